Background: an optimization exercise with open tools, aiming at small area, a short achievable clock period and few clock cycles. Do not read the settings as production practice.
Where RTL was checked, it was by simulation tests only, not by an equivalence proof against the original.
Runs are listed by start time; runs that overlapped did not see each other's results, and the first one shown may already differ from the original design.
The series may have gaps, and a smaller design here may also do less where the tests do not look.
Function not checked in runs 3 to 7, 11 to 13, 16 to 20, 22, 25, 27 and 29: the RTL went through the layout flow alone.

### design/flow/design.v
module sdio_spi_engine (
    input  wire        clk,
    input  wire        rst,             
    input  wire        op_valid,
    output wire        op_ready,
    input  wire [7:0]  op_sel,          
    input  wire [7:0]  op_index,
    input  wire [31:0] op_arg,
    input  wire [16:0] op_count,
    input  wire [9:0]  op_block_size,
    input  wire        op_mode,
    input  wire [1:0]  op_fn,
    input  wire [2:0]  op_width,
    output reg         res_valid,
    output reg  [3:0]  res_code,
    output reg  [7:0]  res_status,
    output reg  [7:0]  res_stuff,
    output reg         ev_valid,
    output reg  [2:0]  ev_kind,
    output reg  [7:0]  ev_tx,
    input  wire        ev_ready,
    input  wire [7:0]  ev_rx,
    input  wire        wd_valid,
    output wire        wd_ready,
    input  wire [7:0]  wd_data,
    output reg         rd_valid,
    output reg  [7:0]  rd_data
);
    localparam [2:0] EV_CS1   = 3'd0,
                     EV_CS0   = 3'd1,
                     EV_TX    = 3'd2,
                     EV_RX    = 3'd3,
                     EV_CRIT1 = 3'd4,
                     EV_CRIT0 = 3'd5;
    localparam [3:0] R_SUCCESS       = 4'd0,
                     R_UNSPECIFIED   = 4'd1,
                     R_NOT_READY     = 4'd2,
                     R_INV_RESP      = 4'd3,
                     R_INV_RESP_DATA = 4'd4,
                     R_INV_CRC       = 4'd5,
                     R_TIMEOUT       = 4'd6,
                     R_FAULT         = 4'd8;
    localparam [7:0] SEL_SEND_COMMAND = 8'h10,
                     SEL_GET_DATA     = 8'h20,
                     SEL_PUT_DATA     = 8'h21,
                     SEL_SET_ADDR     = 8'h30;
    localparam [7:0] MODE_SWITCH_INDEX = 8'd63;
    localparam [16:0] KH_ADDR_B2 = 17'h10000,
                      KH_ADDR_B3 = 17'h10001,
                      KH_ADDR_AW = 17'h10002;
    localparam [7:0] N_READY  = 8'd200,
                     N_RESP   = 8'd200,
                     N_START  = 8'd200,
                     N_WREADY = 8'd200,
                     N_DRT    = 8'd4,
                     N_FINAL  = 8'd255;
    localparam [7:0] TOK_START = 8'hFE,
                     TOK_MULTI = 8'hFC,
                     TOK_STOP  = 8'hFD,
                     BUS_IDLE  = 8'hFF;
    function [6:0] crc7_byte(input [6:0] acc, input [7:0] b);
        integer k;
        reg [6:0] r;
        reg fb;
        begin
            r = acc;
            for (k = 7; k >= 0; k = k - 1) begin
                fb = b[k] ^ r[6];
                r  = {r[5:0], 1'b0};
                if (fb) r = r ^ 7'h09;
            end
            crc7_byte = r;
        end
    endfunction
    function [15:0] crc16_byte(input [15:0] acc, input [7:0] b);
        integer k;
        reg [15:0] r;
        begin
            r = acc ^ {b, 8'h00};
            for (k = 0; k < 8; k = k + 1) begin
                if (r[15]) r = {r[14:0], 1'b0} ^ 16'h1021;
                else       r = {r[14:0], 1'b0};
            end
            crc16_byte = r;
        end
    endfunction
    localparam [5:0] S_IDLE     = 6'd0,
                     S_DONE     = 6'd1,
                     S_C_CS1    = 6'd2,
                     S_C_RDY    = 6'd3,
                     S_C_CRC    = 6'd4,
                     S_C_TX     = 6'd5,
                     S_C_RESP   = 6'd6,
                     S_C_STUFF  = 6'd7,
                     S_C_CS0    = 6'd8,
                     S_G_CS1    = 6'd10,
                     S_G_TOK    = 6'd11,
                     S_G_PAY    = 6'd12,
                     S_G_CRCH   = 6'd13,
                     S_G_CRCL   = 6'd14,
                     S_G_CS0    = 6'd15,
                     S_P_CS1    = 6'd20,
                     S_P_RDY    = 6'd21,
                     S_P_TOK    = 6'd22,
                     S_P_DAT    = 6'd23,
                     S_P_CRCH   = 6'd24,
                     S_P_CRCL   = 6'd25,
                     S_P_CRIT1  = 6'd26,
                     S_P_DRT    = 6'd27,
                     S_P_CRIT0  = 6'd28,
                     S_P_STOP   = 6'd29,
                     S_P_FIN    = 6'd30,
                     S_P_CS0    = 6'd31;
    reg [5:0]  state;
    reg [7:0]  sel;
    reg [16:0] count;
    reg [9:0]  bsize;
    reg        mode;
    reg [1:0]  fn;
    reg [31:0] addr;
    reg [7:0]  aw_code;
    reg [7:0]  cmd_idx;
    reg [31:0] cmd_arg;
    reg [6:0]  crc7;
    reg [2:0]  fidx;           
    reg        cmd_nr;         
    reg [1:0]  aw_step;        
    reg [7:0]  status;
    reg [7:0]  stuff;
    reg [7:0]  poll;           
    reg [16:0] rem;            
    reg [9:0]  blk_len;        
    reg [9:0]  bcnt;           
    reg [16:0] blk;            
    reg [15:0] crc16;
    reg [7:0]  crc_hi;
    reg [7:0]  tok;
    reg [3:0]  res;
    reg [7:0] frame_byte;
    always @(*) begin
        case (fidx)
            3'd0:    frame_byte = 8'h40 | cmd_idx;
            3'd1:    frame_byte = cmd_arg[31:24];
            3'd2:    frame_byte = cmd_arg[23:16];
            3'd3:    frame_byte = cmd_arg[15:8];
            3'd4:    frame_byte = cmd_arg[7:0];
            default: frame_byte = (cmd_idx == MODE_SWITCH_INDEX) ? 8'hFF : {crc7, 1'b1};
        endcase
    end
    wire [16:0] put_nblk  = mode ? count : 17'd1;
    wire [9:0]  put_blen  = mode ? bsize : count[9:0];
    wire        put_multi = mode && (count > 17'd1);
    function [31:0] aw_arg(input [1:0] step, input [1:0] f, input [31:0] a, input [7:0] code);
        begin
            case (step)
                2'd0:    aw_arg = {1'b1, f, 1'b0, 1'b0, 1'b0, KH_ADDR_B2, 1'b0, a[23:16]};
                2'd1:    aw_arg = {1'b1, f, 1'b0, 1'b0, 1'b0, KH_ADDR_B3, 1'b0, a[31:24]};
                default: aw_arg = {1'b1, f, 1'b0, 1'b0, 1'b0, KH_ADDR_AW, 1'b0, code};
            endcase
        end
    endfunction
    wire idx_ok   = (op_index == 8'd0) || (op_index == 8'd52) ||
                    (op_index == 8'd53) || (op_index == 8'd63);
    wire bs_ok    = (op_block_size >= 10'd1) && (op_block_size <= 10'd512);
    wire width_ok = (op_width == 3'd1) || (op_width == 3'd2) || (op_width == 3'd4);
    wire fn_ok    = (op_fn == 2'd1) || (op_fn == 2'd2);
    wire put_ok   = (!op_mode || bs_ok) && (op_count >= 17'd1) &&
                    (op_mode || op_count <= 17'd512);
    assign op_ready = (state == S_IDLE);
    assign wd_ready = (state == S_P_DAT) && !ev_valid;
    always @(posedge clk) begin
        if (rst) begin
            state     <= S_IDLE;
            ev_valid  <= 1'b0;
            res_valid <= 1'b0;
            rd_valid  <= 1'b0;
        end else begin
            res_valid <= 1'b0;
            rd_valid  <= 1'b0;
            case (state)
            S_IDLE: begin
                if (op_valid) begin
                    sel     <= op_sel;
                    count   <= op_count;
                    bsize   <= op_block_size;
                    mode    <= op_mode;
                    fn      <= op_fn;
                    addr    <= op_arg;
                    aw_code <= (op_width == 3'd1) ? 8'h00 :
                               (op_width == 3'd2) ? 8'h01 : 8'h02;
                    case (op_sel)
                        SEL_SEND_COMMAND: begin
                            if (!idx_ok) begin
                                res   <= R_FAULT;
                                state <= S_DONE;
                            end else begin
                                cmd_idx <= op_index;
                                cmd_arg <= op_arg;
                                state   <= S_C_CS1;
                            end
                        end
                        SEL_SET_ADDR: begin
                            if (!width_ok || !fn_ok) begin
                                res   <= R_FAULT;
                                state <= S_DONE;
                            end else begin
                                aw_step <= 2'd0;
                                cmd_idx <= 8'd52;
                                cmd_arg <= aw_arg(2'd0, op_fn, op_arg, 8'h00);
                                state   <= S_C_CS1;
                            end
                        end
                        SEL_GET_DATA: begin
                            if (!bs_ok) begin
                                res   <= R_FAULT;
                                state <= S_DONE;
                            end else begin
                                state <= S_G_CS1;
                            end
                        end
                        SEL_PUT_DATA: begin
                            if (!put_ok) begin
                                res   <= R_FAULT;
                                state <= S_DONE;
                            end else begin
                                state <= S_P_CS1;
                            end
                        end
                        default: begin
                            res   <= R_FAULT;
                            state <= S_DONE;
                        end
                    endcase
                end
            end
            S_DONE: begin
                res_valid <= 1'b1;
                res_code  <= res;
                if (sel == SEL_SEND_COMMAND) begin
                    res_status <= status;
                    res_stuff  <= stuff;
                end
                state <= S_IDLE;
            end
            S_C_CS1: begin
                if (!ev_valid) begin
                    ev_valid <= 1'b1;
                    ev_kind  <= EV_CS1;
                end else if (ev_ready) begin
                    ev_valid <= 1'b0;
                    poll     <= 8'd0;
                    cmd_nr   <= 1'b0;
                    crc7     <= 7'd0;
                    fidx     <= 3'd0;
                    if (cmd_idx == MODE_SWITCH_INDEX) state <= S_C_CRC;
                    else                              state <= S_C_RDY;
                end
            end
            S_C_RDY: begin
                if (!ev_valid) begin
                    ev_valid <= 1'b1;
                    ev_kind  <= EV_RX;
                end else if (ev_ready) begin
                    ev_valid <= 1'b0;
                    if (ev_rx == BUS_IDLE) begin
                        state <= S_C_CRC;
                    end else if (poll == N_READY - 8'd1) begin
                        cmd_nr <= 1'b1;
                        state  <= S_C_CS0;
                    end else begin
                        poll <= poll + 8'd1;
                    end
                end
            end
            S_C_CRC: begin
                crc7 <= crc7_byte(crc7, frame_byte);
                if (fidx == 3'd4) begin
                    fidx  <= 3'd0;
                    state <= S_C_TX;
                end else begin
                    fidx <= fidx + 3'd1;
                end
            end
            S_C_TX: begin
                if (!ev_valid) begin
                    ev_valid <= 1'b1;
                    ev_kind  <= EV_TX;
                    ev_tx    <= frame_byte;
                end else if (ev_ready) begin
                    ev_valid <= 1'b0;
                    if (fidx == 3'd5) begin
                        poll  <= 8'd0;
                        state <= S_C_RESP;
                    end else begin
                        fidx <= fidx + 3'd1;
                    end
                end
            end
            S_C_RESP: begin
                if (!ev_valid) begin
                    ev_valid <= 1'b1;
                    ev_kind  <= EV_RX;
                end else if (ev_ready) begin
                    ev_valid <= 1'b0;
                    status   <= ev_rx;
                    if (ev_rx != BUS_IDLE || poll == N_RESP - 8'd1)
                        state <= S_C_STUFF;
                    else
                        poll <= poll + 8'd1;
                end
            end
            S_C_STUFF: begin
                if (!ev_valid) begin
                    ev_valid <= 1'b1;
                    ev_kind  <= EV_RX;
                end else if (ev_ready) begin
                    ev_valid <= 1'b0;
                    stuff    <= ev_rx;
                    state    <= S_C_CS0;
                end
            end
            S_C_CS0: begin
                if (!ev_valid) begin
                    ev_valid <= 1'b1;
                    ev_kind  <= EV_CS0;
                end else if (ev_ready) begin
                    ev_valid <= 1'b0;
                    if (cmd_nr) begin
                        res   <= R_NOT_READY;
                        state <= S_DONE;
                    end else if (status != 8'h00) begin
                        res   <= R_INV_RESP;
                        state <= S_DONE;
                    end else if (cmd_idx == 8'd53 && stuff != 8'h00) begin
                        res   <= R_INV_RESP_DATA;
                        state <= S_DONE;
                    end else if (sel == SEL_SET_ADDR && aw_step != 2'd2) begin
                        aw_step <= aw_step + 2'd1;
                        cmd_arg <= aw_arg(aw_step + 2'd1, fn, addr, aw_code);
                        state   <= S_C_CS1;
                    end else begin
                        res   <= R_SUCCESS;
                        state <= S_DONE;
                    end
                end
            end
            S_G_CS1: begin
                if (!ev_valid) begin
                    ev_valid <= 1'b1;
                    ev_kind  <= EV_CS1;
                end else if (ev_ready) begin
                    ev_valid <= 1'b0;
                    rem      <= count;
                    poll     <= 8'd0;
                    if (count == 17'd0) begin
                        res   <= R_SUCCESS;
                        state <= S_G_CS0;
                    end else begin
                        state <= S_G_TOK;
                    end
                end
            end
            S_G_TOK: begin
                if (!ev_valid) begin
                    ev_valid <= 1'b1;
                    ev_kind  <= EV_RX;
                end else if (ev_ready) begin
                    ev_valid <= 1'b0;
                    if (ev_rx == TOK_START) begin
                        blk_len <= (rem < {7'd0, bsize}) ? rem[9:0] : bsize;
                        bcnt    <= 10'd0;
                        crc16   <= 16'h0000;
                        state   <= S_G_PAY;
                    end else if (poll == N_START - 8'd1) begin
                        res   <= R_TIMEOUT;
                        state <= S_G_CS0;
                    end else begin
                        poll <= poll + 8'd1;
                    end
                end
            end
            S_G_PAY: begin
                if (!ev_valid) begin
                    ev_valid <= 1'b1;
                    ev_kind  <= EV_RX;
                end else if (ev_ready) begin
                    ev_valid <= 1'b0;
                    crc16    <= crc16_byte(crc16, ev_rx);
                    rd_valid <= 1'b1;
                    rd_data  <= ev_rx;
                    if (bcnt == blk_len - 10'd1) state <= S_G_CRCH;
                    else                         bcnt  <= bcnt + 10'd1;
                end
            end
            S_G_CRCH: begin
                if (!ev_valid) begin
                    ev_valid <= 1'b1;
                    ev_kind  <= EV_RX;
                end else if (ev_ready) begin
                    ev_valid <= 1'b0;
                    crc_hi   <= ev_rx;
                    state    <= S_G_CRCL;
                end
            end
            S_G_CRCL: begin
                if (!ev_valid) begin
                    ev_valid <= 1'b1;
                    ev_kind  <= EV_RX;
                end else if (ev_ready) begin
                    ev_valid <= 1'b0;
                    if ({crc_hi, ev_rx} != crc16) begin
                        res   <= R_INV_CRC;
                        state <= S_G_CS0;
                    end else if (rem == {7'd0, blk_len}) begin
                        rem   <= 17'd0;
                        res   <= R_SUCCESS;
                        state <= S_G_CS0;
                    end else begin
                        rem   <= rem - {7'd0, blk_len};
                        poll  <= 8'd0;
                        state <= S_G_TOK;
                    end
                end
            end
            S_G_CS0: begin
                if (!ev_valid) begin
                    ev_valid <= 1'b1;
                    ev_kind  <= EV_CS0;
                end else if (ev_ready) begin
                    ev_valid <= 1'b0;
                    state    <= S_DONE;
                end
            end
            S_P_CS1: begin
                if (!ev_valid) begin
                    ev_valid <= 1'b1;
                    ev_kind  <= EV_CS1;
                end else if (ev_ready) begin
                    ev_valid <= 1'b0;
                    blk      <= 17'd0;
                    poll     <= 8'd0;
                    res      <= R_SUCCESS;
                    state    <= S_P_RDY;
                end
            end
            S_P_RDY: begin
                if (!ev_valid) begin
                    ev_valid <= 1'b1;
                    ev_kind  <= EV_RX;
                end else if (ev_ready) begin
                    ev_valid <= 1'b0;
                    if (ev_rx == BUS_IDLE) begin
                        state <= S_P_TOK;
                    end else if (poll == N_WREADY - 8'd1) begin
                        res   <= R_NOT_READY;
                        poll  <= 8'd0;
                        state <= S_P_FIN;
                    end else begin
                        poll <= poll + 8'd1;
                    end
                end
            end
            S_P_TOK: begin
                if (!ev_valid) begin
                    ev_valid <= 1'b1;
                    ev_kind  <= EV_TX;
                    ev_tx    <= put_multi ? TOK_MULTI : TOK_START;
                end else if (ev_ready) begin
                    ev_valid <= 1'b0;
                    bcnt     <= 10'd0;
                    crc16    <= 16'h0000;
                    state    <= S_P_DAT;
                end
            end
            S_P_DAT: begin
                if (!ev_valid) begin
                    if (wd_valid) begin
                        ev_valid <= 1'b1;
                        ev_kind  <= EV_TX;
                        ev_tx    <= wd_data;
                        crc16    <= crc16_byte(crc16, wd_data);
                    end
                end else if (ev_ready) begin
                    ev_valid <= 1'b0;
                    if (bcnt == put_blen - 10'd1) state <= S_P_CRCH;
                    else                          bcnt  <= bcnt + 10'd1;
                end
            end
            S_P_CRCH: begin
                if (!ev_valid) begin
                    ev_valid <= 1'b1;
                    ev_kind  <= EV_TX;
                    ev_tx    <= crc16[15:8];
                end else if (ev_ready) begin
                    ev_valid <= 1'b0;
                    state    <= S_P_CRCL;
                end
            end
            S_P_CRCL: begin
                if (!ev_valid) begin
                    ev_valid <= 1'b1;
                    ev_kind  <= EV_TX;
                    ev_tx    <= crc16[7:0];
                end else if (ev_ready) begin
                    ev_valid <= 1'b0;
                    state    <= S_P_CRIT1;
                end
            end
            S_P_CRIT1: begin
                if (!ev_valid) begin
                    ev_valid <= 1'b1;
                    ev_kind  <= EV_CRIT1;
                end else if (ev_ready) begin
                    ev_valid <= 1'b0;
                    poll     <= 8'd0;
                    state    <= S_P_DRT;
                end
            end
            S_P_DRT: begin
                if (!ev_valid) begin
                    ev_valid <= 1'b1;
                    ev_kind  <= EV_RX;
                end else if (ev_ready) begin
                    ev_valid <= 1'b0;
                    tok      <= ev_rx;
                    if (ev_rx != BUS_IDLE || poll == N_DRT - 8'd1)
                        state <= S_P_CRIT0;
                    else
                        poll <= poll + 8'd1;
                end
            end
            S_P_CRIT0: begin
                if (!ev_valid) begin
                    ev_valid <= 1'b1;
                    ev_kind  <= EV_CRIT0;
                end else if (ev_ready) begin
                    ev_valid <= 1'b0;
                    poll     <= 8'd0;
                    if (tok == 8'hE5) begin
                        if (blk == put_nblk - 17'd1) begin
                            state <= put_multi ? S_P_STOP : S_P_FIN;
                        end else begin
                            blk   <= blk + 17'd1;
                            state <= S_P_RDY;
                        end
                    end else begin
                        if (tok == 8'hEB || tok == 8'hED) res <= R_INV_RESP;
                        else if (tok == BUS_IDLE)         res <= R_TIMEOUT;
                        else                              res <= R_UNSPECIFIED;
                        state <= S_P_FIN;
                    end
                end
            end
            S_P_STOP: begin
                if (!ev_valid) begin
                    ev_valid <= 1'b1;
                    ev_kind  <= EV_TX;
                    ev_tx    <= TOK_STOP;
                end else if (ev_ready) begin
                    ev_valid <= 1'b0;
                    poll     <= 8'd0;
                    state    <= S_P_FIN;
                end
            end
            S_P_FIN: begin
                if (!ev_valid) begin
                    ev_valid <= 1'b1;
                    ev_kind  <= EV_RX;
                end else if (ev_ready) begin
                    ev_valid <= 1'b0;
                    if (ev_rx == BUS_IDLE || poll == N_FINAL - 8'd1)
                        state <= S_P_CS0;
                    else
                        poll <= poll + 8'd1;
                end
            end
            S_P_CS0: begin
                if (!ev_valid) begin
                    ev_valid <= 1'b1;
                    ev_kind  <= EV_CS0;
                end else if (ev_ready) begin
                    ev_valid <= 1'b0;
                    state    <= S_DONE;
                end
            end
            default: state <= S_IDLE;
            endcase
        end
    end
endmodule
### design/flow/run.sh
#!/bin/bash
# synth_recipe.tcl (not shown) runs the flow's synth.tcl, then flattens the netlist and writes it again
# the make line also repeats each setting of config.mk as NAME=value (left out here)
make -C /OpenROAD-flow-scripts/flow DESIGN_CONFIG=/design/flow/config.mk WORK_HOME=/design/flow/orfs CLKGATE_MAP_FILE= SYNTH_SCRIPT=/design/flow/synth_recipe.tcl finish
### design/flow/config.mk
export PLATFORM = sky130hd
export DESIGN_NAME = sdio_spi_engine
export DESIGN_NICKNAME = sdio_spi_engine
export VERILOG_FILES = /design/flow/design.v
export SDC_FILE = /design/flow/constraint.sdc
export NUM_CORES = 4
export LEC_CHECK = 0
export CAP_MARGIN = 20
export CORE_MARGIN = 2
export CORE_UTILIZATION = 40
export SLEW_MARGIN = 20
### design/flow/constraint.sdc
create_clock -name core_clock -period 5.0 [get_ports {clk}]
set_input_delay 1.0000 -clock core_clock [delete_from_list [all_inputs] [get_ports {clk}]]
set_output_delay 1.0000 -clock core_clock [all_outputs]
set_load 0.01 [all_outputs]
==> results of run 1 <==
cell usage after synthesis, types with 36 or more instances:
cell type	count	share of area
sky130_fd_sc_hd__edfxtp_1	262	0.49
sky130_fd_sc_hd__nor2_1	137	0.032
sky130_fd_sc_hd__nand2_1	94	0.022
sky130_fd_sc_hd__xnor2_1	74	0.040
sky130_fd_sc_hd__clkbuf_1	71	0.016
sky130_fd_sc_hd__xor2_1	67	0.036
sky130_fd_sc_hd__a21oi_1	63	0.019
sky130_fd_sc_hd__o21ai_0	57	0.018
sky130_fd_sc_hd__nand3_1	51	0.016
sky130_fd_sc_hd__inv_1	45	0.010
sky130_fd_sc_hd__nor3_1	45	0.014
sky130_fd_sc_hd__nor4_1	38	0.015
sky130_fd_sc_hd__a22oi_1	36	0.017
worst max-delay path: stages (launching register included):
cell and delay (ns):
sky130_fd_sc_hd__dfxtp_1 0.30, sky130_fd_sc_hd__buf_4 0.27, sky130_fd_sc_hd__inv_1 0.51, sky130_fd_sc_hd__nand3b_1 0.32, sky130_fd_sc_hd__inv_1 0.32, sky130_fd_sc_hd__clkdlybuf4s50_1 0.63
cell families (layout without fill, tap and decap cells):
group                    Yosys count  count (layout)  share of synthesized area
AND/OR/NAND/NOR                  582             582                      0.194
XOR/XNOR                         143             143                     0.0786
AO/OA/AOI/OAI                    327             327                      0.140
adder cells (fa/ha/maj)           36              36                     0.0282
multiplexers                      46              46                     0.0295
flip-flops                       270             270                      0.495
buffers and inverters            140             278                     0.0343
state kept, by name, summed over array words and instances (netlist names), 7 cells and up:
name,cells
cmd_arg,32
blk,17
count,17
rem,17
addr,16
crc16,16
bcnt,10
blk_len,10
bsize,10
cmd_idx,8
crc_hi,8
ev_tx,8
poll,8
rd_data,8
res_status,8
res_stuff,8
sel,8
status,8
stuff,8
tok,8
crc7,7
metal layers:
| metal | GRT usage | part of all wire | vias to the layer above |
|---|---|---|---|
| li1 | - | - | 6095 |
| met3 | 0.0401 | 0.072 | 105 |
| met4 | 0.0719 | 0.031 | 2 |
| met1 | 0.308 | 0.45 | 6282 |
| met2 | 0.339 | 0.44 | 528 |
| met5 | 0 | 0.00035 | - |
area by class of cell:
| type | instances | share of cell area |
|---|---|---|
| timing repair buffer | 178 | 0.0881 |
| clock inverter | 23 | 0.0160 |
| multi-input combinational | 1134 | 0.397 |
| clock buffer | 32 | 0.0393 |
| sequential | 270 | 0.416 |
| tap | 525 | 0.0341 |
| inverter | 45 | 0.00876 |
how the worst max path moves through the flow:
stage,from,endpoint,slack [ns],cells past startpoint
after floorplan,mode,blk[0],0.38,17
after global placement,ev_rx[4],poll[4],1.19,9
after detailed placement,ev_rx[4],state[2],1.11,9
after CTS,state[3],op_ready,1.09,5
after global routing,state[3],op_ready,0.94,5
final,state[3],op_ready,1.06,5
metrics by stage:
stage | setup slack, ns | cell area (um^2) | cells
after floorplan | 0.382 | 16200 | 1544
final | 1.06 | 19300 | 2207
after global routing | 0.935 | 19300 | 2207
after CTS | 1.09 | 19300 | 2207
after global placement | 1.19 | 18200 | 2152
after detailed placement | 1.11 | 18200 | 2152
==> results_dict.tcl, run 1 <==
set metrics [dict create \
    numClockSinks 270 \
    timing.final.crit_share 0.788 \
    most_common_cell_after_layout_fill_and_taps_aside "sky130_fd_sc_hd__edfxtp_1" \
    mapped_nets 1682 \
    fin_util 0.483 \
    routabilityCongestion 0.953 \
    required_time_worst_endpoint_ns 4.00 \
    antenna_nets_post_route 0 \
    num-fill-cells 3671 \
    crit-reg2reg-capture "blk[16]" \
    grt_util_all_layers 0.218 \
    port_bufs 145 \
    netlist-cell-type-count 95 \
    clockBufferDepth 3 \
    drt_iter0_drcs 1346 \
    cts_root_buf "sky130_fd_sc_hd__clkbuf_16" \
    depth_of_the_worst_register_to_register_path 10 \
    fp.dieH_um 205 \
    min_from "status[6]" \
    max_freq_ghz 0.254 \
    cts-htree-levels 1 \
    worst_setup_hold_path_clk_slew_ns 0.06 \
    cts_resized 0 \
    yosysWarningCount 1 \
    initial_antenna_violation_count 2 \
    dr.pass1.iters 6 \
    synth_seq_cells 270 \
    core_area_um2 39900 \
    total_area_of_multi_input_combinational_cells_um2 7660 \
    timing.max_slew.rel_slack 0.309 \
    worstHoldPathCells 0 \
    cts_buffers 30 \
    worst_slew_pin_slew_ns 1.03 \
    final-max-slew-violation-count 0 \
    die_x_um 205 \
    ioPinCount 146 \
    wire_per_inst_um 21.0 \
    hold_buffers 0 \
    run_status "complete, no violations" \
    cap_viol_max_count 0 \
    drcViolationCount 0 \
    worst-setup-path-type "flop to output pin" \
    seq_area_frac_synth 0.495 \
    critical_path.max_fanout 43 \
    final-setup-viol-count 0 \
    grt_setup_unrepaired "no" \
    crit_path_start_kind "flop" \
    async_reset_ff_frac 0 \
    syn_area_um2 16200 \
    critical_path.endpoint_type "output pin" \
    antenna_cells 0 \
    postSynthAreaPerCell_um2 10.5 \
    vias_per_cell 5.90 \
    ys_dominant_reg_cell "sky130_fd_sc_hd__edfxtp_1" \
    hold_viol_final 0 \
    regToRegSetupSlack_ns 1.21 \
    detail_route.wirelength_um 46400 \
    grt_pass1_vias 12400 \
    finClkSkew_ns 0.0112 \
    clock_tree_from_tritoncts "done" \
    worst_hold_path.endpoint "res_status[6]" \
    rows 73 \
    grt_max_degree 44 \
    layout-drive-gt1-share 0.0755 \
    layout.cells.most_common_list "sky130_fd_sc_hd__edfxtp_1 (262), sky130_fd_sc_hd__clkdlybuf4s50_1 (145), sky130_fd_sc_hd__nor2_1 (136)" \
    tns_ns 0 \
    floorplan.initialDensity 0.406 \
    worst_hold_slack_ns 0.451 \
    cts_setup_buffers 0 \
    final-seq-area_um2 8030 \
    min_period_ns 3.94 \
    rr_startpoint "mode" \
    global_route.overflow_total 0 \
    number_of_enable_flip_flop_cells_after_synthesis 262 \
    total_vias_in_the_final_route 13000 \
    postSynthCellCount 1544 \
    holdCritPathClass "flop to flop" \
    grt_pass1_wl_um 71600 \
    clkLatencyLatePin_ns 0.58 \
    final_net_count 1797 \
    worst_ep_arrival_time_ns 2.94 \
    area_delta_synth_final_pct 18.9 \
    post-dp-hpwl_um 34500 \
    dieArea_um2 42200 \
]
Testbench counts, summed over its fixed seeds: cycles 465,743.
Power of run 1 is not shown: the default activity estimate is doubtful for this run.
==> run 2: changes to the inputs <==
==> design/flow/design.v (replaced) <==
module sdio_spi_engine (
    input  wire        clk,
    input  wire        rst,             
    input  wire        op_valid,
    output wire        op_ready,
    input  wire [7:0]  op_sel,          
    input  wire [7:0]  op_index,
    input  wire [31:0] op_arg,
    input  wire [16:0] op_count,
    input  wire [9:0]  op_block_size,
    input  wire        op_mode,
    input  wire [1:0]  op_fn,
    input  wire [2:0]  op_width,
    output wire        res_valid,
    output wire [3:0]  res_code,
    output wire [7:0]  res_status,
    output wire [7:0]  res_stuff,
    output wire        ev_valid,
    output wire [2:0]  ev_kind,
    output reg  [7:0]  ev_tx,
    input  wire        ev_ready,
    input  wire [7:0]  ev_rx,
    input  wire        wd_valid,
    output wire        wd_ready,
    input  wire [7:0]  wd_data,
    output wire        rd_valid,
    output wire [7:0]  rd_data
);
    function [6:0] crc7_byte(input [6:0] acc, input [7:0] b);
        integer k;
        reg [6:0] r;
        reg fb;
        begin
            r = acc;
            for (k = 7; k >= 0; k = k - 1) begin
                fb = b[k] ^ r[6];
                r  = {r[5:0], 1'b0};
                if (fb) r = r ^ 7'h09;
            end
            crc7_byte = r;
        end
    endfunction
    function [15:0] crc16_byte(input [15:0] acc, input [7:0] b);
        integer k;
        reg [15:0] r;
        begin
            r = acc ^ {b, 8'h00};
            for (k = 0; k < 8; k = k + 1) begin
                if (r[15]) r = {r[14:0], 1'b0} ^ 16'h1021;
                else       r = {r[14:0], 1'b0};
            end
            crc16_byte = r;
        end
    endfunction
    localparam [5:0] S_CS1   = {3'd0, 3'd0},    
                     S_CS0   = {3'd0, 3'd1},    
                     S_CTX   = {3'd0, 3'd2},    
                     S_PTOK  = {3'd1, 3'd2},    
                     S_PDAT  = {3'd2, 3'd2},    
                     S_PCRC  = {3'd3, 3'd2},    
                     S_PSTOP = {3'd4, 3'd2},    
                     S_RDY   = {3'd0, 3'd3},    
                     S_RESP  = {3'd1, 3'd3},    
                     S_STUFF = {3'd2, 3'd3},    
                     S_GTOK  = {3'd3, 3'd3},    
                     S_GPAY  = {3'd4, 3'd3},    
                     S_GCRC  = {3'd5, 3'd3},    
                     S_DRT   = {3'd6, 3'd3},    
                     S_FIN   = {3'd7, 3'd3},    
                     S_CRIT1 = {3'd0, 3'd4},
                     S_CRIT0 = {3'd0, 3'd5},
                     S_IDLE  = {3'd0, 3'd6},
                     S_PWAIT = {3'd1, 3'd6},    
                     S_FAULT = {3'd0, 3'd7},    
                     S_DONE  = {3'd1, 3'd7};    
    localparam [2:0] R_SUCCESS       = 3'd0,
                     R_UNSPECIFIED   = 3'd1,
                     R_NOT_READY     = 3'd2,
                     R_INV_RESP      = 3'd3,
                     R_INV_RESP_DATA = 3'd4,
                     R_INV_CRC       = 3'd5,
                     R_TIMEOUT       = 3'd6;
    localparam [1:0] T_CMD = 2'd0, T_SET = 2'd1, T_GET = 2'd2, T_PUT = 2'd3;
    reg [5:0]  state;
    reg [1:0]  optype;
    reg [1:0]  idx;        
    reg [1:0]  step;       
    reg [2:0]  res;
    reg [9:0]  cnt;        
    reg [15:0] crc;        
    reg [31:0] u;
    wire acc = ev_valid & ev_ready;
    wire rx_ff = (ev_rx == 8'hFF);
    wire cnt1  = (cnt == 10'd1);
    wire [16:0] rem = u[16:0];
    wire rem1 = (rem == 17'd1);
    wire rem0 = (rem == 17'd0);
    assign ev_valid = ~(state[2] & state[1]);
    assign ev_kind  = state[2:0];
    assign op_ready = (state == S_IDLE);
    assign res_valid = (state[2:0] == 3'd7);
    assign res_code  = state[3] ? {1'b0, res} : 4'd8;
    assign res_status = u[15:8];
    assign res_stuff  = u[7:0];
    assign rd_valid  = (state == S_GPAY) & ev_ready;
    assign rd_data   = ev_rx;
    assign wd_ready  = (state == S_PWAIT) | (((state == S_PTOK) | ((state == S_PDAT) & ~cnt1)) & ev_ready);
    wire idx_ok   = (op_index == 8'd0) || (op_index == 8'd52) ||
                    (op_index == 8'd53) || (op_index == 8'd63);
    wire bs_ok    = (op_block_size >= 10'd1) && (op_block_size <= 10'd512);
    wire width_ok = (op_width == 3'd1) || (op_width == 3'd2) || (op_width == 3'd4);
    wire fn_ok    = (op_fn == 2'd1) || (op_fn == 2'd2);
    wire put_ok   = (!op_mode || bs_ok) && (op_count >= 17'd1) &&
                    (op_mode || op_count <= 17'd512);
    wire [7:0] fb0 = (idx == 2'd0) ? 8'h40 : (idx == 2'd1) ? 8'h74 :
                     (idx == 2'd2) ? 8'h75 : 8'h7F;
    wire is_set = (optype == T_SET);
    wire [1:0] aw_fn   = u[3:2];
    wire [1:0] aw_code = u[1:0];
    wire [7:0] fb1 = is_set ? {1'b1, aw_fn, 5'b00010} : u[31:24];
    wire [7:0] fb2 = is_set ? 8'h00 : u[23:16];
    wire [7:0] fb3 = is_set ? {5'b00000, step, 1'b0} : u[15:8];
    wire [7:0] fb4 = is_set ? ((step == 2'd0) ? u[23:16] :
                               (step == 2'd1) ? u[31:24] : {6'd0, aw_code}) : u[7:0];
    wire [6:0] crc7_nx = crc7_byte(crc[6:0], ev_tx);
    wire [7:0] fb5 = (idx == 2'd3) ? 8'hFF : {crc7_nx, 1'b1};
    wire [15:0] crc16_rx = crc16_byte(crc, ev_rx);
    wire [15:0] crc16_wd = crc16_byte(crc, wd_data);
    wire [2:0] drt_res = (ev_rx == 8'hE5) ? R_SUCCESS :
                         (ev_rx == 8'hEB || ev_rx == 8'hED) ? R_INV_RESP :
                         rx_ff ? R_TIMEOUT : R_UNSPECIFIED;
    always @(posedge clk) begin
        if (rst) begin
            state <= S_IDLE;
        end else begin
            case (state)
            S_IDLE: begin
                if (op_valid) begin
                    res  <= R_SUCCESS;
                    step <= 2'd0;
                    u    <= op_arg;
                    case (op_sel)
                        8'h10: begin
                            optype <= T_CMD;
                            idx    <= (op_index == 8'd0)  ? 2'd0 :
                                      (op_index == 8'd52) ? 2'd1 :
                                      (op_index == 8'd53) ? 2'd2 : 2'd3;
                            state  <= idx_ok ? S_CS1 : S_FAULT;
                        end
                        8'h30: begin
                            optype <= T_SET;
                            idx    <= 2'd1;
                            u[3:0] <= {op_fn, (op_width == 3'd1) ? 2'd0 :
                                              (op_width == 3'd2) ? 2'd1 : 2'd2};
                            state  <= (width_ok && fn_ok) ? S_CS1 : S_FAULT;
                        end
                        8'h20: begin
                            optype    <= T_GET;
                            u[16:0]   <= op_count;
                            u[26:17]  <= op_block_size;
                            state     <= bs_ok ? S_CS1 : S_FAULT;
                        end
                        8'h21: begin
                            optype    <= T_PUT;
                            u[16:0]   <= op_mode ? op_count : 17'd1;
                            u[26:17]  <= op_mode ? op_block_size : op_count[9:0];
                            u[27]     <= op_mode && (op_count[16:1] != 16'd0);
                            state     <= put_ok ? S_CS1 : S_FAULT;
                        end
                        default: state <= S_FAULT;
                    endcase
                end
            end
            S_FAULT, S_DONE: state <= S_IDLE;
            S_CS1: if (ev_ready) begin
                cnt <= 10'd200;
                if (optype == T_GET) begin
                    state <= rem0 ? S_CS0 : S_GTOK;
                end else if (optype == T_CMD && idx == 2'd3) begin
                    ev_tx <= fb0;
                    cnt   <= 10'd6;
                    state <= S_CTX;
                end else begin
                    state <= S_RDY;
                end
            end
            S_RDY: begin
                crc <= 16'h0000;
                ev_tx <= (optype == T_PUT) ? (u[27] ? 8'hFC : 8'hFE) : fb0;
                if (ev_ready) begin
                    if (rx_ff) begin
                        cnt   <= 10'd6;
                        state <= (optype == T_PUT) ? S_PTOK : S_CTX;
                    end else if (cnt1) begin
                        res   <= R_NOT_READY;
                        cnt   <= 10'd255;
                        state <= (optype == T_PUT) ? S_FIN : S_CS0;
                    end else begin
                        cnt <= cnt - 10'd1;
                    end
                end
            end
            S_CTX: if (ev_ready) begin
                crc[6:0] <= crc7_nx;
                cnt      <= cnt - 10'd1;
                case (cnt[2:0])
                    3'd6:    ev_tx <= fb1;
                    3'd5:    ev_tx <= fb2;
                    3'd4:    ev_tx <= fb3;
                    3'd3:    ev_tx <= fb4;
                    default: ev_tx <= fb5;
                endcase
                if (cnt1) begin
                    cnt   <= 10'd200;
                    state <= S_RESP;
                end
            end
            S_RESP: if (ev_ready) begin
                u[15:8] <= ev_rx;
                res     <= (ev_rx != 8'h00) ? R_INV_RESP : R_SUCCESS;
                cnt     <= cnt - 10'd1;
                if (!rx_ff || cnt1) state <= S_STUFF;
            end
            S_STUFF: if (ev_ready) begin
                if (!is_set) u[7:0] <= ev_rx;
                if (res == R_SUCCESS && idx == 2'd2 && ev_rx != 8'h00)
                    res <= R_INV_RESP_DATA;
                state <= S_CS0;
            end
            S_CS0: if (ev_ready) begin
                if (is_set && step != 2'd2 && res == R_SUCCESS) begin
                    step  <= step + 2'd1;
                    state <= S_CS1;
                end else begin
                    state <= S_DONE;
                end
            end
            S_GTOK: begin
                crc <= 16'h0000;
                if (ev_ready) begin
                    cnt <= cnt - 10'd1;
                    if (ev_rx == 8'hFE) begin
                        cnt   <= u[26:17];
                        state <= S_GPAY;
                    end else if (cnt1) begin
                        res   <= R_TIMEOUT;
                        state <= S_CS0;
                    end
                end
            end
            S_GPAY: if (ev_ready) begin
                crc     <= crc16_rx;
                u[16:0] <= rem - 17'd1;
                cnt     <= cnt - 10'd1;
                if (cnt1 || rem1) begin
                    cnt   <= 10'd2;
                    state <= S_GCRC;
                end
            end
            S_GCRC: if (ev_ready) begin
                crc <= crc16_rx;
                cnt <= cnt - 10'd1;
                if (cnt1) begin
                    if (crc16_rx != 16'h0000) begin
                        res   <= R_INV_CRC;
                        state <= S_CS0;
                    end else if (rem0) begin
                        state <= S_CS0;
                    end else begin
                        cnt   <= 10'd200;
                        state <= S_GTOK;
                    end
                end
            end
            S_PTOK: if (ev_ready) begin
                cnt <= u[26:17];
                if (wd_valid) begin
                    ev_tx <= wd_data;
                    crc   <= crc16_wd;
                    state <= S_PDAT;
                end else begin
                    state <= S_PWAIT;
                end
            end
            S_PWAIT: if (wd_valid) begin
                ev_tx <= wd_data;
                crc   <= crc16_wd;
                state <= S_PDAT;
            end
            S_PDAT: if (ev_ready) begin
                cnt <= cnt - 10'd1;
                if (cnt1) begin
                    ev_tx <= crc[15:8];
                    cnt   <= 10'd2;
                    state <= S_PCRC;
                end else if (wd_valid) begin
                    ev_tx <= wd_data;
                    crc   <= crc16_wd;
                end else begin
                    state <= S_PWAIT;
                end
            end
            S_PCRC: if (ev_ready) begin
                ev_tx <= crc[7:0];
                cnt   <= cnt - 10'd1;
                if (cnt1) state <= S_CRIT1;
            end
            S_CRIT1: if (ev_ready) begin
                cnt   <= 10'd4;
                state <= S_DRT;
            end
            S_DRT: if (ev_ready) begin
                cnt <= cnt - 10'd1;
                if (!rx_ff || cnt1) begin
                    res   <= drt_res;
                    state <= S_CRIT0;
                end
            end
            S_CRIT0: if (ev_ready) begin
                cnt <= 10'd255;
                ev_tx <= 8'hFD;
                if (res != R_SUCCESS) begin
                    state <= S_FIN;
                end else if (rem1) begin
                    state <= u[27] ? S_PSTOP : S_FIN;
                end else begin
                    u[16:0] <= rem - 17'd1;
                    cnt     <= 10'd200;
                    state   <= S_RDY;
                end
            end
            S_PSTOP: if (ev_ready) begin
                cnt   <= 10'd255;
                state <= S_FIN;
            end
            S_FIN: if (ev_ready) begin
                cnt <= cnt - 10'd1;
                if (rx_ff || cnt1) state <= S_CS0;
            end
            default: state <= S_IDLE;
            endcase
        end
    end
endmodule
==> run 2 against run 1 <==
Against the previous run: first-iteration DRC count fell by 29%; global-route usage rose by 7.3 points; cell area fell by 51%; area after synthesis fell by 52%; via count fell by 38%; count of clock-buffer cells in the layout fell by 21; die area fell by 51%; critical endpoint is now wd_ready; fmax fell by 4.5%.
==> results_dict.tcl, run 2 <==
set metrics [dict create \
    run_status "complete, no violations" \
    cts_setup_buffers 0 \
    finClkSkew_ns 0.00859 \
    routed-wl-met3_um 2760 \
    worst_hold_path.endpoint "state[4]" \
    die_x_um 143 \
    timing.critical_path.depth 6 \
    floorplan.initialDensity 0.411 \
    critical_path.max_fanout 22 \
    routed.top_layer "met4" \
    hold_buffers 0 \
    final-setup-viol-count 0 \
    final_net_count 1125 \
    cts_resized 0 \
    required_time_worst_endpoint_ns 4.00 \
    drt_iter0_drcs 956 \
    critical_path_cell_by_cell "inv_1 > nor2_1 > nand3_1 > a21boi_2 > nor2_1 > clkdlybuf4s50_1" \
    fin_util 0.500 \
    grt_max_degree 30 \
    rows 50 \
    async_reset_ff_frac 0 \
    cap_viol_max_count 0 \
    ys_dominant_reg_cell "sky130_fd_sc_hd__edfxtp_1" \
    crit-reg2reg-capture "ev_tx[6]" \
    total_vias_in_the_final_route 8034 \
    slowest_stage "sky130_fd_sc_hd__dfxtp_1" \
    min_period_ns 4.12 \
    top_register "u" \
    routabilityCongestion 0.993 \
    worst-setup-path-type "flop to output pin" \
    critical_path.endpoint_type "output pin" \
    antenna_cells 0 \
    worst_setup_hold_path_clk_slew_ns 0.06 \
    final-max-slew-violation-count 0 \
    netlist-cell-type-count 85 \
    final-seq-area_um2 2370 \
    worstHoldPathCells 1 \
    num-fill-cells 1875 \
    initial_antenna_violation_count 0 \
    regToRegSetupSlack_ns 1.49 \
    yosysMostFrequentCell "sky130_fd_sc_hd__nand2_1" \
    timing.final.crit_share 0.825 \
    area_delta_synth_final_pct 21.8 \
    crit_family "buffers and inverters" \
    depth_of_the_worst_register_to_register_path 5 \
    layout.cells.most_common_list "sky130_fd_sc_hd__clkdlybuf4s50_1 (145), sky130_fd_sc_hd__nand2_1 (96), sky130_fd_sc_hd__nor2_1 (80)" \
    global_route.overflow_total 0 \
    most_common_cell_after_layout_fill_and_taps_aside "sky130_fd_sc_hd__clkdlybuf4s50_1" \
    dieArea_um2 20500 \
    wire_per_inst_um 23.3 \
    core_area_um2 18900 \
    path_common_cell "sky130_fd_sc_hd__nor2_1" \
    detail_route.wirelength_um 29800 \
    synth_seq_cells 81 \
    total_area_of_multi_input_combinational_cells_um2 4830 \
    fp.dieH_um 143 \
    grt_pass1_vias 7727 \
    syn_area_um2 7760 \
    grt_setup_unrepaired "no" \
    clkLatencyLatePin_ns 0.36 \
    timing.critical_path.slowest_cell_delay_ns 0.85 \
    layout_top_registers "u (32), crc (16), cnt (10)" \
    port_bufs 145 \
    synthDominantAreaCellType "sky130_fd_sc_hd__edfxtp_1" \
    yosysWarningCount 1 \
    grt_pass1_wl_um 45300 \
    vias_per_cell 6.29 \
    crit_path_start_kind "flop" \
    max_reg_flops 32 \
    detail_route.wirelength.met1_um 12800 \
    antenna_nets_post_route 0 \
    post-dp-hpwl_um 23300 \
    postSynthCellCount 927 \
    cts-htree-levels 3 \
    cts_root_buf "sky130_fd_sc_hd__clkbuf_16" \
    clockBufferDepth 2 \
    grt_util_all_layers 0.291 \
    number_of_enable_flip_flop_cells_after_synthesis 75 \
    holdCritPathClass "flop to flop" \
    tns_ns 0 \
    numClockSinks 81 \
    synth_top_area_share 0.290 \
    cts_buffers 9 \
    seq_area_frac_synth 0.306 \
    mapped_nets 1039 \
    area_contributors_post_synth "sky130_fd_sc_hd__edfxtp_1 (29%), sky130_fd_sc_hd__xnor2_1 (5.2%), sky130_fd_sc_hd__nand2_1 (4.6%), sky130_fd_sc_hd__o21ai_0 (4.0%), sky130_fd_sc_hd__a21oi_1 (3.9%)" \
    min_from "state[4]" \
    dr.pass1.iters 5 \
    wp_buf_inv 2 \
    detail_route_met2_wl_um 13400 \
    postSynthAreaPerCell_um2 8.37 \
    layout-drive-gt1-share 0.0609 \
    worst_ep_arrival_time_ns 3.12 \
    hold_viol_final 0 \
    timing.max_slew.rel_slack 0.258 \
    rr_startpoint "state[2]" \
    drcViolationCount 0 \
    timing.final.ws_setup_ns 0.877 \
    max_freq_ghz 0.243 \
    place_ws_ns 1.15 \
    ioPinCount 146 \
    clock_tree_from_tritoncts "done" \
    synth_common_cells "sky130_fd_sc_hd__nand2_1 (96), sky130_fd_sc_hd__nor2_1 (80), sky130_fd_sc_hd__edfxtp_1 (75), sky130_fd_sc_hd__o21ai_0 (62), sky130_fd_sc_hd__a21oi_1 (61)" \
    worst_slew_pin_slew_ns 1.11 \
]
## run 2: worst max path at each step
stage / from / end / slack (ns)
6_report: state[3] / wd_ready / 0.88
5_1_grt: state[3] / wd_ready / 0.71
4_1_cts: state[3] / wd_ready / 0.92
3_5_place_dp: ev_rx[5] / cnt[5] / 1.15
3_3_place_gp: ev_rx[4] / res[1] / 1.19
2_1_floorplan: ev_rx[6] / cnt[1] / 1.93
## run 2: layout make-up
type	instances	share of cell area
multi-input combinational	743	0.511
timing repair buffer	160	0.165
clock inverter	5	0.00596
clock buffer	11	0.0246
tap	260	0.0344
sequential	81	0.251
inverter	18	0.00715
## run 2: kinds of logic (layout without fill, tap and decap cells)
logic type | count (synthesis) | count (layout) | synth area share
flops | 81 | 81 | 0.306
buf+inv | 103 | 194 | 0.0716
mux | 30 | 30 | 0.0397
fa+ha+maj | 10 | 10 | 0.0161
compound gates | 272 | 272 | 0.244
xor+xnor | 80 | 80 | 0.0922
simple gates | 351 | 351 | 0.230
## run 2: per-stage QoR
stage,instance area (um^2),std cells,hold WS [ns]
floorplan,7760,927,0.541
global placement,9160,1262,0.543
detailed placement,9160,1262,0.552
CTS,9450,1278,0.562
global route,9450,1278,0.594
finish,9450,1278,0.564
## run 2: per-layer routing
metal | track usage | up-vias
li1 | - | 3660
met1 | 0.400 | 3786
met2 | 0.455 | 522
met3 | 0.0580 | 66
met4 | 0.108 | 0
met5 | 0 | -
Testbench counts for the RTL of run 2, summed over its fixed seeds: cycles 293,774.
Power of run 2 is not shown: the default activity estimate is doubtful for this run.
==> run 3: changes to the inputs <==
--- a/design/flow/design.v
+++ b/design/flow/design.v
@@ -25,3 +25,3 @@
     input  wire [7:0]  wd_data,
-    output wire        rd_valid,
+    output reg         rd_valid,
     output wire [7:0]  rd_data
@@ -91,2 +91,4 @@
     reg [31:0] u;
+    reg [7:0]  wbuf;       
+    reg        wfull;
     wire acc = ev_valid & ev_ready;
@@ -104,5 +106,7 @@
     assign res_stuff  = u[7:0];
-    assign rd_valid  = (state == S_GPAY) & ev_ready;
-    assign rd_data   = ev_rx;
-    assign wd_ready  = (state == S_PWAIT) | (((state == S_PTOK) | ((state == S_PDAT) & ~cnt1)) & ev_ready);
+    assign rd_data   = ev_tx;      
+    wire cnt0  = (cnt == 10'd0);
+    wire pdata = (state == S_PTOK) | (state == S_PDAT) | (state == S_PWAIT);
+    assign wd_ready  = pdata & ~wfull & ~cnt0;
+    wire take = wd_valid & wd_ready;
     wire idx_ok   = (op_index == 8'd0) || (op_index == 8'd52) ||
@@ -126,4 +130,3 @@
     wire [7:0] fb5 = (idx == 2'd3) ? 8'hFF : {crc7_nx, 1'b1};
-    wire [15:0] crc16_rx = crc16_byte(crc, ev_rx);
-    wire [15:0] crc16_wd = crc16_byte(crc, wd_data);
+    wire [15:0] crc16_nx = crc16_byte(crc, ev_tx);
     wire [2:0] drt_res = (ev_rx == 8'hE5) ? R_SUCCESS :
@@ -132,2 +135,3 @@
     always @(posedge clk) begin
+        rd_valid <= ~rst & (state == S_GPAY) & ev_ready;
         if (rst) begin
@@ -191,3 +195,4 @@
                     if (rx_ff) begin
-                        cnt   <= 10'd6;
+                        cnt   <= (optype == T_PUT) ? u[26:17] : 10'd6;
+                        wfull <= 1'b0;
                         state <= (optype == T_PUT) ? S_PTOK : S_CTX;
@@ -238,4 +243,5 @@
             S_GTOK: begin
-                crc <= 16'h0000;
+                crc <= 16'hFE00;
                 if (ev_ready) begin
+                    ev_tx <= ev_rx;
                     cnt <= cnt - 10'd1;
@@ -251,3 +257,4 @@
             S_GPAY: if (ev_ready) begin
-                crc     <= crc16_rx;
+                crc     <= crc16_nx;
+                ev_tx   <= ev_rx;
                 u[16:0] <= rem - 17'd1;
@@ -260,6 +267,7 @@
             S_GCRC: if (ev_ready) begin
-                crc <= crc16_rx;
-                cnt <= cnt - 10'd1;
+                crc   <= crc16_nx;
+                ev_tx <= ev_rx;
+                cnt   <= cnt - 10'd1;
                 if (cnt1) begin
-                    if (crc16_rx != 16'h0000) begin
+                    if ({ev_tx, ev_rx} != crc) begin
                         res   <= R_INV_CRC;
@@ -274,28 +282,27 @@
             end
-            S_PTOK: if (ev_ready) begin
-                cnt <= u[26:17];
-                if (wd_valid) begin
-                    ev_tx <= wd_data;
-                    crc   <= crc16_wd;
+            S_PTOK, S_PWAIT, S_PDAT: begin
+                if (take) cnt <= cnt - 10'd1;
+                if (state == S_PWAIT) begin
+                    if (take) begin
+                        ev_tx <= wd_data;
+                        state <= S_PDAT;
+                    end
+                end else if (ev_ready) begin
+                    if (state == S_PDAT) crc <= crc16_nx;
                     state <= S_PDAT;
-                end else begin
-                    state <= S_PWAIT;
-                end
-            end
-            S_PWAIT: if (wd_valid) begin
-                ev_tx <= wd_data;
-                crc   <= crc16_wd;
-                state <= S_PDAT;
-            end
-            S_PDAT: if (ev_ready) begin
-                cnt <= cnt - 10'd1;
-                if (cnt1) begin
-                    ev_tx <= crc[15:8];
-                    cnt   <= 10'd2;
-                    state <= S_PCRC;
-                end else if (wd_valid) begin
-                    ev_tx <= wd_data;
-                    crc   <= crc16_wd;
-                end else begin
-                    state <= S_PWAIT;
+                    if (wfull) begin
+                        ev_tx <= wbuf;
+                        wfull <= 1'b0;
+                    end else if (take) begin
+                        ev_tx <= wd_data;
+                    end else if (cnt0 && state == S_PDAT) begin
+                        ev_tx <= crc16_nx[15:8];
+                        cnt   <= 10'd2;
+                        state <= S_PCRC;
+                    end else begin
+                        state <= S_PWAIT;
+                    end
+                end else if (take) begin
+                    wbuf  <= wd_data;
+                    wfull <= 1'b1;
                 end
--- a/design/flow/config.mk
+++ b/design/flow/config.mk
@@ -10,2 +10,3 @@
 export CORE_UTILIZATION = 40
+export SETUP_SLACK_MARGIN = 2.0
 export SLEW_MARGIN = 20
==> run 3 against run 2 <==
Against the previous run: worst hold slack improved by 0.11 ns; global-route usage grew 2.9 points; area after synthesis increased by 11%; critical endpoint is now ev_tx[2]; die area rose by 10%; sequential share of layout area fell by 0.16 points; critical path type is now flop to flop; non-clock buffer count is 34 higher; setup slack better by 1.2 ns; cell count increased by 10%; largest cell class unchanged; count of clock-buffer cells in the layout shrank 2; fmax grew 39%; synthesized cell count rose by 9.9%.
==> results_dict.tcl, run 3 <==
set metrics [dict create \
    run_status "complete, no violations" \
    synthDominantAreaCellType "sky130_fd_sc_hd__edfxtp_1" \
    port_bufs 145 \
    wire_per_inst_um 26.1 \
    grt_util_met2 0.496 \
    finClkSkew_ns 0.0124 \
    postSynthAreaPerCell_um2 8.43 \
    clockBufferDepth 2 \
    layout-drive-gt1-share 0.145 \
    clock_tree_from_tritoncts "done" \
    max_reg_flops 32 \
    drcViolationCount 0 \
    grtUsageMet1 0.436 \
    synth_top_area_share 0.294 \
    vias_per_cell 6.62 \
    synth-xor-area-share 0.0795 \
    max_freq_ghz 0.337 \
    yosysWarningCount 1 \
    synth.area.mux_share 0.0124 \
    dieArea_um2 22700 \
    ys_dominant_reg_cell "sky130_fd_sc_hd__edfxtp_1" \
    synth-compound-area-share 0.266 \
    syn_area_um2 8590 \
    post-dp-hpwl_um 28400 \
    hold_viol_final 0 \
    global_route.overflow_total 0 \
    yosysMostFrequentCell "sky130_fd_sc_hd__nand2_1" \
    crit_path_start_kind "flop" \
    dr.pass1.iters 7 \
    grt_max_degree 27 \
    grt_pass1_wl_um 54000 \
    routabilityCongestion 0.994 \
    hold_buffers 0 \
    critical_path.max_fanout 13 \
    final-max-slew-violation-count 0 \
    timing.max_slew.rel_slack 0.342 \
    final-setup-viol-count 0 \
    postSynthCellCount 1019 \
    async_reset_ff_frac 0 \
    floorplan.initialDensity 0.409 \
    most_common_cell_after_layout_fill_and_taps_aside "sky130_fd_sc_hd__clkdlybuf4s50_1" \
    clkLatencyLatePin_ns 0.36 \
    top_register "u" \
    fraction_of_the_mapped_netlist_area_in_adder_cells 0.0146 \
    post_synth_and_or_nand_nor_area_fraction 0.244 \
    cts-htree-levels 3 \
    initial_antenna_violation_count 0 \
    cts_buffers 9 \
    total_area_of_multi_input_combinational_cells_um2 5510 \
    cap_viol_max_count 0 \
    globalRouteMet3Util 0.0588 \
    synth_comb_area_leader "compound AO/OA/AOI/OAI gates" \
    mapped_nets 1131 \
    worst_setup_hold_path_clk_slew_ns 0.08 \
    gr_peak_layer "met2" \
    synth_seq_cells 91 \
    critical_path.endpoint_type "flop" \
    layoutNonFillerInstCount 1409 \
    rows 53 \
    final-seq-area_um2 2680 \
    drt_iter0_drcs 1205 \
    worst_slew_pin_slew_ns 0.987 \
    post-place-cells 1375 \
    total_vias_in_the_final_route 9327 \
    numClockSinks 91 \
    cts_root_buf "sky130_fd_sc_hd__clkbuf_16" \
    num-fill-cells 2023 \
    area_contributors_post_synth "sky130_fd_sc_hd__edfxtp_1 (29%), sky130_fd_sc_hd__xnor2_1 (5.2%), sky130_fd_sc_hd__nand2_1 (3.8%), sky130_fd_sc_hd__a21oi_1 (3.7%), sky130_fd_sc_hd__nor2_1 (3.1%)" \
    tns_ns 0 \
    grt_pass1_vias 8646 \
    number_of_enable_flip_flop_cells_after_synthesis 84 \
    grt_util_all_layers 0.320 \
    timing.final.crit_share 0.593 \
    layout_top_registers "u (32), crc (16), cnt (10)" \
    grt_setup_unrepaired "no" \
    antenna_cells 0 \
    final_net_count 1241 \
    netlist-cell-type-count 94 \
    core_area_um2 21000 \
    antenna_nets_post_route 0 \
    die_x_um 151 \
    area_delta_synth_final_pct 24.9 \
    layout.cells.most_common_list "sky130_fd_sc_hd__clkdlybuf4s50_1 (134), sky130_fd_sc_hd__nand2_1 (86), sky130_fd_sc_hd__edfxtp_1 (84)" \
    holdCritPathClass "flop to flop" \
    fp.dieH_um 151 \
    min_period_ns 2.97 \
    worst-setup-path-type "flop to flop" \
    seq_area_frac_synth 0.310 \
    ioPinCount 146 \
    detail_route.wirelength_um 36700 \
    worst_ep_arrival_time_ns 3.05 \
    fin_util 0.510 \
    required_time_worst_endpoint_ns 5.08 \
    synth_common_cells "sky130_fd_sc_hd__nand2_1 (88), sky130_fd_sc_hd__edfxtp_1 (84), sky130_fd_sc_hd__nor2_1 (71), sky130_fd_sc_hd__a21oi_1 (63), sky130_fd_sc_hd__xnor2_1 (51)" \
]
## run 3: final timing paths
check             cells past startpoint  slack [ns]        to  startpoint
setup / recovery                      8        2.03  ev_tx[2]      cnt[1]
hold / removal                        2        0.67  ev_tx[0]     wbuf[0]
setup reg to reg                      8        2.03  ev_tx[2]      cnt[1]
hold reg to reg                       2        0.67  ev_tx[0]     wbuf[0]
## run 3: repair_timing
| action | in CTS | in global routing |
|---|---|---|
| cloned | 0 | 0 |
| pin swaps | 5 | 6 |
| setup endpoints to repair | 76 | 69 |
| gates resized for setup | 59 | 29 |
| setup buffers | 10 | 8 |
## run 3: area by class of cell
class | count | area share
repair buffers | 194 | 0.170
multi-input cells | 811 | 0.513
clock inverters | 7 | 0.00595
clock buffers | 9 | 0.0210
flip-flops and latches | 91 | 0.249
inverters | 22 | 0.00816
well taps | 275 | 0.0321
## run 3: critical path, cell delays in order (launching register included)
cell,delay (ns)
sky130_fd_sc_hd__edfxtp_1,0.43
sky130_fd_sc_hd__buf_4,0.19
sky130_fd_sc_hd__ha_1,0.31
sky130_fd_sc_hd__or3b_2,0.50
sky130_fd_sc_hd__a21oi_1,0.16
sky130_fd_sc_hd__buf_4,0.25
sky130_fd_sc_hd__a31oi_1,0.11
sky130_fd_sc_hd__a222oi_1,0.57
sky130_fd_sc_hd__o211ai_1,0.17
## run 3: logic make-up after synthesis
kind of cell	Yosys count
and+or+nand+nor	396
AOI/OAI and AO/OA	317
buffers and inverters	117
DFF	91
muxes	10
adders and majority gates	10
xor gates and xnor gates	78
## run 3: per-layer routing
layer  vias to the layer above  part of all wire
met2                       653              0.45
met3                        93              0.10
met4                         0             0.047
li1                       4166                 -
met1                      4415              0.41
met5                         -                 0
## run 3: per-stage QoR
step,worst slack [ns],area [um^2],hold WS [ns]
after global placement,1.14,10100,0.660
final,2.03,10700,0.675
after global routing,1.99,10700,0.716
after floorplan,2.06,8600,0.551
after CTS,1.99,10600,0.676
after detailed placement,1.12,10100,0.663
Power of run 3 is not shown: the default activity estimate is doubtful for this run.
==> run 4: changes to the inputs <==
--- a/design/flow/config.mk
+++ b/design/flow/config.mk
@@ -10,3 +10,3 @@
 export CORE_UTILIZATION = 40
-export SETUP_SLACK_MARGIN = 2.0
+export SETUP_SLACK_MARGIN = 2.6
 export SLEW_MARGIN = 20
==> run 4 against run 3 <==
Against the previous run: core utilization is 11 points higher; critical path depth is 2 lower; area after synthesis stayed put; wire length is 7.7% higher; critical endpoint is now wd_ready; register-to-register slack better by 0.28 ns; fmax is 8.9% higher; count of clock-buffer cells in the layout stayed put; die area stayed put.
==> results_dict.tcl, run 4 <==
set metrics [dict create \
    worstSetupStartpoint "cnt[1]" \
    initial_antenna_violation_count 0 \
    timing.final.crit_share 0.545 \
    ioPinCount 146 \
    yosysWarningCount 1 \
    postSynthAreaPerCell_um2 8.43 \
    timing.final.ws_setup_ns 2.28 \
    syn_area_um2 8590 \
    run_status "complete, no violations" \
    layout.cells.most_common_list "sky130_fd_sc_hd__buf_4 (133), sky130_fd_sc_hd__edfxtp_1 (84), sky130_fd_sc_hd__nand2_1 (81)" \
    dr.pass1.iters 6 \
    grt_pass1_wl_um 58200 \
    cts-htree-levels 3 \
    timing.max_slew.rel_slack 0.525 \
    finClkSkew_ns 0.0150 \
    core_area_um2 21000 \
    area_contributors_post_synth "sky130_fd_sc_hd__edfxtp_1 (29%), sky130_fd_sc_hd__xnor2_1 (5.2%), sky130_fd_sc_hd__nand2_1 (3.8%), sky130_fd_sc_hd__a21oi_1 (3.7%), sky130_fd_sc_hd__nor2_1 (3.1%)" \
    worst_setup_hold_path_clk_slew_ns 0.08 \
    worst-setup-path-type "flop to output pin" \
    post-dp-hpwl_um 27800 \
    drcViolationCount 0 \
    worst_slew_pin_slew_ns 0.706 \
    fp.dieH_um 151 \
    hold_buffers 0 \
    antenna_nets_post_route 0 \
    netlist-cell-type-count 94 \
    critical_path.endpoint_type "output pin" \
    postSynthCellCount 1019 \
    min_period_ns 2.72 \
    port_bufs 145 \
    clkLatencyLatePin_ns 0.37 \
    synthDominantAreaCellType "sky130_fd_sc_hd__edfxtp_1" \
    seq_area_frac_synth 0.310 \
    rr_startpoint "u[10]" \
    timing.critical_path.slowest_cell_delay_ns 0.47 \
    wire_per_inst_um 26.0 \
    crit_path_start_kind "flop" \
    max_reg_flops 32 \
    cts_buffers 9 \
    top_register "u" \
    detail_route.wirelength_um 39500 \
    total_area_of_multi_input_combinational_cells_um2 6690 \
    mapped_nets 1131 \
    synth_top_area_share 0.294 \
    hold_viol_final 0 \
    final_cell_area_um2 13000 \
    grt_setup_unrepaired "yes" \
    most_common_cell_after_layout_fill_and_taps_aside "sky130_fd_sc_hd__buf_4" \
    final-seq-area_um2 2680 \
    ys_dominant_reg_cell "sky130_fd_sc_hd__edfxtp_1" \
    critical_path.max_fanout 3 \
    final-max-slew-violation-count 0 \
    area_delta_synth_final_pct 51.6 \
    number_of_enable_flip_flop_cells_after_synthesis 84 \
    numClockSinks 91 \
    cap_viol_max_count 0 \
    drt_iter0_drcs 1277 \
    routabilityCongestion 1.02 \
    worst_hold_slack_ns 0.655 \
    holdCritPathClass "flop to flop" \
    final-setup-viol-count 0 \
    placed_cell_area_um2 10300 \
    antenna_cells 0 \
    synth_seq_cells 91 \
    async_reset_ff_frac 0 \
    rows 53 \
    slowest_stage "sky130_fd_sc_hd__edfxtp_1" \
    yosysMostFrequentCell "sky130_fd_sc_hd__nand2_1" \
    clock_tree_from_tritoncts "done" \
    clockBufferDepth 2 \
    global_route.overflow_total 0 \
    grt_util_all_layers 0.344 \
    floorplan.initialDensity 0.409 \
    tns_ns 0 \
    num-fill-cells 1755 \
    layout-drive-gt1-share 0.340 \
    min_from "wbuf[0]" \
    max_freq_ghz 0.367 \
    layout_top_registers "u (32), crc (16), cnt (10)" \
    cts_root_buf "sky130_fd_sc_hd__clkbuf_16" \
    final_net_count 1355 \
    dieArea_um2 22700 \
    worst_ep_arrival_time_ns 1.72 \
    vias_per_cell 6.58 \
    total_vias_in_the_final_route 10000 \
    critical_path_cell_by_cell "inv_2 > ha_4 > nor3b_4 > nand3_2 > and2_4 > buf_6" \
    grt_pass1_vias 9608 \
    grt_max_degree 27 \
    die_x_um 151 \
    synth_common_cells "sky130_fd_sc_hd__nand2_1 (88), sky130_fd_sc_hd__edfxtp_1 (84), sky130_fd_sc_hd__nor2_1 (71), sky130_fd_sc_hd__a21oi_1 (63), sky130_fd_sc_hd__xnor2_1 (51)" \
    place_ws_ns 1.27 \
    required_time_worst_endpoint_ns 4.00 \
]
run 4: cell counts after synthesis:
Identical to the previous run, type by type.
run 4: layout make-up:
class,instances,share of cell area
well taps,275,0.0264
flip-flops and latches,91,0.206
multi-input cells,813,0.514
inverters,22,0.00730
clock buffers,9,0.0173
clock inverters,6,0.00692
repair buffers,306,0.222
run 4: kinds of logic (layout without fill, tap and decap cells):
logic type               count (synthesis)  in the layout  synth area share
buffers and inverters                  117            343            0.0740
AND/OR/NAND/NOR                        396            398             0.244
XOR/XNOR                                78             78            0.0795
flip-flops                              91             91             0.310
multiplexers                            10             10            0.0124
adder cells (fa/ha/maj)                 10             10            0.0146
AO/OA/AOI/OAI                          317            317             0.266
run 4: critical path: cells and delay by family (launching register included):
| kind | cells | cell delay (ns) |
|---|---|---|
| adders and majority gates | 1 | 0.14 |
| and+or+nand+nor | 3 | 0.53 |
| buffers and inverters | 2 | 0.22 |
| DFF | 1 | 0.47 |
run 4: path summary, 6_finish.rpt:
path | endpoint | slack, ns | depth (start not counted)
max reg2reg | cnt[9] | 2.31 | 7
min reg2reg | ev_tx[0] | 0.66 | 2
min | ev_tx[0] | 0.66 | 2
max | wd_ready | 2.28 | 6
run 4: stage by stage:
step	std cells	util
global route	1522	0.619
finish	1522	0.619
floorplan	1019	-
global placement	1365	0.489
CTS	1496	0.592
detailed placement	1365	0.489
run 4: metal layers:
metal,up-vias,part of all wire,GRT usage
met4,0,0.068,0.205
li1,4391,-,-
met1,4754,0.39,0.435
met2,701,0.44,0.533
met5,-,0,0
met3,164,0.10,0.0794
run 4: timing repair:
item | in CTS | in global routing
setup buffers | 112 | 25
gates resized for setup | 335 | 90
cloned | 4 | 1
pin swaps | 78 | 33
endpoints found under the setup margin | 184 | 123
Power of run 4 is not shown: the default activity estimate is doubtful for this run.
==> run 5: changes to the inputs <==
--- a/design/flow/design.v
+++ b/design/flow/design.v
@@ -85,3 +85,3 @@
     reg [1:0]  optype;
-    reg [1:0]  idx;        
+    reg [2:0]  idx;        
     reg [1:0]  step;       
@@ -99,2 +99,28 @@
     wire rem0 = (rem == 17'd0);
+    function [16:0] dec17(input [16:0] a);
+        integer i;
+        reg bw;
+        begin
+            bw = 1'b1;
+            for (i = 0; i < 17; i = i + 1) begin
+                dec17[i] = a[i] ^ bw;
+                bw = bw & ~a[i];
+            end
+        end
+    endfunction
+    function [9:0] dec10(input [9:0] a);
+        integer i;
+        reg bw;
+        begin
+            bw = 1'b1;
+            for (i = 0; i < 10; i = i + 1) begin
+                dec10[i] = a[i] ^ bw;
+                bw = bw & ~a[i];
+            end
+        end
+    endfunction
+    wire [16:0] rem_dec = dec17(rem);
+    wire [9:0]  cnt_dec = dec10(cnt);
+    wire is63 = idx[1];
+    wire is53 = idx[0] & ~idx[1];
     assign ev_valid = ~(state[2] & state[1]);
@@ -111,11 +137,12 @@
     wire take = wd_valid & wd_ready;
-    wire idx_ok   = (op_index == 8'd0) || (op_index == 8'd52) ||
-                    (op_index == 8'd53) || (op_index == 8'd63);
-    wire bs_ok    = (op_block_size >= 10'd1) && (op_block_size <= 10'd512);
+    wire [5:0] ix = op_index[5:0];
+    wire idx_ok   = (op_index[7:6] == 2'b00) &&
+                    ((ix == 6'd0) || (ix[5:1] == 5'b11010) || (ix == 6'd63));
+    wire bs_ok    = op_block_size[9] == (op_block_size[8:0] == 9'd0);
     wire width_ok = (op_width == 3'd1) || (op_width == 3'd2) || (op_width == 3'd4);
-    wire fn_ok    = (op_fn == 2'd1) || (op_fn == 2'd2);
-    wire put_ok   = (!op_mode || bs_ok) && (op_count >= 17'd1) &&
-                    (op_mode || op_count <= 17'd512);
-    wire [7:0] fb0 = (idx == 2'd0) ? 8'h40 : (idx == 2'd1) ? 8'h74 :
-                     (idx == 2'd2) ? 8'h75 : 8'h7F;
+    wire fn_ok    = op_fn[1] ^ op_fn[0];
+    wire cnt_nz   = (op_count != 17'd0);
+    wire cnt_le512 = (op_count[16:10] == 7'd0) && (!op_count[9] || op_count[8:0] == 9'd0);
+    wire put_ok   = cnt_nz && (op_mode ? bs_ok : cnt_le512);
+    wire [7:0] fb0 = {2'b01, idx[2], idx[2], idx[1], idx[2], idx[1], idx[0]};
     wire is_set = (optype == T_SET);
@@ -129,3 +156,3 @@
     wire [6:0] crc7_nx = crc7_byte(crc[6:0], ev_tx);
-    wire [7:0] fb5 = (idx == 2'd3) ? 8'hFF : {crc7_nx, 1'b1};
+    wire [7:0] fb5 = is63 ? 8'hFF : {crc7_nx, 1'b1};
     wire [15:0] crc16_nx = crc16_byte(crc, ev_tx);
@@ -148,5 +175,3 @@
                             optype <= T_CMD;
-                            idx    <= (op_index == 8'd0)  ? 2'd0 :
-                                      (op_index == 8'd52) ? 2'd1 :
-                                      (op_index == 8'd53) ? 2'd2 : 2'd3;
+                            idx    <= {op_index[4], op_index[3], op_index[0]};
                             state  <= idx_ok ? S_CS1 : S_FAULT;
@@ -155,5 +180,4 @@
                             optype <= T_SET;
-                            idx    <= 2'd1;
-                            u[3:0] <= {op_fn, (op_width == 3'd1) ? 2'd0 :
-                                              (op_width == 3'd2) ? 2'd1 : 2'd2};
+                            idx    <= 3'b100;
+                            u[3:0] <= {op_fn, op_width[2], op_width[1]};
                             state  <= (width_ok && fn_ok) ? S_CS1 : S_FAULT;
@@ -182,3 +206,3 @@
                     state <= rem0 ? S_CS0 : S_GTOK;
-                end else if (optype == T_CMD && idx == 2'd3) begin
+                end else if (optype == T_CMD && is63) begin
                     ev_tx <= fb0;
@@ -203,3 +227,3 @@
                     end else begin
-                        cnt <= cnt - 10'd1;
+                        cnt <= cnt_dec;
                     end
@@ -209,3 +233,3 @@
                 crc[6:0] <= crc7_nx;
-                cnt      <= cnt - 10'd1;
+                cnt      <= cnt_dec;
                 case (cnt[2:0])
@@ -225,3 +249,3 @@
                 res     <= (ev_rx != 8'h00) ? R_INV_RESP : R_SUCCESS;
-                cnt     <= cnt - 10'd1;
+                cnt     <= cnt_dec;
                 if (!rx_ff || cnt1) state <= S_STUFF;
@@ -230,3 +254,3 @@
                 if (!is_set) u[7:0] <= ev_rx;
-                if (res == R_SUCCESS && idx == 2'd2 && ev_rx != 8'h00)
+                if (res == R_SUCCESS && is53 && ev_rx != 8'h00)
                     res <= R_INV_RESP_DATA;
@@ -246,3 +270,3 @@
                     ev_tx <= ev_rx;
-                    cnt <= cnt - 10'd1;
+                    cnt <= cnt_dec;
                     if (ev_rx == 8'hFE) begin
@@ -259,4 +283,4 @@
                 ev_tx   <= ev_rx;
-                u[16:0] <= rem - 17'd1;
-                cnt     <= cnt - 10'd1;
+                u[16:0] <= rem_dec;
+                cnt     <= cnt_dec;
                 if (cnt1 || rem1) begin
@@ -269,3 +293,3 @@
                 ev_tx <= ev_rx;
-                cnt   <= cnt - 10'd1;
+                cnt   <= cnt_dec;
                 if (cnt1) begin
@@ -283,3 +307,3 @@
             S_PTOK, S_PWAIT, S_PDAT: begin
-                if (take) cnt <= cnt - 10'd1;
+                if (take) cnt <= cnt_dec;
                 if (state == S_PWAIT) begin
@@ -311,3 +335,3 @@
                 ev_tx <= crc[7:0];
-                cnt   <= cnt - 10'd1;
+                cnt   <= cnt_dec;
                 if (cnt1) state <= S_CRIT1;
@@ -319,3 +343,3 @@
             S_DRT: if (ev_ready) begin
-                cnt <= cnt - 10'd1;
+                cnt <= cnt_dec;
                 if (!rx_ff || cnt1) begin
@@ -333,3 +357,3 @@
                 end else begin
-                    u[16:0] <= rem - 17'd1;
+                    u[16:0] <= rem_dec;
                     cnt     <= 10'd200;
@@ -343,3 +367,3 @@
             S_FIN: if (ev_ready) begin
-                cnt <= cnt - 10'd1;
+                cnt <= cnt_dec;
                 if (rx_ff || cnt1) state <= S_CS0;
==> run 5 against run 4 <==
Against the previous run: global-route usage down 3.5 points; critical path type is now flop to flop; cell area shrank 0.29%; register-to-register slack worse by 0.72 ns; critical path depth rose by 12; still clean on timing, DRC and antenna; fmax decreased by 20%; wire length shrank 11%; core utilization increased by 4.1 points; sequential cell count rose by 1; first-iteration DRC count is 16% lower; critical endpoint is now u[15]; sequential share of layout area grew 0.28 points; synthesized cell count is 4.9% lower.
==> results_dict.tcl, run 5 <==
set metrics [dict create \
    run_status "complete, no violations" \
    crit-reg2reg-capture "u[15]" \
    dr.pass1.iters 6 \
    grt_pass1_vias 8868 \
    layout-drive-gt1-share 0.352 \
    clock_tree_from_tritoncts "done" \
    worst-setup-path-type "flop to flop" \
    synth_seq_cells 92 \
    grt_util_all_layers 0.308 \
    worstSetupStartpoint "u[1]" \
    depth_of_the_worst_register_to_register_path 18 \
    ioPinCount 146 \
    holdCritPathClass "flop to flop" \
    required_time_worst_endpoint_ns 5.13 \
    hold_buffers 0 \
    drt_iter0_drcs 1073 \
    min_from "step[0]" \
    tns_ns 0 \
    cts_buffers 9 \
    drcViolationCount 0 \
    die_x_um 146 \
    cts_root_buf "sky130_fd_sc_hd__clkbuf_16" \
    wire_per_inst_um 23.5 \
    final-max-slew-violation-count 0 \
    worst_ep_arrival_time_ns 3.54 \
    total_vias_in_the_final_route 9356 \
    min_period_ns 3.41 \
    number_of_enable_flip_flop_cells_after_synthesis 85 \
    crit_path_start_kind "flop" \
    seq_area_frac_synth 0.333 \
    mapped_nets 1102 \
    grt_setup_unrepaired "yes" \
    syn_area_um2 8080 \
    postSynthCellCount 969 \
    area_delta_synth_final_pct 60.7 \
    hold_viol_final 0 \
    finClkSkew_ns 0.0189 \
    yosysMostFrequentCell "sky130_fd_sc_hd__nand2_1" \
    final_net_count 1356 \
    clkLatencyLatePin_ns 0.37 \
    clockBufferDepth 2 \
    critical_path.endpoint_type "flop" \
    netlist-cell-type-count 78 \
    dieArea_um2 21300 \
    max_reg_flops 32 \
    yosysWarningCount 1 \
    rr_startpoint "u[1]" \
    detail_route_met2_wl_um 16200 \
    core_area_um2 19700 \
    timing.final.crit_share 0.682 \
    detail_route.wirelength.met1_um 13300 \
    routed-wl-met3_um 3470 \
    post-dp-hpwl_um 23500 \
    fp.dieH_um 146 \
    async_reset_ff_frac 0 \
    routed.top_layer "met4" \
    worstSetupEndpoint "u[15]" \
    grt_max_degree 33 \
    max_freq_ghz 0.293 \
    floorplan.initialDensity 0.411 \
    routabilityCongestion 0.929 \
    rows 51 \
    global_route.overflow_total 0 \
    vias_per_cell 6.27 \
    synth_top_area_share 0.316 \
    antenna_nets_post_route 0 \
    top_register "u" \
    critical_path.max_fanout 2 \
    final-setup-viol-count 0 \
    synthDominantAreaCellType "sky130_fd_sc_hd__edfxtp_1" \
    cap_viol_max_count 0 \
    layout_top_registers "u (32), crc (16), cnt (10)" \
    synth_common_cells "sky130_fd_sc_hd__nand2_1 (103), sky130_fd_sc_hd__nor2_1 (88), sky130_fd_sc_hd__edfxtp_1 (85), sky130_fd_sc_hd__o21ai_0 (62), sky130_fd_sc_hd__clkbuf_1 (51)" \
    cts-htree-levels 3 \
    regToRegSetupSlack_ns 1.59 \
    layout.cells.most_common_list "sky130_fd_sc_hd__buf_4 (128), sky130_fd_sc_hd__clkdlybuf4s50_1 (92), sky130_fd_sc_hd__edfxtp_1 (85)" \
    postSynthAreaPerCell_um2 8.34 \
    grt_pass1_wl_um 51100 \
    ys_dominant_reg_cell "sky130_fd_sc_hd__edfxtp_1" \
    detail_route.wirelength_um 35000 \
    most_common_cell_after_layout_fill_and_taps_aside "sky130_fd_sc_hd__buf_4" \
    port_bufs 145 \
    timing.max_slew.rel_slack 0.369 \
    initial_antenna_violation_count 0 \
    fin_util 0.660 \
    antenna_cells 0 \
    worst_slew_pin_slew_ns 0.941 \
    worst_setup_hold_path_clk_slew_ns 0.08 \
    numClockSinks 92 \
    area_contributors_post_synth "sky130_fd_sc_hd__edfxtp_1 (32%), sky130_fd_sc_hd__ha_1 (4.8%), sky130_fd_sc_hd__nand2_1 (4.8%), sky130_fd_sc_hd__nor2_1 (4.1%), sky130_fd_sc_hd__o21ai_0 (3.8%)" \
]
[run 5: cell families (layout without fill, tap and decap cells)]
| kind of cell | after synthesis | after routing | synth area share |
|---|---|---|---|
| and+or+nand+nor | 384 | 388 | 0.243 |
| adders and majority gates | 31 | 31 | 0.0480 |
| DFF | 92 | 92 | 0.333 |
| AOI/OAI and AO/OA | 270 | 270 | 0.231 |
| muxes | 12 | 12 | 0.0149 |
| buffers and inverters | 127 | 382 | 0.0731 |
| xor gates and xnor gates | 53 | 53 | 0.0575 |
[run 5: how the worst min path moves through the flow]
stage	end	slack (ns)	cells after the start
finish	step[0]	0.64	1
CTS	step[0]	0.64	1
floorplan	ev_tx[0]	0.53	1
detailed placement	step[0]	0.63	1
global placement	cnt[8]	0.62	2
global route	step[0]	0.69	1
[run 5: critical path, cell delays in order, from the launching register on]
cell,delay [ns]
sky130_fd_sc_hd__edfxtp_1,0.37
sky130_fd_sc_hd__inv_2,0.06
sky130_fd_sc_hd__ha_4,0.17
sky130_fd_sc_hd__ha_4,0.16
sky130_fd_sc_hd__ha_4,0.16
sky130_fd_sc_hd__ha_4,0.16
sky130_fd_sc_hd__ha_4,0.16
sky130_fd_sc_hd__ha_4,0.16
sky130_fd_sc_hd__ha_4,0.15
sky130_fd_sc_hd__ha_4,0.15
sky130_fd_sc_hd__ha_4,0.15
sky130_fd_sc_hd__ha_4,0.15
sky130_fd_sc_hd__ha_4,0.16
sky130_fd_sc_hd__ha_4,0.15
sky130_fd_sc_hd__ha_4,0.16
sky130_fd_sc_hd__ha_4,0.16
sky130_fd_sc_hd__ha_4,0.24
sky130_fd_sc_hd__nor2_1,0.03
sky130_fd_sc_hd__a221o_1,0.25
[run 5: through the flow]
| step | setup slack, ns | instance area (um^2) | hold slack, ns | std cells |
|---|---|---|---|---|
| after floorplan | 1.64 | 8610 | 0.530 | 969 |
| after global placement | 1.25 | 9940 | 0.624 | 1308 |
| after detailed placement | 1.23 | 9940 | 0.633 | 1308 |
| after CTS | 1.60 | 11800 | 0.637 | 1434 |
| after global routing | 1.53 | 13000 | 0.688 | 1493 |
| final | 1.59 | 13000 | 0.638 | 1493 |
[run 5: final cells by class]
type                            count  area, um^2
Sequential cell                    92        2710
Fill cell                        1620        6670
Clock inverter                      7        78.8
Timing Repair Buffer              327        3220
Tap cell                          265         332
Multi-Input combinational cell    754        6260
Clock buffer                        9         225
Inverter                           39         158
[run 5: routing by layer]
layer  vias to the layer above  GRT usage
met5                         -          0
met4                         0      0.150
met3                       162     0.0622
met2                       642      0.501
met1                      4414      0.392
li1                       4138          -
[run 5: what timing repair did]
| action | in CTS | in global routing |
|---|---|---|
| setup endpoints to repair | 184 | 123 |
| resized for setup | 269 | 171 |
| pin swaps | 49 | 66 |
| setup buffers | 105 | 55 |
| gates cloned | 5 | 4 |
Power of run 5 is not shown: the default activity estimate is doubtful for this run.
==> run 6: changes to the inputs <==
--- a/design/flow/design.v
+++ b/design/flow/design.v
@@ -91,4 +91,2 @@
     reg [31:0] u;
-    reg [7:0]  wbuf;       
-    reg        wfull;
     wire acc = ev_valid & ev_ready;
@@ -101,9 +99,6 @@
         integer i;
-        reg bw;
         begin
-            bw = 1'b1;
-            for (i = 0; i < 17; i = i + 1) begin
-                dec17[i] = a[i] ^ bw;
-                bw = bw & ~a[i];
-            end
+            dec17[0] = ~a[0];
+            for (i = 1; i < 17; i = i + 1)
+                dec17[i] = a[i] ^ ((a & ((17'd1 << i) - 17'd1)) == 17'd0);
         end
@@ -112,9 +107,6 @@
         integer i;
-        reg bw;
         begin
-            bw = 1'b1;
-            for (i = 0; i < 10; i = i + 1) begin
-                dec10[i] = a[i] ^ bw;
-                bw = bw & ~a[i];
-            end
+            dec10[0] = ~a[0];
+            for (i = 1; i < 10; i = i + 1)
+                dec10[i] = a[i] ^ ((a & ((10'd1 << i) - 10'd1)) == 10'd0);
         end
@@ -133,6 +125,4 @@
     assign rd_data   = ev_tx;      
-    wire cnt0  = (cnt == 10'd0);
-    wire pdata = (state == S_PTOK) | (state == S_PDAT) | (state == S_PWAIT);
-    assign wd_ready  = pdata & ~wfull & ~cnt0;
-    wire take = wd_valid & wd_ready;
+    assign wd_ready  = (state == S_PWAIT) |
+                       (((state == S_PTOK) | ((state == S_PDAT) & ~cnt1)) & ev_ready);
     wire [5:0] ix = op_index[5:0];
@@ -219,4 +209,3 @@
                     if (rx_ff) begin
-                        cnt   <= (optype == T_PUT) ? u[26:17] : 10'd6;
-                        wfull <= 1'b0;
+                        cnt   <= 10'd6;
                         state <= (optype == T_PUT) ? S_PTOK : S_CTX;
@@ -306,27 +295,26 @@
             end
-            S_PTOK, S_PWAIT, S_PDAT: begin
-                if (take) cnt <= cnt_dec;
-                if (state == S_PWAIT) begin
-                    if (take) begin
-                        ev_tx <= wd_data;
-                        state <= S_PDAT;
-                    end
-                end else if (ev_ready) begin
-                    if (state == S_PDAT) crc <= crc16_nx;
+            S_PTOK: if (ev_ready) begin
+                cnt <= u[26:17];
+                if (wd_valid) begin
+                    ev_tx <= wd_data;
                     state <= S_PDAT;
-                    if (wfull) begin
-                        ev_tx <= wbuf;
-                        wfull <= 1'b0;
-                    end else if (take) begin
-                        ev_tx <= wd_data;
-                    end else if (cnt0 && state == S_PDAT) begin
-                        ev_tx <= crc16_nx[15:8];
-                        cnt   <= 10'd2;
-                        state <= S_PCRC;
-                    end else begin
-                        state <= S_PWAIT;
-                    end
-                end else if (take) begin
-                    wbuf  <= wd_data;
-                    wfull <= 1'b1;
+                end else begin
+                    state <= S_PWAIT;
+                end
+            end
+            S_PWAIT: if (wd_valid) begin
+                ev_tx <= wd_data;
+                state <= S_PDAT;
+            end
+            S_PDAT: if (ev_ready) begin
+                cnt <= cnt_dec;
+                crc <= crc16_nx;
+                if (cnt1) begin
+                    ev_tx <= crc16_nx[15:8];
+                    cnt   <= 10'd2;
+                    state <= S_PCRC;
+                end else if (wd_valid) begin
+                    ev_tx <= wd_data;
+                end else begin
+                    state <= S_PWAIT;
                 end
--- a/design/flow/config.mk
+++ b/design/flow/config.mk
@@ -10,3 +10,3 @@
 export CORE_UTILIZATION = 40
-export SETUP_SLACK_MARGIN = 2.6
+export SETUP_SLACK_MARGIN = 1.5
 export SLEW_MARGIN = 20
==> run 6 against run 5 <==
Against the previous run: still clean on timing, DRC and antenna; first-iteration DRC count is 23% lower; non-clock buffer count decreased by 165; count of clock-buffer cells in the layout is the same; cell count fell by 16%; die area down 4.8%; core utilization fell by 16 points; wire length fell by 17%; critical path type is now primary input to flop; critical endpoint is now state[3].
==> results_dict.tcl, run 6 <==
set metrics [dict create \
    number_of_enable_flip_flop_cells_after_synthesis 76 \
    post-dp-hpwl_um 22400 \
    syn_area_um2 7680 \
    crit_path_start_kind "primary input" \
    grt_setup_unrepaired "yes" \
    layout.cells.most_common_list "sky130_fd_sc_hd__clkdlybuf4s50_1 (139), sky130_fd_sc_hd__nand2_1 (95), sky130_fd_sc_hd__nor2_1 (79)" \
    core_area_um2 18800 \
    slowest_stage "sky130_fd_sc_hd__clkdlybuf4s50_1" \
    ioPinCount 146 \
    timing.critical_path.slowest_cell_delay_ns 0.77 \
    grt_util_all_layers 0.282 \
    max_freq_ghz 0.292 \
    ys_dominant_reg_cell "sky130_fd_sc_hd__edfxtp_1" \
    clockBufferDepth 2 \
    yosysMostFrequentCell "sky130_fd_sc_hd__nand2_1" \
    grt_pass1_wl_um 43400 \
    required_time_worst_endpoint_ns 5.22 \
    synth_seq_cells 83 \
    worst_setup_hold_path_clk_slew_ns 0.07 \
    worstHoldPathCells 1 \
    final-setup-viol-count 0 \
    clock_tree_from_tritoncts "done" \
    cts_buffers 9 \
    layout_top_registers "u (32), crc (16), cnt (10)" \
    cts-htree-levels 3 \
    area_delta_synth_final_pct 23.0 \
    seq_area_frac_synth 0.315 \
    antenna_nets_post_route 0 \
    total_area_of_multi_input_combinational_cells_um2 4730 \
    tns_ns 0 \
    synthDominantAreaCellType "sky130_fd_sc_hd__edfxtp_1" \
    vias_per_cell 6.23 \
    dr.pass1.iters 7 \
    min_period_ns 3.43 \
    total_vias_in_the_final_route 7811 \
    area_contributors_post_synth "sky130_fd_sc_hd__edfxtp_1 (30%), sky130_fd_sc_hd__xnor2_1 (5.6%), sky130_fd_sc_hd__nand2_1 (4.6%), sky130_fd_sc_hd__a21oi_1 (4.1%), sky130_fd_sc_hd__nor2_1 (3.9%)" \
    critical_path.endpoint_type "flop" \
    worst_hold_slack_ns 0.693 \
    dieArea_um2 20300 \
    holdCritPathClass "flop to flop" \
    critical_path_cell_by_cell "clkdlybuf4s50_1 > nand3_1 > o311ai_4 > a22oi_2 > o31ai_4 > o2111ai_4 > nor3_1 > a211oi_1" \
    mapped_nets 1044 \
    routabilityCongestion 0.980 \
    synth_common_cells "sky130_fd_sc_hd__nand2_1 (95), sky130_fd_sc_hd__nor2_1 (79), sky130_fd_sc_hd__edfxtp_1 (76), sky130_fd_sc_hd__a21oi_1 (63), sky130_fd_sc_hd__xnor2_1 (49)" \
    grt_pass1_vias 7294 \
    floorplan.initialDensity 0.409 \
    rows 50 \
    num-fill-cells 1816 \
    cts_root_buf "sky130_fd_sc_hd__clkbuf_16" \
    postSynthAreaPerCell_um2 8.30 \
    run_status "complete, no violations" \
    grt_max_degree 38 \
    initial_antenna_violation_count 0 \
    hold_viol_final 0 \
    drcViolationCount 0 \
    cap_viol_max_count 0 \
    worst-setup-path-type "primary input to flop" \
    final-max-slew-violation-count 0 \
    regToRegSetupSlack_ns 1.77 \
    top_register "u" \
    layout-drive-gt1-share 0.0648 \
    worst_slew_pin_slew_ns 1.09 \
    final-seq-area_um2 2430 \
    netlist-cell-type-count 89 \
    wire_per_inst_um 23.1 \
    async_reset_ff_frac 0 \
    yosysWarningCount 1 \
    critical_path.max_fanout 10 \
    most_common_cell_after_layout_fill_and_taps_aside "sky130_fd_sc_hd__clkdlybuf4s50_1" \
    global_route.overflow_total 0 \
    timing.max_slew.rel_slack 0.272 \
    depth_of_the_worst_register_to_register_path 10 \
    max_reg_flops 32 \
    antenna_cells 0 \
    drt_iter0_drcs 827 \
    worst_ep_arrival_time_ns 3.64 \
    clkLatencyLatePin_ns 0.36 \
    numClockSinks 83 \
    port_bufs 145 \
    finClkSkew_ns 0.00870 \
    detail_route.wirelength_um 28900 \
    timing.final.crit_share 0.686 \
    final_net_count 1133 \
    synth_top_area_share 0.297 \
    postSynthCellCount 925 \
    fp.dieH_um 143 \
    die_x_um 143 \
]
-- run 6: changes by cell type after synthesis, sizes merged, moves of 14 or more --
cell,before,now
xnor2,29,51
nand3,46,20
a221o,20,3
buf,37,53
clkbuf,51,31
a31oi,10,24
a21oi,50,65
ha,31,17
-- run 6: layout make-up --
class,instances,area share
inverters,28,0.0113
clock buffers,9,0.0238
clock inverters,7,0.00795
well taps,234,0.0310
multi-input cells,730,0.500
flip-flops and latches,83,0.257
repair buffers,162,0.169
-- run 6: repair_timing --
item                       in CTS  in global routing
setup buffers                   1                  0
hold buffers                    0                  0
setup endpoints to repair       2                 16
gates resized for setup         9                 10
hold endpoints to repair        0                  0
-- run 6: path summary, 6_finish.rpt --
| check | start | end |
|---|---|---|
| max reg2reg | u[4] | cnt[3] |
| max | ev_rx[5] | state[3] |
| min | cnt[0] | cnt[0] |
| min reg2reg | cnt[0] | cnt[0] |
-- run 6: kinds of logic after synthesis --
family / count (synthesis) / synth area share
AND/OR/NAND/NOR: 356 / 0.239
multiplexers: 16 / 0.0220
flip-flops: 83 / 0.315
XOR/XNOR: 66 / 0.0772
buffers and inverters: 112 / 0.0753
adder cells (fa/ha/maj): 17 / 0.0277
AO/OA/AOI/OAI: 275 / 0.243
-- run 6: worst max-delay path, delay by kind of cell --
kind                   cells  cell delay (ns)
and+or+nand+nor            2             0.57
buffers and inverters      1             0.77
AOI/OAI and AO/OA          5             1.29
-- run 6: per-layer routing --
layer	GRT usage	vias to the layer above	routed length, um	share of wire
met5	0	-	0	0
met4	0.0792	0	498	0.017
met2	0.438	435	13000	0.45
met3	0.0508	37	2560	0.089
met1	0.402	3699	12800	0.44
li1	-	3640	-	-
-- run 6: per-stage QoR --
step	instance area, um^2	instances	worst slack, ns	util
after global routing	9450	1253	1.49	0.503
after floorplan	7680	925	1.86	-
after global placement	9080	1236	1.26	0.484
final	9450	1253	1.57	0.503
after detailed placement	9080	1236	1.18	0.484
after CTS	9410	1253	1.51	0.501
Power of run 6 is not shown: the default activity estimate is doubtful for this run.
==> run 7: changes to the inputs <==
--- a/design/flow/config.mk
+++ b/design/flow/config.mk
@@ -10,3 +10,3 @@
 export CORE_UTILIZATION = 40
-export SETUP_SLACK_MARGIN = 1.5
+export SETUP_SLACK_MARGIN = 2.0
 export SLEW_MARGIN = 20
==> run 7 against run 6 <==
Against the previous run: still clean; clock skew is 0.0026 ns higher; via count rose by 1.8%; register-to-register slack improved by 0.34 ns; wire length up 1.4%; global-route usage is 0.56 points higher; critical endpoint is now wd_ready; highest routed layer unchanged.
==> results_dict.tcl, run 7 <==
set metrics [dict create \
    run_status "complete, no violations" \
    fraction_of_the_mapped_netlist_area_in_adder_cells 0.0277 \
    cts-htree-levels 3 \
    crit-reg2reg-capture "cnt[7]" \
    yosysMostFrequentCell "sky130_fd_sc_hd__nand2_1" \
    total_vias_in_the_final_route 7952 \
    synth-compound-area-share 0.243 \
    async_reset_ff_frac 0 \
    clockBufferDepth 2 \
    initial_antenna_violation_count 0 \
    worst_slew_pin_slew_ns 0.906 \
    min_from "state[1]" \
    postSynthAreaPerCell_um2 8.30 \
    dieArea_um2 20300 \
    clock_tree_from_tritoncts "done" \
    cts_buffers 9 \
    vias_per_cell 6.31 \
    post_synth_and_or_nand_nor_area_fraction 0.239 \
    crit_family "buffers and inverters" \
    drt_iter0_drcs 1001 \
    wp_buf_inv 4 \
    timing.critical_path.slowest_cell_delay_ns 0.47 \
    mapped_nets 1044 \
    antenna_cells 0 \
    critical_path_cell_by_cell "clkdlybuf4s50_1 > buf_6 > clkinvlp_4 > a21oi_2 > clkdlybuf4s15_2" \
    tns_ns 0 \
    crit_path_start_kind "primary input" \
    synthDominantAreaCellType "sky130_fd_sc_hd__edfxtp_1" \
    required_time_worst_endpoint_ns 4.00 \
    top_register "u" \
    regToRegSetupSlack_ns 2.11 \
    most_common_cell_after_layout_fill_and_taps_aside "sky130_fd_sc_hd__clkdlybuf4s50_1" \
    synth.area.mux_share 0.0220 \
    hold_buffers 0 \
    synth-xor-area-share 0.0772 \
    core_area_um2 18800 \
    grt_setup_unrepaired "yes" \
    synth_seq_cells 83 \
    synth_top_area_share 0.297 \
    final-setup-viol-count 0 \
    worst_setup_hold_path_clk_slew_ns 0.07 \
    clkLatencyLatePin_ns 0.36 \
    worstHoldPathCells 2 \
    synth_comb_area_leader "compound AO/OA/AOI/OAI gates" \
    final_net_count 1142 \
    finClkSkew_ns 0.0113 \
    layout.cells.most_common_list "sky130_fd_sc_hd__clkdlybuf4s50_1 (134), sky130_fd_sc_hd__nand2_1 (94), sky130_fd_sc_hd__nor2_1 (78)" \
    die_x_um 143 \
    wire_per_inst_um 23.3 \
    syn_area_um2 7680 \
    postSynthCellCount 925 \
    global_route.overflow_total 0 \
    detail_route.wirelength_um 29300 \
    final-max-slew-violation-count 0 \
    grt_pass1_vias 7509 \
    synth_common_cells "sky130_fd_sc_hd__nand2_1 (95), sky130_fd_sc_hd__nor2_1 (79), sky130_fd_sc_hd__edfxtp_1 (76), sky130_fd_sc_hd__a21oi_1 (63), sky130_fd_sc_hd__xnor2_1 (49)" \
    port_bufs 145 \
    timing.max_slew.rel_slack 0.392 \
    cap_viol_max_count 0 \
    seq_area_frac_synth 0.315 \
    netlist-cell-type-count 89 \
    holdCritPathClass "flop to flop" \
    grt_max_degree 38 \
    numClockSinks 83 \
    floorplan.initialDensity 0.409 \
    layout_top_registers "u (32), crc (16), cnt (10)" \
    min_period_ns 3.03 \
    post-dp-hpwl_um 22600 \
    number_of_enable_flip_flop_cells_after_synthesis 76 \
    worst-setup-path-type "primary input to output pin" \
    rows 50 \
    slowest_stage "sky130_fd_sc_hd__clkdlybuf4s50_1" \
    antenna_nets_post_route 0 \
    hold_viol_final 0 \
    routabilityCongestion 0.986 \
    grt_util_all_layers 0.288 \
    drcViolationCount 0 \
    rr_startpoint "state[5]" \
    max_freq_ghz 0.330 \
    area_contributors_post_synth "sky130_fd_sc_hd__edfxtp_1 (30%), sky130_fd_sc_hd__xnor2_1 (5.6%), sky130_fd_sc_hd__nand2_1 (4.6%), sky130_fd_sc_hd__a21oi_1 (4.1%), sky130_fd_sc_hd__nor2_1 (3.9%)" \
    fp.dieH_um 143 \
    worst_hold_path.endpoint "state[1]" \
    critical_path.endpoint_type "output pin" \
    max_reg_flops 32 \
    yosysWarningCount 1 \
    area_delta_synth_final_pct 24.5 \
    timing.final.crit_share 0.607 \
    ys_dominant_reg_cell "sky130_fd_sc_hd__edfxtp_1" \
    worst_ep_arrival_time_ns 2.03 \
    depth_of_the_worst_register_to_register_path 7 \
    critical_path.max_fanout 2 \
    cts_root_buf "sky130_fd_sc_hd__clkbuf_16" \
    layout-drive-gt1-share 0.0994 \
    ioPinCount 146 \
    dr.pass1.iters 6 \
    grt_pass1_wl_um 44400 \
]
run 7: cell counts after synthesis:
No cell type changed its count.
run 7: how the worst max path moves through the flow:
stage | startpoint | cells past startpoint | to | slack, ns
finish | ev_ready | 5 | wd_ready | 1.97
global route | ev_ready | 5 | wd_ready | 1.90
detailed placement | ev_rx[2] | 8 | cnt[2] | 1.22
global placement | ev_rx[2] | 8 | cnt[2] | 1.30
CTS | state[3] | 4 | wd_ready | 1.87
floorplan | ev_rx[6] | 8 | cnt[2] | 2.18
run 7: repair_timing:
| item | in CTS | in global routing |
|---|---|---|
| setup endpoints to repair | 66 | 39 |
| cloned | 0 | 0 |
| setup buffers | 3 | 6 |
| pin swaps | 1 | 4 |
| resized for setup | 50 | 23 |
run 7: logic make-up after synthesis:
family,count (synthesis)
compound gates,275
xor+xnor,66
fa+ha+maj,17
buf+inv,112
flops,83
mux,16
simple gates,356
run 7: final cells by class:
cell class	instances	area (um^2)
clock buffers	10	229
clock inverters	4	28.8
fillers	1824	9210
inverters	28	121
multi-input cells	730	4810
flip-flops and latches	83	2440
well taps	234	293
repair buffers	171	1650
run 7: worst reg2reg max path: cells and delay by family (launching register included):
family                 cells  cell delay (ns)
AO/OA/AOI/OAI              2             0.62
buffers and inverters      1             0.23
flip-flops                 1             0.43
AND/OR/NAND/NOR            4             1.45
run 7: through the flow:
stage          cells  utilization  worst slack [ns]  hold WS, ns  cell area [um^2]
3_3_place_gp    1237        0.484              1.30        0.643              9090
6_report        1260        0.510              1.97        0.642              9560
5_1_grt         1260        0.510              1.90        0.678              9560
4_1_cts         1254        0.505              1.87        0.644              9480
3_5_place_dp    1237        0.484              1.22        0.648              9090
2_1_floorplan    925            -              2.18        0.563              7680
run 7: per-layer routing:
metal | vias up | share of wire | global-route usage
met4 | 0 | 0.025 | 0.0928
met2 | 464 | 0.44 | 0.444
met5 | - | 0 | 0
met1 | 3774 | 0.43 | 0.408
met3 | 58 | 0.098 | 0.0511
li1 | 3656 | - | -
Power of run 7 is not shown: the default activity estimate is doubtful for this run.
==> run 8: changes to the inputs <==
--- a/design/flow/design.v
+++ b/design/flow/design.v
@@ -123,3 +123,3 @@
     assign res_status = u[15:8];
-    assign res_stuff  = u[7:0];
+    assign res_stuff  = ev_tx;     
     assign rd_data   = ev_tx;      
@@ -148,5 +148,4 @@
     wire [15:0] crc16_nx = crc16_byte(crc, ev_tx);
-    wire [2:0] drt_res = (ev_rx == 8'hE5) ? R_SUCCESS :
-                         (ev_rx == 8'hEB || ev_rx == 8'hED) ? R_INV_RESP :
-                         rx_ff ? R_TIMEOUT : R_UNSPECIFIED;
+    wire [2:0] drt_res = (ev_tx == 8'hEB || ev_tx == 8'hED) ? R_INV_RESP :
+                         (ev_tx == 8'hFF) ? R_TIMEOUT : R_UNSPECIFIED;
     always @(posedge clk) begin
@@ -242,3 +241,3 @@
             S_STUFF: if (ev_ready) begin
-                if (!is_set) u[7:0] <= ev_rx;
+                ev_tx <= ev_rx;
                 if (res == R_SUCCESS && is53 && ev_rx != 8'h00)
@@ -331,7 +330,5 @@
             S_DRT: if (ev_ready) begin
-                cnt <= cnt_dec;
-                if (!rx_ff || cnt1) begin
-                    res   <= drt_res;
-                    state <= S_CRIT0;
-                end
+                cnt   <= cnt_dec;
+                ev_tx <= ev_rx;
+                if (!rx_ff || cnt1) state <= S_CRIT0;
             end
@@ -340,3 +337,4 @@
                 ev_tx <= 8'hFD;
-                if (res != R_SUCCESS) begin
+                if (ev_tx != 8'hE5) begin
+                    res   <= drt_res;
                     state <= S_FIN;
--- a/design/flow/config.mk
+++ b/design/flow/config.mk
@@ -10,3 +10,3 @@
 export CORE_UTILIZATION = 40
-export SETUP_SLACK_MARGIN = 2.0
+export SETUP_SLACK_MARGIN = 2.6
 export SLEW_MARGIN = 20
==> run 8 against run 7 <==
Against the previous run: still clean; first-iteration DRC count is 2.5% higher; critical path depth stayed put; setup slack better by 0.26 ns; critical path type is now flop to output pin.
==> results_dict.tcl, run 8 <==
set metrics [dict create \
    run_status "complete, no violations" \
    grt_pass1_wl_um 50300 \
    timing.final.crit_share 0.554 \
    antenna_nets_post_route 0 \
    clockBufferDepth 2 \
    worstSetupStartpoint "cnt[8]" \
    netlist-cell-type-count 82 \
    antenna_cells 0 \
    seq_area_frac_synth 0.315 \
    yosysMostFrequentCell "sky130_fd_sc_hd__nand2_1" \
    max_reg_flops 32 \
    cts_buffers 9 \
    cts_root_buf "sky130_fd_sc_hd__clkbuf_16" \
    worst_setup_hold_path_clk_slew_ns 0.07 \
    floorplan.initialDensity 0.409 \
    worst-setup-path-type "flop to output pin" \
    post-dp-hpwl_um 23000 \
    tns_ns 0 \
    timing.max_slew.rel_slack 0.409 \
    layout.cells.most_common_list "sky130_fd_sc_hd__buf_4 (129), sky130_fd_sc_hd__clkdlybuf4s50_1 (91), sky130_fd_sc_hd__edfxtp_1 (76)" \
    global_route.overflow_total 0 \
    grt_setup_unrepaired "yes" \
    cts-htree-levels 3 \
    depth_of_the_worst_register_to_register_path 9 \
    max_freq_ghz 0.361 \
    synth_common_cells "sky130_fd_sc_hd__nand2_1 (86), sky130_fd_sc_hd__edfxtp_1 (76), sky130_fd_sc_hd__nor2_1 (67), sky130_fd_sc_hd__a21oi_1 (53), sky130_fd_sc_hd__o21ai_0 (45)" \
    regToRegSetupSlack_ns 2.48 \
    dr.pass1.iters 6 \
    clock_tree_from_tritoncts "done" \
    final_cell_area_um2 12600 \
    vias_per_cell 6.53 \
    cap_viol_max_count 0 \
    total_vias_in_the_final_route 9196 \
    clkLatencyLatePin_ns 0.37 \
    die_x_um 143 \
    number_of_enable_flip_flop_cells_after_synthesis 76 \
    drt_iter0_drcs 1026 \
    final-max-slew-violation-count 0 \
    rr_startpoint "state[2]" \
    synth_top_area_share 0.297 \
    most_common_cell_after_layout_fill_and_taps_aside "sky130_fd_sc_hd__buf_4" \
    final_net_count 1288 \
    finClkSkew_ns 0.0117 \
    crit_path_start_kind "flop" \
    postSynthAreaPerCell_um2 8.36 \
    drcViolationCount 0 \
    core_area_um2 18800 \
    async_reset_ff_frac 0 \
    hold_viol_final 0 \
    yosysWarningCount 1 \
    final-setup-viol-count 0 \
    postSynthCellCount 919 \
    worst_slew_pin_slew_ns 0.880 \
    mapped_nets 1038 \
    placed_cell_area_um2 9180 \
    syn_area_um2 7680 \
    wire_per_inst_um 24.9 \
    top_register "u" \
    area_contributors_post_synth "sky130_fd_sc_hd__edfxtp_1 (30%), sky130_fd_sc_hd__xnor2_1 (4.8%), sky130_fd_sc_hd__nand2_1 (4.2%), sky130_fd_sc_hd__a21oi_1 (3.5%), sky130_fd_sc_hd__nor2_1 (3.3%)" \
    numClockSinks 83 \
    rows 50 \
    grt_util_all_layers 0.326 \
    layoutNonFillerInstCount 1408 \
    min_period_ns 2.77 \
    area_delta_synth_final_pct 63.5 \
    synthDominantAreaCellType "sky130_fd_sc_hd__edfxtp_1" \
    ioPinCount 146 \
    worstSetupEndpoint "wd_ready" \
    layout_top_registers "u (32), crc (16), cnt (10)" \
    layout-drive-gt1-share 0.391 \
    grt_pass1_vias 8602 \
    ys_dominant_reg_cell "sky130_fd_sc_hd__edfxtp_1" \
    routabilityCongestion 1.00 \
    post-place-cells 1226 \
    required_time_worst_endpoint_ns 4.00 \
    dieArea_um2 20300 \
    critical_path.endpoint_type "output pin" \
    initial_antenna_violation_count 0 \
    synth_seq_cells 83 \
    num-fill-cells 1490 \
    worst_ep_arrival_time_ns 1.77 \
    detail_route.wirelength_um 35100 \
    crit-reg2reg-capture "ev_tx[1]" \
    grt_max_degree 27 \
    holdCritPathClass "flop to flop" \
    port_bufs 145 \
    critical_path.max_fanout 2 \
    fp.dieH_um 143 \
]
run 8: cell count changes after synthesis, sizes merged, moves of 10 or more:
cell	before	now
nor2	80	70
o21ai	60	48
a21oi	65	53
a211oi	11	26
o221ai	14	3
nand3	20	30
run 8: worst min-delay path by stage:
| stage | from | to | slack [ns] | cells past startpoint |
|---|---|---|---|---|
| finish | state[5] | state[5] | 0.61 | 2 |
| global route | u[0] | u[0] | 0.66 | 1 |
| CTS | u[0] | u[0] | 0.64 | 1 |
| detailed placement | u[0] | u[0] | 0.63 | 1 |
| global placement | u[0] | u[0] | 0.62 | 1 |
| floorplan | idx[0] | ev_tx[0] | 0.58 | 1 |
run 8: layer usage:
metal	vias up	global-route usage	part of all wire	wire length, um
met5	-	0	0	0
met4	0	0.170	0.063	2220
met3	171	0.0670	0.11	3690
met2	696	0.535	0.46	16100
met1	4329	0.403	0.37	13000
li1	4000	-	-	-
run 8: area by class of cell:
cell class	instances	area [um^2]	share of cell area
clock buffer	10	229	0.0182
clock inverter	6	73.8	0.00588
inverter	28	133	0.0106
multi-input combinational	721	6150	0.490
sequential	83	2440	0.194
tap	234	293	0.0233
timing repair buffer	326	3240	0.258
run 8: repair_timing:
| action | 4_1_cts | 5_1_grt |
|---|---|---|
| gates cloned | 11 | 2 |
| hold buffers | 0 | 0 |
| setup buffers | 93 | 60 |
| resized for setup | 326 | 168 |
| endpoints found under the setup margin | 178 | 118 |
| pin swaps | 71 | 63 |
run 8: stage by stage:
stage | hold WS (ns) | setup slack [ns] | util
2_1_floorplan | 0.577 | 2.18 | -
3_3_place_gp | 0.616 | 1.41 | 0.489
3_5_place_dp | 0.632 | 1.42 | 0.489
4_1_cts | 0.640 | 2.23 | 0.604
5_1_grt | 0.658 | 2.17 | 0.669
6_report | 0.606 | 2.23 | 0.669
run 8: critical path, stage by stage (launching register included):
cell	delay (ns)
sky130_fd_sc_hd__edfxtp_1	0.43
sky130_fd_sc_hd__nor4_4	0.44
sky130_fd_sc_hd__a311oi_4	0.16
sky130_fd_sc_hd__o211ai_4	0.21
sky130_fd_sc_hd__nor2_2	0.04
sky130_fd_sc_hd__buf_2	0.13
run 8: cells by family (layout without fill, tap and decap cells):
kind of cell,count (synthesis),in the layout,share of synthesized area
AND/OR/NAND/NOR,333,335,0.223
AO/OA/AOI/OAI,291,291,0.268
buffers and inverters,117,370,0.0751
flip-flops,83,83,0.315
XOR/XNOR,65,65,0.0741
adder cells (fa/ha/maj),17,17,0.0277
multiplexers,13,13,0.0173
Testbench counts for the RTL of run 8, summed over its fixed seeds: cycles 293,774.
Power of run 8 is not shown: the default activity estimate is doubtful for this run.
==> run 9: changes to the inputs <==
--- a/design/flow/config.mk
+++ b/design/flow/config.mk
@@ -10,3 +10,3 @@
 export CORE_UTILIZATION = 40
-export SETUP_SLACK_MARGIN = 2.6
+export SETUP_SLACK_MARGIN = 2.3
 export SLEW_MARGIN = 20
==> run 9 against run 8 <==
Against the previous run: still clean; fmax decreased by 0.59%; sequential cell count unchanged; register-to-register slack got worse by 0.23 ns; die area unchanged; global-route usage decreased by 3.1 points; first-iteration DRC count decreased by 20%; worst hold slack improved by 0.044 ns; wire length decreased by 13%; setup slack got worse by 0.016 ns; non-clock buffer count decreased by 129; cell area decreased by 19%; area after synthesis unchanged; largest cell class unchanged; highest routed layer unchanged.
==> results_dict.tcl, run 9 <==
set metrics [dict create \
    run_status "complete, no violations" \
    floorplan.initialDensity 0.409 \
    top_register "u" \
    final_net_count 1158 \
    most_common_cell_after_layout_fill_and_taps_aside "sky130_fd_sc_hd__clkdlybuf4s50_1" \
    grt_setup_unrepaired "yes" \
    worst_setup_hold_path_clk_slew_ns 0.06 \
    critical_path.max_fanout 3 \
    dieArea_um2 20300 \
    netlist-cell-type-count 82 \
    synth_common_cells "sky130_fd_sc_hd__nand2_1 (86), sky130_fd_sc_hd__edfxtp_1 (76), sky130_fd_sc_hd__nor2_1 (67), sky130_fd_sc_hd__a21oi_1 (53), sky130_fd_sc_hd__o21ai_0 (45)" \
    seq_area_frac_synth 0.315 \
    rows 50 \
    critical_path.endpoint_type "output pin" \
    grt_util_all_layers 0.294 \
    max_freq_ghz 0.359 \
    final-setup-viol-count 0 \
    gr_peak_layer "met2" \
    fraction_of_the_mapped_netlist_area_in_adder_cells 0.0277 \
    min_from "u[0]" \
    wire_per_inst_um 23.9 \
    grt_max_degree 37 \
    dr.pass1.iters 6 \
    cts_root_buf "sky130_fd_sc_hd__clkbuf_16" \
    worst_hold_path.endpoint "u[0]" \
    crit_path_start_kind "flop" \
    global_route.overflow_total 0 \
    finClkSkew_ns 0.0103 \
    area_delta_synth_final_pct 32.6 \
    mapped_nets 1038 \
    vias_per_cell 6.50 \
    number_of_enable_flip_flop_cells_after_synthesis 76 \
    timing.critical_path.slowest_cell_delay_ns 0.45 \
    grtUsageMet1 0.379 \
    globalRouteMet3Util 0.0431 \
    worst_slew_pin_slew_ns 0.943 \
    worst-setup-path-type "flop to output pin" \
    clockBufferDepth 2 \
    total_vias_in_the_final_route 8311 \
    slowest_stage "sky130_fd_sc_hd__edfxtp_1" \
    die_x_um 143 \
    grt_util_met2 0.482 \
    clkLatencyLatePin_ns 0.36 \
    synth_seq_cells 83 \
    antenna_nets_post_route 0 \
    antenna_cells 0 \
    cts_buffers 9 \
    synth.area.mux_share 0.0173 \
    area_contributors_post_synth "sky130_fd_sc_hd__edfxtp_1 (30%), sky130_fd_sc_hd__xnor2_1 (4.8%), sky130_fd_sc_hd__nand2_1 (4.2%), sky130_fd_sc_hd__a21oi_1 (3.5%), sky130_fd_sc_hd__nor2_1 (3.3%)" \
    fp.dieH_um 143 \
    numClockSinks 83 \
    yosysMostFrequentCell "sky130_fd_sc_hd__nand2_1" \
    synthDominantAreaCellType "sky130_fd_sc_hd__edfxtp_1" \
    synth-compound-area-share 0.268 \
    synth_top_area_share 0.297 \
    drcViolationCount 0 \
    min_period_ns 2.79 \
    critical_path_cell_by_cell "nor4_4 > buf_4 > a311oi_2 > o211ai_2 > nor2_1 > buf_2" \
    layout-drive-gt1-share 0.182 \
    crit-reg2reg-capture "crc[4]" \
    postSynthCellCount 919 \
    grt_pass1_wl_um 45600 \
    grt_pass1_vias 7831 \
    postSynthAreaPerCell_um2 8.36 \
    post-dp-hpwl_um 22800 \
    syn_area_um2 7680 \
    ys_dominant_reg_cell "sky130_fd_sc_hd__edfxtp_1" \
    ioPinCount 146 \
    final-max-slew-violation-count 0 \
    initial_antenna_violation_count 0 \
    cap_viol_max_count 0 \
    rr_startpoint "state[3]" \
    post_synth_and_or_nand_nor_area_fraction 0.223 \
    synth_comb_area_leader "compound AO/OA/AOI/OAI gates" \
    required_time_worst_endpoint_ns 4.00 \
    holdCritPathClass "flop to flop" \
    hold_viol_final 0 \
    core_area_um2 18800 \
    drt_iter0_drcs 822 \
    tns_ns 0 \
    layout.cells.most_common_list "sky130_fd_sc_hd__clkdlybuf4s50_1 (118), sky130_fd_sc_hd__nand2_1 (81), sky130_fd_sc_hd__edfxtp_1 (76)" \
    cts-htree-levels 3 \
    synth-xor-area-share 0.0741 \
    worstHoldPathCells 1 \
    routabilityCongestion 1.01 \
    regToRegSetupSlack_ns 2.25 \
    port_bufs 145 \
    worst_ep_arrival_time_ns 1.79 \
    clock_tree_from_tritoncts "done" \
    layout_top_registers "u (32), crc (16), cnt (10)" \
    yosysWarningCount 1 \
    max_reg_flops 32 \
    timing.final.crit_share 0.557 \
    depth_of_the_worst_register_to_register_path 5 \
    hold_buffers 0 \
    timing.max_slew.rel_slack 0.367 \
    detail_route.wirelength_um 30500 \
    async_reset_ff_frac 0 \
]
[run 9: metal layers]
layer  up-vias  part of all wire
met1      3879              0.40
li1       3748                 -
met4         0             0.051
met2       570              0.46
met3       114             0.092
met5         -                 0
[run 9: timing repair]
item	in CTS	in global routing
cloned	1	2
gates resized for setup	113	73
setup buffers	24	10
pin swaps	22	19
endpoints found under the setup margin	135	75
[run 9: cells by family after synthesis]
family	after synthesis
buffers and inverters	117
AOI/OAI and AO/OA	291
adders and majority gates	17
xor gates and xnor gates	65
and+or+nand+nor	333
muxes	13
DFF	83
[run 9: per-stage QoR]
stage                      util  setup WS (ns)  instances  hold WS, ns  instance area, um^2
final                     0.543           2.21       1278        0.651                10200
after floorplan               -           2.18        919        0.577                 7730
after CTS                 0.526           2.12       1266        0.651                 9880
after global placement    0.484           1.40       1225        0.618                 9090
after global routing      0.543           2.16       1278        0.679                10200
after detailed placement  0.485           1.36       1225        0.627                 9100
[run 9: how the worst max path moves through the flow]
stage | start | endpoint | cells after the start
2_1_floorplan | op_sel[2] | optype[0] | 5
3_3_place_gp | ev_rx[6] | state[4] | 7
3_5_place_dp | ev_rx[6] | state[0] | 7
4_1_cts | cnt[6] | wd_ready | 6
5_1_grt | cnt[5] | wd_ready | 6
6_report | cnt[5] | wd_ready | 6
[run 9: area by class of cell]
cell class	count	area [um^2]
tap	234	293
fill	1761	8580
sequential	83	2430
timing repair buffer	197	1890
multi-input combinational	720	5160
inverter	28	115
clock inverter	7	76.3
clock buffer	9	225
[run 9: critical path, delay by kind of cell, from the launching register on]
family                 cells  cell delay [ns]
flip-flops                 1             0.45
AND/OR/NAND/NOR            2             0.34
buffers and inverters      2             0.31
AO/OA/AOI/OAI              2             0.32
Power of run 9 is not shown: the default activity estimate is doubtful for this run.
==> run 10: changes to the inputs <==
==> design/flow/flow/run.sh (new file) <==
#!/bin/bash
# Layout flow: the standard ORFS flow, with the port buffers that
# buffer_ports inserts made from plain sky130_fd_sc_hd__buf_1 cells
# instead of the delay-buffer cell it picks by default. The make output
# of every step goes to standard.log; ORFS keeps each tool's own log
# under orfs/logs/.
set -euo pipefail
export BUFFER_PORTS_ARGS="-buffer_cell sky130_fd_sc_hd__buf_1"
bash standard.sh finish > standard.log 2>&1
==> design/flow/standard.sh (new file) <==
#!/bin/bash
# synth_recipe.tcl (not shown) runs the flow's synth.tcl, then flattens the netlist and writes it again
# the make line also repeats each setting of config.mk as NAME=value (left out here)
make -C /OpenROAD-flow-scripts/flow DESIGN_CONFIG=/design/flow/config.mk WORK_HOME=/design/flow/orfs CLKGATE_MAP_FILE= SYNTH_SCRIPT=/design/flow/synth_recipe.tcl "${@:-finish}"
--- a/design/flow/config.mk
+++ b/design/flow/config.mk
@@ -10,3 +10,3 @@
 export CORE_UTILIZATION = 40
-export SETUP_SLACK_MARGIN = 2.3
+export SETUP_SLACK_MARGIN = 2.0
 export SLEW_MARGIN = 20
removed: design/flow/run.sh
==> run 10 against run 9 <==
Against the previous run: global-route usage is 1.4 points lower; via count is 3.6% lower; non-clock buffer count fell by 31; clock skew fell by 0.0026 ns; sequential share of layout area up 4.1 points.
==> results_dict.tcl, run 10 <==
set metrics [dict create \
    run_status "complete, no violations" \
    worst_slew_pin_slew_ns 1.29 \
    worst-setup-path-type "flop to output pin" \
    timing.final.crit_share 0.593 \
    yosysMostFrequentCell "sky130_fd_sc_hd__nand2_1" \
    grt_util_all_layers 0.280 \
    finClkSkew_ns 0.00771 \
    port_bufs 145 \
    routabilityCongestion 1.02 \
    ys_dominant_reg_cell "sky130_fd_sc_hd__edfxtp_1" \
    drcViolationCount 0 \
    min_from "u[0]" \
    critical_path.endpoint_type "output pin" \
    worstHoldPathCells 1 \
    layout.cells.most_common_list "sky130_fd_sc_hd__buf_1 (145), sky130_fd_sc_hd__nand2_1 (85), sky130_fd_sc_hd__edfxtp_1 (76)" \
    total_area_of_multi_input_combinational_cells_um2 4820 \
    rr_startpoint "state[2]" \
    synthDominantAreaCellType "sky130_fd_sc_hd__edfxtp_1" \
    grt_setup_unrepaired "yes" \
    min_period_ns 2.97 \
    seq_area_frac_synth 0.315 \
    holdCritPathClass "flop to flop" \
    top_register "u" \
    post-dp-hpwl_um 21900 \
    floorplan.initialDensity 0.409 \
    layout_top_registers "u (32), crc (16), cnt (10)" \
    ioPinCount 146 \
    clkLatencyLatePin_ns 0.35 \
    wire_per_inst_um 22.9 \
    initial_antenna_violation_count 0 \
    clockBufferDepth 2 \
    numClockSinks 83 \
    vias_per_cell 6.43 \
    dieArea_um2 20300 \
    max_reg_flops 32 \
    grt_pass1_vias 7507 \
    core_area_um2 18800 \
    num-fill-cells 1897 \
    layout-drive-gt1-share 0.0830 \
    worst_setup_hold_path_clk_slew_ns 0.07 \
    postSynthAreaPerCell_um2 8.36 \
    area_contributors_post_synth "sky130_fd_sc_hd__edfxtp_1 (30%), sky130_fd_sc_hd__xnor2_1 (4.8%), sky130_fd_sc_hd__nand2_1 (4.2%), sky130_fd_sc_hd__a21oi_1 (3.5%), sky130_fd_sc_hd__nor2_1 (3.3%)" \
    rows 50 \
    hold_viol_final 0 \
    global_route.overflow_total 0 \
    tns_ns 0 \
    regToRegSetupSlack_ns 2.09 \
    timing.max_slew.rel_slack 0.141 \
    die_x_um 143 \
    antenna_nets_post_route 0 \
    grt_max_degree 28 \
    synth_top_area_share 0.297 \
    worst_ep_arrival_time_ns 1.97 \
    antenna_cells 0 \
    clock_tree_from_tritoncts "done" \
    drt_iter0_drcs 813 \
    final_net_count 1126 \
    yosysWarningCount 1 \
    postSynthCellCount 919 \
    most_common_cell_after_layout_fill_and_taps_aside "sky130_fd_sc_hd__buf_1" \
    synth_common_cells "sky130_fd_sc_hd__nand2_1 (86), sky130_fd_sc_hd__edfxtp_1 (76), sky130_fd_sc_hd__nor2_1 (67), sky130_fd_sc_hd__a21oi_1 (53), sky130_fd_sc_hd__o21ai_0 (45)" \
    final-setup-viol-count 0 \
    required_time_worst_endpoint_ns 4.00 \
    crit-reg2reg-capture "u[3]" \
    syn_area_um2 7680 \
    cts-htree-levels 3 \
    cap_viol_max_count 0 \
    critical_path.max_fanout 10 \
    max_freq_ghz 0.337 \
    worst_hold_path.endpoint "u[0]" \
    cts_root_buf "sky130_fd_sc_hd__clkbuf_16" \
    mapped_nets 1038 \
    async_reset_ff_frac 0 \
    dr.pass1.iters 8 \
    final-max-slew-violation-count 0 \
    detail_route.wirelength_um 28500 \
    area_delta_synth_final_pct 12.8 \
    final-seq-area_um2 2420 \
    depth_of_the_worst_register_to_register_path 7 \
    number_of_enable_flip_flop_cells_after_synthesis 76 \
    cts_buffers 9 \
    grt_pass1_wl_um 43600 \
    fp.dieH_um 143 \
    synth_seq_cells 83 \
    crit_path_start_kind "flop" \
    total_vias_in_the_final_route 8009 \
    netlist-cell-type-count 82 \
]
[run 10: stage by stage]
stage / std cells / setup slack [ns] / hold slack, ns / instance area, um^2 / utilization
after detailed placement: 1225 / 1.44 / 0.643 / 8170 / 0.435
final: 1246 / 2.03 / 0.650 / 8660 / 0.462
after CTS: 1243 / 2.02 / 0.653 / 8540 / 0.455
after floorplan: 919 / 2.07 / 0.577 / 7680 / -
after global routing: 1246 / 1.93 / 0.661 / 8660 / 0.462
after global placement: 1225 / 1.48 / 0.620 / 8170 / 0.435
[run 10: final cells by class]
class,count,area share
multi-input combinational,719,0.556
sequential,83,0.280
timing repair buffer,166,0.0829
tap,234,0.0338
clock buffer,9,0.0260
inverter,28,0.0126
clock inverter,7,0.00852
[run 10: worst max-delay path by stage]
stage	from	endpoint	slack, ns
detailed placement	op_sel[6]	u[7]	1.44
finish	cnt[2]	wd_ready	2.03
global placement	op_sel[6]	u[7]	1.48
CTS	u[9]	state[4]	2.02
floorplan	op_sel[6]	u[15]	2.07
global route	cnt[1]	wd_ready	1.93
[run 10: cells by family after synthesis]
kind of cell             share of synthesized area
XOR/XNOR                                    0.0741
flip-flops                                   0.315
AND/OR/NAND/NOR                              0.223
multiplexers                                0.0173
buffers and inverters                       0.0751
AO/OA/AOI/OAI                                0.268
adder cells (fa/ha/maj)                     0.0277
[run 10: per-layer routing]
| metal | vias to the layer above | wire, um | track usage |
|---|---|---|---|
| met5 | - | 0 | 0 |
| met3 | 87 | 2860 | 0.0444 |
| met4 | 0 | 1210 | 0.134 |
| met2 | 528 | 12800 | 0.441 |
| met1 | 3727 | 11600 | 0.375 |
| li1 | 3667 | - | - |
[run 10: critical path: stages, from the launching register on]
cell and delay [ns]:
sky130_fd_sc_hd__edfxtp_1 0.53, sky130_fd_sc_hd__nor4_1 0.35, sky130_fd_sc_hd__buf_4 0.20, sky130_fd_sc_hd__a311oi_1 0.11
sky130_fd_sc_hd__o211ai_2 0.22, sky130_fd_sc_hd__nor2_1 0.07, sky130_fd_sc_hd__buf_1 0.12
[run 10: repair_timing]
item,4_1_cts,5_1_grt
hold buffers,0,0
setup endpoints to repair,46,49
resized for setup,15,16
pin swaps,1,1
setup buffers,2,3
Power of run 10 is not shown: the default activity estimate is doubtful for this run.
==> run 11: changes to the inputs <==
--- a/design/flow/design.v
+++ b/design/flow/design.v
@@ -150,2 +150,27 @@
                          (ev_tx == 8'hFF) ? R_TIMEOUT : R_UNSPECIFIED;
+    wire take = wd_valid & wd_ready;
+    always @(posedge clk) begin
+        if (state == S_CS1 || state == S_RDY)
+            ev_tx <= (optype == T_PUT) ? (u[27] ? 8'hFC : 8'hFE) : fb0;
+        else if (ev_kind == 3'd3 && ev_ready)
+            ev_tx <= ev_rx;
+        else if (take)
+            ev_tx <= wd_data;
+        else if (ev_ready) begin
+            case (state)
+                S_CTX:
+                    case (cnt[2:0])
+                        3'd6:    ev_tx <= fb1;
+                        3'd5:    ev_tx <= fb2;
+                        3'd4:    ev_tx <= fb3;
+                        3'd3:    ev_tx <= fb4;
+                        default: ev_tx <= fb5;
+                    endcase
+                S_PDAT:  ev_tx <= crc16_nx[15:8];
+                S_PCRC:  ev_tx <= crc[7:0];
+                S_CRIT0: ev_tx <= 8'hFD;
+                default: ;
+            endcase
+        end
+    end
     always @(posedge clk) begin
@@ -181,5 +206,6 @@
                             optype    <= T_PUT;
-                            u[16:0]   <= op_mode ? op_count : 17'd1;
-                            u[26:17]  <= op_mode ? op_block_size : op_count[9:0];
+                            u[16:0]   <= op_count;
+                            u[26:17]  <= op_block_size;
                             u[27]     <= op_mode && (op_count[16:1] != 16'd0);
+                            u[28]     <= op_mode;
                             state     <= put_ok ? S_CS1 : S_FAULT;
@@ -196,3 +222,2 @@
                 end else if (optype == T_CMD && is63) begin
-                    ev_tx <= fb0;
                     cnt   <= 10'd6;
@@ -204,5 +229,3 @@
             S_RDY: begin
-                crc <= 16'h0000;
-                ev_tx <= (optype == T_PUT) ? (u[27] ? 8'hFC : 8'hFE) : fb0;
-                if (ev_ready) begin
+                crc <= 16'h0000;                if (ev_ready) begin
                     if (rx_ff) begin
@@ -222,9 +245,2 @@
                 cnt      <= cnt_dec;
-                case (cnt[2:0])
-                    3'd6:    ev_tx <= fb1;
-                    3'd5:    ev_tx <= fb2;
-                    3'd4:    ev_tx <= fb3;
-                    3'd3:    ev_tx <= fb4;
-                    default: ev_tx <= fb5;
-                endcase
                 if (cnt1) begin
@@ -241,3 +257,2 @@
             S_STUFF: if (ev_ready) begin
-                ev_tx <= ev_rx;
                 if (res == R_SUCCESS && is53 && ev_rx != 8'h00)
@@ -257,3 +272,2 @@
                 if (ev_ready) begin
-                    ev_tx <= ev_rx;
                     cnt <= cnt_dec;
@@ -270,3 +284,2 @@
                 crc     <= crc16_nx;
-                ev_tx   <= ev_rx;
                 u[16:0] <= rem_dec;
@@ -280,3 +293,2 @@
                 crc   <= crc16_nx;
-                ev_tx <= ev_rx;
                 cnt   <= cnt_dec;
@@ -295,14 +307,6 @@
             S_PTOK: if (ev_ready) begin
-                cnt <= u[26:17];
-                if (wd_valid) begin
-                    ev_tx <= wd_data;
-                    state <= S_PDAT;
-                end else begin
-                    state <= S_PWAIT;
-                end
-            end
-            S_PWAIT: if (wd_valid) begin
-                ev_tx <= wd_data;
-                state <= S_PDAT;
+                cnt <= u[28] ? u[26:17] : u[9:0];
+                state <= wd_valid ? S_PDAT : S_PWAIT;
             end
+            S_PWAIT: if (wd_valid) state <= S_PDAT;
             S_PDAT: if (ev_ready) begin
@@ -311,8 +315,5 @@
                 if (cnt1) begin
-                    ev_tx <= crc16_nx[15:8];
                     cnt   <= 10'd2;
                     state <= S_PCRC;
-                end else if (wd_valid) begin
-                    ev_tx <= wd_data;
-                end else begin
+                end else if (!wd_valid) begin
                     state <= S_PWAIT;
@@ -321,3 +322,2 @@
             S_PCRC: if (ev_ready) begin
-                ev_tx <= crc[7:0];
                 cnt   <= cnt_dec;
@@ -331,3 +331,2 @@
                 cnt   <= cnt_dec;
-                ev_tx <= ev_rx;
                 if (!rx_ff || cnt1) state <= S_CRIT0;
@@ -336,3 +335,2 @@
                 cnt <= 10'd255;
-                ev_tx <= 8'hFD;
                 if (ev_tx != 8'hE5) begin
@@ -340,3 +338,3 @@
                     state <= S_FIN;
-                end else if (rem1) begin
+                end else if (!u[28] || rem1) begin
                     state <= u[27] ? S_PSTOP : S_FIN;
--- a/design/flow/config.mk
+++ b/design/flow/config.mk
@@ -10,3 +10,3 @@
 export CORE_UTILIZATION = 40
-export SETUP_SLACK_MARGIN = 2.0
+export SETUP_SLACK_MARGIN = 2.3
 export SLEW_MARGIN = 20
==> run 11 against run 10 <==
Against the previous run: wire length fell by 7.4%; count of clock-buffer cells in the layout did not move; core utilization rose by 5.6 points; area after synthesis fell by 7.0%.
==> results_dict.tcl, run 11 <==
set metrics [dict create \
    run_status "complete, no violations" \
    fp.dieH_um 138 \
    rr_startpoint "u[4]" \
    final-max-slew-violation-count 0 \
    grt_max_degree 33 \
    async_reset_ff_frac 0 \
    area_delta_synth_final_pct 25.8 \
    core_area_um2 17400 \
    top_register "u" \
    dr.pass1.iters 6 \
    synth_common_cells "sky130_fd_sc_hd__nand2_1 (125), sky130_fd_sc_hd__edfxtp_1 (76), sky130_fd_sc_hd__nor2_1 (70), sky130_fd_sc_hd__a21oi_1 (61), sky130_fd_sc_hd__o21ai_0 (57)" \
    cap_viol_max_count 0 \
    layout_top_registers "u (32), crc (16), cnt (10)" \
    clockBufferDepth 2 \
    critical_path.endpoint_type "flop" \
    min_period_ns 2.96 \
    synth_top_area_share 0.319 \
    initial_antenna_violation_count 0 \
    layout.cells.most_common_list "sky130_fd_sc_hd__buf_1 (134), sky130_fd_sc_hd__nand2_1 (121), sky130_fd_sc_hd__edfxtp_1 (76)" \
    critical_path_cell_by_cell "or4_4 > or4_4 > and2_4 > or4_4 > o21ai_4 > buf_6 > a21o_1 > o32a_1" \
    worst_slew_pin_slew_ns 1.04 \
    wire_per_inst_um 21.1 \
    timing.final.crit_share 0.592 \
    timing.critical_path.slowest_cell_delay_ns 0.59 \
    netlist-cell-type-count 73 \
    grt_pass1_wl_um 39600 \
    mapped_nets 990 \
    drt_iter0_drcs 707 \
    ys_dominant_reg_cell "sky130_fd_sc_hd__edfxtp_1" \
    area_contributors_post_synth "sky130_fd_sc_hd__edfxtp_1 (32%), sky130_fd_sc_hd__nand2_1 (6.6%), sky130_fd_sc_hd__xnor2_1 (6.5%), sky130_fd_sc_hd__a21oi_1 (4.3%), sky130_fd_sc_hd__o21ai_0 (4.0%)" \
    port_bufs 145 \
    number_of_enable_flip_flop_cells_after_synthesis 76 \
    path_common_cell "sky130_fd_sc_hd__or4_4" \
    postSynthCellCount 871 \
    drcViolationCount 0 \
    max_reg_flops 32 \
    max_freq_ghz 0.338 \
    tns_ns 0 \
    fin_util 0.518 \
    critical_path.max_fanout 4 \
    ioPinCount 146 \
    hold_viol_final 0 \
    slowest_stage "sky130_fd_sc_hd__or4_4" \
    yosysMostFrequentCell "sky130_fd_sc_hd__nand2_1" \
    global_route.overflow_total 0 \
    clkLatencyLatePin_ns 0.36 \
    antenna_nets_post_route 0 \
    total_vias_in_the_final_route 7643 \
    worst_setup_hold_path_clk_slew_ns 0.07 \
    die_x_um 138 \
    finClkSkew_ns 0.0108 \
    globalRouteMet3Util 0.0633 \
    rows 48 \
    grtUsageMet1 0.366 \
    seq_area_frac_synth 0.339 \
    holdCritPathClass "flop to flop" \
    gr_peak_layer "met2" \
    post-dp-hpwl_um 19400 \
    grt_util_all_layers 0.278 \
    grt_setup_unrepaired "yes" \
    postSynthAreaPerCell_um2 8.20 \
    antenna_cells 0 \
    synth_seq_cells 83 \
    worst-setup-path-type "flop to flop" \
    crit_path_start_kind "flop" \
    routabilityCongestion 1.01 \
    yosysWarningCount 1 \
    cts_buffers 9 \
    cts-htree-levels 3 \
    timing.max_slew.rel_slack 0.306 \
    grt_pass1_vias 7021 \
    numClockSinks 83 \
    most_common_cell_after_layout_fill_and_taps_aside "sky130_fd_sc_hd__buf_1" \
    synthDominantAreaCellType "sky130_fd_sc_hd__edfxtp_1" \
    floorplan.initialDensity 0.412 \
    final_net_count 1139 \
    grt_util_met2 0.441 \
    crit_family "simple AND/OR/NAND/NOR gates" \
    dieArea_um2 18900 \
    vias_per_cell 6.11 \
    min_from "step[0]" \
    detail_route.wirelength_um 26400 \
    worst_ep_arrival_time_ns 3.25 \
    cts_root_buf "sky130_fd_sc_hd__clkbuf_16" \
    required_time_worst_endpoint_ns 5.29 \
    worstSetupStartpoint "u[4]" \
    wp_buf_inv 1 \
    layout-drive-gt1-share 0.186 \
    syn_area_um2 7140 \
    clock_tree_from_tritoncts "done" \
    final-setup-viol-count 0 \
]
[run 11: cell types whose count changed in the layout (fill, tap and decap cells not counted), moves of 7 or more]
cell,change
sky130_fd_sc_hd__buf_4,+38
sky130_fd_sc_hd__a21oi_2,+7
sky130_fd_sc_hd__nor4_1,-8
sky130_fd_sc_hd__nand2_1,+36
sky130_fd_sc_hd__a211oi_1,-20
sky130_fd_sc_hd__nor3_1,-7
sky130_fd_sc_hd__o22ai_1,-9
sky130_fd_sc_hd__o21ai_0,+7
sky130_fd_sc_hd__buf_1,-11
sky130_fd_sc_hd__mux2i_1,-7
sky130_fd_sc_hd__nand3_1,-10
sky130_fd_sc_hd__a31oi_1,-17
[run 11: final timing paths]
check	slack (ns)	end	cells past startpoint
hold / removal	0.65	step[0]	1
hold reg to reg	0.65	step[0]	1
setup reg to reg	2.04	state[1]	8
setup / recovery	2.04	state[1]	8
[run 11: cell families (layout without fill, tap and decap cells)]
group,after synthesis,in the layout,share of synthesized area
AOI/OAI and AO/OA,244,244,0.226
xor gates and xnor gates,72,72,0.0883
adders and majority gates,17,17,0.0298
buffers and inverters,98,251,0.0657
DFF,83,83,0.339
muxes,5,5,0.00718
and+or+nand+nor,352,353,0.244
[run 11: cell type report]
type                    instances  area (um^2)
fillers                      1646         8370
flip-flops and latches         83         2430
inverters                      25         93.8
clock inverters                 7         65.1
well taps                     225          282
clock buffers                   9          225
multi-input cells             691         4800
repair buffers                210         1090
[run 11: through the flow]
| step | setup WS, ns | cells | hold slack [ns] | instance area (um^2) |
|---|---|---|---|---|
| after detailed placement | 1.37 | 1177 | 0.631 | 7710 |
| after CTS | 2.05 | 1222 | 0.632 | 8490 |
| after global placement | 1.54 | 1177 | 0.616 | 7710 |
| final | 2.04 | 1250 | 0.645 | 8990 |
| after floorplan | 1.98 | 871 | 0.559 | 7200 |
| after global routing | 1.99 | 1250 | 0.652 | 8990 |
[run 11: layer usage]
| metal | part of all wire | up-vias | routed length [um] |
|---|---|---|---|
| met5 | 0 | - | 0 |
| met4 | 0.039 | 0 | 1040 |
| met3 | 0.11 | 89 | 2780 |
| met2 | 0.45 | 537 | 11900 |
| met1 | 0.40 | 3504 | 10700 |
| li1 | - | 3513 | - |
[run 11: repair_timing]
item / CTS / global route
hold endpoints to repair: 0 / 0
hold buffers: 0 / 0
setup buffers: 29 / 27
resized for setup: 72 / 70
cloned: 0 / 1
endpoints found under the setup margin: 103 / 90
pin swaps: 15 / 32
Power of run 11 is not shown: the default activity estimate is doubtful for this run.
==> run 12: changes to the inputs <==
--- a/design/flow/config.mk
+++ b/design/flow/config.mk
@@ -10,3 +10,3 @@
 export CORE_UTILIZATION = 40
-export SETUP_SLACK_MARGIN = 2.3
+export SETUP_SLACK_MARGIN = 2.6
 export SLEW_MARGIN = 20
==> run 12 against run 11 <==
Against the previous run: core utilization rose by 4.3 points; cell area grew 8.3%; cell count up 3.4%; register-to-register slack improved by 0.04 ns; non-clock buffer count rose by 41; area after synthesis stayed put; count of clock-buffer cells in the layout stayed put; first-iteration DRC count grew 47%; global-route usage increased by 0.55 points; critical path depth down 1; via count rose by 4.5%; die area unchanged.
==> results_dict.tcl, run 12 <==
set metrics [dict create \
    layout-drive-gt1-share 0.261 \
    clkLatencyLatePin_ns 0.37 \
    numClockSinks 83 \
    ys_dominant_reg_cell "sky130_fd_sc_hd__edfxtp_1" \
    grt_setup_unrepaired "yes" \
    worstSetupStartpoint "cnt[1]" \
    synth_top_area_share 0.319 \
    cts-htree-levels 3 \
    floorplan.initialDensity 0.412 \
    netlist-cell-type-count 73 \
    postSynthCellCount 871 \
    top_register "u" \
    vias_per_cell 6.18 \
    max_reg_flops 32 \
    antenna_cells 0 \
    worst_setup_hold_path_clk_slew_ns 0.07 \
    synth_common_cells "sky130_fd_sc_hd__nand2_1 (125), sky130_fd_sc_hd__edfxtp_1 (76), sky130_fd_sc_hd__nor2_1 (70), sky130_fd_sc_hd__a21oi_1 (61), sky130_fd_sc_hd__o21ai_0 (57)" \
    holdCritPathClass "flop to flop" \
    final-max-slew-violation-count 0 \
    layout.cells.most_common_list "sky130_fd_sc_hd__buf_1 (134), sky130_fd_sc_hd__nand2_1 (120), sky130_fd_sc_hd__buf_4 (79)" \
    clock_tree_from_tritoncts "done" \
    grt_max_degree 33 \
    total_vias_in_the_final_route 7985 \
    worst_ep_arrival_time_ns 1.93 \
    mapped_nets 990 \
    detail_route.wirelength.met1_um 11200 \
    slowest_stage "sky130_fd_sc_hd__edfxtp_1" \
    dieArea_um2 18900 \
    drcViolationCount 0 \
    crit_path_start_kind "flop" \
    area_contributors_post_synth "sky130_fd_sc_hd__edfxtp_1 (32%), sky130_fd_sc_hd__nand2_1 (6.6%), sky130_fd_sc_hd__xnor2_1 (6.5%), sky130_fd_sc_hd__a21oi_1 (4.3%), sky130_fd_sc_hd__o21ai_0 (4.0%)" \
    area_delta_synth_final_pct 36.2 \
    port_bufs 145 \
    grt_pass1_wl_um 40200 \
    tns_ns 0 \
    detail_route.wirelength_um 27900 \
    routed.top_layer "met4" \
    number_of_enable_flip_flop_cells_after_synthesis 76 \
    cts_root_buf "sky130_fd_sc_hd__clkbuf_16" \
    hold_viol_final 0 \
    timing.critical_path.slowest_cell_delay_ns 0.44 \
    global_route.overflow_total 0 \
    ioPinCount 146 \
    dr.pass1.iters 8 \
    cap_viol_max_count 0 \
    grt_pass1_vias 6951 \
    layoutNonFillerInstCount 1293 \
    worst_slew_pin_slew_ns 0.653 \
    rows 48 \
    yosysWarningCount 1 \
    finClkSkew_ns 0.00951 \
    syn_area_um2 7140 \
    core_area_um2 17400 \
    fp.dieH_um 138 \
    critical_path_cell_by_cell "inv_2 > ha_4 > nor3b_4 > nand4_1 > a21oi_2 > o21ai_2 > buf_1" \
    cts_buffers 9 \
    post-dp-hpwl_um 19400 \
    synth_seq_cells 83 \
    wp_buf_inv 2 \
    post-place-cells 1180 \
    final-setup-viol-count 0 \
    run_status "complete, no violations" \
    routabilityCongestion 0.961 \
    wire_per_inst_um 21.6 \
    routed-wl-met3_um 2940 \
    crit_family "flip-flops" \
    synthDominantAreaCellType "sky130_fd_sc_hd__edfxtp_1" \
    antenna_nets_post_route 0 \
    yosysMostFrequentCell "sky130_fd_sc_hd__nand2_1" \
    final_net_count 1182 \
    hold_buffers 0 \
    most_common_cell_after_layout_fill_and_taps_aside "sky130_fd_sc_hd__buf_1" \
    drt_iter0_drcs 1036 \
    initial_antenna_violation_count 0 \
    required_time_worst_endpoint_ns 4.00 \
    rr_startpoint "u[6]" \
    async_reset_ff_frac 0 \
    critical_path.endpoint_type "output pin" \
    clockBufferDepth 2 \
    max_freq_ghz 0.341 \
    detail_route_met2_wl_um 12500 \
    min_from "state[5]" \
    grt_util_all_layers 0.283 \
    die_x_um 138 \
    critical_path.max_fanout 2 \
    postSynthAreaPerCell_um2 8.20 \
    timing.final.crit_share 0.587 \
    worst-setup-path-type "flop to output pin" \
    seq_area_frac_synth 0.339 \
    timing.max_slew.rel_slack 0.554 \
    layout_top_registers "u (32), crc (16), cnt (10)" \
    min_period_ns 2.93 \
]
[run 12: cell types whose count changed in the layout (fill, tap and decap cells not counted), moves of 5 or more]
| cell | change |
|---|---|
| sky130_fd_sc_hd__nor2_2 | +9 |
| sky130_fd_sc_hd__clkbuf_4 | -5 |
| sky130_fd_sc_hd__buf_4 | +22 |
| sky130_fd_sc_hd__o21ai_0 | -6 |
| sky130_fd_sc_hd__buf_6 | +16 |
| sky130_fd_sc_hd__nor2_1 | -9 |
[run 12: cell families after synthesis]
group	synth area share
flops	0.339
compound gates	0.226
simple gates	0.244
mux	0.00718
fa+ha+maj	0.0298
xor+xnor	0.0883
buf+inv	0.0657
[run 12: final cells by class]
cell class / instances / area [um^2]
Fill cell: 1558 / 7620
Multi-Input combinational cell: 693 / 5120
Sequential cell: 83 / 2440
Timing Repair Buffer: 251 / 1510
Tap cell: 225 / 282
Clock buffer: 9 / 225
Inverter: 25 / 100
Clock inverter: 7 / 57.6
[run 12: metal layers]
metal	track usage	vias to the layer above
met3	0.0648	93
met4	0.109	0
li1	-	3601
met2	0.433	551
met1	0.387	3740
met5	0	-
[run 12: stage by stage]
| stage | worst slack, ns | hold WS, ns | util | cell area (um^2) |
|---|---|---|---|---|
| 3_5_place_dp | 1.59 | 0.515 | 0.456 | 7910 |
| 4_1_cts | 2.07 | 0.518 | 0.512 | 8880 |
| 5_1_grt | 2.02 | 0.517 | 0.561 | 9730 |
| 3_3_place_gp | 1.64 | 0.515 | 0.456 | 7910 |
| 6_report | 2.07 | 0.505 | 0.561 | 9730 |
| 2_1_floorplan | 1.98 | 0.550 | - | 7390 |
[run 12: path summary, 6_finish.rpt]
check | endpoint | slack [ns] | cells past startpoint
hold reg to reg | state[5] | 0.51 | 1
hold / removal | state[5] | 0.51 | 1
setup / recovery | wd_ready | 2.07 | 7
setup reg to reg | state[1] | 2.08 | 7
[run 12: repair_timing]
item	CTS	global route
endpoints found under the setup margin	126	80
gates resized for setup	80	115
setup buffers	47	46
pin swaps	26	45
gates cloned	1	3
[run 12: worst reg2reg max path, delay by kind of cell (launching register included)]
family          cells  cell delay (ns)
flops               1             0.41
compound gates      2             0.55
simple gates        5             1.86
Power of run 12 is not shown: the default activity estimate is doubtful for this run.
==> run 13: changes to the inputs <==
--- a/design/flow/design.v
+++ b/design/flow/design.v
@@ -95,4 +95,3 @@
     wire [16:0] rem = u[16:0];
-    wire rem1 = (rem == 17'd1);
-    wire rem0 = (rem == 17'd0);
+    reg  rem1, rem0;
     function [16:0] dec17(input [16:0] a);
@@ -186,2 +185,4 @@
                     u    <= op_arg;
+                    rem1 <= (op_count == 17'd1);
+                    rem0 <= (op_count == 17'd0);
                     case (op_sel)
@@ -285,2 +286,4 @@
                 u[16:0] <= rem_dec;
+                rem1    <= (rem == 17'd2);
+                rem0    <= rem1;
                 cnt     <= cnt_dec;
@@ -342,2 +345,4 @@
                     u[16:0] <= rem_dec;
+                    rem1    <= (rem == 17'd2);
+                    rem0    <= rem1;
                     cnt     <= 10'd200;
--- a/design/flow/config.mk
+++ b/design/flow/config.mk
@@ -10,3 +10,3 @@
 export CORE_UTILIZATION = 40
-export SETUP_SLACK_MARGIN = 2.6
+export SETUP_SLACK_MARGIN = 2.3
 export SLEW_MARGIN = 20
==> run 13 against run 12 <==
Against the previous run: cell count is 0.23% lower; count of clock-buffer cells in the layout stayed put; critical endpoint is now u[28]; sequential share of layout area is 1.7 points higher.
==> results_dict.tcl, run 13 <==
set metrics [dict create \
    run_status "complete, no violations" \
    timing.max_slew.rel_slack 0.350 \
    synth_common_cells "sky130_fd_sc_hd__nand2_1 (123), sky130_fd_sc_hd__nor2_1 (80), sky130_fd_sc_hd__edfxtp_1 (78), sky130_fd_sc_hd__xnor2_1 (57), sky130_fd_sc_hd__o21ai_0 (53)" \
    gr_peak_layer "met2" \
    grt_setup_unrepaired "yes" \
    numClockSinks 85 \
    final-setup-viol-count 0 \
    vias_per_cell 6.20 \
    clock_tree_from_tritoncts "done" \
    grt_pass1_wl_um 43300 \
    dr.pass1.iters 6 \
    cap_viol_max_count 0 \
    dieArea_um2 19500 \
    postSynthCellCount 896 \
    mapped_nets 1014 \
    yosysWarningCount 1 \
    timing.final.crit_share 0.562 \
    required_time_worst_endpoint_ns 5.11 \
    grt_max_degree 19 \
    core_area_um2 18000 \
    clockBufferDepth 2 \
    postSynthAreaPerCell_um2 8.23 \
    critical_path.max_fanout 4 \
    hold_viol_final 0 \
    cts_root_buf "sky130_fd_sc_hd__clkbuf_16" \
    layout_top_registers "u (32), crc (16), cnt (10)" \
    layout.cells.most_common_list "sky130_fd_sc_hd__buf_1 (135), sky130_fd_sc_hd__nand2_1 (116), sky130_fd_sc_hd__edfxtp_1 (78)" \
    post-dp-hpwl_um 20400 \
    antenna_nets_post_route 0 \
    cts-htree-levels 3 \
    timing.critical_path.slowest_cell_delay_ns 0.55 \
    final-max-slew-violation-count 0 \
    tns_ns 0 \
    grt_util_met2 0.456 \
    max_reg_flops 32 \
    floorplan.initialDensity 0.409 \
    ys_dominant_reg_cell "sky130_fd_sc_hd__edfxtp_1" \
    final_net_count 1173 \
    detail_route.wirelength_um 28700 \
    worst_ep_arrival_time_ns 2.92 \
    die_x_um 140 \
    number_of_enable_flip_flop_cells_after_synthesis 78 \
    worst_setup_hold_path_clk_slew_ns 0.08 \
    fp.dieH_um 140 \
    ioPinCount 146 \
    async_reset_ff_frac 0 \
    synth_seq_cells 85 \
    syn_area_um2 7370 \
    area_delta_synth_final_pct 27.0 \
    top_register "u" \
    global_route.overflow_total 0 \
    area_contributors_post_synth "sky130_fd_sc_hd__edfxtp_1 (32%), sky130_fd_sc_hd__xnor2_1 (6.8%), sky130_fd_sc_hd__nand2_1 (6.3%), sky130_fd_sc_hd__nor2_1 (4.1%), sky130_fd_sc_hd__o21ai_0 (3.6%)" \
    drcViolationCount 0 \
    total_vias_in_the_final_route 7996 \
    grt_util_all_layers 0.283 \
    yosysMostFrequentCell "sky130_fd_sc_hd__nand2_1" \
    initial_antenna_violation_count 1 \
    synth_top_area_share 0.318 \
    critical_path_cell_by_cell "buf_1 > or4_4 > or4b_4 > buf_12 > clkinv_8 > buf_4 > buf_8 > nand2_4 > mux2_4" \
    num-fill-cells 1734 \
    rows 49 \
    synthDominantAreaCellType "sky130_fd_sc_hd__edfxtp_1" \
    grt_pass1_vias 7507 \
    worst-setup-path-type "primary input to flop" \
    seq_area_frac_synth 0.337 \
    routabilityCongestion 0.983 \
    max_freq_ghz 0.356 \
    wire_per_inst_um 22.3 \
    port_bufs 145 \
    crit_path_start_kind "primary input" \
    worst_slew_pin_slew_ns 0.975 \
    globalRouteMet3Util 0.0637 \
    slowest_stage "sky130_fd_sc_hd__or4b_4" \
    hold_buffers 0 \
    cts_buffers 9 \
    holdCritPathClass "flop to flop" \
    layoutNonFillerInstCount 1290 \
    crit_family "simple AND/OR/NAND/NOR gates" \
    drt_iter0_drcs 841 \
    layout-drive-gt1-share 0.181 \
    min_period_ns 2.81 \
    finClkSkew_ns 0.0159 \
    most_common_cell_after_layout_fill_and_taps_aside "sky130_fd_sc_hd__buf_1" \
    post-place-cells 1203 \
    critical_path.endpoint_type "flop" \
    grtUsageMet1 0.375 \
    clkLatencyLatePin_ns 0.36 \
    wp_buf_inv 5 \
    netlist-cell-type-count 80 \
]
[run 13: cell count changes in the layout (fill, tap and decap cells not counted), moves of 5 or more]
cell,delta
sky130_fd_sc_hd__buf_6,-20
sky130_fd_sc_hd__nor2_1,+19
sky130_fd_sc_hd__a21oi_1,-7
sky130_fd_sc_hd__nor2_2,-7
sky130_fd_sc_hd__nor2b_1,+5
sky130_fd_sc_hd__xnor2_1,+11
sky130_fd_sc_hd__nand3_1,+5
sky130_fd_sc_hd__buf_4,-15
sky130_fd_sc_hd__a31oi_1,+6
sky130_fd_sc_hd__inv_1,+8
[run 13: timing repair]
item	4_1_cts	5_1_grt
setup buffers	40	25
hold endpoints to repair	0	0
gates cloned	4	1
resized for setup	88	54
endpoints found under the setup margin	107	89
pin swaps	11	14
[run 13: layout make-up]
class / instances / area [um^2] / area share
Multi-Input combinational cell: 705 / 4780 / 0.511
Tap cell: 229 / 287 / 0.0306
Antenna cell: 1 / 2.50 / 0.000267
Clock inverter: 7 / 97.6 / 0.0104
Timing Repair Buffer: 222 / 1320 / 0.141
Timing Repair inverter: 1 / 16.3 / 0.00174
Sequential cell: 85 / 2500 / 0.267
Inverter: 31 / 131 / 0.0140
Clock buffer: 9 / 225 / 0.0240
[run 13: cell families after synthesis]
logic type,synth area share
AOI/OAI and AO/OA,0.228
muxes,0.0139
and+or+nand+nor,0.233
adders and majority gates,0.0272
xor gates and xnor gates,0.0891
buffers and inverters,0.0719
DFF,0.337
[run 13: layer usage]
layer  share of wire  routed length (um)
met5               0                   0
met4           0.036                1040
met3           0.097                2790
met2            0.46               13300
met1            0.40               11600
[run 13: worst min-delay path: stages (launching register included)]
cell                        delay [ns]
sky130_fd_sc_hd__edfxtp_1         0.36
sky130_fd_sc_hd__nand2_1          0.06
sky130_fd_sc_hd__o2111ai_1        0.08
[run 13: through the flow]
step / hold slack, ns / instance area [um^2] / setup slack, ns / utilization
CTS: 0.605 / 8940 / 2.14 / 0.496
global placement: 0.577 / 7880 / 1.15 / 0.437
finish: 0.619 / 9370 / 2.19 / 0.520
floorplan: 0.527 / 7400 / 2.00 / -
detailed placement: 0.602 / 7880 / 1.19 / 0.437
global route: 0.644 / 9370 / 2.14 / 0.520
[run 13: final timing paths]
check | from | end | slack (ns) | depth (start not counted)
max | op_sel[6] | u[28] | 2.19 | 9
min | u[17] | cnt[0] | 0.62 | 2
max reg2reg | ev_tx[6] | cnt[5] | 2.36 | 7
min reg2reg | u[17] | cnt[0] | 0.62 | 2
Power of run 13 is not shown: the default activity estimate is doubtful for this run.
==> run 14: changes to the inputs <==
==> design/flow/design.v: back to that of run 8 <==
==> run 14 against run 13 <==
Against the previous run: still clean; via count is 2.4% higher; fmax is 1.1% higher; wire length is 3.1% higher; critical path type is now flop to output pin; highest routed layer unchanged.
==> results_dict.tcl, run 14 <==
set metrics [dict create \
    run_status "complete, no violations" \
    yosysWarningCount 1 \
    grt_max_degree 29 \
    final_net_count 1151 \
    crit_family "flip-flops" \
    worst_setup_hold_path_clk_slew_ns 0.07 \
    rr_startpoint "u[10]" \
    post-place-cells 1222 \
    cts_buffers 9 \
    wp_buf_inv 1 \
    port_bufs 145 \
    postSynthCellCount 919 \
    max_reg_flops 32 \
    post-dp-hpwl_um 22000 \
    detail_route.wirelength_um 29600 \
    synth_seq_cells 83 \
    final_cell_area_um2 9120 \
    critical_path.endpoint_type "output pin" \
    worst_ep_arrival_time_ns 1.78 \
    global_route.overflow_total 0 \
    timing.critical_path.slowest_cell_delay_ns 0.57 \
    required_time_worst_endpoint_ns 4.00 \
    min_from "u[0]" \
    tns_ns 0 \
    synthDominantAreaCellType "sky130_fd_sc_hd__edfxtp_1" \
    layout.cells.most_common_list "sky130_fd_sc_hd__buf_1 (134), sky130_fd_sc_hd__nand2_1 (84), sky130_fd_sc_hd__edfxtp_1 (76)" \
    netlist-cell-type-count 82 \
    cts_root_buf "sky130_fd_sc_hd__clkbuf_16" \
    critical_path.max_fanout 10 \
    seq_area_frac_synth 0.315 \
    die_x_um 143 \
    wire_per_inst_um 23.3 \
    layout_top_registers "u (32), crc (16), cnt (10)" \
    final-setup-viol-count 0 \
    layout-drive-gt1-share 0.149 \
    layoutNonFillerInstCount 1271 \
    top_register "u" \
    initial_antenna_violation_count 0 \
    number_of_enable_flip_flop_cells_after_synthesis 76 \
    clockBufferDepth 2 \
    floorplan.initialDensity 0.409 \
    async_reset_ff_frac 0 \
    ys_dominant_reg_cell "sky130_fd_sc_hd__edfxtp_1" \
    grt_pass1_vias 7428 \
    cts-htree-levels 3 \
    cap_viol_max_count 0 \
    holdCritPathClass "flop to flop" \
    rows 50 \
    worst_slew_pin_slew_ns 0.867 \
    mapped_nets 1038 \
    worstSetupStartpoint "cnt[2]" \
    routabilityCongestion 1.01 \
    vias_per_cell 6.44 \
    yosysMostFrequentCell "sky130_fd_sc_hd__nand2_1" \
    drt_iter0_drcs 900 \
    grt_pass1_wl_um 44300 \
    synth_common_cells "sky130_fd_sc_hd__nand2_1 (86), sky130_fd_sc_hd__edfxtp_1 (76), sky130_fd_sc_hd__nor2_1 (67), sky130_fd_sc_hd__a21oi_1 (53), sky130_fd_sc_hd__o21ai_0 (45)" \
    clkLatencyLatePin_ns 0.35 \
    area_contributors_post_synth "sky130_fd_sc_hd__edfxtp_1 (30%), sky130_fd_sc_hd__xnor2_1 (4.8%), sky130_fd_sc_hd__nand2_1 (4.2%), sky130_fd_sc_hd__a21oi_1 (3.5%), sky130_fd_sc_hd__nor2_1 (3.3%)" \
    grt_setup_unrepaired "yes" \
    dieArea_um2 20300 \
    antenna_cells 0 \
    final-max-slew-violation-count 0 \
    finClkSkew_ns 0.0112 \
    core_area_um2 18800 \
    timing.final.crit_share 0.556 \
    max_freq_ghz 0.360 \
    synth_top_area_share 0.297 \
    total_vias_in_the_final_route 8191 \
    num-fill-cells 1873 \
    hold_viol_final 0 \
    postSynthAreaPerCell_um2 8.36 \
    numClockSinks 83 \
    min_period_ns 2.78 \
    crit_path_start_kind "flop" \
    placed_cell_area_um2 8170 \
    fp.dieH_um 143 \
    antenna_nets_post_route 0 \
    total_area_of_multi_input_combinational_cells_um2 5010 \
    critical_path_cell_by_cell "nor4_4 > a311oi_2 > o211ai_2 > nor2_1 > buf_2" \
    dr.pass1.iters 6 \
    ioPinCount 146 \
    grt_util_all_layers 0.287 \
    final-seq-area_um2 2440 \
    most_common_cell_after_layout_fill_and_taps_aside "sky130_fd_sc_hd__buf_1" \
    clock_tree_from_tritoncts "done" \
    syn_area_um2 7680 \
    timing.max_slew.rel_slack 0.407 \
    drcViolationCount 0 \
    slowest_stage "sky130_fd_sc_hd__edfxtp_1" \
    area_delta_synth_final_pct 18.7 \
    worst-setup-path-type "flop to output pin" \
]
==> run 14: cell types whose count changed in the layout (fill, tap and decap cells not counted), moves of 11 or more <==
cell                       previous run  this run
sky130_fd_sc_hd__buf_4               64        40
sky130_fd_sc_hd__a211oi_1             8        24
sky130_fd_sc_hd__a31oi_1             14        27
sky130_fd_sc_hd__xnor2_1             53        40
sky130_fd_sc_hd__nand2_1            116        84
sky130_fd_sc_hd__nor2_1              73        62
==> run 14: per-stage QoR <==
step / utilization / hold slack (ns) / worst slack, ns
floorplan: - / 0.577 / 2.18
global placement: 0.435 / 0.605 / 1.28
detailed placement: 0.435 / 0.615 / 1.22
CTS: 0.469 / 0.625 / 2.21
global route: 0.486 / 0.650 / 2.15
finish: 0.486 / 0.622 / 2.22
==> run 14: area by class of cell <==
| type | count | share of cell area |
|---|---|---|
| tap | 234 | 0.0321 |
| timing repair buffer | 189 | 0.102 |
| timing repair inverter | 1 | 0.000823 |
| clock inverter | 6 | 0.0107 |
| clock buffer | 10 | 0.0251 |
| inverter | 28 | 0.0119 |
| multi-input combinational | 720 | 0.550 |
| sequential | 83 | 0.268 |
==> run 14: what timing repair did <==
action	in CTS	in global routing
gates resized for setup	55	39
endpoints found under the setup margin	112	71
pin swaps	8	23
hold buffers	0	0
gates cloned	2	0
setup buffers	12	19
==> run 14: metal layers <==
metal,GRT usage,vias up,share of wire
li1,-,3723,-
met1,0.383,3790,0.41
met2,0.458,591,0.45
met3,0.0461,87,0.093
met4,0.131,0,0.044
met5,0,-,0
==> run 14: cells by family after synthesis <==
group	count (synthesis)	synth area share
fa+ha+maj	17	0.0277
buf+inv	117	0.0751
simple gates	333	0.223
flops	83	0.315
compound gates	291	0.268
mux	13	0.0173
xor+xnor	65	0.0741
==> run 14: worst paths after layout <==
kind | slack, ns | end | cells after the start
max reg2reg | 2.35 | state[3] | 9
min | 0.62 | u[0] | 1
min reg2reg | 0.62 | u[0] | 1
max | 2.22 | wd_ready | 5
==> run 14: worst register-to-register path, cell delays in order (launching register included) <==
cell	delay [ns]
sky130_fd_sc_hd__edfxtp_1	0.41
sky130_fd_sc_hd__or2_4	0.26
sky130_fd_sc_hd__or4_4	0.56
sky130_fd_sc_hd__nor4_4	0.15
sky130_fd_sc_hd__ha_2	0.26
sky130_fd_sc_hd__buf_4	0.12
sky130_fd_sc_hd__nor2_1	0.04
sky130_fd_sc_hd__and3_4	0.24
sky130_fd_sc_hd__nor4_2	0.33
sky130_fd_sc_hd__a211oi_1	0.12
Testbench counts for the RTL of run 14, summed over its fixed seeds: cycles 293,774.
Power of run 14 is not shown: the default activity estimate is doubtful for this run.
==> run 15: changes to the inputs <==
--- a/design/flow/config.mk
+++ b/design/flow/config.mk
@@ -10,2 +10,3 @@
 export CORE_UTILIZATION = 40
+export CTS_BUF_LIST = sky130_fd_sc_hd__clkbuf_8
 export SETUP_SLACK_MARGIN = 2.3
==> run 15 against run 14 <==
Against the previous run: via count grew 1.2%; die area is the same; cell area shrank 0.74%; sequential share of layout area grew 0.20 points; count of clock-buffer cells in the layout shrank 1; synthesized cell count is the same; clock skew grew 0.0047 ns; core utilization shrank 0.36 points.
==> results_dict.tcl, run 15 <==
set metrics [dict create \
    area_delta_synth_final_pct 17.8 \
    required_time_worst_endpoint_ns 4.00 \
    core_area_um2 18800 \
    fraction_of_the_mapped_netlist_area_in_adder_cells 0.0277 \
    rr_startpoint "u[10]" \
    cts_buffers 9 \
    clockBufferDepth 2 \
    routabilityCongestion 1.01 \
    yosysWarningCount 1 \
    fp.dieH_um 143 \
    async_reset_ff_frac 0 \
    final-setup-viol-count 0 \
    worst-setup-path-type "flop to output pin" \
    worst_setup_hold_path_clk_slew_ns 0.09 \
    postSynthCellCount 919 \
    cap_viol_max_count 0 \
    synth_comb_area_leader "compound AO/OA/AOI/OAI gates" \
    drcViolationCount 0 \
    drt_iter0_drcs 933 \
    top_register "u" \
    finClkSkew_ns 0.0159 \
    ioPinCount 146 \
    yosysMostFrequentCell "sky130_fd_sc_hd__nand2_1" \
    seq_area_frac_synth 0.315 \
    postSynthAreaPerCell_um2 8.36 \
    numClockSinks 83 \
    syn_area_um2 7680 \
    port_bufs 145 \
    synth-xor-area-share 0.0741 \
    final-max-slew-violation-count 0 \
    ys_dominant_reg_cell "sky130_fd_sc_hd__edfxtp_1" \
    synthDominantAreaCellType "sky130_fd_sc_hd__edfxtp_1" \
    routed-wl-met3_um 2900 \
    floorplan.initialDensity 0.409 \
    post-dp-hpwl_um 22000 \
    routed.top_layer "met4" \
    global_route.overflow_total 0 \
    dieArea_um2 20300 \
    critical_path.max_fanout 2 \
    clock_tree_from_tritoncts "done" \
    clkLatencyLatePin_ns 0.39 \
    hold_viol_final 0 \
    num-fill-cells 1875 \
    holdCritPathClass "flop to flop" \
    worstHoldPathCells 1 \
    initial_antenna_violation_count 0 \
    synth_common_cells "sky130_fd_sc_hd__nand2_1 (86), sky130_fd_sc_hd__edfxtp_1 (76), sky130_fd_sc_hd__nor2_1 (67), sky130_fd_sc_hd__a21oi_1 (53), sky130_fd_sc_hd__o21ai_0 (45)" \
    total_vias_in_the_final_route 8288 \
    detail_route.wirelength_um 29900 \
    grt_pass1_vias 7404 \
    worst_hold_path.endpoint "u[0]" \
    cts_root_buf "sky130_fd_sc_hd__clkbuf_8" \
    layout.cells.most_common_list "sky130_fd_sc_hd__buf_1 (134), sky130_fd_sc_hd__nand2_1 (84), sky130_fd_sc_hd__edfxtp_1 (76)" \
    wire_per_inst_um 23.4 \
    timing.max_slew.rel_slack 0.410 \
    synth.area.mux_share 0.0173 \
    grt_setup_unrepaired "yes" \
    layout-drive-gt1-share 0.152 \
    worst_slew_pin_slew_ns 0.863 \
    most_common_cell_after_layout_fill_and_taps_aside "sky130_fd_sc_hd__buf_1" \
    depth_of_the_worst_register_to_register_path 10 \
    grt_pass1_wl_um 44000 \
    synth_seq_cells 83 \
    vias_per_cell 6.49 \
    min_from "u[0]" \
    dr.pass1.iters 6 \
    max_freq_ghz 0.356 \
    detail_route_met2_wl_um 13600 \
    worst_ep_arrival_time_ns 1.81 \
    post_synth_and_or_nand_nor_area_fraction 0.223 \
    hold_buffers 0 \
    tns_ns 0 \
    synth_top_area_share 0.297 \
    run_status "complete, no violations" \
    final_net_count 1157 \
    regToRegSetupSlack_ns 2.38 \
    min_period_ns 2.81 \
    netlist-cell-type-count 82 \
    grt_util_all_layers 0.285 \
    critical_path.endpoint_type "output pin" \
    mapped_nets 1038 \
    area_contributors_post_synth "sky130_fd_sc_hd__edfxtp_1 (30%), sky130_fd_sc_hd__xnor2_1 (4.8%), sky130_fd_sc_hd__nand2_1 (4.2%), sky130_fd_sc_hd__a21oi_1 (3.5%), sky130_fd_sc_hd__nor2_1 (3.3%)" \
    grt_max_degree 29 \
    crit-reg2reg-capture "state[1]" \
    crit_path_start_kind "flop" \
    antenna_cells 0 \
    timing.final.crit_share 0.561 \
    cts-htree-levels 3 \
    max_reg_flops 32 \
    number_of_enable_flip_flop_cells_after_synthesis 76 \
    die_x_um 143 \
    detail_route.wirelength.met1_um 12000 \
    rows 50 \
    antenna_nets_post_route 0 \
    layout_top_registers "u (32), crc (16), cnt (10)" \
    synth-compound-area-share 0.268 \
]
[run 15: cell counts after synthesis]
No cell type changed its count.
[run 15: logic make-up (layout without fill, tap and decap cells)]
kind of cell / count (synthesis) / count (layout)
muxes: 13 / 13
AOI/OAI and AO/OA: 291 / 291
and+or+nand+nor: 333 / 334
adders and majority gates: 17 / 17
buffers and inverters: 117 / 240
DFF: 83 / 83
xor gates and xnor gates: 65 / 65
[run 15: timing repair]
action,in CTS,in global routing
pin swaps,8,21
endpoints found under the setup margin,112,71
setup buffers,13,24
cloned,1,1
resized for setup,55,39
[run 15: how the worst max path moves through the flow]
stage	start	to	slack, ns
finish	cnt[3]	wd_ready	2.19
global route	cnt[6]	wd_ready	2.10
CTS	cnt[3]	wd_ready	2.17
detailed placement	op_sel[2]	state[0]	1.22
global placement	state[0]	u[6]	1.28
floorplan	op_sel[2]	optype[0]	2.18
[run 15: worst max-delay path, cell delays in order, from the launching register on]
cell	delay, ns
sky130_fd_sc_hd__edfxtp_1	0.46
sky130_fd_sc_hd__nor4_4	0.45
sky130_fd_sc_hd__a311oi_2	0.16
sky130_fd_sc_hd__o211ai_2	0.18
sky130_fd_sc_hd__nor2_1	0.05
sky130_fd_sc_hd__buf_2	0.13
[run 15: through the flow]
stage,utilization,instances,setup WS [ns],hold slack [ns],area (um^2)
2_1_floorplan,-,919,2.18,0.577,7730
3_3_place_gp,0.435,1222,1.28,0.605,8160
3_5_place_dp,0.435,1222,1.22,0.615,8170
4_1_cts,0.464,1252,2.17,0.628,8710
5_1_grt,0.482,1277,2.10,0.654,9050
6_report,0.482,1277,2.19,0.624,9050
[run 15: metal layers]
layer | vias up | track usage
met2 | 590 | 0.456
met1 | 3878 | 0.382
met3 | 84 | 0.0451
met4 | 0 | 0.127
met5 | - | 0
li1 | 3736 | -
[run 15: cell type report]
cell class	instances	area [um^2]	share of cell area
repair inverters	1	7.51	0.000829
well taps	234	293	0.0323
flip-flops and latches	83	2440	0.270
repair buffers	195	966	0.107
multi-input cells	720	5010	0.553
clock inverters	7	101	0.0112
inverters	28	111	0.0123
clock buffers	9	124	0.0137
Power of run 15 is not shown: the default activity estimate is doubtful for this run.
==> run 16: changes to the inputs <==
--- a/design/flow/design.v
+++ b/design/flow/design.v
@@ -73,4 +73,3 @@
                      S_PWAIT = {3'd1, 3'd6},    
-                     S_FAULT = {3'd0, 3'd7},    
-                     S_DONE  = {3'd1, 3'd7};    
+                     S_DONE  = {3'd0, 3'd7};    
     localparam [2:0] R_SUCCESS       = 3'd0,
@@ -95,4 +94,3 @@
     wire [16:0] rem = u[16:0];
-    wire rem1 = (rem == 17'd1);
-    wire rem0 = (rem == 17'd0);
+    reg  rem1, rem0;
     function [16:0] dec17(input [16:0] a);
@@ -117,7 +115,8 @@
     wire is53 = idx[0] & ~idx[1];
-    assign ev_valid = ~(state[2] & state[1]);
+    reg fault;
+    assign ev_valid = ~(state[2] & state[1]) & ~fault;
     assign ev_kind  = state[2:0];
     assign op_ready = (state == S_IDLE);
-    assign res_valid = (state[2:0] == 3'd7);
-    assign res_code  = state[3] ? {1'b0, res} : 4'd8;
+    assign res_valid = (state == S_DONE);
+    assign res_code  = {fault, res};
     assign res_status = u[15:8];
@@ -136,2 +135,8 @@
     wire put_ok   = cnt_nz && (op_mode ? bs_ok : cnt_le512);
+    wire sel_data = op_sel[5] & ~op_sel[4];             
+    wire sel_hi0  = (op_sel[7:6] == 2'b00) && (op_sel[3:1] == 3'b000);
+    wire op_ok    = sel_hi0 && (
+                    (op_sel[5:4] == 2'b01 && !op_sel[0] && idx_ok) ||
+                    (op_sel[5:4] == 2'b11 && !op_sel[0] && width_ok && fn_ok) ||
+                    (op_sel[5:4] == 2'b10 && (op_sel[0] ? put_ok : bs_ok)));
     wire [7:0] fb0 = {2'b01, idx[2], idx[2], idx[1], idx[2], idx[1], idx[0]};
@@ -150,2 +155,27 @@
                          (ev_tx == 8'hFF) ? R_TIMEOUT : R_UNSPECIFIED;
+    wire take = wd_valid & wd_ready;
+    always @(posedge clk) begin
+        if (state == S_CS1 || state == S_RDY)
+            ev_tx <= (optype == T_PUT) ? (u[27] ? 8'hFC : 8'hFE) : fb0;
+        else if (ev_kind == 3'd3 && ev_ready)
+            ev_tx <= ev_rx;
+        else if (take)
+            ev_tx <= wd_data;
+        else if (ev_ready) begin
+            case (state)
+                S_CTX:
+                    case (cnt[2:0])
+                        3'd6:    ev_tx <= fb1;
+                        3'd5:    ev_tx <= fb2;
+                        3'd4:    ev_tx <= fb3;
+                        3'd3:    ev_tx <= fb4;
+                        default: ev_tx <= fb5;
+                    endcase
+                S_PDAT:  ev_tx <= crc16_nx[15:8];
+                S_PCRC:  ev_tx <= crc[7:0];
+                S_CRIT0: ev_tx <= 8'hFD;
+                default: ;
+            endcase
+        end
+    end
     always @(posedge clk) begin
@@ -161,33 +191,27 @@
                     u    <= op_arg;
-                    case (op_sel)
-                        8'h10: begin
-                            optype <= T_CMD;
-                            idx    <= {op_index[4], op_index[3], op_index[0]};
-                            state  <= idx_ok ? S_CS1 : S_FAULT;
-                        end
-                        8'h30: begin
-                            optype <= T_SET;
+                    rem1 <= (op_count == 17'd1);
+                    rem0 <= (op_count == 17'd0);
+                    state <= S_CS1;
+                    fault <= !op_ok;
+                    if (sel_data) begin
+                        optype   <= {1'b1, op_sel[0]};
+                        u[16:0]  <= op_count;
+                        u[26:17] <= op_block_size;
+                        u[27]    <= op_mode && (op_count[16:1] != 16'd0);
+                        u[28]    <= op_mode;
+                    end else begin
+                        optype <= {1'b0, op_sel[5]};
+                        if (op_sel[5]) begin
                             idx    <= 3'b100;
                             u[3:0] <= {op_fn, op_width[2], op_width[1]};
-                            state  <= (width_ok && fn_ok) ? S_CS1 : S_FAULT;
-                        end
-                        8'h20: begin
-                            optype    <= T_GET;
-                            u[16:0]   <= op_count;
-                            u[26:17]  <= op_block_size;
-                            state     <= bs_ok ? S_CS1 : S_FAULT;
-                        end
-                        8'h21: begin
-                            optype    <= T_PUT;
-                            u[16:0]   <= op_mode ? op_count : 17'd1;
-                            u[26:17]  <= op_mode ? op_block_size : op_count[9:0];
-                            u[27]     <= op_mode && (op_count[16:1] != 16'd0);
-                            state     <= put_ok ? S_CS1 : S_FAULT;
+                        end else begin
+                            idx    <= {op_index[4], op_index[3], op_index[0]};
                         end
-                        default: state <= S_FAULT;
-                    endcase
+                    end
                 end
             end
-            S_FAULT, S_DONE: state <= S_IDLE;
-            S_CS1: if (ev_ready) begin
+            S_DONE: state <= S_IDLE;
+            S_CS1: if (fault) begin
+                state <= S_DONE;
+            end else if (ev_ready) begin
                 cnt <= 10'd200;
@@ -196,3 +220,2 @@
                 end else if (optype == T_CMD && is63) begin
-                    ev_tx <= fb0;
                     cnt   <= 10'd6;
@@ -204,5 +227,3 @@
             S_RDY: begin
-                crc <= 16'h0000;
-                ev_tx <= (optype == T_PUT) ? (u[27] ? 8'hFC : 8'hFE) : fb0;
-                if (ev_ready) begin
+                crc <= 16'h0000;                if (ev_ready) begin
                     if (rx_ff) begin
@@ -222,9 +243,2 @@
                 cnt      <= cnt_dec;
-                case (cnt[2:0])
-                    3'd6:    ev_tx <= fb1;
-                    3'd5:    ev_tx <= fb2;
-                    3'd4:    ev_tx <= fb3;
-                    3'd3:    ev_tx <= fb4;
-                    default: ev_tx <= fb5;
-                endcase
                 if (cnt1) begin
@@ -241,3 +255,2 @@
             S_STUFF: if (ev_ready) begin
-                ev_tx <= ev_rx;
                 if (res == R_SUCCESS && is53 && ev_rx != 8'h00)
@@ -257,3 +270,2 @@
                 if (ev_ready) begin
-                    ev_tx <= ev_rx;
                     cnt <= cnt_dec;
@@ -270,4 +282,5 @@
                 crc     <= crc16_nx;
-                ev_tx   <= ev_rx;
                 u[16:0] <= rem_dec;
+                rem1    <= (rem == 17'd2);
+                rem0    <= rem1;
                 cnt     <= cnt_dec;
@@ -280,3 +293,2 @@
                 crc   <= crc16_nx;
-                ev_tx <= ev_rx;
                 cnt   <= cnt_dec;
@@ -295,14 +307,6 @@
             S_PTOK: if (ev_ready) begin
-                cnt <= u[26:17];
-                if (wd_valid) begin
-                    ev_tx <= wd_data;
-                    state <= S_PDAT;
-                end else begin
-                    state <= S_PWAIT;
-                end
-            end
-            S_PWAIT: if (wd_valid) begin
-                ev_tx <= wd_data;
-                state <= S_PDAT;
+                cnt <= u[28] ? u[26:17] : u[9:0];
+                state <= wd_valid ? S_PDAT : S_PWAIT;
             end
+            S_PWAIT: if (wd_valid) state <= S_PDAT;
             S_PDAT: if (ev_ready) begin
@@ -311,8 +315,5 @@
                 if (cnt1) begin
-                    ev_tx <= crc16_nx[15:8];
                     cnt   <= 10'd2;
                     state <= S_PCRC;
-                end else if (wd_valid) begin
-                    ev_tx <= wd_data;
-                end else begin
+                end else if (!wd_valid) begin
                     state <= S_PWAIT;
@@ -321,3 +322,2 @@
             S_PCRC: if (ev_ready) begin
-                ev_tx <= crc[7:0];
                 cnt   <= cnt_dec;
@@ -331,3 +331,2 @@
                 cnt   <= cnt_dec;
-                ev_tx <= ev_rx;
                 if (!rx_ff || cnt1) state <= S_CRIT0;
@@ -336,3 +335,2 @@
                 cnt <= 10'd255;
-                ev_tx <= 8'hFD;
                 if (ev_tx != 8'hE5) begin
@@ -340,3 +338,3 @@
                     state <= S_FIN;
-                end else if (rem1) begin
+                end else if (!u[28] || rem1) begin
                     state <= u[27] ? S_PSTOP : S_FIN;
@@ -344,2 +342,4 @@
                     u[16:0] <= rem_dec;
+                    rem1    <= (rem == 17'd2);
+                    rem0    <= rem1;
                     cnt     <= 10'd200;
--- a/design/flow/config.mk
+++ b/design/flow/config.mk
@@ -10,3 +10,2 @@
 export CORE_UTILIZATION = 40
-export CTS_BUF_LIST = sky130_fd_sc_hd__clkbuf_8
 export SETUP_SLACK_MARGIN = 2.3
==> run 16 against run 15 <==
Against the previous run: cell area is 1.4% higher; critical path depth unchanged; cell count rose by 2.2%; sequential cell count rose by 3; clock skew decreased by 0.0089 ns; die area is 0.68% higher; critical endpoint unchanged.
==> results_dict.tcl, run 16 <==
set metrics [dict create \
    run_status "complete, no violations" \
    number_of_enable_flip_flop_cells_after_synthesis 79 \
    worst_ep_arrival_time_ns 1.80 \
    grt_max_degree 35 \
    synthDominantAreaCellType "sky130_fd_sc_hd__edfxtp_1" \
    cts_buffers 9 \
    drcViolationCount 0 \
    worstHoldPathCells 2 \
    top_register "u" \
    synth-xor-area-share 0.0933 \
    worst_hold_path.endpoint "state[0]" \
    yosysMostFrequentCell "sky130_fd_sc_hd__nand2_1" \
    cap_viol_max_count 0 \
    critical_path.endpoint_type "output pin" \
    final_net_count 1158 \
    antenna_cells 0 \
    detail_route.wirelength_um 28900 \
    syn_area_um2 7730 \
    tns_ns 0 \
    synth-compound-area-share 0.224 \
    final-setup-viol-count 0 \
    die_x_um 143 \
    rows 50 \
    layout_top_registers "u (32), crc (16), cnt (10)" \
    crit_path_start_kind "primary input" \
    grtUsageMet1 0.383 \
    dr.pass1.iters 8 \
    final_cell_area_um2 9180 \
    post-dp-hpwl_um 21500 \
    synth.area.mux_share 0.0184 \
    grt_util_met2 0.439 \
    seq_area_frac_synth 0.325 \
    yosysWarningCount 1 \
    min_period_ns 2.80 \
    grt_pass1_wl_um 43600 \
    worst-setup-path-type "primary input to output pin" \
    routabilityCongestion 0.975 \
    worst_slew_pin_slew_ns 1.05 \
    grt_pass1_vias 7470 \
    port_bufs 145 \
    clkLatencyLatePin_ns 0.36 \
    max_freq_ghz 0.357 \
    regToRegSetupSlack_ns 2.36 \
    total_vias_in_the_final_route 8064 \
    area_delta_synth_final_pct 18.7 \
    hold_viol_final 0 \
    timing.final.crit_share 0.560 \
    initial_antenna_violation_count 0 \
    antenna_nets_post_route 0 \
    clock_tree_from_tritoncts "done" \
    global_route.overflow_total 0 \
    dieArea_um2 20500 \
    vias_per_cell 6.18 \
    synth_seq_cells 86 \
    synth_common_cells "sky130_fd_sc_hd__nand2_1 (132), sky130_fd_sc_hd__edfxtp_1 (79), sky130_fd_sc_hd__nor2_1 (59), sky130_fd_sc_hd__o21ai_0 (58), sky130_fd_sc_hd__a21oi_1 (50)" \
    crit-reg2reg-capture "state[0]" \
    wire_per_inst_um 22.2 \
    numClockSinks 86 \
    mapped_nets 1033 \
    holdCritPathClass "flop to flop" \
    most_common_cell_after_layout_fill_and_taps_aside "sky130_fd_sc_hd__buf_1" \
    critical_path.max_fanout 5 \
    depth_of_the_worst_register_to_register_path 8 \
    netlist-cell-type-count 87 \
    min_from "state[0]" \
    synth_comb_area_leader "simple AND/OR/NAND/NOR gates" \
    gr_peak_layer "met2" \
    grt_setup_unrepaired "yes" \
    area_contributors_post_synth "sky130_fd_sc_hd__edfxtp_1 (31%), sky130_fd_sc_hd__nand2_1 (6.4%), sky130_fd_sc_hd__xnor2_1 (4.9%), sky130_fd_sc_hd__o21ai_0 (3.8%), sky130_fd_sc_hd__a21oi_1 (3.2%)" \
    cts-htree-levels 3 \
    rr_startpoint "state[0]" \
    timing.max_slew.rel_slack 0.298 \
    fraction_of_the_mapped_netlist_area_in_adder_cells 0.0259 \
    layout.cells.most_common_list "sky130_fd_sc_hd__buf_1 (134), sky130_fd_sc_hd__nand2_1 (132), sky130_fd_sc_hd__edfxtp_1 (79)" \
    core_area_um2 18800 \
    ys_dominant_reg_cell "sky130_fd_sc_hd__edfxtp_1" \
    synth_top_area_share 0.307 \
    clockBufferDepth 2 \
    globalRouteMet3Util 0.0604 \
    final-max-slew-violation-count 0 \
    layout-drive-gt1-share 0.138 \
    fp.dieH_um 143 \
    worst_setup_hold_path_clk_slew_ns 0.07 \
    cts_root_buf "sky130_fd_sc_hd__clkbuf_16" \
    placed_cell_area_um2 8240 \
    grt_util_all_layers 0.279 \
    max_reg_flops 32 \
    floorplan.initialDensity 0.411 \
    drt_iter0_drcs 1092 \
    post_synth_and_or_nand_nor_area_fraction 0.242 \
    finClkSkew_ns 0.00707 \
    postSynthCellCount 915 \
    ioPinCount 146 \
    required_time_worst_endpoint_ns 4.00 \
    async_reset_ff_frac 0 \
    postSynthAreaPerCell_um2 8.45 \
]
==> run 16: cell type report <==
cell class | count | area, um^2
clock inverter | 6 | 70.1
tap | 260 | 325
inverter | 23 | 92.6
multi-input combinational | 723 | 4870
sequential | 86 | 2530
clock buffer | 10 | 229
timing repair buffer | 197 | 1070
fill | 1845 | 9650
==> run 16: layer usage <==
metal	up-vias	share of wire
met2	562	0.45
met3	71	0.11
li1	3657	-
met1	3774	0.42
met4	0	0.027
met5	-	0
==> run 16: cell families after synthesis <==
logic type | count (synthesis)
and+or+nand+nor | 364
AOI/OAI and AO/OA | 256
buffers and inverters | 106
DFF | 86
xor gates and xnor gates | 73
adders and majority gates | 16
muxes | 14
==> run 16: worst max-delay path, stage by stage <==
cell	delay (ns)
sky130_fd_sc_hd__buf_1	0.09
sky130_fd_sc_hd__buf_6	0.14
sky130_fd_sc_hd__clkinvlp_4	0.13
sky130_fd_sc_hd__o31ai_4	0.25
sky130_fd_sc_hd__buf_2	0.19
==> run 16: what timing repair did <==
| item | 4_1_cts | 5_1_grt |
|---|---|---|
| gates cloned | 2 | 1 |
| hold buffers | 0 | 0 |
| setup buffers | 17 | 20 |
| endpoints found under the setup margin | 97 | 60 |
| resized for setup | 55 | 24 |
| pin swaps | 5 | 9 |
==> run 16: stage by stage <==
step	hold slack [ns]	instances	setup slack [ns]	util
floorplan	0.568	915	2.30	-
global placement	0.631	1249	1.79	0.437
detailed placement	0.644	1249	1.74	0.437
CTS	0.653	1284	2.14	0.474
global route	0.671	1305	2.20	0.487
finish	0.653	1305	2.20	0.487
==> run 16: how the worst max path moves through the flow <==
stage / to / slack (ns) / cells past startpoint / start
6_report: wd_ready / 2.20 / 5 / ev_ready
5_1_grt: wd_ready / 2.20 / 5 / ev_ready
4_1_cts: wd_ready / 2.14 / 5 / ev_ready
3_5_place_dp: u[4] / 1.74 / 7 / state[3]
3_3_place_gp: wd_ready / 1.79 / 5 / ev_ready
2_1_floorplan: cnt[5] / 2.30 / 7 / ev_rx[0]
Power of run 16 is not shown: the default activity estimate is doubtful for this run.
==> run 17: changes to the inputs <==
--- a/design/flow/design.v
+++ b/design/flow/design.v
@@ -73,3 +73,4 @@
                      S_PWAIT = {3'd1, 3'd6},    
-                     S_DONE  = {3'd0, 3'd7};    
+                     S_FAULT = {3'd0, 3'd7},    
+                     S_DONE  = {3'd1, 3'd7};    
     localparam [2:0] R_SUCCESS       = 3'd0,
@@ -92,5 +93,10 @@
     wire rx_ff = (ev_rx == 8'hFF);
-    wire cnt1  = (cnt == 10'd1);
+    wire c_last199 = cnt[7] & cnt[6] & cnt[2] & cnt[1] & cnt[0];    
+    wire c_last254 = &cnt[7:1];                                        
+    wire c_last3   = cnt[1] & cnt[0];                                  
+    wire c_last5   = cnt[2] & cnt[0];                                  
+    wire c_last1   = cnt[0];                                           
     wire [16:0] rem = u[16:0];
-    reg  rem1, rem0;
+    wire rem1 = (rem == 17'd1);
+    wire rem0 = (rem == 17'd0);
     function [16:0] dec17(input [16:0] a);
@@ -103,8 +109,8 @@
     endfunction
-    function [9:0] dec10(input [9:0] a);
+    function [9:0] inc10(input [9:0] a);
         integer i;
         begin
-            dec10[0] = ~a[0];
+            inc10[0] = ~a[0];
             for (i = 1; i < 10; i = i + 1)
-                dec10[i] = a[i] ^ ((a & ((10'd1 << i) - 10'd1)) == 10'd0);
+                inc10[i] = a[i] ^ ((a | ~((10'd1 << i) - 10'd1)) == 10'h3FF);
         end
@@ -112,11 +118,11 @@
     wire [16:0] rem_dec = dec17(rem);
-    wire [9:0]  cnt_dec = dec10(cnt);
+    wire [9:0]  cnt_inc = inc10(cnt);
+    wire blk_last = (cnt_inc == u[26:17]);     
     wire is63 = idx[1];
     wire is53 = idx[0] & ~idx[1];
-    reg fault;
-    assign ev_valid = ~(state[2] & state[1]) & ~fault;
+    assign ev_valid = ~(state[2] & state[1]);
     assign ev_kind  = state[2:0];
     assign op_ready = (state == S_IDLE);
-    assign res_valid = (state == S_DONE);
-    assign res_code  = {fault, res};
+    assign res_valid = (state[2:0] == 3'd7);
+    assign res_code  = state[3] ? {1'b0, res} : 4'd8;
     assign res_status = u[15:8];
@@ -125,3 +131,3 @@
     assign wd_ready  = (state == S_PWAIT) |
-                       (((state == S_PTOK) | ((state == S_PDAT) & ~cnt1)) & ev_ready);
+                       (((state == S_PTOK) | ((state == S_PDAT) & ~blk_last)) & ev_ready);
     wire [5:0] ix = op_index[5:0];
@@ -135,8 +141,2 @@
     wire put_ok   = cnt_nz && (op_mode ? bs_ok : cnt_le512);
-    wire sel_data = op_sel[5] & ~op_sel[4];             
-    wire sel_hi0  = (op_sel[7:6] == 2'b00) && (op_sel[3:1] == 3'b000);
-    wire op_ok    = sel_hi0 && (
-                    (op_sel[5:4] == 2'b01 && !op_sel[0] && idx_ok) ||
-                    (op_sel[5:4] == 2'b11 && !op_sel[0] && width_ok && fn_ok) ||
-                    (op_sel[5:4] == 2'b10 && (op_sel[0] ? put_ok : bs_ok)));
     wire [7:0] fb0 = {2'b01, idx[2], idx[2], idx[1], idx[2], idx[1], idx[0]};
@@ -155,27 +155,2 @@
                          (ev_tx == 8'hFF) ? R_TIMEOUT : R_UNSPECIFIED;
-    wire take = wd_valid & wd_ready;
-    always @(posedge clk) begin
-        if (state == S_CS1 || state == S_RDY)
-            ev_tx <= (optype == T_PUT) ? (u[27] ? 8'hFC : 8'hFE) : fb0;
-        else if (ev_kind == 3'd3 && ev_ready)
-            ev_tx <= ev_rx;
-        else if (take)
-            ev_tx <= wd_data;
-        else if (ev_ready) begin
-            case (state)
-                S_CTX:
-                    case (cnt[2:0])
-                        3'd6:    ev_tx <= fb1;
-                        3'd5:    ev_tx <= fb2;
-                        3'd4:    ev_tx <= fb3;
-                        3'd3:    ev_tx <= fb4;
-                        default: ev_tx <= fb5;
-                    endcase
-                S_PDAT:  ev_tx <= crc16_nx[15:8];
-                S_PCRC:  ev_tx <= crc[7:0];
-                S_CRIT0: ev_tx <= 8'hFD;
-                default: ;
-            endcase
-        end
-    end
     always @(posedge clk) begin
@@ -191,28 +166,34 @@
                     u    <= op_arg;
-                    rem1 <= (op_count == 17'd1);
-                    rem0 <= (op_count == 17'd0);
-                    state <= S_CS1;
-                    fault <= !op_ok;
-                    if (sel_data) begin
-                        optype   <= {1'b1, op_sel[0]};
-                        u[16:0]  <= op_count;
-                        u[26:17] <= op_block_size;
-                        u[27]    <= op_mode && (op_count[16:1] != 16'd0);
-                        u[28]    <= op_mode;
-                    end else begin
-                        optype <= {1'b0, op_sel[5]};
-                        if (op_sel[5]) begin
+                    case (op_sel)
+                        8'h10: begin
+                            optype <= T_CMD;
+                            idx    <= {op_index[4], op_index[3], op_index[0]};
+                            state  <= idx_ok ? S_CS1 : S_FAULT;
+                        end
+                        8'h30: begin
+                            optype <= T_SET;
                             idx    <= 3'b100;
                             u[3:0] <= {op_fn, op_width[2], op_width[1]};
-                        end else begin
-                            idx    <= {op_index[4], op_index[3], op_index[0]};
+                            state  <= (width_ok && fn_ok) ? S_CS1 : S_FAULT;
                         end
-                    end
+                        8'h20: begin
+                            optype    <= T_GET;
+                            u[16:0]   <= op_count;
+                            u[26:17]  <= op_block_size;
+                            state     <= bs_ok ? S_CS1 : S_FAULT;
+                        end
+                        8'h21: begin
+                            optype    <= T_PUT;
+                            u[16:0]   <= op_mode ? op_count : 17'd1;
+                            u[26:17]  <= op_mode ? op_block_size : op_count[9:0];
+                            u[27]     <= op_mode && (op_count[16:1] != 16'd0);
+                            state     <= put_ok ? S_CS1 : S_FAULT;
+                        end
+                        default: state <= S_FAULT;
+                    endcase
                 end
             end
-            S_DONE: state <= S_IDLE;
-            S_CS1: if (fault) begin
-                state <= S_DONE;
-            end else if (ev_ready) begin
-                cnt <= 10'd200;
+            S_FAULT, S_DONE: state <= S_IDLE;
+            S_CS1: if (ev_ready) begin
+                cnt <= 10'd0;
                 if (optype == T_GET) begin
@@ -220,3 +201,3 @@
                 end else if (optype == T_CMD && is63) begin
-                    cnt   <= 10'd6;
+                    ev_tx <= fb0;
                     state <= S_CTX;
@@ -227,12 +208,13 @@
             S_RDY: begin
-                crc <= 16'h0000;                if (ev_ready) begin
+                crc <= 16'h0000;
+                ev_tx <= (optype == T_PUT) ? (u[27] ? 8'hFC : 8'hFE) : fb0;
+                if (ev_ready) begin
+                    cnt <= cnt_inc;
                     if (rx_ff) begin
-                        cnt   <= 10'd6;
+                        cnt   <= 10'd0;
                         state <= (optype == T_PUT) ? S_PTOK : S_CTX;
-                    end else if (cnt1) begin
+                    end else if (c_last199) begin
                         res   <= R_NOT_READY;
-                        cnt   <= 10'd255;
+                        cnt   <= 10'd0;
                         state <= (optype == T_PUT) ? S_FIN : S_CS0;
-                    end else begin
-                        cnt <= cnt_dec;
                     end
@@ -242,5 +224,12 @@
                 crc[6:0] <= crc7_nx;
-                cnt      <= cnt_dec;
-                if (cnt1) begin
-                    cnt   <= 10'd200;
+                cnt      <= cnt_inc;
+                case (cnt[2:0])
+                    3'd0:    ev_tx <= fb1;
+                    3'd1:    ev_tx <= fb2;
+                    3'd2:    ev_tx <= fb3;
+                    3'd3:    ev_tx <= fb4;
+                    default: ev_tx <= fb5;
+                endcase
+                if (c_last5) begin
+                    cnt   <= 10'd0;
                     state <= S_RESP;
@@ -251,6 +240,7 @@
                 res     <= (ev_rx != 8'h00) ? R_INV_RESP : R_SUCCESS;
-                cnt     <= cnt_dec;
-                if (!rx_ff || cnt1) state <= S_STUFF;
+                cnt     <= cnt_inc;
+                if (!rx_ff || c_last199) state <= S_STUFF;
             end
             S_STUFF: if (ev_ready) begin
+                ev_tx <= ev_rx;
                 if (res == R_SUCCESS && is53 && ev_rx != 8'h00)
@@ -270,7 +260,8 @@
                 if (ev_ready) begin
-                    cnt <= cnt_dec;
+                    ev_tx <= ev_rx;
+                    cnt   <= cnt_inc;
                     if (ev_rx == 8'hFE) begin
-                        cnt   <= u[26:17];
+                        cnt   <= 10'd0;
                         state <= S_GPAY;
-                    end else if (cnt1) begin
+                    end else if (c_last199) begin
                         res   <= R_TIMEOUT;
@@ -282,8 +273,7 @@
                 crc     <= crc16_nx;
+                ev_tx   <= ev_rx;
                 u[16:0] <= rem_dec;
-                rem1    <= (rem == 17'd2);
-                rem0    <= rem1;
-                cnt     <= cnt_dec;
-                if (cnt1 || rem1) begin
-                    cnt   <= 10'd2;
+                cnt     <= cnt_inc;
+                if (blk_last || rem1) begin
+                    cnt   <= 10'd0;
                     state <= S_GCRC;
@@ -293,4 +283,6 @@
                 crc   <= crc16_nx;
-                cnt   <= cnt_dec;
-                if (cnt1) begin
+                ev_tx <= ev_rx;
+                cnt   <= cnt_inc;
+                if (c_last1) begin
+                    cnt <= 10'd0;
                     if ({ev_tx, ev_rx} != crc) begin
@@ -301,3 +293,2 @@
                     end else begin
-                        cnt   <= 10'd200;
                         state <= S_GTOK;
@@ -307,13 +298,24 @@
             S_PTOK: if (ev_ready) begin
-                cnt <= u[28] ? u[26:17] : u[9:0];
-                state <= wd_valid ? S_PDAT : S_PWAIT;
+                cnt <= 10'd0;
+                if (wd_valid) begin
+                    ev_tx <= wd_data;
+                    state <= S_PDAT;
+                end else begin
+                    state <= S_PWAIT;
+                end
+            end
+            S_PWAIT: if (wd_valid) begin
+                ev_tx <= wd_data;
+                state <= S_PDAT;
             end
-            S_PWAIT: if (wd_valid) state <= S_PDAT;
             S_PDAT: if (ev_ready) begin
-                cnt <= cnt_dec;
+                cnt <= cnt_inc;
                 crc <= crc16_nx;
-                if (cnt1) begin
-                    cnt   <= 10'd2;
+                if (blk_last) begin
+                    ev_tx <= crc16_nx[15:8];
+                    cnt   <= 10'd0;
                     state <= S_PCRC;
-                end else if (!wd_valid) begin
+                end else if (wd_valid) begin
+                    ev_tx <= wd_data;
+                end else begin
                     state <= S_PWAIT;
@@ -322,7 +324,8 @@
             S_PCRC: if (ev_ready) begin
-                cnt   <= cnt_dec;
-                if (cnt1) state <= S_CRIT1;
+                ev_tx <= crc[7:0];
+                cnt   <= cnt_inc;
+                if (c_last1) state <= S_CRIT1;
             end
             S_CRIT1: if (ev_ready) begin
-                cnt   <= 10'd4;
+                cnt   <= 10'd0;
                 state <= S_DRT;
@@ -330,7 +333,9 @@
             S_DRT: if (ev_ready) begin
-                cnt   <= cnt_dec;
-                if (!rx_ff || cnt1) state <= S_CRIT0;
+                ev_tx <= ev_rx;
+                if (!rx_ff || c_last3) state <= S_CRIT0;
+                else                   cnt   <= cnt_inc;
             end
             S_CRIT0: if (ev_ready) begin
-                cnt <= 10'd255;
+                cnt   <= 10'd0;
+                ev_tx <= 8'hFD;
                 if (ev_tx != 8'hE5) begin
@@ -338,3 +343,3 @@
                     state <= S_FIN;
-                end else if (!u[28] || rem1) begin
+                end else if (rem1) begin
                     state <= u[27] ? S_PSTOP : S_FIN;
@@ -342,5 +347,2 @@
                     u[16:0] <= rem_dec;
-                    rem1    <= (rem == 17'd2);
-                    rem0    <= rem1;
-                    cnt     <= 10'd200;
                     state   <= S_RDY;
@@ -349,3 +351,3 @@
             S_PSTOP: if (ev_ready) begin
-                cnt   <= 10'd255;
+                cnt   <= 10'd0;
                 state <= S_FIN;
@@ -353,4 +355,4 @@
             S_FIN: if (ev_ready) begin
-                cnt <= cnt_dec;
-                if (rx_ff || cnt1) state <= S_CS0;
+                cnt <= cnt_inc;
+                if (rx_ff || c_last254) state <= S_CS0;
             end
==> run 17 against run 16 <==
Against the previous run: still clean on timing, DRC and antenna; count of clock-buffer cells in the layout fell by 1; core utilization rose by 0.76 points; critical path depth rose by 7; first-iteration DRC count fell by 5.5%; sequential share of layout area fell by 0.89 points; via count fell by 2.7%; fmax fell by 21%; clock skew rose by 0.0022 ns; die area fell by 3.1%; setup slack got worse by 0.74 ns; critical path type is now flop to output pin; critical endpoint unchanged.
==> results_dict.tcl, run 17 <==
set metrics [dict create \
    run_status "complete, no violations" \
    cap_viol_max_count 0 \
    antenna_nets_post_route 0 \
    hold_viol_final 0 \
    timing.critical_path.slowest_cell_delay_ns 0.44 \
    core_area_um2 18500 \
    total_vias_in_the_final_route 7843 \
    floorplan.initialDensity 0.404 \
    final-max-slew-violation-count 0 \
    cts-htree-levels 3 \
    tns_ns 0 \
    global_route.overflow_total 0 \
    regToRegSetupSlack_ns 2.01 \
    holdCritPathClass "flop to flop" \
    crit-reg2reg-capture "state[5]" \
    yosysMostFrequentCell "sky130_fd_sc_hd__nand2_1" \
    drt_iter0_drcs 1032 \
    final_net_count 1142 \
    grtUsageMet1 0.382 \
    place_ws_ns 1.24 \
    layout_top_registers "u (32), crc (16), cnt (10)" \
    seq_area_frac_synth 0.323 \
    critical_path.max_fanout 3 \
    max_freq_ghz 0.282 \
    worstSetupStartpoint "cnt[0]" \
    final-setup-viol-count 0 \
    layout.cells.most_common_list "sky130_fd_sc_hd__buf_1 (140), sky130_fd_sc_hd__nand2_1 (78), sky130_fd_sc_hd__edfxtp_1 (76)" \
    numClockSinks 83 \
    synthDominantAreaCellType "sky130_fd_sc_hd__edfxtp_1" \
    vias_per_cell 6.21 \
    synth-xor-area-share 0.0889 \
    synth_top_area_share 0.305 \
    antenna_cells 0 \
    timing.final.ws_setup_ns 1.46 \
    initial_antenna_violation_count 0 \
    post-dp-hpwl_um 20200 \
    synth-compound-area-share 0.242 \
    async_reset_ff_frac 0 \
    cts_root_buf "sky130_fd_sc_hd__clkbuf_16" \
    mapped_nets 1006 \
    gr_peak_layer "met2" \
    most_common_cell_after_layout_fill_and_taps_aside "sky130_fd_sc_hd__buf_1" \
    fp.dieH_um 141 \
    clkLatencyLatePin_ns 0.36 \
    postSynthCellCount 887 \
    required_time_worst_endpoint_ns 4.00 \
    netlist-cell-type-count 77 \
    port_bufs 145 \
    max_reg_flops 32 \
    die_x_um 141 \
    fraction_of_the_mapped_netlist_area_in_adder_cells 0.0284 \
    cts_buffers 9 \
    grt_setup_unrepaired "yes" \
    ioPinCount 146 \
    timing.final.crit_share 0.708 \
    drcViolationCount 0 \
    top_register "u" \
    depth_of_the_worst_register_to_register_path 15 \
    synth.area.mux_share 0.0286 \
    worst-setup-path-type "flop to output pin" \
    grt_pass1_wl_um 41400 \
    postSynthAreaPerCell_um2 8.44 \
    worst_hold_slack_ns 0.639 \
    syn_area_um2 7490 \
    finClkSkew_ns 0.00930 \
    slowest_stage "sky130_fd_sc_hd__edfxtp_1" \
    post_synth_and_or_nand_nor_area_fraction 0.216 \
    critical_path_cell_by_cell "ha_4 > buf_4 > and3_4 > ha_4 > xnor2_1 > nand3_1 > nor3_2 > o211ai_4 > and2_4 > nor2_4 > a21oi_2 > buf_2" \
    grt_util_all_layers 0.269 \
    rr_startpoint "cnt[0]" \
    globalRouteMet3Util 0.0584 \
    worstSetupEndpoint "wd_ready" \
    worst_setup_hold_path_clk_slew_ns 0.07 \
    worst_slew_pin_slew_ns 1.17 \
    dieArea_um2 19800 \
    rows 50 \
    layout-drive-gt1-share 0.170 \
    fin_util 0.495 \
    dr.pass1.iters 6 \
    clock_tree_from_tritoncts "done" \
    wire_per_inst_um 21.6 \
    crit_path_start_kind "flop" \
    worst_ep_arrival_time_ns 2.54 \
    path_common_cell "sky130_fd_sc_hd__ha_4" \
    area_delta_synth_final_pct 22.4 \
    grt_max_degree 32 \
    ys_dominant_reg_cell "sky130_fd_sc_hd__edfxtp_1" \
    synth_seq_cells 83 \
    detail_route.wirelength_um 27300 \
    number_of_enable_flip_flop_cells_after_synthesis 76 \
    timing.max_slew.rel_slack 0.217 \
    synth_comb_area_leader "compound AO/OA/AOI/OAI gates" \
    clockBufferDepth 2 \
    min_period_ns 3.54 \
    hold_buffers 0 \
    grt_pass1_vias 7230 \
    yosysWarningCount 1 \
    synth_common_cells "sky130_fd_sc_hd__nand2_1 (81), sky130_fd_sc_hd__edfxtp_1 (76), sky130_fd_sc_hd__nor2_1 (66), sky130_fd_sc_hd__a21oi_1 (64), sky130_fd_sc_hd__o21ai_0 (60)" \
    routabilityCongestion 1.00 \
    grt_util_met2 0.404 \
    area_contributors_post_synth "sky130_fd_sc_hd__edfxtp_1 (30%), sky130_fd_sc_hd__xnor2_1 (5.1%), sky130_fd_sc_hd__a21oi_1 (4.3%), sky130_fd_sc_hd__nand2_1 (4.1%), sky130_fd_sc_hd__o21ai_0 (4.0%)" \
    critical_path.endpoint_type "output pin" \
]
-- run 17: cell type report --
type                            instances  area, um^2
Timing Repair Buffer                  204        1080
Clock inverter                          7        83.8
Sequential cell                        83        2440
Inverter                               30         116
Clock buffer                            9         225
Tap cell                              234         293
Multi-Input combinational cell        695        4930
Fill cell                            1805        9350
-- run 17: worst min path at each step --
stage                   end  cells after the start  startpoint
floorplan            cnt[4]                      1      cnt[4]
global placement     cnt[4]                      1      cnt[4]
detailed placement  step[0]                      1     step[0]
CTS                 step[0]                      1     step[0]
global route        step[0]                      1     step[0]
finish              step[0]                      1     step[0]
-- run 17: repair_timing --
| action | 4_1_cts | 5_1_grt |
|---|---|---|
| cloned | 2 | 0 |
| resized for setup | 60 | 39 |
| setup buffers | 38 | 6 |
| pin swaps | 19 | 19 |
| setup endpoints to repair | 116 | 80 |
-- run 17: logic make-up after synthesis --
logic type                 Yosys count
DFF                                 83
muxes                               21
buffers and inverters              110
and+or+nand+nor                    319
adders and majority gates           17
AOI/OAI and AO/OA                  261
xor gates and xnor gates            76
-- run 17: critical path: cells and delay by family, from the launching register on --
family                   cells  cell delay, ns
AND/OR/NAND/NOR              5            0.76
XOR/XNOR                     1            0.10
adder cells (fa/ha/maj)      2            0.45
flip-flops                   1            0.44
buffers and inverters        2            0.27
AO/OA/AOI/OAI                2            0.16
-- run 17: routing by layer --
metal | vias up | routed length (um) | share of wire
met4 | 0 | 820 | 0.030
li1 | 3589 | - | -
met1 | 3685 | 11800 | 0.43
met3 | 66 | 2760 | 0.10
met5 | - | 0 | 0
met2 | 503 | 11900 | 0.44
-- run 17: per-stage QoR --
stage,cells,instance area (um^2)
3_5_place_dp,1200,8070
3_3_place_gp,1200,8070
6_report,1262,9170
4_1_cts,1256,8920
2_1_floorplan,887,7570
5_1_grt,1262,9170
Power of run 17 is not shown: the default activity estimate is doubtful for this run.
==> run 18: changes to the inputs <==
--- a/design/flow/design.v
+++ b/design/flow/design.v
@@ -73,4 +73,3 @@
                      S_PWAIT = {3'd1, 3'd6},    
-                     S_FAULT = {3'd0, 3'd7},    
-                     S_DONE  = {3'd1, 3'd7};    
+                     S_DONE  = {3'd0, 3'd7};    
     localparam [2:0] R_SUCCESS       = 3'd0,
@@ -99,4 +98,3 @@
     wire [16:0] rem = u[16:0];
-    wire rem1 = (rem == 17'd1);
-    wire rem0 = (rem == 17'd0);
+    reg  rem1, rem0;
     function [16:0] dec17(input [16:0] a);
@@ -122,7 +120,8 @@
     wire is53 = idx[0] & ~idx[1];
-    assign ev_valid = ~(state[2] & state[1]);
+    reg fault;
+    assign ev_valid = ~(state[2] & state[1]) & ~fault;
     assign ev_kind  = state[2:0];
     assign op_ready = (state == S_IDLE);
-    assign res_valid = (state[2:0] == 3'd7);
-    assign res_code  = state[3] ? {1'b0, res} : 4'd8;
+    assign res_valid = (state == S_DONE);
+    assign res_code  = {fault, res};
     assign res_status = u[15:8];
@@ -141,2 +140,8 @@
     wire put_ok   = cnt_nz && (op_mode ? bs_ok : cnt_le512);
+    wire sel_data = op_sel[5] & ~op_sel[4];             
+    wire sel_hi0  = (op_sel[7:6] == 2'b00) && (op_sel[3:1] == 3'b000);
+    wire op_ok    = sel_hi0 && (
+                    (op_sel[5:4] == 2'b01 && !op_sel[0] && idx_ok) ||
+                    (op_sel[5:4] == 2'b11 && !op_sel[0] && width_ok && fn_ok) ||
+                    (op_sel[5:4] == 2'b10 && (op_sel[0] ? put_ok : bs_ok)));
     wire [7:0] fb0 = {2'b01, idx[2], idx[2], idx[1], idx[2], idx[1], idx[0]};
@@ -155,2 +160,27 @@
                          (ev_tx == 8'hFF) ? R_TIMEOUT : R_UNSPECIFIED;
+    wire take = wd_valid & wd_ready;
+    always @(posedge clk) begin
+        if (state == S_CS1 || state == S_RDY)
+            ev_tx <= (optype == T_PUT) ? (u[27] ? 8'hFC : 8'hFE) : fb0;
+        else if (ev_kind == 3'd3 && ev_ready)
+            ev_tx <= ev_rx;
+        else if (take)
+            ev_tx <= wd_data;
+        else if (ev_ready) begin
+            case (state)
+                S_CTX:
+                    case (cnt[2:0])
+                        3'd0:    ev_tx <= fb1;
+                        3'd1:    ev_tx <= fb2;
+                        3'd2:    ev_tx <= fb3;
+                        3'd3:    ev_tx <= fb4;
+                        default: ev_tx <= fb5;
+                    endcase
+                S_PDAT:  ev_tx <= crc16_nx[15:8];
+                S_PCRC:  ev_tx <= crc[7:0];
+                S_CRIT0: ev_tx <= 8'hFD;
+                default: ;
+            endcase
+        end
+    end
     always @(posedge clk) begin
@@ -166,33 +196,27 @@
                     u    <= op_arg;
-                    case (op_sel)
-                        8'h10: begin
-                            optype <= T_CMD;
-                            idx    <= {op_index[4], op_index[3], op_index[0]};
-                            state  <= idx_ok ? S_CS1 : S_FAULT;
-                        end
-                        8'h30: begin
-                            optype <= T_SET;
+                    rem1 <= (op_count == 17'd1);
+                    rem0 <= (op_count == 17'd0);
+                    state <= S_CS1;
+                    fault <= !op_ok;
+                    if (sel_data) begin
+                        optype   <= {1'b1, op_sel[0]};
+                        u[16:0]  <= op_count;
+                        u[26:17] <= (op_sel[0] && !op_mode) ? op_count[9:0] : op_block_size;
+                        u[27]    <= op_mode && (op_count[16:1] != 16'd0);
+                        u[28]    <= op_mode;
+                    end else begin
+                        optype <= {1'b0, op_sel[5]};
+                        if (op_sel[5]) begin
                             idx    <= 3'b100;
                             u[3:0] <= {op_fn, op_width[2], op_width[1]};
-                            state  <= (width_ok && fn_ok) ? S_CS1 : S_FAULT;
-                        end
-                        8'h20: begin
-                            optype    <= T_GET;
-                            u[16:0]   <= op_count;
-                            u[26:17]  <= op_block_size;
-                            state     <= bs_ok ? S_CS1 : S_FAULT;
-                        end
-                        8'h21: begin
-                            optype    <= T_PUT;
-                            u[16:0]   <= op_mode ? op_count : 17'd1;
-                            u[26:17]  <= op_mode ? op_block_size : op_count[9:0];
-                            u[27]     <= op_mode && (op_count[16:1] != 16'd0);
-                            state     <= put_ok ? S_CS1 : S_FAULT;
+                        end else begin
+                            idx    <= {op_index[4], op_index[3], op_index[0]};
                         end
-                        default: state <= S_FAULT;
-                    endcase
+                    end
                 end
             end
-            S_FAULT, S_DONE: state <= S_IDLE;
-            S_CS1: if (ev_ready) begin
+            S_DONE: state <= S_IDLE;
+            S_CS1: if (fault) begin
+                state <= S_DONE;
+            end else if (ev_ready) begin
                 cnt <= 10'd0;
@@ -201,3 +225,3 @@
                 end else if (optype == T_CMD && is63) begin
-                    ev_tx <= fb0;
+                    cnt   <= 10'd0;
                     state <= S_CTX;
@@ -208,6 +232,3 @@
             S_RDY: begin
-                crc <= 16'h0000;
-                ev_tx <= (optype == T_PUT) ? (u[27] ? 8'hFC : 8'hFE) : fb0;
-                if (ev_ready) begin
-                    cnt <= cnt_inc;
+                crc <= 16'h0000;                if (ev_ready) begin
                     if (rx_ff) begin
@@ -219,2 +240,4 @@
                         state <= (optype == T_PUT) ? S_FIN : S_CS0;
+                    end else begin
+                        cnt <= cnt_inc;
                     end
@@ -225,9 +248,2 @@
                 cnt      <= cnt_inc;
-                case (cnt[2:0])
-                    3'd0:    ev_tx <= fb1;
-                    3'd1:    ev_tx <= fb2;
-                    3'd2:    ev_tx <= fb3;
-                    3'd3:    ev_tx <= fb4;
-                    default: ev_tx <= fb5;
-                endcase
                 if (c_last5) begin
@@ -244,3 +260,2 @@
             S_STUFF: if (ev_ready) begin
-                ev_tx <= ev_rx;
                 if (res == R_SUCCESS && is53 && ev_rx != 8'h00)
@@ -260,4 +275,3 @@
                 if (ev_ready) begin
-                    ev_tx <= ev_rx;
-                    cnt   <= cnt_inc;
+                    cnt <= cnt_inc;
                     if (ev_rx == 8'hFE) begin
@@ -273,4 +287,5 @@
                 crc     <= crc16_nx;
-                ev_tx   <= ev_rx;
                 u[16:0] <= rem_dec;
+                rem1    <= (rem == 17'd2);
+                rem0    <= rem1;
                 cnt     <= cnt_inc;
@@ -283,6 +298,4 @@
                 crc   <= crc16_nx;
-                ev_tx <= ev_rx;
                 cnt   <= cnt_inc;
                 if (c_last1) begin
-                    cnt <= 10'd0;
                     if ({ev_tx, ev_rx} != crc) begin
@@ -293,2 +306,3 @@
                     end else begin
+                        cnt   <= 10'd0;
                         state <= S_GTOK;
@@ -299,13 +313,5 @@
                 cnt <= 10'd0;
-                if (wd_valid) begin
-                    ev_tx <= wd_data;
-                    state <= S_PDAT;
-                end else begin
-                    state <= S_PWAIT;
-                end
-            end
-            S_PWAIT: if (wd_valid) begin
-                ev_tx <= wd_data;
-                state <= S_PDAT;
+                state <= wd_valid ? S_PDAT : S_PWAIT;
             end
+            S_PWAIT: if (wd_valid) state <= S_PDAT;
             S_PDAT: if (ev_ready) begin
@@ -314,8 +320,5 @@
                 if (blk_last) begin
-                    ev_tx <= crc16_nx[15:8];
                     cnt   <= 10'd0;
                     state <= S_PCRC;
-                end else if (wd_valid) begin
-                    ev_tx <= wd_data;
-                end else begin
+                end else if (!wd_valid) begin
                     state <= S_PWAIT;
@@ -324,3 +327,2 @@
             S_PCRC: if (ev_ready) begin
-                ev_tx <= crc[7:0];
                 cnt   <= cnt_inc;
@@ -333,9 +335,7 @@
             S_DRT: if (ev_ready) begin
-                ev_tx <= ev_rx;
+                cnt   <= cnt_inc;
                 if (!rx_ff || c_last3) state <= S_CRIT0;
-                else                   cnt   <= cnt_inc;
             end
             S_CRIT0: if (ev_ready) begin
-                cnt   <= 10'd0;
-                ev_tx <= 8'hFD;
+                cnt <= 10'd0;
                 if (ev_tx != 8'hE5) begin
@@ -343,3 +343,3 @@
                     state <= S_FIN;
-                end else if (rem1) begin
+                end else if (!u[28] || rem1) begin
                     state <= u[27] ? S_PSTOP : S_FIN;
@@ -347,2 +347,5 @@
                     u[16:0] <= rem_dec;
+                    rem1    <= (rem == 17'd2);
+                    rem0    <= rem1;
+                    cnt     <= 10'd0;
                     state   <= S_RDY;
==> run 18 against run 17 <==
Against the previous run: still clean on timing, DRC and antenna; sequential cell count increased by 3; die area up 1.2%; cell area is 1.5% higher; global-route usage increased by 0.69 points; wire length is 5.7% higher; synthesized cell count rose by 0.56%; via count rose by 0.38%; clock skew up 0.0071 ns; critical path depth up 1; fmax fell by 8.2%.
==> results_dict.tcl, run 18 <==
set metrics [dict create \
    run_status "complete, no violations" \
    numClockSinks 86 \
    synthDominantAreaCellType "sky130_fd_sc_hd__edfxtp_1" \
    mapped_nets 1010 \
    min_from "state[5]" \
    top_register "u" \
    timing.final.crit_share 0.772 \
    critical_path.endpoint_type "output pin" \
    worstHoldPathCells 2 \
    max_freq_ghz 0.259 \
    netlist-cell-type-count 83 \
    depth_of_the_worst_register_to_register_path 14 \
    postSynthAreaPerCell_um2 8.50 \
    tns_ns 0 \
    detail_route.wirelength_um 28900 \
    die_x_um 142 \
    antenna_nets_post_route 0 \
    finClkSkew_ns 0.0164 \
    timing.max_slew.rel_slack 0.477 \
    antenna_cells 0 \
    wp_buf_inv 1 \
    core_area_um2 18600 \
    dr.pass1.iters 6 \
    required_time_worst_endpoint_ns 4.00 \
    crit_path_start_kind "flop" \
    crit_family "simple AND/OR/NAND/NOR gates" \
    rows 50 \
    most_common_cell_after_layout_fill_and_taps_aside "sky130_fd_sc_hd__buf_1" \
    yosysWarningCount 1 \
    hold_buffers 0 \
    vias_per_cell 6.20 \
    worst_hold_path.endpoint "state[5]" \
    layout-drive-gt1-share 0.150 \
    drcViolationCount 0 \
    worst_slew_pin_slew_ns 0.780 \
    hold_viol_final 0 \
    ys_dominant_reg_cell "sky130_fd_sc_hd__edfxtp_1" \
    number_of_enable_flip_flop_cells_after_synthesis 79 \
    initial_antenna_violation_count 0 \
    final-setup-viol-count 0 \
    clockBufferDepth 2 \
    regToRegSetupSlack_ns 1.58 \
    synth_seq_cells 86 \
    clkLatencyLatePin_ns 0.36 \
    critical_path.max_fanout 4 \
    worst-setup-path-type "flop to output pin" \
    post-dp-hpwl_um 20700 \
    cap_viol_max_count 0 \
    cts_root_buf "sky130_fd_sc_hd__clkbuf_16" \
    path_common_cell "sky130_fd_sc_hd__ha_4" \
    min_period_ns 3.86 \
    routabilityCongestion 0.995 \
    drt_iter0_drcs 1095 \
    floorplan.initialDensity 0.407 \
    grt_setup_unrepaired "yes" \
    rr_startpoint "cnt[1]" \
    layout.cells.most_common_list "sky130_fd_sc_hd__buf_1 (140), sky130_fd_sc_hd__nand2_1 (100), sky130_fd_sc_hd__edfxtp_1 (79)" \
    max_reg_flops 32 \
    layout_top_registers "u (32), crc (16), cnt (10)" \
    ioPinCount 146 \
    area_delta_synth_final_pct 22.7 \
    area_contributors_post_synth "sky130_fd_sc_hd__edfxtp_1 (31%), sky130_fd_sc_hd__xnor2_1 (5.8%), sky130_fd_sc_hd__nand2_1 (5.1%), sky130_fd_sc_hd__xor2_1 (3.8%), sky130_fd_sc_hd__o21ai_0 (3.5%)" \
    cts_buffers 9 \
    slowest_stage "sky130_fd_sc_hd__edfxtp_1" \
    yosysMostFrequentCell "sky130_fd_sc_hd__nand2_1" \
    fp.dieH_um 142 \
    num-fill-cells 1831 \
    cts-htree-levels 3 \
    worst_ep_arrival_time_ns 2.86 \
    async_reset_ff_frac 0 \
    grt_util_all_layers 0.276 \
    worst_setup_hold_path_clk_slew_ns 0.07 \
    clock_tree_from_tritoncts "done" \
    timing.critical_path.slowest_cell_delay_ns 0.43 \
    crit-reg2reg-capture "ev_tx[4]" \
    port_bufs 145 \
    grt_pass1_vias 7155 \
    postSynthCellCount 892 \
    final-max-slew-violation-count 0 \
    grt_max_degree 33 \
    holdCritPathClass "flop to flop" \
    critical_path_cell_by_cell "ha_4 > and3_4 > and4_4 > and2_4 > ha_4 > xnor3_1 > and3_1 > nand4_1 > nor3_4 > nor3_2 > a31oi_1 > nor2_1 > buf_2" \
    synth_top_area_share 0.313 \
    grt_pass1_wl_um 42000 \
    total_vias_in_the_final_route 7873 \
    wire_per_inst_um 22.7 \
    global_route.overflow_total 0 \
    synth_common_cells "sky130_fd_sc_hd__nand2_1 (104), sky130_fd_sc_hd__edfxtp_1 (79), sky130_fd_sc_hd__nor2_1 (70), sky130_fd_sc_hd__o21ai_0 (53), sky130_fd_sc_hd__xnor2_1 (50)" \
    dieArea_um2 20100 \
    final_net_count 1148 \
    syn_area_um2 7580 \
    seq_area_frac_synth 0.331 \
]
run 18: cell count changes in the layout (fill, tap and decap cells not counted), moves of 6 or more:
cell                       before  now
sky130_fd_sc_hd__buf_4         51   41
sky130_fd_sc_hd__o211ai_1       7   15
sky130_fd_sc_hd__ha_1           7   14
sky130_fd_sc_hd__a21oi_1       62   44
sky130_fd_sc_hd__o221ai_2       6    0
sky130_fd_sc_hd__o21ai_0       57   49
sky130_fd_sc_hd__xnor2_1       41   50
sky130_fd_sc_hd__nor2_1        59   65
sky130_fd_sc_hd__nand2_1       78  100
sky130_fd_sc_hd__buf_6          4   17
run 18: tightest hold or removal path: cells and delay by family (launching register included):
kind	cells	cell delay, ns
DFF	1	0.37
AOI/OAI and AO/OA	1	0.06
and+or+nand+nor	1	0.06
run 18: layer usage:
layer,wire length (um),vias to the layer above,global-route usage,part of all wire
li1,-,3558,-,-
met1,12100,3728,0.382,0.42
met2,13000,495,0.429,0.45
met3,2760,92,0.0533,0.096
met4,1020,0,0.101,0.035
met5,0,-,0,0
run 18: per-stage QoR:
stage | cells | cell area, um^2 | hold WS [ns] | setup slack (ns) | utilization
after detailed placement | 1205 | 8160 | 0.612 | 1.28 | 0.437
final | 1269 | 9300 | 0.520 | 1.14 | 0.499
after CTS | 1243 | 8800 | 0.591 | 1.21 | 0.472
after global routing | 1269 | 9300 | 0.529 | 1.05 | 0.499
after global placement | 1205 | 8160 | 0.615 | 1.38 | 0.437
after floorplan | 892 | 7660 | 0.543 | 1.74 | -
run 18: what timing repair did:
item                                    4_1_cts  5_1_grt
setup buffers                                21       23
endpoints found under the setup margin      116       73
cloned                                        1        3
pin swaps                                    13       11
resized for setup                            46       56
run 18: kinds of logic after synthesis:
family	after synthesis	synth area share
flip-flops	86	0.331
multiplexers	22	0.0290
buffers and inverters	109	0.0744
XOR/XNOR	87	0.108
AO/OA/AOI/OAI	226	0.200
AND/OR/NAND/NOR	346	0.231
adder cells (fa/ha/maj)	16	0.0264
run 18: worst max-delay path by stage:
stage          startpoint  slack, ns       end  depth (start not counted)
2_1_floorplan      cnt[0]       1.74  wd_ready                         12
6_report           cnt[1]       1.14  wd_ready                         13
3_5_place_dp     state[3]       1.28     u[15]                          7
4_1_cts            cnt[1]       1.21  wd_ready                         13
3_3_place_gp       cnt[0]       1.38  wd_ready                         13
5_1_grt            cnt[1]       1.05  wd_ready                         13
run 18: final cells by class:
class                           instances  area [um^2]  share of cell area
Multi-Input combinational cell        698         4900               0.527
Sequential cell                        86         2530               0.272
Timing Repair Buffer                  209         1200               0.129
Tap cell                              234          293              0.0315
Clock buffer                           12          236              0.0254
Inverter                               26          101              0.0109
Clock inverter                          4         47.5             0.00511
Power of run 18 is not shown: the default activity estimate is doubtful for this run.
==> run 19: changes to the inputs <==
--- a/design/flow/design.v
+++ b/design/flow/design.v
@@ -73,3 +73,4 @@
                      S_PWAIT = {3'd1, 3'd6},    
-                     S_DONE  = {3'd0, 3'd7};    
+                     S_FAULT = {3'd0, 3'd7},    
+                     S_DONE  = {3'd1, 3'd7};    
     localparam [2:0] R_SUCCESS       = 3'd0,
@@ -98,3 +99,4 @@
     wire [16:0] rem = u[16:0];
-    reg  rem1, rem0;
+    wire rem1 = (rem == 17'd1);
+    wire rem0 = (rem == 17'd0);
     function [16:0] dec17(input [16:0] a);
@@ -117,11 +119,10 @@
     wire [9:0]  cnt_inc = inc10(cnt);
-    wire blk_last = (cnt_inc == u[26:17]);     
+    wire blk_last = (cnt == u[26:17]);         
     wire is63 = idx[1];
     wire is53 = idx[0] & ~idx[1];
-    reg fault;
-    assign ev_valid = ~(state[2] & state[1]) & ~fault;
+    assign ev_valid = ~(state[2] & state[1]);
     assign ev_kind  = state[2:0];
     assign op_ready = (state == S_IDLE);
-    assign res_valid = (state == S_DONE);
-    assign res_code  = {fault, res};
+    assign res_valid = (state[2:0] == 3'd7);
+    assign res_code  = state[3] ? {1'b0, res} : 4'd8;
     assign res_status = u[15:8];
@@ -140,8 +141,2 @@
     wire put_ok   = cnt_nz && (op_mode ? bs_ok : cnt_le512);
-    wire sel_data = op_sel[5] & ~op_sel[4];             
-    wire sel_hi0  = (op_sel[7:6] == 2'b00) && (op_sel[3:1] == 3'b000);
-    wire op_ok    = sel_hi0 && (
-                    (op_sel[5:4] == 2'b01 && !op_sel[0] && idx_ok) ||
-                    (op_sel[5:4] == 2'b11 && !op_sel[0] && width_ok && fn_ok) ||
-                    (op_sel[5:4] == 2'b10 && (op_sel[0] ? put_ok : bs_ok)));
     wire [7:0] fb0 = {2'b01, idx[2], idx[2], idx[1], idx[2], idx[1], idx[0]};
@@ -160,27 +155,2 @@
                          (ev_tx == 8'hFF) ? R_TIMEOUT : R_UNSPECIFIED;
-    wire take = wd_valid & wd_ready;
-    always @(posedge clk) begin
-        if (state == S_CS1 || state == S_RDY)
-            ev_tx <= (optype == T_PUT) ? (u[27] ? 8'hFC : 8'hFE) : fb0;
-        else if (ev_kind == 3'd3 && ev_ready)
-            ev_tx <= ev_rx;
-        else if (take)
-            ev_tx <= wd_data;
-        else if (ev_ready) begin
-            case (state)
-                S_CTX:
-                    case (cnt[2:0])
-                        3'd0:    ev_tx <= fb1;
-                        3'd1:    ev_tx <= fb2;
-                        3'd2:    ev_tx <= fb3;
-                        3'd3:    ev_tx <= fb4;
-                        default: ev_tx <= fb5;
-                    endcase
-                S_PDAT:  ev_tx <= crc16_nx[15:8];
-                S_PCRC:  ev_tx <= crc[7:0];
-                S_CRIT0: ev_tx <= 8'hFD;
-                default: ;
-            endcase
-        end
-    end
     always @(posedge clk) begin
@@ -196,27 +166,33 @@
                     u    <= op_arg;
-                    rem1 <= (op_count == 17'd1);
-                    rem0 <= (op_count == 17'd0);
-                    state <= S_CS1;
-                    fault <= !op_ok;
-                    if (sel_data) begin
-                        optype   <= {1'b1, op_sel[0]};
-                        u[16:0]  <= op_count;
-                        u[26:17] <= (op_sel[0] && !op_mode) ? op_count[9:0] : op_block_size;
-                        u[27]    <= op_mode && (op_count[16:1] != 16'd0);
-                        u[28]    <= op_mode;
-                    end else begin
-                        optype <= {1'b0, op_sel[5]};
-                        if (op_sel[5]) begin
+                    case (op_sel)
+                        8'h10: begin
+                            optype <= T_CMD;
+                            idx    <= {op_index[4], op_index[3], op_index[0]};
+                            state  <= idx_ok ? S_CS1 : S_FAULT;
+                        end
+                        8'h30: begin
+                            optype <= T_SET;
                             idx    <= 3'b100;
                             u[3:0] <= {op_fn, op_width[2], op_width[1]};
-                        end else begin
-                            idx    <= {op_index[4], op_index[3], op_index[0]};
+                            state  <= (width_ok && fn_ok) ? S_CS1 : S_FAULT;
                         end
-                    end
+                        8'h20: begin
+                            optype    <= T_GET;
+                            u[16:0]   <= op_count;
+                            u[26:17]  <= op_block_size;
+                            state     <= bs_ok ? S_CS1 : S_FAULT;
+                        end
+                        8'h21: begin
+                            optype    <= T_PUT;
+                            u[16:0]   <= op_mode ? op_count : 17'd1;
+                            u[26:17]  <= op_mode ? op_block_size : op_count[9:0];
+                            u[27]     <= op_mode && (op_count[16:1] != 16'd0);
+                            state     <= put_ok ? S_CS1 : S_FAULT;
+                        end
+                        default: state <= S_FAULT;
+                    endcase
                 end
             end
-            S_DONE: state <= S_IDLE;
-            S_CS1: if (fault) begin
-                state <= S_DONE;
-            end else if (ev_ready) begin
+            S_FAULT, S_DONE: state <= S_IDLE;
+            S_CS1: if (ev_ready) begin
                 cnt <= 10'd0;
@@ -225,3 +201,3 @@
                 end else if (optype == T_CMD && is63) begin
-                    cnt   <= 10'd0;
+                    ev_tx <= fb0;
                     state <= S_CTX;
@@ -232,3 +208,6 @@
             S_RDY: begin
-                crc <= 16'h0000;                if (ev_ready) begin
+                crc <= 16'h0000;
+                ev_tx <= (optype == T_PUT) ? (u[27] ? 8'hFC : 8'hFE) : fb0;
+                if (ev_ready) begin
+                    cnt <= cnt_inc;
                     if (rx_ff) begin
@@ -240,4 +219,2 @@
                         state <= (optype == T_PUT) ? S_FIN : S_CS0;
-                    end else begin
-                        cnt <= cnt_inc;
                     end
@@ -248,2 +225,9 @@
                 cnt      <= cnt_inc;
+                case (cnt[2:0])
+                    3'd0:    ev_tx <= fb1;
+                    3'd1:    ev_tx <= fb2;
+                    3'd2:    ev_tx <= fb3;
+                    3'd3:    ev_tx <= fb4;
+                    default: ev_tx <= fb5;
+                endcase
                 if (c_last5) begin
@@ -260,2 +244,3 @@
             S_STUFF: if (ev_ready) begin
+                ev_tx <= ev_rx;
                 if (res == R_SUCCESS && is53 && ev_rx != 8'h00)
@@ -275,5 +260,6 @@
                 if (ev_ready) begin
-                    cnt <= cnt_inc;
+                    ev_tx <= ev_rx;
+                    cnt   <= cnt_inc;
                     if (ev_rx == 8'hFE) begin
-                        cnt   <= 10'd0;
+                        cnt   <= 10'd1;
                         state <= S_GPAY;
@@ -287,5 +273,4 @@
                 crc     <= crc16_nx;
+                ev_tx   <= ev_rx;
                 u[16:0] <= rem_dec;
-                rem1    <= (rem == 17'd2);
-                rem0    <= rem1;
                 cnt     <= cnt_inc;
@@ -298,4 +283,6 @@
                 crc   <= crc16_nx;
+                ev_tx <= ev_rx;
                 cnt   <= cnt_inc;
                 if (c_last1) begin
+                    cnt <= 10'd0;
                     if ({ev_tx, ev_rx} != crc) begin
@@ -306,3 +293,2 @@
                     end else begin
-                        cnt   <= 10'd0;
                         state <= S_GTOK;
@@ -312,6 +298,14 @@
             S_PTOK: if (ev_ready) begin
-                cnt <= 10'd0;
-                state <= wd_valid ? S_PDAT : S_PWAIT;
+                cnt <= 10'd1;
+                if (wd_valid) begin
+                    ev_tx <= wd_data;
+                    state <= S_PDAT;
+                end else begin
+                    state <= S_PWAIT;
+                end
+            end
+            S_PWAIT: if (wd_valid) begin
+                ev_tx <= wd_data;
+                state <= S_PDAT;
             end
-            S_PWAIT: if (wd_valid) state <= S_PDAT;
             S_PDAT: if (ev_ready) begin
@@ -320,5 +314,8 @@
                 if (blk_last) begin
+                    ev_tx <= crc16_nx[15:8];
                     cnt   <= 10'd0;
                     state <= S_PCRC;
-                end else if (!wd_valid) begin
+                end else if (wd_valid) begin
+                    ev_tx <= wd_data;
+                end else begin
                     state <= S_PWAIT;
@@ -327,2 +324,3 @@
             S_PCRC: if (ev_ready) begin
+                ev_tx <= crc[7:0];
                 cnt   <= cnt_inc;
@@ -335,7 +333,9 @@
             S_DRT: if (ev_ready) begin
-                cnt   <= cnt_inc;
+                ev_tx <= ev_rx;
                 if (!rx_ff || c_last3) state <= S_CRIT0;
+                else                   cnt   <= cnt_inc;
             end
             S_CRIT0: if (ev_ready) begin
-                cnt <= 10'd0;
+                cnt   <= 10'd0;
+                ev_tx <= 8'hFD;
                 if (ev_tx != 8'hE5) begin
@@ -343,3 +343,3 @@
                     state <= S_FIN;
-                end else if (!u[28] || rem1) begin
+                end else if (rem1) begin
                     state <= u[27] ? S_PSTOP : S_FIN;
@@ -347,5 +347,2 @@
                     u[16:0] <= rem_dec;
-                    rem1    <= (rem == 17'd2);
-                    rem0    <= rem1;
-                    cnt     <= 10'd0;
                     state   <= S_RDY;
==> run 19 against run 18 <==
Against the previous run: still clean on timing, DRC and antenna; core utilization rose by 1.3 points; register-to-register slack better by 0.59 ns; fmax increased by 28%; setup slack gained 0.85 ns; cell area shrank 0.20%.
==> results_dict.tcl, run 19 <==
set metrics [dict create \
    worst-setup-path-type "flop to output pin" \
    port_bufs 145 \
    core_area_um2 18100 \
    area_contributors_post_synth "sky130_fd_sc_hd__edfxtp_1 (31%), sky130_fd_sc_hd__xnor2_1 (5.2%), sky130_fd_sc_hd__nand2_1 (4.2%), sky130_fd_sc_hd__nor2_1 (4.2%), sky130_fd_sc_hd__a21oi_1 (3.9%)" \
    min_period_ns 3.01 \
    cap_viol_max_count 0 \
    netlist-cell-type-count 71 \
    hold_viol_final 0 \
    clkLatencyLatePin_ns 0.35 \
    total_vias_in_the_final_route 8128 \
    post-dp-hpwl_um 21000 \
    layout-drive-gt1-share 0.169 \
    tns_ns 0 \
    syn_area_um2 7460 \
    seq_area_frac_synth 0.325 \
    grt_setup_unrepaired "yes" \
    ioPinCount 146 \
    worst_slew_pin_slew_ns 0.808 \
    ys_dominant_reg_cell "sky130_fd_sc_hd__edfxtp_1" \
    finClkSkew_ns 0.0113 \
    worst_setup_hold_path_clk_slew_ns 0.07 \
    antenna_nets_post_route 0 \
    regToRegSetupSlack_ns 2.17 \
    layout_top_registers "u (32), crc (16), cnt (10)" \
    most_common_cell_after_layout_fill_and_taps_aside "sky130_fd_sc_hd__buf_1" \
    global_route.overflow_total 0 \
    grt_pass1_wl_um 42300 \
    synthDominantAreaCellType "sky130_fd_sc_hd__edfxtp_1" \
    antenna_cells 0 \
    initial_antenna_violation_count 0 \
    clockBufferDepth 2 \
    cts_buffers 9 \
    grt_pass1_vias 7392 \
    die_x_um 141 \
    holdCritPathClass "flop to flop" \
    top_register "u" \
    postSynthCellCount 909 \
    worst_ep_arrival_time_ns 2.01 \
    detail_route.wirelength_um 28700 \
    final-max-slew-violation-count 0 \
    mapped_nets 1028 \
    max_freq_ghz 0.333 \
    required_time_worst_endpoint_ns 4.00 \
    grt_max_degree 41 \
    wire_per_inst_um 22.5 \
    run_status "complete, no violations" \
    synth_seq_cells 83 \
    cts-htree-levels 3 \
    dr.pass1.iters 7 \
    grt_util_all_layers 0.276 \
    worst_hold_slack_ns 0.608 \
    synth_common_cells "sky130_fd_sc_hd__nand2_1 (84), sky130_fd_sc_hd__nor2_1 (83), sky130_fd_sc_hd__edfxtp_1 (76), sky130_fd_sc_hd__a21oi_1 (58), sky130_fd_sc_hd__o21ai_0 (56)" \
    crit_path_start_kind "flop" \
    postSynthAreaPerCell_um2 8.21 \
    final-setup-viol-count 0 \
    drcViolationCount 0 \
    drt_iter0_drcs 1231 \
    critical_path.endpoint_type "output pin" \
    num-fill-cells 1749 \
    number_of_enable_flip_flop_cells_after_synthesis 76 \
    synth_top_area_share 0.306 \
    timing.final.crit_share 0.601 \
    max_reg_flops 32 \
    routabilityCongestion 1.02 \
    critical_path.max_fanout 3 \
    async_reset_ff_frac 0 \
    cts_root_buf "sky130_fd_sc_hd__clkbuf_16" \
    clock_tree_from_tritoncts "done" \
    yosysMostFrequentCell "sky130_fd_sc_hd__nand2_1" \
    final_net_count 1163 \
    fin_util 0.512 \
    yosysWarningCount 1 \
    timing.max_slew.rel_slack 0.461 \
    rows 49 \
    floorplan.initialDensity 0.411 \
    layout.cells.most_common_list "sky130_fd_sc_hd__buf_1 (136), sky130_fd_sc_hd__nand2_1 (80), sky130_fd_sc_hd__edfxtp_1 (76)" \
    fp.dieH_um 141 \
    numClockSinks 83 \
    area_delta_synth_final_pct 24.5 \
    dieArea_um2 19800 \
    vias_per_cell 6.36 \
]
run 19: cell types whose count changed after synthesis, sizes merged, moves of 9 or more:
| cell | previous run | this run |
|---|---|---|
| nand2 | 104 | 84 |
| nand3 | 24 | 36 |
| a21oi | 47 | 58 |
| nor3 | 38 | 22 |
| a222oi | 1 | 10 |
| nor2 | 71 | 84 |
| nor2b | 12 | 21 |
run 19: final cells by class:
cell class	instances	area, um^2	area share
multi-input cells	712	4990	0.537
well taps	229	287	0.0309
flip-flops and latches	83	2440	0.263
clock buffers	11	233	0.0251
inverters	31	119	0.0128
repair buffers	207	1190	0.128
clock inverters	5	28.8	0.00310
run 19: cells by family after synthesis:
logic type / synth area share
and+or+nand+nor: 0.245
DFF: 0.325
xor gates and xnor gates: 0.0892
adders and majority gates: 0.0285
buffers and inverters: 0.0747
AOI/OAI and AO/OA: 0.216
muxes: 0.0216
run 19: per-stage QoR:
stage                     setup WS [ns]  instances  instance area, um^2
final                              1.99       1278                 9280
after global routing               1.97       1278                 9280
after CTS                          2.03       1251                 8760
after detailed placement           1.48       1214                 8020
after global placement             1.43       1214                 8020
after floorplan                    2.27        909                 7520
run 19: final timing paths:
kind / from / depth (start not counted) / endpoint
max: u[18] / 6 / wd_ready
min: step[0] / 1 / step[0]
max reg2reg: u[4] / 13 / state[1]
min reg2reg: step[0] / 1 / step[0]
run 19: timing repair:
item | CTS | global route
setup buffers | 21 | 25
pin swaps | 21 | 21
gates resized for setup | 79 | 69
hold buffers | 0 | 0
gates cloned | 0 | 2
setup endpoints to repair | 101 | 86
run 19: worst max-delay path, cell delays in order (launching register included):
cell and delay, ns:
sky130_fd_sc_hd__edfxtp_1 0.45, sky130_fd_sc_hd__xor2_1 0.20, sky130_fd_sc_hd__nor4_4 0.45, sky130_fd_sc_hd__a31oi_4 0.16, sky130_fd_sc_hd__nor2_2 0.15, sky130_fd_sc_hd__o2bb2ai_1 0.10
sky130_fd_sc_hd__buf_1 0.15
run 19: metal layers:
| metal | up-vias | track usage | share of wire |
|---|---|---|---|
| met1 | 3738 | 0.378 | 0.41 |
| met4 | 0 | 0.135 | 0.048 |
| met3 | 129 | 0.0496 | 0.11 |
| li1 | 3646 | - | - |
| met5 | - | 0 | 0 |
| met2 | 615 | 0.423 | 0.44 |
Power of run 19 is not shown: the default activity estimate is doubtful for this run.
==> run 20: changes to the inputs <==
--- a/design/flow/design.v
+++ b/design/flow/design.v
@@ -73,4 +73,3 @@
                      S_PWAIT = {3'd1, 3'd6},    
-                     S_FAULT = {3'd0, 3'd7},    
-                     S_DONE  = {3'd1, 3'd7};    
+                     S_DONE  = {3'd0, 3'd7};    
     localparam [2:0] R_SUCCESS       = 3'd0,
@@ -99,4 +98,3 @@
     wire [16:0] rem = u[16:0];
-    wire rem1 = (rem == 17'd1);
-    wire rem0 = (rem == 17'd0);
+    reg  rem1, rem0;
     function [16:0] dec17(input [16:0] a);
@@ -122,7 +120,8 @@
     wire is53 = idx[0] & ~idx[1];
-    assign ev_valid = ~(state[2] & state[1]);
+    reg fault;
+    assign ev_valid = ~(state[2] & state[1]) & ~fault;
     assign ev_kind  = state[2:0];
     assign op_ready = (state == S_IDLE);
-    assign res_valid = (state[2:0] == 3'd7);
-    assign res_code  = state[3] ? {1'b0, res} : 4'd8;
+    assign res_valid = (state == S_DONE);
+    assign res_code  = {fault, res};
     assign res_status = u[15:8];
@@ -141,2 +140,8 @@
     wire put_ok   = cnt_nz && (op_mode ? bs_ok : cnt_le512);
+    wire sel_data = op_sel[5] & ~op_sel[4];             
+    wire sel_hi0  = (op_sel[7:6] == 2'b00) && (op_sel[3:1] == 3'b000);
+    wire op_ok    = sel_hi0 && (
+                    (op_sel[5:4] == 2'b01 && !op_sel[0] && idx_ok) ||
+                    (op_sel[5:4] == 2'b11 && !op_sel[0] && width_ok && fn_ok) ||
+                    (op_sel[5:4] == 2'b10 && (op_sel[0] ? put_ok : bs_ok)));
     wire [7:0] fb0 = {2'b01, idx[2], idx[2], idx[1], idx[2], idx[1], idx[0]};
@@ -155,2 +160,27 @@
                          (ev_tx == 8'hFF) ? R_TIMEOUT : R_UNSPECIFIED;
+    wire take = wd_valid & wd_ready;
+    always @(posedge clk) begin
+        if (state == S_CS1 || state == S_RDY)
+            ev_tx <= (optype == T_PUT) ? (u[27] ? 8'hFC : 8'hFE) : fb0;
+        else if (ev_kind == 3'd3 && ev_ready)
+            ev_tx <= ev_rx;
+        else if (take)
+            ev_tx <= wd_data;
+        else if (ev_ready) begin
+            case (state)
+                S_CTX:
+                    case (cnt[2:0])
+                        3'd0:    ev_tx <= fb1;
+                        3'd1:    ev_tx <= fb2;
+                        3'd2:    ev_tx <= fb3;
+                        3'd3:    ev_tx <= fb4;
+                        default: ev_tx <= fb5;
+                    endcase
+                S_PDAT:  ev_tx <= crc16_nx[15:8];
+                S_PCRC:  ev_tx <= crc[7:0];
+                S_CRIT0: ev_tx <= 8'hFD;
+                default: ;
+            endcase
+        end
+    end
     always @(posedge clk) begin
@@ -166,33 +196,27 @@
                     u    <= op_arg;
-                    case (op_sel)
-                        8'h10: begin
-                            optype <= T_CMD;
-                            idx    <= {op_index[4], op_index[3], op_index[0]};
-                            state  <= idx_ok ? S_CS1 : S_FAULT;
-                        end
-                        8'h30: begin
-                            optype <= T_SET;
+                    rem1 <= (op_count == 17'd1);
+                    rem0 <= (op_count == 17'd0);
+                    state <= S_CS1;
+                    fault <= !op_ok;
+                    if (sel_data) begin
+                        optype   <= {1'b1, op_sel[0]};
+                        u[16:0]  <= op_count;
+                        u[26:17] <= (op_sel[0] && !op_mode) ? op_count[9:0] : op_block_size;
+                        u[27]    <= op_mode && (op_count[16:1] != 16'd0);
+                        u[28]    <= op_mode;
+                    end else begin
+                        optype <= {1'b0, op_sel[5]};
+                        if (op_sel[5]) begin
                             idx    <= 3'b100;
                             u[3:0] <= {op_fn, op_width[2], op_width[1]};
-                            state  <= (width_ok && fn_ok) ? S_CS1 : S_FAULT;
-                        end
-                        8'h20: begin
-                            optype    <= T_GET;
-                            u[16:0]   <= op_count;
-                            u[26:17]  <= op_block_size;
-                            state     <= bs_ok ? S_CS1 : S_FAULT;
-                        end
-                        8'h21: begin
-                            optype    <= T_PUT;
-                            u[16:0]   <= op_mode ? op_count : 17'd1;
-                            u[26:17]  <= op_mode ? op_block_size : op_count[9:0];
-                            u[27]     <= op_mode && (op_count[16:1] != 16'd0);
-                            state     <= put_ok ? S_CS1 : S_FAULT;
+                        end else begin
+                            idx    <= {op_index[4], op_index[3], op_index[0]};
                         end
-                        default: state <= S_FAULT;
-                    endcase
+                    end
                 end
             end
-            S_FAULT, S_DONE: state <= S_IDLE;
-            S_CS1: if (ev_ready) begin
+            S_DONE: state <= S_IDLE;
+            S_CS1: if (fault) begin
+                state <= S_DONE;
+            end else if (ev_ready) begin
                 cnt <= 10'd0;
@@ -201,3 +225,3 @@
                 end else if (optype == T_CMD && is63) begin
-                    ev_tx <= fb0;
+                    cnt   <= 10'd0;
                     state <= S_CTX;
@@ -208,6 +232,3 @@
             S_RDY: begin
-                crc <= 16'h0000;
-                ev_tx <= (optype == T_PUT) ? (u[27] ? 8'hFC : 8'hFE) : fb0;
-                if (ev_ready) begin
-                    cnt <= cnt_inc;
+                crc <= 16'h0000;                if (ev_ready) begin
                     if (rx_ff) begin
@@ -219,2 +240,4 @@
                         state <= (optype == T_PUT) ? S_FIN : S_CS0;
+                    end else begin
+                        cnt <= cnt_inc;
                     end
@@ -225,9 +248,2 @@
                 cnt      <= cnt_inc;
-                case (cnt[2:0])
-                    3'd0:    ev_tx <= fb1;
-                    3'd1:    ev_tx <= fb2;
-                    3'd2:    ev_tx <= fb3;
-                    3'd3:    ev_tx <= fb4;
-                    default: ev_tx <= fb5;
-                endcase
                 if (c_last5) begin
@@ -244,3 +260,2 @@
             S_STUFF: if (ev_ready) begin
-                ev_tx <= ev_rx;
                 if (res == R_SUCCESS && is53 && ev_rx != 8'h00)
@@ -260,4 +275,3 @@
                 if (ev_ready) begin
-                    ev_tx <= ev_rx;
-                    cnt   <= cnt_inc;
+                    cnt <= cnt_inc;
                     if (ev_rx == 8'hFE) begin
@@ -273,4 +287,5 @@
                 crc     <= crc16_nx;
-                ev_tx   <= ev_rx;
                 u[16:0] <= rem_dec;
+                rem1    <= (rem == 17'd2);
+                rem0    <= rem1;
                 cnt     <= cnt_inc;
@@ -283,6 +298,4 @@
                 crc   <= crc16_nx;
-                ev_tx <= ev_rx;
                 cnt   <= cnt_inc;
                 if (c_last1) begin
-                    cnt <= 10'd0;
                     if ({ev_tx, ev_rx} != crc) begin
@@ -293,2 +306,3 @@
                     end else begin
+                        cnt   <= 10'd0;
                         state <= S_GTOK;
@@ -299,13 +313,5 @@
                 cnt <= 10'd1;
-                if (wd_valid) begin
-                    ev_tx <= wd_data;
-                    state <= S_PDAT;
-                end else begin
-                    state <= S_PWAIT;
-                end
-            end
-            S_PWAIT: if (wd_valid) begin
-                ev_tx <= wd_data;
-                state <= S_PDAT;
+                state <= wd_valid ? S_PDAT : S_PWAIT;
             end
+            S_PWAIT: if (wd_valid) state <= S_PDAT;
             S_PDAT: if (ev_ready) begin
@@ -314,8 +320,5 @@
                 if (blk_last) begin
-                    ev_tx <= crc16_nx[15:8];
                     cnt   <= 10'd0;
                     state <= S_PCRC;
-                end else if (wd_valid) begin
-                    ev_tx <= wd_data;
-                end else begin
+                end else if (!wd_valid) begin
                     state <= S_PWAIT;
@@ -324,3 +327,2 @@
             S_PCRC: if (ev_ready) begin
-                ev_tx <= crc[7:0];
                 cnt   <= cnt_inc;
@@ -333,9 +335,7 @@
             S_DRT: if (ev_ready) begin
-                ev_tx <= ev_rx;
+                cnt   <= cnt_inc;
                 if (!rx_ff || c_last3) state <= S_CRIT0;
-                else                   cnt   <= cnt_inc;
             end
             S_CRIT0: if (ev_ready) begin
-                cnt   <= 10'd0;
-                ev_tx <= 8'hFD;
+                cnt <= 10'd0;
                 if (ev_tx != 8'hE5) begin
@@ -343,3 +343,3 @@
                     state <= S_FIN;
-                end else if (rem1) begin
+                end else if (!u[28] || rem1) begin
                     state <= u[27] ? S_PSTOP : S_FIN;
@@ -347,2 +347,5 @@
                     u[16:0] <= rem_dec;
+                    rem1    <= (rem == 17'd2);
+                    rem0    <= rem1;
+                    cnt     <= 10'd0;
                     state   <= S_RDY;
==> run 20 against run 19 <==
Against the previous run: still clean; core utilization fell by 2.6 points; register-to-register slack gained 0.17 ns; sequential share of layout area up 1.7 points; fmax grew 4.4%; cell count is 2.7% lower; critical endpoint unchanged.
==> results_dict.tcl, run 20 <==
set metrics [dict create \
    crit_family "simple AND/OR/NAND/NOR gates" \
    run_status "complete, no violations" \
    synth_top_area_share 0.315 \
    ys_dominant_reg_cell "sky130_fd_sc_hd__edfxtp_1" \
    ioPinCount 146 \
    timing.max_slew.rel_slack 0.516 \
    core_area_um2 18600 \
    postSynthAreaPerCell_um2 8.61 \
    wp_buf_inv 1 \
    grt_pass1_wl_um 39300 \
    max_reg_flops 32 \
    holdCritPathClass "flop to flop" \
    finClkSkew_ns 0.0197 \
    worst-setup-path-type "flop to output pin" \
    postSynthCellCount 875 \
    slowest_stage "sky130_fd_sc_hd__edfxtp_1" \
    yosysWarningCount 1 \
    mapped_nets 993 \
    cts_buffers 9 \
    die_x_um 141 \
    area_delta_synth_final_pct 19.8 \
    yosysMostFrequentCell "sky130_fd_sc_hd__nand2_1" \
    fp.dieH_um 141 \
    grt_max_degree 34 \
    async_reset_ff_frac 0 \
    synthDominantAreaCellType "sky130_fd_sc_hd__edfxtp_1" \
    initial_antenna_violation_count 0 \
    wire_per_inst_um 21.5 \
    port_bufs 145 \
    vias_per_cell 6.06 \
    clock_tree_from_tritoncts "done" \
    crit_path_start_kind "flop" \
    layout_top_registers "u (32), crc (16), cnt (10)" \
    hold_buffers 0 \
    dr.pass1.iters 9 \
    grt_util_all_layers 0.256 \
    grt_setup_unrepaired "yes" \
    drt_iter0_drcs 969 \
    timing.critical_path.slowest_cell_delay_ns 0.44 \
    synth_common_cells "sky130_fd_sc_hd__nand2_1 (102), sky130_fd_sc_hd__edfxtp_1 (79), sky130_fd_sc_hd__nor2_1 (59), sky130_fd_sc_hd__o21ai_0 (59), sky130_fd_sc_hd__xnor2_1 (52)" \
    timing.final.crit_share 0.576 \
    required_time_worst_endpoint_ns 4.00 \
    synth_seq_cells 86 \
    post-dp-hpwl_um 19500 \
    antenna_cells 0 \
    number_of_enable_flip_flop_cells_after_synthesis 79 \
    layout.cells.most_common_list "sky130_fd_sc_hd__buf_1 (134), sky130_fd_sc_hd__nand2_1 (100), sky130_fd_sc_hd__edfxtp_1 (79)" \
    layout-drive-gt1-share 0.152 \
    final-max-slew-violation-count 0 \
    critical_path_cell_by_cell "xor2_1 > nor4_2 > nand3_2 > a31o_2 > buf_2" \
    routabilityCongestion 0.976 \
    floorplan.initialDensity 0.406 \
    syn_area_um2 7540 \
    final_net_count 1123 \
    tns_ns 0 \
    worst_slew_pin_slew_ns 0.719 \
    rows 50 \
    worst_setup_hold_path_clk_slew_ns 0.08 \
    worst_ep_arrival_time_ns 1.88 \
    netlist-cell-type-count 79 \
    top_register "u" \
    global_route.overflow_total 0 \
    min_period_ns 2.88 \
    area_contributors_post_synth "sky130_fd_sc_hd__edfxtp_1 (31%), sky130_fd_sc_hd__xnor2_1 (6.0%), sky130_fd_sc_hd__nand2_1 (5.1%), sky130_fd_sc_hd__o21ai_0 (3.9%), sky130_fd_sc_hd__buf_4 (3.0%)" \
    seq_area_frac_synth 0.333 \
    clkLatencyLatePin_ns 0.37 \
    critical_path.max_fanout 2 \
    cap_viol_max_count 0 \
    drcViolationCount 0 \
    total_vias_in_the_final_route 7533 \
    most_common_cell_after_layout_fill_and_taps_aside "sky130_fd_sc_hd__buf_1" \
    dieArea_um2 20000 \
    detail_route.wirelength_um 26700 \
    cts-htree-levels 3 \
    max_freq_ghz 0.347 \
    numClockSinks 86 \
    hold_viol_final 0 \
    grt_pass1_vias 6687 \
    num-fill-cells 1799 \
    clockBufferDepth 2 \
    final-setup-viol-count 0 \
    antenna_nets_post_route 0 \
    cts_root_buf "sky130_fd_sc_hd__clkbuf_16" \
    critical_path.endpoint_type "output pin" \
]
[run 20: path summary, 6_finish.rpt]
| path | endpoint | slack (ns) | depth (start not counted) | start |
|---|---|---|---|---|
| max | wd_ready | 2.12 | 5 | cnt[0] |
| min | state[2] | 0.66 | 2 | state[2] |
| max reg2reg | cnt[4] | 2.34 | 7 | ev_tx[7] |
| min reg2reg | state[2] | 0.66 | 2 | state[2] |
[run 20: per-layer routing]
layer | vias up | track usage | wire (um)
met2 | 442 | 0.414 | 12500
li1 | 3490 | - | -
met1 | 3508 | 0.345 | 10900
met3 | 93 | 0.0418 | 2150
met4 | 0 | 0.0989 | 1140
met5 | - | 0 | 0
[run 20: area by class of cell]
type,instances,area [um^2],share of cell area
multi-input cells,687,4750,0.527
flip-flops and latches,86,2530,0.280
clock inverters,7,105,0.0116
clock buffers,9,225,0.0250
inverters,23,88.8,0.00984
repair buffers,198,1030,0.114
well taps,234,293,0.0324
[run 20: cell families (layout without fill, tap and decap cells)]
logic type | after synthesis | in the layout | synth area share
xor gates and xnor gates | 83 | 83 | 0.105
AOI/OAI and AO/OA | 232 | 232 | 0.207
DFF | 86 | 86 | 0.333
and+or+nand+nor | 333 | 333 | 0.228
adders and majority gates | 16 | 16 | 0.0266
buffers and inverters | 102 | 237 | 0.0681
muxes | 23 | 23 | 0.0312
[run 20: timing repair]
action / in CTS / in global routing
resized for setup: 33 / 62
endpoints found under the setup margin: 98 / 60
pin swaps: 7 / 19
cloned: 0 / 1
setup buffers: 16 / 21
[run 20: through the flow]
| step | cells | setup WS (ns) | util | cell area, um^2 | hold slack, ns |
|---|---|---|---|---|---|
| global route | 1244 | 2.08 | 0.486 | 9020 | 0.702 |
| finish | 1244 | 2.12 | 0.486 | 9020 | 0.662 |
| detailed placement | 1190 | 1.65 | 0.434 | 8060 | 0.640 |
| global placement | 1190 | 1.63 | 0.434 | 8060 | 0.623 |
| floorplan | 875 | 2.34 | - | 7540 | 0.575 |
| CTS | 1222 | 2.13 | 0.464 | 8620 | 0.628 |
[run 20: tightest hold or removal path: stages, from the launching register on]
cell and delay (ns):
sky130_fd_sc_hd__dfxtp_4 0.44, sky130_fd_sc_hd__nor2_1 0.12, sky130_fd_sc_hd__mux2i_1 0.07
Power of run 20 is not shown: the default activity estimate is doubtful for this run.
==> run 21: changes to the inputs <==
==> design/flow/design.v: back to that of run 8 <==
--- a/design/flow/config.mk
+++ b/design/flow/config.mk
@@ -10,3 +10,3 @@
 export CORE_UTILIZATION = 40
-export SETUP_SLACK_MARGIN = 2.3
+export SETUP_SLACK_MARGIN = 2.55
 export SLEW_MARGIN = 20
==> run 21 against run 20 <==
Against the previous run: count of clock-buffer cells in the layout did not move; critical path depth rose by 1; global-route usage rose by 3.7 points; die area rose by 1.9%; worst hold slack got worse by 0.048 ns; core utilization rose by 4.8 points; fmax rose by 4.0%; area after synthesis rose by 1.9%; register-to-register slack improved by 0.10 ns; sequential cell count fell by 3; critical path type unchanged; critical endpoint unchanged.
==> results_dict.tcl, run 21 <==
set metrics [dict create \
    crit_path_start_kind "flop" \
    finClkSkew_ns 0.00638 \
    regToRegSetupSlack_ns 2.44 \
    grt_util_met2 0.467 \
    grt_util_all_layers 0.293 \
    global_route.overflow_total 0 \
    postSynthAreaPerCell_um2 8.36 \
    num-fill-cells 1747 \
    ioPinCount 146 \
    critical_path_cell_by_cell "nor4_4 > buf_4 > a311oi_2 > o211ai_2 > nor2_2 > buf_2" \
    mapped_nets 1038 \
    tns_ns 0 \
    run_status "complete, no violations" \
    total_area_of_multi_input_combinational_cells_um2 5480 \
    antenna_cells 0 \
    final-setup-viol-count 0 \
    drt_iter0_drcs 845 \
    max_reg_flops 32 \
    layout.cells.most_common_list "sky130_fd_sc_hd__buf_1 (132), sky130_fd_sc_hd__nand2_1 (77), sky130_fd_sc_hd__edfxtp_1 (76)" \
    cts_buffers 9 \
    layout_top_registers "u (32), crc (16), cnt (10)" \
    postSynthCellCount 919 \
    clockBufferDepth 2 \
    holdCritPathClass "flop to flop" \
    total_vias_in_the_final_route 8555 \
    fp.dieH_um 143 \
    yosysMostFrequentCell "sky130_fd_sc_hd__nand2_1" \
    netlist-cell-type-count 82 \
    synth_common_cells "sky130_fd_sc_hd__nand2_1 (86), sky130_fd_sc_hd__edfxtp_1 (76), sky130_fd_sc_hd__nor2_1 (67), sky130_fd_sc_hd__a21oi_1 (53), sky130_fd_sc_hd__o21ai_0 (45)" \
    number_of_enable_flip_flop_cells_after_synthesis 76 \
    die_x_um 143 \
    worst_setup_hold_path_clk_slew_ns 0.07 \
    globalRouteMet3Util 0.0400 \
    synthDominantAreaCellType "sky130_fd_sc_hd__edfxtp_1" \
    grt_setup_unrepaired "yes" \
    worst_ep_arrival_time_ns 1.77 \
    dieArea_um2 20300 \
    grtUsageMet1 0.385 \
    cap_viol_max_count 0 \
    seq_area_frac_synth 0.315 \
    rows 50 \
    cts-htree-levels 3 \
    timing.final.crit_share 0.554 \
    cts_root_buf "sky130_fd_sc_hd__clkbuf_16" \
    grt_pass1_vias 7800 \
    worst-setup-path-type "flop to output pin" \
    dr.pass1.iters 6 \
    yosysWarningCount 1 \
    final_net_count 1196 \
    numClockSinks 83 \
    grt_max_degree 29 \
    slowest_stage "sky130_fd_sc_hd__edfxtp_1" \
    syn_area_um2 7680 \
    grt_pass1_wl_um 45300 \
    area_delta_synth_final_pct 30.5 \
    port_bufs 145 \
    hold_viol_final 0 \
    timing.max_slew.rel_slack 0.362 \
    fin_util 0.534 \
    most_common_cell_after_layout_fill_and_taps_aside "sky130_fd_sc_hd__buf_1" \
    synth_top_area_share 0.297 \
    routabilityCongestion 0.985 \
    clock_tree_from_tritoncts "done" \
    max_freq_ghz 0.361 \
    area_contributors_post_synth "sky130_fd_sc_hd__edfxtp_1 (30%), sky130_fd_sc_hd__xnor2_1 (4.8%), sky130_fd_sc_hd__nand2_1 (4.2%), sky130_fd_sc_hd__a21oi_1 (3.5%), sky130_fd_sc_hd__nor2_1 (3.3%)" \
    final_cell_area_um2 10000 \
    critical_path.endpoint_type "output pin" \
    vias_per_cell 6.50 \
    placed_cell_area_um2 8210 \
    floorplan.initialDensity 0.409 \
    ys_dominant_reg_cell "sky130_fd_sc_hd__edfxtp_1" \
    timing.critical_path.slowest_cell_delay_ns 0.43 \
    synth_seq_cells 83 \
    initial_antenna_violation_count 0 \
    required_time_worst_endpoint_ns 4.00 \
    wire_per_inst_um 23.5 \
    final-seq-area_um2 2440 \
    core_area_um2 18800 \
    gr_peak_layer "met2" \
    detail_route.wirelength_um 31000 \
    min_period_ns 2.77 \
    drcViolationCount 0 \
    top_register "u" \
    antenna_nets_post_route 0 \
    async_reset_ff_frac 0 \
    critical_path.max_fanout 3 \
    worst_slew_pin_slew_ns 0.955 \
    layout-drive-gt1-share 0.253 \
    post-dp-hpwl_um 22000 \
    clkLatencyLatePin_ns 0.36 \
    final-max-slew-violation-count 0 \
]
[run 21: cell families after synthesis]
kind of cell / Yosys count / share of synthesized area
flops: 83 / 0.315
buf+inv: 117 / 0.0751
simple gates: 333 / 0.223
mux: 13 / 0.0173
compound gates: 291 / 0.268
fa+ha+maj: 17 / 0.0277
xor+xnor: 65 / 0.0741
[run 21: worst paths after layout]
| check | startpoint | to | depth (start not counted) |
|---|---|---|---|
| hold reg to reg | u[0] | u[0] | 1 |
| setup / recovery | cnt[2] | wd_ready | 6 |
| setup reg to reg | state[1] | state[1] | 8 |
| hold / removal | u[0] | u[0] | 1 |
[run 21: area by class of cell]
| type | count | share of cell area |
|---|---|---|
| multi-input cells | 721 | 0.547 |
| flip-flops and latches | 83 | 0.244 |
| repair buffers | 230 | 0.135 |
| well taps | 234 | 0.0292 |
| clock buffers | 9 | 0.0225 |
| inverters | 28 | 0.0115 |
| clock inverters | 7 | 0.00824 |
| repair inverters | 4 | 0.00275 |
[run 21: what timing repair did]
item                                    4_1_cts  5_1_grt
gates cloned                                  5        3
endpoints found under the setup margin      142      107
pin swaps                                    49       32
hold buffers                                  0        0
gates resized for setup                     131       74
setup buffers                                39       34
[run 21: through the flow]
stage / hold slack, ns / cells / setup WS (ns)
floorplan: 0.577 / 919 / 2.18
global placement: 0.603 / 1219 / 1.35
detailed placement: 0.606 / 1219 / 1.37
CTS: 0.614 / 1279 / 2.25
global route: 0.651 / 1316 / 2.19
finish: 0.613 / 1316 / 2.23
[run 21: routing by layer]
layer  part of all wire  vias up
met3              0.099      143
met1               0.39     3977
met4              0.061        0
met2               0.45      624
met5                  0        -
li1                   -     3811
[run 21: critical path, delay by kind of cell (launching register included)]
kind | cells | cell delay (ns)
compound gates | 2 | 0.30
simple gates | 2 | 0.35
buf+inv | 2 | 0.32
flops | 1 | 0.43
Testbench counts for the RTL of run 21, summed over its fixed seeds: cycles 293,774.
Power of run 21 is not shown: the default activity estimate is doubtful for this run.
==> run 22: changes to the inputs <==
--- a/design/flow/design.v
+++ b/design/flow/design.v
@@ -73,4 +73,3 @@
                      S_PWAIT = {3'd1, 3'd6},    
-                     S_FAULT = {3'd0, 3'd7},    
-                     S_DONE  = {3'd1, 3'd7};    
+                     S_DONE  = {3'd0, 3'd7};    
     localparam [2:0] R_SUCCESS       = 3'd0,
@@ -93,6 +92,9 @@
     wire rx_ff = (ev_rx == 8'hFF);
-    wire cnt1  = (cnt == 10'd1);
+    wire c_last199 = cnt[7] & cnt[6] & cnt[2] & cnt[1] & cnt[0];    
+    wire c_last254 = &cnt[7:1];                                        
+    wire c_last3   = cnt[1] & cnt[0];                                  
+    wire c_last5   = cnt[2] & cnt[0];                                  
+    wire c_last1   = cnt[0];                                           
     wire [16:0] rem = u[16:0];
-    wire rem1 = (rem == 17'd1);
-    wire rem0 = (rem == 17'd0);
+    reg  rem1, rem0;
     function [16:0] dec17(input [16:0] a);
@@ -105,8 +107,8 @@
     endfunction
-    function [9:0] dec10(input [9:0] a);
+    function [9:0] inc10(input [9:0] a);
         integer i;
         begin
-            dec10[0] = ~a[0];
+            inc10[0] = ~a[0];
             for (i = 1; i < 10; i = i + 1)
-                dec10[i] = a[i] ^ ((a & ((10'd1 << i) - 10'd1)) == 10'd0);
+                inc10[i] = a[i] ^ ((a | ~((10'd1 << i) - 10'd1)) == 10'h3FF);
         end
@@ -114,10 +116,12 @@
     wire [16:0] rem_dec = dec17(rem);
-    wire [9:0]  cnt_dec = dec10(cnt);
+    wire [9:0]  cnt_inc = inc10(cnt);
+    wire blk_last = (cnt == 10'h3FE);
     wire is63 = idx[1];
     wire is53 = idx[0] & ~idx[1];
-    assign ev_valid = ~(state[2] & state[1]);
+    reg fault;
+    assign ev_valid = ~(state[2] & state[1]) & ~fault;
     assign ev_kind  = state[2:0];
     assign op_ready = (state == S_IDLE);
-    assign res_valid = (state[2:0] == 3'd7);
-    assign res_code  = state[3] ? {1'b0, res} : 4'd8;
+    assign res_valid = (state == S_DONE);
+    assign res_code  = {fault, res};
     assign res_status = u[15:8];
@@ -126,3 +130,3 @@
     assign wd_ready  = (state == S_PWAIT) |
-                       (((state == S_PTOK) | ((state == S_PDAT) & ~cnt1)) & ev_ready);
+                       (((state == S_PTOK) | ((state == S_PDAT) & ~blk_last)) & ev_ready);
     wire [5:0] ix = op_index[5:0];
@@ -136,2 +140,8 @@
     wire put_ok   = cnt_nz && (op_mode ? bs_ok : cnt_le512);
+    wire sel_data = op_sel[5] & ~op_sel[4];             
+    wire sel_hi0  = (op_sel[7:6] == 2'b00) && (op_sel[3:1] == 3'b000);
+    wire op_ok    = sel_hi0 && (
+                    (op_sel[5:4] == 2'b01 && !op_sel[0] && idx_ok) ||
+                    (op_sel[5:4] == 2'b11 && !op_sel[0] && width_ok && fn_ok) ||
+                    (op_sel[5:4] == 2'b10 && (op_sel[0] ? put_ok : bs_ok)));
     wire [7:0] fb0 = {2'b01, idx[2], idx[2], idx[1], idx[2], idx[1], idx[0]};
@@ -150,2 +160,27 @@
                          (ev_tx == 8'hFF) ? R_TIMEOUT : R_UNSPECIFIED;
+    wire take = wd_valid & wd_ready;
+    always @(posedge clk) begin
+        if (state == S_CS1 || state == S_RDY)
+            ev_tx <= (optype == T_PUT) ? (u[27] ? 8'hFC : 8'hFE) : fb0;
+        else if (ev_kind == 3'd3 && ev_ready)
+            ev_tx <= ev_rx;
+        else if (take)
+            ev_tx <= wd_data;
+        else if (ev_ready) begin
+            case (state)
+                S_CTX:
+                    case (cnt[2:0])
+                        3'd0:    ev_tx <= fb1;
+                        3'd1:    ev_tx <= fb2;
+                        3'd2:    ev_tx <= fb3;
+                        3'd3:    ev_tx <= fb4;
+                        default: ev_tx <= fb5;
+                    endcase
+                S_PDAT:  ev_tx <= crc16_nx[15:8];
+                S_PCRC:  ev_tx <= crc[7:0];
+                S_CRIT0: ev_tx <= 8'hFD;
+                default: ;
+            endcase
+        end
+    end
     always @(posedge clk) begin
@@ -161,34 +196,28 @@
                     u    <= op_arg;
-                    case (op_sel)
-                        8'h10: begin
-                            optype <= T_CMD;
-                            idx    <= {op_index[4], op_index[3], op_index[0]};
-                            state  <= idx_ok ? S_CS1 : S_FAULT;
-                        end
-                        8'h30: begin
-                            optype <= T_SET;
+                    rem1 <= (op_count == 17'd1);
+                    rem0 <= (op_count == 17'd0);
+                    state <= S_CS1;
+                    fault <= !op_ok;
+                    if (sel_data) begin
+                        optype   <= {1'b1, op_sel[0]};
+                        u[16:0]  <= op_count;
+                        u[26:17] <= (op_sel[0] && !op_mode) ? op_count[9:0] : op_block_size;
+                        u[27]    <= op_mode && (op_count[16:1] != 16'd0);
+                        u[28]    <= op_mode;
+                    end else begin
+                        optype <= {1'b0, op_sel[5]};
+                        if (op_sel[5]) begin
                             idx    <= 3'b100;
                             u[3:0] <= {op_fn, op_width[2], op_width[1]};
-                            state  <= (width_ok && fn_ok) ? S_CS1 : S_FAULT;
-                        end
-                        8'h20: begin
-                            optype    <= T_GET;
-                            u[16:0]   <= op_count;
-                            u[26:17]  <= op_block_size;
-                            state     <= bs_ok ? S_CS1 : S_FAULT;
-                        end
-                        8'h21: begin
-                            optype    <= T_PUT;
-                            u[16:0]   <= op_mode ? op_count : 17'd1;
-                            u[26:17]  <= op_mode ? op_block_size : op_count[9:0];
-                            u[27]     <= op_mode && (op_count[16:1] != 16'd0);
-                            state     <= put_ok ? S_CS1 : S_FAULT;
+                        end else begin
+                            idx    <= {op_index[4], op_index[3], op_index[0]};
                         end
-                        default: state <= S_FAULT;
-                    endcase
+                    end
                 end
             end
-            S_FAULT, S_DONE: state <= S_IDLE;
-            S_CS1: if (ev_ready) begin
-                cnt <= 10'd200;
+            S_DONE: state <= S_IDLE;
+            S_CS1: if (fault) begin
+                state <= S_DONE;
+            end else if (ev_ready) begin
+                cnt <= 10'd0;
                 if (optype == T_GET) begin
@@ -196,4 +225,3 @@
                 end else if (optype == T_CMD && is63) begin
-                    ev_tx <= fb0;
-                    cnt   <= 10'd6;
+                    cnt   <= 10'd0;
                     state <= S_CTX;
@@ -204,14 +232,12 @@
             S_RDY: begin
-                crc <= 16'h0000;
-                ev_tx <= (optype == T_PUT) ? (u[27] ? 8'hFC : 8'hFE) : fb0;
-                if (ev_ready) begin
+                crc <= 16'h0000;                if (ev_ready) begin
                     if (rx_ff) begin
-                        cnt   <= 10'd6;
+                        cnt   <= 10'd0;
                         state <= (optype == T_PUT) ? S_PTOK : S_CTX;
-                    end else if (cnt1) begin
+                    end else if (c_last199) begin
                         res   <= R_NOT_READY;
-                        cnt   <= 10'd255;
+                        cnt   <= 10'd0;
                         state <= (optype == T_PUT) ? S_FIN : S_CS0;
                     end else begin
-                        cnt <= cnt_dec;
+                        cnt <= cnt_inc;
                     end
@@ -221,12 +247,5 @@
                 crc[6:0] <= crc7_nx;
-                cnt      <= cnt_dec;
-                case (cnt[2:0])
-                    3'd6:    ev_tx <= fb1;
-                    3'd5:    ev_tx <= fb2;
-                    3'd4:    ev_tx <= fb3;
-                    3'd3:    ev_tx <= fb4;
-                    default: ev_tx <= fb5;
-                endcase
-                if (cnt1) begin
-                    cnt   <= 10'd200;
+                cnt      <= cnt_inc;
+                if (c_last5) begin
+                    cnt   <= 10'd0;
                     state <= S_RESP;
@@ -237,7 +256,6 @@
                 res     <= (ev_rx != 8'h00) ? R_INV_RESP : R_SUCCESS;
-                cnt     <= cnt_dec;
-                if (!rx_ff || cnt1) state <= S_STUFF;
+                cnt     <= cnt_inc;
+                if (!rx_ff || c_last199) state <= S_STUFF;
             end
             S_STUFF: if (ev_ready) begin
-                ev_tx <= ev_rx;
                 if (res == R_SUCCESS && is53 && ev_rx != 8'h00)
@@ -257,8 +275,7 @@
                 if (ev_ready) begin
-                    ev_tx <= ev_rx;
-                    cnt <= cnt_dec;
+                    cnt <= cnt_inc;
                     if (ev_rx == 8'hFE) begin
-                        cnt   <= u[26:17];
+                        cnt   <= ~u[26:17];
                         state <= S_GPAY;
-                    end else if (cnt1) begin
+                    end else if (c_last199) begin
                         res   <= R_TIMEOUT;
@@ -270,7 +287,8 @@
                 crc     <= crc16_nx;
-                ev_tx   <= ev_rx;
                 u[16:0] <= rem_dec;
-                cnt     <= cnt_dec;
-                if (cnt1 || rem1) begin
-                    cnt   <= 10'd2;
+                rem1    <= (rem == 17'd2);
+                rem0    <= rem1;
+                cnt     <= cnt_inc;
+                if (blk_last || rem1) begin
+                    cnt   <= 10'd0;
                     state <= S_GCRC;
@@ -280,5 +298,4 @@
                 crc   <= crc16_nx;
-                ev_tx <= ev_rx;
-                cnt   <= cnt_dec;
-                if (cnt1) begin
+                cnt   <= cnt_inc;
+                if (c_last1) begin
                     if ({ev_tx, ev_rx} != crc) begin
@@ -289,3 +306,3 @@
                     end else begin
-                        cnt   <= 10'd200;
+                        cnt   <= 10'd0;
                         state <= S_GTOK;
@@ -295,24 +312,13 @@
             S_PTOK: if (ev_ready) begin
-                cnt <= u[26:17];
-                if (wd_valid) begin
-                    ev_tx <= wd_data;
-                    state <= S_PDAT;
-                end else begin
-                    state <= S_PWAIT;
-                end
-            end
-            S_PWAIT: if (wd_valid) begin
-                ev_tx <= wd_data;
-                state <= S_PDAT;
+                cnt <= ~u[26:17];
+                state <= wd_valid ? S_PDAT : S_PWAIT;
             end
+            S_PWAIT: if (wd_valid) state <= S_PDAT;
             S_PDAT: if (ev_ready) begin
-                cnt <= cnt_dec;
+                cnt <= cnt_inc;
                 crc <= crc16_nx;
-                if (cnt1) begin
-                    ev_tx <= crc16_nx[15:8];
-                    cnt   <= 10'd2;
+                if (blk_last) begin
+                    cnt   <= 10'd0;
                     state <= S_PCRC;
-                end else if (wd_valid) begin
-                    ev_tx <= wd_data;
-                end else begin
+                end else if (!wd_valid) begin
                     state <= S_PWAIT;
@@ -321,8 +327,7 @@
             S_PCRC: if (ev_ready) begin
-                ev_tx <= crc[7:0];
-                cnt   <= cnt_dec;
-                if (cnt1) state <= S_CRIT1;
+                cnt   <= cnt_inc;
+                if (c_last1) state <= S_CRIT1;
             end
             S_CRIT1: if (ev_ready) begin
-                cnt   <= 10'd4;
+                cnt   <= 10'd0;
                 state <= S_DRT;
@@ -330,9 +335,7 @@
             S_DRT: if (ev_ready) begin
-                cnt   <= cnt_dec;
-                ev_tx <= ev_rx;
-                if (!rx_ff || cnt1) state <= S_CRIT0;
+                cnt   <= cnt_inc;
+                if (!rx_ff || c_last3) state <= S_CRIT0;
             end
             S_CRIT0: if (ev_ready) begin
-                cnt <= 10'd255;
-                ev_tx <= 8'hFD;
+                cnt <= 10'd0;
                 if (ev_tx != 8'hE5) begin
@@ -340,3 +343,3 @@
                     state <= S_FIN;
-                end else if (rem1) begin
+                end else if (!u[28] || rem1) begin
                     state <= u[27] ? S_PSTOP : S_FIN;
@@ -344,3 +347,5 @@
                     u[16:0] <= rem_dec;
-                    cnt     <= 10'd200;
+                    rem1    <= (rem == 17'd2);
+                    rem0    <= rem1;
+                    cnt     <= 10'd0;
                     state   <= S_RDY;
@@ -349,3 +354,3 @@
             S_PSTOP: if (ev_ready) begin
-                cnt   <= 10'd255;
+                cnt   <= 10'd0;
                 state <= S_FIN;
@@ -353,4 +358,4 @@
             S_FIN: if (ev_ready) begin
-                cnt <= cnt_dec;
-                if (rx_ff || cnt1) state <= S_CS0;
+                cnt <= cnt_inc;
+                if (rx_ff || c_last254) state <= S_CS0;
             end
--- a/design/flow/config.mk
+++ b/design/flow/config.mk
@@ -10,3 +10,3 @@
 export CORE_UTILIZATION = 40
-export SETUP_SLACK_MARGIN = 2.55
+export SETUP_SLACK_MARGIN = 2.3
 export SLEW_MARGIN = 20
==> run 22 against run 21 <==
Against the previous run: still clean on timing, DRC and antenna; setup slack got worse by 0.20 ns; critical path depth unchanged; cell area decreased by 8.8%; register-to-register slack got worse by 0.38 ns; worst hold slack gained 0.033 ns; cell count shrank 5.2%; fmax decreased by 6.6%; die area shrank 0.92%.
==> results_dict.tcl, run 22 <==
set metrics [dict create \
    grt_max_degree 25 \
    hold_buffers 0 \
    mapped_nets 1004 \
    numClockSinks 86 \
    synth_seq_cells 86 \
    timing.final.crit_share 0.593 \
    postSynthCellCount 886 \
    vias_per_cell 6.33 \
    global_route.overflow_total 0 \
    initial_antenna_violation_count 0 \
    worst-setup-path-type "flop to output pin" \
    hold_viol_final 0 \
    holdCritPathClass "flop to flop" \
    worstSetupEndpoint "wd_ready" \
    worstHoldPathCells 1 \
    run_status "complete, no violations" \
    timing.max_slew.rel_slack 0.362 \
    port_bufs 145 \
    clockBufferDepth 2 \
    grt_util_all_layers 0.276 \
    layout_top_registers "u (32), crc (16), cnt (10)" \
    netlist-cell-type-count 85 \
    final-max-slew-violation-count 0 \
    grt_pass1_vias 7050 \
    ioPinCount 146 \
    layout-drive-gt1-share 0.156 \
    syn_area_um2 7610 \
    min_period_ns 2.97 \
    fp.dieH_um 142 \
    depth_of_the_worst_register_to_register_path 7 \
    worst_setup_hold_path_clk_slew_ns 0.06 \
    synth_top_area_share 0.312 \
    wire_per_inst_um 22.7 \
    dr.pass1.iters 6 \
    cts_root_buf "sky130_fd_sc_hd__clkbuf_16" \
    final_net_count 1127 \
    total_vias_in_the_final_route 7899 \
    finClkSkew_ns 0.0138 \
    yosysWarningCount 1 \
    number_of_enable_flip_flop_cells_after_synthesis 79 \
    worst_slew_pin_slew_ns 0.954 \
    clock_tree_from_tritoncts "done" \
    yosysMostFrequentCell "sky130_fd_sc_hd__nand2_1" \
    async_reset_ff_frac 0 \
    top_register "u" \
    cts-htree-levels 3 \
    cap_viol_max_count 0 \
    area_delta_synth_final_pct 20.1 \
    drcViolationCount 0 \
    final-setup-viol-count 0 \
    antenna_cells 0 \
    floorplan.initialDensity 0.407 \
    worst_ep_arrival_time_ns 1.97 \
    antenna_nets_post_route 0 \
    regToRegSetupSlack_ns 2.06 \
    synth_common_cells "sky130_fd_sc_hd__nand2_1 (101), sky130_fd_sc_hd__edfxtp_1 (79), sky130_fd_sc_hd__nor2_1 (63), sky130_fd_sc_hd__o21ai_0 (54), sky130_fd_sc_hd__xnor2_1 (49)" \
    most_common_cell_after_layout_fill_and_taps_aside "sky130_fd_sc_hd__buf_1" \
    clkLatencyLatePin_ns 0.37 \
    area_contributors_post_synth "sky130_fd_sc_hd__edfxtp_1 (31%), sky130_fd_sc_hd__xnor2_1 (5.6%), sky130_fd_sc_hd__nand2_1 (5.0%), sky130_fd_sc_hd__o21ai_0 (3.6%), sky130_fd_sc_hd__nor2_1 (3.1%)" \
    synthDominantAreaCellType "sky130_fd_sc_hd__edfxtp_1" \
    critical_path.max_fanout 11 \
    rows 50 \
    post-dp-hpwl_um 20500 \
    max_reg_flops 32 \
    routabilityCongestion 0.943 \
    min_from "u[0]" \
    postSynthAreaPerCell_um2 8.59 \
    max_freq_ghz 0.337 \
    crit-reg2reg-capture "cnt[8]" \
    grt_setup_unrepaired "yes" \
    detail_route.wirelength_um 28300 \
    critical_path.endpoint_type "output pin" \
    cts_buffers 9 \
    rr_startpoint "ev_tx[5]" \
    worstSetupStartpoint "state[0]" \
    required_time_worst_endpoint_ns 4.00 \
    core_area_um2 18700 \
    die_x_um 142 \
    seq_area_frac_synth 0.330 \
    grt_pass1_wl_um 41900 \
    num-fill-cells 1806 \
    layout.cells.most_common_list "sky130_fd_sc_hd__buf_1 (135), sky130_fd_sc_hd__nand2_1 (101), sky130_fd_sc_hd__edfxtp_1 (79)" \
    ys_dominant_reg_cell "sky130_fd_sc_hd__edfxtp_1" \
    drt_iter0_drcs 1063 \
    dieArea_um2 20100 \
    tns_ns 0 \
    crit_path_start_kind "flop" \
]
-- run 22: through the flow --
stage / hold slack [ns] / instances / setup WS, ns / util / instance area [um^2]
6_report: 0.646 / 1248 / 2.03 / 0.489 / 9140
4_1_cts: 0.642 / 1233 / 2.05 / 0.473 / 8840
3_3_place_gp: 0.629 / 1194 / 1.45 / 0.433 / 8100
2_1_floorplan: 0.582 / 886 / 1.90 / - / 7620
5_1_grt: 0.666 / 1248 / 1.98 / 0.489 / 9140
3_5_place_dp: 0.634 / 1194 / 1.39 / 0.433 / 8100
-- run 22: kinds of logic after synthesis --
group / synth area share
simple gates: 0.240
xor+xnor: 0.101
mux: 0.0296
fa+ha+maj: 0.0263
compound gates: 0.205
flops: 0.330
buf+inv: 0.0679
-- run 22: final cells by class --
class | count | area [um^2] | area share
clock inverter | 7 | 70.1 | 0.00767
timing repair buffer | 194 | 1030 | 0.113
inverter | 22 | 85.1 | 0.00931
tap | 234 | 293 | 0.0320
clock buffer | 9 | 225 | 0.0246
sequential | 86 | 2530 | 0.277
multi-input combinational | 696 | 4900 | 0.537
-- run 22: worst min path at each step --
| stage | to | slack (ns) |
|---|---|---|
| floorplan | u[0] | 0.58 |
| global placement | u[0] | 0.63 |
| detailed placement | u[0] | 0.63 |
| CTS | u[0] | 0.64 |
| global route | u[0] | 0.67 |
| finish | u[0] | 0.65 |
-- run 22: timing repair --
action	4_1_cts	5_1_grt
cloned	1	0
setup endpoints to repair	103	53
setup buffers	22	15
hold endpoints to repair	0	0
pin swaps	11	14
gates resized for setup	65	40
-- run 22: per-layer routing --
| metal | global-route usage | vias to the layer above | share of wire |
|---|---|---|---|
| met1 | 0.379 | 3712 | 0.41 |
| met5 | 0 | - | 0 |
| li1 | - | 3551 | - |
| met4 | 0.116 | 0 | 0.036 |
| met2 | 0.431 | 554 | 0.45 |
| met3 | 0.0452 | 82 | 0.099 |
-- run 22: critical path: stages, from the launching register on --
cell,delay [ns]
sky130_fd_sc_hd__dfxtp_2,0.39
sky130_fd_sc_hd__or4b_4,0.58
sky130_fd_sc_hd__nor2_4,0.11
sky130_fd_sc_hd__and2_4,0.15
sky130_fd_sc_hd__a31oi_2,0.03
sky130_fd_sc_hd__o22ai_1,0.17
sky130_fd_sc_hd__buf_2,0.17
Power of run 22 is not shown: the default activity estimate is doubtful for this run.
==> run 23: changes to the inputs <==
--- a/design/flow/design.v
+++ b/design/flow/design.v
@@ -61,2 +61,3 @@
                      S_PSTOP = {3'd4, 3'd2},    
+                     S_PLAST = {3'd5, 3'd2},    
                      S_RDY   = {3'd0, 3'd3},    
@@ -130,3 +131,3 @@
     assign wd_ready  = (state == S_PWAIT) |
-                       (((state == S_PTOK) | ((state == S_PDAT) & ~blk_last)) & ev_ready);
+                       (((state == S_PTOK) | (state == S_PDAT)) & ev_ready);
     wire [5:0] ix = op_index[5:0];
@@ -178,3 +179,3 @@
                     endcase
-                S_PDAT:  ev_tx <= crc16_nx[15:8];
+                S_PLAST: ev_tx <= crc16_nx[15:8];
                 S_PCRC:  ev_tx <= crc[7:0];
@@ -313,5 +314,5 @@
                 cnt <= ~u[26:17];
-                state <= wd_valid ? S_PDAT : S_PWAIT;
+                state <= !wd_valid ? S_PWAIT : (u[26:17] == 10'd1) ? S_PLAST : S_PDAT;
             end
-            S_PWAIT: if (wd_valid) state <= S_PDAT;
+            S_PWAIT: if (wd_valid) state <= blk_last ? S_PLAST : S_PDAT;
             S_PDAT: if (ev_ready) begin
@@ -319,8 +320,8 @@
                 crc <= crc16_nx;
-                if (blk_last) begin
-                    cnt   <= 10'd0;
-                    state <= S_PCRC;
-                end else if (!wd_valid) begin
-                    state <= S_PWAIT;
-                end
+                state <= !wd_valid ? S_PWAIT : (cnt == 10'h3FD) ? S_PLAST : S_PDAT;
+            end
+            S_PLAST: if (ev_ready) begin
+                crc   <= crc16_nx;
+                cnt   <= 10'd0;
+                state <= S_PCRC;
             end
--- a/design/flow/config.mk
+++ b/design/flow/config.mk
@@ -10,3 +10,3 @@
 export CORE_UTILIZATION = 40
-export SETUP_SLACK_MARGIN = 2.3
+export SETUP_SLACK_MARGIN = 2.0
 export SLEW_MARGIN = 20
==> run 23 against run 22 <==
Against the previous run: non-clock buffer count fell by 37; sequential share of layout area rose by 2.7 points; critical path depth fell by 2; fmax fell by 1.3%; register-to-register slack improved by 0.08 ns; count of clock-buffer cells in the layout did not move; die area fell by 2.3%; critical path type unchanged; core utilization fell by 3.0 points; cell count fell by 5.1%; clock skew rose by 0.0019 ns; setup slack got worse by 0.039 ns.
==> results_dict.tcl, run 23 <==
set metrics [dict create \
    cts_root_buf "sky130_fd_sc_hd__clkbuf_16" \
    syn_area_um2 7430 \
    final_net_count 1068 \
    hold_viol_final 0 \
    drt_iter0_drcs 975 \
    global_route.overflow_total 0 \
    hold_buffers 0 \
    initial_antenna_violation_count 0 \
    postSynthCellCount 858 \
    port_bufs 145 \
    final-setup-viol-count 0 \
    yosysMostFrequentCell "sky130_fd_sc_hd__nand2_1" \
    grt_pass1_wl_um 41100 \
    total_vias_in_the_final_route 7466 \
    final-seq-area_um2 2520 \
    cts_setup_buffers 0 \
    ioPinCount 146 \
    detail_route.wirelength_um 26700 \
    cts_buffers 9 \
    yosysWarningCount 1 \
    max_freq_ghz 0.333 \
    most_common_cell_after_layout_fill_and_taps_aside "sky130_fd_sc_hd__buf_1" \
    finClkSkew_ns 0.0157 \
    timing.critical_path.depth 4 \
    timing.critical_path.slowest_cell_delay_ns 0.56 \
    netlist-cell-type-count 82 \
    timing.final.crit_share 0.601 \
    final_cell_area_um2 8300 \
    placed_cell_area_um2 7940 \
    grt_util_all_layers 0.270 \
    wire_per_inst_um 22.6 \
    post-dp-hpwl_um 20600 \
    antenna_nets_post_route 0 \
    crit-reg2reg-capture "state[1]" \
    dieArea_um2 19700 \
    max_reg_flops 32 \
    final-max-slew-violation-count 0 \
    routabilityCongestion 1.10 \
    required_time_worst_endpoint_ns 4.00 \
    min_period_ns 3.00 \
    crit_path_start_kind "flop" \
    area_contributors_post_synth "sky130_fd_sc_hd__edfxtp_1 (32%), sky130_fd_sc_hd__xnor2_1 (5.4%), sky130_fd_sc_hd__nand2_1 (4.7%), sky130_fd_sc_hd__a21oi_1 (3.8%), sky130_fd_sc_hd__o21ai_0 (3.7%)" \
    clkLatencyLatePin_ns 0.37 \
    grt_setup_unrepaired "yes" \
    crit_family "simple AND/OR/NAND/NOR gates" \
    depth_of_the_worst_register_to_register_path 6 \
    core_area_um2 18100 \
    vias_per_cell 6.31 \
    tns_ns 0 \
    layout-drive-gt1-share 0.0785 \
    mapped_nets 976 \
    slowest_stage "sky130_fd_sc_hd__dfxtp_2" \
    layout_top_registers "u (32), crc (16), cnt (10)" \
    postSynthAreaPerCell_um2 8.66 \
    synth_top_area_share 0.319 \
    worst_ep_arrival_time_ns 2.00 \
    regToRegSetupSlack_ns 2.14 \
    rows 49 \
    worst-setup-path-type "flop to output pin" \
    antenna_cells 0 \
    grt_pass1_vias 7053 \
    cap_viol_max_count 0 \
    numClockSinks 86 \
    clock_tree_from_tritoncts "done" \
    floorplan.initialDensity 0.411 \
    synth_seq_cells 86 \
    ys_dominant_reg_cell "sky130_fd_sc_hd__edfxtp_1" \
    wp_buf_inv 2 \
    synth_common_cells "sky130_fd_sc_hd__nand2_1 (93), sky130_fd_sc_hd__edfxtp_1 (79), sky130_fd_sc_hd__nor2_1 (59), sky130_fd_sc_hd__a21oi_1 (57), sky130_fd_sc_hd__o21ai_0 (55)" \
    timing.max_slew.rel_slack 0.365 \
    layout.cells.most_common_list "sky130_fd_sc_hd__buf_1 (144), sky130_fd_sc_hd__nand2_1 (92), sky130_fd_sc_hd__edfxtp_1 (79)" \
    holdCritPathClass "flop to flop" \
    clockBufferDepth 2 \
    cts-htree-levels 3 \
    dr.pass1.iters 8 \
    num-fill-cells 1830 \
    critical_path.endpoint_type "output pin" \
    total_area_of_multi_input_combinational_cells_um2 4460 \
    critical_path_cell_by_cell "nor2b_1 > nand2_2 > inv_2 > buf_1" \
    run_status "complete, no violations" \
    worst_slew_pin_slew_ns 0.952 \
    worstSetupStartpoint "state[1]" \
    drcViolationCount 0 \
    worst_setup_hold_path_clk_slew_ns 0.08 \
    area_delta_synth_final_pct 11.7 \
    async_reset_ff_frac 0 \
    synthDominantAreaCellType "sky130_fd_sc_hd__edfxtp_1" \
    number_of_enable_flip_flop_cells_after_synthesis 79 \
    critical_path.max_fanout 20 \
    top_register "u" \
    grt_max_degree 37 \
    worstSetupEndpoint "op_ready" \
    rr_startpoint "state[5]" \
    die_x_um 140 \
    seq_area_frac_synth 0.338 \
    fp.dieH_um 140 \
]
run 23: per-stage QoR:
stage | instances | utilization | setup slack, ns | hold slack (ns)
6_report | 1184 | 0.459 | 2.00 | 0.617
4_1_cts | 1184 | 0.457 | 1.89 | 0.621
3_3_place_gp | 1168 | 0.439 | 1.72 | 0.602
2_1_floorplan | 858 | - | 2.26 | 0.578
5_1_grt | 1184 | 0.459 | 1.89 | 0.648
3_5_place_dp | 1168 | 0.439 | 1.72 | 0.614
run 23: timing repair:
item                       in CTS  in global routing
resized for setup              10                  9
setup endpoints to repair      35                 44
pin swaps                       0                  0
run 23: logic make-up after synthesis:
family | share of synthesized area
AO/OA/AOI/OAI | 0.222
XOR/XNOR | 0.0851
adder cells (fa/ha/maj) | 0.0270
buffers and inverters | 0.0676
flip-flops | 0.338
multiplexers | 0.0313
AND/OR/NAND/NOR | 0.229
run 23: worst min-delay path: stages (launching register included):
cell and delay (ns):
sky130_fd_sc_hd__dfxtp_2 0.41, sky130_fd_sc_hd__nand2b_1 0.11, sky130_fd_sc_hd__mux2i_1 0.06
run 23: final cells by class:
cell class / instances / share of cell area
multi-input cells: 672 / 0.538
inverters: 24 / 0.0109
flip-flops and latches: 86 / 0.304
well taps: 229 / 0.0345
clock buffers: 9 / 0.0271
clock inverters: 7 / 0.00935
repair buffers: 157 / 0.0766
run 23: routing by layer:
metal | GRT usage | vias up | share of wire
li1 | - | 3405 | -
met1 | 0.366 | 3434 | 0.41
met2 | 0.420 | 540 | 0.44
met3 | 0.0574 | 87 | 0.10
met4 | 0.115 | 0 | 0.038
met5 | 0 | - | 0
run 23: worst min-delay path by stage:
stage,startpoint,to,slack [ns],depth (start not counted)
2_1_floorplan,step[0],step[0],0.58,1
5_1_grt,step[0],step[0],0.65,1
4_1_cts,step[0],step[0],0.62,1
6_report,state[3],state[3],0.62,2
3_3_place_gp,step[0],step[0],0.60,1
3_5_place_dp,step[0],step[0],0.61,1
Testbench counts for the RTL of run 23, summed over its fixed seeds: cycles 293,774.
Power of run 23 is not shown: the default activity estimate is doubtful for this run.
==> run 24: changes to the inputs <==
--- a/design/flow/config.mk
+++ b/design/flow/config.mk
@@ -10,3 +10,3 @@
 export CORE_UTILIZATION = 40
-export SETUP_SLACK_MARGIN = 2.0
+export SETUP_SLACK_MARGIN = 2.6
 export SLEW_MARGIN = 20
==> run 24 against run 23 <==
Against the previous run: worst hold slack gained 0.032 ns; first-iteration DRC count is 5.7% lower; sequential cell count is the same; critical path depth unchanged; synthesized cell count stayed put; clock skew decreased by 0.0067 ns; fmax up 14%; highest routed layer unchanged.
==> results_dict.tcl, run 24 <==
set metrics [dict create \
    depth_of_the_worst_register_to_register_path 9 \
    cap_viol_max_count 0 \
    post-place-cells 1162 \
    worst_ep_arrival_time_ns 1.64 \
    cts_buffers 9 \
    mapped_nets 976 \
    yosysWarningCount 1 \
    synth_comb_area_leader "simple AND/OR/NAND/NOR gates" \
    synth_common_cells "sky130_fd_sc_hd__nand2_1 (93), sky130_fd_sc_hd__edfxtp_1 (79), sky130_fd_sc_hd__nor2_1 (59), sky130_fd_sc_hd__a21oi_1 (57), sky130_fd_sc_hd__o21ai_0 (55)" \
    finClkSkew_ns 0.00901 \
    timing.final.ws_setup_ns 2.36 \
    rows 49 \
    synth.area.mux_share 0.0313 \
    dr.pass1.iters 6 \
    min_from "u[0]" \
    die_x_um 140 \
    cts-htree-levels 3 \
    cts_root_buf "sky130_fd_sc_hd__clkbuf_16" \
    global_route.overflow_total 0 \
    number_of_enable_flip_flop_cells_after_synthesis 79 \
    numClockSinks 86 \
    synth_seq_cells 86 \
    seq_area_frac_synth 0.338 \
    layout.cells.most_common_list "sky130_fd_sc_hd__buf_1 (131), sky130_fd_sc_hd__nand2_1 (88), sky130_fd_sc_hd__edfxtp_1 (79)" \
    grt_pass1_vias 7266 \
    regToRegSetupSlack_ns 2.58 \
    layout-drive-gt1-share 0.222 \
    grt_util_all_layers 0.272 \
    clockBufferDepth 2 \
    top_register "u" \
    routabilityCongestion 1.05 \
    dieArea_um2 19700 \
    clock_tree_from_tritoncts "done" \
    grt_pass1_wl_um 41600 \
    run_status "complete, no violations" \
    critical_path.max_fanout 5 \
    num-fill-cells 1675 \
    grt_setup_unrepaired "yes" \
    port_bufs 145 \
    postSynthAreaPerCell_um2 8.66 \
    fp.dieH_um 140 \
    timing.critical_path.slowest_cell_delay_ns 0.56 \
    worst-setup-path-type "flop to output pin" \
    synth-xor-area-share 0.0851 \
    drt_iter0_drcs 919 \
    timing.max_slew.rel_slack 0.317 \
    crit-reg2reg-capture "u[15]" \
    rr_startpoint "state[4]" \
    postSynthCellCount 858 \
    hold_viol_final 0 \
    ys_dominant_reg_cell "sky130_fd_sc_hd__edfxtp_1" \
    wire_per_inst_um 21.9 \
    synth_top_area_share 0.319 \
    synthDominantAreaCellType "sky130_fd_sc_hd__edfxtp_1" \
    most_common_cell_after_layout_fill_and_taps_aside "sky130_fd_sc_hd__buf_1" \
    area_contributors_post_synth "sky130_fd_sc_hd__edfxtp_1 (32%), sky130_fd_sc_hd__xnor2_1 (5.4%), sky130_fd_sc_hd__nand2_1 (4.7%), sky130_fd_sc_hd__a21oi_1 (3.8%), sky130_fd_sc_hd__o21ai_0 (3.7%)" \
    hold_buffers 0 \
    netlist-cell-type-count 82 \
    place_ws_ns 1.55 \
    max_reg_flops 32 \
    floorplan.initialDensity 0.411 \
    antenna_cells 0 \
    layoutNonFillerInstCount 1250 \
    final-setup-viol-count 0 \
    final_net_count 1134 \
    yosysMostFrequentCell "sky130_fd_sc_hd__nand2_1" \
    min_period_ns 2.64 \
    syn_area_um2 7430 \
    clkLatencyLatePin_ns 0.37 \
    worstSetupEndpoint "res_valid" \
    worstSetupStartpoint "state[4]" \
    total_area_of_multi_input_combinational_cells_um2 5050 \
    async_reset_ff_frac 0 \
    layout_top_registers "u (32), crc (16), cnt (10)" \
    drcViolationCount 0 \
    post-dp-hpwl_um 20100 \
    max_freq_ghz 0.379 \
    antenna_nets_post_route 0 \
    worst_setup_hold_path_clk_slew_ns 0.08 \
    grt_max_degree 37 \
    slowest_stage "sky130_fd_sc_hd__or4b_4" \
    holdCritPathClass "flop to flop" \
    area_delta_synth_final_pct 28.9 \
    worst_slew_pin_slew_ns 1.03 \
    ioPinCount 146 \
    timing.final.crit_share 0.528 \
    initial_antenna_violation_count 0 \
    critical_path_cell_by_cell "buf_12 > or4b_4 > nor2_4 > buf_6" \
    final-seq-area_um2 2530 \
    tns_ns 0 \
    final-max-slew-violation-count 0 \
    post_synth_and_or_nand_nor_area_fraction 0.229 \
    required_time_worst_endpoint_ns 4.00 \
    vias_per_cell 6.14 \
    detail_route.wirelength_um 27400 \
    synth-compound-area-share 0.222 \
    fraction_of_the_mapped_netlist_area_in_adder_cells 0.0270 \
    critical_path.endpoint_type "output pin" \
    core_area_um2 18100 \
    total_vias_in_the_final_route 7678 \
    crit_path_start_kind "flop" \
]
-- run 24: layer usage --
layer  share of wire  global-route usage  vias up
met5               0                   0        -
met4           0.036               0.111        0
met3            0.10              0.0479       79
met2            0.45               0.432      533
met1            0.41               0.369     3528
li1                -                   -     3538
-- run 24: worst min-delay path by stage --
| stage | endpoint | slack (ns) | cells past startpoint |
|---|---|---|---|
| 2_1_floorplan | step[0] | 0.58 | 1 |
| 3_3_place_gp | u[0] | 0.62 | 1 |
| 3_5_place_dp | u[0] | 0.64 | 1 |
| 4_1_cts | u[0] | 0.65 | 1 |
| 5_1_grt | u[0] | 0.68 | 1 |
| 6_report | u[0] | 0.65 | 1 |
-- run 24: worst max-delay path: cells and delay by family, from the launching register on --
kind                   cells  cell delay, ns
buffers and inverters      2            0.24
flip-flops                 1            0.36
AND/OR/NAND/NOR            2            0.68
-- run 24: metrics by stage --
| stage | hold WS [ns] | util | instance area, um^2 |
|---|---|---|---|
| global placement | 0.624 | 0.441 | 7980 |
| CTS | 0.650 | 0.492 | 8900 |
| floorplan | 0.578 | - | 7520 |
| finish | 0.649 | 0.529 | 9580 |
| global route | 0.681 | 0.529 | 9580 |
| detailed placement | 0.637 | 0.441 | 7980 |
-- run 24: final cells by class --
cell class,count,share of cell area
multi-input cells,672,0.527
clock inverters,7,0.00875
repair buffers,223,0.136
flip-flops and latches,86,0.265
clock buffers,9,0.0235
inverters,24,0.00980
well taps,229,0.0299
-- run 24: what timing repair did --
item / 4_1_cts / 5_1_grt
cloned: 0 / 0
pin swaps: 11 / 29
setup buffers: 32 / 40
resized for setup: 89 / 87
setup endpoints to repair: 133 / 90
-- run 24: logic make-up (layout without fill, tap and decap cells) --
kind of cell,after synthesis,in the layout
adders and majority gates,16,16
buffers and inverters,100,263
DFF,86,86
AOI/OAI and AO/OA,247,247
xor gates and xnor gates,67,67
muxes,23,23
and+or+nand+nor,319,319
Power of run 24 is not shown: the default activity estimate is doubtful for this run.
==> run 25: changes to the inputs <==
--- a/design/flow/design.v
+++ b/design/flow/design.v
@@ -187,2 +187,8 @@
     always @(posedge clk) begin
+        if (state == S_RDY || state == S_GTOK)
+            crc <= {6'b111111, ~((optype == T_PUT) & u[27]), 9'd0};
+        else if (ev_valid && ev_ready)
+            crc <= optype[1] ? crc16_nx : {crc[15:7], crc7_nx};
+    end
+    always @(posedge clk) begin
         rd_valid <= ~rst & (state == S_GPAY) & ev_ready;
@@ -233,3 +239,3 @@
             S_RDY: begin
-                crc <= 16'h0000;                if (ev_ready) begin
+                if (ev_ready) begin
                     if (rx_ff) begin
@@ -247,3 +253,2 @@
             S_CTX: if (ev_ready) begin
-                crc[6:0] <= crc7_nx;
                 cnt      <= cnt_inc;
@@ -274,3 +279,2 @@
             S_GTOK: begin
-                crc <= 16'hFE00;
                 if (ev_ready) begin
@@ -287,3 +291,2 @@
             S_GPAY: if (ev_ready) begin
-                crc     <= crc16_nx;
                 u[16:0] <= rem_dec;
@@ -298,3 +301,2 @@
             S_GCRC: if (ev_ready) begin
-                crc   <= crc16_nx;
                 cnt   <= cnt_inc;
@@ -319,3 +321,2 @@
                 cnt <= cnt_inc;
-                crc <= crc16_nx;
                 state <= !wd_valid ? S_PWAIT : (cnt == 10'h3FD) ? S_PLAST : S_PDAT;
@@ -323,3 +324,2 @@
             S_PLAST: if (ev_ready) begin
-                crc   <= crc16_nx;
                 cnt   <= 10'd0;
--- a/design/flow/config.mk
+++ b/design/flow/config.mk
@@ -10,3 +10,3 @@
 export CORE_UTILIZATION = 40
-export SETUP_SLACK_MARGIN = 2.6
+export SETUP_SLACK_MARGIN = 2.3
 export SLEW_MARGIN = 20
==> run 25 against run 24 <==
Against the previous run: still clean; sequential share of layout area barely moved; wire length rose by 2.6%; cell count rose by 3.1%; area after synthesis rose by 1.3%; fmax fell by 3.0%; largest cell class unchanged.
==> results_dict.tcl, run 25 <==
set metrics [dict create \
    antenna_cells 0 \
    min_period_ns 2.72 \
    seq_area_frac_synth 0.314 \
    global_route.overflow_total 0 \
    total_vias_in_the_final_route 8023 \
    critical_path.max_fanout 13 \
    crit_path_start_kind "primary input" \
    core_area_um2 18600 \
    rr_startpoint "state[2]" \
    area_delta_synth_final_pct 19.8 \
    synth_common_cells "sky130_fd_sc_hd__nand2_1 (106), sky130_fd_sc_hd__nor2_1 (78), sky130_fd_sc_hd__edfxtp_1 (64), sky130_fd_sc_hd__o21ai_0 (62), sky130_fd_sc_hd__a21oi_1 (57)" \
    cap_viol_max_count 0 \
    worst_setup_hold_path_clk_slew_ns 0.07 \
    detail_route.wirelength_um 28100 \
    port_bufs 145 \
    final-max-slew-violation-count 0 \
    final_net_count 1168 \
    wire_per_inst_um 21.8 \
    worst_slew_pin_slew_ns 0.969 \
    crit-reg2reg-capture "state[2]" \
    synth-xor-area-share 0.0908 \
    syn_area_um2 7520 \
    depth_of_the_worst_register_to_register_path 10 \
    worstSetupStartpoint "ev_ready" \
    grt_util_all_layers 0.276 \
    synth_comb_area_leader "simple AND/OR/NAND/NOR gates" \
    max_reg_flops 32 \
    drt_iter0_drcs 1407 \
    ys_dominant_reg_cell "sky130_fd_sc_hd__edfxtp_1" \
    grt_max_degree 34 \
    ioPinCount 146 \
    required_time_worst_endpoint_ns 4.00 \
    clockBufferDepth 2 \
    yosysMostFrequentCell "sky130_fd_sc_hd__nand2_1" \
    hold_buffers 0 \
    critical_path.endpoint_type "output pin" \
    regToRegSetupSlack_ns 2.28 \
    dieArea_um2 19900 \
    finClkSkew_ns 0.0132 \
    hold_viol_final 0 \
    top_register "u" \
    worst_ep_arrival_time_ns 1.72 \
    clkLatencyLatePin_ns 0.36 \
    routabilityCongestion 0.999 \
    synth_seq_cells 86 \
    layout_top_registers "u (32), crc (16), cnt (10)" \
    mapped_nets 1054 \
    numClockSinks 86 \
    worstSetupEndpoint "wd_ready" \
    synthDominantAreaCellType "sky130_fd_sc_hd__edfxtp_1" \
    async_reset_ff_frac 0 \
    grt_pass1_wl_um 42300 \
    run_status "complete, no violations" \
    tns_ns 0 \
    most_common_cell_after_layout_fill_and_taps_aside "sky130_fd_sc_hd__buf_1" \
    timing.max_slew.rel_slack 0.349 \
    worstHoldPathCells 2 \
    synth-compound-area-share 0.214 \
    clock_tree_from_tritoncts "done" \
    vias_per_cell 6.22 \
    synth_top_area_share 0.255 \
    synth.area.mux_share 0.0311 \
    grt_setup_unrepaired "yes" \
    fp.dieH_um 141 \
    cts-htree-levels 3 \
    postSynthAreaPerCell_um2 8.04 \
    post_synth_and_or_nand_nor_area_fraction 0.242 \
    grt_pass1_vias 7302 \
    drcViolationCount 0 \
    cts_buffers 9 \
    netlist-cell-type-count 79 \
    dr.pass1.iters 9 \
    number_of_enable_flip_flop_cells_after_synthesis 64 \
    max_freq_ghz 0.367 \
    layout.cells.most_common_list "sky130_fd_sc_hd__buf_1 (133), sky130_fd_sc_hd__nand2_1 (101), sky130_fd_sc_hd__nor2_1 (71)" \
    postSynthCellCount 936 \
    cts_root_buf "sky130_fd_sc_hd__clkbuf_16" \
    rows 50 \
    timing.final.crit_share 0.544 \
    area_contributors_post_synth "sky130_fd_sc_hd__edfxtp_1 (26%), sky130_fd_sc_hd__dfxtp_1 (5.9%), sky130_fd_sc_hd__nand2_1 (5.3%), sky130_fd_sc_hd__xnor2_1 (5.2%), sky130_fd_sc_hd__o21ai_0 (4.1%)" \
    final-setup-viol-count 0 \
    antenna_nets_post_route 0 \
    fraction_of_the_mapped_netlist_area_in_adder_cells 0.0279 \
    post-dp-hpwl_um 20400 \
    yosysWarningCount 1 \
    worst-setup-path-type "primary input to output pin" \
    initial_antenna_violation_count 0 \
    holdCritPathClass "flop to flop" \
    floorplan.initialDensity 0.405 \
    layout-drive-gt1-share 0.149 \
    die_x_um 141 \
]
[run 25: timing repair]
| action | 4_1_cts | 5_1_grt |
|---|---|---|
| setup buffers | 19 | 25 |
| pin swaps | 12 | 16 |
| setup endpoints to repair | 106 | 66 |
| resized for setup | 71 | 43 |
| cloned | 2 | 0 |
[run 25: how the worst min path moves through the flow]
stage	startpoint	end	slack, ns
6_report	crc[10]	crc[10]	0.49
5_1_grt	crc[11]	crc[11]	0.51
4_1_cts	crc[11]	crc[11]	0.49
3_5_place_dp	crc[11]	crc[11]	0.48
3_3_place_gp	crc[8]	crc[8]	0.46
2_1_floorplan	crc[8]	crc[8]	0.44
[run 25: area by class of cell]
type	instances	area [um^2]
Timing Repair Buffer	201	1150
Fill cell	1864	9570
Inverter	24	96.3
Multi-Input combinational cell	728	4820
Clock inverter	6	36.3
Clock buffer	10	229
Tap cell	234	293
Sequential cell	86	2380
[run 25: metrics by stage]
stage	std cells	cell area (um^2)	util	hold slack (ns)	setup WS, ns
after floorplan	936	7550	-	0.444	2.30
after global placement	1227	7950	0.428	0.465	1.44
after detailed placement	1227	7950	0.428	0.481	1.36
after CTS	1264	8620	0.464	0.491	2.28
after global routing	1289	9010	0.485	0.515	2.20
final	1289	9010	0.485	0.488	2.28
[run 25: cell families (layout without fill, tap and decap cells)]
group | after synthesis | count (layout)
AND/OR/NAND/NOR | 363 | 363
flip-flops | 86 | 86
adder cells (fa/ha/maj) | 17 | 17
multiplexers | 23 | 23
buffers and inverters | 122 | 241
XOR/XNOR | 78 | 78
AO/OA/AOI/OAI | 247 | 247
[run 25: layer usage]
layer	global-route usage	routed length, um	vias to the layer above
li1	-	-	3655
met4	0.0826	1060	0
met5	0	0	-
met3	0.0622	2880	107
met2	0.439	12500	580
met1	0.376	11600	3681
[run 25: worst max-delay path, stage by stage]
cell and delay [ns]:
sky130_fd_sc_hd__buf_6 0.16, sky130_fd_sc_hd__nor2_1 0.08, sky130_fd_sc_hd__a2111oi_4 0.29, sky130_fd_sc_hd__buf_2 0.19
Power of run 25 is not shown: the default activity estimate is doubtful for this run.
==> run 26: changes to the inputs <==
--- a/design/flow/design.v
+++ b/design/flow/design.v
@@ -187,8 +187,2 @@
     always @(posedge clk) begin
-        if (state == S_RDY || state == S_GTOK)
-            crc <= {6'b111111, ~((optype == T_PUT) & u[27]), 9'd0};
-        else if (ev_valid && ev_ready)
-            crc <= optype[1] ? crc16_nx : {crc[15:7], crc7_nx};
-    end
-    always @(posedge clk) begin
         rd_valid <= ~rst & (state == S_GPAY) & ev_ready;
@@ -239,3 +233,3 @@
             S_RDY: begin
-                if (ev_ready) begin
+                crc <= 16'h0000;                if (ev_ready) begin
                     if (rx_ff) begin
@@ -253,2 +247,3 @@
             S_CTX: if (ev_ready) begin
+                crc[6:0] <= crc7_nx;
                 cnt      <= cnt_inc;
@@ -279,2 +274,3 @@
             S_GTOK: begin
+                crc <= 16'hFE00;
                 if (ev_ready) begin
@@ -291,2 +287,3 @@
             S_GPAY: if (ev_ready) begin
+                crc     <= crc16_nx;
                 u[16:0] <= rem_dec;
@@ -301,2 +298,3 @@
             S_GCRC: if (ev_ready) begin
+                crc   <= crc16_nx;
                 cnt   <= cnt_inc;
@@ -321,2 +319,3 @@
                 cnt <= cnt_inc;
+                crc <= crc16_nx;
                 state <= !wd_valid ? S_PWAIT : (cnt == 10'h3FD) ? S_PLAST : S_PDAT;
@@ -324,2 +323,3 @@
             S_PLAST: if (ev_ready) begin
+                crc   <= crc16_nx;
                 cnt   <= 10'd0;
==> run 26 against run 25 <==
Against the previous run: first-iteration DRC count is 32% lower; die area is 1.2% lower; synthesized cell count fell by 8.3%; cell count is 6.4% lower; worst hold slack better by 0.15 ns; wire length down 3.8%; count of clock-buffer cells in the layout fell by 1; still clean on timing, DRC and antenna; non-clock buffer count fell by 21; core utilization down 0.78 points; global-route usage down 0.88 points; critical path type is now flop to output pin.
==> results_dict.tcl, run 26 <==
set metrics [dict create \
    run_status "complete, no violations" \
    wire_per_inst_um 22.4 \
    clockBufferDepth 2 \
    synth_comb_area_leader "simple AND/OR/NAND/NOR gates" \
    required_time_worst_endpoint_ns 4.00 \
    grt_setup_unrepaired "yes" \
    critical_path.max_fanout 9 \
    antenna_cells 0 \
    cap_viol_max_count 0 \
    grt_pass1_vias 6915 \
    postSynthAreaPerCell_um2 8.66 \
    worst_ep_arrival_time_ns 1.70 \
    synth-xor-area-share 0.0851 \
    final_cell_area_um2 8630 \
    min_period_ns 2.70 \
    layout.cells.most_common_list "sky130_fd_sc_hd__buf_1 (134), sky130_fd_sc_hd__nand2_1 (91), sky130_fd_sc_hd__edfxtp_1 (79)" \
    cts-htree-levels 3 \
    placed_cell_area_um2 7930 \
    initial_antenna_violation_count 0 \
    synth_common_cells "sky130_fd_sc_hd__nand2_1 (93), sky130_fd_sc_hd__edfxtp_1 (79), sky130_fd_sc_hd__nor2_1 (59), sky130_fd_sc_hd__a21oi_1 (57), sky130_fd_sc_hd__o21ai_0 (55)" \
    clock_tree_from_tritoncts "done" \
    routabilityCongestion 1.06 \
    antenna_nets_post_route 0 \
    tns_ns 0 \
    detail_route.wirelength_um 27000 \
    clkLatencyLatePin_ns 0.37 \
    rows 49 \
    max_freq_ghz 0.370 \
    num-fill-cells 1773 \
    grt_max_degree 37 \
    most_common_cell_after_layout_fill_and_taps_aside "sky130_fd_sc_hd__buf_1" \
    yosysWarningCount 1 \
    critical_path.endpoint_type "output pin" \
    yosysMostFrequentCell "sky130_fd_sc_hd__nand2_1" \
    total_vias_in_the_final_route 7523 \
    worst_slew_pin_slew_ns 0.840 \
    crit_path_start_kind "flop" \
    ioPinCount 146 \
    fraction_of_the_mapped_netlist_area_in_adder_cells 0.0270 \
    timing.final.crit_share 0.540 \
    final_net_count 1091 \
    numClockSinks 86 \
    top_register "u" \
    area_delta_synth_final_pct 16.2 \
    floorplan.initialDensity 0.411 \
    synth-compound-area-share 0.222 \
    dr.pass1.iters 6 \
    synth_top_area_share 0.319 \
    port_bufs 145 \
    vias_per_cell 6.23 \
    cts_root_buf "sky130_fd_sc_hd__clkbuf_16" \
    syn_area_um2 7430 \
    synth_seq_cells 86 \
    timing.max_slew.rel_slack 0.440 \
    async_reset_ff_frac 0 \
    area_contributors_post_synth "sky130_fd_sc_hd__edfxtp_1 (32%), sky130_fd_sc_hd__xnor2_1 (5.4%), sky130_fd_sc_hd__nand2_1 (4.7%), sky130_fd_sc_hd__a21oi_1 (3.8%), sky130_fd_sc_hd__o21ai_0 (3.7%)" \
    worst-setup-path-type "flop to output pin" \
    holdCritPathClass "flop to flop" \
    number_of_enable_flip_flop_cells_after_synthesis 79 \
    max_reg_flops 32 \
    die_x_um 140 \
    mapped_nets 976 \
    grt_util_all_layers 0.267 \
    post_synth_and_or_nand_nor_area_fraction 0.229 \
    synthDominantAreaCellType "sky130_fd_sc_hd__edfxtp_1" \
    worst_setup_hold_path_clk_slew_ns 0.08 \
    fp.dieH_um 140 \
    grt_pass1_wl_um 40600 \
    final-max-slew-violation-count 0 \
    core_area_um2 18100 \
    seq_area_frac_synth 0.338 \
    cts_buffers 9 \
    synth.area.mux_share 0.0313 \
    layout_top_registers "u (32), crc (16), cnt (10)" \
    drcViolationCount 0 \
    netlist-cell-type-count 82 \
    hold_viol_final 0 \
    finClkSkew_ns 0.0148 \
    postSynthCellCount 858 \
    final-setup-viol-count 0 \
    drt_iter0_drcs 958 \
    global_route.overflow_total 0 \
    ys_dominant_reg_cell "sky130_fd_sc_hd__edfxtp_1" \
    layout-drive-gt1-share 0.129 \
    dieArea_um2 19700 \
    post-dp-hpwl_um 20300 \
]
[run 26: changes by cell type in the layout (fill, tap and decap cells not counted), moves of 6 or more]
cell                       previous run  this run
sky130_fd_sc_hd__nor3_1              37        25
sky130_fd_sc_hd__edfxtp_1            64        79
sky130_fd_sc_hd__o22ai_1             14        20
sky130_fd_sc_hd__nand3_1             26        18
sky130_fd_sc_hd__nand2_1            101        91
sky130_fd_sc_hd__nand2b_1             8        14
sky130_fd_sc_hd__xor2_1              33        16
sky130_fd_sc_hd__o21ai_0             61        54
sky130_fd_sc_hd__buf_4               53        32
sky130_fd_sc_hd__nor2_1              71        54
sky130_fd_sc_hd__dfxtp_1             16         3
sky130_fd_sc_hd__xnor2_1             39        46
[run 26: final timing paths]
path	startpoint	to	slack (ns)	cells past startpoint
worst max-delay path	state[4]	wd_ready	2.30	4
worst min-delay path	step[0]	step[0]	0.64	1
worst max register to register	state[4]	crc[10]	2.31	7
worst min register to register	step[0]	step[0]	0.64	1
[run 26: routing by layer]
metal,GRT usage,vias to the layer above,routed length [um],share of wire
met5,0,-,0,0
met2,0.427,529,12100,0.45
met3,0.0462,76,2900,0.11
li1,-,3445,-,-
met4,0.102,0,914,0.034
met1,0.364,3473,11100,0.41
[run 26: final cells by class]
type                       count  area [um^2]  share of cell area
tap                          229          287              0.0332
clock buffer                   9          225              0.0261
clock inverter                 7         81.3             0.00942
sequential                    86         2530               0.293
inverter                      24         90.1              0.0104
timing repair buffer         180          843              0.0977
multi-input combinational    672         4580               0.530
[run 26: cells by family (layout without fill, tap and decap cells)]
kind of cell / Yosys count / count (layout)
xor+xnor: 67 / 67
flops: 86 / 86
buf+inv: 100 / 220
mux: 23 / 23
simple gates: 319 / 319
fa+ha+maj: 16 / 16
compound gates: 247 / 247
[run 26: worst max-delay path, cell delays in order (launching register included)]
cell	delay, ns
sky130_fd_sc_hd__dfxtp_4	0.36
sky130_fd_sc_hd__buf_4	0.17
sky130_fd_sc_hd__nand2b_2	0.30
sky130_fd_sc_hd__a2111oi_2	0.32
sky130_fd_sc_hd__buf_2	0.18
[run 26: what timing repair did]
item	CTS	global route
hold buffers	0	0
setup endpoints to repair	76	61
setup buffers	7	18
gates resized for setup	37	28
pin swaps	1	3
cloned	0	0
[run 26: per-stage QoR]
step | hold WS (ns) | util | instances | worst slack [ns]
after floorplan | 0.578 | - | 858 | 2.36
after global placement | 0.612 | 0.438 | 1166 | 1.75
after detailed placement | 0.618 | 0.438 | 1166 | 1.75
after CTS | 0.628 | 0.464 | 1189 | 2.21
after global routing | 0.634 | 0.477 | 1207 | 2.28
final | 0.636 | 0.477 | 1207 | 2.30
Testbench counts for the RTL of run 26, summed over its fixed seeds: cycles 293,774.
Power of run 26 is not shown: the default activity estimate is doubtful for this run.
==> run 27: changes to the inputs <==
--- a/design/flow/design.v
+++ b/design/flow/design.v
@@ -73,3 +73,3 @@
                      S_IDLE  = {3'd0, 3'd6},
-                     S_PWAIT = {3'd1, 3'd6},    
+                     S_PWAIT = {3'd4, 3'd7},    
                      S_DONE  = {3'd0, 3'd7};    
@@ -124,4 +124,4 @@
     assign ev_kind  = state[2:0];
-    assign op_ready = (state == S_IDLE);
-    assign res_valid = (state == S_DONE);
+    assign op_ready = (state[2:0] == 3'd6);       
+    assign res_valid = (state[2:0] == 3'd7) & ~state[5];    
     assign res_code  = {fault, res};
==> run 27 against run 26 <==
Against the previous run: first-iteration DRC count increased by 4.9%; sequential cell count unchanged; cell area increased by 1.1%; via count increased by 1.4%; die area decreased by 0.61%; largest cell class unchanged.
==> results_dict.tcl, run 27 <==
set metrics [dict create \
    synth_seq_cells 86 \
    syn_area_um2 7380 \
    crit-reg2reg-capture "u[11]" \
    grt_pass1_wl_um 41700 \
    netlist-cell-type-count 72 \
    layout_top_registers "u (32), crc (16), cnt (10)" \
    max_reg_flops 32 \
    worst_ep_arrival_time_ns 2.81 \
    run_status "complete, no violations" \
    floorplan.initialDensity 0.409 \
    timing.final.crit_share 0.544 \
    finClkSkew_ns 0.0128 \
    seq_area_frac_synth 0.340 \
    slowest_stage "sky130_fd_sc_hd__or3_4" \
    crit_path_start_kind "primary input" \
    cts_buffers 9 \
    grt_pass1_vias 7090 \
    worst-setup-path-type "primary input to flop" \
    required_time_worst_endpoint_ns 5.09 \
    dr.pass1.iters 7 \
    number_of_enable_flip_flop_cells_after_synthesis 79 \
    final-seq-area_um2 2530 \
    synth_common_cells "sky130_fd_sc_hd__nand2_1 (112), sky130_fd_sc_hd__edfxtp_1 (79), sky130_fd_sc_hd__o21ai_0 (78), sky130_fd_sc_hd__nor2_1 (59), sky130_fd_sc_hd__xnor2_1 (43)" \
    grt_setup_unrepaired "yes" \
    min_from "state[0]" \
    final_net_count 1113 \
    cts_root_buf "sky130_fd_sc_hd__clkbuf_16" \
    detail_route.wirelength_um 27400 \
    path_common_cell "sky130_fd_sc_hd__or3_4" \
    num-fill-cells 1786 \
    area_delta_synth_final_pct 18.2 \
    critical_path_cell_by_cell "buf_8 > nand4_1 > or3_4 > o21a_1 > or3_4 > a211o_4 > a21oi_4 > o22ai_1" \
    clock_tree_from_tritoncts "done" \
    final-setup-viol-count 0 \
    clkLatencyLatePin_ns 0.36 \
    worst_setup_hold_path_clk_slew_ns 0.07 \
    holdCritPathClass "flop to flop" \
    timing.max_slew.rel_slack 0.474 \
    global_route.overflow_total 0 \
    grt_max_degree 34 \
    layout-drive-gt1-share 0.123 \
    rows 49 \
    hold_buffers 0 \
    layout.cells.most_common_list "sky130_fd_sc_hd__buf_1 (135), sky130_fd_sc_hd__nand2_1 (112), sky130_fd_sc_hd__edfxtp_1 (79)" \
    worst_hold_path.endpoint "state[0]" \
    rr_startpoint "ev_tx[7]" \
    ys_dominant_reg_cell "sky130_fd_sc_hd__edfxtp_1" \
    total_vias_in_the_final_route 7629 \
    yosysMostFrequentCell "sky130_fd_sc_hd__nand2_1" \
    drcViolationCount 0 \
    top_register "u" \
    numClockSinks 86 \
    critical_path.max_fanout 8 \
    postSynthCellCount 883 \
    yosysWarningCount 1 \
    synthDominantAreaCellType "sky130_fd_sc_hd__edfxtp_1" \
    hold_viol_final 0 \
    max_freq_ghz 0.367 \
    post-dp-hpwl_um 20900 \
    worstSetupStartpoint "ev_rx[3]" \
    vias_per_cell 6.21 \
    initial_antenna_violation_count 0 \
    grt_util_all_layers 0.276 \
    regToRegSetupSlack_ns 2.29 \
    tns_ns 0 \
    antenna_nets_post_route 0 \
    total_area_of_multi_input_combinational_cells_um2 4630 \
    die_x_um 140 \
    core_area_um2 18000 \
    critical_path.endpoint_type "flop" \
    drt_iter0_drcs 1005 \
    area_contributors_post_synth "sky130_fd_sc_hd__edfxtp_1 (32%), sky130_fd_sc_hd__nand2_1 (5.7%), sky130_fd_sc_hd__o21ai_0 (5.3%), sky130_fd_sc_hd__xnor2_1 (5.1%), sky130_fd_sc_hd__nor2_1 (3.0%)" \
    timing.critical_path.slowest_cell_delay_ns 0.35 \
    routabilityCongestion 0.974 \
    cts-htree-levels 3 \
    dieArea_um2 19600 \
    ioPinCount 146 \
    postSynthAreaPerCell_um2 8.36 \
    fp.dieH_um 140 \
    depth_of_the_worst_register_to_register_path 5 \
    async_reset_ff_frac 0 \
    mapped_nets 1001 \
    port_bufs 145 \
    synth_top_area_share 0.321 \
    wire_per_inst_um 22.3 \
    worst_slew_pin_slew_ns 0.782 \
    most_common_cell_after_layout_fill_and_taps_aside "sky130_fd_sc_hd__buf_1" \
    antenna_cells 0 \
    final-max-slew-violation-count 0 \
    cap_viol_max_count 0 \
    worstHoldPathCells 2 \
    min_period_ns 2.72 \
    clockBufferDepth 2 \
]
[run 27: cell types whose count changed after synthesis, sizes merged, moves of 7 or more]
cell | before | now
a21oi | 58 | 42
and3 | 11 | 2
clkbuf | 28 | 37
nand2 | 93 | 112
o21ai | 55 | 79
xnor2 | 50 | 43
xor2 | 16 | 25
[run 27: layout make-up]
| class | count | share of cell area |
|---|---|---|
| multi-input combinational | 696 | 0.531 |
| sequential | 86 | 0.290 |
| timing repair buffer | 181 | 0.104 |
| tap | 229 | 0.0328 |
| clock buffer | 11 | 0.0267 |
| inverter | 21 | 0.00903 |
| clock inverter | 5 | 0.00674 |
[run 27: critical path, delay by kind of cell]
family	cells	cell delay, ns
AOI/OAI and AO/OA	4	0.88
buffers and inverters	1	0.09
and+or+nand+nor	3	0.83
[run 27: kinds of logic (layout without fill, tap and decap cells)]
kind of cell / count (synthesis) / in the layout / share of synthesized area
simple gates: 334 / 334 / 0.224
compound gates: 256 / 256 / 0.229
buf+inv: 101 / 218 / 0.0681
flops: 86 / 86 / 0.340
xor+xnor: 68 / 68 / 0.0807
mux: 22 / 22 / 0.0302
fa+ha+maj: 16 / 16 / 0.0271
[run 27: layer usage]
layer | part of all wire | vias to the layer above | global-route usage
met5 | 0 | - | 0
li1 | - | 3506 | -
met4 | 0.036 | 0 | 0.106
met2 | 0.46 | 473 | 0.436
met3 | 0.083 | 72 | 0.0399
met1 | 0.42 | 3578 | 0.383
[run 27: worst max path at each step]
stage,endpoint,slack (ns)
after floorplan,cnt[2],2.26
after global placement,u[6],1.35
after detailed placement,u[6],1.30
after CTS,cnt[4],2.16
after global routing,cnt[7],2.17
final,cnt[4],2.28
[run 27: metrics by stage]
| step | setup WS, ns | cell area [um^2] | cells | util | hold WS [ns] |
|---|---|---|---|---|---|
| CTS | 2.16 | 8370 | 1210 | 0.465 | 0.595 |
| detailed placement | 1.30 | 7900 | 1190 | 0.438 | 0.597 |
| floorplan | 2.26 | 7390 | 883 | - | 0.541 |
| finish | 2.28 | 8730 | 1229 | 0.484 | 0.512 |
| global route | 2.17 | 8730 | 1229 | 0.484 | 0.547 |
| global placement | 1.35 | 7900 | 1190 | 0.438 | 0.588 |
[run 27: repair_timing]
action                                  CTS  global route
pin swaps                                 2             5
endpoints found under the setup margin  102            66
setup buffers                             4            19
gates resized for setup                  46            51
Power of run 27 is not shown: the default activity estimate is doubtful for this run.
==> run 28: changes to the inputs <==
--- a/design/flow/design.v
+++ b/design/flow/design.v
@@ -73,3 +73,3 @@
                      S_IDLE  = {3'd0, 3'd6},
-                     S_PWAIT = {3'd4, 3'd7},    
+                     S_PWAIT = {3'd1, 3'd6},    
                      S_DONE  = {3'd0, 3'd7};    
@@ -124,4 +124,4 @@
     assign ev_kind  = state[2:0];
-    assign op_ready = (state[2:0] == 3'd6);       
-    assign res_valid = (state[2:0] == 3'd7) & ~state[5];    
+    assign op_ready = (state == S_IDLE);
+    assign res_valid = (state == S_DONE);
     assign res_code  = {fault, res};
--- a/design/flow/config.mk
+++ b/design/flow/config.mk
@@ -10,3 +10,4 @@
 export CORE_UTILIZATION = 40
-export SETUP_SLACK_MARGIN = 2.3
+export PLACE_DENSITY = 0.75
+export SETUP_SLACK_MARGIN = 2.4
 export SLEW_MARGIN = 20
==> run 28 against run 27 <==
Against the previous run: cell count down 1.6%; via count up 1.7%; area after synthesis up 0.63%; core utilization about the same; global-route usage down 0.77 points; setup slack better by 0.030 ns; fmax up 1.1%; sequential cell count unchanged; largest cell class unchanged; first-iteration DRC count down 8.8%.
==> results_dict.tcl, run 28 <==
set metrics [dict create \
    run_status "complete, no violations" \
    worst-setup-path-type "flop to output pin" \
    antenna_nets_post_route 0 \
    cap_viol_max_count 0 \
    grt_max_degree 37 \
    final-max-slew-violation-count 0 \
    global_route.overflow_total 0 \
    holdCritPathClass "flop to flop" \
    final_net_count 1093 \
    yosysMostFrequentCell "sky130_fd_sc_hd__nand2_1" \
    finClkSkew_ns 0.0125 \
    die_x_um 140 \
    wire_per_inst_um 22.2 \
    postSynthAreaPerCell_um2 8.66 \
    crit_path_start_kind "flop" \
    cts-htree-levels 3 \
    ioPinCount 146 \
    synthDominantAreaCellType "sky130_fd_sc_hd__edfxtp_1" \
    tns_ns 0 \
    worst_setup_hold_path_clk_slew_ns 0.07 \
    seq_area_frac_synth 0.338 \
    ys_dominant_reg_cell "sky130_fd_sc_hd__edfxtp_1" \
    postSynthCellCount 858 \
    max_freq_ghz 0.371 \
    drt_iter0_drcs 917 \
    most_common_cell_after_layout_fill_and_taps_aside "sky130_fd_sc_hd__buf_1" \
    dieArea_um2 19700 \
    detail_route.wirelength_um 26900 \
    final-setup-viol-count 0 \
    numClockSinks 86 \
    total_area_of_multi_input_combinational_cells_um2 4670 \
    cts_buffers 9 \
    grt_pass1_wl_um 41200 \
    synth_top_area_share 0.319 \
    worstHoldPathCells 2 \
    fp.dieH_um 140 \
    post-dp-hpwl_um 19800 \
    critical_path.endpoint_type "output pin" \
    netlist-cell-type-count 82 \
    num-fill-cells 1745 \
    top_register "u" \
    grt_util_all_layers 0.268 \
    hold_viol_final 0 \
    synth_common_cells "sky130_fd_sc_hd__nand2_1 (93), sky130_fd_sc_hd__edfxtp_1 (79), sky130_fd_sc_hd__nor2_1 (59), sky130_fd_sc_hd__a21oi_1 (57), sky130_fd_sc_hd__o21ai_0 (55)" \
    antenna_cells 0 \
    port_bufs 145 \
    final-seq-area_um2 2530 \
    synth_seq_cells 86 \
    critical_path.max_fanout 6 \
    initial_antenna_violation_count 0 \
    worst_slew_pin_slew_ns 0.833 \
    core_area_um2 18100 \
    clockBufferDepth 2 \
    syn_area_um2 7430 \
    routabilityCongestion 1.07 \
    layout.cells.most_common_list "sky130_fd_sc_hd__buf_1 (134), sky130_fd_sc_hd__nand2_1 (90), sky130_fd_sc_hd__edfxtp_1 (79)" \
    area_delta_synth_final_pct 17.9 \
    layout_top_registers "u (32), crc (16), cnt (10)" \
    min_period_ns 2.69 \
    yosysWarningCount 1 \
    grt_setup_unrepaired "yes" \
    timing.final.crit_share 0.538 \
    clock_tree_from_tritoncts "done" \
    layout-drive-gt1-share 0.143 \
    total_vias_in_the_final_route 7759 \
    rows 49 \
    drcViolationCount 0 \
    grt_pass1_vias 7308 \
    number_of_enable_flip_flop_cells_after_synthesis 79 \
    dr.pass1.iters 7 \
    vias_per_cell 6.42 \
    depth_of_the_worst_register_to_register_path 8 \
    cts_root_buf "sky130_fd_sc_hd__clkbuf_16" \
    timing.max_slew.rel_slack 0.445 \
    async_reset_ff_frac 0 \
    required_time_worst_endpoint_ns 4.00 \
    clkLatencyLatePin_ns 0.37 \
    area_contributors_post_synth "sky130_fd_sc_hd__edfxtp_1 (32%), sky130_fd_sc_hd__xnor2_1 (5.4%), sky130_fd_sc_hd__nand2_1 (4.7%), sky130_fd_sc_hd__a21oi_1 (3.8%), sky130_fd_sc_hd__o21ai_0 (3.7%)" \
    floorplan.initialDensity 0.411 \
    max_reg_flops 32 \
    mapped_nets 976 \
    worst_ep_arrival_time_ns 1.69 \
]
[run 28: repair_timing]
action                                  4_1_cts  5_1_grt
pin swaps                                     3        5
hold buffers                                  0        0
setup buffers                                16       13
resized for setup                            48       37
endpoints found under the setup margin       80       73
[run 28: area by class of cell]
cell class | count | share of cell area
inverter | 24 | 0.0103
clock buffer | 9 | 0.0257
multi-input combinational | 672 | 0.534
sequential | 86 | 0.290
tap | 229 | 0.0327
clock inverter | 7 | 0.00872
timing repair buffer | 182 | 0.0990
[run 28: kinds of logic (layout without fill, tap and decap cells)]
| group | after synthesis | after routing | share of synthesized area |
|---|---|---|---|
| and+or+nand+nor | 319 | 319 | 0.229 |
| AOI/OAI and AO/OA | 247 | 247 | 0.222 |
| buffers and inverters | 100 | 222 | 0.0676 |
| DFF | 86 | 86 | 0.338 |
| xor gates and xnor gates | 67 | 67 | 0.0851 |
| muxes | 23 | 23 | 0.0313 |
| adders and majority gates | 16 | 16 | 0.0270 |
[run 28: routing by layer]
metal | track usage | vias to the layer above | routed length (um)
li1 | - | 3449 | -
met1 | 0.356 | 3580 | 10600
met2 | 0.422 | 621 | 11800
met3 | 0.0619 | 109 | 3320
met4 | 0.111 | 0 | 1120
met5 | 0 | - | 0
[run 28: worst paths after layout]
check	from	slack, ns	endpoint
worst max-delay path	state[3]	2.31	wd_ready
worst min-delay path	state[1]	0.65	state[1]
worst max register to register	state[4]	2.36	ev_tx[4]
worst min register to register	state[1]	0.65	state[1]
[run 28: per-stage QoR]
stage               area, um^2   util  worst slack (ns)  instances  hold slack [ns]
floorplan                 7440      -              2.45        858            0.578
global placement          7920  0.438              1.77       1164            0.626
detailed placement        7920  0.438              1.70       1164            0.634
CTS                       8460  0.468              2.25       1196            0.653
global route              8750  0.484              2.21       1209            0.673
finish                    8750  0.484              2.31       1209            0.648
[run 28: worst max-delay path, cell delays in order (launching register included)]
cell and delay (ns):
sky130_fd_sc_hd__dfxtp_4 0.39, sky130_fd_sc_hd__or3b_4 0.42, sky130_fd_sc_hd__a2111oi_4 0.34, sky130_fd_sc_hd__buf_2 0.18
Testbench counts for the RTL of run 28, summed over its fixed seeds: cycles 293,774.
Power of run 28 is not shown: the default activity estimate is doubtful for this run.
==> run 29: changes to the inputs <==
--- a/design/flow/design.v
+++ b/design/flow/design.v
@@ -73,3 +73,3 @@
                      S_IDLE  = {3'd0, 3'd6},
-                     S_PWAIT = {3'd1, 3'd6},    
+                     S_PWAIT = {3'd4, 3'd7},    
                      S_DONE  = {3'd0, 3'd7};    
@@ -124,4 +124,4 @@
     assign ev_kind  = state[2:0];
-    assign op_ready = (state == S_IDLE);
-    assign res_valid = (state == S_DONE);
+    assign op_ready = (state[2:0] == 3'd6);       
+    assign res_valid = (state[2:0] == 3'd7) & ~state[5];    
     assign res_code  = {fault, res};
--- a/design/flow/config.mk
+++ b/design/flow/config.mk
@@ -10,3 +10,2 @@
 export CORE_UTILIZATION = 40
-export PLACE_DENSITY = 0.75
 export SETUP_SLACK_MARGIN = 2.4
==> run 29 against run 28 <==
Against the previous run: via count fell by 1.7%; die area fell by 0.61%; critical path depth rose by 6; register-to-register slack barely moved; critical path type is now primary input to flop.
==> results_dict.tcl, run 29 <==
set metrics [dict create \
    regToRegSetupSlack_ns 2.36 \
    fp.dieH_um 140 \
    final_net_count 1114 \
    critical_path.endpoint_type "flop" \
    floorplan.initialDensity 0.409 \
    cts_root_buf "sky130_fd_sc_hd__clkbuf_16" \
    numClockSinks 86 \
    async_reset_ff_frac 0 \
    yosysMostFrequentCell "sky130_fd_sc_hd__nand2_1" \
    clock_tree_from_tritoncts "done" \
    layout.cells.most_common_list "sky130_fd_sc_hd__buf_1 (134), sky130_fd_sc_hd__nand2_1 (110), sky130_fd_sc_hd__edfxtp_1 (79)" \
    worst_hold_slack_ns 0.564 \
    synth_seq_cells 86 \
    yosysWarningCount 1 \
    global_route.overflow_total 0 \
    most_common_cell_after_layout_fill_and_taps_aside "sky130_fd_sc_hd__buf_1" \
    grt_pass1_wl_um 41800 \
    grt_util_all_layers 0.275 \
    synth_comb_area_leader "compound AO/OA/AOI/OAI gates" \
    layout_top_registers "u (32), crc (16), cnt (10)" \
    num-fill-cells 1807 \
    area_delta_synth_final_pct 22.0 \
    hold_viol_final 0 \
    grt_max_degree 34 \
    holdCritPathClass "flop to flop" \
    critical_path.max_fanout 6 \
    hold_buffers 0 \
    layout-drive-gt1-share 0.157 \
    routabilityCongestion 0.994 \
    synthDominantAreaCellType "sky130_fd_sc_hd__edfxtp_1" \
    final-seq-area_um2 2530 \
    final_cell_area_um2 9000 \
    fraction_of_the_mapped_netlist_area_in_adder_cells 0.0271 \
    finClkSkew_ns 0.00493 \
    worst_setup_hold_path_clk_slew_ns 0.07 \
    rows 49 \
    final-max-slew-violation-count 0 \
    antenna_cells 0 \
    post-dp-hpwl_um 20700 \
    drt_iter0_drcs 930 \
    area_contributors_post_synth "sky130_fd_sc_hd__edfxtp_1 (32%), sky130_fd_sc_hd__nand2_1 (5.7%), sky130_fd_sc_hd__o21ai_0 (5.3%), sky130_fd_sc_hd__xnor2_1 (5.1%), sky130_fd_sc_hd__nor2_1 (3.0%)" \
    synth-compound-area-share 0.229 \
    worstSetupStartpoint "ev_rx[6]" \
    syn_area_um2 7380 \
    grt_pass1_vias 7042 \
    placed_cell_area_um2 7910 \
    postSynthCellCount 883 \
    core_area_um2 18000 \
    detail_route.wirelength_um 27300 \
    synth-xor-area-share 0.0807 \
    timing.max_slew.rel_slack 0.399 \
    total_vias_in_the_final_route 7628 \
    rr_startpoint "ev_tx[6]" \
    worst_ep_arrival_time_ns 2.81 \
    die_x_um 140 \
    run_status "complete, no violations" \
    initial_antenna_violation_count 0 \
    post-place-cells 1187 \
    dr.pass1.iters 5 \
    port_bufs 145 \
    synth.area.mux_share 0.0302 \
    timing.final.crit_share 0.545 \
    depth_of_the_worst_register_to_register_path 5 \
    drcViolationCount 0 \
    cts-htree-levels 3 \
    layoutNonFillerInstCount 1230 \
    ioPinCount 146 \
    cap_viol_max_count 0 \
    max_freq_ghz 0.367 \
    top_register "u" \
    antenna_nets_post_route 0 \
    worstSetupEndpoint "cnt[8]" \
    synth_top_area_share 0.321 \
    dieArea_um2 19600 \
    crit-reg2reg-capture "u[8]" \
    crit_path_start_kind "primary input" \
    wire_per_inst_um 22.2 \
    required_time_worst_endpoint_ns 5.08 \
    mapped_nets 1001 \
    seq_area_frac_synth 0.340 \
    clkLatencyLatePin_ns 0.36 \
    worst-setup-path-type "primary input to flop" \
    synth_common_cells "sky130_fd_sc_hd__nand2_1 (112), sky130_fd_sc_hd__edfxtp_1 (79), sky130_fd_sc_hd__o21ai_0 (78), sky130_fd_sc_hd__nor2_1 (59), sky130_fd_sc_hd__xnor2_1 (43)" \
    worstHoldPathCells 2 \
    min_period_ns 2.73 \
    postSynthAreaPerCell_um2 8.36 \
    ys_dominant_reg_cell "sky130_fd_sc_hd__edfxtp_1" \
    final-setup-viol-count 0 \
    tns_ns 0 \
    cts_buffers 9 \
    post_synth_and_or_nand_nor_area_fraction 0.224 \
    netlist-cell-type-count 72 \
    worst_slew_pin_slew_ns 0.900 \
    vias_per_cell 6.20 \
    total_area_of_multi_input_combinational_cells_um2 4860 \
    number_of_enable_flip_flop_cells_after_synthesis 79 \
    max_reg_flops 32 \
    grt_setup_unrepaired "yes" \
    clockBufferDepth 2 \
]
run 29: cell types whose count changed in the layout (fill, tap and decap cells not counted), sizes merged, moves of 7 or more:
| cell | change |
|---|---|
| and3 | -9 |
| nand2 | +19 |
| o21ai | +24 |
| a21oi | -16 |
| inv | -8 |
| xor2 | +9 |
| xnor2 | -7 |
run 29: critical path, stage by stage:
cell and delay [ns]:
sky130_fd_sc_hd__buf_8 0.07, sky130_fd_sc_hd__nand4_1 0.13, sky130_fd_sc_hd__or3_4 0.36, sky130_fd_sc_hd__o21a_4 0.22
sky130_fd_sc_hd__or3_4 0.34, sky130_fd_sc_hd__a211o_4 0.30, sky130_fd_sc_hd__a21oi_4 0.15, sky130_fd_sc_hd__buf_6 0.16
sky130_fd_sc_hd__o22ai_2 0.07
run 29: cell families after synthesis:
logic type	after synthesis
compound gates	256
xor+xnor	68
fa+ha+maj	16
buf+inv	101
flops	86
mux	22
simple gates	334
run 29: cell type report:
| class | instances | area share |
|---|---|---|
| Clock buffer | 9 | 0.0250 |
| Clock inverter | 7 | 0.00834 |
| Inverter | 21 | 0.00917 |
| Multi-Input combinational cell | 696 | 0.540 |
| Sequential cell | 86 | 0.281 |
| Tap cell | 229 | 0.0318 |
| Timing Repair Buffer | 182 | 0.105 |
run 29: stage by stage:
step	worst slack (ns)	util
2_1_floorplan	2.26	-
3_3_place_gp	1.47	0.439
3_5_place_dp	1.38	0.439
4_1_cts	2.23	0.483
5_1_grt	2.24	0.500
6_report	2.27	0.500
run 29: metal layers:
metal  vias up  wire (um)  track usage
li1       3512          -            -
met1      3633      11400        0.378
met2       434      12800        0.439
met3        49       2270       0.0434
met4         0        820        0.101
met5         -          0            0
run 29: worst min path at each step:
stage	startpoint	end	slack (ns)
2_1_floorplan	idx[0]	ev_tx[0]	0.54
3_3_place_gp	u[0]	u[0]	0.63
3_5_place_dp	u[0]	u[0]	0.63
4_1_cts	state[5]	state[5]	0.58
5_1_grt	state[5]	state[5]	0.58
6_report	state[5]	state[5]	0.56
run 29: timing repair:
action	4_1_cts	5_1_grt
pin swaps	8	4
resized for setup	92	40
setup buffers	17	10
endpoints found under the hold margin	0	0
setup endpoints to repair	112	88
Power of run 29 is not shown: the default activity estimate is doubtful for this run.
==> run 30: changes to the inputs <==
--- a/design/flow/design.v
+++ b/design/flow/design.v
@@ -73,3 +73,3 @@
                      S_IDLE  = {3'd0, 3'd6},
-                     S_PWAIT = {3'd4, 3'd7},    
+                     S_PWAIT = {3'd1, 3'd6},    
                      S_DONE  = {3'd0, 3'd7};    
@@ -124,4 +124,4 @@
     assign ev_kind  = state[2:0];
-    assign op_ready = (state[2:0] == 3'd6);       
-    assign res_valid = (state[2:0] == 3'd7) & ~state[5];    
+    assign op_ready = (state == S_IDLE);
+    assign res_valid = (state == S_DONE);
     assign res_code  = {fault, res};
==> run 30 against run 29 <==
Against the previous run: still clean; non-clock buffer count increased by 5; fmax increased by 3.1%; largest cell class unchanged; critical endpoint is now res_valid; first-iteration DRC count increased by 5.1%; core utilization decreased by 1.1 points; synthesized cell count decreased by 2.8%; count of clock-buffer cells in the layout unchanged; cell area decreased by 1.8%; highest routed layer unchanged; worst hold slack improved by 0.072 ns; cell count decreased by 1.2%.
==> results_dict.tcl, run 30 <==
set metrics [dict create \
    run_status "complete, no violations" \
    final_net_count 1099 \
    grt_pass1_wl_um 40800 \
    wire_per_inst_um 22.4 \
    required_time_worst_endpoint_ns 4.00 \
    syn_area_um2 7430 \
    synth_seq_cells 86 \
    grt_setup_unrepaired "yes" \
    grt_max_degree 38 \
    clockBufferDepth 2 \
    vias_per_cell 6.26 \
    layout_top_registers "u (32), crc (16), cnt (10)" \
    grt_pass1_vias 6960 \
    post_synth_and_or_nand_nor_area_fraction 0.229 \
    core_area_um2 18100 \
    ioPinCount 146 \
    final-max-slew-violation-count 0 \
    synth-compound-area-share 0.222 \
    clkLatencyLatePin_ns 0.36 \
    synth_common_cells "sky130_fd_sc_hd__nand2_1 (93), sky130_fd_sc_hd__edfxtp_1 (79), sky130_fd_sc_hd__nor2_1 (59), sky130_fd_sc_hd__a21oi_1 (57), sky130_fd_sc_hd__o21ai_0 (55)" \
    area_delta_synth_final_pct 19.1 \
    worst-setup-path-type "flop to output pin" \
    worst_ep_arrival_time_ns 1.64 \
    max_reg_flops 32 \
    holdCritPathClass "flop to flop" \
    detail_route.wirelength_um 27200 \
    numClockSinks 86 \
    critical_path_cell_by_cell "buf_6 > or4b_4 > nor2_2 > buf_2" \
    grt_util_all_layers 0.270 \
    antenna_nets_post_route 0 \
    area_contributors_post_synth "sky130_fd_sc_hd__edfxtp_1 (32%), sky130_fd_sc_hd__xnor2_1 (5.4%), sky130_fd_sc_hd__nand2_1 (4.7%), sky130_fd_sc_hd__a21oi_1 (3.8%), sky130_fd_sc_hd__o21ai_0 (3.7%)" \
    dieArea_um2 19700 \
    mapped_nets 976 \
    min_period_ns 2.64 \
    rows 49 \
    tns_ns 0 \
    slowest_stage "sky130_fd_sc_hd__or4b_4" \
    cap_viol_max_count 0 \
    layout.cells.most_common_list "sky130_fd_sc_hd__buf_1 (132), sky130_fd_sc_hd__nand2_1 (89), sky130_fd_sc_hd__edfxtp_1 (79)" \
    critical_path.max_fanout 7 \
    routabilityCongestion 1.00 \
    fp.dieH_um 140 \
    synth-xor-area-share 0.0851 \
    ys_dominant_reg_cell "sky130_fd_sc_hd__edfxtp_1" \
    layout-drive-gt1-share 0.148 \
    crit_path_start_kind "flop" \
    async_reset_ff_frac 0 \
    final-setup-viol-count 0 \
    crit_family "simple AND/OR/NAND/NOR gates" \
    number_of_enable_flip_flop_cells_after_synthesis 79 \
    yosysMostFrequentCell "sky130_fd_sc_hd__nand2_1" \
    top_register "u" \
    hold_viol_final 0 \
    timing.critical_path.slowest_cell_delay_ns 0.55 \
    finClkSkew_ns 0.0121 \
    synthDominantAreaCellType "sky130_fd_sc_hd__edfxtp_1" \
    floorplan.initialDensity 0.411 \
    netlist-cell-type-count 82 \
    initial_antenna_violation_count 0 \
    dr.pass1.iters 6 \
    timing.final.crit_share 0.529 \
    worst_slew_pin_slew_ns 0.894 \
    critical_path.endpoint_type "output pin" \
    antenna_cells 0 \
    max_freq_ghz 0.378 \
    clock_tree_from_tritoncts "done" \
    seq_area_frac_synth 0.338 \
    die_x_um 140 \
    synth_top_area_share 0.319 \
    wp_buf_inv 2 \
    most_common_cell_after_layout_fill_and_taps_aside "sky130_fd_sc_hd__buf_1" \
    total_vias_in_the_final_route 7603 \
    cts_root_buf "sky130_fd_sc_hd__clkbuf_16" \
    postSynthCellCount 858 \
    synth.area.mux_share 0.0313 \
    drt_iter0_drcs 977 \
    cts-htree-levels 3 \
    global_route.overflow_total 0 \
    drcViolationCount 0 \
    post-dp-hpwl_um 20400 \
    port_bufs 145 \
    synth_comb_area_leader "simple AND/OR/NAND/NOR gates" \
    fraction_of_the_mapped_netlist_area_in_adder_cells 0.0270 \
    yosysWarningCount 1 \
    cts_buffers 9 \
    worst_setup_hold_path_clk_slew_ns 0.07 \
    postSynthAreaPerCell_um2 8.66 \
    timing.max_slew.rel_slack 0.404 \
]
## run 30: changes by cell type after synthesis, sizes merged, moves of 9 or more
cell	before	now
clkbuf	37	28
xor2	25	16
nand2	112	93
and3	2	11
o21ai	79	55
a21oi	42	58
## run 30: metal layers
metal / wire [um] / global-route usage / share of wire
met3: 2950 / 0.0574 / 0.11
met1: 11300 / 0.378 / 0.42
met4: 797 / 0.0813 / 0.029
met5: 0 / 0 / 0
met2: 12100 / 0.419 / 0.45
## run 30: area by class of cell
type                    instances  area [um^2]
fillers                      1781         9240
multi-input cells             672         4670
flip-flops and latches         86         2530
repair buffers                187          932
well taps                     229          287
clock buffers                   9          225
clock inverters                 7          104
inverters                      24         93.8
repair inverters                1         7.51
## run 30: cell families (layout without fill, tap and decap cells)
family                     count (synthesis)  in the layout
AOI/OAI and AO/OA                        247            247
xor gates and xnor gates                  67             67
adders and majority gates                 16             16
buffers and inverters                    100            228
DFF                                       86             86
muxes                                     23             23
and+or+nand+nor                          319            319
## run 30: final timing paths
check / cells past startpoint / slack [ns] / to / start
hold / removal: 1 / 0.64 / u[0] / u[0]
setup / recovery: 4 / 2.36 / res_valid / state[4]
hold reg to reg: 1 / 0.64 / u[0] / u[0]
setup reg to reg: 6 / 2.42 / crc[8] / state[2]
## run 30: what timing repair did
| item | CTS | global route |
|---|---|---|
| endpoints found under the setup margin | 91 | 69 |
| hold buffers | 0 | 0 |
| cloned | 0 | 1 |
| setup buffers | 16 | 15 |
| gates resized for setup | 65 | 23 |
| pin swaps | 5 | 6 |
## run 30: per-stage QoR
stage	utilization	std cells	setup WS (ns)	hold WS [ns]	area (um^2)
after floorplan	-	858	2.45	0.578	7440
after global placement	0.439	1167	1.65	0.620	7940
after detailed placement	0.439	1167	1.55	0.627	7940
after CTS	0.477	1199	2.32	0.636	8620
after global routing	0.489	1215	2.33	0.676	8840
final	0.489	1215	2.36	0.636	8840
Testbench counts for the RTL of run 30, summed over its fixed seeds: cycles 293,774.
Power of run 30 is not shown: the default activity estimate is doubtful for this run.
==> run 31: changes to the inputs <==
--- a/design/flow/config.mk
+++ b/design/flow/config.mk
@@ -10,3 +10,3 @@
 export CORE_UTILIZATION = 40
-export SETUP_SLACK_MARGIN = 2.4
+export SETUP_SLACK_MARGIN = 2.45
 export SLEW_MARGIN = 20
==> run 31 against run 30 <==
Against the previous run: non-clock buffer count rose by 12; register-to-register slack barely moved; die area did not move; setup slack got worse by 0.065 ns; clock skew rose by 0.0029 ns; worst hold slack barely moved; cell count rose by 0.91%; critical path type unchanged.
==> results_dict.tcl, run 31 <==
set metrics [dict create \
    async_reset_ff_frac 0 \
    post-dp-hpwl_um 20400 \
    timing.final.crit_share 0.542 \
    grt_util_all_layers 0.278 \
    area_delta_synth_final_pct 21.7 \
    num-fill-cells 1708 \
    fp.dieH_um 140 \
    max_reg_flops 32 \
    worstSetupStartpoint "state[3]" \
    rr_startpoint "state[5]" \
    synth_seq_cells 86 \
    final-setup-viol-count 0 \
    min_period_ns 2.71 \
    final_net_count 1110 \
    run_status "complete, no violations" \
    antenna_cells 0 \
    antenna_nets_post_route 0 \
    cts_buffers 9 \
    layout_top_registers "u (32), crc (16), cnt (10)" \
    max_freq_ghz 0.369 \
    grt_max_degree 37 \
    timing.max_slew.rel_slack 0.409 \
    mapped_nets 976 \
    top_register "u" \
    hold_buffers 0 \
    clockBufferDepth 2 \
    worst-setup-path-type "flop to output pin" \
    post_synth_and_or_nand_nor_area_fraction 0.229 \
    grt_setup_unrepaired "yes" \
    initial_antenna_violation_count 0 \
    layout.cells.most_common_list "sky130_fd_sc_hd__buf_1 (131), sky130_fd_sc_hd__nand2_1 (89), sky130_fd_sc_hd__edfxtp_1 (79)" \
    fin_util 0.500 \
    cts_root_buf "sky130_fd_sc_hd__clkbuf_16" \
    synthDominantAreaCellType "sky130_fd_sc_hd__edfxtp_1" \
    netlist-cell-type-count 82 \
    dieArea_um2 19700 \
    final-max-slew-violation-count 0 \
    yosysWarningCount 1 \
    cts-htree-levels 3 \
    worst_ep_arrival_time_ns 1.71 \
    wire_per_inst_um 22.8 \
    global_route.overflow_total 0 \
    fraction_of_the_mapped_netlist_area_in_adder_cells 0.0270 \
    synth_common_cells "sky130_fd_sc_hd__nand2_1 (93), sky130_fd_sc_hd__edfxtp_1 (79), sky130_fd_sc_hd__nor2_1 (59), sky130_fd_sc_hd__a21oi_1 (57), sky130_fd_sc_hd__o21ai_0 (55)" \
    die_x_um 140 \
    synth-compound-area-share 0.222 \
    drcViolationCount 0 \
    holdCritPathClass "flop to flop" \
    critical_path.endpoint_type "output pin" \
    yosysMostFrequentCell "sky130_fd_sc_hd__nand2_1" \
    synth_comb_area_leader "simple AND/OR/NAND/NOR gates" \
    worst_setup_hold_path_clk_slew_ns 0.08 \
    grt_pass1_vias 7230 \
    dr.pass1.iters 8 \
    ys_dominant_reg_cell "sky130_fd_sc_hd__edfxtp_1" \
    worst_slew_pin_slew_ns 0.887 \
    core_area_um2 18100 \
    layout-drive-gt1-share 0.173 \
    most_common_cell_after_layout_fill_and_taps_aside "sky130_fd_sc_hd__buf_1" \
    grt_pass1_wl_um 42200 \
    ioPinCount 146 \
    synth.area.mux_share 0.0313 \
    postSynthCellCount 858 \
    min_from "step[0]" \
    floorplan.initialDensity 0.411 \
    crit_path_start_kind "flop" \
    clock_tree_from_tritoncts "done" \
    rows 49 \
    detail_route.wirelength_um 27900 \
    vias_per_cell 6.34 \
    synth-xor-area-share 0.0851 \
    routabilityCongestion 1.04 \
    drt_iter0_drcs 908 \
    clkLatencyLatePin_ns 0.37 \
    number_of_enable_flip_flop_cells_after_synthesis 79 \
    tns_ns 0 \
    postSynthAreaPerCell_um2 8.66 \
    total_vias_in_the_final_route 7769 \
    finClkSkew_ns 0.0150 \
    seq_area_frac_synth 0.338 \
    numClockSinks 86 \
    port_bufs 145 \
    area_contributors_post_synth "sky130_fd_sc_hd__edfxtp_1 (32%), sky130_fd_sc_hd__xnor2_1 (5.4%), sky130_fd_sc_hd__nand2_1 (4.7%), sky130_fd_sc_hd__a21oi_1 (3.8%), sky130_fd_sc_hd__o21ai_0 (3.7%)" \
    hold_viol_final 0 \
    cap_viol_max_count 0 \
    critical_path.max_fanout 5 \
    required_time_worst_endpoint_ns 4.00 \
    synth_top_area_share 0.319 \
    syn_area_um2 7430 \
]
==> run 31: cell counts after synthesis <==
No cell type changed its count.
==> run 31: cell families (layout without fill, tap and decap cells) <==
family / count (synthesis) / in the layout
adders and majority gates: 16 / 16
and+or+nand+nor: 319 / 319
DFF: 86 / 86
xor gates and xnor gates: 67 / 67
muxes: 23 / 23
buffers and inverters: 100 / 239
AOI/OAI and AO/OA: 247 / 247
==> run 31: final timing paths <==
path | endpoint | slack, ns | depth (start not counted)
min | step[0] | 0.64 | 1
max | wd_ready | 2.29 | 3
max reg2reg | state[0] | 2.42 | 8
min reg2reg | step[0] | 0.64 | 1
==> run 31: layout make-up <==
cell class / count / area, um^2 / share of cell area
inverters: 24 / 92.6 / 0.0102
well taps: 229 / 287 / 0.0317
clock inverters: 7 / 77.6 / 0.00858
repair buffers: 199 / 1050 / 0.116
multi-input cells: 672 / 4780 / 0.528
clock buffers: 9 / 225 / 0.0249
flip-flops and latches: 86 / 2530 / 0.280
==> run 31: timing repair <==
item                       CTS  global route
setup endpoints to repair  106            80
hold endpoints to repair     0             0
setup buffers               19            26
pin swaps                    4            12
resized for setup           72            35
cloned                       1             0
==> run 31: per-layer routing <==
layer  part of all wire  GRT usage  up-vias
met1               0.41      0.378     3607
li1                   -          -     3483
met3               0.10     0.0523      105
met5                  0          0        -
met4              0.044      0.120        0
met2               0.45      0.434      574
==> run 31: critical path, cell delays in order (launching register included) <==
cell	delay [ns]
sky130_fd_sc_hd__dfxtp_4	0.39
sky130_fd_sc_hd__or3b_4	0.43
sky130_fd_sc_hd__a2111oi_4	0.34
sky130_fd_sc_hd__buf_2	0.18
==> run 31: metrics by stage <==
stage	instance area, um^2	setup WS [ns]	hold WS (ns)	instances
floorplan	7440	2.46	0.578	858
global placement	7920	1.73	0.605	1164
detailed placement	7920	1.67	0.611	1164
CTS	8640	2.30	0.621	1200
global route	9040	2.27	0.627	1226
finish	9040	2.29	0.636	1226
Power of run 31 is not shown: the default activity estimate is doubtful for this run.
==> run 32: changes to the inputs <==
--- a/design/flow/config.mk
+++ b/design/flow/config.mk
@@ -10,3 +10,4 @@
 export CORE_UTILIZATION = 40
-export SETUP_SLACK_MARGIN = 2.45
+export CTS_BUF_LIST = sky130_fd_sc_hd__clkbuf_8
+export SETUP_SLACK_MARGIN = 2.4
 export SLEW_MARGIN = 20
==> run 32 against run 31 <==
Against the previous run: non-clock buffer count down 1; largest cell class unchanged; global-route usage down 0.72 points; highest routed layer unchanged; sequential share of layout area up 0.58 points; critical path type unchanged; cell area down 2.2%; first-iteration DRC count up 4.2%; worst hold slack better by 0.0067 ns; die area unchanged; critical path depth up 1; clock skew up 0.0035 ns.
==> results_dict.tcl, run 32 <==
set metrics [dict create \
    mapped_nets 976 \
    post-dp-hpwl_um 20400 \
    drt_iter0_drcs 946 \
    final-max-slew-violation-count 0 \
    postSynthCellCount 858 \
    final_net_count 1109 \
    crit_path_start_kind "flop" \
    grt_max_degree 38 \
    layout-drive-gt1-share 0.159 \
    wire_per_inst_um 22.3 \
    worst_slew_pin_slew_ns 0.714 \
    dieArea_um2 19700 \
    yosysWarningCount 1 \
    cts_root_buf "sky130_fd_sc_hd__clkbuf_8" \
    dr.pass1.iters 6 \
    layout.cells.most_common_list "sky130_fd_sc_hd__buf_1 (132), sky130_fd_sc_hd__nand2_1 (89), sky130_fd_sc_hd__edfxtp_1 (79)" \
    antenna_cells 0 \
    grt_util_all_layers 0.270 \
    die_x_um 140 \
    grt_pass1_wl_um 40900 \
    ioPinCount 146 \
    cap_viol_max_count 0 \
    worstSetupEndpoint "res_valid" \
    min_period_ns 2.70 \
    detail_route.wirelength_um 27300 \
    critical_path.endpoint_type "output pin" \
    ys_dominant_reg_cell "sky130_fd_sc_hd__edfxtp_1" \
    floorplan.initialDensity 0.411 \
    max_freq_ghz 0.370 \
    final-setup-viol-count 0 \
    placed_cell_area_um2 7940 \
    regToRegSetupSlack_ns 2.45 \
    finClkSkew_ns 0.0185 \
    yosysMostFrequentCell "sky130_fd_sc_hd__nand2_1" \
    hold_buffers 0 \
    area_contributors_post_synth "sky130_fd_sc_hd__edfxtp_1 (32%), sky130_fd_sc_hd__xnor2_1 (5.4%), sky130_fd_sc_hd__nand2_1 (4.7%), sky130_fd_sc_hd__a21oi_1 (3.8%), sky130_fd_sc_hd__o21ai_0 (3.7%)" \
    clockBufferDepth 2 \
    area_delta_synth_final_pct 19.1 \
    worst-setup-path-type "flop to output pin" \
    synthDominantAreaCellType "sky130_fd_sc_hd__edfxtp_1" \
    min_from "u[0]" \
    critical_path.max_fanout 4 \
    rows 49 \
    global_route.overflow_total 0 \
    num-fill-cells 1792 \
    netlist-cell-type-count 82 \
    grt_pass1_vias 6958 \
    worst_setup_hold_path_clk_slew_ns 0.09 \
    seq_area_frac_synth 0.338 \
    syn_area_um2 7430 \
    crit-reg2reg-capture "state[0]" \
    synth_top_area_share 0.319 \
    run_status "complete, no violations" \
    timing.max_slew.rel_slack 0.521 \
    timing.final.crit_share 0.540 \
    clkLatencyLatePin_ns 0.40 \
    rr_startpoint "state[3]" \
    fp.dieH_um 140 \
    tns_ns 0 \
    cts-htree-levels 3 \
    cts_buffers 9 \
    number_of_enable_flip_flop_cells_after_synthesis 79 \
    total_vias_in_the_final_route 7600 \
    port_bufs 145 \
    depth_of_the_worst_register_to_register_path 8 \
    most_common_cell_after_layout_fill_and_taps_aside "sky130_fd_sc_hd__buf_1" \
    holdCritPathClass "flop to flop" \
    grt_setup_unrepaired "yes" \
    hold_viol_final 0 \
    core_area_um2 18100 \
    layout_top_registers "u (32), crc (16), cnt (10)" \
    clock_tree_from_tritoncts "done" \
    top_register "u" \
    timing.final.ws_setup_ns 2.30 \
    routabilityCongestion 1.00 \
    worst_ep_arrival_time_ns 1.70 \
    max_reg_flops 32 \
    vias_per_cell 6.20 \
    initial_antenna_violation_count 0 \
    drcViolationCount 0 \
    required_time_worst_endpoint_ns 4.00 \
    worstSetupStartpoint "state[3]" \
    numClockSinks 86 \
    postSynthAreaPerCell_um2 8.66 \
    antenna_nets_post_route 0 \
    synth_seq_cells 86 \
    final_cell_area_um2 8840 \
    synth_common_cells "sky130_fd_sc_hd__nand2_1 (93), sky130_fd_sc_hd__edfxtp_1 (79), sky130_fd_sc_hd__nor2_1 (59), sky130_fd_sc_hd__a21oi_1 (57), sky130_fd_sc_hd__o21ai_0 (55)" \
    place_ws_ns 1.55 \
    async_reset_ff_frac 0 \
]
## run 32: cell counts after synthesis
Identical to the previous run, type by type.
## run 32: worst min path at each step
stage                   end  slack, ns  cells after the start
floorplan           step[0]       0.58                      1
global placement       u[0]       0.62                      1
detailed placement     u[0]       0.63                      1
CTS                    u[0]       0.64                      1
global route           u[0]       0.68                      1
finish                 u[0]       0.64                      1
## run 32: metal layers
metal / GRT usage / vias up / part of all wire
met5: 0 / - / 0
met4: 0.0994 / 0 / 0.035
met3: 0.0424 / 72 / 0.092
met2: 0.421 / 493 / 0.44
met1: 0.381 / 3564 / 0.43
li1: - / 3471 / -
## run 32: cell type report
cell class	instances	area, um^2	area share
Timing Repair Buffer	198	1020	0.115
Multi-Input combinational cell	672	4690	0.530
Clock inverter	7	104	0.0117
Tap cell	229	287	0.0324
Clock buffer	9	124	0.0140
Sequential cell	86	2530	0.286
Inverter	24	93.8	0.0106
## run 32: worst max-delay path, cell delays in order (launching register included)
cell and delay [ns]:
sky130_fd_sc_hd__dfxtp_4 0.39, sky130_fd_sc_hd__buf_4 0.14, sky130_fd_sc_hd__or4b_4 0.55, sky130_fd_sc_hd__nor2_2 0.10, sky130_fd_sc_hd__buf_2 0.13
## run 32: timing repair
action / in CTS / in global routing
endpoints found under the setup margin: 89 / 74
pin swaps: 4 / 10
gates resized for setup: 58 / 36
setup buffers: 16 / 26
## run 32: through the flow
| step | util | hold WS (ns) | cells |
|---|---|---|---|
| 2_1_floorplan | - | 0.578 | 858 |
| 3_3_place_gp | 0.439 | 0.620 | 1167 |
| 3_5_place_dp | 0.439 | 0.627 | 1167 |
| 4_1_cts | 0.469 | 0.640 | 1199 |
| 5_1_grt | 0.489 | 0.681 | 1225 |
| 6_report | 0.489 | 0.643 | 1225 |
## run 32: cell families after synthesis
kind of cell,share of synthesized area
buffers and inverters,0.0676
flip-flops,0.338
adder cells (fa/ha/maj),0.0270
XOR/XNOR,0.0851
AND/OR/NAND/NOR,0.229
multiplexers,0.0313
AO/OA/AOI/OAI,0.222
Power of run 32 is not shown: the default activity estimate is doubtful for this run.

==> what the ideal ports hide <==
The flow's constraints put no driver on any port. The routed layouts listed below were extracted and timed again, unchanged, in two steps.
Step 1: set_driving_cell puts a clkbuf_16 on clk and a buf_2 on each other input, an assumption about the parent block.
Step 2 times the ports against the registers' clock, not the clock port: input delays grow and output delays shrink by t, the midpoint of the rising clock arrivals with the driver on.
Three values: ideal ports, drivers, drivers and shift; two values: the first two.
run	shift t [ns]	setup WS [ns]	hold WS [ns]	worst setup path after step 2	latest minus earliest clock arrival (ns)
run 1	0.627	1.062 / 1.010 / 1.085	0.451 / 0.451 / 0.451	input to register	0.013 / 0.014
run 2	0.405	0.877 / 0.827 / 1.075	0.564 / 0.564 / 0.564	input to register	0.009 / 0.008
run 3	0.397	2.034 / 2.020 / 1.685	0.675 / 0.675 / 0.675	input to register	0.012 / 0.013
run 4	0.407	2.276 / 2.228 / 2.016	0.655 / 0.655 / 0.655	input to register	0.014 / 0.015
run 5	0.402	1.589 / 1.589 / 1.567	0.638 / 0.638 / 0.638	input to register	0.019 / 0.019
run 6	0.403	1.572 / 1.553 / 1.191	0.693 / 0.693 / 0.693	input to register	0.009 / 0.009
run 7	0.403	1.965 / 1.934 / 1.725	0.642 / 0.642 / 0.642	input to register	0.011 / 0.011
run 8	0.409	2.229 / 2.180 / 1.942	0.606 / 0.606 / 0.606	input to register	0.012 / 0.011
run 9	0.403	2.213 / 2.167 / 1.933	0.651 / 0.651 / 0.651	input to register	0.011 / 0.010
run 10	0.396	2.033 / 1.984 / 1.712	0.650 / 0.650 / 0.650	input to register	0.010 / 0.010
run 11	0.396	2.042 / 2.042 / 1.740	0.645 / 0.645 / 0.645	input to register	0.012 / 0.012
run 12	0.409	2.067 / 2.020 / 1.673	0.505 / 0.505 / 0.505	input to register	0.009 / 0.010
run 13	0.402	2.191 / 2.204 / 1.811	0.619 / 0.619 / 0.619	input to register	0.016 / 0.016
run 14	0.390	2.220 / 2.177 / 1.940	0.622 / 0.622 / 0.622	input to register	0.012 / 0.012
run 15	0.424	2.194 / 2.156 / 1.929	0.624 / 0.624 / 0.624	input to register	0.016 / 0.016
run 16	0.399	2.201 / 2.177 / 2.012	0.653 / 0.653 / 0.653	input to register	0.008 / 0.008
run 17	0.399	1.458 / 1.412 / 1.688	0.639 / 0.639 / 0.639	input to register	0.010 / 0.009
run 18	0.395	1.142 / 1.098 / 1.479	0.520 / 0.520 / 0.520	input to register	0.016 / 0.016
run 19	0.397	1.995 / 1.946 / 1.910	0.608 / 0.608 / 0.608	input to register	0.011 / 0.012
run 20	0.392	2.121 / 2.086 / 1.909	0.662 / 0.662 / 0.662	input to register	0.019 / 0.019
run 21	0.399	2.232 / 2.189 / 1.969	0.613 / 0.613 / 0.613	input to register	0.007 / 0.007
run 22	0.406	2.035 / 1.988 / 1.626	0.646 / 0.646 / 0.646	input to register	0.014 / 0.014
run 23	0.405	1.996 / 1.950 / 1.688	0.617 / 0.617 / 0.617	input to register	0.016 / 0.016
run 24	0.406	2.359 / 2.316 / 2.206	0.649 / 0.649 / 0.649	input to register	0.009 / 0.010
run 25	0.396	2.278 / 2.226 / 1.904	0.488 / 0.488 / 0.488	input to register	0.013 / 0.013
run 26	0.405	2.299 / 2.245 / 1.952	0.636 / 0.636 / 0.636	input to register	0.014 / 0.014
run 27	0.404	2.278 / 2.269 / 1.865	0.512 / 0.512 / 0.512	input to register	0.013 / 0.013
run 28	0.411	2.308 / 2.252 / 2.025	0.648 / 0.648 / 0.648	input to register	0.013 / 0.013
run 29	0.397	2.274 / 2.251 / 1.867	0.564 / 0.564 / 0.564	input to register	0.005 / 0.005
run 30	0.394	2.356 / 2.313 / 2.107	0.636 / 0.636 / 0.636	input to register	0.012 / 0.012
run 31	0.403	2.292 / 2.249 / 2.122	0.636 / 0.636 / 0.636	input to register	0.016 / 0.015
run 32	0.425	2.299 / 2.261 / 2.050	0.643 / 0.643 / 0.643	input to register	0.019 / 0.019
After both steps every run listed still meets setup and hold. The setup slack of run 27, which loses most, moves by -0.009 ns with the drivers and by -0.413 ns with both steps.
